What follows belongs to an exercise in optimizing a design on an open flow for small area, a short achievable clock period and few clock cycles per item; a production flow would make more cautious choices.
Where RTL was checked, it was by simulation tests only, not by an equivalence proof against the original.
Runs are listed by start time; runs that overlapped did not see each other's results, and the first one shown may already differ from the original design.
Not every run is shown, and edits may drop behaviour that the tests do not exercise.
For run 17, only the layout was checked, not whether the RTL still works.
Power figures rest on the tool's default switching activity, not on a simulated workload.

### design/flow/config.mk
export PLATFORM = sky130hd
export DESIGN_NAME = yuv420_block_csc
export DESIGN_NICKNAME = yuv420_block_csc
export VERILOG_FILES = /design/flow/design.v
export SDC_FILE = /design/flow/constraint.sdc
export NUM_CORES = 4
export LEC_CHECK = 0
export CAP_MARGIN = 20
export CORE_MARGIN = 2
export CORE_UTILIZATION = 40
export SLEW_MARGIN = 20
### design/flow/design.v
module csc_chroma (
    input  wire [7:0] u,
    input  wire [7:0] v,
    output wire [8:0] dr,
    output wire [8:0] dg,
    output wire [8:0] db
);
    wire signed [8:0] uc = $signed({1'b0, u}) - 9'sd128;
    wire signed [8:0] vc = $signed({1'b0, v}) - 9'sd128;
    wire signed [22:0] pr = vc * 23'sd11229;                
    wire signed [18:0] pb = uc * 19'sd887;                  
    wire signed [29:0] pg = -(vc * 30'sd731907) - uc * 30'sd354034;  
    assign dr = pr[21:13];
    assign db = pb[17:9];
    assign dg = pg[28:20];
endmodule
module csc_chan (
    input  wire [7:0] y,
    input  wire [8:0] d,
    output wire [7:0] q
);
    wire signed [9:0] s = $signed({2'b00, y}) + $signed({d[8], d});
    assign q = s[9] ? 8'd0 : (s[8] ? 8'd255 : s[7:0]);
endmodule
module csc_pixel (
    input  wire [7:0] y,
    input  wire [8:0] dr,
    input  wire [8:0] dg,
    input  wire [8:0] db,
    output wire [7:0] r,
    output wire [7:0] g,
    output wire [7:0] b
);
    csc_chan u_r (.y(y), .d(dr), .q(r));
    csc_chan u_g (.y(y), .d(dg), .q(g));
    csc_chan u_b (.y(y), .d(db), .q(b));
endmodule
module yuv420_block_csc (
    input  wire        clk,
    input  wire        rst,         
    input  wire        in_valid,
    output wire        in_ready,
    input  wire [31:0] in_y,        
    input  wire [7:0]  in_u,
    input  wire [7:0]  in_v,
    output wire        out_valid,
    input  wire        out_ready,
    output wire [95:0] out_rgb      
);
    reg [47:0] e0, e1;
    reg        f0, f1;              
    reg        wp, rp;              
    reg        rdy;                 
    reg        o_valid;
    reg [95:0] o_rgb;
    wire o_en  = !o_valid || out_ready;
    wire h_ful = rp ? f1 : f0;
    wire push  = in_valid && rdy;
    wire pop   = h_ful && o_en;
    assign in_ready  = rdy;
    assign out_valid = o_valid;
    assign out_rgb   = o_rgb;
    always @(posedge clk) begin
        if (!f0) e0 <= {in_v, in_u, in_y};
        if (!f1) e1 <= {in_v, in_u, in_y};
    end
    wire f0_n = (f0 && !(pop && !rp)) || (push && !wp);
    wire f1_n = (f1 && !(pop &&  rp)) || (push &&  wp);
    always @(posedge clk) begin
        if (rst) begin
            f0  <= 1'b0;
            f1  <= 1'b0;
            wp  <= 1'b0;
            rp  <= 1'b0;
            rdy <= 1'b1;
        end else begin
            f0  <= f0_n;
            f1  <= f1_n;
            wp  <= wp ^ push;
            rp  <= rp ^ pop;
            rdy <= !(f0_n && f1_n);
        end
    end
    wire [47:0] h = rp ? e1 : e0;
    wire [8:0]  dr, dg, db;
    csc_chroma u_chroma (.u(h[39:32]), .v(h[47:40]), .dr(dr), .dg(dg), .db(db));
    wire [95:0] rgb;
    genvar k;
    generate
        for (k = 0; k < 4; k = k + 1) begin : g_pix
            csc_pixel u_pix (
                .y(h[8*k +: 8]),
                .dr(dr), .dg(dg), .db(db),
                .r(rgb[24*k + 16 +: 8]),
                .g(rgb[24*k + 8  +: 8]),
                .b(rgb[24*k      +: 8])
            );
        end
    endgenerate
    always @(posedge clk) begin
        if (rst)
            o_valid <= 1'b0;
        else if (o_en)
            o_valid <= h_ful;
        if (o_en)
            o_rgb <= rgb;
    end
endmodule
### design/flow/run.sh
#!/bin/bash
# synth_recipe.tcl (not shown) runs the flow's synth.tcl, then flattens the netlist and writes it again
# the make line also repeats each setting of config.mk as NAME=value (left out here)
make -C /OpenROAD-flow-scripts/flow DESIGN_CONFIG=/design/flow/config.mk WORK_HOME=/design/flow/orfs CLKGATE_MAP_FILE= SYNTH_SCRIPT=/design/flow/synth_recipe.tcl finish
### design/flow/constraint.sdc
create_clock -name core_clock -period 22.0 [get_ports {clk}]
set_input_delay 4.4000 -clock core_clock [delete_from_list [all_inputs] [get_ports {clk}]]
set_output_delay 4.4000 -clock core_clock [all_outputs]
set_load 0.01 [all_outputs]
==> results of run 1 <==
state kept, by name (all words and copies together) (netlist names):
signal and count:
e0 48, e1 48, f0 1, f1 1, o_rgb 96, o_valid 1, rdy 1, rp 1
wp 1
metrics by stage:
step                utilization [%]  cells  cell area (um2)  hold WS [ns]  worst slack, ns
finish                         46.5   2715            23400         0.555             8.72
floorplan                         -   1865            20400         0.484             9.81
global route                   46.5   2715            23400         0.581             7.86
CTS                            46.5   2715            23400         0.560             8.72
detailed placement             45.4   2683            22800         0.539             8.75
global placement               45.4   2683            22800         0.535             9.04
worst min path at each step:
| stage | slack (ns) | cells past startpoint | end | start |
|---|---|---|---|---|
| final | 0.56 | 2 | f1 | f1 |
| after global routing | 0.58 | 2 | f1 | f1 |
| after CTS | 0.56 | 2 | f1 | f1 |
| after detailed placement | 0.54 | 2 | f1 | f1 |
| after global placement | 0.54 | 2 | f1 | f1 |
| after floorplan | 0.48 | 2 | f1 | f1 |
layer usage:
metal  wire length [um]  vias to the layer above
met1              22200                     6541
met5                  0                        -
li1                   -                     6686
met2              26400                      258
met3               1700                       42
met4                970                        0
layout by cell type, fill, tap and decap left out, types with 10 or more instances in the layout:
cell type / synthesis / routed
nor2_1: 65 / 65
o21a_1: 37 / 37
o21bai_1: 25 / 25
nand2b_1: 15 / 15
mux2i_1: 14 / 12
a21o_1: 38 / 38
fa_1: 177 / 177
a21oi_1: 153 / 153
xnor2_1: 99 / 99
edfxtp_1: 192 / 192
clkbuf_16: 0 / 17
xor2_1: 39 / 39
nor2b_1: 11 / 11
or3_1: 10 / 10
nor3_1: 10 / 10
ha_1: 360 / 360
nand2_1: 33 / 32
nand3_1: 18 / 18
o21ai_0: 52 / 52
clkdlybuf4s50_1: 0 / 149
mux2_2: 35 / 35
inv_1: 366 / 364
cell type report:
class                      count  area [um2]
timing repair buffer         158        1560
fill                        4679       26900
clock inverter                15         161
sequential                   198        5890
multi-input combinational   1288       13100
clock buffer                  17         425
tap                          672         841
inverter                     367        1380
tightest hold or removal path: stages, from the launching register on:
cell and delay [ns]:
dfxtp_1 0.36, a21oi_1 0.08, nor2_1 0.07
cell families (layout without fill, tap and decap cells):
logic type / Yosys count / in the layout / share of synthesized area [%]
mux: 50 / 50 / 2.73
simple gates: 190 / 190 / 4.51
compound gates: 365 / 365 / 11.2
other cells: 1 / 1 / 0.0184
flops: 198 / 198 / 28.8
fa+ha+maj: 540 / 540 / 39.5
xor+xnor: 142 / 142 / 6.24
buf+inv: 379 / 557 / 6.99
==> out/metrics.csv, run 1 <==
stage,metric,value,unit
yosys,syn_avg_cell_area,11.0,um2
yosys,synth_area,20400,um2
yosys,ys_ff_latch,198,
place,dp_hpwl,43.2,mm
setup_path,r2r-end,o_rgb[85],
yosys,synthTopCellsByArea,"edfxtp_1, ha_1, fa_1",
clock_tree,cts_max_level,4,
setup_path,start_kind,flop,
outcome,status,no timing/DRC/antenna violations,
sta,period_share,60.4,%
sta,slew_violations,0,
die,num_rows,82,
route,dr.first_iter.drc_count,618,
yosys,synth.largest_area_cell,edfxtp_1,
setup_path,path_common_cell,inv_1,
clock_tree,numCtsBuffers,17,
layout,layout.nets,2619,
layout,final_layout_size_suffix_gt1_share,5.14,%
grt,grt_overflow,0,
route,wl_per_cell,18.9,um
clock_tree,cts.clk_slew.worst_paths,0.07,ns
setup_path,critPathArrivalTime,13.44,ns
grt,use_met2,35.9,%
run,maxCapViolations,0,
setup_path,crit_path_end,o_rgb[85],
setup_path,crit_family,adder cells,
setup_path,reg2reg_from,rp,
setup_path,crit_type,reg2reg,
grt,grt_util_met3,2.27,%
die,die_w,230,um
clock_tree,cts_tree,done,
sta,final.setup.tns,0,ns
yosys,ys_warn_count,1,
place,portBuffers,149,
grt,use_met1,25.0,%
route,wirelength,51.3,mm
yosys,yosysSeqAreaShare,28.8,%
die,core_area,50300,um2
layout,antenna_cells,0,
sta,tightest_slew,1.01,ns
yosys,synth.distinct_cells,63,
sta,rsz0062_at_grt,false,
grt,grt_max_degree,65,
yosys,netlist_instances,1865,
layout,areaGrowthSynthToFinish,14.5,%
clock_tree,post_cts_buffers,0,
setup_path,worstPathMaxFanout,28,
yosys,post-synth-top-count-cell,inv_1,
yosys,yosys-top-cells-count,"inv_1, ha_1, edfxtp_1",
die,fp.dieArea,52900,um2
route,vias,13500,
route,first_pass_iters,4,
setup_path,cp.depth,46,
grt,grt_busiest_layer,met2,
grt,grt_pass1_wl,80.0,mm
setup_path,cpMaxStageDelayCell,dfxtp_2,
clock_tree,cts.sinks,198,
clock_tree,root_buffer,clkbuf_16,
setup_path,r2r_cells,46,
sta,final-hold-violation-count,0,
route,avgViaCountPerCell,4.98,
sta,skew,0.0146,ns
grt,antenna_found_initial,0,
die,ioPinCount,150,
sta,final.min_clock_period,13.28,ns
route,ant_nets,0,
setup_path,endpoint_kind,flop,
die,initial_core_util,40.6,%
route,remaining_drc_errors,0,
sta,max_freq,75.3,MHz
clock_tree,clk_latency,0.45,ns
die,die_h,230,um
yosys,synth_edf_count,192,
sta,setup_viol,0,
place,gp_congestion,0.944,
clock_tree,cts_resized,0,
clock_tree,ctsHoldBuffers,0,
yosys,async_flop_share,0,%
hold_path,hp-class,reg2reg,
grt,grtUsageTotal,19.8,%
setup_path,cp.required,22.16,ns
clock_tree,clock_path_buffers,2,
setup_path,r2r_slack,8.72,ns
setup_path,cpPeakStageDelay,0.82,ns
grt,grt_pass1_vias,14000,
setup_path,startpoint,rp,
yosys,synth-main-ff-cell,edfxtp_1,
setup_path,crit_buf_inv,11,
yosys,synth_top_area_share,28.2,%
sta,slew_headroom,32.2,%
Testbench counts, summed over its fixed seeds: cycles 16,016, items 16,000.
Power of run 1 is left out: the tool's default activity adds up to more than one toggle a clock period on the data nets, which glitch-free logic cannot reach.
==> inputs of run 2 (changes only) <==
==> design/flow/design.v (replaced) <==
module csc_chroma (
    input  wire [7:0] u,
    input  wire [7:0] v,
    output wire [7:0] dr,
    output wire       pr,
    output wire [7:0] dg,
    output wire       pg,
    output wire [7:0] db,
    output wire       pb
);
    wire [12:0] c_t0;
    wire [8:0] c_t1;
    wire [12:0] c_3;
    wire [12:0] c_t3;
    wire [8:0] c_t4;
    wire [12:0] c_6;
    wire [17:0] c_t6;
    wire [12:0] c_t7;
    wire [15:0] c_t8;
    wire [11:0] c_t9;
    wire [1:0] c_t10;
    wire [1:0] c_t11;
    wire c_13;
    wire c_14;
    wire c_15;
    wire c_16;
    wire c_17;
    wire c_18;
    wire c_19;
    wire c_20;
    wire c_21;
    wire c_22;
    wire c_23;
    wire c_24;
    wire c_25;
    wire c_26;
    wire c_27;
    wire c_28;
    wire c_29;
    wire c_30;
    wire c_31;
    wire c_32;
    wire c_33;
    wire c_34;
    wire c_35;
    wire c_36;
    wire c_37;
    wire c_38;
    wire c_39;
    wire c_40;
    wire c_41;
    wire c_42;
    wire c_43;
    wire c_44;
    wire c_45;
    wire c_46;
    wire c_47;
    wire c_48;
    wire c_49;
    wire c_50;
    wire c_51;
    wire c_52;
    wire c_53;
    wire c_54;
    wire c_55;
    wire c_56;
    wire c_57;
    wire c_58;
    wire c_59;
    wire c_60;
    wire c_61;
    wire c_62;
    wire c_63;
    wire c_64;
    wire c_65;
    wire c_66;
    wire c_67;
    wire c_68;
    wire c_69;
    wire c_70;
    wire c_71;
    wire c_72;
    wire c_73;
    wire c_74;
    wire c_75;
    wire c_76;
    wire c_77;
    wire c_78;
    wire c_79;
    wire c_80;
    wire c_81;
    wire c_82;
    wire c_83;
    wire c_84;
    wire c_85;
    wire c_86;
    wire c_87;
    wire c_88;
    wire c_89;
    wire c_90;
    wire c_91;
    wire c_92;
    wire [17:0] c_93;
    assign c_t0[0] = 16'haad5 >> v[7:4];
    assign c_t0[1] = 16'h66cc >> v[7:4];
    assign c_t0[2] = 16'h1e3c >> v[7:4];
    assign c_t0[3] = 16'hfe03 >> v[7:4];
    assign c_t0[4] = 16'hfe00 >> v[7:4];
    assign c_t0[5] = 16'h54aa >> v[7:4];
    assign c_t0[6] = 16'h3266 >> v[7:4];
    assign c_t0[7] = 16'ha4b4 >> v[7:4];
    assign c_t0[8] = 16'h926d >> v[7:4];
    assign c_t0[9] = 16'h24b6 >> v[7:4];
    assign c_t0[10] = 16'h38c7 >> v[7:4];
    assign c_t0[11] = 16'hc0f8 >> v[7:4];
    assign c_t0[12] = 16'h00ff >> v[7:4];
    assign c_t1[0] = 16'h09de >> v[3:0];
    assign c_t1[1] = 16'h5554 >> v[3:0];
    assign c_t1[2] = 16'h3332 >> v[3:0];
    assign c_t1[3] = 16'ha5a4 >> v[3:0];
    assign c_t1[4] = 16'h6c92 >> v[3:0];
    assign c_t1[5] = 16'h4924 >> v[3:0];
    assign c_t1[6] = 16'h8e38 >> v[3:0];
    assign c_t1[7] = 16'h0fc0 >> v[3:0];
    assign c_t1[8] = 16'hf000 >> v[3:0];
    assign c_3 = {c_t0[12], c_t0[11], c_t0[10], c_t0[9], c_t0[8], c_t0[7], c_t0[6], c_t0[5], c_t0[4], c_t0[3], c_t0[2], c_t0[1], c_t0[0]} + {1'b0, 1'b0, 1'b0, 1'b0, c_t1[8], c_t1[7], c_t1[6], c_t1[5], c_t1[4], c_t1[3], c_t1[2], c_t1[1], c_t1[0]};
    assign c_t3[0] = 16'he86a >> u[7:4];
    assign c_t3[1] = 16'h3c52 >> u[7:4];
    assign c_t3[2] = 16'h5227 >> u[7:4];
    assign c_t3[3] = 16'h36ee >> u[7:4];
    assign c_t3[4] = 16'h0e1e >> u[7:4];
    assign c_t3[5] = 16'hfe01 >> u[7:4];
    assign c_t3[6] = 16'h54aa >> u[7:4];
    assign c_t3[7] = 16'h3266 >> u[7:4];
    assign c_t3[8] = 16'h0e1e >> u[7:4];
    assign c_t3[9] = 16'h54ab >> u[7:4];
    assign c_t3[10] = 16'h98cc >> u[7:4];
    assign c_t3[11] = 16'he0f0 >> u[7:4];
    assign c_t3[12] = 16'h00ff >> u[7:4];
    assign c_t4[0] = 16'he92e >> u[3:0];
    assign c_t4[1] = 16'hc2ba >> u[3:0];
    assign c_t4[2] = 16'hb774 >> u[3:0];
    assign c_t4[3] = 16'h9112 >> u[3:0];
    assign c_t4[4] = 16'h8f0e >> u[3:0];
    assign c_t4[5] = 16'h2a54 >> u[3:0];
    assign c_t4[6] = 16'h3398 >> u[3:0];
    assign c_t4[7] = 16'hc3e0 >> u[3:0];
    assign c_t4[8] = 16'hfc00 >> u[3:0];
    assign c_6 = {c_t3[12], c_t3[11], c_t3[10], c_t3[9], c_t3[8], c_t3[7], c_t3[6], c_t3[5], c_t3[4], c_t3[3], c_t3[2], c_t3[1], c_t3[0]} + {1'b0, 1'b0, 1'b0, 1'b0, c_t4[8], c_t4[7], c_t4[6], c_t4[5], c_t4[4], c_t4[3], c_t4[2], c_t4[1], c_t4[0]};
    assign c_t6[0] = 16'hfceb >> v[7:4];
    assign c_t6[1] = 16'habbe >> v[7:4];
    assign c_t6[2] = 16'hcccc >> v[7:4];
    assign c_t6[3] = 16'ha5a5 >> v[7:4];
    assign c_t6[4] = 16'h36c9 >> v[7:4];
    assign c_t6[5] = 16'h925b >> v[7:4];
    assign c_t6[6] = 16'hdb6d >> v[7:4];
    assign c_t6[7] = 16'hb6db >> v[7:4];
    assign c_t6[8] = 16'h71c7 >> v[7:4];
    assign c_t6[9] = 16'h5a95 >> v[7:4];
    assign c_t6[10] = 16'h6319 >> v[7:4];
    assign c_t6[11] = 16'hd6b4 >> v[7:4];
    assign c_t6[12] = 16'h9b26 >> v[7:4];
    assign c_t6[13] = 16'hb692 >> v[7:4];
    assign c_t6[14] = 16'h8e71 >> v[7:4];
    assign c_t6[15] = 16'h81f0 >> v[7:4];
    assign c_t6[16] = 16'h7ff0 >> v[7:4];
    assign c_t6[17] = 16'hfff0 >> v[7:4];
    assign c_t7[0] = 16'h46f9 >> v[3:0];
    assign c_t7[1] = 16'h2db4 >> v[3:0];
    assign c_t7[2] = 16'h4926 >> v[3:0];
    assign c_t7[3] = 16'h2492 >> v[3:0];
    assign c_t7[4] = 16'h1c71 >> v[3:0];
    assign c_t7[5] = 16'h56a5 >> v[3:0];
    assign c_t7[6] = 16'h6739 >> v[3:0];
    assign c_t7[7] = 16'h2d6b >> v[3:0];
    assign c_t7[8] = 16'h49b2 >> v[3:0];
    assign c_t7[9] = 16'h2496 >> v[3:0];
    assign c_t7[10] = 16'h1c71 >> v[3:0];
    assign c_t7[11] = 16'h03f0 >> v[3:0];
    assign c_t7[12] = 16'h000f >> v[3:0];
    assign c_t8[0] = 16'h17d0 >> u[7:4];
    assign c_t8[1] = 16'h42aa >> u[7:4];
    assign c_t8[2] = 16'h64cc >> u[7:4];
    assign c_t8[3] = 16'h78f0 >> u[7:4];
    assign c_t8[4] = 16'h2a55 >> u[7:4];
    assign c_t8[5] = 16'h19cc >> u[7:4];
    assign c_t8[6] = 16'h5296 >> u[7:4];
    assign c_t8[7] = 16'h6318 >> u[7:4];
    assign c_t8[8] = 16'h294a >> u[7:4];
    assign c_t8[9] = 16'h4d93 >> u[7:4];
    assign c_t8[10] = 16'h24b6 >> u[7:4];
    assign c_t8[11] = 16'h4924 >> u[7:4];
    assign c_t8[12] = 16'h2492 >> u[7:4];
    assign c_t8[13] = 16'h1c71 >> u[7:4];
    assign c_t8[14] = 16'h03f0 >> u[7:4];
    assign c_t8[15] = 16'h000f >> u[7:4];
    assign c_t9[0] = 16'h1425 >> u[3:0];
    assign c_t9[1] = 16'h731c >> u[3:0];
    assign c_t9[2] = 16'h5a56 >> u[3:0];
    assign c_t9[3] = 16'h6398 >> u[3:0];
    assign c_t9[4] = 16'h294a >> u[3:0];
    assign c_t9[5] = 16'h4d93 >> u[3:0];
    assign c_t9[6] = 16'h24b6 >> u[3:0];
    assign c_t9[7] = 16'h4924 >> u[3:0];
    assign c_t9[8] = 16'h2492 >> u[3:0];
    assign c_t9[9] = 16'h1c71 >> u[3:0];
    assign c_t9[10] = 16'h03f0 >> u[3:0];
    assign c_t9[11] = 16'h000f >> u[3:0];
    assign c_t10[0] = 256'h0e6c07ae872f1762026605ec002017ef4035842652a00656901106cc90271460 >> v;
    assign c_t10[1] = 256'hd191f8117890a891b891f813ff5f68003402735124536100644600026cc0e88c >> v;
    assign c_t11[0] = 256'h66e14682468042000180100100302002b23200126881909904c00c4c1c44ea04 >> u;
    assign c_t11[1] = 256'h991ab97da17f355ffe5fe7feffcf9fed004d9f6591760926ab3fa1b3a0bb051b >> u;
    assign c_13 = c_t6[0] ^ c_t7[0] ^ c_t8[0];
    assign c_14 = (c_t6[0] & c_t7[0]) | (c_t8[0] & (c_t6[0] ^ c_t7[0]));
    assign c_15 = c_t9[0] ^ c_t10[0] ^ c_t11[0];
    assign c_16 = (c_t9[0] & c_t10[0]) | (c_t11[0] & (c_t9[0] ^ c_t10[0]));
    assign c_17 = c_t6[1] ^ c_t7[1] ^ c_t8[1];
    assign c_18 = (c_t6[1] & c_t7[1]) | (c_t8[1] & (c_t6[1] ^ c_t7[1]));
    assign c_19 = c_t9[1] ^ c_t10[1] ^ c_t11[1];
    assign c_20 = (c_t9[1] & c_t10[1]) | (c_t11[1] & (c_t9[1] ^ c_t10[1]));
    assign c_21 = c_t6[2] ^ c_t7[2] ^ c_t8[2];
    assign c_22 = (c_t6[2] & c_t7[2]) | (c_t8[2] & (c_t6[2] ^ c_t7[2]));
    assign c_23 = c_t6[3] ^ c_t7[3] ^ c_t8[3];
    assign c_24 = (c_t6[3] & c_t7[3]) | (c_t8[3] & (c_t6[3] ^ c_t7[3]));
    assign c_25 = c_t6[4] ^ c_t7[4] ^ c_t8[4];
    assign c_26 = (c_t6[4] & c_t7[4]) | (c_t8[4] & (c_t6[4] ^ c_t7[4]));
    assign c_27 = c_t6[5] ^ c_t7[5] ^ c_t8[5];
    assign c_28 = (c_t6[5] & c_t7[5]) | (c_t8[5] & (c_t6[5] ^ c_t7[5]));
    assign c_29 = c_t6[6] ^ c_t7[6] ^ c_t8[6];
    assign c_30 = (c_t6[6] & c_t7[6]) | (c_t8[6] & (c_t6[6] ^ c_t7[6]));
    assign c_31 = c_t6[7] ^ c_t7[7] ^ c_t8[7];
    assign c_32 = (c_t6[7] & c_t7[7]) | (c_t8[7] & (c_t6[7] ^ c_t7[7]));
    assign c_33 = c_t6[8] ^ c_t7[8] ^ c_t8[8];
    assign c_34 = (c_t6[8] & c_t7[8]) | (c_t8[8] & (c_t6[8] ^ c_t7[8]));
    assign c_35 = c_t6[9] ^ c_t7[9] ^ c_t8[9];
    assign c_36 = (c_t6[9] & c_t7[9]) | (c_t8[9] & (c_t6[9] ^ c_t7[9]));
    assign c_37 = c_t6[10] ^ c_t7[10] ^ c_t8[10];
    assign c_38 = (c_t6[10] & c_t7[10]) | (c_t8[10] & (c_t6[10] ^ c_t7[10]));
    assign c_39 = c_t6[11] ^ c_t7[11] ^ c_t8[11];
    assign c_40 = (c_t6[11] & c_t7[11]) | (c_t8[11] & (c_t6[11] ^ c_t7[11]));
    assign c_41 = c_t6[12] ^ c_t7[12] ^ c_t8[12];
    assign c_42 = (c_t6[12] & c_t7[12]) | (c_t8[12] & (c_t6[12] ^ c_t7[12]));
    assign c_43 = c_14 ^ c_16 ^ c_17;
    assign c_44 = (c_14 & c_16) | (c_17 & (c_14 ^ c_16));
    assign c_45 = c_18 ^ c_20 ^ c_21;
    assign c_46 = (c_18 & c_20) | (c_21 & (c_18 ^ c_20));
    assign c_47 = c_22 ^ c_23 ^ c_t9[3];
    assign c_48 = (c_22 & c_23) | (c_t9[3] & (c_22 ^ c_23));
    assign c_49 = c_24 ^ c_25 ^ c_t9[4];
    assign c_50 = (c_24 & c_25) | (c_t9[4] & (c_24 ^ c_25));
    assign c_51 = c_26 ^ c_27 ^ c_t9[5];
    assign c_52 = (c_26 & c_27) | (c_t9[5] & (c_26 ^ c_27));
    assign c_53 = c_28 ^ c_29 ^ c_t9[6];
    assign c_54 = (c_28 & c_29) | (c_t9[6] & (c_28 ^ c_29));
    assign c_55 = c_30 ^ c_31 ^ c_t9[7];
    assign c_56 = (c_30 & c_31) | (c_t9[7] & (c_30 ^ c_31));
    assign c_57 = c_32 ^ c_33 ^ c_t9[8];
    assign c_58 = (c_32 & c_33) | (c_t9[8] & (c_32 ^ c_33));
    assign c_59 = c_34 ^ c_35 ^ c_t9[9];
    assign c_60 = (c_34 & c_35) | (c_t9[9] & (c_34 ^ c_35));
    assign c_61 = c_36 ^ c_37 ^ c_t9[10];
    assign c_62 = (c_36 & c_37) | (c_t9[10] & (c_36 ^ c_37));
    assign c_63 = c_38 ^ c_39 ^ c_t9[11];
    assign c_64 = (c_38 & c_39) | (c_t9[11] & (c_38 ^ c_39));
    assign c_65 = c_42 ^ c_t6[13] ^ c_t8[13];
    assign c_66 = (c_42 & c_t6[13]) | (c_t8[13] & (c_42 ^ c_t6[13]));
    assign c_67 = c_44 ^ c_45 ^ c_t9[2];
    assign c_68 = (c_44 & c_45) | (c_t9[2] & (c_44 ^ c_45));
    assign c_69 = c_64 ^ c_40 ^ c_41;
    assign c_70 = (c_64 & c_40) | (c_41 & (c_64 ^ c_40));
    assign c_71 = c_66 ^ c_t6[14] ^ c_t8[14];
    assign c_72 = (c_66 & c_t6[14]) | (c_t8[14] & (c_66 ^ c_t6[14]));
    assign c_73 = c_68 ^ c_46 ^ c_47;
    assign c_74 = (c_68 & c_46) | (c_47 & (c_68 ^ c_46));
    assign c_75 = c_72 ^ c_t6[15] ^ c_t8[15];
    assign c_76 = (c_72 & c_t6[15]) | (c_t8[15] & (c_72 ^ c_t6[15]));
    assign c_77 = c_74 ^ c_48 ^ c_49;
    assign c_78 = (c_74 & c_48) | (c_49 & (c_74 ^ c_48));
    assign c_79 = c_78 ^ c_50 ^ c_51;
    assign c_80 = (c_78 & c_50) | (c_51 & (c_78 ^ c_50));
    assign c_81 = c_80 ^ c_52 ^ c_53;
    assign c_82 = (c_80 & c_52) | (c_53 & (c_80 ^ c_52));
    assign c_83 = c_82 ^ c_54 ^ c_55;
    assign c_84 = (c_82 & c_54) | (c_55 & (c_82 ^ c_54));
    assign c_85 = c_84 ^ c_56 ^ c_57;
    assign c_86 = (c_84 & c_56) | (c_57 & (c_84 ^ c_56));
    assign c_87 = c_86 ^ c_58 ^ c_59;
    assign c_88 = (c_86 & c_58) | (c_59 & (c_86 ^ c_58));
    assign c_89 = c_88 ^ c_60 ^ c_61;
    assign c_90 = (c_88 & c_60) | (c_61 & (c_88 ^ c_60));
    assign c_91 = c_90 ^ c_62 ^ c_63;
    assign c_92 = (c_90 & c_62) | (c_63 & (c_90 ^ c_62));
    assign c_93 = {c_t6[17], c_76, c_75, c_71, c_70, c_92, c_91, c_89, c_87, c_85, c_83, c_81, c_79, c_77, c_73, c_67, c_43, c_13} + {1'b0, c_t6[16], 1'b0, 1'b0, c_65, c_69, 1'b0, 1'b0, 1'b0, 1'b0, 1'b0, 1'b0, 1'b0, 1'b0, 1'b0, 1'b0, c_19, c_15};
    assign dr = {c_3[11], c_3[10], c_3[9], c_3[8], c_3[7], c_3[6], c_3[5], c_3[4]};
    assign pr = ~c_3[12];
    assign dg = {c_93[16], c_93[15], c_93[14], c_93[13], c_93[12], c_93[11], c_93[10], c_93[9]};
    assign pg = ~c_93[17];
    assign db = {c_6[11], c_6[10], c_6[9], c_6[8], c_6[7], c_6[6], c_6[5], c_6[4]};
    assign pb = ~c_6[12];
endmodule
module csc_chan (
    input  wire [7:0] y,
    input  wire [7:0] d,
    input  wire       p,
    output wire [7:0] q
);
    wire [8:0] c;
    wire [7:0] s;
    assign c[0] = 1'b0;
    genvar i;
    generate
        for (i = 0; i < 8; i = i + 1) begin : g_bit
            assign s[i]   = y[i] ^ d[i] ^ c[i];
            assign c[i+1] = (y[i] & d[i]) | (c[i] & (y[i] ^ d[i]));
            assign q[i]   = (s[i] & c[8]) | (s[i] & p) | (c[8] & p);
        end
    endgenerate
endmodule
module yuv420_block_csc (
    input  wire        clk,
    input  wire        rst,         
    input  wire        in_valid,
    output wire        in_ready,
    input  wire [31:0] in_y,        
    input  wire [7:0]  in_u,
    input  wire [7:0]  in_v,
    output wire        out_valid,
    input  wire        out_ready,
    output wire [95:0] out_rgb      
);
    reg        rdy;                 
    reg        a_valid;
    reg [31:0] a_y;
    reg [7:0]  a_u, a_v;
    reg        s_valid;
    reg [31:0] s_y;
    reg [7:0]  s_u, s_v;
    reg        p_valid;
    reg [31:0] p_y;
    reg [7:0]  p_dr, p_dg, p_db;    
    reg        p_pr, p_pg, p_pb;    
    reg        b_valid;
    reg [95:0] b_rgb;
    wire b_en = !b_valid || out_ready;
    wire p_en = !p_valid || b_en;
    wire a_en = !a_valid || p_en;
    wire acc  = in_valid && rdy;
    assign in_ready  = rdy;
    assign out_valid = b_valid;
    assign out_rgb   = b_rgb;
    wire s_valid_n = s_valid ? !a_en : (acc && !a_en);
    always @(posedge clk) begin
        if (!s_valid) begin
            s_y <= in_y;
            s_u <= in_u;
            s_v <= in_v;
        end
        if (a_en) begin
            if (s_valid) begin
                a_y <= s_y;
                a_u <= s_u;
                a_v <= s_v;
            end else begin
                a_y <= in_y;
                a_u <= in_u;
                a_v <= in_v;
            end
        end
    end
    always @(posedge clk) begin
        if (rst) begin
            rdy     <= 1'b1;
            s_valid <= 1'b0;
            a_valid <= 1'b0;
            p_valid <= 1'b0;
            b_valid <= 1'b0;
        end else begin
            rdy     <= !s_valid_n;
            s_valid <= s_valid_n;
            if (a_en) a_valid <= s_valid || acc;
            if (p_en) p_valid <= a_valid;
            if (b_en) b_valid <= p_valid;
        end
    end
    wire [7:0] dr, dg, db;
    wire       pr, pg, pb;
    csc_chroma u_chroma (
        .u(a_u), .v(a_v),
        .dr(dr), .pr(pr), .dg(dg), .pg(pg), .db(db), .pb(pb)
    );
    always @(posedge clk) begin
        if (p_en) begin
            p_y  <= a_y;
            p_dr <= dr;
            p_dg <= dg;
            p_db <= db;
            p_pr <= pr;
            p_pg <= pg;
            p_pb <= pb;
        end
    end
    wire [95:0] rgb;
    genvar k;
    generate
        for (k = 0; k < 4; k = k + 1) begin : g_pix
            csc_chan u_r (.y(p_y[8*k +: 8]), .d(p_dr), .p(p_pr), .q(rgb[24*k + 16 +: 8]));
            csc_chan u_g (.y(p_y[8*k +: 8]), .d(p_dg), .p(p_pg), .q(rgb[24*k + 8  +: 8]));
            csc_chan u_b (.y(p_y[8*k +: 8]), .d(p_db), .p(p_pb), .q(rgb[24*k      +: 8]));
        end
    endgenerate
    always @(posedge clk) begin
        if (b_en)
            b_rgb <= rgb;
    end
endmodule
==> run 2 against run 1 <==
Maximum frequency is 46% higher. Critical path depth is 15 lower. Largest cell class unchanged. Global-route usage is 0.74 points lower. Critical endpoint is now p_pg. Cell count is 20% lower. Via count is 17% lower. Core utilization is 0.66 points higher. First-iteration DRC count is 35% higher. Register-to-register slack better by 4.2 ns. Critical path type unchanged. Clock-buffer cell count is 20 higher. Hold slack worse by 0.14 ns.
==> out/metrics.csv, run 2 <==
stage,metric,value,unit,change
outcome,status,no timing/DRC/antenna violations,,
die,ioPinCount,150,,unchanged
place,gp_congestion,0.892,,-5.5%
setup_path,path_common_cell,fa_1,,
yosys,yosysSeqAreaShare,42.4,%,+14 points
clock_tree,numCtsBuffers,27,,+10
setup_path,cpMaxStageDelayCell,edfxtp_1,,
route,wirelength,41.5,mm,-19%
layout,largest_reg_flops,96,,unchanged
clock_tree,ctsHoldBuffers,0,,unchanged
setup_path,cp.depth,31,,-33%
setup_path,critPathArrivalTime,9.42,ns,-4.02 ns
sta,slew_violations,0,,unchanged
hold_path,hp-class,reg2reg,,
place,dpl.cell_count,2120,,-21%
die,initial_core_util,40.4,%,-0.25 points
setup_path,crit_type,reg2reg,,
layout,final_layout_size_suffix_gt1_share,8.32,%,+3.2 points
clock_tree,clk_latency,0.56,ns,+0.11 ns
layout,layout.nets,1862,,-29%
yosys,synthTopCellsByArea,"edfxtp_1, fa_1, dfxtp_1",,
layout,final_common_cell,edfxtp_1,,
clock_tree,clock_path_buffers,3,,+1
layout,finalCoreUtilization,47.2,%,+0.66 points
power,leakage,7.81,nW,
clock_tree,root_buffer,clkbuf_16,,
setup_path,cp.required,22.29,ns,+0.13 ns
layout,antenna_cells,0,,unchanged
layout,areaGrowthSynthToFinish,16.8,%,
sta,tightest_slew,0.885,ns,-0.125 ns
setup_path,cpPeakStageDelay,0.69,ns,-0.13 ns
sta,slew_headroom,41.0,%,+8.8 points
grt,grt_overflow,0,,unchanged
grt,grt_pass1_vias,11400,,-19%
die,core_area,41800,um2,-17%
sta,final-hold-violation-count,0,,unchanged
grt,antenna_found_initial,0,,unchanged
clock_tree,post_cts_buffers,0,,unchanged
yosys,post-synth-top-count-cell,edfxtp_1,,
run,maxCapViolations,0,,unchanged
setup_path,r2r_cells,31,,-33%
yosys,ys_ff_latch,256,,+29%
sta,final.setup.tns,0,ns,unchanged
yosys,yosys-top-cells-count,"edfxtp_1, inv_1, fa_1",,
layout,final_cell_mix,"edfxtp_1, inv_1, clkdlybuf4s50_1",,
yosys,netlist_instances,1507,,-19%
die,die_w,209,um,-9.0%
sta,max_freq,110,MHz,+46%
clock_tree,cts.sinks,256,,+29%
grt,grt_max_degree,72,,+11%
power,ir_drop,0.0683,mV,
sta,final.min_clock_period,9.12,ns,-4.16 ns
setup_path,start_kind,flop,,
layout,top_register,b_rgb,,
sta,skew,0.00805,ns,-0.00652 ns
yosys,synth.distinct_cells,70,,+11%
place,dp_hpwl,31.7,mm,-27%
yosys,async_flop_share,0,%,unchanged
setup_path,crit_family,adder cells,,
layout,stdcell_count,2173,,-20%
hold_path,whs_path_depth,0,,-2
yosys,synth_edf_count,203,,+5.7%
sta,rsz0062_at_grt,false,,
route,first_pass_iters,6,,+2
yosys,synth_top_area_share,36.1,%,+7.9 points
die,num_rows,75,,-8.5%
route,ant_nets,0,,unchanged
power,p_per_area,104,nW/um2,
sta,holdWs,0.418,ns,-0.137 ns
yosys,synth.largest_area_cell,edfxtp_1,,
route,remaining_drc_errors,0,,unchanged
grt,grtUsageTotal,19.1,%,-0.74 points
power,finalPower,2.06,mW,
setup_path,worstPathMaxFanout,14,,-50%
setup_path,endpoint_kind,flop,,
clock_tree,cts.clk_slew.worst_paths,0.06,ns,about the same
sta,period_share,41.5,%,-19 points
setup_path,crit_buf_inv,6,,-5
sta,setup_viol,0,,unchanged
clock_tree,cts_resized,0,,unchanged
route,dr.first_iter.drc_count,834,,+35%
yosys,ys_warn_count,1,,unchanged
yosys,synth-main-ff-cell,edfxtp_1,,
place,portBuffers,149,,unchanged
setup_path,r2r_slack,12.88,ns,+4.16 ns
yosys,synth_area,16900,um2,-17%
die,die_h,209,um,-9.0%
grt,grt_pass1_wl,64.6,mm,-19%
yosys,syn_avg_cell_area,11.2,um2,+2.2%
route,avgViaCountPerCell,5.19,,+4.1%
route,vias,11300,,-17%
route,wl_per_cell,19.1,um,+1.2%
die,fp.dieArea,43800,um2,-17%
clock_tree,cts_max_level,1,,-3
clock_tree,cts_tree,done,,
run 2: cell types whose count changed after synthesis, moves of 47 or more:
cell / delta
inv_1: -171
a21oi_1: -59
dfxtp_1: +47
fa_1: -53
xnor2_1: -84
maj3_1: +93
ha_1: -287
nand2_1: +59
run 2: worst paths after layout:
kind                            startpoint      end
worst max-delay path                a_u[1]     p_pg
worst max register to register      a_u[1]     p_pg
worst min register to register     a_y[31]  p_y[31]
worst min-delay path               a_y[31]  p_y[31]
run 2: metal layers:
layer | vias up | global-route usage (%) | part of all wire, %
li1 | 5416 | - | -
met1 | 5497 | 25.0 | 43
met2 | 288 | 33.3 | 50
met3 | 67 | 2.36 | 4.1
met4 | 0 | 5.64 | 2.9
met5 | - | 0 | 0
run 2: cell families (layout without fill, tap and decap cells):
logic type,count (synthesis),count (layout),synth area share [%]
xor gates and xnor gates,29,29,1.51
DFF,256,256,42.4
muxes,70,70,5.04
and+or+nand+nor,271,271,7.46
AOI/OAI and AO/OA,298,298,10.9
buffers and inverters,290,417,6.81
adders and majority gates,293,293,25.8
run 2: layout make-up:
type                       instances  area (um2)
tap                              539         674
multi-input combinational        961        8570
clock inverter                    13         138
fill                            3850       22100
timing repair buffer             168        1670
clock buffer                      37         743
inverter                         199         751
sequential                       256        7160
run 2: per-stage QoR:
step / cell area (um2) / worst slack (ns)
final: 19700 / 12.88
after CTS: 19600 / 12.80
after detailed placement: 18800 / 12.82
after global placement: 18800 / 12.95
after floorplan: 16900 / 13.70
after global routing: 19700 / 12.32
run 2: worst register-to-register path, delay by kind of cell, from the launching register on:
kind                       cells  cell delay [ns]
buffers and inverters          6             0.66
and+or+nand+nor                4             0.63
adders and majority gates     13             5.38
DFF                            1             0.69
muxes                          1             0.48
AOI/OAI and AO/OA              6             0.87
xor gates and xnor gates       1             0.13
run 2: power by group:
part / total [mW] / leakage (nW) / switching, mW / internal (mW)
clock: 0.447 / 0.432 / 0.186 / 0.262
combinational: 0.863 / 4.78 / 0.439 / 0.425
sequential: 0.747 / 2.60 / 0.0592 / 0.688
total: 2.06 / 7.81 / 0.684 / 1.37
Testbench counts for the RTL of run 2, summed over its fixed seeds: cycles 16,024, items 16,000.
==> inputs of run 3 (changes only) <==
==> design/flow/design.v (replaced) <==
module csc_fa (
    input  wire a,
    input  wire b,
    input  wire c,
    output wire s,
    output wire co
);
    assign s  = a ^ b ^ c;
    assign co = (a & b) | (c & (a ^ b));
endmodule
module csc_ha (
    input  wire a,
    input  wire b,
    output wire s,
    output wire co
);
    assign s  = a ^ b;
    assign co = a & b;
endmodule
module csc_tab_r1 (
    input  wire [3:0] x,
    output wire [12:0] t
);
    assign t[0] = 16'haad5 >> x;
    assign t[1] = 16'h66cc >> x;
    assign t[2] = 16'h1e3c >> x;
    assign t[3] = 16'hfe03 >> x;
    assign t[4] = 16'hfe00 >> x;
    assign t[5] = 16'h54aa >> x;
    assign t[6] = 16'h3266 >> x;
    assign t[7] = 16'ha4b4 >> x;
    assign t[8] = 16'h926d >> x;
    assign t[9] = 16'h24b6 >> x;
    assign t[10] = 16'h38c7 >> x;
    assign t[11] = 16'hc0f8 >> x;
    assign t[12] = 16'h00ff >> x;
endmodule
module csc_tab_r2 (
    input  wire [3:0] x,
    output wire [8:0] t
);
    assign t[0] = 16'h09de >> x;
    assign t[1] = 16'h5554 >> x;
    assign t[2] = 16'h3332 >> x;
    assign t[3] = 16'ha5a4 >> x;
    assign t[4] = 16'h6c92 >> x;
    assign t[5] = 16'h4924 >> x;
    assign t[6] = 16'h8e38 >> x;
    assign t[7] = 16'h0fc0 >> x;
    assign t[8] = 16'hf000 >> x;
endmodule
module csc_add_r (
    input  wire [12:0] a,
    input  wire [12:0] b,
    output wire [8:0] s
);
    wire [12:0] g = a & b;
    wire [12:0] p = a ^ b;
    wire g1_1;
    wire p1_1;
    wire g1_3;
    wire p1_3;
    wire g1_5;
    wire p1_5;
    wire g1_7;
    wire p1_7;
    wire g1_9;
    wire p1_9;
    wire g1_11;
    wire p1_11;
    wire g2_2;
    wire p2_2;
    wire g2_3;
    wire p2_3;
    wire g2_6;
    wire p2_6;
    wire g2_7;
    wire p2_7;
    wire g2_10;
    wire p2_10;
    wire g2_11;
    wire p2_11;
    wire g3_4;
    wire p3_4;
    wire g3_5;
    wire p3_5;
    wire g3_6;
    wire p3_6;
    wire g3_7;
    wire p3_7;
    wire g3_12;
    wire p3_12;
    wire g4_8;
    wire p4_8;
    wire g4_9;
    wire p4_9;
    wire g4_10;
    wire p4_10;
    wire g4_11;
    wire p4_11;
    wire g4_12;
    wire p4_12;
    assign g1_1 = g[1] | (p[1] & g[0]);
    assign p1_1 = p[1] & p[0];
    assign g1_3 = g[3] | (p[3] & g[2]);
    assign p1_3 = p[3] & p[2];
    assign g1_5 = g[5] | (p[5] & g[4]);
    assign p1_5 = p[5] & p[4];
    assign g1_7 = g[7] | (p[7] & g[6]);
    assign p1_7 = p[7] & p[6];
    assign g1_9 = g[9] | (p[9] & g[8]);
    assign p1_9 = p[9] & p[8];
    assign g1_11 = g[11] | (p[11] & g[10]);
    assign p1_11 = p[11] & p[10];
    assign g2_2 = g[2] | (p[2] & g1_1);
    assign p2_2 = p[2] & p1_1;
    assign g2_3 = g1_3 | (p1_3 & g1_1);
    assign p2_3 = p1_3 & p1_1;
    assign g2_6 = g[6] | (p[6] & g1_5);
    assign p2_6 = p[6] & p1_5;
    assign g2_7 = g1_7 | (p1_7 & g1_5);
    assign p2_7 = p1_7 & p1_5;
    assign g2_10 = g[10] | (p[10] & g1_9);
    assign p2_10 = p[10] & p1_9;
    assign g2_11 = g1_11 | (p1_11 & g1_9);
    assign p2_11 = p1_11 & p1_9;
    assign g3_4 = g[4] | (p[4] & g2_3);
    assign p3_4 = p[4] & p2_3;
    assign g3_5 = g1_5 | (p1_5 & g2_3);
    assign p3_5 = p1_5 & p2_3;
    assign g3_6 = g2_6 | (p2_6 & g2_3);
    assign p3_6 = p2_6 & p2_3;
    assign g3_7 = g2_7 | (p2_7 & g2_3);
    assign p3_7 = p2_7 & p2_3;
    assign g3_12 = g[12] | (p[12] & g2_11);
    assign p3_12 = p[12] & p2_11;
    assign g4_8 = g[8] | (p[8] & g3_7);
    assign p4_8 = p[8] & p3_7;
    assign g4_9 = g1_9 | (p1_9 & g3_7);
    assign p4_9 = p1_9 & p3_7;
    assign g4_10 = g2_10 | (p2_10 & g3_7);
    assign p4_10 = p2_10 & p3_7;
    assign g4_11 = g2_11 | (p2_11 & g3_7);
    assign p4_11 = p2_11 & p3_7;
    assign g4_12 = g3_12 | (p3_12 & g3_7);
    assign p4_12 = p3_12 & p3_7;
    assign s[0] = p[4] ^ g2_3;
    assign s[1] = p[5] ^ g3_4;
    assign s[2] = p[6] ^ g3_5;
    assign s[3] = p[7] ^ g3_6;
    assign s[4] = p[8] ^ g3_7;
    assign s[5] = p[9] ^ g4_8;
    assign s[6] = p[10] ^ g4_9;
    assign s[7] = p[11] ^ g4_10;
    assign s[8] = p[12] ^ g4_11;
endmodule
module csc_tab_b1 (
    input  wire [3:0] x,
    output wire [12:0] t
);
    assign t[0] = 16'he86a >> x;
    assign t[1] = 16'h3c52 >> x;
    assign t[2] = 16'h5227 >> x;
    assign t[3] = 16'h36ee >> x;
    assign t[4] = 16'h0e1e >> x;
    assign t[5] = 16'hfe01 >> x;
    assign t[6] = 16'h54aa >> x;
    assign t[7] = 16'h3266 >> x;
    assign t[8] = 16'h0e1e >> x;
    assign t[9] = 16'h54ab >> x;
    assign t[10] = 16'h98cc >> x;
    assign t[11] = 16'he0f0 >> x;
    assign t[12] = 16'h00ff >> x;
endmodule
module csc_tab_b2 (
    input  wire [3:0] x,
    output wire [8:0] t
);
    assign t[0] = 16'he92e >> x;
    assign t[1] = 16'hc2ba >> x;
    assign t[2] = 16'hb774 >> x;
    assign t[3] = 16'h9112 >> x;
    assign t[4] = 16'h8f0e >> x;
    assign t[5] = 16'h2a54 >> x;
    assign t[6] = 16'h3398 >> x;
    assign t[7] = 16'hc3e0 >> x;
    assign t[8] = 16'hfc00 >> x;
endmodule
module csc_add_b (
    input  wire [12:0] a,
    input  wire [12:0] b,
    output wire [8:0] s
);
    wire [12:0] g = a & b;
    wire [12:0] p = a ^ b;
    wire g1_1;
    wire p1_1;
    wire g1_3;
    wire p1_3;
    wire g1_5;
    wire p1_5;
    wire g1_7;
    wire p1_7;
    wire g1_9;
    wire p1_9;
    wire g1_11;
    wire p1_11;
    wire g2_2;
    wire p2_2;
    wire g2_3;
    wire p2_3;
    wire g2_6;
    wire p2_6;
    wire g2_7;
    wire p2_7;
    wire g2_10;
    wire p2_10;
    wire g2_11;
    wire p2_11;
    wire g3_4;
    wire p3_4;
    wire g3_5;
    wire p3_5;
    wire g3_6;
    wire p3_6;
    wire g3_7;
    wire p3_7;
    wire g3_12;
    wire p3_12;
    wire g4_8;
    wire p4_8;
    wire g4_9;
    wire p4_9;
    wire g4_10;
    wire p4_10;
    wire g4_11;
    wire p4_11;
    wire g4_12;
    wire p4_12;
    assign g1_1 = g[1] | (p[1] & g[0]);
    assign p1_1 = p[1] & p[0];
    assign g1_3 = g[3] | (p[3] & g[2]);
    assign p1_3 = p[3] & p[2];
    assign g1_5 = g[5] | (p[5] & g[4]);
    assign p1_5 = p[5] & p[4];
    assign g1_7 = g[7] | (p[7] & g[6]);
    assign p1_7 = p[7] & p[6];
    assign g1_9 = g[9] | (p[9] & g[8]);
    assign p1_9 = p[9] & p[8];
    assign g1_11 = g[11] | (p[11] & g[10]);
    assign p1_11 = p[11] & p[10];
    assign g2_2 = g[2] | (p[2] & g1_1);
    assign p2_2 = p[2] & p1_1;
    assign g2_3 = g1_3 | (p1_3 & g1_1);
    assign p2_3 = p1_3 & p1_1;
    assign g2_6 = g[6] | (p[6] & g1_5);
    assign p2_6 = p[6] & p1_5;
    assign g2_7 = g1_7 | (p1_7 & g1_5);
    assign p2_7 = p1_7 & p1_5;
    assign g2_10 = g[10] | (p[10] & g1_9);
    assign p2_10 = p[10] & p1_9;
    assign g2_11 = g1_11 | (p1_11 & g1_9);
    assign p2_11 = p1_11 & p1_9;
    assign g3_4 = g[4] | (p[4] & g2_3);
    assign p3_4 = p[4] & p2_3;
    assign g3_5 = g1_5 | (p1_5 & g2_3);
    assign p3_5 = p1_5 & p2_3;
    assign g3_6 = g2_6 | (p2_6 & g2_3);
    assign p3_6 = p2_6 & p2_3;
    assign g3_7 = g2_7 | (p2_7 & g2_3);
    assign p3_7 = p2_7 & p2_3;
    assign g3_12 = g[12] | (p[12] & g2_11);
    assign p3_12 = p[12] & p2_11;
    assign g4_8 = g[8] | (p[8] & g3_7);
    assign p4_8 = p[8] & p3_7;
    assign g4_9 = g1_9 | (p1_9 & g3_7);
    assign p4_9 = p1_9 & p3_7;
    assign g4_10 = g2_10 | (p2_10 & g3_7);
    assign p4_10 = p2_10 & p3_7;
    assign g4_11 = g2_11 | (p2_11 & g3_7);
    assign p4_11 = p2_11 & p3_7;
    assign g4_12 = g3_12 | (p3_12 & g3_7);
    assign p4_12 = p3_12 & p3_7;
    assign s[0] = p[4] ^ g2_3;
    assign s[1] = p[5] ^ g3_4;
    assign s[2] = p[6] ^ g3_5;
    assign s[3] = p[7] ^ g3_6;
    assign s[4] = p[8] ^ g3_7;
    assign s[5] = p[9] ^ g4_8;
    assign s[6] = p[10] ^ g4_9;
    assign s[7] = p[11] ^ g4_10;
    assign s[8] = p[12] ^ g4_11;
endmodule
module csc_tab_g1 (
    input  wire [3:0] x,
    output wire [18:0] t
);
    assign t[0] = 16'hbe80 >> x;
    assign t[1] = 16'hbe80 >> x;
    assign t[2] = 16'h142a >> x;
    assign t[3] = 16'h2733 >> x;
    assign t[4] = 16'h6d69 >> x;
    assign t[5] = 16'hb64d >> x;
    assign t[6] = 16'h92db >> x;
    assign t[7] = 16'hdb6d >> x;
    assign t[8] = 16'hb6db >> x;
    assign t[9] = 16'h71c7 >> x;
    assign t[10] = 16'h5a95 >> x;
    assign t[11] = 16'h6319 >> x;
    assign t[12] = 16'hd6b4 >> x;
    assign t[13] = 16'h9b26 >> x;
    assign t[14] = 16'hb692 >> x;
    assign t[15] = 16'h8e71 >> x;
    assign t[16] = 16'h81f0 >> x;
    assign t[17] = 16'h7ff0 >> x;
    assign t[18] = 16'hfff0 >> x;
endmodule
module csc_tab_g2 (
    input  wire [3:0] x,
    output wire [13:0] t
);
    assign t[0] = 16'h40f2 >> x;
    assign t[1] = 16'h64bb >> x;
    assign t[2] = 16'h2d96 >> x;
    assign t[3] = 16'h4924 >> x;
    assign t[4] = 16'h2492 >> x;
    assign t[5] = 16'h1c71 >> x;
    assign t[6] = 16'h56a5 >> x;
    assign t[7] = 16'h6739 >> x;
    assign t[8] = 16'h2d6b >> x;
    assign t[9] = 16'h49b2 >> x;
    assign t[10] = 16'h2496 >> x;
    assign t[11] = 16'h1c71 >> x;
    assign t[12] = 16'h03f0 >> x;
    assign t[13] = 16'h000f >> x;
endmodule
module csc_tab_g3 (
    input  wire [3:0] x,
    output wire [16:0] t
);
    assign t[0] = 16'h1d17 >> x;
    assign t[1] = 16'h1fe8 >> x;
    assign t[2] = 16'h4aaa >> x;
    assign t[3] = 16'h6ccc >> x;
    assign t[4] = 16'h70f0 >> x;
    assign t[5] = 16'h2a55 >> x;
    assign t[6] = 16'h19cc >> x;
    assign t[7] = 16'h5296 >> x;
    assign t[8] = 16'h6318 >> x;
    assign t[9] = 16'h294a >> x;
    assign t[10] = 16'h4d93 >> x;
    assign t[11] = 16'h24b6 >> x;
    assign t[12] = 16'h4924 >> x;
    assign t[13] = 16'h2492 >> x;
    assign t[14] = 16'h1c71 >> x;
    assign t[15] = 16'h03f0 >> x;
    assign t[16] = 16'h000f >> x;
endmodule
module csc_tab_g4 (
    input  wire [3:0] x,
    output wire [12:0] t
);
    assign t[0] = 16'h1010 >> x;
    assign t[1] = 16'h4ab5 >> x;
    assign t[2] = 16'h398c >> x;
    assign t[3] = 16'h52d6 >> x;
    assign t[4] = 16'h6318 >> x;
    assign t[5] = 16'h294a >> x;
    assign t[6] = 16'h4d93 >> x;
    assign t[7] = 16'h24b6 >> x;
    assign t[8] = 16'h4924 >> x;
    assign t[9] = 16'h2492 >> x;
    assign t[10] = 16'h1c71 >> x;
    assign t[11] = 16'h03f0 >> x;
    assign t[12] = 16'h000f >> x;
endmodule
module csc_tab_ga (
    input  wire [7:0] x,
    output wire [1:0] t
);
    assign t[0] = 256'hf5fff7bffffffffffeffffffffffffffefffffffffffffffffffffffffdfffdf >> x;
    assign t[1] = 256'h0200000000000000000000000000000010000000000000000000000000200020 >> x;
endmodule
module csc_tab_gb (
    input  wire [7:0] x,
    output wire [1:0] t
);
    assign t[0] = 256'hffbffffffffffffffffffffffffffffffffffbffffffffffffffbffffffffffb >> x;
    assign t[1] = 256'h0000000000000000000000000000000000000400000000000000000000000000 >> x;
endmodule
module csc_add_g (
    input  wire [18:0] a,
    input  wire [18:0] b,
    output wire [8:0] s
);
    wire [18:0] g = a & b;
    wire [18:0] p = a ^ b;
    wire g1_1;
    wire p1_1;
    wire g1_3;
    wire p1_3;
    wire g1_5;
    wire p1_5;
    wire g1_7;
    wire p1_7;
    wire g1_9;
    wire p1_9;
    wire g1_11;
    wire p1_11;
    wire g1_13;
    wire p1_13;
    wire g1_15;
    wire p1_15;
    wire g1_17;
    wire p1_17;
    wire g2_2;
    wire p2_2;
    wire g2_3;
    wire p2_3;
    wire g2_6;
    wire p2_6;
    wire g2_7;
    wire p2_7;
    wire g2_10;
    wire p2_10;
    wire g2_11;
    wire p2_11;
    wire g2_14;
    wire p2_14;
    wire g2_15;
    wire p2_15;
    wire g2_18;
    wire p2_18;
    wire g3_4;
    wire p3_4;
    wire g3_5;
    wire p3_5;
    wire g3_6;
    wire p3_6;
    wire g3_7;
    wire p3_7;
    wire g3_12;
    wire p3_12;
    wire g3_13;
    wire p3_13;
    wire g3_14;
    wire p3_14;
    wire g3_15;
    wire p3_15;
    wire g4_8;
    wire p4_8;
    wire g4_9;
    wire p4_9;
    wire g4_10;
    wire p4_10;
    wire g4_11;
    wire p4_11;
    wire g4_12;
    wire p4_12;
    wire g4_13;
    wire p4_13;
    wire g4_14;
    wire p4_14;
    wire g4_15;
    wire p4_15;
    wire g5_16;
    wire p5_16;
    wire g5_17;
    wire p5_17;
    wire g5_18;
    wire p5_18;
    assign g1_1 = g[1] | (p[1] & g[0]);
    assign p1_1 = p[1] & p[0];
    assign g1_3 = g[3] | (p[3] & g[2]);
    assign p1_3 = p[3] & p[2];
    assign g1_5 = g[5] | (p[5] & g[4]);
    assign p1_5 = p[5] & p[4];
    assign g1_7 = g[7] | (p[7] & g[6]);
    assign p1_7 = p[7] & p[6];
    assign g1_9 = g[9] | (p[9] & g[8]);
    assign p1_9 = p[9] & p[8];
    assign g1_11 = g[11] | (p[11] & g[10]);
    assign p1_11 = p[11] & p[10];
    assign g1_13 = g[13] | (p[13] & g[12]);
    assign p1_13 = p[13] & p[12];
    assign g1_15 = g[15] | (p[15] & g[14]);
    assign p1_15 = p[15] & p[14];
    assign g1_17 = g[17] | (p[17] & g[16]);
    assign p1_17 = p[17] & p[16];
    assign g2_2 = g[2] | (p[2] & g1_1);
    assign p2_2 = p[2] & p1_1;
    assign g2_3 = g1_3 | (p1_3 & g1_1);
    assign p2_3 = p1_3 & p1_1;
    assign g2_6 = g[6] | (p[6] & g1_5);
    assign p2_6 = p[6] & p1_5;
    assign g2_7 = g1_7 | (p1_7 & g1_5);
    assign p2_7 = p1_7 & p1_5;
    assign g2_10 = g[10] | (p[10] & g1_9);
    assign p2_10 = p[10] & p1_9;
    assign g2_11 = g1_11 | (p1_11 & g1_9);
    assign p2_11 = p1_11 & p1_9;
    assign g2_14 = g[14] | (p[14] & g1_13);
    assign p2_14 = p[14] & p1_13;
    assign g2_15 = g1_15 | (p1_15 & g1_13);
    assign p2_15 = p1_15 & p1_13;
    assign g2_18 = g[18] | (p[18] & g1_17);
    assign p2_18 = p[18] & p1_17;
    assign g3_4 = g[4] | (p[4] & g2_3);
    assign p3_4 = p[4] & p2_3;
    assign g3_5 = g1_5 | (p1_5 & g2_3);
    assign p3_5 = p1_5 & p2_3;
    assign g3_6 = g2_6 | (p2_6 & g2_3);
    assign p3_6 = p2_6 & p2_3;
    assign g3_7 = g2_7 | (p2_7 & g2_3);
    assign p3_7 = p2_7 & p2_3;
    assign g3_12 = g[12] | (p[12] & g2_11);
    assign p3_12 = p[12] & p2_11;
    assign g3_13 = g1_13 | (p1_13 & g2_11);
    assign p3_13 = p1_13 & p2_11;
    assign g3_14 = g2_14 | (p2_14 & g2_11);
    assign p3_14 = p2_14 & p2_11;
    assign g3_15 = g2_15 | (p2_15 & g2_11);
    assign p3_15 = p2_15 & p2_11;
    assign g4_8 = g[8] | (p[8] & g3_7);
    assign p4_8 = p[8] & p3_7;
    assign g4_9 = g1_9 | (p1_9 & g3_7);
    assign p4_9 = p1_9 & p3_7;
    assign g4_10 = g2_10 | (p2_10 & g3_7);
    assign p4_10 = p2_10 & p3_7;
    assign g4_11 = g2_11 | (p2_11 & g3_7);
    assign p4_11 = p2_11 & p3_7;
    assign g4_12 = g3_12 | (p3_12 & g3_7);
    assign p4_12 = p3_12 & p3_7;
    assign g4_13 = g3_13 | (p3_13 & g3_7);
    assign p4_13 = p3_13 & p3_7;
    assign g4_14 = g3_14 | (p3_14 & g3_7);
    assign p4_14 = p3_14 & p3_7;
    assign g4_15 = g3_15 | (p3_15 & g3_7);
    assign p4_15 = p3_15 & p3_7;
    assign g5_16 = g[16] | (p[16] & g4_15);
    assign p5_16 = p[16] & p4_15;
    assign g5_17 = g1_17 | (p1_17 & g4_15);
    assign p5_17 = p1_17 & p4_15;
    assign g5_18 = g2_18 | (p2_18 & g4_15);
    assign p5_18 = p2_18 & p4_15;
    assign s[0] = p[10] ^ g4_9;
    assign s[1] = p[11] ^ g4_10;
    assign s[2] = p[12] ^ g4_11;
    assign s[3] = p[13] ^ g4_12;
    assign s[4] = p[14] ^ g4_13;
    assign s[5] = p[15] ^ g4_14;
    assign s[6] = p[16] ^ g4_15;
    assign s[7] = p[17] ^ g5_16;
    assign s[8] = p[18] ^ g5_17;
endmodule
module csc_chroma (
    input  wire [7:0] u,
    input  wire [7:0] v,
    output wire [7:0] dr,
    output wire pr,
    output wire [7:0] dg,
    output wire pg,
    output wire [7:0] db,
    output wire pb
);
    wire [12:0] n1;
    wire [8:0] n2;
    wire [8:0] n3;
    wire [12:0] n4;
    wire [8:0] n5;
    wire [8:0] n6;
    wire [18:0] n7;
    wire [13:0] n8;
    wire [16:0] n9;
    wire [12:0] n10;
    wire [1:0] n11;
    wire [1:0] n12;
    wire n13;
    wire n14;
    wire n15;
    wire n16;
    wire n17;
    wire n18;
    wire n19;
    wire n20;
    wire n21;
    wire n22;
    wire n23;
    wire n24;
    wire n25;
    wire n26;
    wire n27;
    wire n28;
    wire n29;
    wire n30;
    wire n31;
    wire n32;
    wire n33;
    wire n34;
    wire n35;
    wire n36;
    wire n37;
    wire n38;
    wire n39;
    wire n40;
    wire n41;
    wire n42;
    wire n43;
    wire n44;
    wire n45;
    wire n46;
    wire n47;
    wire n48;
    wire n49;
    wire n50;
    wire n51;
    wire n52;
    wire n53;
    wire n54;
    wire n55;
    wire n56;
    wire n57;
    wire n58;
    wire n59;
    wire n60;
    wire n61;
    wire n62;
    wire n63;
    wire n64;
    wire n65;
    wire n66;
    wire n67;
    wire n68;
    wire n69;
    wire n70;
    wire n71;
    wire n72;
    wire n73;
    wire n74;
    wire n75;
    wire n76;
    wire n77;
    wire n78;
    wire n79;
    wire n80;
    wire n81;
    wire n82;
    wire n83;
    wire n84;
    wire n85;
    wire n86;
    wire n87;
    wire n88;
    wire n89;
    wire n90;
    wire n91;
    wire n92;
    wire n93;
    wire n94;
    wire n95;
    wire n96;
    wire n97;
    wire n98;
    wire n99;
    wire n100;
    wire n101;
    wire n102;
    wire [8:0] n103;
    csc_tab_r1 u1 (.x(v[7:4]), .t(n1));
    csc_tab_r2 u2 (.x(v[3:0]), .t(n2));
    csc_add_r u3 (.a({n1[12], n1[11], n1[10], n1[9], n1[8], n1[7], n1[6], n1[5], n1[4], n1[3], n1[2], n1[1], n1[0]}), .b({1'b0, 1'b0, 1'b0, 1'b0, n2[8], n2[7], n2[6], n2[5], n2[4], n2[3], n2[2], n2[1], n2[0]}), .s(n3));
    csc_tab_b1 u4 (.x(u[7:4]), .t(n4));
    csc_tab_b2 u5 (.x(u[3:0]), .t(n5));
    csc_add_b u6 (.a({n4[12], n4[11], n4[10], n4[9], n4[8], n4[7], n4[6], n4[5], n4[4], n4[3], n4[2], n4[1], n4[0]}), .b({1'b0, 1'b0, 1'b0, 1'b0, n5[8], n5[7], n5[6], n5[5], n5[4], n5[3], n5[2], n5[1], n5[0]}), .s(n6));
    csc_tab_g1 u7 (.x(v[7:4]), .t(n7));
    csc_tab_g2 u8 (.x(v[3:0]), .t(n8));
    csc_tab_g3 u9 (.x(u[7:4]), .t(n9));
    csc_tab_g4 u10 (.x(u[3:0]), .t(n10));
    csc_tab_ga u11 (.x(v), .t(n11));
    csc_tab_gb u12 (.x(u), .t(n12));
    csc_fa u13 (.a(n7[0]), .b(n8[0]), .c(n9[0]), .s(n13), .co(n14));
    csc_fa u14 (.a(n7[1]), .b(n8[1]), .c(n9[1]), .s(n15), .co(n16));
    csc_ha u15 (.a(n10[1]), .b(n11[1]), .s(n17), .co(n18));
    csc_fa u16 (.a(n7[2]), .b(n8[2]), .c(n9[2]), .s(n19), .co(n20));
    csc_ha u17 (.a(n7[3]), .b(n8[3]), .s(n21), .co(n22));
    csc_ha u18 (.a(n7[4]), .b(n8[4]), .s(n23), .co(n24));
    csc_ha u19 (.a(n7[5]), .b(n8[5]), .s(n25), .co(n26));
    csc_ha u20 (.a(n7[6]), .b(n8[6]), .s(n27), .co(n28));
    csc_ha u21 (.a(n7[7]), .b(n8[7]), .s(n29), .co(n30));
    csc_ha u22 (.a(n7[8]), .b(n8[8]), .s(n31), .co(n32));
    csc_ha u23 (.a(n7[9]), .b(n8[9]), .s(n33), .co(n34));
    csc_ha u24 (.a(n7[10]), .b(n8[10]), .s(n35), .co(n36));
    csc_ha u25 (.a(n7[11]), .b(n8[11]), .s(n37), .co(n38));
    csc_ha u26 (.a(n7[12]), .b(n8[12]), .s(n39), .co(n40));
    csc_ha u27 (.a(n13), .b(n10[0]), .s(n41), .co(n42));
    csc_fa u28 (.a(n14), .b(n15), .c(n17), .s(n43), .co(n44));
    csc_fa u29 (.a(n16), .b(n18), .c(n19), .s(n45), .co(n46));
    csc_fa u30 (.a(n20), .b(n21), .c(n9[3]), .s(n47), .co(n48));
    csc_fa u31 (.a(n22), .b(n23), .c(n9[4]), .s(n49), .co(n50));
    csc_fa u32 (.a(n24), .b(n25), .c(n9[5]), .s(n51), .co(n52));
    csc_fa u33 (.a(n26), .b(n27), .c(n9[6]), .s(n53), .co(n54));
    csc_fa u34 (.a(n28), .b(n29), .c(n9[7]), .s(n55), .co(n56));
    csc_fa u35 (.a(n30), .b(n31), .c(n9[8]), .s(n57), .co(n58));
    csc_fa u36 (.a(n32), .b(n33), .c(n9[9]), .s(n59), .co(n60));
    csc_fa u37 (.a(n34), .b(n35), .c(n9[10]), .s(n61), .co(n62));
    csc_fa u38 (.a(n36), .b(n37), .c(n9[11]), .s(n63), .co(n64));
    csc_fa u39 (.a(n38), .b(n39), .c(n9[12]), .s(n65), .co(n66));
    csc_fa u40 (.a(n40), .b(n7[13]), .c(n8[13]), .s(n67), .co(n68));
    csc_ha u41 (.a(n41), .b(n11[0]), .s(n69), .co(n70));
    csc_fa u42 (.a(n42), .b(n43), .c(n12[1]), .s(n71), .co(n72));
    csc_fa u43 (.a(n44), .b(n45), .c(n10[2]), .s(n73), .co(n74));
    csc_fa u44 (.a(n46), .b(n47), .c(n10[3]), .s(n75), .co(n76));
    csc_fa u45 (.a(n48), .b(n49), .c(n10[4]), .s(n77), .co(n78));
    csc_fa u46 (.a(n50), .b(n51), .c(n10[5]), .s(n79), .co(n80));
    csc_fa u47 (.a(n52), .b(n53), .c(n10[6]), .s(n81), .co(n82));
    csc_fa u48 (.a(n54), .b(n55), .c(n10[7]), .s(n83), .co(n84));
    csc_fa u49 (.a(n56), .b(n57), .c(n10[8]), .s(n85), .co(n86));
    csc_fa u50 (.a(n58), .b(n59), .c(n10[9]), .s(n87), .co(n88));
    csc_fa u51 (.a(n60), .b(n61), .c(n10[10]), .s(n89), .co(n90));
    csc_fa u52 (.a(n62), .b(n63), .c(n10[11]), .s(n91), .co(n92));
    csc_fa u53 (.a(n64), .b(n65), .c(n10[12]), .s(n93), .co(n94));
    csc_fa u54 (.a(n66), .b(n67), .c(n9[13]), .s(n95), .co(n96));
    csc_fa u55 (.a(n68), .b(n7[14]), .c(n9[14]), .s(n97), .co(n98));
    csc_ha u56 (.a(n7[15]), .b(n9[15]), .s(n99), .co(n100));
    csc_ha u57 (.a(n7[16]), .b(n9[16]), .s(n101), .co(n102));
    csc_add_g u58 (.a({n7[18], n102, n100, n98, n96, n94, n92, n90, n88, n86, n84, n82, n80, n78, n76, n74, n72, n70, n69}), .b({1'b0, n7[17], n101, n99, n97, n95, n93, n91, n89, n87, n85, n83, n81, n79, n77, n75, n73, n71, n12[0]}), .s(n103));
    assign dr = {n3[7], n3[6], n3[5], n3[4], n3[3], n3[2], n3[1], n3[0]};
    assign pr = ~n3[8];
    assign dg = {n103[7], n103[6], n103[5], n103[4], n103[3], n103[2], n103[1], n103[0]};
    assign pg = ~n103[8];
    assign db = {n6[7], n6[6], n6[5], n6[4], n6[3], n6[2], n6[1], n6[0]};
    assign pb = ~n6[8];
endmodule
module csc_chan (
    input  wire [7:0] y,
    input  wire [7:0] d,
    input  wire p,
    output wire [7:0] q
);
    wire n1;
    wire n2;
    wire n3;
    wire n4;
    wire n5;
    wire n6;
    wire n7;
    wire n8;
    wire n9;
    wire n10;
    wire n11;
    wire n12;
    wire n13;
    wire n14;
    wire n15;
    wire n16;
    csc_ha u1 (.a(y[0]), .b(d[0]), .s(n1), .co(n2));
    csc_fa u2 (.a(y[1]), .b(d[1]), .c(n2), .s(n3), .co(n4));
    csc_fa u3 (.a(y[2]), .b(d[2]), .c(n4), .s(n5), .co(n6));
    csc_fa u4 (.a(y[3]), .b(d[3]), .c(n6), .s(n7), .co(n8));
    csc_fa u5 (.a(y[4]), .b(d[4]), .c(n8), .s(n9), .co(n10));
    csc_fa u6 (.a(y[5]), .b(d[5]), .c(n10), .s(n11), .co(n12));
    csc_fa u7 (.a(y[6]), .b(d[6]), .c(n12), .s(n13), .co(n14));
    csc_fa u8 (.a(y[7]), .b(d[7]), .c(n14), .s(n15), .co(n16));
    assign q[0] = (n1 & n16) | (n1 & p) | (n16 & p);
    assign q[1] = (n3 & n16) | (n3 & p) | (n16 & p);
    assign q[2] = (n5 & n16) | (n5 & p) | (n16 & p);
    assign q[3] = (n7 & n16) | (n7 & p) | (n16 & p);
    assign q[4] = (n9 & n16) | (n9 & p) | (n16 & p);
    assign q[5] = (n11 & n16) | (n11 & p) | (n16 & p);
    assign q[6] = (n13 & n16) | (n13 & p) | (n16 & p);
    assign q[7] = (n15 & n16) | (n15 & p) | (n16 & p);
endmodule
module yuv420_block_csc (
    input  wire        clk,
    input  wire        rst,         
    input  wire        in_valid,
    output wire        in_ready,
    input  wire [31:0] in_y,        
    input  wire [7:0]  in_u,
    input  wire [7:0]  in_v,
    output wire        out_valid,
    input  wire        out_ready,
    output wire [95:0] out_rgb      
);
    reg        rdy;                 
    reg        a_valid;
    reg [31:0] a_y;
    reg [7:0]  a_u, a_v;
    reg        s_valid;
    reg [31:0] s_y;
    reg [7:0]  s_u, s_v;
    reg        p_valid;
    reg [31:0] p_y;
    reg [7:0]  p_dr, p_dg, p_db;    
    reg        p_pr, p_pg, p_pb;    
    reg        b_valid;
    reg [95:0] b_rgb;
    wire b_en = !b_valid || out_ready;
    wire p_en = !p_valid || b_en;
    wire a_en = !a_valid || p_en;
    wire acc  = in_valid && rdy;
    assign in_ready  = rdy;
    assign out_valid = b_valid;
    assign out_rgb   = b_rgb;
    wire s_valid_n = s_valid ? !a_en : (acc && !a_en);
    always @(posedge clk) begin
        if (!s_valid) begin
            s_y <= in_y;
            s_u <= in_u;
            s_v <= in_v;
        end
        if (a_en) begin
            if (s_valid) begin
                a_y <= s_y;
                a_u <= s_u;
                a_v <= s_v;
            end else begin
                a_y <= in_y;
                a_u <= in_u;
                a_v <= in_v;
            end
        end
    end
    always @(posedge clk) begin
        if (rst) begin
            rdy     <= 1'b1;
            s_valid <= 1'b0;
            a_valid <= 1'b0;
            p_valid <= 1'b0;
            b_valid <= 1'b0;
        end else begin
            rdy     <= !s_valid_n;
            s_valid <= s_valid_n;
            if (a_en) a_valid <= s_valid || acc;
            if (p_en) p_valid <= a_valid;
            if (b_en) b_valid <= p_valid;
        end
    end
    wire [7:0] dr, dg, db;
    wire       pr, pg, pb;
    csc_chroma u_chroma (
        .u(a_u), .v(a_v),
        .dr(dr), .pr(pr), .dg(dg), .pg(pg), .db(db), .pb(pb)
    );
    always @(posedge clk) begin
        if (p_en) begin
            p_y  <= a_y;
            p_dr <= dr;
            p_dg <= dg;
            p_db <= db;
            p_pr <= pr;
            p_pg <= pg;
            p_pb <= pb;
        end
    end
    wire [95:0] rgb;
    genvar k;
    generate
        for (k = 0; k < 4; k = k + 1) begin : g_pix
            csc_chan u_r (.y(p_y[8*k +: 8]), .d(p_dr), .p(p_pr), .q(rgb[24*k + 16 +: 8]));
            csc_chan u_g (.y(p_y[8*k +: 8]), .d(p_dg), .p(p_pg), .q(rgb[24*k + 8  +: 8]));
            csc_chan u_b (.y(p_y[8*k +: 8]), .d(p_db), .p(p_pb), .q(rgb[24*k      +: 8]));
        end
    endgenerate
    always @(posedge clk) begin
        if (b_en)
            b_rgb <= rgb;
    end
endmodule
--- a/design/flow/config.mk
+++ b/design/flow/config.mk
@@ -11 +11,2 @@
 export SLEW_MARGIN = 20
+export SYNTH_HIERARCHICAL = 1
==> run 3 against run 2 <==
Combinational power increased by 8.5%. Clock power increased by 7.4%. Core utilization decreased by 0.13 points. Maximum frequency increased by 52%. First-iteration DRC count decreased by 37%. Die area decreased by 2.0%. Sequential cell count unchanged. Critical path type is now reg2out. Critical endpoint is now out_valid. Largest power group unchanged. Highest routed layer unchanged.
==> out/metrics.csv, run 3 <==
stage,metric,value,unit,change
die,die_h,207,um,-1.0%
sta,final.setup.tns,0,ns,unchanged
yosys,synth_mux_area_share,5.64,%,+0.59 points
power,ir_drop,0.0515,mV,-25%
sta,rsz0062_at_grt,false,,
sta,period_share,27.2,%,-14 points
sta,slew_headroom,47.4,%,+6.4 points
layout,antenna_cells,0,,unchanged
setup_path,start_kind,flop,,
power,leakage,7.45,nW,-4.7%
die,num_rows,74,,-1.3%
sta,final-hold-violation-count,0,,unchanged
outcome,status,no timing/DRC/antenna violations,,
place,dp_hpwl,26.1,mm,-18%
layout,largest_reg_flops,96,,unchanged
layout,final_common_cell,edfxtp_1,,
yosys,async_flop_share,0,%,unchanged
setup_path,crit_family,buffers and inverters,,
die,fp.dieArea,42900,um2,-2.0%
yosys,syn_avg_cell_area,13.5,um2,+21%
yosys,synth-main-ff-cell,edfxtp_1,,
yosys,synth_edf_count,203,,unchanged
yosys,synth.distinct_cells,80,,+14%
grt,grt_max_degree,61,,-15%
route,first_pass_iters,5,,-1
sta,tightest_slew,0.789,ns,-0.0959 ns
clock_tree,cts.sinks,256,,unchanged
clock_tree,cts_tree,done,,
place,dpl_worst_slack,15.20,ns,+2.38 ns
yosys,synth_top_area_share,36.9,%,+0.76 points
clock_tree,root_buffer,clkbuf_16,,
yosys,synthXorXnorAreaFrac,1.37,%,-0.13 points
yosys,ys_ff_latch,256,,unchanged
run,maxCapViolations,0,,unchanged
yosys,synthTopCellsByArea,"edfxtp_1, fa_1, ha_1",,
sta,skew,0.0160,ns,+0.00796 ns
clock_tree,clk_latency,0.57,ns,about the same
sta,fin_ws,16.01,ns,+3.13 ns
setup_path,worstPathMaxFanout,4,,-10
route,dr.first_iter.drc_count,524,,-37%
layout,areaGrowthSynthToFinish,16.3,%,
sta,slew_violations,0,,unchanged
sta,final.min_clock_period,5.99,ns,-3.13 ns
setup_path,cp.required,17.60,ns,-4.69 ns
yosys,netlist_instances,1223,,-19%
layout,final_cell_mix,"edfxtp_1, clkdlybuf4s50_1, ha_1",,
route,ant_nets,0,,unchanged
yosys,synth-compound-area-share,8.59,%,-2.3 points
layout,top_register,b_rgb,,
route,wirelength,34.2,mm,-18%
yosys,synth_comb_area_leader,adder cells,,
die,ioPinCount,150,,unchanged
die,core_area,40800,um2,-2.2%
clock_tree,cts.clk_slew.worst_paths,0.07,ns,about the same
yosys,synth_area,16500,um2,-2.1%
yosys,yosysSeqAreaShare,43.3,%,+0.89 points
place,portBuffers,149,,unchanged
route,avgViaCountPerCell,5.03,,-2.9%
setup_path,endpoint_kind,output pin,,
setup_path,critPathArrivalTime,1.59,ns,-7.83 ns
die,die_w,207,um,-1.0%
yosys,yosys.area_share.simple,5.61,%,-1.9 points
setup_path,crit_type,reg2out,,
clock_tree,numCtsBuffers,27,,unchanged
clock_tree,cts_max_level,1,,unchanged
setup_path,cpPeakStageDelay,0.58,ns,-0.11 ns
grt,grt_pass1_wl,54.2,mm,-16%
layout,final_layout_size_suffix_gt1_share,17.9,%,+9.6 points
clock_tree,cts_resized,0,,unchanged
setup_path,crit_chain,clkdlybuf4s50_1,,
die,initial_core_util,40.5,%,+0.065 points
yosys,post-synth-top-count-cell,edfxtp_1,,
sta,max_freq,167,MHz,+52%
clock_tree,post_cts_buffers,0,,unchanged
layout,layout.nets,1659,,-11%
yosys,yosys-top-cells-count,"edfxtp_1, ha_1, fa_1",,
clock_tree,clock_path_buffers,3,,unchanged
route,remaining_drc_errors,0,,unchanged
place,gp_congestion,0.855,,-4.2%
grt,grtUsageTotal,15.9,%,-3.2 points
power,p_per_area,116,nW/um2,+11%
route,vias,9640,,-14%
sta,setup_viol,0,,unchanged
yosys,synth.largest_area_cell,edfxtp_1,,
grt,grt_pass1_vias,9602,,-16%
setup_path,crit_buf_inv,1,,-5
yosys,ys_warn_count,7,,+6
grt,grt_overflow,0,,unchanged
setup_path,cpMaxStageDelayCell,clkdlybuf4s50_1,,
hold_path,hp-class,reg2reg,,
clock_tree,ctsHoldBuffers,0,,unchanged
route,wl_per_cell,17.9,um,-6.4%
grt,antenna_found_initial,0,,unchanged
yosys,synth-adder-area-share,30.5,%,+4.7 points
==> run 3: cell count changes after synthesis, moves of 48 or more <==
cell / delta
ha_1: +53
nand2_1: -48
inv_1: -143
maj3_2: +96
maj3_1: -96
==> run 3: worst paths after layout <==
path / from / end / slack (ns) / cells after the start
min reg2reg: a_y[13] / p_y[13] / 0.41 / 0
min: a_y[13] / p_y[13] / 0.41 / 0
max reg2reg: a_v[4] / p_dg[7] / 16.38 / 16
max: b_valid / out_valid / 16.01 / 1
==> run 3: area by class of cell <==
| class | count | area, um2 |
|---|---|---|
| repair buffers | 165 | 1630 |
| clock inverters | 15 | 213 |
| multi-input cells | 853 | 8580 |
| fillers | 3591 | 21600 |
| clock buffers | 35 | 736 |
| inverters | 59 | 229 |
| well taps | 532 | 666 |
| flip-flops and latches | 256 | 7160 |
==> run 3: metal layers <==
| metal | vias up | share of wire [%] | GRT usage (%) |
|---|---|---|---|
| li1 | 4709 | - | - |
| met1 | 4712 | 47 | 22.4 |
| met2 | 180 | 47 | 26.0 |
| met3 | 39 | 4.2 | 2.31 |
| met4 | 0 | 1.8 | 3.69 |
| met5 | - | 0 | 0 |
==> run 3: cells by family after synthesis <==
family	Yosys count
AOI/OAI and AO/OA	224
buffers and inverters	122
other	1
adders and majority gates	341
xor gates and xnor gates	25
and+or+nand+nor	178
DFF	256
muxes	76
==> run 3: per-stage QoR <==
step	power, mW	instance area (um2)	hold slack, ns	instances	utilization [%]
5_1_grt	2.38	19200	0.425	1915	47.0
2_1_floorplan	1.42	16500	0.400	1231	-
3_3_place_gp	1.76	18200	0.403	1862	44.6
4_1_cts	2.26	19200	0.416	1912	47.0
6_report	2.23	19200	0.414	1915	47.0
3_5_place_dp	1.77	18200	0.405	1862	44.6
==> run 3: modules after synthesis (local to each module, per instance), excerpt <==
module            copies in the design  cell area [um2]  cells  flip-flops and latches
csc_fa                             114             20.0      1                       0
csc_add_r                            1              419     50                       0
csc_chan                            12              113     10                       0
csc_tab_gb                           1             70.1     11                       0
csc_tab_g4                           1              384     54                       0
csc_tab_ga                           1              105     17                       0
csc_add_b                            1              419     50                       0
csc_tab_g2                           1              424     59                       0
yuv420_block_csc                     1             7830    320                     256
csc_tab_b2                           1              319     40                       0
csc_tab_b1                           1              324     47                       0
csc_tab_r2                           1              268     39                       0
==> run 3: power breakdown <==
group / internal [mW] / total [mW] / switching (mW)
sequential: 0.706 / 0.818 / 0.112
clock: 0.286 / 0.480 / 0.194
combinational: 0.508 / 0.936 / 0.428
Testbench counts for the RTL of run 3, summed over its fixed seeds: cycles 16,024, items 16,000.
==> inputs of run 4 (changes only) <==
--- a/design/flow/design.v
+++ b/design/flow/design.v
@@ -19,5 +19,5 @@
 endmodule
-module csc_tab_r1 (
+module csc_tab_r1_g1 (
     input  wire [3:0] x,
-    output wire [12:0] t
+    output wire [31:0] t
 );
@@ -36,6 +36,25 @@
     assign t[12] = 16'h00ff >> x;
+    assign t[13] = 16'hbe80 >> x;
+    assign t[14] = 16'hbe80 >> x;
+    assign t[15] = 16'h142a >> x;
+    assign t[16] = 16'h2733 >> x;
+    assign t[17] = 16'h6d69 >> x;
+    assign t[18] = 16'hb64d >> x;
+    assign t[19] = 16'h92db >> x;
+    assign t[20] = 16'hdb6d >> x;
+    assign t[21] = 16'hb6db >> x;
+    assign t[22] = 16'h71c7 >> x;
+    assign t[23] = 16'h5a95 >> x;
+    assign t[24] = 16'h6319 >> x;
+    assign t[25] = 16'hd6b4 >> x;
+    assign t[26] = 16'h9b26 >> x;
+    assign t[27] = 16'hb692 >> x;
+    assign t[28] = 16'h8e71 >> x;
+    assign t[29] = 16'h81f0 >> x;
+    assign t[30] = 16'h7ff0 >> x;
+    assign t[31] = 16'hfff0 >> x;
 endmodule
-module csc_tab_r2 (
+module csc_tab_r2_g2 (
     input  wire [3:0] x,
-    output wire [8:0] t
+    output wire [22:0] t
 );
@@ -50,2 +69,92 @@
     assign t[8] = 16'hf000 >> x;
+    assign t[9] = 16'h40f2 >> x;
+    assign t[10] = 16'h64bb >> x;
+    assign t[11] = 16'h2d96 >> x;
+    assign t[12] = 16'h4924 >> x;
+    assign t[13] = 16'h2492 >> x;
+    assign t[14] = 16'h1c71 >> x;
+    assign t[15] = 16'h56a5 >> x;
+    assign t[16] = 16'h6739 >> x;
+    assign t[17] = 16'h2d6b >> x;
+    assign t[18] = 16'h49b2 >> x;
+    assign t[19] = 16'h2496 >> x;
+    assign t[20] = 16'h1c71 >> x;
+    assign t[21] = 16'h03f0 >> x;
+    assign t[22] = 16'h000f >> x;
+endmodule
+module csc_tab_b1_g3 (
+    input  wire [3:0] x,
+    output wire [29:0] t
+);
+    assign t[0] = 16'he86a >> x;
+    assign t[1] = 16'h3c52 >> x;
+    assign t[2] = 16'h5227 >> x;
+    assign t[3] = 16'h36ee >> x;
+    assign t[4] = 16'h0e1e >> x;
+    assign t[5] = 16'hfe01 >> x;
+    assign t[6] = 16'h54aa >> x;
+    assign t[7] = 16'h3266 >> x;
+    assign t[8] = 16'h0e1e >> x;
+    assign t[9] = 16'h54ab >> x;
+    assign t[10] = 16'h98cc >> x;
+    assign t[11] = 16'he0f0 >> x;
+    assign t[12] = 16'h00ff >> x;
+    assign t[13] = 16'h1d17 >> x;
+    assign t[14] = 16'h1fe8 >> x;
+    assign t[15] = 16'h4aaa >> x;
+    assign t[16] = 16'h6ccc >> x;
+    assign t[17] = 16'h70f0 >> x;
+    assign t[18] = 16'h2a55 >> x;
+    assign t[19] = 16'h19cc >> x;
+    assign t[20] = 16'h5296 >> x;
+    assign t[21] = 16'h6318 >> x;
+    assign t[22] = 16'h294a >> x;
+    assign t[23] = 16'h4d93 >> x;
+    assign t[24] = 16'h24b6 >> x;
+    assign t[25] = 16'h4924 >> x;
+    assign t[26] = 16'h2492 >> x;
+    assign t[27] = 16'h1c71 >> x;
+    assign t[28] = 16'h03f0 >> x;
+    assign t[29] = 16'h000f >> x;
+endmodule
+module csc_tab_b2_g4 (
+    input  wire [3:0] x,
+    output wire [21:0] t
+);
+    assign t[0] = 16'he92e >> x;
+    assign t[1] = 16'hc2ba >> x;
+    assign t[2] = 16'hb774 >> x;
+    assign t[3] = 16'h9112 >> x;
+    assign t[4] = 16'h8f0e >> x;
+    assign t[5] = 16'h2a54 >> x;
+    assign t[6] = 16'h3398 >> x;
+    assign t[7] = 16'hc3e0 >> x;
+    assign t[8] = 16'hfc00 >> x;
+    assign t[9] = 16'h1010 >> x;
+    assign t[10] = 16'h4ab5 >> x;
+    assign t[11] = 16'h398c >> x;
+    assign t[12] = 16'h52d6 >> x;
+    assign t[13] = 16'h6318 >> x;
+    assign t[14] = 16'h294a >> x;
+    assign t[15] = 16'h4d93 >> x;
+    assign t[16] = 16'h24b6 >> x;
+    assign t[17] = 16'h4924 >> x;
+    assign t[18] = 16'h2492 >> x;
+    assign t[19] = 16'h1c71 >> x;
+    assign t[20] = 16'h03f0 >> x;
+    assign t[21] = 16'h000f >> x;
+endmodule
+module csc_tab_ga (
+    input  wire [7:0] x,
+    output wire [1:0] t
+);
+    assign t[0] = 256'hf5fff7bffffffffffeffffffffffffffefffffffffffffffffffffffffdfffdf >> x;
+    assign t[1] = 256'h0200000000000000000000000000000010000000000000000000000000200020 >> x;
+endmodule
+module csc_tab_gb (
+    input  wire [7:0] x,
+    output wire [1:0] t
+);
+    assign t[0] = 256'hffbffffffffffffffffffffffffffffffffffbffffffffffffffbffffffffffb >> x;
+    assign t[1] = 256'h0000000000000000000000000000000000000400000000000000000000000000 >> x;
 endmodule
@@ -156,34 +265,2 @@
 endmodule
-module csc_tab_b1 (
-    input  wire [3:0] x,
-    output wire [12:0] t
-);
-    assign t[0] = 16'he86a >> x;
-    assign t[1] = 16'h3c52 >> x;
-    assign t[2] = 16'h5227 >> x;
-    assign t[3] = 16'h36ee >> x;
-    assign t[4] = 16'h0e1e >> x;
-    assign t[5] = 16'hfe01 >> x;
-    assign t[6] = 16'h54aa >> x;
-    assign t[7] = 16'h3266 >> x;
-    assign t[8] = 16'h0e1e >> x;
-    assign t[9] = 16'h54ab >> x;
-    assign t[10] = 16'h98cc >> x;
-    assign t[11] = 16'he0f0 >> x;
-    assign t[12] = 16'h00ff >> x;
-endmodule
-module csc_tab_b2 (
-    input  wire [3:0] x,
-    output wire [8:0] t
-);
-    assign t[0] = 16'he92e >> x;
-    assign t[1] = 16'hc2ba >> x;
-    assign t[2] = 16'hb774 >> x;
-    assign t[3] = 16'h9112 >> x;
-    assign t[4] = 16'h8f0e >> x;
-    assign t[5] = 16'h2a54 >> x;
-    assign t[6] = 16'h3398 >> x;
-    assign t[7] = 16'hc3e0 >> x;
-    assign t[8] = 16'hfc00 >> x;
-endmodule
 module csc_add_b (
@@ -293,99 +370,2 @@
 endmodule
-module csc_tab_g1 (
-    input  wire [3:0] x,
-    output wire [18:0] t
-);
-    assign t[0] = 16'hbe80 >> x;
-    assign t[1] = 16'hbe80 >> x;
-    assign t[2] = 16'h142a >> x;
-    assign t[3] = 16'h2733 >> x;
-    assign t[4] = 16'h6d69 >> x;
-    assign t[5] = 16'hb64d >> x;
-    assign t[6] = 16'h92db >> x;
-    assign t[7] = 16'hdb6d >> x;
-    assign t[8] = 16'hb6db >> x;
-    assign t[9] = 16'h71c7 >> x;
-    assign t[10] = 16'h5a95 >> x;
-    assign t[11] = 16'h6319 >> x;
-    assign t[12] = 16'hd6b4 >> x;
-    assign t[13] = 16'h9b26 >> x;
-    assign t[14] = 16'hb692 >> x;
-    assign t[15] = 16'h8e71 >> x;
-    assign t[16] = 16'h81f0 >> x;
-    assign t[17] = 16'h7ff0 >> x;
-    assign t[18] = 16'hfff0 >> x;
-endmodule
-module csc_tab_g2 (
-    input  wire [3:0] x,
-    output wire [13:0] t
-);
-    assign t[0] = 16'h40f2 >> x;
-    assign t[1] = 16'h64bb >> x;
-    assign t[2] = 16'h2d96 >> x;
-    assign t[3] = 16'h4924 >> x;
-    assign t[4] = 16'h2492 >> x;
-    assign t[5] = 16'h1c71 >> x;
-    assign t[6] = 16'h56a5 >> x;
-    assign t[7] = 16'h6739 >> x;
-    assign t[8] = 16'h2d6b >> x;
-    assign t[9] = 16'h49b2 >> x;
-    assign t[10] = 16'h2496 >> x;
-    assign t[11] = 16'h1c71 >> x;
-    assign t[12] = 16'h03f0 >> x;
-    assign t[13] = 16'h000f >> x;
-endmodule
-module csc_tab_g3 (
-    input  wire [3:0] x,
-    output wire [16:0] t
-);
-    assign t[0] = 16'h1d17 >> x;
-    assign t[1] = 16'h1fe8 >> x;
-    assign t[2] = 16'h4aaa >> x;
-    assign t[3] = 16'h6ccc >> x;
-    assign t[4] = 16'h70f0 >> x;
-    assign t[5] = 16'h2a55 >> x;
-    assign t[6] = 16'h19cc >> x;
-    assign t[7] = 16'h5296 >> x;
-    assign t[8] = 16'h6318 >> x;
-    assign t[9] = 16'h294a >> x;
-    assign t[10] = 16'h4d93 >> x;
-    assign t[11] = 16'h24b6 >> x;
-    assign t[12] = 16'h4924 >> x;
-    assign t[13] = 16'h2492 >> x;
-    assign t[14] = 16'h1c71 >> x;
-    assign t[15] = 16'h03f0 >> x;
-    assign t[16] = 16'h000f >> x;
-endmodule
-module csc_tab_g4 (
-    input  wire [3:0] x,
-    output wire [12:0] t
-);
-    assign t[0] = 16'h1010 >> x;
-    assign t[1] = 16'h4ab5 >> x;
-    assign t[2] = 16'h398c >> x;
-    assign t[3] = 16'h52d6 >> x;
-    assign t[4] = 16'h6318 >> x;
-    assign t[5] = 16'h294a >> x;
-    assign t[6] = 16'h4d93 >> x;
-    assign t[7] = 16'h24b6 >> x;
-    assign t[8] = 16'h4924 >> x;
-    assign t[9] = 16'h2492 >> x;
-    assign t[10] = 16'h1c71 >> x;
-    assign t[11] = 16'h03f0 >> x;
-    assign t[12] = 16'h000f >> x;
-endmodule
-module csc_tab_ga (
-    input  wire [7:0] x,
-    output wire [1:0] t
-);
-    assign t[0] = 256'hf5fff7bffffffffffeffffffffffffffefffffffffffffffffffffffffdfffdf >> x;
-    assign t[1] = 256'h0200000000000000000000000000000010000000000000000000000000200020 >> x;
-endmodule
-module csc_tab_gb (
-    input  wire [7:0] x,
-    output wire [1:0] t
-);
-    assign t[0] = 256'hffbffffffffffffffffffffffffffffffffffbffffffffffffffbffffffffffb >> x;
-    assign t[1] = 256'h0000000000000000000000000000000000000400000000000000000000000000 >> x;
-endmodule
 module csc_add_g (
@@ -565,14 +545,14 @@
 );
-    wire [12:0] n1;
-    wire [8:0] n2;
-    wire [8:0] n3;
-    wire [12:0] n4;
-    wire [8:0] n5;
-    wire [8:0] n6;
-    wire [18:0] n7;
-    wire [13:0] n8;
-    wire [16:0] n9;
-    wire [12:0] n10;
-    wire [1:0] n11;
-    wire [1:0] n12;
+    wire [31:0] n1;
+    wire [22:0] n2;
+    wire [29:0] n3;
+    wire [21:0] n4;
+    wire [1:0] n5;
+    wire [1:0] n6;
+    wire [8:0] n7;
+    wire [8:0] n8;
+    wire n9;
+    wire n10;
+    wire n11;
+    wire n12;
     wire n13;
@@ -663,71 +643,63 @@
     wire n98;
-    wire n99;
-    wire n100;
-    wire n101;
-    wire n102;
-    wire [8:0] n103;
-    csc_tab_r1 u1 (.x(v[7:4]), .t(n1));
-    csc_tab_r2 u2 (.x(v[3:0]), .t(n2));
-    csc_add_r u3 (.a({n1[12], n1[11], n1[10], n1[9], n1[8], n1[7], n1[6], n1[5], n1[4], n1[3], n1[2], n1[1], n1[0]}), .b({1'b0, 1'b0, 1'b0, 1'b0, n2[8], n2[7], n2[6], n2[5], n2[4], n2[3], n2[2], n2[1], n2[0]}), .s(n3));
-    csc_tab_b1 u4 (.x(u[7:4]), .t(n4));
-    csc_tab_b2 u5 (.x(u[3:0]), .t(n5));
-    csc_add_b u6 (.a({n4[12], n4[11], n4[10], n4[9], n4[8], n4[7], n4[6], n4[5], n4[4], n4[3], n4[2], n4[1], n4[0]}), .b({1'b0, 1'b0, 1'b0, 1'b0, n5[8], n5[7], n5[6], n5[5], n5[4], n5[3], n5[2], n5[1], n5[0]}), .s(n6));
-    csc_tab_g1 u7 (.x(v[7:4]), .t(n7));
-    csc_tab_g2 u8 (.x(v[3:0]), .t(n8));
-    csc_tab_g3 u9 (.x(u[7:4]), .t(n9));
-    csc_tab_g4 u10 (.x(u[3:0]), .t(n10));
-    csc_tab_ga u11 (.x(v), .t(n11));
-    csc_tab_gb u12 (.x(u), .t(n12));
-    csc_fa u13 (.a(n7[0]), .b(n8[0]), .c(n9[0]), .s(n13), .co(n14));
-    csc_fa u14 (.a(n7[1]), .b(n8[1]), .c(n9[1]), .s(n15), .co(n16));
-    csc_ha u15 (.a(n10[1]), .b(n11[1]), .s(n17), .co(n18));
-    csc_fa u16 (.a(n7[2]), .b(n8[2]), .c(n9[2]), .s(n19), .co(n20));
-    csc_ha u17 (.a(n7[3]), .b(n8[3]), .s(n21), .co(n22));
-    csc_ha u18 (.a(n7[4]), .b(n8[4]), .s(n23), .co(n24));
-    csc_ha u19 (.a(n7[5]), .b(n8[5]), .s(n25), .co(n26));
-    csc_ha u20 (.a(n7[6]), .b(n8[6]), .s(n27), .co(n28));
-    csc_ha u21 (.a(n7[7]), .b(n8[7]), .s(n29), .co(n30));
-    csc_ha u22 (.a(n7[8]), .b(n8[8]), .s(n31), .co(n32));
-    csc_ha u23 (.a(n7[9]), .b(n8[9]), .s(n33), .co(n34));
-    csc_ha u24 (.a(n7[10]), .b(n8[10]), .s(n35), .co(n36));
-    csc_ha u25 (.a(n7[11]), .b(n8[11]), .s(n37), .co(n38));
-    csc_ha u26 (.a(n7[12]), .b(n8[12]), .s(n39), .co(n40));
-    csc_ha u27 (.a(n13), .b(n10[0]), .s(n41), .co(n42));
-    csc_fa u28 (.a(n14), .b(n15), .c(n17), .s(n43), .co(n44));
-    csc_fa u29 (.a(n16), .b(n18), .c(n19), .s(n45), .co(n46));
-    csc_fa u30 (.a(n20), .b(n21), .c(n9[3]), .s(n47), .co(n48));
-    csc_fa u31 (.a(n22), .b(n23), .c(n9[4]), .s(n49), .co(n50));
-    csc_fa u32 (.a(n24), .b(n25), .c(n9[5]), .s(n51), .co(n52));
-    csc_fa u33 (.a(n26), .b(n27), .c(n9[6]), .s(n53), .co(n54));
-    csc_fa u34 (.a(n28), .b(n29), .c(n9[7]), .s(n55), .co(n56));
-    csc_fa u35 (.a(n30), .b(n31), .c(n9[8]), .s(n57), .co(n58));
-    csc_fa u36 (.a(n32), .b(n33), .c(n9[9]), .s(n59), .co(n60));
-    csc_fa u37 (.a(n34), .b(n35), .c(n9[10]), .s(n61), .co(n62));
-    csc_fa u38 (.a(n36), .b(n37), .c(n9[11]), .s(n63), .co(n64));
-    csc_fa u39 (.a(n38), .b(n39), .c(n9[12]), .s(n65), .co(n66));
-    csc_fa u40 (.a(n40), .b(n7[13]), .c(n8[13]), .s(n67), .co(n68));
-    csc_ha u41 (.a(n41), .b(n11[0]), .s(n69), .co(n70));
-    csc_fa u42 (.a(n42), .b(n43), .c(n12[1]), .s(n71), .co(n72));
-    csc_fa u43 (.a(n44), .b(n45), .c(n10[2]), .s(n73), .co(n74));
-    csc_fa u44 (.a(n46), .b(n47), .c(n10[3]), .s(n75), .co(n76));
-    csc_fa u45 (.a(n48), .b(n49), .c(n10[4]), .s(n77), .co(n78));
-    csc_fa u46 (.a(n50), .b(n51), .c(n10[5]), .s(n79), .co(n80));
-    csc_fa u47 (.a(n52), .b(n53), .c(n10[6]), .s(n81), .co(n82));
-    csc_fa u48 (.a(n54), .b(n55), .c(n10[7]), .s(n83), .co(n84));
-    csc_fa u49 (.a(n56), .b(n57), .c(n10[8]), .s(n85), .co(n86));
-    csc_fa u50 (.a(n58), .b(n59), .c(n10[9]), .s(n87), .co(n88));
-    csc_fa u51 (.a(n60), .b(n61), .c(n10[10]), .s(n89), .co(n90));
-    csc_fa u52 (.a(n62), .b(n63), .c(n10[11]), .s(n91), .co(n92));
-    csc_fa u53 (.a(n64), .b(n65), .c(n10[12]), .s(n93), .co(n94));
-    csc_fa u54 (.a(n66), .b(n67), .c(n9[13]), .s(n95), .co(n96));
-    csc_fa u55 (.a(n68), .b(n7[14]), .c(n9[14]), .s(n97), .co(n98));
-    csc_ha u56 (.a(n7[15]), .b(n9[15]), .s(n99), .co(n100));
-    csc_ha u57 (.a(n7[16]), .b(n9[16]), .s(n101), .co(n102));
-    csc_add_g u58 (.a({n7[18], n102, n100, n98, n96, n94, n92, n90, n88, n86, n84, n82, n80, n78, n76, n74, n72, n70, n69}), .b({1'b0, n7[17], n101, n99, n97, n95, n93, n91, n89, n87, n85, n83, n81, n79, n77, n75, n73, n71, n12[0]}), .s(n103));
-    assign dr = {n3[7], n3[6], n3[5], n3[4], n3[3], n3[2], n3[1], n3[0]};
-    assign pr = ~n3[8];
-    assign dg = {n103[7], n103[6], n103[5], n103[4], n103[3], n103[2], n103[1], n103[0]};
-    assign pg = ~n103[8];
-    assign db = {n6[7], n6[6], n6[5], n6[4], n6[3], n6[2], n6[1], n6[0]};
-    assign pb = ~n6[8];
+    wire [8:0] n99;
+    csc_tab_r1_g1 u1 (.x(v[7:4]), .t(n1));
+    csc_tab_r2_g2 u2 (.x(v[3:0]), .t(n2));
+    csc_tab_b1_g3 u3 (.x(u[7:4]), .t(n3));
+    csc_tab_b2_g4 u4 (.x(u[3:0]), .t(n4));
+    csc_tab_ga u5 (.x(v), .t(n5));
+    csc_tab_gb u6 (.x(u), .t(n6));
+    csc_add_r u7 (.a({n1[12], n1[11], n1[10], n1[9], n1[8], n1[7], n1[6], n1[5], n1[4], n1[3], n1[2], n1[1], n1[0]}), .b({1'b0, 1'b0, 1'b0, 1'b0, n2[8], n2[7], n2[6], n2[5], n2[4], n2[3], n2[2], n2[1], n2[0]}), .s(n7));
+    csc_add_b u8 (.a({n3[12], n3[11], n3[10], n3[9], n3[8], n3[7], n3[6], n3[5], n3[4], n3[3], n3[2], n3[1], n3[0]}), .b({1'b0, 1'b0, 1'b0, 1'b0, n4[8], n4[7], n4[6], n4[5], n4[4], n4[3], n4[2], n4[1], n4[0]}), .s(n8));
+    csc_fa u9 (.a(n1[13]), .b(n2[9]), .c(n3[13]), .s(n9), .co(n10));
+    csc_fa u10 (.a(n1[14]), .b(n2[10]), .c(n3[14]), .s(n11), .co(n12));
+    csc_ha u11 (.a(n4[10]), .b(n5[1]), .s(n13), .co(n14));
+    csc_fa u12 (.a(n1[15]), .b(n2[11]), .c(n3[15]), .s(n15), .co(n16));
+    csc_ha u13 (.a(n1[16]), .b(n2[12]), .s(n17), .co(n18));
+    csc_ha u14 (.a(n1[17]), .b(n2[13]), .s(n19), .co(n20));
+    csc_ha u15 (.a(n1[18]), .b(n2[14]), .s(n21), .co(n22));
+    csc_ha u16 (.a(n1[19]), .b(n2[15]), .s(n23), .co(n24));
+    csc_ha u17 (.a(n1[20]), .b(n2[16]), .s(n25), .co(n26));
+    csc_ha u18 (.a(n1[21]), .b(n2[17]), .s(n27), .co(n28));
+    csc_ha u19 (.a(n1[22]), .b(n2[18]), .s(n29), .co(n30));
+    csc_ha u20 (.a(n1[23]), .b(n2[19]), .s(n31), .co(n32));
+    csc_ha u21 (.a(n1[24]), .b(n2[20]), .s(n33), .co(n34));
+    csc_ha u22 (.a(n1[25]), .b(n2[21]), .s(n35), .co(n36));
+    csc_ha u23 (.a(n9), .b(n4[9]), .s(n37), .co(n38));
+    csc_fa u24 (.a(n10), .b(n11), .c(n13), .s(n39), .co(n40));
+    csc_fa u25 (.a(n12), .b(n14), .c(n15), .s(n41), .co(n42));
+    csc_fa u26 (.a(n16), .b(n17), .c(n3[16]), .s(n43), .co(n44));
+    csc_fa u27 (.a(n18), .b(n19), .c(n3[17]), .s(n45), .co(n46));
+    csc_fa u28 (.a(n20), .b(n21), .c(n3[18]), .s(n47), .co(n48));
+    csc_fa u29 (.a(n22), .b(n23), .c(n3[19]), .s(n49), .co(n50));
+    csc_fa u30 (.a(n24), .b(n25), .c(n3[20]), .s(n51), .co(n52));
+    csc_fa u31 (.a(n26), .b(n27), .c(n3[21]), .s(n53), .co(n54));
+    csc_fa u32 (.a(n28), .b(n29), .c(n3[22]), .s(n55), .co(n56));
+    csc_fa u33 (.a(n30), .b(n31), .c(n3[23]), .s(n57), .co(n58));
+    csc_fa u34 (.a(n32), .b(n33), .c(n3[24]), .s(n59), .co(n60));
+    csc_fa u35 (.a(n34), .b(n35), .c(n3[25]), .s(n61), .co(n62));
+    csc_fa u36 (.a(n36), .b(n1[26]), .c(n2[22]), .s(n63), .co(n64));
+    csc_ha u37 (.a(n37), .b(n5[0]), .s(n65), .co(n66));
+    csc_fa u38 (.a(n38), .b(n39), .c(n6[1]), .s(n67), .co(n68));
+    csc_fa u39 (.a(n40), .b(n41), .c(n4[11]), .s(n69), .co(n70));
+    csc_fa u40 (.a(n42), .b(n43), .c(n4[12]), .s(n71), .co(n72));
+    csc_fa u41 (.a(n44), .b(n45), .c(n4[13]), .s(n73), .co(n74));
+    csc_fa u42 (.a(n46), .b(n47), .c(n4[14]), .s(n75), .co(n76));
+    csc_fa u43 (.a(n48), .b(n49), .c(n4[15]), .s(n77), .co(n78));
+    csc_fa u44 (.a(n50), .b(n51), .c(n4[16]), .s(n79), .co(n80));
+    csc_fa u45 (.a(n52), .b(n53), .c(n4[17]), .s(n81), .co(n82));
+    csc_fa u46 (.a(n54), .b(n55), .c(n4[18]), .s(n83), .co(n84));
+    csc_fa u47 (.a(n56), .b(n57), .c(n4[19]), .s(n85), .co(n86));
+    csc_fa u48 (.a(n58), .b(n59), .c(n4[20]), .s(n87), .co(n88));
+    csc_fa u49 (.a(n60), .b(n61), .c(n4[21]), .s(n89), .co(n90));
+    csc_fa u50 (.a(n62), .b(n63), .c(n3[26]), .s(n91), .co(n92));
+    csc_fa u51 (.a(n64), .b(n1[27]), .c(n3[27]), .s(n93), .co(n94));
+    csc_ha u52 (.a(n1[28]), .b(n3[28]), .s(n95), .co(n96));
+    csc_ha u53 (.a(n1[29]), .b(n3[29]), .s(n97), .co(n98));
+    csc_add_g u54 (.a({n1[31], n98, n96, n94, n92, n90, n88, n86, n84, n82, n80, n78, n76, n74, n72, n70, n68, n66, n65}), .b({1'b0, n1[30], n97, n95, n93, n91, n89, n87, n85, n83, n81, n79, n77, n75, n73, n71, n69, n67, n6[0]}), .s(n99));
+    assign dr = {n7[7], n7[6], n7[5], n7[4], n7[3], n7[2], n7[1], n7[0]};
+    assign pr = ~n7[8];
+    assign dg = {n99[7], n99[6], n99[5], n99[4], n99[3], n99[2], n99[1], n99[0]};
+    assign pg = ~n99[8];
+    assign db = {n8[7], n8[6], n8[5], n8[4], n8[3], n8[2], n8[1], n8[0]};
+    assign pb = ~n8[8];
 endmodule
==> design/flow/flow/run.sh (new file) <==
#!/bin/bash
# Layout flow: the standard ORFS flow, with the port buffers made of
# sky130_fd_sc_hd__buf_2 cells instead of the buffer buffer_ports picks by
# itself (a slow delay cell). Everything else is the standard flow.
set -euo pipefail
cd "$(dirname "$0")/.."
export BUFFER_PORTS_ARGS="-buffer_cell sky130_fd_sc_hd__buf_2"
bash standard.sh > flow_standard.log 2>&1 || { tail -50 flow_standard.log; exit 1; }
tail -5 flow_standard.log
==> design/flow/standard.sh (new file) <==
#!/bin/bash
# synth_recipe.tcl (not shown) runs the flow's synth.tcl, then flattens the netlist and writes it again
# the make line also repeats each setting of config.mk as NAME=value (left out here)
make -C /OpenROAD-flow-scripts/flow DESIGN_CONFIG=/design/flow/config.mk WORK_HOME=/design/flow/orfs CLKGATE_MAP_FILE= SYNTH_SCRIPT=/design/flow/synth_recipe.tcl "${@:-finish}"
removed: design/flow/run.sh
==> run 4 against run 3 <==
Sequential power is 0.7% lower. Still clean. Sequential share of layout area is 2.9 points higher. Critical path type unchanged. Non-clock buffer count decreased by 4. Wire length rose by 0.11%.
==> out/metrics.csv, run 4 <==
stage,metric,value,unit,change
route,wl_per_cell,18.5,um,+3.2%
setup_path,start_kind,flop,,
clock_tree,cts.sinks,256,,unchanged
power,p_per_area,118,nW/um2,+1.8%
yosys,synthTopCellsByArea,"edfxtp_1, fa_1, ha_1",,
power,leakage,7.03,nW,-5.6%
die,die_w,203,um,-1.8%
power,p_switching,0.717,mW,-2.3%
sta,setup_viol,0,,unchanged
setup_path,cpPeakStageDelay,0.44,ns,-0.14 ns
setup_path,cpMaxStageDelayCell,edfxtp_1,,
setup_path,crit_family,flip-flops,,
route,vias,9449,,-2.0%
power,ir_drop,0.0603,mV,+17%
grt,antenna_found_initial,0,,unchanged
layout,final_cell_mix,"edfxtp_1, buf_2, fa_1",,
yosys,syn_avg_cell_area,13.5,um2,+0.11%
yosys,yosys-top-cells-count,"edfxtp_1, fa_1, ha_1",,
yosys,synth.largest_area_cell,edfxtp_1,,
layout,fillers,3578,,-0.36%
power,p_clk_share,21.7,%,+0.2 points
grt,grt_pass1_vias,9286,,-3.3%
layout,antenna_cells,0,,unchanged
sta,tightest_slew,1.06,ns,+0.267 ns
power,sw_frac_of_total,34.0,%,+1.2 points
clock_tree,clk_latency,0.54,ns,-0.03 ns
sta,slew_violations,0,,unchanged
grt,grt_max_degree,87,,+43%
sta,slew_headroom,29.6,%,-18 points
sta,final-hold-violation-count,0,,unchanged
yosys,post-synth-top-count-cell,edfxtp_1,,
setup_path,crit_path_end,out_rgb[77],,
yosys,netlist_instances,1177,,-3.8%
place,dp_hpwl,26.9,mm,+3.0%
route,remaining_drc_errors,0,,unchanged
power,p_int,1.39,mW,-7.4%
clock_tree,numCtsBuffers,26,,-3.7%
yosys,yosysSeqAreaShare,45.0,%,+1.6 points
setup_path,r2r-end,p_dg[7],,
layout,top_register,b_rgb,,
setup_path,r2r_slack,16.62,ns,+0.24 ns
yosys,synth_top_area_share,38.3,%,+1.4 points
layout,areaGrowthSynthToFinish,11.9,%,
sta,final.min_clock_period,5.54,ns,-0.445 ns
setup_path,cp.required,17.60,ns,about the same
setup_path,cp.depth,1,,unchanged
route,first_pass_iters,5,,unchanged
outcome,status,no timing/DRC/antenna violations,,
setup_path,startpoint,b_rgb[77],,
yosys,ys_warn_count,7,,unchanged
layout,stdcell_area,17800,um2,-7.3%
setup_path,critPathArrivalTime,1.14,ns,-0.45 ns
setup_path,reg2reg_from,a_v[5],,
yosys,synth_area,15900,um2,-3.7%
route,ant_nets,0,,unchanged
layout,final_layout_size_suffix_gt1_share,28.1,%,+10 points
sta,max_freq,180,MHz,+8.0%
setup_path,endpoint_kind,output pin,,
place,dpl_worst_slack,15.97,ns,+0.766 ns
hold_path,hold_start,a_y[19],,
place,gp_congestion,0.858,,+0.42%
route,wirelength,34.3,mm,+0.11%
power,combPwrFrac,39.8,%,-2.1 points
layout,multi_input_area,8060,um2,-6.2%
layout,regArea,7160,um2,unchanged
yosys,synth.distinct_cells,84,,+5.0%
clock_tree,root_buffer,clkbuf_16,,
sta,final.setup.tns,0,ns,unchanged
sta,period_share,25.2,%,-2.0 points
setup_path,crit_buf_inv,1,,unchanged
die,fp.dieArea,41400,um2,-3.6%
sta,fin_ws,16.46,ns,+0.445 ns
setup_path,crit_chain,buf_2,,
yosys,ys_ff_latch,256,,unchanged
hold_path,hp-class,reg2reg,,
yosys,async_flop_share,0,%,unchanged
power,power_frac_seq,38.5,%,+1.9 points
clock_tree,cts.clk_slew.worst_paths,0.07,ns,about the same
clock_tree,cts_max_level,1,,unchanged
grt,grtUsageTotal,16.6,%,+0.73 points
clock_tree,clock_path_buffers,3,,unchanged
clock_tree,cts_resized,0,,unchanged
layout,largest_reg_flops,96,,unchanged
yosys,synth-main-ff-cell,edfxtp_1,,
layout,layout.nets,1586,,-4.4%
die,initial_core_util,40.3,%,-0.12 points
die,num_rows,73,,-1.4%
place,placed_cell_area,16900,um2,-7.3%
grt,grt_pass1_wl,52.9,mm,-2.3%
setup_path,worstPathMaxFanout,1,,-3
sta,rsz0062_at_grt,false,,
clock_tree,post_cts_buffers,0,,unchanged
die,die_h,203,um,-1.8%
grt,grt_overflow,0,,unchanged
route,avgViaCountPerCell,5.09,,+1.1%
die,core_area,39500,um2,-3.4%
clock_tree,cts_tree,done,,
die,ioPinCount,150,,unchanged
sta,skew,0.0297,ns,+0.0137 ns
layout,final_common_cell,edfxtp_1,,
clock_tree,ctsHoldBuffers,0,,unchanged
yosys,synth_edf_count,203,,unchanged
route,dr.first_iter.drc_count,561,,+7.1%
setup_path,crit_type,reg2out,,
setup_path,r2r_cells,14,,-2
place,portBuffers,149,,unchanged
run,maxCapViolations,0,,unchanged
==> run 4: cell types whose count changed after synthesis, moves of 5 or more <==
cell | previous run | this run
ha_1 | 126 | 103
mux2i_1 | 18 | 4
nand3_1 | 17 | 26
a21oi_1 | 67 | 59
o22ai_1 | 10 | 2
o31ai_1 | 5 | 11
inv_1 | 52 | 47
nand2b_1 | 18 | 23
o211ai_1 | 8 | 13
==> run 4: layout make-up <==
cell class	count	area share, %
Inverter	52	1.10
Clock buffer	36	4.10
Timing Repair Buffer	161	4.74
Sequential cell	256	40.2
Clock inverter	12	0.921
Tap cell	525	3.69
Multi-Input combinational cell	815	45.2
==> run 4: Yosys stat by module, one instance, submodules excluded, a selection <==
| module | flops+latches | area, um2 |
|---|---|---|
| csc_add_g | 0 | 614 |
| csc_tab_b2_g4 | 0 | 601 |
| csc_tab_ga | 0 | 105 |
| csc_tab_r2_g2 | 0 | 527 |
| csc_fa | 0 | 20.0 |
| csc_add_r | 0 | 419 |
| csc_chan | 0 | 113 |
| csc_add_b | 0 | 419 |
| csc_ha | 0 | 12.5 |
==> run 4: worst min-delay path by stage <==
| stage | cells past startpoint | endpoint |
|---|---|---|
| final | 0 | p_y[19] |
| after global routing | 0 | p_y[0] |
| after CTS | 0 | p_y[19] |
| after detailed placement | 0 | p_y[22] |
| after global placement | 0 | p_y[23] |
| after floorplan | 0 | p_y[0] |
==> run 4: stage by stage <==
step | util [%] | power (mW) | std cells | hold slack [ns]
6_report | 45.1 | 2.11 | 1857 | 0.404
5_1_grt | 45.1 | 2.25 | 1857 | 0.424
4_1_cts | 45.1 | 2.13 | 1856 | 0.413
3_5_place_dp | 42.8 | 1.67 | 1808 | 0.405
3_3_place_gp | 42.8 | 1.65 | 1808 | 0.401
2_1_floorplan | - | 1.41 | 1185 | 0.400
==> run 4: power by group through the flow <==
stage | Sequential (mW) | Combinational [mW] | Clock [mW]
finish | 0.812 | 0.838 | 0.457
global route | 0.827 | 0.932 | 0.486
CTS | 0.821 | 0.840 | 0.465
detailed placement | 0.831 | 0.835 | 0
global placement | 0.829 | 0.818 | 0
floorplan | 0.837 | 0.572 | 0
==> run 4: kinds of logic (layout without fill, tap and decap cells) <==
family | count (synthesis) | after routing | synth area share [%]
compound gates | 221 | 221 | 8.90
buf+inv | 114 | 261 | 4.65
flops | 256 | 256 | 45.0
xor+xnor | 22 | 22 | 1.21
simple gates | 189 | 189 | 6.12
other cells | 1 | 9 | 0.0236
mux | 56 | 56 | 4.26
fa+ha+maj | 318 | 318 | 29.9
==> run 4: per-layer routing <==
metal / part of all wire [%] / track usage (%) / routed length [um] / vias to the layer above
met5: 0 / 0 / 0 / -
met3: 4.1 / 2.11 / 1420 / 33
met1: 49 / 25.0 / 16700 / 4674
met4: 1.2 / 2.48 / 405 / 0
li1: - / - / - / 4542
met2: 46 / 26.3 / 15800 / 200
Testbench counts for the RTL of run 4, summed over its fixed seeds: cycles 16,024, items 16,000.
==> inputs of run 5 (changes only) <==
--- a/design/flow/config.mk
+++ b/design/flow/config.mk
@@ -10,2 +10,4 @@
 export CORE_UTILIZATION = 40
+export CTS_BUF_LIST = sky130_fd_sc_hd__clkbuf_8
+export CTS_CLUSTER_SIZE = 25
 export SLEW_MARGIN = 20
==> run 5 against run 4 <==
Combinational power about the same. Synthesized cell count unchanged. Clock skew decreased by 0.0045 ns. Core utilization decreased by 0.060 points. Sequential cell count unchanged. Critical path depth unchanged. Cell count increased by 1.6%. Wire length increased by 0.36%. Critical endpoint is now out_valid. Via count increased by 0.68%. First-iteration DRC count decreased by 8.6%. Die area unchanged.
==> out/metrics.csv, run 5 <==
stage,metric,value,unit,change
outcome,status,no timing/DRC/antenna violations,,
sta,setup_viol,0,,unchanged
die,core_area,39500,um2,unchanged
sta,period_share,25.3,%,+0.070 points
setup_path,crit_chain,buf_2,,
layout,layout.nets,1602,,+1.0%
power,p_clk_share,20.1,%,-1.6 points
route,wl_per_cell,18.2,um,-1.2%
die,num_rows,73,,unchanged
place,portBuffers,149,,unchanged
hold_path,hp-class,reg2reg,,
power,ir_drop,0.0499,mV,-17%
power,p_int,1.33,mW,-4.0%
route,first_pass_iters,5,,unchanged
yosys,yosysSeqAreaShare,45.0,%,unchanged
layout,final_common_cell,edfxtp_1,,
yosys,ys_ff_latch,256,,unchanged
route,avgViaCountPerCell,5.04,,-0.92%
power,p_per_area,116,nW/um2,-1.9%
setup_path,cpMaxStageDelayCell,dfxtp_1,,
power,combPwrFrac,40.5,%,+0.7 points
sta,final.min_clock_period,5.56,ns,+0.0154 ns
sta,slew_headroom,29.5,%,-0.15 points
yosys,netlist_instances,1177,,unchanged
sta,final-hold-violation-count,0,,unchanged
grt,grt_pass1_wl,53.2,mm,+0.44%
setup_path,crit_buf_inv,1,,unchanged
place,dp_hpwl,26.9,mm,unchanged
setup_path,cpPeakStageDelay,0.43,ns,about the same
sta,fin_ws,16.44,ns,-0.0154 ns
die,initial_core_util,40.3,%,unchanged
place,gp_congestion,0.858,,unchanged
layout,fillers,3617,,+1.1%
clock_tree,ctsHoldBuffers,0,,unchanged
power,power_frac_seq,39.3,%,+0.8 points
die,die_h,203,um,unchanged
layout,areaGrowthSynthToFinish,11.7,%,
sta,slew_violations,0,,unchanged
clock_tree,cts.clk_slew.worst_paths,0.06,ns,about the same
run,maxCapViolations,0,,unchanged
setup_path,crit_family,flip-flops,,
layout,largest_reg_flops,96,,unchanged
layout,final_layout_size_suffix_gt1_share,29.6,%,+1.5 points
yosys,async_flop_share,0,%,unchanged
yosys,ys_warn_count,7,,unchanged
grt,grtUsageTotal,16.8,%,+0.14 points
die,ioPinCount,150,,unchanged
clock_tree,cts_resized,0,,unchanged
clock_tree,clk_latency,0.57,ns,+0.03 ns
route,remaining_drc_errors,0,,unchanged
clock_tree,cts_tree,done,,
sta,skew,0.0252,ns,-0.00453 ns
clock_tree,root_buffer,clkbuf_8,,
grt,antenna_found_initial,0,,unchanged
yosys,synth-main-ff-cell,edfxtp_1,,
route,dr.first_iter.drc_count,513,,-8.6%
grt,grt_overflow,0,,unchanged
clock_tree,cts_max_level,2,,+1
grt,grt_pass1_vias,9427,,+1.5%
power,p_switching,0.730,mW,+1.8%
yosys,syn_avg_cell_area,13.5,um2,unchanged
place,dpl_worst_slack,15.97,ns,unchanged
route,ant_nets,0,,unchanged
die,die_w,203,um,unchanged
yosys,synth_area,15900,um2,unchanged
grt,grt_max_degree,87,,unchanged
setup_path,worstPathMaxFanout,4,,+3
layout,antenna_cells,0,,unchanged
setup_path,crit_type,reg2out,,
layout,top_register,b_rgb,,
setup_path,cp.required,17.60,ns,about the same
sta,tightest_slew,1.06,ns,+0.00218 ns
clock_tree,post_cts_buffers,0,,unchanged
yosys,synth_edf_count,203,,unchanged
yosys,synth.largest_area_cell,edfxtp_1,,
setup_path,start_kind,flop,,
yosys,post-synth-top-count-cell,edfxtp_1,,
yosys,yosys-top-cells-count,"edfxtp_1, fa_1, ha_1",,
setup_path,critPathArrivalTime,1.16,ns,+0.02 ns
setup_path,endpoint_kind,output pin,,
route,wirelength,34.4,mm,+0.36%
die,fp.dieArea,41400,um2,unchanged
setup_path,r2r_slack,16.59,ns,-0.03 ns
sta,rsz0062_at_grt,false,,
clock_tree,clock_path_buffers,3,,unchanged
sta,max_freq,180,MHz,-0.28%
sta,final.setup.tns,0,ns,unchanged
clock_tree,numCtsBuffers,42,,+62%
yosys,synth.distinct_cells,84,,unchanged
yosys,synthTopCellsByArea,"edfxtp_1, fa_1, ha_1",,
power,sw_frac_of_total,35.4,%,+1.3 points
power,leakage,7.06,nW,+0.41%
yosys,synth_top_area_share,38.3,%,unchanged
layout,final_cell_mix,"edfxtp_1, buf_2, fa_1",,
route,vias,9513,,+0.68%
clock_tree,cts.sinks,256,,unchanged
==> run 5: worst paths after layout <==
kind / end / from / cells after the start
max: out_valid / b_valid / 1
min: p_y[21] / a_y[21] / 0
max reg2reg: p_dg[7] / a_v[4] / 14
min reg2reg: p_y[21] / a_y[21] / 0
==> run 5: stage by stage <==
step           util (%)  hold WS, ns  cells  area, um2  power (mW)
2_1_floorplan         -        0.400   1185      15900        1.41
3_3_place_gp       42.8        0.401   1808      16900        1.65
3_5_place_dp       42.8        0.405   1808      16900        1.67
4_1_cts            45.0        0.415   1886      17800        2.09
5_1_grt            45.1        0.422   1887      17800        2.21
6_report           45.1        0.411   1887      17800        2.06
==> run 5: power groups by stage <==
stage | Combinational, mW | Sequential [mW] | Clock, mW
2_1_floorplan | 0.572 | 0.837 | 0
3_3_place_gp | 0.818 | 0.829 | 0
3_5_place_dp | 0.835 | 0.831 | 0
4_1_cts | 0.839 | 0.822 | 0.428
5_1_grt | 0.931 | 0.827 | 0.448
6_report | 0.837 | 0.812 | 0.415
==> run 5: layer usage <==
metal  wire length (um)  track usage (%)  vias up  share of wire, %
li1                   -                -     4577                 -
met1              16600             24.8     4685                48
met2              15800             26.4      217                46
met3               1540             2.33       34               4.5
met4                388             3.44        0               1.1
met5                  0                0        -                 0
==> run 5: area by class of cell <==
type	count	area (um2)	share of cell area [%]
well taps	525	657	3.69
repair buffers	161	843	4.74
clock buffers	50	688	3.87
clock inverters	28	181	1.02
flip-flops and latches	256	7160	40.3
multi-input cells	815	8060	45.3
inverters	52	196	1.10
==> run 5: logic make-up after synthesis <==
logic type      synth area share (%)
compound gates                  8.90
xor+xnor                        1.21
fa+ha+maj                       29.9
buf+inv                         4.65
flops                           45.0
mux                             4.26
other cells                   0.0236
simple gates                    6.12
==> run 5: Yosys stat by module, one instance, submodules excluded <==
module / cells / times used / area [um2] / flops+latches
csc_tab_ga: 17 / 1 / 105 / 0
csc_tab_r1_g1: 108 / 1 / 727 / 0
csc_tab_b2_g4: 95 / 1 / 601 / 0
csc_ha: 1 / 27 / 12.5 / 0
csc_fa: 1 / 114 / 20.0 / 0
csc_add_g: 81 / 1 / 614 / 0
csc_tab_r2_g2: 80 / 1 / 527 / 0
csc_chroma: 4 / 1 / 15.0 / 0
csc_add_r: 50 / 1 / 419 / 0
csc_chan: 10 / 12 / 113 / 0
csc_add_b: 50 / 1 / 419 / 0
csc_tab_gb: 11 / 1 / 70.1 / 0
yuv420_block_csc: 320 / 1 / 7830 / 256
csc_tab_b1_g3: 100 / 1 / 616 / 0
==> inputs of run 6 (changes only) <==
--- a/design/flow/flow/run.sh
+++ b/design/flow/flow/run.sh
@@ -7,2 +7,3 @@
 export BUFFER_PORTS_ARGS="-buffer_cell sky130_fd_sc_hd__buf_2"
+export CTS_ARGS="-sink_clustering_enable -repair_clock_nets -dont_use_dummy_load"
 bash standard.sh > flow_standard.log 2>&1 || { tail -50 flow_standard.log; exit 1; }
--- a/design/flow/config.mk
+++ b/design/flow/config.mk
@@ -10,4 +10,2 @@
 export CORE_UTILIZATION = 40
-export CTS_BUF_LIST = sky130_fd_sc_hd__clkbuf_8
-export CTS_CLUSTER_SIZE = 25
 export SLEW_MARGIN = 20
==> run 6 against run 5 <==
Die area unchanged. Sequential share of layout area up 0.50 points. Combinational power about the same. Largest cell class unchanged. Highest routed layer unchanged.
==> out/metrics.csv, run 6 <==
stage,metric,value,unit,change
place,gp_congestion,0.858,,unchanged
hold_path,hp-class,reg2reg,,
layout,antenna_cells,0,,unchanged
route,wirelength,34.2,mm,-0.70%
place,dpl_worst_slack,15.97,ns,unchanged
grt,grt_pass1_vias,9245,,-1.9%
layout,final_layout_size_suffix_gt1_share,27.8,%,-1.8 points
die,fp.dieArea,41400,um2,unchanged
setup_path,crit_buf_inv,1,,unchanged
yosys,synth.distinct_cells,84,,unchanged
sta,max_freq,181,MHz,+0.61%
sta,slew_violations,0,,unchanged
die,num_rows,73,,unchanged
yosys,yosys-top-cells-count,"edfxtp_1, fa_1, ha_1",,
route,vias,9362,,-1.6%
setup_path,critPathArrivalTime,1.13,ns,-0.03 ns
yosys,syn_avg_cell_area,13.5,um2,unchanged
grt,grt_overflow,0,,unchanged
sta,slew_headroom,28.6,%,-0.86 points
clock_tree,cts.clk_slew.worst_paths,0.06,ns,about the same
layout,final_cell_mix,"edfxtp_1, buf_2, fa_1",,
layout,layout.nets,1586,,-1.0%
power,power_frac_seq,40.3,%,+1.0 points
clock_tree,cts_resized,0,,unchanged
setup_path,crit_type,reg2out,,
yosys,synth-main-ff-cell,edfxtp_1,,
power,ir_drop,0.0601,mV,+20%
clock_tree,cts_tree,done,,
layout,final_common_cell,edfxtp_1,,
power,combPwrFrac,41.5,%,+1.0 points
power,sw_frac_of_total,34.6,%,-0.77 points
route,avgViaCountPerCell,5.10,,+1.2%
clock_tree,ctsHoldBuffers,0,,unchanged
clock_tree,post_cts_buffers,0,,unchanged
clock_tree,numCtsBuffers,26,,-38%
clock_tree,clk_latency,0.52,ns,-0.05 ns
grt,grtUsageTotal,16.6,%,-0.19 points
layout,areaGrowthSynthToFinish,10.3,%,
route,dr.first_iter.drc_count,669,,+30%
setup_path,cp.required,17.60,ns,about the same
route,wl_per_cell,18.6,um,+2.1%
yosys,netlist_instances,1177,,unchanged
die,die_h,203,um,unchanged
place,dp_hpwl,26.9,mm,unchanged
sta,final-hold-violation-count,0,,unchanged
yosys,synth_top_area_share,38.3,%,unchanged
yosys,yosysSeqAreaShare,45.0,%,unchanged
yosys,post-synth-top-count-cell,edfxtp_1,,
power,p_per_area,115,nW/um2,-1.2%
die,die_w,203,um,unchanged
die,ioPinCount,150,,unchanged
power,leakage,6.92,nW,-2.0%
setup_path,endpoint_kind,output pin,,
sta,period_share,25.1,%,-0.15 points
route,first_pass_iters,5,,unchanged
sta,final.min_clock_period,5.53,ns,-0.0337 ns
place,portBuffers,149,,unchanged
yosys,synth.largest_area_cell,edfxtp_1,,
setup_path,worstPathMaxFanout,4,,unchanged
power,p_switching,0.697,mW,-4.6%
setup_path,crit_family,flip-flops,,
setup_path,cpPeakStageDelay,0.43,ns,about the same
outcome,status,no timing/DRC/antenna violations,,
route,ant_nets,0,,unchanged
power,p_clk_share,18.2,%,-1.9 points
layout,largest_reg_flops,96,,unchanged
yosys,ys_ff_latch,256,,unchanged
grt,grt_max_degree,87,,unchanged
setup_path,cpMaxStageDelayCell,dfxtp_1,,
yosys,ys_warn_count,7,,unchanged
yosys,synthTopCellsByArea,"edfxtp_1, fa_1, ha_1",,
yosys,async_flop_share,0,%,unchanged
clock_tree,root_buffer,clkbuf_16,,
setup_path,start_kind,flop,,
sta,rsz0062_at_grt,false,,
setup_path,crit_chain,buf_2,,
setup_path,r2r_slack,16.64,ns,+0.05 ns
sta,final.setup.tns,0,ns,unchanged
yosys,synth_area,15900,um2,unchanged
layout,top_register,b_rgb,,
sta,skew,0.0280,ns,+0.00277 ns
clock_tree,cts.sinks,256,,unchanged
grt,grt_pass1_wl,52.8,mm,-0.77%
power,p_int,1.32,mW,-1.3%
layout,finalCoreUtilization,44.5,%,-0.55 points
route,remaining_drc_errors,0,,unchanged
run,maxCapViolations,0,,unchanged
sta,setup_viol,0,,unchanged
die,initial_core_util,40.3,%,unchanged
sta,tightest_slew,1.07,ns,+0.0129 ns
clock_tree,cts_max_level,1,,-1
sta,fin_ws,16.47,ns,+0.0337 ns
clock_tree,clock_path_buffers,3,,unchanged
die,core_area,39500,um2,unchanged
power,finalPower,2.01,mW,-2.4%
grt,antenna_found_initial,0,,unchanged
yosys,synth_edf_count,203,,unchanged
run 6: cells by family after synthesis:
group	Yosys count	synth area share (%)
adder cells (fa/ha/maj)	318	29.9
flip-flops	256	45.0
AO/OA/AOI/OAI	221	8.90
AND/OR/NAND/NOR	189	6.12
buffers and inverters	114	4.65
multiplexers	56	4.26
XOR/XNOR	22	1.21
other	1	0.0236
run 6: per-stage QoR:
step	instance area, um2	std cells	hold slack [ns]
floorplan	15900	1185	0.400
global route	17600	1835	0.429
detailed placement	16900	1808	0.405
CTS	17500	1834	0.417
global placement	16900	1808	0.401
finish	17600	1835	0.415
run 6: per-module statistics from Yosys, one instance, submodules excluded:
| module | area, um2 | cells inside |
|---|---|---|
| csc_chroma | 15.0 | 4 |
| csc_add_r | 419 | 50 |
| csc_tab_gb | 70.1 | 11 |
| csc_ha | 12.5 | 1 |
| csc_tab_b1_g3 | 616 | 100 |
| yuv420_block_csc | 7830 | 320 |
| csc_tab_b2_g4 | 601 | 95 |
| csc_add_g | 614 | 81 |
| csc_tab_ga | 105 | 17 |
| csc_tab_r2_g2 | 527 | 80 |
| csc_add_b | 419 | 50 |
| csc_tab_r1_g1 | 727 | 108 |
| csc_fa | 20.0 | 1 |
| csc_chan | 113 | 10 |
run 6: final timing paths:
| check | from | cells past startpoint | to |
|---|---|---|---|
| max | b_valid | 1 | out_valid |
| min | a_y[3] | 0 | p_y[3] |
| min reg2reg | a_y[3] | 0 | p_y[3] |
| max reg2reg | a_v[5] | 14 | p_dg[7] |
run 6: routing by layer:
metal | GRT usage [%] | up-vias | routed length (um)
li1 | - | 4504 | -
met1 | 24.9 | 4625 | 16600
met2 | 26.3 | 203 | 15700
met3 | 2.05 | 30 | 1460
met4 | 2.35 | 0 | 362
met5 | 0 | - | 0
run 6: power groups by stage:
| stage | Clock, mW | Combinational, mW | Sequential (mW) |
|---|---|---|---|
| floorplan | 0 | 0.572 | 0.837 |
| global placement | 0 | 0.818 | 0.829 |
| detailed placement | 0 | 0.835 | 0.831 |
| CTS | 0.374 | 0.840 | 0.822 |
| global route | 0.394 | 0.932 | 0.827 |
| finish | 0.366 | 0.837 | 0.812 |
run 6: cell type report:
type | instances | area, um2
Clock buffer | 26 | 651
Fill cell | 3606 | 21900
Inverter | 52 | 196
Multi-Input combinational cell | 815 | 8060
Sequential cell | 256 | 7160
Tap cell | 525 | 657
Timing Repair Buffer | 161 | 843
==> inputs of run 7 (changes only) <==
--- a/design/flow/flow/run.sh
+++ b/design/flow/flow/run.sh
@@ -7,3 +7,3 @@
 export BUFFER_PORTS_ARGS="-buffer_cell sky130_fd_sc_hd__buf_2"
-export CTS_ARGS="-sink_clustering_enable -repair_clock_nets -dont_use_dummy_load"
+export CTS_ARGS="-sink_clustering_enable -repair_clock_nets -dont_use_dummy_load -buf_list sky130_fd_sc_hd__clkbuf_8 -sink_clustering_size 25"
 bash standard.sh > flow_standard.log 2>&1 || { tail -50 flow_standard.log; exit 1; }
==> run 7 against run 6 <==
Clock power is about 10% lower. Critical endpoint unchanged. Sequential share of layout area is 0.17 points higher. Register-to-register slack worse by 0.08 ns. Design area is 0.41% lower. Combinational power hardly changed. Core utilization is 0.18 points lower. Global-route usage is 0.13 points higher. Maximum frequency is 0.78% lower. Clock-buffer cell count is 16 higher. Die area stayed put. Largest power group unchanged. Critical path type unchanged. Sequential power hardly changed.
==> out/metrics.csv, run 7 <==
stage,metric,value,unit,change
sta,holdWs,0.396,ns,-0.0196 ns
die,initial_core_util,40.3,%,unchanged
die,num_rows,73,,unchanged
setup_path,start_kind,flop,,
yosys,synth.distinct_cells,84,,unchanged
setup_path,crit_chain,buf_2,,
hold_path,hp-class,reg2reg,,
setup_path,crit_path_end,out_valid,,
setup_path,crit_family,flip-flops,,
sta,slew_headroom,29.3,%,+0.67 points
setup_path,startpoint,b_valid,,
die,die_w,203,um,unchanged
place,portBuffers,149,,unchanged
sta,final-hold-violation-count,0,,unchanged
yosys,yosysSeqAreaShare,45.0,%,unchanged
layout,areaGrowthSynthToFinish,9.89,%,
setup_path,crit_buf_inv,1,,unchanged
layout,fillers,3622,,+0.44%
clock_tree,clock_path_buffers,3,,unchanged
setup_path,endpoint_kind,output pin,,
route,wl_per_cell,18.5,um,-0.52%
route,dr.max_layer_used,met4,,
route,vias,9443,,+0.87%
power,leakage,6.90,nW,-0.27%
route,wirelength,34.3,mm,+0.35%
place,dpl_worst_slack,15.97,ns,unchanged
yosys,netlist_instances,1177,,unchanged
sta,rsz0062_at_grt,false,,
clock_tree,cts_resized,0,,unchanged
setup_path,cp.required,17.60,ns,about the same
sta,setup_viol,0,,unchanged
power,combPwrFrac,42.3,%,+0.8 points
clock_tree,root_buffer,clkbuf_8,,
sta,slew_violations,0,,unchanged
route,ant_nets,0,,unchanged
layout,antenna_cells,0,,unchanged
route,first_pass_iters,5,,unchanged
route,avgViaCountPerCell,5.10,,about the same
setup_path,worstPathMaxFanout,4,,unchanged
grt,grt_pass1_vias,9400,,+1.7%
grt,grtUsageTotal,16.7,%,+0.13 points
layout,final_layout_size_suffix_gt1_share,28.7,%,+0.87 points
yosys,synth_top_area_share,38.3,%,unchanged
setup_path,cpMaxStageDelayCell,dfxtp_1,,
power,power_frac_seq,41.1,%,+0.8 points
sta,tightest_slew,1.06,ns,-0.00999 ns
yosys,post-synth-top-count-cell,edfxtp_1,,
die,ioPinCount,150,,unchanged
layout,largest_reg_flops,96,,unchanged
yosys,synth_edf_count,203,,unchanged
setup_path,r2r_cells,14,,unchanged
power,sw_frac_of_total,35.3,%,+0.67 points
hold_path,whs_path_depth,0,,unchanged
yosys,ys_ff_latch,256,,unchanged
clock_tree,cts_max_level,2,,+1
power,p_int,1.28,mW,-2.9%
layout,final_common_cell,edfxtp_1,,
power,p_clk_share,16.6,%,-1.6 points
grt,grt_pass1_wl,52.9,mm,+0.27%
clock_tree,ctsHoldBuffers,0,,unchanged
clock_tree,cts.sinks,256,,unchanged
setup_path,reg2reg_from,a_v[5],,
yosys,synth_area,15900,um2,unchanged
die,core_area,39500,um2,unchanged
setup_path,crit_type,reg2out,,
layout,final_cell_mix,"edfxtp_1, buf_2, fa_1",,
place,placed_cell_area,16900,um2,unchanged
sta,skew,0.0610,ns,+0.0331 ns
grt,grt_overflow,0,,unchanged
die,die_h,203,um,unchanged
route,wl_met3,1.46,mm,+0.14%
clock_tree,post_cts_buffers,0,,unchanged
power,ir_drop,0.0484,mV,-19%
route,wl_met2,15.8,mm,+0.31%
grt,grt_max_degree,87,,unchanged
place,gp_congestion,0.858,,unchanged
die,fp.dieArea,41400,um2,unchanged
yosys,yosys-top-cells-count,"edfxtp_1, fa_1, ha_1",,
setup_path,cpPeakStageDelay,0.43,ns,about the same
grt,antenna_found_initial,0,,unchanged
route,met1_length,16.6,mm,-0.15%
layout,stdcell_count,1851,,+0.87%
setup_path,cp.depth,1,,unchanged
setup_path,r2r_slack,16.56,ns,-0.08 ns
yosys,ys_warn_count,7,,unchanged
yosys,synth-main-ff-cell,edfxtp_1,,
sta,max_freq,180,MHz,-0.78%
yosys,syn_avg_cell_area,13.5,um2,unchanged
sta,fin_ws,16.43,ns,-0.0433 ns
route,remaining_drc_errors,0,,unchanged
layout,stdcell_area,17500,um2,-0.41%
power,p_switching,0.697,mW,about the same
layout,top_register,b_rgb,,
clock_tree,cts.clk_slew.worst_paths,0.06,ns,about the same
yosys,async_flop_share,0,%,unchanged
run,maxCapViolations,0,,unchanged
place,dpl.cell_count,1808,,unchanged
yosys,synth.largest_area_cell,edfxtp_1,,
layout,layout.nets,1602,,+1.0%
clock_tree,cts_tree,done,,
clock_tree,clk_latency,0.56,ns,+0.04 ns
clock_tree,numCtsBuffers,42,,+62%
route,dr.first_iter.drc_count,583,,-13%
place,dp_hpwl,26.9,mm,unchanged
setup_path,r2r-end,p_dg[7],,
sta,period_share,25.3,%,+0.20 points
sta,final.setup.tns,0,ns,unchanged
setup_path,critPathArrivalTime,1.17,ns,+0.04 ns
yosys,synthTopCellsByArea,"edfxtp_1, fa_1, ha_1",,
power,p_per_area,113,nW/um2,-1.5%
outcome,status,no timing/DRC/antenna violations,,
sta,final.min_clock_period,5.57,ns,+0.0433 ns
-- run 7: cell counts after synthesis --
Identical to the previous run, type by type.
-- run 7: power by group through the flow --
stage	Combinational (mW)	Sequential [mW]	Clock, mW
2_1_floorplan	0.572	0.837	0
3_3_place_gp	0.818	0.829	0
3_5_place_dp	0.835	0.831	0
4_1_cts	0.839	0.822	0.338
5_1_grt	0.931	0.827	0.358
6_report	0.836	0.812	0.328
-- run 7: final cells by class --
cell class / count / area [um2] / area share, %
multi-input combinational: 815 / 8060 / 46.1
tap: 525 / 657 / 3.76
timing repair buffer: 161 / 843 / 4.82
inverter: 52 / 196 / 1.12
clock buffer: 42 / 578 / 3.31
sequential: 256 / 7160 / 40.9
-- run 7: cells by family after synthesis --
family	Yosys count	share of synthesized area [%]
fa+ha+maj	318	29.9
compound gates	221	8.90
mux	56	4.26
xor+xnor	22	1.21
other cells	1	0.0236
simple gates	189	6.12
buf+inv	114	4.65
flops	256	45.0
-- run 7: through the flow --
step           power, mW  util (%)
6_report            1.98      44.3
5_1_grt             2.12      44.3
4_1_cts             2.00      44.3
3_5_place_dp        1.67      42.8
3_3_place_gp        1.65      42.8
2_1_floorplan       1.41         -
-- run 7: how the worst min path moves through the flow --
stage	to	startpoint	slack, ns
2_1_floorplan	p_y[0]	a_y[0]	0.40
3_3_place_gp	p_y[23]	a_y[23]	0.40
3_5_place_dp	p_y[22]	a_y[22]	0.40
4_1_cts	p_y[4]	a_y[4]	0.40
5_1_grt	p_y[0]	a_y[0]	0.42
6_report	p_y[4]	a_y[4]	0.40
-- run 7: routing by layer --
layer	up-vias	global-route usage, %
li1	4534	-
met1	4638	24.8
met2	229	26.3
met3	42	2.25
met4	0	3.47
met5	-	0
-- run 7: Yosys stat by module (local to each module, per instance), excerpt --
module,times used,flops+latches,area (um2),cells inside
csc_add_b,1,0,419,50
csc_add_r,1,0,419,50
csc_chroma,1,0,15.0,4
csc_tab_r2_g2,1,0,527,80
csc_tab_b1_g3,1,0,616,100
csc_tab_gb,1,0,70.1,11
csc_tab_r1_g1,1,0,727,108
csc_tab_b2_g4,1,0,601,95
csc_add_g,1,0,614,81
csc_tab_ga,1,0,105,17
csc_ha,27,0,12.5,1
==> inputs of run 8 (changes only) <==
--- a/design/flow/design.v
+++ b/design/flow/design.v
@@ -21,3 +21,3 @@
     input  wire [3:0] x,
-    output wire [31:0] t
+    output wire [33:0] t
 );
@@ -36,21 +36,23 @@
     assign t[12] = 16'h00ff >> x;
-    assign t[13] = 16'hbe80 >> x;
-    assign t[14] = 16'hbe80 >> x;
-    assign t[15] = 16'h142a >> x;
-    assign t[16] = 16'h2733 >> x;
-    assign t[17] = 16'h6d69 >> x;
-    assign t[18] = 16'hb64d >> x;
-    assign t[19] = 16'h92db >> x;
-    assign t[20] = 16'hdb6d >> x;
-    assign t[21] = 16'hb6db >> x;
-    assign t[22] = 16'h71c7 >> x;
-    assign t[23] = 16'h5a95 >> x;
-    assign t[24] = 16'h6319 >> x;
-    assign t[25] = 16'hd6b4 >> x;
-    assign t[26] = 16'h9b26 >> x;
-    assign t[27] = 16'hb692 >> x;
-    assign t[28] = 16'h8e71 >> x;
-    assign t[29] = 16'h81f0 >> x;
-    assign t[30] = 16'h7ff0 >> x;
-    assign t[31] = 16'hfff0 >> x;
+    assign t[13] = 16'h9076 >> x;
+    assign t[14] = 16'hd66e >> x;
+    assign t[15] = 16'h9100 >> x;
+    assign t[16] = 16'h6fff >> x;
+    assign t[17] = 16'haaaa >> x;
+    assign t[18] = 16'h3333 >> x;
+    assign t[19] = 16'h6969 >> x;
+    assign t[20] = 16'hb24d >> x;
+    assign t[21] = 16'h96db >> x;
+    assign t[22] = 16'hdb6d >> x;
+    assign t[23] = 16'hb6db >> x;
+    assign t[24] = 16'h71c7 >> x;
+    assign t[25] = 16'h5a95 >> x;
+    assign t[26] = 16'h6319 >> x;
+    assign t[27] = 16'hd6b4 >> x;
+    assign t[28] = 16'h9b26 >> x;
+    assign t[29] = 16'hb692 >> x;
+    assign t[30] = 16'h8e71 >> x;
+    assign t[31] = 16'h81f0 >> x;
+    assign t[32] = 16'h7ff0 >> x;
+    assign t[33] = 16'hfff0 >> x;
 endmodule
@@ -58,3 +60,3 @@
     input  wire [3:0] x,
-    output wire [22:0] t
+    output wire [24:0] t
 );
@@ -69,16 +71,18 @@
     assign t[8] = 16'hf000 >> x;
-    assign t[9] = 16'h40f2 >> x;
-    assign t[10] = 16'h64bb >> x;
-    assign t[11] = 16'h2d96 >> x;
-    assign t[12] = 16'h4924 >> x;
-    assign t[13] = 16'h2492 >> x;
-    assign t[14] = 16'h1c71 >> x;
-    assign t[15] = 16'h56a5 >> x;
-    assign t[16] = 16'h6739 >> x;
-    assign t[17] = 16'h2d6b >> x;
-    assign t[18] = 16'h49b2 >> x;
-    assign t[19] = 16'h2496 >> x;
-    assign t[20] = 16'h1c71 >> x;
-    assign t[21] = 16'h03f0 >> x;
-    assign t[22] = 16'h000f >> x;
+    assign t[9] = 16'h52d5 >> x;
+    assign t[10] = 16'h1fad >> x;
+    assign t[11] = 16'h75ac >> x;
+    assign t[12] = 16'h5936 >> x;
+    assign t[13] = 16'h3492 >> x;
+    assign t[14] = 16'h5924 >> x;
+    assign t[15] = 16'h3492 >> x;
+    assign t[16] = 16'h0c71 >> x;
+    assign t[17] = 16'h56a5 >> x;
+    assign t[18] = 16'h6739 >> x;
+    assign t[19] = 16'h2d6b >> x;
+    assign t[20] = 16'h49b2 >> x;
+    assign t[21] = 16'h2496 >> x;
+    assign t[22] = 16'h1c71 >> x;
+    assign t[23] = 16'h03f0 >> x;
+    assign t[24] = 16'h000f >> x;
 endmodule
@@ -86,3 +90,3 @@
     input  wire [3:0] x,
-    output wire [29:0] t
+    output wire [31:0] t
 );
@@ -101,19 +105,21 @@
     assign t[12] = 16'h00ff >> x;
-    assign t[13] = 16'h1d17 >> x;
-    assign t[14] = 16'h1fe8 >> x;
-    assign t[15] = 16'h4aaa >> x;
-    assign t[16] = 16'h6ccc >> x;
-    assign t[17] = 16'h70f0 >> x;
-    assign t[18] = 16'h2a55 >> x;
-    assign t[19] = 16'h19cc >> x;
-    assign t[20] = 16'h5296 >> x;
-    assign t[21] = 16'h6318 >> x;
-    assign t[22] = 16'h294a >> x;
-    assign t[23] = 16'h4d93 >> x;
-    assign t[24] = 16'h24b6 >> x;
-    assign t[25] = 16'h4924 >> x;
-    assign t[26] = 16'h2492 >> x;
-    assign t[27] = 16'h1c71 >> x;
-    assign t[28] = 16'h03f0 >> x;
-    assign t[29] = 16'h000f >> x;
+    assign t[13] = 16'h0b97 >> x;
+    assign t[14] = 16'h488a >> x;
+    assign t[15] = 16'h141d >> x;
+    assign t[16] = 16'h1fe0 >> x;
+    assign t[17] = 16'h4aaa >> x;
+    assign t[18] = 16'h6ccc >> x;
+    assign t[19] = 16'h70f0 >> x;
+    assign t[20] = 16'h2a55 >> x;
+    assign t[21] = 16'h19cc >> x;
+    assign t[22] = 16'h5296 >> x;
+    assign t[23] = 16'h6318 >> x;
+    assign t[24] = 16'h294a >> x;
+    assign t[25] = 16'h4d93 >> x;
+    assign t[26] = 16'h24b6 >> x;
+    assign t[27] = 16'h4924 >> x;
+    assign t[28] = 16'h2492 >> x;
+    assign t[29] = 16'h1c71 >> x;
+    assign t[30] = 16'h03f0 >> x;
+    assign t[31] = 16'h000f >> x;
 endmodule
@@ -121,3 +127,3 @@
     input  wire [3:0] x,
-    output wire [21:0] t
+    output wire [23:0] t
 );
@@ -132,29 +138,17 @@
     assign t[8] = 16'hfc00 >> x;
-    assign t[9] = 16'h1010 >> x;
-    assign t[10] = 16'h4ab5 >> x;
-    assign t[11] = 16'h398c >> x;
-    assign t[12] = 16'h52d6 >> x;
-    assign t[13] = 16'h6318 >> x;
-    assign t[14] = 16'h294a >> x;
-    assign t[15] = 16'h4d93 >> x;
-    assign t[16] = 16'h24b6 >> x;
-    assign t[17] = 16'h4924 >> x;
-    assign t[18] = 16'h2492 >> x;
-    assign t[19] = 16'h1c71 >> x;
-    assign t[20] = 16'h03f0 >> x;
-    assign t[21] = 16'h000f >> x;
-endmodule
-module csc_tab_ga (
-    input  wire [7:0] x,
-    output wire [1:0] t
-);
-    assign t[0] = 256'hf5fff7bffffffffffeffffffffffffffefffffffffffffffffffffffffdfffdf >> x;
-    assign t[1] = 256'h0200000000000000000000000000000010000000000000000000000000200020 >> x;
-endmodule
-module csc_tab_gb (
-    input  wire [7:0] x,
-    output wire [1:0] t
-);
-    assign t[0] = 256'hffbffffffffffffffffffffffffffffffffffbffffffffffffffbffffffffffb >> x;
-    assign t[1] = 256'h0000000000000000000000000000000000000400000000000000000000000000 >> x;
+    assign t[9] = 16'h0594 >> x;
+    assign t[10] = 16'h4e2e >> x;
+    assign t[11] = 16'h5030 >> x;
+    assign t[12] = 16'h0a95 >> x;
+    assign t[13] = 16'h398c >> x;
+    assign t[14] = 16'h52d6 >> x;
+    assign t[15] = 16'h6318 >> x;
+    assign t[16] = 16'h294a >> x;
+    assign t[17] = 16'h4d93 >> x;
+    assign t[18] = 16'h24b6 >> x;
+    assign t[19] = 16'h4924 >> x;
+    assign t[20] = 16'h2492 >> x;
+    assign t[21] = 16'h1c71 >> x;
+    assign t[22] = 16'h03f0 >> x;
+    assign t[23] = 16'h000f >> x;
 endmodule
@@ -371,8 +365,8 @@
 module csc_add_g (
-    input  wire [18:0] a,
-    input  wire [18:0] b,
+    input  wire [20:0] a,
+    input  wire [20:0] b,
     output wire [8:0] s
 );
-    wire [18:0] g = a & b;
-    wire [18:0] p = a ^ b;
+    wire [20:0] g = a & b;
+    wire [20:0] p = a ^ b;
     wire g1_1;
@@ -395,2 +389,4 @@
     wire p1_17;
+    wire g1_19;
+    wire p1_19;
     wire g2_2;
@@ -413,2 +409,4 @@
     wire p2_18;
+    wire g2_19;
+    wire p2_19;
     wire g3_4;
@@ -429,2 +427,4 @@
     wire p3_15;
+    wire g3_20;
+    wire p3_20;
     wire g4_8;
@@ -451,2 +451,6 @@
     wire p5_18;
+    wire g5_19;
+    wire p5_19;
+    wire g5_20;
+    wire p5_20;
     assign g1_1 = g[1] | (p[1] & g[0]);
@@ -469,2 +473,4 @@
     assign p1_17 = p[17] & p[16];
+    assign g1_19 = g[19] | (p[19] & g[18]);
+    assign p1_19 = p[19] & p[18];
     assign g2_2 = g[2] | (p[2] & g1_1);
@@ -487,2 +493,4 @@
     assign p2_18 = p[18] & p1_17;
+    assign g2_19 = g1_19 | (p1_19 & g1_17);
+    assign p2_19 = p1_19 & p1_17;
     assign g3_4 = g[4] | (p[4] & g2_3);
@@ -503,2 +511,4 @@
     assign p3_15 = p2_15 & p2_11;
+    assign g3_20 = g[20] | (p[20] & g2_19);
+    assign p3_20 = p[20] & p2_19;
     assign g4_8 = g[8] | (p[8] & g3_7);
@@ -525,11 +535,15 @@
     assign p5_18 = p2_18 & p4_15;
-    assign s[0] = p[10] ^ g4_9;
-    assign s[1] = p[11] ^ g4_10;
-    assign s[2] = p[12] ^ g4_11;
-    assign s[3] = p[13] ^ g4_12;
-    assign s[4] = p[14] ^ g4_13;
-    assign s[5] = p[15] ^ g4_14;
-    assign s[6] = p[16] ^ g4_15;
-    assign s[7] = p[17] ^ g5_16;
-    assign s[8] = p[18] ^ g5_17;
+    assign g5_19 = g2_19 | (p2_19 & g4_15);
+    assign p5_19 = p2_19 & p4_15;
+    assign g5_20 = g3_20 | (p3_20 & g4_15);
+    assign p5_20 = p3_20 & p4_15;
+    assign s[0] = p[12] ^ g4_11;
+    assign s[1] = p[13] ^ g4_12;
+    assign s[2] = p[14] ^ g4_13;
+    assign s[3] = p[15] ^ g4_14;
+    assign s[4] = p[16] ^ g4_15;
+    assign s[5] = p[17] ^ g5_16;
+    assign s[6] = p[18] ^ g5_17;
+    assign s[7] = p[19] ^ g5_18;
+    assign s[8] = p[20] ^ g5_19;
 endmodule
@@ -545,10 +559,10 @@
 );
-    wire [31:0] n1;
-    wire [22:0] n2;
-    wire [29:0] n3;
-    wire [21:0] n4;
-    wire [1:0] n5;
-    wire [1:0] n6;
-    wire [8:0] n7;
-    wire [8:0] n8;
+    wire [33:0] n1;
+    wire [24:0] n2;
+    wire [31:0] n3;
+    wire [23:0] n4;
+    wire [8:0] n5;
+    wire [8:0] n6;
+    wire n7;
+    wire n8;
     wire n9;
@@ -621,25 +635,3 @@
     wire n76;
-    wire n77;
-    wire n78;
-    wire n79;
-    wire n80;
-    wire n81;
-    wire n82;
-    wire n83;
-    wire n84;
-    wire n85;
-    wire n86;
-    wire n87;
-    wire n88;
-    wire n89;
-    wire n90;
-    wire n91;
-    wire n92;
-    wire n93;
-    wire n94;
-    wire n95;
-    wire n96;
-    wire n97;
-    wire n98;
-    wire [8:0] n99;
+    wire [8:0] n77;
     csc_tab_r1_g1 u1 (.x(v[7:4]), .t(n1));
@@ -648,58 +640,46 @@
     csc_tab_b2_g4 u4 (.x(u[3:0]), .t(n4));
-    csc_tab_ga u5 (.x(v), .t(n5));
-    csc_tab_gb u6 (.x(u), .t(n6));
-    csc_add_r u7 (.a({n1[12], n1[11], n1[10], n1[9], n1[8], n1[7], n1[6], n1[5], n1[4], n1[3], n1[2], n1[1], n1[0]}), .b({1'b0, 1'b0, 1'b0, 1'b0, n2[8], n2[7], n2[6], n2[5], n2[4], n2[3], n2[2], n2[1], n2[0]}), .s(n7));
-    csc_add_b u8 (.a({n3[12], n3[11], n3[10], n3[9], n3[8], n3[7], n3[6], n3[5], n3[4], n3[3], n3[2], n3[1], n3[0]}), .b({1'b0, 1'b0, 1'b0, 1'b0, n4[8], n4[7], n4[6], n4[5], n4[4], n4[3], n4[2], n4[1], n4[0]}), .s(n8));
-    csc_fa u9 (.a(n1[13]), .b(n2[9]), .c(n3[13]), .s(n9), .co(n10));
-    csc_fa u10 (.a(n1[14]), .b(n2[10]), .c(n3[14]), .s(n11), .co(n12));
-    csc_ha u11 (.a(n4[10]), .b(n5[1]), .s(n13), .co(n14));
-    csc_fa u12 (.a(n1[15]), .b(n2[11]), .c(n3[15]), .s(n15), .co(n16));
-    csc_ha u13 (.a(n1[16]), .b(n2[12]), .s(n17), .co(n18));
-    csc_ha u14 (.a(n1[17]), .b(n2[13]), .s(n19), .co(n20));
-    csc_ha u15 (.a(n1[18]), .b(n2[14]), .s(n21), .co(n22));
-    csc_ha u16 (.a(n1[19]), .b(n2[15]), .s(n23), .co(n24));
-    csc_ha u17 (.a(n1[20]), .b(n2[16]), .s(n25), .co(n26));
-    csc_ha u18 (.a(n1[21]), .b(n2[17]), .s(n27), .co(n28));
-    csc_ha u19 (.a(n1[22]), .b(n2[18]), .s(n29), .co(n30));
-    csc_ha u20 (.a(n1[23]), .b(n2[19]), .s(n31), .co(n32));
-    csc_ha u21 (.a(n1[24]), .b(n2[20]), .s(n33), .co(n34));
-    csc_ha u22 (.a(n1[25]), .b(n2[21]), .s(n35), .co(n36));
-    csc_ha u23 (.a(n9), .b(n4[9]), .s(n37), .co(n38));
-    csc_fa u24 (.a(n10), .b(n11), .c(n13), .s(n39), .co(n40));
-    csc_fa u25 (.a(n12), .b(n14), .c(n15), .s(n41), .co(n42));
-    csc_fa u26 (.a(n16), .b(n17), .c(n3[16]), .s(n43), .co(n44));
-    csc_fa u27 (.a(n18), .b(n19), .c(n3[17]), .s(n45), .co(n46));
-    csc_fa u28 (.a(n20), .b(n21), .c(n3[18]), .s(n47), .co(n48));
-    csc_fa u29 (.a(n22), .b(n23), .c(n3[19]), .s(n49), .co(n50));
-    csc_fa u30 (.a(n24), .b(n25), .c(n3[20]), .s(n51), .co(n52));
-    csc_fa u31 (.a(n26), .b(n27), .c(n3[21]), .s(n53), .co(n54));
-    csc_fa u32 (.a(n28), .b(n29), .c(n3[22]), .s(n55), .co(n56));
-    csc_fa u33 (.a(n30), .b(n31), .c(n3[23]), .s(n57), .co(n58));
-    csc_fa u34 (.a(n32), .b(n33), .c(n3[24]), .s(n59), .co(n60));
-    csc_fa u35 (.a(n34), .b(n35), .c(n3[25]), .s(n61), .co(n62));
-    csc_fa u36 (.a(n36), .b(n1[26]), .c(n2[22]), .s(n63), .co(n64));
-    csc_ha u37 (.a(n37), .b(n5[0]), .s(n65), .co(n66));
-    csc_fa u38 (.a(n38), .b(n39), .c(n6[1]), .s(n67), .co(n68));
-    csc_fa u39 (.a(n40), .b(n41), .c(n4[11]), .s(n69), .co(n70));
-    csc_fa u40 (.a(n42), .b(n43), .c(n4[12]), .s(n71), .co(n72));
-    csc_fa u41 (.a(n44), .b(n45), .c(n4[13]), .s(n73), .co(n74));
-    csc_fa u42 (.a(n46), .b(n47), .c(n4[14]), .s(n75), .co(n76));
-    csc_fa u43 (.a(n48), .b(n49), .c(n4[15]), .s(n77), .co(n78));
-    csc_fa u44 (.a(n50), .b(n51), .c(n4[16]), .s(n79), .co(n80));
-    csc_fa u45 (.a(n52), .b(n53), .c(n4[17]), .s(n81), .co(n82));
-    csc_fa u46 (.a(n54), .b(n55), .c(n4[18]), .s(n83), .co(n84));
-    csc_fa u47 (.a(n56), .b(n57), .c(n4[19]), .s(n85), .co(n86));
-    csc_fa u48 (.a(n58), .b(n59), .c(n4[20]), .s(n87), .co(n88));
-    csc_fa u49 (.a(n60), .b(n61), .c(n4[21]), .s(n89), .co(n90));
-    csc_fa u50 (.a(n62), .b(n63), .c(n3[26]), .s(n91), .co(n92));
-    csc_fa u51 (.a(n64), .b(n1[27]), .c(n3[27]), .s(n93), .co(n94));
-    csc_ha u52 (.a(n1[28]), .b(n3[28]), .s(n95), .co(n96));
-    csc_ha u53 (.a(n1[29]), .b(n3[29]), .s(n97), .co(n98));
-    csc_add_g u54 (.a({n1[31], n98, n96, n94, n92, n90, n88, n86, n84, n82, n80, n78, n76, n74, n72, n70, n68, n66, n65}), .b({1'b0, n1[30], n97, n95, n93, n91, n89, n87, n85, n83, n81, n79, n77, n75, n73, n71, n69, n67, n6[0]}), .s(n99));
-    assign dr = {n7[7], n7[6], n7[5], n7[4], n7[3], n7[2], n7[1], n7[0]};
-    assign pr = ~n7[8];
-    assign dg = {n99[7], n99[6], n99[5], n99[4], n99[3], n99[2], n99[1], n99[0]};
-    assign pg = ~n99[8];
-    assign db = {n8[7], n8[6], n8[5], n8[4], n8[3], n8[2], n8[1], n8[0]};
-    assign pb = ~n8[8];
+    csc_add_r u5 (.a({n1[12], n1[11], n1[10], n1[9], n1[8], n1[7], n1[6], n1[5], n1[4], n1[3], n1[2], n1[1], n1[0]}), .b({1'b0, 1'b0, 1'b0, 1'b0, n2[8], n2[7], n2[6], n2[5], n2[4], n2[3], n2[2], n2[1], n2[0]}), .s(n5));
+    csc_add_b u6 (.a({n3[12], n3[11], n3[10], n3[9], n3[8], n3[7], n3[6], n3[5], n3[4], n3[3], n3[2], n3[1], n3[0]}), .b({1'b0, 1'b0, 1'b0, 1'b0, n4[8], n4[7], n4[6], n4[5], n4[4], n4[3], n4[2], n4[1], n4[0]}), .s(n6));
+    csc_ha u7 (.a(n1[13]), .b(n2[9]), .s(n7), .co(n8));
+    csc_fa u8 (.a(n1[14]), .b(n2[10]), .c(n3[14]), .s(n9), .co(n10));
+    csc_fa u9 (.a(n1[15]), .b(n2[11]), .c(n3[15]), .s(n11), .co(n12));
+    csc_fa u10 (.a(n1[16]), .b(n2[12]), .c(n3[16]), .s(n13), .co(n14));
+    csc_fa u11 (.a(n1[17]), .b(n2[13]), .c(n3[17]), .s(n15), .co(n16));
+    csc_fa u12 (.a(n1[18]), .b(n2[14]), .c(n3[18]), .s(n17), .co(n18));
+    csc_fa u13 (.a(n1[19]), .b(n2[15]), .c(n3[19]), .s(n19), .co(n20));
+    csc_fa u14 (.a(n1[20]), .b(n2[16]), .c(n3[20]), .s(n21), .co(n22));
+    csc_fa u15 (.a(n1[21]), .b(n2[17]), .c(n3[21]), .s(n23), .co(n24));
+    csc_fa u16 (.a(n1[22]), .b(n2[18]), .c(n3[22]), .s(n25), .co(n26));
+    csc_fa u17 (.a(n1[23]), .b(n2[19]), .c(n3[23]), .s(n27), .co(n28));
+    csc_fa u18 (.a(n1[24]), .b(n2[20]), .c(n3[24]), .s(n29), .co(n30));
+    csc_fa u19 (.a(n1[25]), .b(n2[21]), .c(n3[25]), .s(n31), .co(n32));
+    csc_fa u20 (.a(n1[26]), .b(n2[22]), .c(n3[26]), .s(n33), .co(n34));
+    csc_fa u21 (.a(n1[27]), .b(n2[23]), .c(n3[27]), .s(n35), .co(n36));
+    csc_ha u22 (.a(n1[28]), .b(n2[24]), .s(n37), .co(n38));
+    csc_ha u23 (.a(n7), .b(n3[13]), .s(n39), .co(n40));
+    csc_fa u24 (.a(n8), .b(n9), .c(n4[10]), .s(n41), .co(n42));
+    csc_fa u25 (.a(n10), .b(n11), .c(n4[11]), .s(n43), .co(n44));
+    csc_fa u26 (.a(n12), .b(n13), .c(n4[12]), .s(n45), .co(n46));
+    csc_fa u27 (.a(n14), .b(n15), .c(n4[13]), .s(n47), .co(n48));
+    csc_fa u28 (.a(n16), .b(n17), .c(n4[14]), .s(n49), .co(n50));
+    csc_fa u29 (.a(n18), .b(n19), .c(n4[15]), .s(n51), .co(n52));
+    csc_fa u30 (.a(n20), .b(n21), .c(n4[16]), .s(n53), .co(n54));
+    csc_fa u31 (.a(n22), .b(n23), .c(n4[17]), .s(n55), .co(n56));
+    csc_fa u32 (.a(n24), .b(n25), .c(n4[18]), .s(n57), .co(n58));
+    csc_fa u33 (.a(n26), .b(n27), .c(n4[19]), .s(n59), .co(n60));
+    csc_fa u34 (.a(n28), .b(n29), .c(n4[20]), .s(n61), .co(n62));
+    csc_fa u35 (.a(n30), .b(n31), .c(n4[21]), .s(n63), .co(n64));
+    csc_fa u36 (.a(n32), .b(n33), .c(n4[22]), .s(n65), .co(n66));
+    csc_fa u37 (.a(n34), .b(n35), .c(n4[23]), .s(n67), .co(n68));
+    csc_fa u38 (.a(n36), .b(n37), .c(n3[28]), .s(n69), .co(n70));
+    csc_fa u39 (.a(n38), .b(n1[29]), .c(n3[29]), .s(n71), .co(n72));
+    csc_ha u40 (.a(n1[30]), .b(n3[30]), .s(n73), .co(n74));
+    csc_ha u41 (.a(n1[31]), .b(n3[31]), .s(n75), .co(n76));
+    csc_add_g u42 (.a({n1[33], n76, n74, n72, n70, n68, n66, n64, n62, n60, n58, n56, n54, n52, n50, n48, n46, n44, n42, n40, n39}), .b({1'b0, n1[32], n75, n73, n71, n69, n67, n65, n63, n61, n59, n57, n55, n53, n51, n49, n47, n45, n43, n41, n4[9]}), .s(n77));
+    assign dr = {n5[7], n5[6], n5[5], n5[4], n5[3], n5[2], n5[1], n5[0]};
+    assign pr = ~n5[8];
+    assign dg = {n77[7], n77[6], n77[5], n77[4], n77[3], n77[2], n77[1], n77[0]};
+    assign pg = ~n77[8];
+    assign db = {n6[7], n6[6], n6[5], n6[4], n6[3], n6[2], n6[1], n6[0]};
+    assign pb = ~n6[8];
 endmodule
@@ -758,7 +738,5 @@
     reg        a_valid;
-    reg [31:0] a_y;
-    reg [7:0]  a_u, a_v;
+    reg [47:0] a_d;                 
     reg        s_valid;
-    reg [31:0] s_y;
-    reg [7:0]  s_u, s_v;
+    reg [47:0] s_d;                 
     reg        p_valid;
@@ -768,6 +746,20 @@
     reg        b_valid;
+    reg        b_idle;              
     reg [95:0] b_rgb;
-    wire b_en = !b_valid || out_ready;
-    wire p_en = !p_valid || b_en;
-    wire a_en = !a_valid || p_en;
+    wire [7:0] b_en;
+    wire [1:0] p_en;
+    wire [1:0] a_en;
+    genvar k;
+    generate
+        for (k = 0; k < 8; k = k + 1) begin : g_ben
+            csc_en2 u_en (.a(b_idle), .b(out_ready), .y(b_en[k]));
+        end
+        for (k = 0; k < 2; k = k + 1) begin : g_pen
+            csc_en3 u_en (.a(!p_valid), .b(b_idle), .c(out_ready), .y(p_en[k]));
+            csc_en4 u_ena (.a(!a_valid), .b(!p_valid), .c(b_idle), .d(out_ready), .y(a_en[k]));
+        end
+    endgenerate
+    wire b_go = b_idle || out_ready;
+    wire p_go = !p_valid || b_go;
+    wire a_go = !a_valid || p_go;
     wire acc  = in_valid && rdy;
@@ -776,20 +768,10 @@
     assign out_rgb   = b_rgb;
-    wire s_valid_n = s_valid ? !a_en : (acc && !a_en);
+    wire s_valid_n = s_valid ? !a_go : (acc && !a_go);
+    wire [47:0] in_d = {in_v, in_u, in_y};
+    wire [47:0] a_nx = s_valid ? s_d : in_d;
     always @(posedge clk) begin
-        if (!s_valid) begin
-            s_y <= in_y;
-            s_u <= in_u;
-            s_v <= in_v;
-        end
-        if (a_en) begin
-            if (s_valid) begin
-                a_y <= s_y;
-                a_u <= s_u;
-                a_v <= s_v;
-            end else begin
-                a_y <= in_y;
-                a_u <= in_u;
-                a_v <= in_v;
-            end
-        end
+        if (!s_valid)
+            s_d <= in_d;
+        if (a_en[0]) a_d[23:0]  <= a_nx[23:0];
+        if (a_en[1]) a_d[47:24] <= a_nx[47:24];
     end
@@ -802,2 +784,3 @@
             b_valid <= 1'b0;
+            b_idle  <= 1'b1;
         end else begin
@@ -805,5 +788,8 @@
             s_valid <= s_valid_n;
-            if (a_en) a_valid <= s_valid || acc;
-            if (p_en) p_valid <= a_valid;
-            if (b_en) b_valid <= p_valid;
+            if (a_go) a_valid <= s_valid || acc;
+            if (p_go) p_valid <= a_valid;
+            if (b_go) begin
+                b_valid <= p_valid;
+                b_idle  <= !p_valid;
+            end
         end
@@ -813,3 +799,3 @@
     csc_chroma u_chroma (
-        .u(a_u), .v(a_v),
+        .u(a_d[39:32]), .v(a_d[47:40]),
         .dr(dr), .pr(pr), .dg(dg), .pg(pg), .db(db), .pb(pb)
@@ -817,9 +803,12 @@
     always @(posedge clk) begin
-        if (p_en) begin
-            p_y  <= a_y;
+        if (p_en[0]) begin
+            p_y[15:0] <= a_d[15:0];
             p_dr <= dr;
             p_dg <= dg;
-            p_db <= db;
             p_pr <= pr;
             p_pg <= pg;
+        end
+        if (p_en[1]) begin
+            p_y[31:16] <= a_d[31:16];
+            p_db <= db;
             p_pb <= pb;
@@ -828,3 +817,2 @@
     wire [95:0] rgb;
-    genvar k;
     generate
@@ -835,7 +823,18 @@
         end
+        for (k = 0; k < 8; k = k + 1) begin : g_b
+            always @(posedge clk) begin
+                if (b_en[k])
+                    b_rgb[12*k +: 12] <= rgb[12*k +: 12];
+            end
+        end
     endgenerate
-    always @(posedge clk) begin
-        if (b_en)
-            b_rgb <= rgb;
-    end
+endmodule
+module csc_en2 (input wire a, input wire b, output wire y);
+    assign y = a | b;
+endmodule
+module csc_en3 (input wire a, input wire b, input wire c, output wire y);
+    assign y = a | b | c;
+endmodule
+module csc_en4 (input wire a, input wire b, input wire c, input wire d, output wire y);
+    assign y = a | b | c | d;
 endmodule
==> design/flow/flow/run.sh (replaced) <==
#!/bin/bash
# Layout flow: the standard ORFS flow with two changes: the port buffers
# are sky130_fd_sc_hd__buf_2 cells instead of the delay cell buffer_ports picks by
# itself, and clock tree synthesis inserts no dummy loads.
set -euo pipefail
cd "$(dirname "$0")/.."
export BUFFER_PORTS_ARGS="-buffer_cell sky130_fd_sc_hd__buf_2"
export CTS_ARGS="-sink_clustering_enable -repair_clock_nets -dont_use_dummy_load"
bash standard.sh > flow_standard.log 2>&1 || { tail -50 flow_standard.log; exit 1; }
tail -5 flow_standard.log
==> run 8 against run 7 <==
Core utilization is essentially flat. Wire length up 1.4%. Sequential cell count is 1 higher. Area after synthesis rose by 0.36%. Combinational power decreased by 4.9%. Via count shrank 1.5%. Clock-buffer cell count decreased by 16. Clock skew increased by 0.017 ns. Clock power is 11% higher. Sequential power increased by 1%. Setup slack improved by 0.019 ns. Register-to-register slack improved by 0.52 ns. Critical path type is now in2reg. Largest cell class unchanged.
==> out/metrics.csv, run 8 <==
stage,metric,value,unit,change
outcome,status,no timing/DRC/antenna violations,,
power,p_int,1.30,mW,+1.9%
die,core_area,39500,um2,+0.23%
layout,final_layout_size_suffix_gt1_share,29.0,%,+0.34 points
place,dp_hpwl,27.1,mm,+0.82%
setup_path,r2r-end,p_dg[5],,
yosys,synth-main-ff-cell,edfxtp_1,,
sta,rsz0062_at_grt,false,,
setup_path,crit_type,in2reg,,
run,maxCapViolations,0,,unchanged
route,wl_per_cell,19.1,um,+3.2%
route,wirelength,34.8,mm,+1.4%
place,dpl.cell_count,1792,,-0.88%
yosys,synth_top_area_share,38.2,%,-0.14 points
clock_tree,cts_max_level,1,,-1
grt,grt_pass1_wl,52.9,mm,about the same
setup_path,cpPeakStageDelay,0.79,ns,+0.36 ns
sta,final.setup.tns,0,ns,unchanged
route,dr.first_iter.drc_count,563,,-3.4%
power,sw_frac_of_total,34.2,%,-1.0 points
layout,fillers,3636,,+0.39%
setup_path,r2r_cells,15,,+1
setup_path,crit_buf_inv,2,,+1
setup_path,crit_path_end,a_d[32],,
yosys,syn_avg_cell_area,13.7,um2,+1.1%
die,die_h,204,um,+0.18%
power,p_switching,0.679,mW,-2.6%
layout,antenna_cells,0,,unchanged
sta,max_freq,180,MHz,+0.35%
power,leakage,6.90,nW,about the same
layout,areaGrowthSynthToFinish,9.86,%,about the same
clock_tree,cts.sinks,257,,+0.39%
setup_path,worstPathMaxFanout,17,,+13
sta,final.min_clock_period,5.55,ns,-0.0193 ns
clock_tree,numCtsBuffers,26,,-38%
power,combPwrFrac,40.1,%,-2.2 points
sta,skew,0.0782,ns,+0.0172 ns
layout,final_common_cell,edfxtp_1,,
route,first_pass_iters,4,,-1
route,avgViaCountPerCell,5.11,,+0.26%
power,power_frac_seq,41.5,%,+0.4 points
power,p_per_area,113,nW/um2,about the same
setup_path,endpoint_kind,flop,,
hold_path,hp-class,reg2reg,,
clock_tree,clock_path_buffers,3,,unchanged
sta,period_share,25.2,%,-0.088 points
setup_path,cp.required,22.21,ns,+4.61 ns
clock_tree,ctsHoldBuffers,0,,unchanged
yosys,yosys-top-cells-count,"edfxtp_1, fa_1, maj3_2",,
sta,slew_violations,0,,unchanged
grt,grt_max_degree,43,,-51%
layout,final_cell_mix,"edfxtp_1, buf_2, fa_1",,
route,ant_nets,0,,unchanged
yosys,synthTopCellsByArea,"edfxtp_1, fa_1, ha_1",,
power,ir_drop,0.0651,mV,+35%
setup_path,cpMaxStageDelayCell,or4_1,,
clock_tree,cts_resized,0,,unchanged
setup_path,reg2reg_from,a_d[41],,
sta,final-hold-violation-count,0,,unchanged
place,gp_congestion,0.881,,+2.6%
layout,top_regs,"b_rgb x96, a_d x48, s_d x48",,
sta,slew_headroom,30.1,%,+0.86 points
setup_path,crit_family,simple AND/OR/NAND/NOR gates,,
layout,stdcell_count,1818,,-1.8%
grt,grtUsageTotal,16.8,%,+0.034 points
die,fp.dieArea,41500,um2,+0.35%
yosys,yosysSeqAreaShare,44.9,%,about the same
setup_path,start_kind,primary input,,
power,p_clk_share,18.4,%,+1.8 points
clock_tree,post_cts_buffers,0,,unchanged
clock_tree,root_buffer,clkbuf_16,,
grt,grt_overflow,0,,unchanged
route,remaining_drc_errors,0,,unchanged
layout,layout.nets,1560,,-2.6%
setup_path,r2r_slack,17.08,ns,+0.52 ns
route,vias,9299,,-1.5%
yosys,synth_area,16000,um2,+0.36%
place,portBuffers,149,,unchanged
yosys,async_flop_share,0,%,unchanged
clock_tree,cts_tree,done,,
yosys,synth.largest_area_cell,edfxtp_1,,
die,die_w,204,um,+0.18%
grt,grt_pass1_vias,9016,,-4.1%
yosys,post-synth-top-count-cell,edfxtp_1,,
die,ioPinCount,150,,unchanged
grt,antenna_found_initial,0,,unchanged
setup_path,cp.depth,3,,+2
layout,largest_reg_flops,96,,unchanged
yosys,synth_edf_count,203,,unchanged
yosys,ys_warn_count,7,,unchanged
clock_tree,cts.clk_slew.worst_paths,0.05,ns,about the same
setup_path,crit_chain,"buf_2, or4_1, buf_4",,
die,initial_core_util,40.4,%,+0.052 points
sta,tightest_slew,1.05,ns,-0.0128 ns
yosys,ys_ff_latch,257,,+0.39%
layout,top_register,b_rgb,,
sta,setup_viol,0,,unchanged
yosys,synth.distinct_cells,81,,-3.6%
yosys,netlist_instances,1168,,-0.76%
setup_path,startpoint,out_ready,,
clock_tree,clk_latency,0.55,ns,about the same
die,num_rows,73,,unchanged
setup_path,critPathArrivalTime,5.76,ns,+4.59 ns
run 8: cell types whose count changed after synthesis, sizes merged, moves of 6 or more:
cell,previous run,this run
ha,103,94
nand3,26,11
a21o,6,17
o21ai,73,59
a211oi,4,10
nor2b,8,15
or2,4,11
run 8: power groups by stage:
| stage | clock (mW) | combinational (mW) | sequential [mW] |
|---|---|---|---|
| floorplan | 0 | 0.549 | 0.837 |
| global placement | 0 | 0.788 | 0.835 |
| detailed placement | 0 | 0.801 | 0.837 |
| CTS | 0.375 | 0.803 | 0.828 |
| global route | 0.393 | 0.889 | 0.836 |
| finish | 0.364 | 0.795 | 0.823 |
run 8: final cells by class:
cell class	count	area, um2	share of cell area, %
multi-input combinational	803	8060	45.9
clock buffer	26	651	3.71
sequential	257	7180	40.9
tap	525	657	3.74
timing repair buffer	160	828	4.72
inverter	47	176	1.01
run 8: worst min path at each step:
stage          cells after the start       to  slack [ns]     from
6_report                           0  p_y[19]        0.37  a_d[19]
5_1_grt                            0  p_y[19]        0.38  a_d[19]
4_1_cts                            0  p_y[19]        0.37  a_d[19]
3_5_place_dp                       0   p_y[7]        0.40   a_d[7]
3_3_place_gp                       0  p_y[19]        0.40  a_d[19]
2_1_floorplan                      0   p_y[0]        0.40   a_d[0]
run 8: worst register-to-register path, cell delays in order, from the launching register on:
cell and delay, ns:
edfxtp_1 0.59, inv_1 0.21, ha_1 0.44, nor2_1 0.21, a21oi_1 0.06, o21ai_0 0.38, fa_1 0.52, fa_1 0.47
ha_1 0.31, a21oi_1 0.06, o21ai_0 0.32, o21ai_0 0.17, nor2_2 0.24, a21oi_1 0.16, fa_1 0.39, xnor2_1 0.14
run 8: stage by stage:
step           setup WS, ns  instance area, um2  power [mW]  utilization (%)  hold WS [ns]
6_report              16.45               17500        1.98             44.4         0.366
4_1_cts               16.42               17500        2.01             44.4         0.367
2_1_floorplan         16.38               16000        1.39                -         0.400
3_3_place_gp          15.92               16900        1.62             42.7         0.403
3_5_place_dp          15.89               16900        1.64             42.7         0.405
5_1_grt               16.43               17500        2.12             44.4         0.379
run 8: cells by family after synthesis:
| logic type | after synthesis | synth area share [%] |
|---|---|---|
| AOI/OAI and AO/OA | 225 | 9.57 |
| xor gates and xnor gates | 28 | 1.54 |
| adders and majority gates | 309 | 29.0 |
| buffers and inverters | 116 | 4.83 |
| DFF | 257 | 44.9 |
| muxes | 59 | 4.56 |
| other | 1 | 0.0235 |
| and+or+nand+nor | 173 | 5.51 |
run 8: Yosys stat by module (local to each module, per instance), a selection:
module,cells inside,times used
csc_tab_r2_g2,95,1
csc_fa,1,114
yuv420_block_csc,323,1
csc_tab_r1_g1,110,1
csc_tab_b1_g3,105,1
csc_en4,1,2
csc_en3,1,2
csc_add_b,50,1
csc_tab_b2_g4,94,1
csc_en2,1,8
csc_chroma,4,1
csc_chan,10,12
run 8: metal layers:
metal  track usage, %  part of all wire, %  vias up
li1                 -                    -     4459
met1             22.9                   44     4548
met2             28.1                   48      237
met3             1.98                  4.8       55
met4             4.74                  2.6        0
met5                0                    0        -
Testbench counts for the RTL of run 8, summed over its fixed seeds: cycles 16,024, items 16,000.
==> inputs of run 9 (changes only) <==
--- a/design/flow/flow/run.sh
+++ b/design/flow/flow/run.sh
@@ -7,3 +7,3 @@
 export BUFFER_PORTS_ARGS="-buffer_cell sky130_fd_sc_hd__buf_2"
-export CTS_ARGS="-sink_clustering_enable -repair_clock_nets -dont_use_dummy_load"
+export CTS_ARGS="-sink_clustering_enable -repair_clock_nets -dont_use_dummy_load -buf_list {sky130_fd_sc_hd__clkbuf_4 sky130_fd_sc_hd__clkbuf_8} -sink_clustering_size 30"
 bash standard.sh > flow_standard.log 2>&1 || { tail -50 flow_standard.log; exit 1; }
==> run 9 against run 8 <==
Clock-buffer cell count grew 16. Clock power shrank 9.6%. Still clean. Critical path type is now reg2out. Largest power group unchanged. Largest cell class unchanged. Via count grew 0.97%. Maximum frequency shrank 0.44%. Sequential share of layout area grew 0.17 points. Critical path depth shrank 2.
==> out/metrics.csv, run 9 <==
stage,metric,value,unit,change
setup_path,r2r_slack,17.10,ns,+0.02 ns
yosys,post-synth-top-count-cell,edfxtp_1,,
yosys,syn_avg_cell_area,13.7,um2,unchanged
layout,areaGrowthSynthToFinish,9.40,%,
yosys,ys_warn_count,7,,unchanged
layout,layout.nets,1576,,+1.0%
yosys,synth-compound-area-share,9.57,%,unchanged
route,remaining_drc_errors,0,,unchanged
setup_path,worstPathMaxFanout,1,,-16
yosys,synth_area,16000,um2,unchanged
sta,skew,0.0801,ns,+0.00195 ns
setup_path,reg2reg_from,a_d[47],,
route,wirelength,35.2,mm,+1.2%
setup_path,r2r_cells,13,,-2
sta,final.min_clock_period,5.58,ns,+0.0246 ns
setup_path,crit_buf_inv,1,,-1
layout,top_regs,"b_rgb x96, a_d x48, s_d x48",,
layout,final_common_cell,edfxtp_1,,
setup_path,crit_type,reg2out,,
route,vias,9389,,+0.97%
hold_path,whs_path_depth,0,,unchanged
sta,tightest_slew,1.04,ns,-0.00762 ns
die,num_rows,73,,unchanged
layout,largest_reg_flops,96,,unchanged
yosys,yosys-top-cells-count,"edfxtp_1, fa_1, maj3_2",,
clock_tree,cts_tree,done,,
clock_tree,clock_path_buffers,3,,unchanged
route,first_pass_iters,5,,+1
yosys,synth_top_area_share,38.2,%,unchanged
route,dr.first_iter.drc_count,536,,-4.8%
die,initial_core_util,40.4,%,unchanged
clock_tree,cts.sinks,257,,unchanged
yosys,yosysSeqAreaShare,44.9,%,unchanged
yosys,netlist_instances,1168,,unchanged
hold_path,hp-class,reg2reg,,
yosys,synthXorXnorAreaFrac,1.54,%,unchanged
clock_tree,cts.clk_slew.worst_paths,0.06,ns,about the same
place,portBuffers,149,,unchanged
grt,grtUsageTotal,17.1,%,+0.40 points
power,ir_drop,0.0430,mV,-34%
layout,final_cell_mix,"edfxtp_1, buf_2, fa_1",,
yosys,synth-adder-area-share,29.0,%,unchanged
hold_path,hold_path_end,p_y[19],,
power,finalPower,1.95,mW,-1.7%
yosys,synth.largest_area_cell,edfxtp_1,,
outcome,status,no timing/DRC/antenna violations,,
setup_path,cpMaxStageDelayCell,edfxtp_1,,
grt,grt_max_degree,43,,unchanged
layout,antenna_cells,0,,unchanged
setup_path,start_kind,flop,,
layout,final_layout_size_suffix_gt1_share,29.9,%,+0.87 points
die,fp.dieArea,41500,um2,unchanged
die,ioPinCount,150,,unchanged
yosys,synth-main-ff-cell,edfxtp_1,,
die,die_w,204,um,unchanged
setup_path,endpoint_kind,output pin,,
sta,period_share,25.3,%,+0.11 points
place,gp_congestion,0.881,,unchanged
sta,final-hold-violation-count,0,,unchanged
route,wl_per_cell,19.2,um,+0.29%
yosys,synth_mux_area_share,4.56,%,unchanged
setup_path,crit_family,flip-flops,,
clock_tree,cts_resized,0,,unchanged
clock_tree,ctsHoldBuffers,0,,unchanged
setup_path,cp.required,17.60,ns,-4.61 ns
setup_path,r2r-end,p_dg[5],,
sta,slew_headroom,30.6,%,+0.51 points
sta,final.setup.tns,0,ns,unchanged
die,die_h,204,um,unchanged
layout,finalCoreUtilization,44.2,%,-0.18 points
sta,rsz0062_at_grt,false,,
die,core_area,39500,um2,unchanged
grt,grt_pass1_wl,53.7,mm,+1.4%
clock_tree,post_cts_buffers,0,,unchanged
route,avgViaCountPerCell,5.12,,about the same
sta,setup_viol,0,,unchanged
yosys,yosys.area_share.simple,5.51,%,unchanged
sta,slew_violations,0,,unchanged
yosys,synth_comb_area_leader,adder cells,,
place,dp_hpwl,27.1,mm,unchanged
setup_path,crit_chain,buf_2,,
clock_tree,root_buffer,clkbuf_8,,
setup_path,cpPeakStageDelay,0.42,ns,-0.37 ns
sta,max_freq,179,MHz,-0.44%
power,leakage,6.88,nW,-0.27%
route,ant_nets,0,,unchanged
hold_path,hold_start,a_d[19],,
grt,grt_overflow,0,,unchanged
power,p_per_area,111,nW/um2,-1.3%
yosys,synthTopCellsByArea,"edfxtp_1, fa_1, ha_1",,
run,maxCapViolations,0,,unchanged
yosys,ys_ff_latch,257,,unchanged
clock_tree,cts_max_level,2,,+1
yosys,synth_edf_count,203,,unchanged
grt,grt_pass1_vias,9181,,+1.8%
yosys,synth.distinct_cells,81,,unchanged
setup_path,critPathArrivalTime,1.18,ns,-4.58 ns
grt,antenna_found_initial,0,,unchanged
yosys,async_flop_share,0,%,unchanged
clock_tree,numCtsBuffers,42,,+62%
layout,top_register,b_rgb,,
clock_tree,clk_latency,0.59,ns,+0.04 ns
run 9: cell counts after synthesis:
Identical to the previous run, type by type.
run 9: power by group:
part | total (mW) | internal, mW | switching, mW | leakage (nW)
sequential | 0.823 | 0.707 | 0.116 | 2.59
clock | 0.329 | 0.168 | 0.161 | 0.302
combinational | 0.796 | 0.392 | 0.404 | 3.98
run 9: worst max path at each step:
stage                    from  cells past startpoint    endpoint
floorplan           out_ready                      1      a_d[0]
global placement    out_ready                      2     a_d[12]
detailed placement  out_ready                      2      a_d[5]
CTS                  b_rgb[8]                      1  out_rgb[8]
global route         b_rgb[7]                      1  out_rgb[7]
finish               b_rgb[7]                      1  out_rgb[7]
run 9: metrics by stage:
stage	worst slack (ns)	std cells	instance area [um2]	hold slack (ns)
final	16.42	1834	17500	0.346
after global routing	16.39	1834	17500	0.360
after CTS	16.39	1834	17500	0.356
after detailed placement	15.89	1792	16900	0.405
after global placement	15.92	1792	16900	0.403
after floorplan	16.38	1176	16000	0.400
run 9: cells by family (layout without fill, tap and decap cells):
logic type                 count (synthesis)  in the layout
DFF                                      257            257
xor gates and xnor gates                  28             28
muxes                                     59             59
and+or+nand+nor                          173            173
other                                      1              9
AOI/OAI and AO/OA                        225            225
buffers and inverters                    116            249
adders and majority gates                309            309
run 9: layout make-up:
cell class | count | area, um2
fill | 3647 | 22100
clock buffer | 42 | 578
inverter | 47 | 176
timing repair buffer | 160 | 828
multi-input combinational | 803 | 8060
tap | 525 | 657
sequential | 257 | 7180
run 9: Yosys stat by module (local to each module, per instance), excerpt:
module	cell area, um2	copies in the design	flip-flops and latches	cells
csc_ha	12.5	17	0	1
csc_add_g	606	1	0	74
csc_tab_r2_g2	601	1	0	95
csc_fa	20.0	114	0	1
yuv420_block_csc	7870	1	257	323
csc_tab_b2_g4	706	1	0	94
csc_chroma	15.0	1	0	4
csc_add_r	419	1	0	50
csc_en4	7.51	2	0	1
csc_en2	6.26	8	0	1
csc_chan	113	12	0	10
run 9: per-layer routing:
layer | track usage (%) | vias up | share of wire (%)
li1 | - | 4484 | -
met1 | 23.1 | 4605 | 44
met2 | 28.6 | 249 | 49
met3 | 2.57 | 51 | 4.7
met4 | 5.40 | 0 | 2.1
met5 | 0 | - | 0
==> inputs of run 10 (changes only) <==
--- a/design/flow/design.v
+++ b/design/flow/design.v
@@ -685,2 +685,19 @@
 endmodule
+module csc_keephi (
+    input  wire c,
+    input  wire p,
+    output wire keep,
+    output wire hi
+);
+    assign keep = c | p;
+    assign hi = c & p;
+endmodule
+module csc_clamp (
+    input  wire [7:0] s,
+    input  wire keep,
+    input  wire hi,
+    output wire [7:0] q
+);
+    assign q = (s & {8{keep}}) | {8{hi}};
+endmodule
 module csc_chan (
@@ -707,2 +724,3 @@
     wire n16;
+    wire keep, hi;
     csc_ha u1 (.a(y[0]), .b(d[0]), .s(n1), .co(n2));
@@ -715,10 +733,4 @@
     csc_fa u8 (.a(y[7]), .b(d[7]), .c(n14), .s(n15), .co(n16));
-    assign q[0] = (n1 & n16) | (n1 & p) | (n16 & p);
-    assign q[1] = (n3 & n16) | (n3 & p) | (n16 & p);
-    assign q[2] = (n5 & n16) | (n5 & p) | (n16 & p);
-    assign q[3] = (n7 & n16) | (n7 & p) | (n16 & p);
-    assign q[4] = (n9 & n16) | (n9 & p) | (n16 & p);
-    assign q[5] = (n11 & n16) | (n11 & p) | (n16 & p);
-    assign q[6] = (n13 & n16) | (n13 & p) | (n16 & p);
-    assign q[7] = (n15 & n16) | (n15 & p) | (n16 & p);
+    csc_keephi u9 (.c(n16), .p(p), .keep(keep), .hi(hi));
+    csc_clamp u10 (.s({n15, n13, n11, n9, n7, n5, n3, n1}), .keep(keep), .hi(hi), .q(q));
 endmodule
@@ -748,4 +760,6 @@
     reg [95:0] b_rgb;
+    wire p_x = !p_valid || b_idle;
+    wire a_x = !a_valid || p_x;
     wire [7:0] b_en;
-    wire [1:0] p_en;
+    wire [2:0] p_en;
     wire [1:0] a_en;
@@ -754,7 +768,9 @@
         for (k = 0; k < 8; k = k + 1) begin : g_ben
-            csc_en2 u_en (.a(b_idle), .b(out_ready), .y(b_en[k]));
+            csc_en u_en (.a(b_idle), .b(out_ready), .y(b_en[k]));
         end
-        for (k = 0; k < 2; k = k + 1) begin : g_pen
-            csc_en3 u_en (.a(!p_valid), .b(b_idle), .c(out_ready), .y(p_en[k]));
-            csc_en4 u_ena (.a(!a_valid), .b(!p_valid), .c(b_idle), .d(out_ready), .y(a_en[k]));
+        for (k = 0; k < 3; k = k + 1) begin : g_pen
+            csc_en u_en (.a(p_x), .b(out_ready), .y(p_en[k]));
+        end
+        for (k = 0; k < 2; k = k + 1) begin : g_aen
+            csc_en u_en (.a(a_x), .b(out_ready), .y(a_en[k]));
         end
@@ -806,5 +822,3 @@
             p_dr <= dr;
-            p_dg <= dg;
             p_pr <= pr;
-            p_pg <= pg;
         end
@@ -812,5 +826,9 @@
             p_y[31:16] <= a_d[31:16];
-            p_db <= db;
+            p_pg <= pg;
             p_pb <= pb;
         end
+        if (p_en[2]) begin
+            p_dg <= dg;
+            p_db <= db;
+        end
     end
@@ -831,10 +849,4 @@
 endmodule
-module csc_en2 (input wire a, input wire b, output wire y);
+module csc_en (input wire a, input wire b, output wire y);
     assign y = a | b;
 endmodule
-module csc_en3 (input wire a, input wire b, input wire c, output wire y);
-    assign y = a | b | c;
-endmodule
-module csc_en4 (input wire a, input wire b, input wire c, input wire d, output wire y);
-    assign y = a | b | c | d;
-endmodule
--- a/design/flow/flow/run.sh
+++ b/design/flow/flow/run.sh
@@ -3,3 +3,4 @@
 # are sky130_fd_sc_hd__buf_2 cells instead of the delay cell buffer_ports picks by
-# itself, and clock tree synthesis inserts no dummy loads.
+# itself, and clock tree synthesis uses clkbuf_4/clkbuf_8 cells, clusters of up
+# to 30 sinks and no dummy loads.
 set -euo pipefail
==> run 10 against run 9 <==
Maximum frequency is 0.45% lower. Core utilization increased by 0.45 points. Combinational power fell by 5.5%. Clock skew is 0.018 ns higher. Sequential power up 0.6%. Non-clock buffer count fell by 3. Design area decreased by 0.59%. Via count rose by 2.9%. Clock power up 3%. Register-to-register slack gained 0.07 ns. Total power down 1.5%. Clock-buffer cell count up 2.
==> out/metrics.csv, run 10 <==
stage,metric,value,unit,change
grt,grt_max_degree,43,,unchanged
layout,top_register,b_rgb,,
setup_path,crit_family,flip-flops,,
layout,final_common_cell,edfxtp_1,,
clock_tree,cts_tree,done,,
setup_path,r2r_slack,17.17,ns,+0.07 ns
sta,final-hold-violation-count,0,,unchanged
sta,final.min_clock_period,5.60,ns,+0.0253 ns
place,gp_congestion,0.864,,-1.9%
yosys,synth.largest_area_cell,edfxtp_1,,
yosys,synth-main-ff-cell,edfxtp_1,,
sta,skew,0.0978,ns,+0.0177 ns
grt,grt_pass1_wl,55.1,mm,+2.7%
die,initial_core_util,40.8,%,+0.38 points
setup_path,cpMaxStageDelayCell,edfxtp_1,,
clock_tree,root_buffer,clkbuf_8,,
yosys,yosysSeqAreaShare,45.2,%,+0.31 points
outcome,status,no timing/DRC/antenna violations,,
grt,grt_overflow,0,,unchanged
setup_path,cpPeakStageDelay,0.42,ns,about the same
power,leakage,7.24,nW,+5.3%
hold_path,hp-class,reg2reg,,
place,portBuffers,149,,unchanged
layout,largest_reg_flops,96,,unchanged
route,wl_met3,2.24,mm,+34%
clock_tree,cts.clk_slew.worst_paths,0.05,ns,about the same
setup_path,start_kind,flop,,
route,wl_per_cell,19.2,um,+0.39%
run,maxCapViolations,0,,unchanged
route,met1_length,15.5,mm,-0.73%
route,wirelength,35.9,mm,+2.1%
clock_tree,cts_resized,0,,unchanged
die,fp.dieArea,41300,um2,-0.67%
setup_path,critPathArrivalTime,1.20,ns,+0.02 ns
die,num_rows,72,,-1.4%
yosys,ys_warn_count,7,,unchanged
clock_tree,cts.sinks,257,,unchanged
yosys,synthTopCellsByArea,"edfxtp_1, fa_1, ha_1",,
route,wl_met2,17.2,mm,+0.31%
grt,grtUsageTotal,17.6,%,+0.49 points
setup_path,endpoint_kind,output pin,,
die,core_area,38900,um2,-1.6%
yosys,synth_edf_count,203,,unchanged
yosys,syn_avg_cell_area,13.2,um2,-3.8%
layout,top_regs,"b_rgb x96, a_d x48, s_d x48",,
sta,max_freq,179,MHz,-0.45%
yosys,synth_top_area_share,38.4,%,+0.26 points
route,vias,9663,,+2.9%
clock_tree,numCtsBuffers,44,,+4.8%
clock_tree,post_cts_buffers,0,,unchanged
yosys,yosys-top-cells-count,"edfxtp_1, fa_1, a21o_1",,
sta,period_share,25.5,%,+0.12 points
place,dpl_worst_slack,15.96,ns,+0.0760 ns
yosys,ys_ff_latch,257,,unchanged
die,ioPinCount,150,,unchanged
clock_tree,clk_latency,0.62,ns,+0.03 ns
sta,final.setup.tns,0,ns,unchanged
setup_path,crit_type,reg2out,,
setup_path,worstPathMaxFanout,1,,unchanged
route,remaining_drc_errors,0,,unchanged
setup_path,crit_buf_inv,1,,unchanged
layout,final_layout_size_suffix_gt1_share,23.0,%,-6.9 points
yosys,synth.distinct_cells,82,,+1.2%
sta,holdWs,0.370,ns,+0.0233 ns
yosys,netlist_instances,1206,,+3.3%
route,ant_nets,0,,unchanged
die,die_h,203,um,-0.33%
die,die_w,203,um,-0.33%
sta,setup_viol,0,,unchanged
route,avgViaCountPerCell,5.18,,+1.2%
grt,grt_pass1_vias,9726,,+5.9%
layout,areaGrowthSynthToFinish,9.50,%,about the same
layout,layout.nets,1613,,+2.3%
route,dr.max_layer_used,met4,,
clock_tree,cts_max_level,2,,unchanged
yosys,synth_area,15900,um2,-0.68%
route,first_pass_iters,5,,unchanged
sta,slew_headroom,28.1,%,-2.5 points
sta,fin_ws,16.40,ns,-0.0253 ns
clock_tree,ctsHoldBuffers,0,,unchanged
route,dr.first_iter.drc_count,558,,+4.1%
setup_path,cp.required,17.60,ns,about the same
sta,rsz0062_at_grt,false,,
layout,final_cell_mix,"edfxtp_1, buf_2, fa_1",,
layout,stdcell_count,1865,,+1.7%
power,ir_drop,0.0360,mV,-16%
setup_path,crit_chain,buf_2,,
sta,tightest_slew,1.08,ns,+0.0372 ns
sta,slew_violations,0,,unchanged
yosys,post-synth-top-count-cell,edfxtp_1,,
grt,antenna_found_initial,0,,unchanged
power,p_per_area,110,nW/um2,-0.90%
place,dpl.cell_count,1819,,+1.5%
place,dp_hpwl,27.6,mm,+1.8%
clock_tree,clock_path_buffers,3,,unchanged
yosys,async_flop_share,0,%,unchanged
==> run 10: cells by family (layout without fill, tap and decap cells) <==
| kind of cell | count (synthesis) | after routing | synth area share (%) |
|---|---|---|---|
| flip-flops | 257 | 257 | 45.2 |
| other | 1 | 10 | 0.0236 |
| buffers and inverters | 119 | 251 | 4.93 |
| AND/OR/NAND/NOR | 200 | 200 | 6.74 |
| XOR/XNOR | 27 | 27 | 1.49 |
| AO/OA/AOI/OAI | 330 | 330 | 14.6 |
| multiplexers | 59 | 59 | 4.59 |
| adder cells (fa/ha/maj) | 213 | 213 | 22.4 |
==> run 10: power by group <==
part,internal [mW],total (mW),switching [mW]
Combinational,0.353,0.752,0.398
Sequential,0.708,0.828,0.120
Clock,0.175,0.339,0.164
==> run 10: layout make-up <==
cell class	instances	area (um2)
diodes	1	2.50
clock buffers	44	606
fillers	3583	21500
inverters	50	188
multi-input cells	838	7930
flip-flops and latches	257	7180
well taps	518	648
repair buffers	157	813
==> run 10: stage by stage <==
step,power [mW],util [%],cell area (um2)
finish,1.92,44.6,17400
global placement,1.57,43.0,16700
global route,2.06,44.6,17400
CTS,1.94,44.6,17400
detailed placement,1.58,43.0,16700
floorplan,1.33,-,15900
==> run 10: layer usage <==
layer | track usage [%] | up-vias
li1 | - | 4603
met1 | 23.0 | 4684
met2 | 29.3 | 308
met3 | 3.45 | 68
met4 | 6.41 | 0
met5 | 0 | -
==> run 10: worst paths after layout <==
path	startpoint	end	cells after the start
setup / recovery	b_rgb[7]	out_rgb[7]	1
hold / removal	a_d[22]	p_y[22]	0
setup reg to reg	a_d[47]	p_dg[5]	12
hold reg to reg	a_d[22]	p_y[22]	0
==> run 10: per-module statistics from Yosys (local to each module, per instance), a selection <==
module / cells / copies in the design
csc_chroma: 4 / 1
yuv420_block_csc: 324 / 1
csc_keephi: 2 / 12
csc_tab_r1_g1: 110 / 1
csc_tab_r2_g2: 95 / 1
csc_en: 1 / 13
csc_fa: 1 / 114
csc_clamp: 10 / 12
csc_ha: 1 / 17
Testbench counts for the RTL of run 10, summed over its fixed seeds: cycles 16,024, items 16,000.
==> inputs of run 11 (changes only) <==
--- a/design/flow/config.mk
+++ b/design/flow/config.mk
@@ -9,3 +9,3 @@
 export CORE_MARGIN = 2
-export CORE_UTILIZATION = 40
+export CORE_UTILIZATION = 65
 export SLEW_MARGIN = 20
==> run 11 against run 10 <==
Cell count down 11%. Clock power decreased by 4%. Sequential cell count did not move. Clock skew is 0.033 ns lower. Critical path depth is the same. Maximum frequency increased by 1.5%. Critical path type unchanged. Critical endpoint is now out_rgb[69]. Largest power group unchanged.
==> out/metrics.csv, run 11 <==
stage,metric,value,unit,change
die,fp.dieArea,25700,um2,-38%
grt,antenna_found_initial,0,,unchanged
clock_tree,root_buffer,clkbuf_8,,
layout,top_register,b_rgb,,
die,die_h,160,um,-21%
sta,tightest_slew,1.06,ns,-0.0179 ns
setup_path,crit_chain,buf_2,,
die,core_area,24100,um2,-38%
layout,layout.nets,1609,,-0.25%
yosys,post-synth-top-count-cell,edfxtp_1,,
setup_path,worstPathMaxFanout,1,,unchanged
yosys,synth_area,15900,um2,unchanged
power,leakage,7.22,nW,-0.35%
yosys,synthXorXnorAreaFrac,1.49,%,unchanged
sta,setup_viol,0,,unchanged
layout,final_layout_size_suffix_gt1_share,22.8,%,-0.16 points
power,p_int,1.23,mW,-0.67%
clock_tree,cts.clk_slew.worst_paths,0.06,ns,about the same
setup_path,cp.required,17.60,ns,about the same
route,avgViaCountPerCell,5.85,,+13%
yosys,synthTopCellsByArea,"edfxtp_1, fa_1, ha_1",,
sta,slew_violations,0,,unchanged
clock_tree,clock_path_buffers,3,,unchanged
sta,final.min_clock_period,5.52,ns,-0.0843 ns
sta,final-hold-violation-count,0,,unchanged
layout,final_cell_mix,"edfxtp_1, buf_2, fa_1",,
grt,grt_pass1_vias,9419,,-3.2%
grt,grt_overflow,0,,unchanged
setup_path,critPathArrivalTime,1.12,ns,-0.08 ns
sta,rsz0062_at_grt,false,,
yosys,synth_top_area_share,38.4,%,unchanged
power,ir_drop,0.0629,mV,+75%
yosys,synth_mux_area_share,4.59,%,unchanged
yosys,synth.distinct_cells,82,,unchanged
yosys,synth-compound-area-share,14.6,%,unchanged
yosys,synth_edf_count,203,,unchanged
yosys,ys_ff_latch,257,,unchanged
yosys,yosysSeqAreaShare,45.2,%,unchanged
place,gp_congestion,0.887,,+2.7%
place,portBuffers,149,,unchanged
hold_path,hp-class,reg2reg,,
power,p_clk_share,17.2,%,-0.5 points
clock_tree,ctsHoldBuffers,0,,unchanged
clock_tree,cts_max_level,2,,unchanged
outcome,status,no timing/DRC/antenna violations,,
layout,antenna_cells,0,,-1
setup_path,start_kind,flop,,
yosys,netlist_instances,1206,,unchanged
sta,final.setup.tns,0,ns,unchanged
sta,slew_headroom,29.3,%,+1.2 points
sta,max_freq,181,MHz,+1.5%
die,die_w,160,um,-21%
route,first_pass_iters,8,,+3
grt,grt_max_degree,43,,unchanged
route,dr.first_iter.drc_count,736,,+32%
power,p_per_area,110,nW/um2,-0.24%
route,ant_nets,0,,unchanged
power,combPwrFrac,39.3,%,about the same
die,ioPinCount,150,,unchanged
yosys,synth.largest_area_cell,edfxtp_1,,
yosys,async_flop_share,0,%,unchanged
route,wl_per_cell,20.1,um,+4.3%
clock_tree,post_cts_buffers,0,,unchanged
clock_tree,cts_resized,0,,unchanged
place,dp_hpwl,25.8,mm,-6.3%
sta,period_share,25.1,%,-0.38 points
setup_path,crit_type,reg2out,,
yosys,synth-adder-area-share,22.4,%,unchanged
clock_tree,cts.sinks,257,,unchanged
grt,grtUsageTotal,26.2,%,+8.6 points
yosys,synth-main-ff-cell,edfxtp_1,,
yosys,yosys-top-cells-count,"edfxtp_1, fa_1, a21o_1",,
layout,largest_reg_flops,96,,unchanged
clock_tree,clk_latency,0.54,ns,-0.08 ns
yosys,syn_avg_cell_area,13.2,um2,unchanged
route,vias,9753,,+0.93%
power,power_frac_seq,43.5,%,+0.4 points
layout,areaGrowthSynthToFinish,7.64,%,
yosys,yosys.area_share.simple,6.74,%,unchanged
setup_path,crit_family,flip-flops,,
power,sw_frac_of_total,34.7,%,-0.83 points
clock_tree,numCtsBuffers,42,,-4.5%
yosys,synth_comb_area_leader,adder cells,,
die,initial_core_util,65.8,%,+25 points
clock_tree,cts_tree,done,,
setup_path,crit_buf_inv,1,,unchanged
layout,top_regs,"b_rgb x96, a_d x48, s_d x48",,
die,num_rows,57,,-21%
grt,grt_pass1_wl,51.6,mm,-6.4%
layout,final_common_cell,edfxtp_1,,
yosys,ys_warn_count,7,,unchanged
setup_path,cpMaxStageDelayCell,edfxtp_1,,
setup_path,cpPeakStageDelay,0.42,ns,about the same
route,wirelength,33.4,mm,-6.8%
sta,holdWs,0.386,ns,+0.0159 ns
setup_path,endpoint_kind,output pin,,
run,maxCapViolations,0,,unchanged
power,p_switching,0.654,mW,-4.2%
route,remaining_drc_errors,0,,unchanged
sta,skew,0.0648,ns,-0.0330 ns
==> run 11: stage by stage <==
step	cell area [um2]	setup WS (ns)	total power, mW	cells	utilization (%)
floorplan	15900	16.62	1.33	1214	-
global placement	16500	15.89	1.53	1624	68.4
detailed placement	16500	15.91	1.55	1624	68.4
CTS	17100	16.44	1.89	1666	70.8
global route	17100	16.45	2.00	1666	70.8
finish	17100	16.48	1.88	1666	70.8
==> run 11: final timing paths <==
kind | from | endpoint | slack, ns | cells after the start
setup / recovery | b_rgb[69] | out_rgb[69] | 16.48 | 1
hold / removal | a_d[18] | p_y[18] | 0.39 | 0
setup reg to reg | a_d[37] | p_dg[4] | 17.18 | 13
hold reg to reg | a_d[18] | p_y[18] | 0.39 | 0
==> run 11: modules after synthesis, one instance, submodules excluded, a selection <==
| module | times used | flops+latches |
|---|---|---|
| csc_add_b | 1 | 0 |
| csc_add_g | 1 | 0 |
| csc_add_r | 1 | 0 |
| csc_chroma | 1 | 0 |
| csc_clamp | 12 | 0 |
| csc_fa | 114 | 0 |
| csc_ha | 17 | 0 |
| csc_keephi | 12 | 0 |
| csc_tab_b1_g3 | 1 | 0 |
| csc_tab_b2_g4 | 1 | 0 |
| csc_tab_r1_g1 | 1 | 0 |
| csc_tab_r2_g2 | 1 | 0 |
| yuv420_block_csc | 1 | 257 |
==> run 11: layer usage <==
metal | part of all wire (%) | vias to the layer above | global-route usage [%]
met5 | 0 | - | 0
met4 | 2.4 | 0 | 7.62
met3 | 6.1 | 61 | 5.40
met2 | 46 | 337 | 40.7
met1 | 46 | 4764 | 37.9
li1 | - | 4591 | -
==> run 11: cells by family after synthesis <==
| group | count (synthesis) |
|---|---|
| xor+xnor | 27 |
| buf+inv | 119 |
| simple gates | 200 |
| compound gates | 330 |
| flops | 257 |
| other cells | 1 |
| fa+ha+maj | 213 |
| mux | 59 |
==> run 11: power by group through the flow <==
stage / Combinational, mW / Sequential [mW] / Clock [mW]
6_report: 0.739 / 0.819 / 0.324
5_1_grt: 0.819 / 0.831 / 0.354
4_1_cts: 0.733 / 0.821 / 0.334
3_5_place_dp: 0.724 / 0.830 / 0
3_3_place_gp: 0.708 / 0.826 / 0
2_1_floorplan: 0.494 / 0.836 / 0
==> run 11: final cells by class <==
cell class                 count  area (um2)
multi-input combinational    838        7930
fill                        1748        7030
timing repair buffer         155         791
tap                          324         405
sequential                   257        7180
inverter                      50         188
clock buffer                  42         578
==> inputs of run 12 (changes only) <==
--- a/design/flow/design.v
+++ b/design/flow/design.v
@@ -763,4 +763,4 @@
     wire [7:0] b_en;
-    wire [2:0] p_en;
-    wire [1:0] a_en;
+    wire [3:0] p_en;
+    wire [2:0] a_en;
     genvar k;
@@ -770,6 +770,6 @@
         end
-        for (k = 0; k < 3; k = k + 1) begin : g_pen
+        for (k = 0; k < 4; k = k + 1) begin : g_pen
             csc_en u_en (.a(p_x), .b(out_ready), .y(p_en[k]));
         end
-        for (k = 0; k < 2; k = k + 1) begin : g_aen
+        for (k = 0; k < 3; k = k + 1) begin : g_aen
             csc_en u_en (.a(a_x), .b(out_ready), .y(a_en[k]));
@@ -790,4 +790,5 @@
             s_d <= in_d;
-        if (a_en[0]) a_d[23:0]  <= a_nx[23:0];
-        if (a_en[1]) a_d[47:24] <= a_nx[47:24];
+        if (a_en[0]) a_d[15:0]  <= a_nx[15:0];
+        if (a_en[1]) a_d[31:16] <= a_nx[31:16];
+        if (a_en[2]) a_d[47:32] <= a_nx[47:32];
     end
@@ -821,4 +822,2 @@
             p_y[15:0] <= a_d[15:0];
-            p_dr <= dr;
-            p_pr <= pr;
         end
@@ -826,8 +825,12 @@
             p_y[31:16] <= a_d[31:16];
-            p_pg <= pg;
-            p_pb <= pb;
         end
         if (p_en[2]) begin
+            p_dr <= dr;
+            p_pr <= pr;
             p_dg <= dg;
+            p_pg <= pg;
+        end
+        if (p_en[3]) begin
             p_db <= db;
+            p_pb <= pb;
         end
--- a/design/flow/config.mk
+++ b/design/flow/config.mk
@@ -9,3 +9,3 @@
 export CORE_MARGIN = 2
-export CORE_UTILIZATION = 65
+export CORE_UTILIZATION = 80
 export SLEW_MARGIN = 20
==> run 12 against run 11 <==
Sequential power barely moved. Critical path type unchanged. Wire length grew 13%. Global-route usage grew 11 points. Critical path depth unchanged. First-iteration DRC count up 56%. Still clean on timing, DRC and antenna. Sequential share of layout area up 0.17 points. Via count grew 7.3%. Sequential cell count unchanged. Non-clock buffer count fell by 1. Die area decreased by 18%. Area after synthesis about the same.
==> out/metrics.csv, run 12 <==
stage,metric,value,unit,change
sta,final.setup.tns,0,ns,unchanged
setup_path,endpoint_kind,output pin,,
hold_path,whs_path_depth,0,,unchanged
route,wirelength,37.7,mm,+13%
yosys,yosys-top-cells-count,"edfxtp_1, fa_1, a21o_1",,
layout,fillers,865,,-51%
yosys,yosysSeqAreaShare,45.2,%,about the same
place,gp_congestion,0.943,,+6.3%
power,ir_drop,0.0764,mV,+21%
route,wl_per_cell,23.4,um,+17%
setup_path,crit_buf_inv,1,,unchanged
layout,finalCoreUtilization,87.4,%,+17 points
grt,use_met2,58.6,%,+18 points
die,initial_core_util,81.6,%,+16 points
yosys,synth.largest_area_cell,edfxtp_1,,
setup_path,r2r_slack,17.19,ns,about the same
grt,antenna_found_initial,0,,unchanged
die,num_rows,51,,-11%
hold_path,hold_path_end,p_y[29],,
place,portBuffers,149,,unchanged
grt,use_met1,50.5,%,+13 points
layout,stdcell_count,1608,,-3.5%
sta,setup_viol,0,,unchanged
die,die_h,145,um,-9.6%
layout,layout.nets,1610,,+0.062%
sta,skew,0.0699,ns,+0.00509 ns
clock_tree,ctsHoldBuffers,0,,unchanged
grt,grt_pass1_wl,56.5,mm,+9.6%
sta,slew_violations,0,,unchanged
yosys,synth-main-ff-cell,edfxtp_1,,
grt,grt_pass1_vias,10200,,+8.6%
place,dpl.cell_count,1566,,-3.6%
power,finalPower,1.94,mW,+3.1%
sta,max_freq,180,MHz,-0.87%
die,core_area,19500,um2,-19%
yosys,syn_avg_cell_area,13.1,um2,about the same
grt,grt_util_met3,8.62,%,+3.2 points
sta,final-hold-violation-count,0,,unchanged
setup_path,r2r-end,p_dg[4],,
die,die_w,145,um,-9.6%
setup_path,crit_family,flip-flops,,
setup_path,cp.required,17.60,ns,about the same
yosys,synth_edf_count,203,,unchanged
setup_path,cpMaxStageDelayCell,edfxtp_1,,
route,vias,10500,,+7.3%
setup_path,reg2reg_from,a_d[47],,
clock_tree,cts.clk_slew.worst_paths,0.06,ns,about the same
sta,period_share,25.3,%,+0.22 points
layout,areaGrowthSynthToFinish,7.12,%,
clock_tree,clk_latency,0.55,ns,about the same
die,ioPinCount,150,,unchanged
sta,final.min_clock_period,5.56,ns,+0.0482 ns
outcome,status,no timing/DRC/antenna violations,,
power,leakage,7.21,nW,about the same
layout,final_layout_size_suffix_gt1_share,22.6,%,-0.24 points
route,first_pass_iters,7,,-1
sta,tightest_slew,1.08,ns,+0.0158 ns
hold_path,hold_start,a_d[29],,
layout,top_register,b_rgb,,
sta,rsz0062_at_grt,false,,
yosys,synth_top_area_share,38.4,%,about the same
layout,largest_reg_flops,96,,unchanged
setup_path,cpPeakStageDelay,0.45,ns,+0.03 ns
clock_tree,clock_path_buffers,3,,unchanged
setup_path,critPathArrivalTime,1.16,ns,+0.04 ns
route,ant_nets,0,,unchanged
layout,final_cell_mix,"edfxtp_1, buf_2, fa_1",,
grt,grt_busiest_layer,met2,,
place,dp_hpwl,26.7,mm,+3.6%
yosys,post-synth-top-count-cell,edfxtp_1,,
clock_tree,cts_max_level,2,,unchanged
clock_tree,post_cts_buffers,0,,unchanged
setup_path,r2r_cells,12,,-1
grt,grt_max_degree,43,,unchanged
yosys,synth.distinct_cells,82,,unchanged
yosys,async_flop_share,0,%,unchanged
clock_tree,cts_resized,0,,unchanged
yosys,ys_warn_count,7,,unchanged
setup_path,start_kind,flop,,
clock_tree,cts_tree,done,,
yosys,synthTopCellsByArea,"edfxtp_1, fa_1, ha_1",,
run,maxCapViolations,0,,unchanged
power,p_per_area,114,nW/um2,+3.5%
clock_tree,root_buffer,clkbuf_8,,
clock_tree,numCtsBuffers,42,,unchanged
layout,antenna_cells,0,,unchanged
route,avgViaCountPerCell,6.51,,+11%
setup_path,crit_type,reg2out,,
layout,final_common_cell,edfxtp_1,,
yosys,ys_ff_latch,257,,unchanged
grt,grt_overflow,0,,unchanged
route,dr.first_iter.drc_count,1147,,+56%
clock_tree,cts.sinks,257,,unchanged
setup_path,crit_chain,buf_2,,
layout,top_regs,"b_rgb x96, a_d x48, s_d x48",,
grt,grtUsageTotal,36.9,%,+11 points
setup_path,worstPathMaxFanout,1,,unchanged
yosys,synth_area,15900,um2,about the same
route,remaining_drc_errors,0,,unchanged
hold_path,hp-class,reg2reg,,
yosys,netlist_instances,1208,,+0.17%
sta,slew_headroom,28.3,%,-1.1 points
die,fp.dieArea,21000,um2,-18%
==> run 12: cell count changes after synthesis <==
cell | previous run | this run
or2_1 | 25 | 27
==> run 12: Yosys stat by module, one instance, submodules excluded, excerpt <==
| module | cells inside | cell area [um2] | flops+latches |
|---|---|---|---|
| csc_add_r | 50 | 419 | 0 |
| csc_chroma | 4 | 15.0 | 0 |
| csc_ha | 1 | 12.5 | 0 |
| csc_keephi | 2 | 13.8 | 0 |
| csc_tab_b1_g3 | 105 | 681 | 0 |
| csc_tab_b2_g4 | 94 | 706 | 0 |
| csc_tab_r1_g1 | 110 | 733 | 0 |
| yuv420_block_csc | 324 | 7880 | 257 |
==> run 12: per-layer routing <==
layer | routed length, um | vias to the layer above
met2 | 17900 | 663
met1 | 14500 | 5090
met3 | 3910 | 112
met5 | 0 | -
li1 | - | 4600
met4 | 1370 | 0
==> run 12: kinds of logic (layout without fill, tap and decap cells) <==
family / Yosys count / after routing / synth area share [%]
buffers and inverters: 119 / 246 / 4.93
DFF: 257 / 257 / 45.2
muxes: 59 / 59 / 4.59
other: 1 / 9 / 0.0236
AOI/OAI and AO/OA: 330 / 330 / 14.5
adders and majority gates: 213 / 213 / 22.4
and+or+nand+nor: 202 / 202 / 6.81
xor gates and xnor gates: 27 / 27 / 1.49
==> run 12: where the power goes <==
| part | internal [mW] | switching, mW | total [mW] | leakage (nW) |
|---|---|---|---|---|
| sequential | 0.709 | 0.107 | 0.816 | 2.57 |
| clock | 0.168 | 0.166 | 0.334 | 0.302 |
| combinational | 0.361 | 0.429 | 0.790 | 4.34 |
==> run 12: worst max-delay path by stage <==
stage	startpoint	end	slack [ns]	cells past startpoint
global placement	out_ready	a_d[32]	16.07	2
CTS	b_rgb[24]	out_rgb[24]	16.40	1
global route	b_rgb[91]	out_rgb[91]	16.40	1
finish	b_rgb[91]	out_rgb[91]	16.44	1
floorplan	out_ready	p_dg[0]	16.78	1
detailed placement	out_ready	a_d[32]	16.06	2
==> run 12: area by class of cell <==
class	count	area (um2)	share of cell area [%]
inverter	50	188	1.10
multi-input combinational	840	7950	46.7
timing repair buffer	154	783	4.61
sequential	257	7180	42.2
tap	265	332	1.95
clock buffer	42	578	3.40
==> run 12: through the flow <==
step,worst slack [ns],cell area [um2],hold WS [ns]
2_1_floorplan,16.78,15900,0.400
3_3_place_gp,16.07,16400,0.402
3_5_place_dp,16.06,16400,0.405
4_1_cts,16.40,17000,0.398
5_1_grt,16.40,17000,0.420
6_report,16.44,17000,0.394
Testbench counts for the RTL of run 12, summed over its fixed seeds: cycles 16,024, items 16,000.
==> inputs of run 13 (changes only) <==
--- a/design/flow/config.mk
+++ b/design/flow/config.mk
@@ -9,3 +9,3 @@
 export CORE_MARGIN = 2
-export CORE_UTILIZATION = 80
+export CORE_UTILIZATION = 65
 export SLEW_MARGIN = 20
==> run 13 against run 12 <==
Maximum frequency is 1.0% higher. Global-route usage is 10 points lower. Critical path depth stayed put. Sequential power is 0.9% higher. Clock skew is 0.035 ns lower.
==> out/metrics.csv, run 13 <==
stage,metric,value,unit,change
die,die_h,160,um,+11%
yosys,ys_warn_count,7,,unchanged
place,gp_congestion,0.929,,-1.6%
hold_path,hp-class,reg2reg,,
route,first_pass_iters,6,,-1
clock_tree,root_buffer,clkbuf_8,,
yosys,yosys-top-cells-count,"edfxtp_1, fa_1, a21o_1",,
die,fp.dieArea,25700,um2,+22%
power,leakage,7.21,nW,about the same
yosys,synth-main-ff-cell,edfxtp_1,,
sta,max_freq,182,MHz,+1.0%
yosys,netlist_instances,1208,,unchanged
setup_path,r2r_slack,17.16,ns,-0.03 ns
grt,grt_max_degree,43,,unchanged
clock_tree,cts_resized,0,,unchanged
clock_tree,post_cts_buffers,0,,unchanged
clock_tree,cts.clk_slew.worst_paths,0.06,ns,about the same
setup_path,cpMaxStageDelayCell,edfxtp_1,,
place,portBuffers,149,,unchanged
sta,final-hold-violation-count,0,,unchanged
clock_tree,cts_max_level,2,,unchanged
route,vias,9713,,-7.2%
power,ir_drop,0.0587,mV,-23%
power,p_per_area,110,nW/um2,-3.5%
outcome,status,no timing/DRC/antenna violations,,
sta,slew_violations,0,,unchanged
layout,final_common_cell,edfxtp_1,,
grt,grt_overflow,0,,unchanged
clock_tree,clock_path_buffers,3,,unchanged
die,initial_core_util,65.7,%,-16 points
layout,top_regs,"b_rgb x96, a_d x48, s_d x48",,
clock_tree,ctsHoldBuffers,0,,unchanged
yosys,ys_ff_latch,257,,unchanged
layout,antenna_cells,0,,unchanged
clock_tree,clk_latency,0.52,ns,-0.03 ns
clock_tree,cts.sinks,257,,unchanged
route,remaining_drc_errors,0,,unchanged
sta,period_share,25.0,%,-0.25 points
grt,grt_pass1_wl,52.1,mm,-7.8%
die,num_rows,57,,+12%
die,core_area,24200,um2,+24%
yosys,yosysSeqAreaShare,45.2,%,unchanged
yosys,synthTopCellsByArea,"edfxtp_1, fa_1, ha_1",,
setup_path,crit_family,flip-flops,,
yosys,synth.distinct_cells,82,,unchanged
yosys,synth_top_area_share,38.4,%,unchanged
grt,antenna_found_initial,0,,unchanged
clock_tree,numCtsBuffers,40,,-4.8%
layout,areaGrowthSynthToFinish,7.50,%,
place,dp_hpwl,26.3,mm,-1.7%
place,dpl_worst_slack,16.07,ns,+0.00960 ns
setup_path,r2r-end,p_dg[4],,
yosys,async_flop_share,0,%,unchanged
sta,slew_headroom,28.7,%,+0.40 points
run,maxCapViolations,0,,unchanged
yosys,synth_edf_count,203,,unchanged
grt,grt_pass1_vias,9383,,-8.3%
clock_tree,cts_tree,done,,
route,wl_per_cell,20.4,um,-13%
setup_path,crit_type,reg2out,,
route,ant_nets,0,,unchanged
hold_path,hold_start,a_d[23],,
route,avgViaCountPerCell,5.83,,-10%
yosys,post-synth-top-count-cell,edfxtp_1,,
setup_path,crit_chain,buf_2,,
route,wirelength,33.9,mm,-9.8%
yosys,synth.largest_area_cell,edfxtp_1,,
layout,largest_reg_flops,96,,unchanged
setup_path,cpPeakStageDelay,0.42,ns,-0.03 ns
hold_path,hold_path_end,p_y[23],,
sta,final.min_clock_period,5.51,ns,-0.0558 ns
layout,fillers,1756,,+100%
sta,fin_ws,16.49,ns,+0.0558 ns
layout,layout.nets,1610,,unchanged
die,die_w,160,um,+11%
sta,tightest_slew,1.07,ns,-0.00604 ns
setup_path,reg2reg_from,a_d[44],,
setup_path,start_kind,flop,,
setup_path,cp.required,17.60,ns,about the same
yosys,syn_avg_cell_area,13.1,um2,unchanged
layout,top_register,b_rgb,,
sta,setup_viol,0,,unchanged
sta,final.setup.tns,0,ns,unchanged
setup_path,r2r_cells,14,,+2
sta,rsz0062_at_grt,false,,
setup_path,crit_buf_inv,1,,unchanged
setup_path,critPathArrivalTime,1.11,ns,-0.05 ns
layout,final_cell_mix,"edfxtp_1, buf_2, fa_1",,
setup_path,worstPathMaxFanout,1,,unchanged
sta,skew,0.0353,ns,-0.0346 ns
route,dr.first_iter.drc_count,682,,-41%
grt,grtUsageTotal,26.7,%,-10 points
yosys,synth_area,15900,um2,unchanged
layout,final_layout_size_suffix_gt1_share,22.6,%,unchanged
die,ioPinCount,150,,unchanged
hold_path,whs_path_depth,0,,unchanged
setup_path,endpoint_kind,output pin,,
setup_path,startpoint,b_rgb[7],,
run 13: kinds of logic (layout without fill, tap and decap cells):
logic type	after synthesis	count (layout)	synth area share (%)
compound gates	330	330	14.5
xor+xnor	27	27	1.49
fa+ha+maj	213	213	22.4
buf+inv	119	246	4.93
flops	257	257	45.2
mux	59	59	4.59
other cells	1	9	0.0236
simple gates	202	202	6.81
run 13: worst max-delay path by stage:
stage | to | slack (ns) | cells after the start
after global routing | out_rgb[7] | 16.46 | 1
after global placement | a_d[45] | 16.10 | 2
after CTS | out_rgb[7] | 16.46 | 1
after floorplan | p_dg[0] | 16.78 | 1
final | out_rgb[7] | 16.49 | 1
after detailed placement | a_d[46] | 16.07 | 2
run 13: cell type report:
type | instances | area [um2] | area share [%]
multi-input cells | 840 | 7950 | 46.6
inverters | 50 | 188 | 1.10
well taps | 324 | 405 | 2.38
repair buffers | 156 | 798 | 4.68
clock buffers | 40 | 551 | 3.23
flip-flops and latches | 257 | 7180 | 42.1
run 13: metrics by stage:
stage | hold slack (ns) | instances | area (um2) | total power [mW] | utilization (%)
6_report | 0.401 | 1667 | 17100 | 1.88 | 70.6
3_5_place_dp | 0.405 | 1627 | 16500 | 1.56 | 68.3
5_1_grt | 0.395 | 1667 | 17100 | 2.01 | 70.6
3_3_place_gp | 0.402 | 1627 | 16500 | 1.54 | 68.3
2_1_floorplan | 0.400 | 1216 | 15900 | 1.33 | -
4_1_cts | 0.412 | 1667 | 17100 | 1.89 | 70.6
run 13: report_power, final:
group | internal [mW] | total (mW) | switching, mW
logic | 0.352 | 0.741 | 0.389
registers | 0.708 | 0.823 | 0.116
clock network | 0.160 | 0.314 | 0.154
run 13: routing by layer:
layer,part of all wire (%),wire length [um],track usage (%),vias up
li1,-,-,-,4601
met1,44,14800,37.3,4670
met2,47,16000,43.5,369
met3,6.0,2050,3.92,73
met4,3.2,1090,9.30,0
met5,0,0,0,-
run 13: Yosys stat by module, one instance, submodules excluded, excerpt:
| module | cell area [um2] | cells |
|---|---|---|
| yuv420_block_csc | 7880 | 324 |
| csc_tab_r1_g1 | 733 | 110 |
| csc_add_r | 419 | 50 |
| csc_fa | 20.0 | 1 |
| csc_chroma | 15.0 | 4 |
| csc_keephi | 13.8 | 2 |
| csc_ha | 12.5 | 1 |
==> inputs of run 14 (changes only) <==
--- a/design/flow/flow/run.sh
+++ b/design/flow/flow/run.sh
@@ -8,3 +8,3 @@
 export BUFFER_PORTS_ARGS="-buffer_cell sky130_fd_sc_hd__buf_2"
-export CTS_ARGS="-sink_clustering_enable -repair_clock_nets -dont_use_dummy_load -buf_list {sky130_fd_sc_hd__clkbuf_4 sky130_fd_sc_hd__clkbuf_8} -sink_clustering_size 30"
+export CTS_ARGS="-sink_clustering_enable -repair_clock_nets -dont_use_dummy_load -buf_list {sky130_fd_sc_hd__clkbuf_8 sky130_fd_sc_hd__clkbuf_16} -sink_clustering_size 20"
 bash standard.sh > flow_standard.log 2>&1 || { tail -50 flow_standard.log; exit 1; }
==> run 14 against run 13 <==
Hold slack improved by 0.0095 ns. Maximum frequency barely moved. Design area rose by 0.59%. Sequential power barely moved. Total power rose by 2.5%. Critical path type unchanged. Synthesized cell count did not move. Largest cell class unchanged.
==> out/metrics.csv, run 14 <==
stage,metric,value,unit,change
outcome,status,no timing/DRC/antenna violations,,
clock_tree,post_cts_buffers,0,,unchanged
grt,antenna_found_initial,0,,unchanged
setup_path,cpPeakStageDelay,0.42,ns,about the same
setup_path,crit_path_end,out_rgb[7],,
sta,skew,0.0199,ns,-0.0154 ns
setup_path,crit_family,flip-flops,,
yosys,yosysSeqAreaShare,45.2,%,unchanged
layout,final_layout_size_suffix_gt1_share,21.7,%,-0.82 points
yosys,synth_top_area_share,38.4,%,unchanged
sta,rsz0062_at_grt,false,,
yosys,syn_avg_cell_area,13.1,um2,unchanged
grt,grt_pass1_wl,52.1,mm,about the same
route,wl_per_cell,20.6,um,+0.96%
grt,grt_overflow,0,,unchanged
yosys,synth_edf_count,203,,unchanged
setup_path,cp.depth,1,,unchanged
yosys,ys_ff_latch,257,,unchanged
clock_tree,cts.clk_slew.worst_paths,0.06,ns,about the same
sta,period_share,25.0,%,about the same
place,placed_cell_area,16500,um2,unchanged
setup_path,startpoint,b_rgb[7],,
clock_tree,clock_path_buffers,3,,unchanged
yosys,ys_warn_count,7,,unchanged
run,maxCapViolations,0,,unchanged
route,dr.first_iter.drc_count,743,,+8.9%
setup_path,r2r-end,p_dg[4],,
clock_tree,clk_latency,0.51,ns,about the same
layout,layout.nets,1596,,-0.87%
yosys,post-synth-top-count-cell,edfxtp_1,,
sta,final.min_clock_period,5.51,ns,-0.00240 ns
layout,final_common_cell,edfxtp_1,,
route,remaining_drc_errors,0,,unchanged
layout,stdcell_count,1653,,-0.84%
die,initial_core_util,65.7,%,unchanged
sta,holdWs,0.411,ns,+0.00948 ns
place,portBuffers,149,,unchanged
place,dpl.cell_count,1627,,unchanged
setup_path,r2r_cells,14,,unchanged
clock_tree,cts_tree,done,,
power,leakage,7.24,nW,+0.46%
sta,setup_viol,0,,unchanged
clock_tree,cts.sinks,257,,unchanged
grt,grtUsageTotal,26.6,%,-0.075 points
sta,tightest_slew,1.07,ns,+0.00214 ns
route,wirelength,34.0,mm,+0.11%
clock_tree,cts_max_level,1,,-1
grt,grt_max_degree,43,,unchanged
die,ioPinCount,150,,unchanged
sta,slew_headroom,28.5,%,-0.14 points
clock_tree,numCtsBuffers,26,,-35%
setup_path,cp.required,17.60,ns,about the same
setup_path,crit_type,reg2out,,
die,fp.dieArea,25700,um2,unchanged
die,num_rows,57,,unchanged
route,avgViaCountPerCell,5.81,,-0.31%
sta,max_freq,182,MHz,about the same
setup_path,crit_chain,buf_2,,
yosys,netlist_instances,1208,,unchanged
yosys,synth.largest_area_cell,edfxtp_1,,
setup_path,worstPathMaxFanout,1,,unchanged
sta,slew_violations,0,,unchanged
setup_path,reg2reg_from,a_d[44],,
die,die_h,160,um,unchanged
route,vias,9602,,-1.1%
yosys,synth.distinct_cells,82,,unchanged
layout,areaGrowthSynthToFinish,8.13,%,
yosys,synth_area,15900,um2,unchanged
route,first_pass_iters,5,,-1
place,dpl_worst_slack,16.07,ns,unchanged
setup_path,critPathArrivalTime,1.11,ns,about the same
layout,stdcell_area,17200,um2,+0.59%
power,p_per_area,112,nW/um2,+1.9%
hold_path,hp-class,reg2reg,,
layout,largest_reg_flops,96,,unchanged
layout,top_regs,"b_rgb x96, a_d x48, s_d x48",,
clock_tree,root_buffer,clkbuf_16,,
setup_path,cpMaxStageDelayCell,edfxtp_1,,
clock_tree,cts_resized,0,,unchanged
grt,grt_pass1_vias,9325,,-0.62%
power,ir_drop,0.0668,mV,+14%
route,ant_nets,0,,unchanged
yosys,yosys-top-cells-count,"edfxtp_1, fa_1, a21o_1",,
clock_tree,ctsHoldBuffers,0,,unchanged
sta,fin_ws,16.49,ns,+0.00240 ns
place,dp_hpwl,26.3,mm,unchanged
sta,final-hold-violation-count,0,,unchanged
layout,antenna_cells,0,,unchanged
yosys,synth-main-ff-cell,edfxtp_1,,
layout,top_register,b_rgb,,
setup_path,endpoint_kind,output pin,,
die,die_w,160,um,unchanged
setup_path,r2r_slack,17.16,ns,about the same
yosys,synthTopCellsByArea,"edfxtp_1, fa_1, ha_1",,
die,core_area,24200,um2,unchanged
sta,final.setup.tns,0,ns,unchanged
setup_path,start_kind,flop,,
yosys,async_flop_share,0,%,unchanged
layout,final_cell_mix,"edfxtp_1, buf_2, fa_1",,
place,gp_congestion,0.929,,unchanged
setup_path,crit_buf_inv,1,,unchanged
==> run 14: cell types whose count changed in the layout (fill, tap and decap cells not counted) <==
| cell | change |
|---|---|
| clkbuf_16 | +26 |
| clkbuf_8 | -40 |
==> run 14: cell type report <==
cell class | count | area, um2
clock buffer | 26 | 651
sequential | 257 | 7180
timing repair buffer | 156 | 798
multi-input combinational | 840 | 7950
inverter | 50 | 188
tap | 324 | 405
fill | 1731 | 7010
==> run 14: report_power, final <==
group | leakage, nW | internal [mW] | switching [mW]
registers | 2.57 | 0.707 | 0.116
clock network | 0.320 | 0.206 | 0.155
logic | 4.35 | 0.353 | 0.390
==> run 14: kinds of logic (layout without fill, tap and decap cells) <==
group,count (synthesis),after routing,synth area share (%)
compound gates,330,330,14.5
flops,257,257,45.2
buf+inv,119,232,4.93
xor+xnor,27,27,1.49
simple gates,202,202,6.81
fa+ha+maj,213,213,22.4
other cells,1,9,0.0236
mux,59,59,4.59
==> run 14: layer usage <==
layer / vias to the layer above / GRT usage, % / part of all wire, %
met4: 0 / 7.70 / 2.9
met1: 4604 / 37.1 / 43
met3: 63 / 3.71 / 5.9
met5: - / 0 / 0
li1: 4576 / - / -
met2: 359 / 44.3 / 48
==> run 14: worst reg2reg max path, cell delays in order, from the launching register on <==
cell and delay (ns):
edfxtp_1 0.63, inv_1 0.19, ha_1 0.52, nand2b_1 0.16, a21o_1 0.21, o21ai_0 0.20
fa_1 0.53, fa_1 0.50, ha_1 0.31, a21oi_1 0.20, o21ai_2 0.12, a211oi_1 0.43
o211a_1 0.26, fa_1 0.42, inv_1 0.06
==> run 14: Yosys stat by module, one instance, submodules excluded, a selection <==
module	times used	flops+latches
csc_ha	17	0
csc_add_r	1	0
csc_clamp	12	0
yuv420_block_csc	1	257
csc_keephi	12	0
csc_tab_b1_g3	1	0
csc_add_b	1	0
csc_add_g	1	0
csc_tab_r1_g1	1	0
csc_chroma	1	0
csc_fa	114	0
csc_en	15	0
csc_tab_b2_g4	1	0
==> run 14: how the worst min path moves through the flow <==
stage | endpoint | cells after the start | slack, ns | from
after global routing | p_y[23] | 0 | 0.41 | a_d[23]
after global placement | p_y[2] | 0 | 0.40 | a_d[2]
after CTS | p_y[23] | 0 | 0.41 | a_d[23]
after detailed placement | p_y[24] | 0 | 0.40 | a_d[24]
final | p_y[23] | 0 | 0.41 | a_d[23]
after floorplan | p_y[0] | 0 | 0.40 | a_d[0]
==> run 14: stage by stage <==
| stage | util (%) | power (mW) |
|---|---|---|
| after CTS | 71.0 | 1.93 |
| after floorplan | - | 1.33 |
| after detailed placement | 68.3 | 1.56 |
| final | 71.0 | 1.93 |
| after global routing | 71.0 | 2.05 |
| after global placement | 68.3 | 1.54 |
==> inputs of run 15 (changes only) <==
--- a/design/flow/flow/run.sh
+++ b/design/flow/flow/run.sh
@@ -7,4 +7,4 @@
 cd "$(dirname "$0")/.."
-export BUFFER_PORTS_ARGS="-buffer_cell sky130_fd_sc_hd__buf_2"
-export CTS_ARGS="-sink_clustering_enable -repair_clock_nets -dont_use_dummy_load -buf_list {sky130_fd_sc_hd__clkbuf_8 sky130_fd_sc_hd__clkbuf_16} -sink_clustering_size 20"
+export BUFFER_PORTS_ARGS="-buffer_cell sky130_fd_sc_hd__buf_1"
+export CTS_ARGS="-sink_clustering_enable -repair_clock_nets -dont_use_dummy_load -buf_list {sky130_fd_sc_hd__clkbuf_4 sky130_fd_sc_hd__clkbuf_8} -sink_clustering_size 30"
 bash standard.sh > flow_standard.log 2>&1 || { tail -50 flow_standard.log; exit 1; }
==> run 15 against run 14 <==
Still clean. Maximum frequency is 0.16% lower. Cell count is 0.91% higher. Clock skew increased by 0.035 ns. Design area decreased by 1.6%. Total power decreased by 3.3%. Sequential share of layout area is 0.69 points higher. Sequential power about the same. Sequential cell count is the same. Synthesized cell count is the same. Global-route usage rose by 0.90 points.
==> out/metrics.csv, run 15 <==
stage,metric,value,unit,change
outcome,status,no timing/DRC/antenna violations,,
grt,grtUsageTotal,27.5,%,+0.90 points
sta,slew_violations,0,,unchanged
sta,tightest_slew,1.02,ns,-0.0487 ns
power,leakage,6.82,nW,-5.8%
setup_path,worstPathMaxFanout,2,,+1
setup_path,r2r_slack,17.18,ns,+0.02 ns
yosys,synth-main-ff-cell,edfxtp_1,,
route,dr.first_iter.drc_count,829,,+12%
die,die_h,160,um,unchanged
clock_tree,clock_path_buffers,3,,unchanged
layout,stdcell_count,1668,,+0.91%
place,portBuffers,149,,unchanged
yosys,async_flop_share,0,%,unchanged
die,fp.dieArea,25700,um2,unchanged
hold_path,whs_path_depth,0,,unchanged
layout,final_common_cell,edfxtp_1,,
route,wirelength,34.6,mm,+1.8%
clock_tree,post_cts_buffers,0,,unchanged
setup_path,cpPeakStageDelay,0.41,ns,about the same
clock_tree,ctsHoldBuffers,0,,unchanged
setup_path,r2r-end,p_dg[5],,
clock_tree,cts.sinks,257,,unchanged
setup_path,crit_chain,buf_1,,
die,ioPinCount,150,,unchanged
grt,grt_max_degree,43,,unchanged
layout,top_regs,"b_rgb x96, a_d x48, s_d x48",,
yosys,synth.largest_area_cell,edfxtp_1,,
layout,final_layout_size_suffix_gt1_share,11.5,%,-10 points
layout,final_cell_mix,"edfxtp_1, buf_1, fa_1",,
route,remaining_drc_errors,0,,unchanged
setup_path,r2r_cells,14,,unchanged
layout,antenna_cells,0,,unchanged
yosys,ys_ff_latch,257,,unchanged
sta,period_share,25.1,%,+0.041 points
sta,max_freq,181,MHz,-0.16%
hold_path,hold_path_end,p_y[5],,
clock_tree,root_buffer,clkbuf_8,,
setup_path,reg2reg_from,a_d[41],,
setup_path,crit_type,reg2out,,
route,first_pass_iters,6,,+1
setup_path,critPathArrivalTime,1.12,ns,about the same
layout,largest_reg_flops,96,,unchanged
grt,grt_pass1_vias,9424,,+1.1%
layout,finalCoreUtilization,69.8,%,-1.2 points
yosys,synth_area,15900,um2,unchanged
clock_tree,cts_max_level,2,,+1
layout,top_register,b_rgb,,
yosys,yosysSeqAreaShare,45.2,%,unchanged
yosys,post-synth-top-count-cell,edfxtp_1,,
clock_tree,clk_latency,0.53,ns,+0.02 ns
sta,final.min_clock_period,5.52,ns,+0.00900 ns
layout,areaGrowthSynthToFinish,6.38,%,
yosys,syn_avg_cell_area,13.1,um2,unchanged
sta,fin_ws,16.48,ns,-0.00900 ns
power,p_per_area,110,nW/um2,-1.7%
route,vias,9748,,+1.5%
yosys,ys_warn_count,7,,unchanged
yosys,synth.distinct_cells,82,,unchanged
power,ir_drop,0.0550,mV,-18%
sta,final.setup.tns,0,ns,unchanged
setup_path,start_kind,flop,,
route,avgViaCountPerCell,5.84,,+0.61%
sta,rsz0062_at_grt,false,,
setup_path,endpoint_kind,output pin,,
yosys,synth_top_area_share,38.4,%,unchanged
sta,slew_headroom,31.8,%,+3.2 points
layout,layout.nets,1611,,+0.94%
hold_path,hp-class,reg2reg,,
die,initial_core_util,65.7,%,unchanged
setup_path,cp.depth,1,,unchanged
yosys,yosys-top-cells-count,"edfxtp_1, fa_1, a21o_1",,
place,gp_congestion,0.902,,-2.9%
yosys,synthTopCellsByArea,"edfxtp_1, fa_1, ha_1",,
die,num_rows,57,,unchanged
place,dpl.cell_count,1628,,+0.061%
grt,antenna_found_initial,0,,unchanged
setup_path,crit_family,flip-flops,,
die,die_w,160,um,unchanged
die,core_area,24200,um2,unchanged
place,dp_hpwl,26.6,mm,+1.2%
sta,skew,0.0552,ns,+0.0353 ns
place,placed_cell_area,16300,um2,-1.1%
clock_tree,cts_resized,0,,unchanged
yosys,netlist_instances,1208,,unchanged
sta,setup_viol,0,,unchanged
clock_tree,cts.clk_slew.worst_paths,0.06,ns,about the same
layout,stdcell_area,16900,um2,-1.6%
hold_path,hold_start,a_d[5],,
clock_tree,numCtsBuffers,40,,+54%
place,dpl_worst_slack,16.02,ns,-0.0469 ns
route,wl_per_cell,20.8,um,+0.93%
setup_path,cpMaxStageDelayCell,dfxtp_1,,
clock_tree,cts_tree,done,,
run,maxCapViolations,0,,unchanged
setup_path,crit_buf_inv,1,,unchanged
setup_path,cp.required,17.60,ns,about the same
grt,grt_pass1_wl,53.4,mm,+2.6%
grt,grt_overflow,0,,unchanged
route,ant_nets,0,,unchanged
sta,final-hold-violation-count,0,,unchanged
yosys,synth_edf_count,203,,unchanged
## run 15: cell counts after synthesis
No cell type changed its count.
## run 15: worst max-delay path by stage
stage / from / to / slack, ns
floorplan: out_ready / p_dg[0] / 16.78
global placement: out_ready / a_d[35] / 16.04
detailed placement: out_ready / a_d[35] / 16.02
CTS: rdy / in_ready / 16.45
global route: rdy / in_ready / 16.46
finish: rdy / in_ready / 16.48
## run 15: area by class of cell
cell class,count,area [um2]
clock buffer,40,551
fill,1817,7290
inverter,50,188
multi-input combinational,840,7950
sequential,257,7180
tap,324,405
timing repair buffer,157,619
## run 15: per-layer routing
| metal | wire [um] | track usage, % |
|---|---|---|
| met1 | 15100 | 39.1 |
| met2 | 16300 | 44.2 |
| met3 | 2130 | 4.42 |
| met4 | 1030 | 8.72 |
| met5 | 0 | 0 |
## run 15: power breakdown
| part | switching [mW] | leakage, nW | internal, mW |
|---|---|---|---|
| combinational | 0.394 | 3.96 | 0.328 |
| sequential | 0.117 | 2.57 | 0.708 |
| clock | 0.155 | 0.288 | 0.160 |
## run 15: cell families (layout without fill, tap and decap cells)
| group | after synthesis | count (layout) | share of synthesized area, % |
|---|---|---|---|
| and+or+nand+nor | 202 | 202 | 6.81 |
| xor gates and xnor gates | 27 | 27 | 1.49 |
| muxes | 59 | 59 | 4.59 |
| other | 1 | 9 | 0.0236 |
| adders and majority gates | 213 | 213 | 22.4 |
| buffers and inverters | 119 | 247 | 4.93 |
| AOI/OAI and AO/OA | 330 | 330 | 14.5 |
| DFF | 257 | 257 | 45.2 |
## run 15: Yosys stat by module, one instance, submodules excluded, a selection
module	flops+latches	area, um2	cells
csc_en	0	6.26	1
csc_clamp	0	82.6	10
csc_add_g	0	678	86
csc_fa	0	20.0	1
csc_tab_r1_g1	0	733	110
csc_chroma	0	15.0	4
csc_add_b	0	419	50
csc_keephi	0	13.8	2
csc_add_r	0	419	50
csc_tab_b2_g4	0	706	94
csc_ha	0	12.5	1
yuv420_block_csc	257	7880	324
csc_tab_b1_g3	0	681	105
## run 15: through the flow
step	total power [mW]	hold slack, ns
2_1_floorplan	1.33	0.400
6_report	1.86	0.377
3_3_place_gp	1.52	0.402
5_1_grt	1.99	0.401
4_1_cts	1.87	0.385
3_5_place_dp	1.54	0.405
==> inputs of run 16 (changes only) <==
--- a/design/flow/flow/run.sh
+++ b/design/flow/flow/run.sh
@@ -2,3 +2,3 @@
 # Layout flow: the standard ORFS flow with two changes: the port buffers
-# are sky130_fd_sc_hd__buf_2 cells instead of the delay cell buffer_ports picks by
+# are sky130_fd_sc_hd__buf_1 cells instead of the delay cell buffer_ports picks by
 # itself, and clock tree synthesis uses clkbuf_4/clkbuf_8 cells, clusters of up
==> run 16 against run 15 <==
Synthesized cell count did not move. Global-route usage is the same. Design area is the same. First-iteration DRC count stayed put. Still clean. Critical path type unchanged. Hold slack unchanged. Wire length did not move.
==> out/metrics.csv, run 16 <==
stage,metric,value,unit,change
sta,final.min_clock_period,5.52,ns,unchanged
run,maxCapViolations,0,,unchanged
sta,final-hold-violation-count,0,,unchanged
outcome,status,no timing/DRC/antenna violations,,
layout,largest_reg_flops,96,,unchanged
clock_tree,post_cts_buffers,0,,unchanged
layout,antenna_cells,0,,unchanged
clock_tree,clk_latency,0.53,ns,about the same
sta,tightest_slew,1.02,ns,unchanged
grt,grt_util_met3,4.42,%,unchanged
setup_path,crit_chain,buf_1,,
grt,grt_pass1_wl,53.4,mm,unchanged
clock_tree,cts_resized,0,,unchanged
yosys,synth.largest_area_cell,edfxtp_1,,
grt,antenna_found_initial,0,,unchanged
yosys,post-synth-top-count-cell,edfxtp_1,,
sta,slew_headroom,31.8,%,unchanged
setup_path,r2r-end,p_dg[5],,
setup_path,crit_buf_inv,1,,unchanged
setup_path,cpPeakStageDelay,0.41,ns,about the same
hold_path,hp-class,reg2reg,,
clock_tree,cts_tree,done,,
grt,grt_overflow,0,,unchanged
die,num_rows,57,,unchanged
yosys,synth_area,15900,um2,unchanged
yosys,synth_top_area_share,38.4,%,unchanged
sta,holdWs,0.377,ns,unchanged
grt,grt_busiest_layer,met2,,
grt,use_met1,39.1,%,unchanged
route,vias,9748,,unchanged
route,first_pass_iters,6,,unchanged
layout,final_layout_size_suffix_gt1_share,11.5,%,unchanged
sta,slew_violations,0,,unchanged
setup_path,endpoint_kind,output pin,,
setup_path,critPathArrivalTime,1.12,ns,about the same
layout,top_regs,"b_rgb x96, a_d x48, s_d x48",,
hold_path,whs_path_depth,0,,unchanged
die,ioPinCount,150,,unchanged
setup_path,cp.required,17.60,ns,about the same
setup_path,reg2reg_from,a_d[41],,
setup_path,crit_family,flip-flops,,
sta,skew,0.0552,ns,unchanged
hold_path,hold_start,a_d[5],,
layout,final_common_cell,edfxtp_1,,
yosys,synth.distinct_cells,82,,unchanged
clock_tree,cts_max_level,2,,unchanged
yosys,ys_ff_latch,257,,unchanged
place,gp_congestion,0.902,,unchanged
clock_tree,ctsHoldBuffers,0,,unchanged
layout,areaGrowthSynthToFinish,6.38,%,unchanged
setup_path,crit_type,reg2out,,
clock_tree,clock_path_buffers,3,,unchanged
yosys,async_flop_share,0,%,unchanged
power,finalPower,1.86,mW,unchanged
route,ant_nets,0,,unchanged
route,avgViaCountPerCell,5.84,,unchanged
route,dr.first_iter.drc_count,829,,unchanged
route,wirelength,34.6,mm,unchanged
grt,grt_max_degree,43,,unchanged
die,die_w,160,um,unchanged
power,p_per_area,110,nW/um2,unchanged
grt,grt_pass1_vias,9424,,unchanged
layout,final_cell_mix,"edfxtp_1, buf_1, fa_1",,
yosys,ys_warn_count,7,,unchanged
sta,final.setup.tns,0,ns,unchanged
grt,grtUsageTotal,27.5,%,unchanged
setup_path,start_kind,flop,,
yosys,yosysSeqAreaShare,45.2,%,unchanged
yosys,synth_edf_count,203,,unchanged
clock_tree,numCtsBuffers,40,,unchanged
sta,period_share,25.1,%,unchanged
setup_path,cpMaxStageDelayCell,dfxtp_1,,
grt,use_met2,44.2,%,unchanged
yosys,netlist_instances,1208,,unchanged
clock_tree,cts.clk_slew.worst_paths,0.06,ns,about the same
die,fp.dieArea,25700,um2,unchanged
layout,top_register,b_rgb,,
sta,max_freq,181,MHz,unchanged
yosys,syn_avg_cell_area,13.1,um2,unchanged
place,portBuffers,149,,unchanged
die,die_h,160,um,unchanged
sta,rsz0062_at_grt,false,,
sta,setup_viol,0,,unchanged
clock_tree,root_buffer,clkbuf_8,,
clock_tree,cts.sinks,257,,unchanged
route,wl_per_cell,20.8,um,unchanged
yosys,yosys-top-cells-count,"edfxtp_1, fa_1, a21o_1",,
layout,layout.nets,1611,,unchanged
setup_path,r2r_cells,14,,unchanged
power,ir_drop,0.0550,mV,unchanged
die,initial_core_util,65.7,%,unchanged
setup_path,r2r_slack,17.18,ns,about the same
yosys,synth-main-ff-cell,edfxtp_1,,
die,core_area,24200,um2,unchanged
place,dp_hpwl,26.6,mm,unchanged
power,leakage,6.82,nW,unchanged
hold_path,hold_path_end,p_y[5],,
yosys,synthTopCellsByArea,"edfxtp_1, fa_1, ha_1",,
route,remaining_drc_errors,0,,unchanged
setup_path,worstPathMaxFanout,2,,unchanged
-- run 16: cell counts after synthesis --
Identical to the previous run, type by type.
-- run 16: where the power goes --
group | internal [mW] | total, mW | leakage, nW | switching, mW
registers | 0.708 | 0.825 | 2.57 | 0.117
clock network | 0.160 | 0.315 | 0.288 | 0.155
logic | 0.328 | 0.723 | 3.96 | 0.394
total | 1.20 | 1.86 | 6.82 | 0.666
-- run 16: per-layer routing --
metal	wire [um]	up-vias	part of all wire, %
li1	-	4600	-
met1	15100	4714	44
met2	16300	373	47
met3	2130	61	6.1
met4	1030	0	3.0
met5	0	-	0
-- run 16: modules after synthesis, one instance, submodules excluded, a selection --
module | copies in the design | flops+latches | cells | cell area (um2)
csc_clamp | 12 | 0 | 10 | 82.6
csc_en | 15 | 0 | 1 | 6.26
csc_tab_b1_g3 | 1 | 0 | 105 | 681
csc_fa | 114 | 0 | 1 | 20.0
csc_add_b | 1 | 0 | 50 | 419
csc_tab_b2_g4 | 1 | 0 | 94 | 706
csc_ha | 17 | 0 | 1 | 12.5
csc_chroma | 1 | 0 | 4 | 15.0
csc_add_r | 1 | 0 | 50 | 419
-- run 16: final cells by class --
cell class	instances	area, um2
Clock buffer	40	551
Fill cell	1817	7290
Inverter	50	188
Multi-Input combinational cell	840	7950
Sequential cell	257	7180
Tap cell	324	405
Timing Repair Buffer	157	619
-- run 16: stage by stage --
step           setup WS, ns  util [%]  cell area (um2)  cells
3_3_place_gp          16.04      67.6            16300   1628
4_1_cts               16.45      69.8            16900   1668
6_report              16.48      69.8            16900   1668
3_5_place_dp          16.02      67.6            16300   1628
2_1_floorplan         16.78         -            15900   1216
5_1_grt               16.46      69.8            16900   1668
-- run 16: worst max path at each step --
stage               endpoint       from  slack (ns)  cells after the start
global route        in_ready        rdy       16.46                      1
global placement     a_d[35]  out_ready       16.04                      3
CTS                 in_ready        rdy       16.45                      1
floorplan            p_dg[0]  out_ready       16.78                      1
finish              in_ready        rdy       16.48                      1
detailed placement   a_d[35]  out_ready       16.02                      3
-- run 16: logic make-up (layout without fill, tap and decap cells) --
family | after synthesis | in the layout | share of synthesized area (%)
other | 1 | 9 | 0.0236
adder cells (fa/ha/maj) | 213 | 213 | 22.4
buffers and inverters | 119 | 247 | 4.93
XOR/XNOR | 27 | 27 | 1.49
flip-flops | 257 | 257 | 45.2
AO/OA/AOI/OAI | 330 | 330 | 14.5
AND/OR/NAND/NOR | 202 | 202 | 6.81
multiplexers | 59 | 59 | 4.59
==> inputs of run 17 (changes only) <==
--- a/design/flow/design.v
+++ b/design/flow/design.v
@@ -780,3 +780,3 @@
     wire a_go = !a_valid || p_go;
-    wire acc  = in_valid && rdy;
+    wire acc  = in_valid && !s_valid;    
     assign in_ready  = rdy;
==> run 17 against run 16 <==
Still clean. Via count down 0.11%. Die area down 0.25%. Critical path depth unchanged. Clock power up 2%. Cell count about the same. Total power up 1.0%. Register-to-register slack better by 0.09 ns. Largest power group unchanged.
==> out/metrics.csv, run 17 <==
stage,metric,value,unit,change
setup_path,crit_type,reg2out,,
clock_tree,ctsHoldBuffers,0,,unchanged
die,die_w,160,um,-0.12%
yosys,syn_avg_cell_area,13.1,um2,-0.25%
outcome,status,no timing/DRC/antenna violations,,
layout,final_cell_mix,"edfxtp_1, buf_1, fa_1",,
layout,largest_reg_flops,96,,unchanged
sta,tightest_slew,1.05,ns,+0.0262 ns
route,avgViaCountPerCell,5.83,,-0.17%
setup_path,start_kind,flop,,
route,first_pass_iters,5,,-1
setup_path,cp.required,17.60,ns,about the same
setup_path,cpMaxStageDelayCell,dfxtp_1,,
sta,holdWs,0.394,ns,+0.0173 ns
place,portBuffers,149,,unchanged
power,leakage,6.79,nW,-0.35%
setup_path,crit_family,flip-flops,,
sta,slew_violations,0,,unchanged
yosys,yosysSeqAreaShare,45.3,%,+0.11 points
grt,grt_pass1_wl,52.8,mm,-1.2%
clock_tree,cts_tree,done,,
grt,grt_overflow,0,,unchanged
place,placed_cell_area,16300,um2,-0.24%
die,initial_core_util,65.7,%,about the same
layout,finalCoreUtilization,69.9,%,+0.098 points
setup_path,crit_buf_inv,1,,unchanged
sta,max_freq,181,MHz,-0.41%
layout,fillers,1831,,+0.77%
sta,fin_ws,16.46,ns,-0.0226 ns
place,dp_hpwl,26.5,mm,-0.32%
setup_path,r2r_slack,17.27,ns,+0.09 ns
die,num_rows,57,,unchanged
route,remaining_drc_errors,0,,unchanged
layout,areaGrowthSynthToFinish,6.48,%,about the same
layout,final_layout_size_suffix_gt1_share,11.6,%,+0.066 points
die,ioPinCount,150,,unchanged
power,ir_drop,0.0714,mV,+30%
yosys,synth-main-ff-cell,edfxtp_1,,
yosys,synth.distinct_cells,81,,-1.2%
route,wirelength,34.2,mm,-1.2%
clock_tree,cts_resized,0,,unchanged
layout,final_common_cell,edfxtp_1,,
die,die_h,160,um,-0.12%
setup_path,startpoint,b_valid,,
clock_tree,clk_latency,0.55,ns,+0.02 ns
clock_tree,post_cts_buffers,0,,unchanged
clock_tree,cts.clk_slew.worst_paths,0.05,ns,about the same
run,maxCapViolations,0,,unchanged
sta,final.setup.tns,0,ns,unchanged
grt,antenna_found_initial,0,,unchanged
setup_path,r2r-end,p_dg[4],,
clock_tree,cts.sinks,257,,unchanged
clock_tree,root_buffer,clkbuf_8,,
clock_tree,clock_path_buffers,3,,unchanged
yosys,synthTopCellsByArea,"edfxtp_1, fa_1, ha_1",,
die,core_area,24100,um2,-0.29%
layout,top_register,b_rgb,,
layout,top_regs,"b_rgb x96, a_d x48, s_d x48",,
yosys,synth.largest_area_cell,edfxtp_1,,
setup_path,reg2reg_from,a_d[45],,
yosys,synth_edf_count,203,,unchanged
route,wl_per_cell,20.5,um,-1.2%
yosys,netlist_instances,1208,,unchanged
grt,grtUsageTotal,27.3,%,-0.26 points
sta,slew_headroom,30.0,%,-1.7 points
setup_path,r2r_cells,14,,unchanged
setup_path,crit_chain,buf_1,,
yosys,async_flop_share,0,%,unchanged
route,dr.first_iter.drc_count,756,,-8.8%
yosys,synth_area,15800,um2,-0.25%
setup_path,cp.depth,1,,unchanged
route,vias,9737,,-0.11%
yosys,ys_ff_latch,257,,unchanged
sta,period_share,25.2,%,+0.10 points
yosys,ys_warn_count,7,,unchanged
layout,layout.nets,1612,,+0.062%
place,gp_congestion,0.902,,about the same
setup_path,worstPathMaxFanout,2,,unchanged
yosys,synth_top_area_share,38.5,%,+0.097 points
sta,skew,0.0666,ns,+0.0114 ns
power,p_per_area,112,nW/um2,+1.2%
setup_path,endpoint_kind,output pin,,
yosys,yosys-top-cells-count,"edfxtp_1, fa_1, a21o_1",,
die,fp.dieArea,25600,um2,-0.25%
clock_tree,cts_max_level,2,,unchanged
grt,grt_max_degree,43,,unchanged
clock_tree,numCtsBuffers,41,,+2.5%
route,ant_nets,0,,unchanged
hold_path,hp-class,reg2reg,,
yosys,post-synth-top-count-cell,edfxtp_1,,
layout,stdcell_area,16900,um2,-0.16%
sta,setup_viol,0,,unchanged
setup_path,crit_path_end,out_valid,,
sta,final.min_clock_period,5.54,ns,+0.0226 ns
setup_path,critPathArrivalTime,1.14,ns,+0.02 ns
sta,rsz0062_at_grt,false,,
place,dpl_worst_slack,16.06,ns,+0.0346 ns
sta,final-hold-violation-count,0,,unchanged
grt,grt_pass1_vias,9470,,+0.49%
setup_path,cpPeakStageDelay,0.35,ns,-0.06 ns
layout,antenna_cells,0,,unchanged
-- run 17: power breakdown --
group	total [mW]	internal [mW]	switching (mW)
sequential	0.828	0.710	0.118
combinational	0.734	0.335	0.399
clock	0.320	0.164	0.156
total	1.88	1.21	0.673
-- run 17: layer usage --
| layer | GRT usage (%) | vias to the layer above | wire [um] |
|---|---|---|---|
| met5 | 0 | - | 0 |
| met4 | 9.75 | 0 | 1300 |
| met3 | 4.81 | 76 | 2320 |
| met2 | 43.7 | 377 | 15900 |
| met1 | 38.1 | 4682 | 14700 |
| li1 | - | 4602 | - |
-- run 17: worst min path at each step --
stage | slack (ns) | cells after the start | startpoint | to
after floorplan | 0.40 | 0 | a_d[0] | p_y[0]
after global placement | 0.40 | 0 | a_d[11] | p_y[11]
after detailed placement | 0.40 | 0 | a_d[13] | p_y[13]
after CTS | 0.39 | 0 | a_d[22] | p_y[22]
after global routing | 0.41 | 0 | a_d[22] | p_y[22]
final | 0.39 | 0 | a_d[22] | p_y[22]
-- run 17: final cells by class --
class | count | area (um2) | share of cell area (%)
Inverter | 50 | 188 | 1.11
Tap cell | 324 | 405 | 2.40
Sequential cell | 257 | 7180 | 42.6
Multi-Input combinational cell | 840 | 7910 | 46.9
Clock buffer | 41 | 564 | 3.35
Timing Repair Buffer | 157 | 619 | 3.67
-- run 17: cells by family after synthesis --
logic type | Yosys count | synth area share [%]
AO/OA/AOI/OAI | 329 | 14.5
flip-flops | 257 | 45.3
adder cells (fa/ha/maj) | 213 | 22.5
AND/OR/NAND/NOR | 203 | 6.84
buffers and inverters | 119 | 4.94
multiplexers | 59 | 4.36
XOR/XNOR | 27 | 1.49
other | 1 | 0.0237
-- run 17: stage by stage --
step                      cells  total power [mW]
after global routing       1669              2.01
after detailed placement   1628              1.56
after floorplan            1216              1.34
after CTS                  1669              1.89
final                      1669              1.88
after global placement     1628              1.54
-- run 17: Yosys stat by module, one instance, submodules excluded, excerpt --
module            cells inside  cell area (um2)
csc_ha                       1             12.5
csc_chroma                   4             15.0
csc_add_b                   50              419
csc_keephi                   2             13.8
csc_en                       1             6.26
csc_fa                       1             20.0
csc_tab_b2_g4               94              706
csc_add_r                   50              419
csc_clamp                   10             82.6
csc_add_g                   86              678
csc_tab_b1_g3              105              681
csc_tab_r2_g2               95              601
csc_tab_r1_g1              110              733
yuv420_block_csc           324             7840
==> inputs of run 18 (changes only) <==
--- a/design/flow/design.v
+++ b/design/flow/design.v
@@ -780,3 +780,3 @@
     wire a_go = !a_valid || p_go;
-    wire acc  = in_valid && !s_valid;    
+    wire acc  = in_valid && rdy;
     assign in_ready  = rdy;
--- a/design/flow/config.mk
+++ b/design/flow/config.mk
@@ -7,2 +7,3 @@
 export LEC_CHECK = 0
+export ABC_AREA = 1
 export CAP_MARGIN = 20
==> run 18 against run 17 <==
Core utilization up 0.65 points. Combinational power down about 10%. Sequential power down 2.7%. Sequential cell count unchanged. Register-to-register slack better by 0.13 ns. Non-clock buffer count down 7. Critical path type unchanged. Highest routed layer unchanged.
==> out/metrics.csv, run 18 <==
stage,metric,value,unit,change
layout,layout.nets,2087,,+29%
setup_path,cp.required,17.60,ns,about the same
sta,slew_headroom,29.7,%,-0.36 points
yosys,netlist_instances,1671,,+38%
yosys,yosys-top-cells-count,"nand2_1, edfxtp_1, inv_1",,
power,finalPower,1.78,mW,-5.3%
place,gp_congestion,0.938,,+3.9%
clock_tree,clk_latency,0.53,ns,-0.02 ns
layout,final_common_cell,nand2_1,,
hold_path,hp-class,reg2reg,,
die,die_h,161,um,+0.48%
layout,top_regs,"b_rgb x96, a_d x48, s_d x48",,
yosys,yosysSeqAreaShare,44.9,%,-0.45 points
setup_path,worstPathMaxFanout,1,,-1
grt,grtUsageTotal,27.4,%,+0.15 points
layout,finalCoreUtilization,70.6,%,+0.65 points
die,ioPinCount,150,,unchanged
sta,final-hold-violation-count,0,,unchanged
setup_path,crit_family,flip-flops,,
yosys,ys_warn_count,7,,unchanged
die,num_rows,57,,unchanged
place,portBuffers,149,,unchanged
clock_tree,cts_max_level,2,,unchanged
grt,antenna_found_initial,1,,+1
yosys,synth-main-ff-cell,edfxtp_1,,
hold_path,hold_path_end,p_y[28],,
die,initial_core_util,66.0,%,+0.26 points
clock_tree,cts.clk_slew.worst_paths,0.06,ns,about the same
grt,grt_max_degree,50,,+16%
die,core_area,24200,um2,+0.59%
outcome,status,no timing/DRC/antenna violations,,
route,wl_met3,1.93,mm,-17%
yosys,async_flop_share,0,%,unchanged
clock_tree,root_buffer,clkbuf_8,,
clock_tree,clock_path_buffers,3,,unchanged
yosys,synth_top_area_share,38.1,%,-0.38 points
run,maxCapViolations,0,,unchanged
route,wl_met2,16.0,mm,+0.50%
grt,grt_pass1_wl,55.0,mm,+4.2%
place,dp_hpwl,27.0,mm,+1.8%
setup_path,crit_chain,buf_1,,
setup_path,endpoint_kind,output pin,,
setup_path,r2r_slack,17.40,ns,+0.13 ns
yosys,synth.distinct_cells,44,,-46%
setup_path,crit_type,reg2out,,
hold_path,hold_start,a_d[28],,
hold_path,whs_path_depth,0,,unchanged
setup_path,critPathArrivalTime,1.17,ns,+0.03 ns
place,dpl_worst_slack,16.19,ns,+0.133 ns
layout,final_cell_mix,"nand2_1, edfxtp_1, inv_1",,
yosys,synth_edf_count,203,,unchanged
yosys,ys_ff_latch,257,,unchanged
setup_path,start_kind,flop,,
clock_tree,numCtsBuffers,41,,unchanged
sta,slew_violations,0,,unchanged
setup_path,crit_buf_inv,1,,unchanged
route,remaining_drc_errors,0,,unchanged
route,first_pass_iters,5,,unchanged
yosys,post-synth-top-count-cell,nand2_1,,
route,dr.first_iter.drc_count,957,,+27%
setup_path,r2r_cells,18,,+4
layout,areaGrowthSynthToFinish,7.04,%,
sta,fin_ws,16.43,ns,-0.0287 ns
route,vias,11100,,+14%
sta,setup_viol,0,,unchanged
layout,largest_reg_flops,96,,unchanged
route,wl_per_cell,15.9,um,-22%
clock_tree,cts_tree,done,,
power,p_per_area,104,nW/um2,-6.7%
layout,top_register,b_rgb,,
route,dr.max_layer_used,met4,,
yosys,synth.largest_area_cell,edfxtp_1,,
place,dpl.cell_count,2103,,+29%
setup_path,r2r-end,p_dg[5],,
power,leakage,8.45,nW,+24%
layout,antenna_cells,0,,unchanged
clock_tree,post_cts_buffers,0,,unchanged
route,ant_nets,0,,unchanged
sta,final.min_clock_period,5.57,ns,+0.0287 ns
die,fp.dieArea,25900,um2,+0.97%
setup_path,cpMaxStageDelayCell,edfxtp_1,,
layout,stdcell_count,2144,,+28%
layout,final_layout_size_suffix_gt1_share,5.88,%,-5.7 points
die,die_w,161,um,+0.48%
sta,skew,0.0398,ns,-0.0268 ns
sta,final.setup.tns,0,ns,unchanged
sta,tightest_slew,1.05,ns,+0.00534 ns
sta,period_share,25.3,%,+0.13 points
setup_path,reg2reg_from,a_d[44],,
route,met1_length,15.1,mm,+2.4%
yosys,syn_avg_cell_area,9.57,um2,-27%
grt,grt_pass1_vias,10700,,+13%
power,ir_drop,0.0691,mV,-3.2%
sta,rsz0062_at_grt,false,,
yosys,synthTopCellsByArea,"edfxtp_1, nand2_1, fa_1",,
grt,grt_overflow,0,,unchanged
route,avgViaCountPerCell,5.19,,-11%
sta,max_freq,180,MHz,-0.51%
setup_path,cpPeakStageDelay,0.48,ns,+0.13 ns
route,wirelength,34.2,mm,-0.13%
yosys,synth_area,16000,um2,+1.0%
clock_tree,cts.sinks,257,,unchanged
clock_tree,cts_resized,0,,unchanged
clock_tree,ctsHoldBuffers,0,,unchanged
==> run 18: cell count changes after synthesis, moves of 11 or more <==
cell | previous run | this run
a21o_1 | 111 | 4
a21oi_1 | 57 | 25
and2_2 | 12 | 0
inv_1 | 47 | 179
mux2_2 | 49 | 0
nand2_1 | 43 | 699
nand2_2 | 3 | 23
nand2b_1 | 19 | 0
nand3_1 | 10 | 54
nor2b_1 | 13 | 0
o211ai_1 | 13 | 2
or2_1 | 27 | 2
==> run 18: stage by stage <==
stage	cell area [um2]	hold WS, ns
floorplan	16000	0.400
global placement	16600	0.401
CTS	17100	0.388
detailed placement	16600	0.405
global route	17100	0.413
finish	17100	0.387
==> run 18: cells by family (layout without fill, tap and decap cells) <==
logic type / Yosys count / count (layout) / synth area share (%)
adder cells (fa/ha/maj): 213 / 213 / 22.3
AO/OA/AOI/OAI: 91 / 91 / 3.28
XOR/XNOR: 11 / 11 / 0.602
flip-flops: 257 / 257 / 44.9
AND/OR/NAND/NOR: 856 / 856 / 21.6
other: 1 / 9 / 0.0234
buffers and inverters: 242 / 383 / 7.35
==> run 18: cell type report <==
type | instances | area [um2]
clock buffers | 41 | 564
fillers | 1926 | 7130
inverters | 192 | 733
multi-input cells | 1180 | 7670
flip-flops and latches | 257 | 7180
well taps | 324 | 405
repair buffers | 150 | 567
==> run 18: worst max-delay path by stage <==
stage,start,endpoint,slack [ns],depth (start not counted)
global placement,out_ready,a_d[32],16.23,4
global route,b_rgb[48],out_rgb[48],16.39,1
finish,b_rgb[48],out_rgb[48],16.43,1
CTS,b_rgb[48],out_rgb[48],16.40,1
floorplan,out_ready,p_dg[0],16.80,2
detailed placement,out_ready,p_dg[0],16.19,4
==> run 18: power by group <==
group / internal (mW) / switching (mW)
Sequential: 0.697 / 0.109
Combinational: 0.258 / 0.399
Clock: 0.164 / 0.155
Total: 1.12 / 0.662
==> run 18: per-module statistics from Yosys (local to each module, per instance), excerpt <==
module            area (um2)  flops+latches  cells inside
yuv420_block_csc        7880            257           435
csc_tab_r1_g1            697              0           135
csc_tab_b1_g3            678              0           137
csc_tab_b2_g4            677              0           119
csc_add_b                490              0            80
csc_fa                  20.0              0             1
csc_chroma              15.0              0             4
csc_ha                  12.5              0             1
==> run 18: routing by layer <==
metal | GRT usage (%) | vias up
met5 | 0 | -
met4 | 10.0 | 0
met3 | 3.80 | 79
met2 | 43.6 | 408
met1 | 39.1 | 5111
li1 | - | 5524
Testbench counts for the RTL of run 18, summed over its fixed seeds: cycles 16,024, items 16,000.
==> inputs of run 19 (changes only) <==
--- a/design/flow/config.mk
+++ b/design/flow/config.mk
@@ -7,6 +7,5 @@
 export LEC_CHECK = 0
-export ABC_AREA = 1
 export CAP_MARGIN = 20
 export CORE_MARGIN = 2
-export CORE_UTILIZATION = 65
+export CORE_UTILIZATION = 55
 export SLEW_MARGIN = 20
==> run 19 against run 18 <==
Die area increased by 17%. Synthesized cell count is 28% lower. Clock power grew 4%. First-iteration DRC count is 17% lower. Largest power group unchanged. Via count fell by 14%. Sequential share of layout area rose by 0.25 points. Sequential power rose by 3.3%. Wire length up 2.1%. Area after synthesis down 0.74%. Maximum frequency increased by 0.94%. Clock-buffer cell count up 2. Core utilization decreased by 11 points. Largest cell class unchanged.
==> out/metrics.csv, run 19 <==
stage,metric,value,unit,change
sta,period_share,25.1,%,-0.24 points
layout,top_register,b_rgb,,
sta,max_freq,181,MHz,+0.94%
power,p_clk_share,17.8,%,about the same
setup_path,cpMaxStageDelayCell,edfxtp_1,,
setup_path,worstPathMaxFanout,1,,unchanged
sta,tightest_slew,0.925,ns,-0.130 ns
setup_path,reg2reg_from,a_d[41],,
layout,stdcell_count,1732,,-19%
place,gp_congestion,0.869,,-7.4%
layout,top_regs,"b_rgb x96, a_d x48, s_d x48",,
clock_tree,post_cts_buffers,0,,unchanged
yosys,synth_area,15900,um2,-0.74%
place,portBuffers,149,,unchanged
power,ir_drop,0.0482,mV,-30%
die,ioPinCount,150,,unchanged
power,finalPower,1.88,mW,+5.3%
clock_tree,cts.sinks,257,,unchanged
yosys,synth.distinct_cells,82,,+86%
layout,finalCoreUtilization,59.6,%,-11 points
route,remaining_drc_errors,0,,unchanged
yosys,yosysSeqAreaShare,45.2,%,+0.33 points
layout,final_cell_mix,"edfxtp_1, buf_1, fa_1",,
die,initial_core_util,55.6,%,-10 points
setup_path,critPathArrivalTime,1.11,ns,-0.06 ns
sta,final-hold-violation-count,0,,unchanged
layout,antenna_cells,0,,unchanged
clock_tree,ctsHoldBuffers,0,,unchanged
route,avgViaCountPerCell,5.53,,+6.6%
layout,final_common_cell,edfxtp_1,,
place,dpl.cell_count,1688,,-20%
setup_path,start_kind,flop,,
yosys,yosys-top-cells-count,"edfxtp_1, fa_1, a21o_1",,
route,wirelength,34.9,mm,+2.1%
setup_path,crit_type,reg2out,,
die,fp.dieArea,30200,um2,+17%
yosys,ys_ff_latch,257,,unchanged
clock_tree,clock_path_buffers,3,,unchanged
layout,largest_reg_flops,96,,unchanged
sta,holdWs,0.401,ns,+0.0136 ns
layout,fillers,2406,,+25%
clock_tree,root_buffer,clkbuf_8,,
yosys,synth.largest_area_cell,edfxtp_1,,
yosys,synthTopCellsByArea,"edfxtp_1, fa_1, ha_1",,
route,first_pass_iters,5,,unchanged
clock_tree,cts.clk_slew.worst_paths,0.06,ns,about the same
clock_tree,cts_max_level,2,,unchanged
hold_path,hp-class,reg2reg,,
route,dr.first_iter.drc_count,799,,-17%
power,sw_frac_of_total,35.8,%,-1.4 points
yosys,synth-main-ff-cell,edfxtp_1,,
grt,grt_overflow,0,,unchanged
power,p_int,1.20,mW,+7.5%
yosys,synth_top_area_share,38.4,%,+0.28 points
power,p_per_area,110,nW/um2,+5.9%
grt,grt_max_degree,50,,unchanged
clock_tree,numCtsBuffers,43,,+4.9%
sta,slew_violations,0,,unchanged
die,die_w,174,um,+8.1%
die,die_h,174,um,+8.1%
power,combPwrFrac,37.8,%,+0.9 points
setup_path,startpoint,b_rgb[3],,
grt,grtUsageTotal,23.7,%,-3.7 points
power,power_frac_seq,44.4,%,-0.9 points
outcome,status,no timing/DRC/antenna violations,,
layout,final_layout_size_suffix_gt1_share,11.8,%,+5.9 points
grt,grt_pass1_wl,54.3,mm,-1.4%
setup_path,crit_family,flip-flops,,
layout,layout.nets,1615,,-23%
yosys,syn_avg_cell_area,13.1,um2,+37%
die,core_area,28500,um2,+18%
setup_path,crit_buf_inv,1,,unchanged
route,met1_length,15.8,mm,+5.0%
die,num_rows,62,,+8.8%
setup_path,cpPeakStageDelay,0.43,ns,-0.05 ns
yosys,ys_warn_count,7,,unchanged
sta,slew_headroom,38.4,%,+8.7 points
clock_tree,cts_tree,done,,
power,leakage,6.85,nW,-19%
route,wl_met2,16.4,mm,+2.5%
sta,setup_viol,0,,unchanged
sta,final.setup.tns,0,ns,unchanged
route,vias,9579,,-14%
setup_path,crit_chain,buf_1,,
sta,skew,0.0363,ns,-0.00348 ns
route,ant_nets,0,,unchanged
yosys,netlist_instances,1208,,-28%
route,wl_met3,1.83,mm,-5.3%
place,dp_hpwl,26.2,mm,-2.9%
grt,grt_pass1_vias,9327,,-13%
route,wl_per_cell,20.1,um,+26%
layout,areaGrowthSynthToFinish,7.20,%,
clock_tree,cts_resized,0,,unchanged
sta,rsz0062_at_grt,false,,
run,maxCapViolations,0,,unchanged
yosys,post-synth-top-count-cell,edfxtp_1,,
route,dr.max_layer_used,met4,,
yosys,async_flop_share,0,%,unchanged
sta,final.min_clock_period,5.51,ns,-0.0518 ns
power,p_switching,0.671,mW,+1.4%
setup_path,endpoint_kind,output pin,,
grt,antenna_found_initial,1,,unchanged
hold_path,hold_start,a_d[6],,
setup_path,cp.required,17.60,ns,about the same
yosys,synth_edf_count,203,,unchanged
clock_tree,clk_latency,0.53,ns,about the same
run 19: cell count changes after synthesis, sizes merged, moves of 12 or more:
cell and change:
or2 +26, nor2b +15, mux2 +50, a21oi +36, nand3 -47, nand2 -681, buf +16, nor2 -16
and2 +12, a21o +107, nand2b +18, inv -143
run 19: per-module statistics from Yosys (local to each module, per instance), a selection:
module / times used / flops+latches
csc_add_r: 1 / 0
csc_tab_r2_g2: 1 / 0
csc_en: 15 / 0
csc_add_b: 1 / 0
csc_clamp: 12 / 0
csc_tab_b2_g4: 1 / 0
csc_tab_r1_g1: 1 / 0
csc_tab_b1_g3: 1 / 0
csc_add_g: 1 / 0
csc_fa: 114 / 0
yuv420_block_csc: 1 / 257
csc_ha: 17 / 0
run 19: per-layer routing:
metal  vias up  global-route usage, %
li1       4614                      -
met1      4610                   34.0
met2       299                   38.0
met3        56                   3.46
met4         0                   6.62
met5         -                      0
run 19: logic make-up after synthesis:
kind of cell	after synthesis	synth area share [%]
buf+inv	119	4.93
fa+ha+maj	213	22.4
mux	59	4.59
flops	257	45.2
other cells	1	0.0236
simple gates	202	6.81
compound gates	330	14.5
xor+xnor	27	1.49
run 19: layout make-up:
cell class	instances	area (um2)	share of cell area [%]
tap	384	480	2.82
inverter	50	188	1.10
timing repair buffer	158	634	3.73
clock buffer	43	592	3.48
multi-input combinational	840	7950	46.7
sequential	257	7180	42.2
run 19: per-stage QoR:
stage          cell area, um2  setup slack [ns]
6_report                17000             16.49
5_1_grt                 17000             16.45
4_1_cts                 17000             16.46
3_5_place_dp            16400             16.05
3_3_place_gp            16400             16.06
2_1_floorplan           15900             16.78
run 19: final timing paths:
path	end	slack, ns	cells past startpoint
hold / removal	p_y[6]	0.40	0
hold reg to reg	p_y[6]	0.40	0
setup reg to reg	p_dg[4]	17.10	14
setup / recovery	out_rgb[3]	16.49	1
run 19: power groups by stage:
| stage | Combinational (mW) | Clock, mW | Sequential [mW] |
|---|---|---|---|
| floorplan | 0.494 | 0 | 0.836 |
| global placement | 0.689 | 0 | 0.844 |
| detailed placement | 0.696 | 0 | 0.845 |
| CTS | 0.706 | 0.347 | 0.835 |
| global route | 0.802 | 0.364 | 0.846 |
| finish | 0.710 | 0.333 | 0.833 |
==> inputs of run 20 (changes only) <==
--- a/design/flow/design.v
+++ b/design/flow/design.v
@@ -698,5 +698,7 @@
     input  wire hi,
+    input  wire en,
+    input  wire [7:0] q0,
     output wire [7:0] q
 );
-    assign q = (s & {8{keep}}) | {8{hi}};
+    assign q = en ? ((s & {8{keep}}) | {8{hi}}) : q0;
 endmodule
@@ -706,2 +708,4 @@
     input  wire p,
+    input  wire en,
+    input  wire [7:0] q0,
     output wire [7:0] q
@@ -734,3 +738,3 @@
     csc_keephi u9 (.c(n16), .p(p), .keep(keep), .hi(hi));
-    csc_clamp u10 (.s({n15, n13, n11, n9, n7, n5, n3, n1}), .keep(keep), .hi(hi), .q(q));
+    csc_clamp u10 (.s({n15, n13, n11, n9, n7, n5, n3, n1}), .keep(keep), .hi(hi), .en(en), .q0(q0), .q(q));
 endmodule
@@ -780,3 +784,3 @@
     wire a_go = !a_valid || p_go;
-    wire acc  = in_valid && rdy;
+    wire acc  = in_valid && !s_valid;    
     assign in_ready  = rdy;
@@ -840,13 +844,11 @@
         for (k = 0; k < 4; k = k + 1) begin : g_pix
-            csc_chan u_r (.y(p_y[8*k +: 8]), .d(p_dr), .p(p_pr), .q(rgb[24*k + 16 +: 8]));
-            csc_chan u_g (.y(p_y[8*k +: 8]), .d(p_dg), .p(p_pg), .q(rgb[24*k + 8  +: 8]));
-            csc_chan u_b (.y(p_y[8*k +: 8]), .d(p_db), .p(p_pb), .q(rgb[24*k      +: 8]));
-        end
-        for (k = 0; k < 8; k = k + 1) begin : g_b
-            always @(posedge clk) begin
-                if (b_en[k])
-                    b_rgb[12*k +: 12] <= rgb[12*k +: 12];
-            end
+            csc_chan u_r (.y(p_y[8*k +: 8]), .d(p_dr), .p(p_pr), .en(b_en[(3*k + 0) * 2 / 3]), .q0(b_rgb[24*k + 16 +: 8]), .q(rgb[24*k + 16 +: 8]));
+            csc_chan u_g (.y(p_y[8*k +: 8]), .d(p_dg), .p(p_pg), .en(b_en[(3*k + 1) * 2 / 3]), .q0(b_rgb[24*k + 8  +: 8]), .q(rgb[24*k + 8  +: 8]));
+            csc_chan u_b (.y(p_y[8*k +: 8]), .d(p_db), .p(p_pb), .en(b_en[(3*k + 2) * 2 / 3]), .q0(b_rgb[24*k      +: 8]), .q(rgb[24*k      +: 8]));
         end
     endgenerate
+    always @(posedge clk)
+        b_rgb <= rgb;
+    generate
+    endgenerate
 endmodule
--- a/design/flow/config.mk
+++ b/design/flow/config.mk
@@ -9,3 +9,3 @@
 export CORE_MARGIN = 2
-export CORE_UTILIZATION = 55
+export CORE_UTILIZATION = 65
 export SLEW_MARGIN = 20
==> run 20 against run 19 <==
Still clean on timing, DRC and antenna. Setup slack got worse by 0.48 ns. Sequential share of layout area decreased by 4.7 points. Clock power down 3%. Register-to-register slack got worse by 0.25 ns. Critical path type is now in2reg.
==> out/metrics.csv, run 20 <==
stage,metric,value,unit,change
setup_path,startpoint,out_ready,,
grt,grt_pass1_vias,10200,,+9.2%
clock_tree,cts.clk_slew.worst_paths,0.06,ns,about the same
die,num_rows,56,,-9.7%
yosys,ys_warn_count,7,,unchanged
route,first_pass_iters,5,,unchanged
clock_tree,numCtsBuffers,41,,-4.7%
route,ant_nets,0,,unchanged
yosys,yosysSeqAreaShare,39.7,%,-5.5 points
sta,rsz0062_at_grt,false,,
sta,slew_headroom,23.6,%,-15 points
place,dp_hpwl,27.1,mm,+3.3%
route,dr.first_iter.drc_count,848,,+6.1%
yosys,ys_ff_latch,257,,unchanged
yosys,synth_top_area_share,20.5,%,-18 points
layout,layout.nets,1803,,+12%
sta,period_share,27.3,%,+2.2 points
sta,tightest_slew,1.15,ns,+0.222 ns
die,ioPinCount,150,,unchanged
sta,max_freq,167,MHz,-8.0%
die,core_area,23500,um2,-18%
layout,largest_reg_flops,96,,unchanged
setup_path,critPathArrivalTime,6.35,ns,+5.24 ns
grt,grt_max_degree,50,,unchanged
setup_path,start_kind,primary input,,
setup_path,reg2reg_from,a_d[36],,
clock_tree,cts_max_level,2,,unchanged
setup_path,endpoint_kind,flop,,
sta,skew,0.0909,ns,+0.0546 ns
die,initial_core_util,66.4,%,+11 points
power,p_per_area,115,nW/um2,+4.0%
sta,slew_violations,0,,unchanged
run,maxCapViolations,0,,unchanged
sta,final.setup.tns,0,ns,unchanged
yosys,synth_edf_count,107,,-47%
route,wl_per_cell,18.8,um,-6.8%
route,avgViaCountPerCell,5.70,,+3.0%
sta,final.min_clock_period,6.00,ns,+0.480 ns
grt,grt_pass1_wl,55.0,mm,+1.4%
layout,antenna_cells,0,,unchanged
yosys,syn_avg_cell_area,11.0,um2,-16%
setup_path,worstPathMaxFanout,19,,+18
layout,final_layout_size_suffix_gt1_share,13.1,%,+1.3 points
setup_path,crit_type,in2reg,,
grt,grt_overflow,0,,unchanged
die,die_h,159,um,-8.5%
yosys,synth.largest_area_cell,edfxtp_1,,
layout,final_cell_mix,"nand2_1, dfxtp_1, buf_1",,
layout,top_regs,"b_rgb x96, a_d x48, s_d x48",,
power,leakage,6.73,nW,-1.7%
route,wirelength,34.8,mm,-0.15%
yosys,synthTopCellsByArea,"edfxtp_1, dfxtp_1, fa_1",,
sta,final-hold-violation-count,0,,unchanged
yosys,netlist_instances,1417,,+17%
yosys,synth.distinct_cells,76,,-7.3%
route,remaining_drc_errors,0,,unchanged
yosys,synth_area,15600,um2,-1.5%
layout,multi_input_area,8660,um2,+9.0%
die,die_w,159,um,-8.5%
layout,top_register,b_rgb,,
place,gp_congestion,0.892,,+2.6%
power,ir_drop,0.0722,mV,+50%
layout,areaGrowthSynthToFinish,6.11,%,
clock_tree,ctsHoldBuffers,0,,unchanged
clock_tree,cts.sinks,257,,unchanged
clock_tree,root_buffer,clkbuf_8,,
clock_tree,clk_latency,0.55,ns,+0.02 ns
clock_tree,cts_resized,0,,unchanged
clock_tree,clock_path_buffers,3,,unchanged
place,portBuffers,149,,unchanged
hold_path,hold_start,a_d[31],,
grt,grtUsageTotal,27.8,%,+4.1 points
outcome,status,no timing/DRC/antenna violations,,
layout,regArea,6220,um2,-13%
yosys,yosys-top-cells-count,"dfxtp_1, nand2_1, nor2_1",,
layout,finalCoreUtilization,70.5,%,+11 points
grt,antenna_found_initial,0,,-1
sta,setup_viol,0,,unchanged
yosys,async_flop_share,0,%,unchanged
setup_path,cp.required,22.35,ns,+4.75 ns
layout,final_common_cell,nand2_1,,
route,vias,10600,,+10%
clock_tree,cts_tree,done,,
layout,fillers,1852,,-23%
yosys,synth-main-ff-cell,dfxtp_1,,
clock_tree,post_cts_buffers,0,,unchanged
hold_path,hp-class,reg2reg,,
die,fp.dieArea,25300,um2,-16%
run 20: cell count changes in the layout (fill, tap and decap cells not counted), sizes merged, moves of 6 or more:
| cell | before | now |
|---|---|---|
| nor2b | 15 | 26 |
| buf | 158 | 152 |
| dfxtp | 54 | 150 |
| edfxtp | 203 | 107 |
| a21o | 111 | 14 |
| nor2 | 39 | 135 |
| a21oi | 67 | 149 |
| nand2 | 46 | 152 |
| o21ai | 56 | 66 |
run 20: layout make-up:
class	count	area share [%]
clock buffer	41	3.40
inverter	45	1.02
multi-input combinational	1041	52.2
sequential	257	37.5
tap	319	2.41
timing repair buffer	152	3.51
run 20: cells by family after synthesis:
kind of cell / share of synthesized area (%)
buffers and inverters: 5.06
adders and majority gates: 22.8
other: 0.0240
and+or+nand+nor: 12.6
DFF: 39.7
xor gates and xnor gates: 1.74
AOI/OAI and AO/OA: 13.6
muxes: 4.48
run 20: worst max-delay path, cell delays in order:
cell and delay (ns):
buf_1 0.82, or2_1 0.62, nor2b_4 0.39, a21oi_1 0.10
run 20: Yosys stat by module (local to each module, per instance), a selection:
module / cell area [um2] / times used
csc_tab_r1_g1: 733 / 1
csc_tab_b2_g4: 632 / 1
csc_clamp: 155 / 12
csc_fa: 20.0 / 114
csc_add_g: 606 / 1
csc_tab_b1_g3: 721 / 1
csc_add_r: 419 / 1
csc_tab_r2_g2: 601 / 1
csc_en: 6.26 / 15
yuv420_block_csc: 6880 / 1
csc_chroma: 15.0 / 1
csc_ha: 12.5 / 17
run 20: worst paths after layout:
kind | slack (ns) | cells after the start | end
hold reg to reg | 0.41 | 0 | p_y[31]
hold / removal | 0.41 | 0 | p_y[31]
setup / recovery | 16.00 | 4 | b_rgb[66]
setup reg to reg | 16.85 | 15 | p_dg[5]
run 20: power by group:
part           switching [mW]  internal (mW)
registers               0.133          0.644
logic                   0.452          0.349
clock network           0.159          0.164
total                   0.744           1.16
run 20: layer usage:
metal | vias to the layer above | wire [um] | track usage, % | part of all wire [%]
li1 | 5085 | - | - | -
met1 | 5034 | 16500 | 42.3 | 47
met2 | 383 | 14800 | 39.8 | 43
met3 | 63 | 2560 | 6.75 | 7.4
met4 | 0 | 880 | 7.98 | 2.5
met5 | - | 0 | 0 | 0
run 20: through the flow:
step	hold WS [ns]	setup slack (ns)	total power, mW	instance area, um2	instances
floorplan	0.400	16.78	1.34	15700	1425
global route	0.415	15.93	2.04	16600	1855
CTS	0.412	16.07	1.91	16600	1855
global placement	0.403	15.62	1.56	16000	1814
finish	0.405	16.00	1.90	16600	1855
detailed placement	0.405	15.58	1.58	16000	1814
Testbench counts for the RTL of run 20, summed over its fixed seeds: cycles 16,024, items 16,000.
==> inputs of run 21 (changes only) <==
==> design/flow/flow/run.sh (replaced) <==
#!/bin/bash
# Layout flow: the standard ORFS flow with these changes:
# - the port buffers are sky130_fd_sc_hd__buf_1 cells instead of the delay
#   cell buffer_ports picks by itself, and the buffer of out_ready (which
#   drives the enable logic of every stage) is sized up to buf_4 after global
#   placement (flow/post_gpl.tcl);
# - clock tree synthesis uses clkbuf_4/clkbuf_8 cells, clusters of up to 30
#   sinks and no dummy loads.
set -euo pipefail
cd "$(dirname "$0")/.."
export BUFFER_PORTS_ARGS="-buffer_cell sky130_fd_sc_hd__buf_1"
export POST_GLOBAL_PLACE_TCL="$PWD/flow/post_gpl.tcl"
export CTS_ARGS="-sink_clustering_enable -repair_clock_nets -dont_use_dummy_load -buf_list {sky130_fd_sc_hd__clkbuf_4 sky130_fd_sc_hd__clkbuf_8} -sink_clustering_size 30"
bash standard.sh > flow_standard.log 2>&1 || { tail -50 flow_standard.log; exit 1; }
tail -5 flow_standard.log
==> design/flow/flow/post_gpl.tcl (new file) <==
# Size the port buffer of out_ready up: out_ready drives the enable logic of
# every pipeline stage, so its buffer has the largest load of all port buffers.
foreach pin [get_pins -of_objects [get_nets out_ready]] {
  if { [get_property $pin direction] == "input" } {
    set inst [get_cells -of_objects $pin]
    puts "post_gpl: [get_full_name $inst] -> sky130_fd_sc_hd__buf_4"
    replace_cell $inst sky130_fd_sc_hd__buf_4
  }
}
==> run 21 against run 20 <==
Still clean. Clock power about the same. Global-route usage grew 0.23 points. Hold slack lost 0.012 ns. Cell count did not move. Combinational power is essentially flat. Clock-buffer cell count unchanged. Sequential share of layout area hardly changed. Setup slack improved by 0.47 ns. Clock skew is 0.0059 ns higher. Synthesized cell count did not move. Critical path depth decreased by 3. Total power increased by 0.11%. Critical endpoint is now out_rgb[79]. Largest power group unchanged. Highest routed layer unchanged.
==> out/metrics.csv, run 21 <==
stage,metric,value,unit,change
outcome,status,no timing/DRC/antenna violations,,
setup_path,worstPathMaxFanout,2,,-17
clock_tree,root_buffer,clkbuf_8,,
yosys,ys_ff_latch,257,,unchanged
clock_tree,numCtsBuffers,41,,unchanged
clock_tree,cts_max_level,2,,unchanged
grt,grt_pass1_wl,55.4,mm,+0.74%
clock_tree,cts_resized,0,,unchanged
yosys,synth_comb_area_leader,adder cells,,
setup_path,crit_chain,buf_1,,
sta,fin_ws,16.48,ns,+0.471 ns
sta,period_share,25.1,%,-2.1 points
clock_tree,clock_path_buffers,3,,unchanged
route,first_pass_iters,5,,unchanged
grt,antenna_found_initial,1,,+1
layout,finalCoreUtilization,70.5,%,about the same
hold_path,hp-class,reg2reg,,
place,portBuffers,149,,unchanged
yosys,synth_top_area_share,20.5,%,unchanged
layout,final_layout_size_suffix_gt1_share,13.2,%,+0.065 points
place,dpl_worst_slack,16.18,ns,+0.596 ns
setup_path,cpMaxStageDelayCell,dfxtp_1,,
route,dr.first_iter.drc_count,816,,-3.8%
place,dpl.cell_count,1814,,unchanged
power,leakage,6.73,nW,about the same
yosys,yosys-top-cells-count,"dfxtp_1, nand2_1, nor2_1",,
sta,slew_violations,0,,unchanged
layout,fillers,1842,,-0.54%
route,wl_per_cell,18.9,um,+0.51%
yosys,synthTopCellsByArea,"edfxtp_1, dfxtp_1, fa_1",,
yosys,synth-compound-area-share,13.6,%,unchanged
setup_path,endpoint_kind,output pin,,
clock_tree,cts.sinks,257,,unchanged
sta,final.setup.tns,0,ns,unchanged
sta,skew,0.0968,ns,+0.00591 ns
place,placed_cell_area,16000,um2,about the same
layout,final_common_cell,nand2_1,,
setup_path,cpPeakStageDelay,0.41,ns,-0.41 ns
sta,final.min_clock_period,5.52,ns,-0.471 ns
layout,largest_reg_flops,96,,unchanged
sta,final-hold-violation-count,0,,unchanged
grt,grt_overflow,0,,unchanged
die,die_w,159,um,unchanged
yosys,synth-adder-area-share,22.8,%,unchanged
setup_path,crit_buf_inv,1,,unchanged
die,num_rows,56,,unchanged
sta,tightest_slew,1.07,ns,-0.0808 ns
yosys,synth_mux_area_share,4.48,%,unchanged
grt,grt_pass1_vias,10200,,+0.36%
power,finalPower,1.90,mW,+0.11%
clock_tree,post_cts_buffers,0,,unchanged
yosys,synth.distinct_cells,76,,unchanged
setup_path,cp.required,17.60,ns,-4.75 ns
layout,top_register,b_rgb,,
layout,areaGrowthSynthToFinish,6.14,%,about the same
yosys,synthXorXnorAreaFrac,1.74,%,unchanged
yosys,synth_edf_count,107,,unchanged
yosys,ys_warn_count,7,,unchanged
sta,rsz0062_at_grt,false,,
yosys,syn_avg_cell_area,11.0,um2,unchanged
layout,top_regs,"b_rgb x96, a_d x48, s_d x48",,
route,ant_nets,0,,unchanged
yosys,netlist_instances,1417,,unchanged
route,vias,10700,,+0.87%
clock_tree,cts.clk_slew.worst_paths,0.06,ns,about the same
yosys,yosys.area_share.simple,12.6,%,unchanged
yosys,synth_area,15600,um2,unchanged
grt,grtUsageTotal,28.0,%,+0.23 points
run,maxCapViolations,0,,unchanged
grt,grt_max_degree,50,,unchanged
layout,layout.nets,1803,,unchanged
place,dp_hpwl,27.1,mm,+0.11%
layout,antenna_cells,0,,unchanged
setup_path,critPathArrivalTime,1.12,ns,-5.23 ns
clock_tree,clk_latency,0.56,ns,about the same
sta,holdWs,0.393,ns,-0.0122 ns
layout,stdcell_area,16600,um2,about the same
route,remaining_drc_errors,0,,unchanged
die,die_h,159,um,unchanged
die,fp.dieArea,25300,um2,unchanged
yosys,yosysSeqAreaShare,39.7,%,unchanged
power,p_per_area,115,nW/um2,about the same
layout,stdcell_count,1855,,unchanged
yosys,synth.largest_area_cell,edfxtp_1,,
sta,slew_headroom,28.9,%,+5.4 points
clock_tree,cts_tree,done,,
die,initial_core_util,66.4,%,unchanged
die,core_area,23500,um2,unchanged
setup_path,crit_type,reg2out,,
setup_path,crit_family,flip-flops,,
power,ir_drop,0.0679,mV,-6.0%
layout,final_cell_mix,"nand2_1, dfxtp_1, buf_1",,
yosys,synth-main-ff-cell,dfxtp_1,,
die,ioPinCount,150,,unchanged
sta,setup_viol,0,,unchanged
yosys,async_flop_share,0,%,unchanged
route,wirelength,35.0,mm,+0.51%
clock_tree,ctsHoldBuffers,0,,unchanged
setup_path,start_kind,flop,,
route,avgViaCountPerCell,5.75,,+0.87%
sta,max_freq,181,MHz,+8.5%
run 21: report_power, final:
part	internal, mW	switching (mW)	total (mW)
registers	0.644	0.134	0.778
clock network	0.164	0.159	0.323
logic	0.349	0.453	0.802
run 21: path summary, 6_finish.rpt:
kind / end / startpoint / cells past startpoint / slack [ns]
worst max register to register: p_dg[5] / a_d[36] / 15 / 16.83
worst min register to register: p_y[31] / a_d[31] / 0 / 0.39
worst min-delay path: p_y[31] / a_d[31] / 0 / 0.39
worst max-delay path: out_rgb[79] / b_rgb[79] / 1 / 16.48
run 21: per-layer routing:
metal / vias up / global-route usage (%) / share of wire [%]
li1: 5086 / - / -
met1: 5122 / 42.6 / 47
met2: 394 / 40.0 / 43
met3: 55 / 7.03 / 8.0
met4: 0 / 7.77 / 2.2
met5: - / 0 / 0
run 21: worst reg2reg max path: stages, from the launching register on:
cell       delay, ns
edfxtp_1        0.61
inv_1           0.18
ha_1            0.44
nor2_1          0.44
a2bb2oi_1       0.13
o21ai_0         0.27
fa_1            0.54
fa_1            0.50
ha_1            0.32
a21oi_1         0.07
o21ai_0         0.31
o21ai_0         0.17
nor2_2          0.23
a21oi_1         0.15
fa_1            0.39
xnor2_1         0.14
run 21: cells by family (layout without fill, tap and decap cells):
family	Yosys count	after routing
compound gates	318	318
xor+xnor	29	29
fa+ha+maj	213	213
buf+inv	127	238
flops	257	257
mux	60	60
other cells	1	9
simple gates	412	412
run 21: final cells by class:
class / count / area (um2) / area share (%)
clock buffers: 41 / 564 / 3.40
inverters: 45 / 169 / 1.02
multi-input cells: 1041 / 8660 / 52.2
flip-flops and latches: 257 / 6220 / 37.5
well taps: 319 / 399 / 2.40
repair buffers: 152 / 586 / 3.53
run 21: modules after synthesis (local to each module, per instance), excerpt:
module,cells inside,flops+latches,times used
csc_ha,1,0,17
csc_add_g,74,0,1
csc_tab_r1_g1,110,0,1
csc_clamp,28,0,12
csc_tab_b1_g3,105,0,1
csc_chroma,4,0,1
csc_tab_b2_g4,99,0,1
csc_add_r,50,0,1
==> inputs of run 22 (changes only) <==
--- a/design/flow/config.mk
+++ b/design/flow/config.mk
@@ -9,3 +9,3 @@
 export CORE_MARGIN = 2
-export CORE_UTILIZATION = 65
+export CORE_UTILIZATION = 72
 export SLEW_MARGIN = 20
==> run 22 against run 21 <==
First-iteration DRC count up 2.0%. Maximum frequency up 0.29%. Non-clock buffer count unchanged. Total power shrank 0.53%. Sequential cell count is the same. Synthesized cell count stayed put. Sequential share of layout area increased by 0.12 points. Critical path depth stayed put. Setup slack gained 0.016 ns. Clock-buffer cell count did not move. Highest routed layer unchanged.
==> out/metrics.csv, run 22 <==
stage,metric,value,unit,change
setup_path,reg2reg_from,a_d[37],,
setup_path,cp.depth,1,,unchanged
setup_path,cpPeakStageDelay,0.40,ns,about the same
die,die_h,151,um,-4.9%
route,vias,10600,,-0.25%
power,ir_drop,0.0639,mV,-5.9%
clock_tree,cts_max_level,2,,unchanged
route,wl_met2,15.2,mm,+0.57%
route,ant_nets,0,,unchanged
layout,layout.nets,1803,,unchanged
yosys,synth_top_area_share,20.5,%,unchanged
route,wirelength,34.5,mm,-1.3%
yosys,synth_mux_area_share,4.48,%,unchanged
clock_tree,cts_tree,done,,
yosys,synthTopCellsByArea,"edfxtp_1, dfxtp_1, fa_1",,
yosys,synth-compound-area-share,13.6,%,unchanged
layout,regArea,6220,um2,unchanged
route,wl_met3,3.18,mm,+13%
hold_path,hp-class,reg2reg,,
yosys,synth_edf_count,107,,unchanged
sta,slew_headroom,28.6,%,-0.39 points
layout,final_layout_size_suffix_gt1_share,13.2,%,unchanged
power,finalPower,1.89,mW,-0.53%
hold_path,hold_start,a_d[14],,
sta,final-hold-violation-count,0,,unchanged
sta,max_freq,182,MHz,+0.29%
yosys,ys_ff_latch,257,,unchanged
yosys,synthXorXnorAreaFrac,1.74,%,unchanged
clock_tree,clk_latency,0.54,ns,-0.02 ns
yosys,synth-main-ff-cell,dfxtp_1,,
sta,period_share,25.0,%,-0.073 points
place,portBuffers,149,,unchanged
die,fp.dieArea,22900,um2,-9.5%
setup_path,start_kind,flop,,
run,maxCapViolations,0,,unchanged
grt,grt_max_degree,50,,unchanged
layout,final_common_cell,nand2_1,,
sta,tightest_slew,1.07,ns,+0.00586 ns
place,dp_hpwl,27.0,mm,-0.57%
layout,multi_input_area,8660,um2,unchanged
sta,skew,0.0815,ns,-0.0153 ns
setup_path,critPathArrivalTime,1.11,ns,about the same
setup_path,r2r-end,p_dg[4],,
clock_tree,root_buffer,clkbuf_8,,
setup_path,crit_type,reg2out,,
die,num_rows,53,,-5.4%
grt,grt_overflow,0,,unchanged
sta,setup_viol,0,,unchanged
clock_tree,ctsHoldBuffers,0,,unchanged
route,dr.max_layer_used,met4,,
setup_path,startpoint,b_rgb[76],,
hold_path,hold_path_end,p_y[14],,
yosys,synth_area,15600,um2,unchanged
power,leakage,6.73,nW,unchanged
yosys,yosysSeqAreaShare,39.7,%,unchanged
clock_tree,numCtsBuffers,41,,unchanged
setup_path,crit_family,flip-flops,,
yosys,synth-adder-area-share,22.8,%,unchanged
route,met1_length,15.5,mm,-5.2%
die,die_w,151,um,-4.9%
sta,slew_violations,0,,unchanged
layout,final_cell_mix,"nand2_1, dfxtp_1, buf_1",,
yosys,netlist_instances,1417,,unchanged
sta,rsz0062_at_grt,false,,
clock_tree,cts_resized,0,,unchanged
clock_tree,cts.clk_slew.worst_paths,0.06,ns,about the same
layout,top_register,b_rgb,,
clock_tree,cts.sinks,257,,unchanged
die,ioPinCount,150,,unchanged
yosys,synth_comb_area_leader,adder cells,,
sta,final.min_clock_period,5.51,ns,-0.0160 ns
setup_path,worstPathMaxFanout,2,,unchanged
outcome,status,no timing/DRC/antenna violations,,
setup_path,r2r_cells,15,,unchanged
setup_path,crit_buf_inv,1,,unchanged
layout,fillers,1452,,-21%
place,dpl.cell_count,1770,,-2.4%
yosys,synth.distinct_cells,76,,unchanged
route,remaining_drc_errors,0,,unchanged
layout,antenna_cells,0,,unchanged
hold_path,whs_path_depth,0,,unchanged
grt,grt_pass1_vias,10000,,-2.2%
layout,stdcell_count,1811,,-2.4%
setup_path,cpMaxStageDelayCell,dfxtp_1,,
route,dr.first_iter.drc_count,832,,+2.0%
grt,grt_pass1_wl,53.7,mm,-3.1%
yosys,syn_avg_cell_area,11.0,um2,unchanged
yosys,yosys.area_share.simple,12.6,%,unchanged
sta,final.setup.tns,0,ns,unchanged
layout,top_regs,"b_rgb x96, a_d x48, s_d x48",,
route,first_pass_iters,7,,+2
die,core_area,21200,um2,-10%
clock_tree,clock_path_buffers,3,,unchanged
setup_path,crit_chain,buf_1,,
setup_path,endpoint_kind,output pin,,
clock_tree,post_cts_buffers,0,,unchanged
yosys,yosys-top-cells-count,"dfxtp_1, nand2_1, nor2_1",,
yosys,synth.largest_area_cell,edfxtp_1,,
yosys,ys_warn_count,7,,unchanged
setup_path,cp.required,17.60,ns,about the same
die,initial_core_util,73.9,%,+7.5 points
route,wl_per_cell,19.1,um,+1.1%
grt,antenna_found_initial,0,,-1
yosys,async_flop_share,0,%,unchanged
power,p_per_area,114,nW/um2,-0.20%
route,avgViaCountPerCell,5.87,,+2.2%
layout,areaGrowthSynthToFinish,5.78,%,
grt,grtUsageTotal,31.2,%,+3.1 points
layout,largest_reg_flops,96,,unchanged
setup_path,r2r_slack,16.68,ns,-0.15 ns
run 22: cell counts after synthesis:
Identical to the previous run, type by type.
run 22: cells by family after synthesis:
| group | Yosys count |
|---|---|
| buffers and inverters | 127 |
| muxes | 60 |
| DFF | 257 |
| xor gates and xnor gates | 29 |
| and+or+nand+nor | 412 |
| other | 1 |
| adders and majority gates | 213 |
| AOI/OAI and AO/OA | 318 |
run 22: routing by layer:
layer / GRT usage, % / up-vias
li1: - / 5066
met1: 47.4 / 5054
met2: 45.9 / 457
met3: 6.48 / 53
met4: 7.99 / 0
met5: 0 / -
run 22: final cells by class:
class,count,share of cell area [%]
Sequential cell,257,37.6
Inverter,45,1.02
Multi-Input combinational cell,1041,52.4
Clock buffer,41,3.41
Tap cell,275,2.08
Timing Repair Buffer,152,3.54
run 22: worst max path at each step:
stage | to | slack (ns)
finish | out_rgb[76] | 16.49
global route | p_dg[5] | 16.40
CTS | out_rgb[8] | 16.48
detailed placement | b_rgb[66] | 16.22
global placement | b_rgb[57] | 15.75
floorplan | p_dg[0] | 16.78
run 22: modules after synthesis (local to each module, per instance), excerpt:
module	flip-flops and latches	cell area, um2	times used	cells
csc_add_b	0	419	1	50
csc_add_g	0	606	1	74
csc_add_r	0	419	1	50
csc_chroma	0	15.0	1	4
csc_clamp	0	155	12	28
csc_en	0	6.26	15	1
csc_fa	0	20.0	114	1
csc_ha	0	12.5	17	1
csc_keephi	0	13.8	12	2
csc_tab_b1_g3	0	721	1	105
csc_tab_b2_g4	0	632	1	99
csc_tab_r1_g1	0	733	1	110
csc_tab_r2_g2	0	601	1	95
yuv420_block_csc	257	6880	1	324
run 22: report_power, final:
part           leakage (nW)  switching [mW]  total, mW  internal [mW]
clock network         0.295           0.161      0.326          0.164
registers              2.40           0.129      0.773          0.644
logic                  4.04           0.447      0.795          0.348
run 22: through the flow:
step,util [%],cell area (um2),hold WS (ns),worst slack [ns]
floorplan,-,15700,0.400,16.78
global placement,75.5,16000,0.404,15.75
detailed placement,75.5,16000,0.405,16.22
CTS,78.2,16500,0.419,16.48
global route,78.2,16500,0.426,16.40
finish,78.2,16500,0.418,16.49

port drivers added, routing unchanged:
How much do the figures lean on ideal ports? The routed layouts below were timed once more, with nothing changed but the port constraints. Step 1, drivers: a clkbuf_16 drives clk and a buf_2 each remaining input, both assumed. Step 2, shift: input delay + t, output delay - t, t = (earliest + latest rising clock arrival at the registers) / 2. This alone moves slack from input paths to output paths. Three values: no drivers, after step 1, after step 2; two values: the first two.
run | shift t [ns] | setup WS [ns] | worst register clock-pin slew, ns | pins driven straight from the clock port
run 1 | 0.498 | 8.721 / 8.721 / 8.721 | 0.08 / 0.08 | 1
run 2 | 0.603 | 12.878 / 12.878 / 12.878 | 0.06 / 0.06 | 1
run 3 | 0.619 | 16.010 / 15.956 / 15.483 | 0.07 / 0.07 | 1
run 4 | 0.572 | 16.455 / 16.412 / 15.970 | 0.07 / 0.07 | 1
run 5 | 0.599 | 16.440 / 16.394 / 15.943 | 0.07 / 0.07 | 1
run 6 | 0.552 | 16.473 / 16.431 / 15.952 | 0.06 / 0.06 | 1
run 7 | 0.574 | 16.430 / 16.392 / 15.936 | 0.06 / 0.06 | 1
run 8 | 0.567 | 16.449 / 16.407 / 15.913 | 0.06 / 0.06 | 1
run 9 | 0.597 | 16.425 / 16.375 / 15.968 | 0.06 / 0.06 | 1
run 10 | 0.621 | 16.399 / 16.350 / 15.975 | 0.06 / 0.06 | 1
run 11 | 0.557 | 16.484 / 16.438 / 15.968 | 0.06 / 0.06 | 1
run 12 | 0.566 | 16.436 / 16.391 / 16.009 | 0.07 / 0.07 | 1
run 13 | 0.542 | 16.491 / 16.448 / 16.065 | 0.06 / 0.06 | 1
run 14 | 0.553 | 16.494 / 16.446 / 16.061 | 0.06 / 0.06 | 1
run 15 | 0.555 | 16.485 / 16.436 / 16.035 | 0.06 / 0.06 | 1
run 16 | 0.555 | 16.485 / 16.436 / 16.035 | 0.06 / 0.06 | 1
run 17 | 0.561 | 16.462 / 16.416 / 16.025 | 0.06 / 0.06 | 1
run 18 | 0.555 | 16.434 / 16.386 / 16.181 | 0.06 / 0.06 | 1
run 19 | 0.562 | 16.485 / 16.442 / 16.075 | 0.06 / 0.06 | 1
run 20 | 0.553 | 16.005 / 16.015 / 15.462 | 0.06 / 0.06 | 1
run 21 | 0.553 | 16.475 / 16.429 / 16.062 | 0.06 / 0.06 | 1
run 22 | 0.550 | 16.491 / 16.446 / 16.135 | 0.07 / 0.07 | 1
After both steps every run listed still meets setup and hold. For run 20, which loses most, drivers alone change the setup slack by +0.010 ns; drivers and shift together by -0.543 ns.
